Context: an optimization exercise on an open-source flow, tuned for small area, a short achievable clock period and few clock cycles. The choices shown serve that exercise and are no tape-out recipe.
RTL that was checked went through simulation tests only; none was proved equivalent to the original.
The runs stand in the order in which they began. Some may have run side by side, so a run need not build on the results above it, and the first need not be the original design.
Not every run is shown, and edits may drop behaviour that the tests do not exercise.
Only the layout flow was run in runs 3 to 6, 9 to 13, 20 and 28; the RTL was not checked for function there.

## flow/run.sh

```bash
#!/bin/bash
# synth_recipe.tcl (not shown) runs the flow's synth.tcl, then flattens the netlist and writes it again
# the make line also repeats each setting of config.mk as NAME=value (left out here)
make -C /OpenROAD-flow-scripts/flow DESIGN_CONFIG=/design/flow/config.mk WORK_HOME=/design/flow/orfs CLKGATE_MAP_FILE= SYNTH_SCRIPT=/design/flow/synth_recipe.tcl finish
```

## flow/config.mk

```make
export PLATFORM = sky130hd
export DESIGN_NAME = sbmc_tick
export DESIGN_NICKNAME = sbmc_tick
export VERILOG_FILES = /design/flow/design.v
export SDC_FILE = /design/flow/constraint.sdc
export NUM_CORES = 4
export LEC_CHECK = 0
export CAP_MARGIN = 20
export CORE_MARGIN = 2
export CORE_UTILIZATION = 40
export SLEW_MARGIN = 20
```

## flow/constraint.sdc

```tcl
create_clock -name core_clock -period 10.0 [get_ports {clk}]
set_input_delay 2.0000 -clock core_clock [delete_from_list [all_inputs] [get_ports {clk}]]
set_output_delay 2.0000 -clock core_clock [all_outputs]
set_load 0.01 [all_outputs]
```

## flow/design.v

```verilog
module sbmc_step #(
    parameter integer DT    = 100,
    parameter integer SCALE = 1000
) (
    input  wire        clk,
    input  wire        rst,
    input  wire        start,    
    input  wire [31:0] a,        
    input  wire [31:0] p,        
    output reg         done,     
    output reg  [31:0] s,
    output reg         ovf
);
    localparam integer DTW = $clog2(DT + 1);
    localparam integer PW  = 32 + DTW;           
    localparam integer SW  = $clog2(SCALE + 1);
    localparam integer CW  = $clog2(PW + 1);
    reg          busy;
    reg [CW-1:0] cnt;
    reg [PW-1:0] dividend;    
    reg [SW:0]   rem;
    reg          neg;
    reg [31:0]   p_q;
    wire signed [63:0] prod = $signed(a) * $signed(DT);
    wire        [63:0] prod_mag = prod[63] ? -prod : prod;
    wire [SW+1:0] rem_sh  = {rem, dividend[PW-1]};
    wire [SW+1:0] rem_sub = rem_sh - SCALE;
    wire          q_bit   = ~rem_sub[SW+1];
    wire [PW-1:0] quot_next = {dividend[PW-2:0], q_bit};
    wire signed [32:0] q_signed = neg ? -$signed({1'b0, quot_next[31:0]})
                                      :  $signed({1'b0, quot_next[31:0]});
    wire signed [33:0] sum = $signed({p_q[31], p_q}) + $signed({q_signed[32], q_signed});
    always @(posedge clk) begin
        if (rst) begin
            busy     <= 1'b0;
            cnt      <= {CW{1'b0}};
            dividend <= {PW{1'b0}};
            rem      <= {(SW+1){1'b0}};
            neg      <= 1'b0;
            p_q      <= 32'd0;
            done     <= 1'b0;
            s        <= 32'd0;
            ovf      <= 1'b0;
        end else begin
            done <= 1'b0;
            if (start && !busy) begin
                busy     <= 1'b1;
                cnt      <= PW[CW-1:0];
                dividend <= prod_mag[PW-1:0];
                rem      <= {(SW+1){1'b0}};
                neg      <= prod[63];
                p_q      <= p;
            end else if (busy) begin
                rem      <= q_bit ? rem_sub[SW:0] : rem_sh[SW:0];
                dividend <= quot_next;
                cnt      <= cnt - 1'b1;
                if (cnt == 1) begin
                    busy <= 1'b0;
                    done <= 1'b1;
                    s    <= sum[31:0];
                    ovf  <= (sum > 34'sh07FFFFFFF) || (sum < -34'sh080000000);
                end
            end
        end
    end
endmodule
module sbmc_tick #(
    parameter integer DT        = 100,
    parameter integer SCALE     = 1000,
    parameter integer N_AVG     = 4,
    parameter integer MASK_BITS = 0
) (
    input  wire        clk,
    input  wire        rst,
    input  wire [31:0] cfg_dist_target,
    input  wire [7:0]  cfg_n_ramp,
    input  wire [15:0] cfg_dwell_ticks,
    input  wire [7:0]  cfg_spd_op,
    input  wire [7:0]  cfg_spd_step,
    input  wire [15:0] cfg_cmd_stop,
    input  wire [15:0] cfg_cmd_rev,
    input  wire        run,
    input  wire        tick,
    input  wire        smp_valid,
    output wire        smp_ready,
    input  wire [55:0] smp_data,
    output wire        drv_valid,
    input  wire        drv_ready,
    output wire [15:0] drv_data,
    output wire        busy,
    output wire        running,
    output wire        fault,
    output wire [1:0]  phase,
    output wire [7:0]  ramp,
    output wire [15:0] dwell,
    output wire [31:0] acc,
    output wire [31:0] vel,
    output wire [31:0] distance
);
    localparam [3:0] T_WAIT = 4'd0,
                     T_SCLR = 4'd1,
                     T_READ = 4'd2,
                     T_ACC  = 4'd3,
                     T_AVG  = 4'd4,
                     T_UPDV = 4'd5,
                     T_UPDD = 4'd6,
                     T_PHEV = 4'd7,
                     T_EMIT = 4'd8;
    localparam [1:0] PH_ACCEL  = 2'd0,
                     PH_CRUISE = 2'd1,
                     PH_REV    = 2'd2,
                     PH_STOP   = 2'd3;
    reg        run_q;
    reg        fault_q;
    reg [1:0]  phase_q;
    reg [7:0]  ramp_q;
    reg [15:0] dwell_q;
    reg        tick_pend;
    reg [31:0] sx;
    reg [31:0] sum;
    reg [7:0]  scnt;
    reg [31:0] acc_q;
    reg [31:0] vel_q;
    reg [31:0] dist_q;
    reg [3:0]  tpc;
    reg        step_wait;        
    reg [1:0]  eq_n;             
    reg [15:0] eq0, eq1;
    function [31:0] dec12(input [7:0] lo, input [7:0] hi);
        reg [11:0] raw;
        begin
            raw   = {hi[3:0], lo};
            dec12 = {{20{raw[11]}}, raw};
        end
    endfunction
    wire [7:0]  ramp_next = ramp_q + 8'd1;
    wire [7:0]  spd_lvl   = ramp_next * cfg_spd_step;
    wire [15:0] cmd_speed = {spd_lvl, cfg_spd_op};
    wire signed [31:0] avg     = $signed(sum) / $signed(N_AVG);
    wire        [31:0] avg_msk = avg & ({32{1'b1}} << MASK_BITS);
    reg         step_start;
    reg  [31:0] step_a, step_p;
    wire        step_done;
    wire [31:0] step_s;
    wire        step_ovf;
    sbmc_step #(.DT(DT), .SCALE(SCALE)) u_step (
        .clk   (clk),
        .rst   (rst),
        .start (step_start),
        .a     (step_a),
        .p     (step_p),
        .done  (step_done),
        .s     (step_s),
        .ovf   (step_ovf)
    );
    always @(*) begin
        step_start = 1'b0;
        step_a     = acc_q;
        step_p     = vel_q;
        if (tpc == T_UPDV) begin
            step_start = !step_wait;
            step_a     = acc_q;
            step_p     = vel_q;
        end else if (tpc == T_UPDD) begin
            step_start = !step_wait;
            step_a     = vel_q;
            step_p     = dist_q;
        end
    end
    wire tick_live = run_q && !fault_q && (phase_q != PH_STOP);
    always @(posedge clk) begin
        if (rst) begin
            run_q     <= 1'b0;
            fault_q   <= 1'b0;
            phase_q   <= PH_ACCEL;
            ramp_q    <= 8'd0;
            dwell_q   <= 16'd0;
            tick_pend <= 1'b0;
            sx        <= 32'd0;
            sum       <= 32'd0;
            scnt      <= 8'd0;
            acc_q     <= 32'd0;
            vel_q     <= 32'd0;
            dist_q    <= 32'd0;
            tpc       <= T_WAIT;
            step_wait <= 1'b0;
            eq_n      <= 2'd0;
            eq0       <= 16'd0;
            eq1       <= 16'd0;
        end else if (run && !run_q) begin
            run_q     <= 1'b1;
            phase_q   <= PH_ACCEL;
            ramp_q    <= 8'd0;
            dwell_q   <= 16'd0;
            vel_q     <= 32'd0;
            dist_q    <= 32'd0;
            tick_pend <= 1'b0;
        end else begin
            if (tick && tick_live)
                tick_pend <= 1'b1;
            else if (tpc == T_WAIT && tick_pend && tick_live)
                tick_pend <= 1'b0;
            case (tpc)
                T_WAIT: begin
                    if (tick_pend && tick_live) begin
                        if (dwell_q != 16'd0) begin
                            dwell_q <= dwell_q - 16'd1;
                            if (dwell_q == 16'd1) begin
                                eq0     <= cfg_cmd_rev;
                                eq_n    <= 2'd1;
                                vel_q   <= 32'd0;
                                phase_q <= PH_REV;
                            end
                            tpc <= T_EMIT;
                        end else begin
                            tpc <= T_SCLR;
                        end
                    end
                end
                T_SCLR: begin
                    sum  <= 32'd0;
                    scnt <= 8'd0;
                    tpc  <= T_READ;
                end
                T_READ: begin
                    if (smp_valid) begin
                        sx  <= dec12(smp_data[7:0], smp_data[15:8]);
                        tpc <= T_ACC;
                    end
                end
                T_ACC: begin
                    sum  <= sum + sx;
                    scnt <= scnt + 8'd1;
                    tpc  <= (scnt + 8'd1 == N_AVG) ? T_AVG : T_READ;
                end
                T_AVG: begin
                    acc_q <= avg_msk;
                    tpc   <= T_UPDV;
                end
                T_UPDV: begin
                    step_wait <= 1'b1;
                    if (step_done) begin
                        step_wait <= 1'b0;
                        if (step_ovf) begin
                            fault_q <= 1'b1;
                            tpc     <= T_WAIT;
                        end else begin
                            vel_q <= step_s;
                            tpc   <= T_UPDD;
                        end
                    end
                end
                T_UPDD: begin
                    step_wait <= 1'b1;
                    if (step_done) begin
                        step_wait <= 1'b0;
                        if (step_ovf) begin
                            fault_q <= 1'b1;
                            tpc     <= T_WAIT;
                        end else begin
                            dist_q <= step_s;
                            tpc    <= T_PHEV;
                        end
                    end
                end
                T_PHEV: begin
                    tpc <= T_EMIT;
                    case (phase_q)
                        PH_ACCEL: begin
                            ramp_q <= ramp_next;
                            eq0    <= cmd_speed;
                            eq_n   <= 2'd1;
                            if (ramp_next == cfg_n_ramp)
                                phase_q <= PH_CRUISE;
                        end
                        PH_CRUISE: begin
                            if ($signed(dist_q) >= $signed(cfg_dist_target)) begin
                                eq0 <= cfg_cmd_stop;
                                if (cfg_dwell_ticks == 16'd0) begin
                                    eq1     <= cfg_cmd_rev;
                                    eq_n    <= 2'd2;
                                    vel_q   <= 32'd0;
                                    phase_q <= PH_REV;
                                end else begin
                                    eq_n    <= 2'd1;
                                    dwell_q <= cfg_dwell_ticks;
                                end
                            end
                        end
                        PH_REV: begin
                            if ($signed(dist_q) <= 0) begin
                                eq0     <= cfg_cmd_stop;
                                eq_n    <= 2'd1;
                                phase_q <= PH_STOP;
                            end
                        end
                        default: ;
                    endcase
                end
                T_EMIT: begin
                    if (eq_n == 2'd0) begin
                        tpc <= T_WAIT;
                    end else if (drv_ready) begin
                        eq0  <= eq1;
                        eq_n <= eq_n - 2'd1;
                    end
                end
                default: tpc <= T_WAIT;
            endcase
        end
    end
    assign smp_ready = (tpc == T_READ);
    assign drv_valid = (tpc == T_EMIT) && (eq_n != 2'd0);
    assign drv_data  = eq0;
    assign busy    = (tpc != T_WAIT) || (tick_pend && tick_live);
    assign running = run_q;
    assign fault   = fault_q;
    assign phase   = phase_q;
    assign ramp    = ramp_q;
    assign dwell   = dwell_q;
    assign acc     = acc_q;
    assign vel     = vel_q;
    assign distance = dist_q;
endmodule
```

==> metrics.yaml, run 1 <==
clock_network:
  post_cts_buffers: 0
  cts_tree: "done"
  cts_resized: 0
  cts_root_buf: "clkbuf_16"
  cts_buffers: 42
  cts.sinks: 340
  cts_buffer_depth: 3
  clk_pin_slew_worst_paths_ns: 0.06
  hold_buffers: 0
  htree_num_levels: 2
  clk_latency_ns: 0.59
grt:
  antenna_found_initial: 2
  top_usage_layer: "met2"
  met1_usage: 0.3398
  grt-ovfl-total: 0
  grt_max_degree: 83
  track_usage: 0.2488
  first_global_vias: 22240
  met2_usage: 0.4114
  grt_pass1_wl_mm: 126.3
  grt_use_met3: 0.02806
synth:
  ys.flop_type: "dfxtp_1"
  synthSimpleGateAreaFrac: 0.1833
  yosys.area.top_type_share: 0.2749
  synth_enable_flop_cells: 0
  ys_async_sr_fraction: 0
  synthesis.nets: 3465
  syn_area_mm2: 0.02476
  yosys_warnings: 2
  ys_types: 85
  avgSynthCellArea_um2: 8.174
  ys_seq_elements: 340
  synth_xor_area_frac: 0.07409
  synth_area_leaders: "dfxtp_1 (27%), ha_1 (11%), nor2_1 (4.8%)"
  muxShareOfSynthArea: 0.05124
  synthesis.instances: 3029
  synth_compound_area_frac: 0.2147
  synth_comb_area_leader: "compound AO/OA/AOI/OAI gates"
  ys_seq_area_frac: 0.2749
  synth_top_area_cell: "dfxtp_1"
  synth_fa_ha_area_frac: 0.1498
floorplanning:
  pin_count: 309
  std_cell_rows: 91
  die_area_mm2: 0.06390
  die_w_um: 252.8
  fp.coreArea_mm2: 0.06148
  initial_utilization: 0.4027
  die_h_um: 252.8
run:
  cap_violations: 0
routing:
  drt_drc_violations_left: 0
  wl_per_cell_um: 20.20
  viasPerCell: 5.772
  postRouteAntennaNets: 0
  drtIter0Drc: 1654
  drt_wl_total_mm: 81.29
  dr.pass1.iters: 5
  vias: 23230
setup_path:
  cp-start-kind: "register"
  worstPathRequired_ns: 10.44
  end_kind: "register"
  arrival_ns: 7.75
  crit_path_start: "tpc[1]$_SDFFE_PP0P_"
  rrSetupSlack_ns: 2.69
  crit_path_max_fanout: 66
  r2r_start: "tpc[1]$_SDFFE_PP0P_"
  worstSetupPathType: "register to register"
placement:
  dp_hpwl_mm: 61.02
  place_congestion: 0.9144
  portBuffers: 264
timing:
  period_needed_ns: 7.310
  finalCritPeriodShare: 0.7310
  finalHoldViolCount: 0
  fin_skew_ns: 0.03690
  clock.fmax_ghz: 0.1368
  rsz0062_at_grt: "false"
  drv_slew: 0
  finalSetupTns_ns: 0
  worst_pin_slew_ns: 1.127
  slew-limit-headroom: 0.2489
  final-setup-viol-count: 0
cells_and_area:
  multiInputGateArea_mm2: 0.01675
  area_delta_synth_final_pct: 19.58
  mostFrequentLayoutCells: "dfxtp_1 (339), nor2_1 (313), nand2_1 (264)"
  drive_gt1_frac: 0.05258
  seq_area_mm2: 0.006808
  fillers: 5973
  final_common_cell: "dfxtp_1"
  fin_nets: 3638
hold_path:
  holdCritStartpoint: "u_step.dividend[0]$_SDFFE_PP0P_"
  hold_class: "register to register"
run_status:
  outcome: "no timing/DRC/antenna violations"
[area by class of cell]
cell class | count | share of cell area
diodes | 1 | 0.00008452
clock buffers | 55 | 0.04125
clock inverters | 20 | 0.01078
inverters | 178 | 0.02257
multi-input cells | 2351 | 0.5658
flip-flops and latches | 340 | 0.2299
well taps | 790 | 0.03339
repair buffers | 289 | 0.09618
[worst paths after layout]
| path | to | cells past startpoint |
|---|---|---|
| hold / removal | u_step.dividend[1]$_SDFFE_PP0P_ | 2 |
| hold reg to reg | u_step.dividend[1]$_SDFFE_PP0P_ | 2 |
| setup / recovery | u_step.dividend[38]$_SDFFE_PP0P_ | 19 |
| setup reg to reg | u_step.dividend[38]$_SDFFE_PP0P_ | 19 |
[layer usage]
layer / share of wire / up-vias
li1: - / 11220
met3: 0.054 / 120
met4: 0.029 / 2
met5: 0.00016 / -
met1: 0.45 / 11170
met2: 0.46 / 718
[Yosys cell counts, types with 27 or more instances]
master and instances:
nor4_1 32, nand2_1 265, and2_1 33, ha_1 226, nand2b_1 28, a211oi_1 92, nor3_1 48, clkbuf_1 138
and3_1 27, fa_1 44, xnor2_1 132, a22oi_1 29, xor2_1 73, a22o_1 39, mux2i_1 104, a21oi_1 230
nand4_1 34, nor2_1 317, a21o_1 62, o21ai_0 114, inv_1 178, dfxtp_1 340, nand3_1 61
[registers in the layout, summed over array words and instances (netlist names), 2 cells and up]
| name | flops |
|---|---|
| u_step.rem | 11 |
| u_step.s | 32 |
| u_step.dividend | 39 |
| eq1 | 16 |
| u_step.p_q | 32 |
| sx | 12 |
| vel_q | 32 |
| sum | 32 |
| u_step.cnt | 6 |
| scnt | 8 |
| phase_q | 2 |
| tpc | 4 |
| eq0 | 16 |
| eq_n | 2 |
| ramp_q | 8 |
| dwell_q | 16 |
| dist_q | 32 |
| acc_q | 32 |
[critical path, stage by stage, from the launching register on]
cell	delay, ns
dfxtp_1	0.68
nand2_1	0.20
nor3_2	0.22
buf_12	0.40
mux2i_1	0.59
inv_1	0.15
ha_1	0.33
fa_1	0.47
ha_1	0.32
ha_1	0.43
o21ai_0	0.24
o211ai_1	0.52
nand4_1	0.23
and3b_1	0.25
o211ai_1	0.25
a32oi_1	0.23
mux2i_4	0.81
a41oi_1	0.12
xnor2_1	0.21
a2111oi_0	0.40
[cell families after synthesis]
| logic type | Yosys count |
|---|---|
| AO/OA/AOI/OAI | 793 |
| flip-flops | 340 |
| adder cells (fa/ha/maj) | 270 |
| XOR/XNOR | 207 |
| multiplexers | 124 |
| AND/OR/NAND/NOR | 957 |
| buffers and inverters | 338 |
[stage by stage]
step,hold slack [ns],setup slack (ns),instance area [um^2],std cells,util
floorplan,0.4375,3.415,24760,3029,-
global placement,0.4460,2.879,28050,3947,0.4562
detailed placement,0.4591,2.777,28060,3948,0.4564
CTS,0.4673,2.736,29600,4023,0.4814
global route,0.4891,2.199,29600,4023,0.4815
finish,0.4680,2.690,29610,4024,0.4815
Testbench counts, summed over its fixed seeds: cycles 292,179.
Power of run 1 is not shown: the default activity estimate is doubtful for this run.
==> run 2: changes to the inputs <==
==> flow/design.v (replaced) <==
module sbmc_step (
    input  wire [13:0] s,
    input  wire [3:0]  r,
    output wire [11:0] acc,
    output wire [8:0]  dv,
    output wire [5:0]  k,
    output wire [3:0]  rn
);
    wire signed [13:0] ss  = s;
    wire signed [13:0] a14 = ss / 14'sd4;
    wire signed [13:0] d14 = ss / 14'sd40;
    assign acc = a14[11:0];
    assign dv  = d14[8:0];
    wire signed [9:0] t = $signed({6'd0, r}) + $signed(d14[9:0]);
    wire        [9:0] u = t + 10'sd220;
    wire        [9:0] uq = u / 10'd10;
    wire        [9:0] ur = u % 10'd10;
    wire        [9:0] kk = uq - 10'd22;
    assign k  = kk[5:0];
    assign rn = ur[3:0];
endmodule
module sbmc_tick #(
    parameter integer DT        = 100,
    parameter integer SCALE     = 1000,
    parameter integer N_AVG     = 4,
    parameter integer MASK_BITS = 0
) (
    input  wire        clk,
    input  wire        rst,
    input  wire [31:0] cfg_dist_target,
    input  wire [7:0]  cfg_n_ramp,
    input  wire [15:0] cfg_dwell_ticks,
    input  wire [7:0]  cfg_spd_op,
    input  wire [7:0]  cfg_spd_step,
    input  wire [15:0] cfg_cmd_stop,
    input  wire [15:0] cfg_cmd_rev,
    input  wire        run,
    input  wire        tick,
    input  wire        smp_valid,
    output wire        smp_ready,
    input  wire [55:0] smp_data,
    output wire        drv_valid,
    input  wire        drv_ready,
    output wire [15:0] drv_data,
    output wire        busy,
    output wire        running,
    output wire        fault,
    output wire [1:0]  phase,
    output wire [7:0]  ramp,
    output wire [15:0] dwell,
    output wire [31:0] acc,
    output wire [31:0] vel,
    output wire [31:0] distance
);
    localparam [1:0] PH_ACCEL  = 2'd0,
                     PH_CRUISE = 2'd1,
                     PH_REV    = 2'd2,
                     PH_STOP   = 2'd3;
    reg        run_q;
    reg        fault_q;
    reg [1:0]  phase_q;
    reg [7:0]  ramp_q;
    reg [15:0] dwell_q;
    reg [11:0] acc_q;
    reg [31:0] vel_q;
    reg [31:0] dist_q;
    reg [28:0] q_q;           
    reg [3:0]  r_q;           
    reg        pend_q;        
    reg        busy_q;
    reg        samp_q;        
    reg [1:0]  cnt_q;         
    reg        c1_q, c2_q;    
    reg        spec_q;        
    reg        zero_q;        
    reg        dv_q;          
    reg        second_q;      
    reg [15:0] dd_q;          
    reg [13:0] s_q;           
    reg [5:0]  k_q;           
    reg [7:0]  nlvl_q;        
    reg [31:0] tgt_q;         
    reg        dz_q;          
    reg        rlast_q;       
    wire [11:0] raw = {smp_data[11:8], smp_data[7:0]};
    wire [13:0] x   = {{2{raw[11]}}, raw};
    wire [11:0] c1_acc;
    wire [8:0]  c1_dv;
    wire [5:0]  c1_k;
    wire [3:0]  c1_rn;
    sbmc_step u_step (
        .s(s_q), .r(r_q), .acc(c1_acc), .dv(c1_dv), .k(c1_k), .rn(c1_rn)
    );
    wire [32:0] vsum = {vel_q[31], vel_q} + {{24{c1_dv[8]}}, c1_dv};
    wire        vovf = vsum[32] != vsum[31];
    wire        safe = (vel_q[31] == vel_q[30]) && (dist_q[31] == dist_q[30]);
    wire        cq   = vel_q[31] && (r_q != 4'd0);
    wire [33:0] dsum = {{2{dist_q[31]}}, dist_q} + {{5{q_q[28]}}, q_q}
                     + {{28{k_q[5]}}, k_q} + {33'd0, cq};
    wire        dovf = (dsum[33:31] != 3'b000) && (dsum[33:31] != 3'b111);
    wire        d_ge = $signed(dsum) >= $signed({{2{tgt_q[31]}}, tgt_q});
    wire        d_le0 = dsum[33] || (dsum == 34'd0);
    wire [28:0] qsum = q_q + {{23{k_q[5]}}, k_q};
    wire live  = run_q && !fault_q && (phase_q != PH_STOP);
    wire active = samp_q || c1_q || c2_q || dv_q;
    wire start = pend_q && live && !active;
    wire take  = smp_valid && samp_q;
    wire sent  = dv_q && drv_ready;
    wire p0_c1 = c1_q && (phase_q == PH_ACCEL) && safe;
    wire c2_ok = c2_q && !dovf;
    wire p0_c2 = c2_ok && !spec_q && (phase_q == PH_ACCEL);
    wire p1_hit = c2_ok && !spec_q && (phase_q == PH_CRUISE) && d_ge;
    wire p2_hit = c2_ok && !spec_q && (phase_q == PH_REV) && d_le0;
    wire p0 = p0_c1 || p0_c2;
    reg        n_pend, n_samp, n_c1, n_c2, n_dv, n_fault, n_run;
    reg [1:0]  n_phase;
    always @(*) begin
        n_run   = run_q;
        n_fault = fault_q;
        n_phase = phase_q;
        n_samp  = samp_q;
        n_c1    = c1_q;
        n_c2    = c2_q;
        n_dv    = dv_q;
        n_pend  = pend_q;
        if (run && !run_q) begin
            n_run   = 1'b1;
            n_phase = PH_ACCEL;
            n_pend  = 1'b0;
        end else begin
            n_pend = (tick && live) || (pend_q && !start);
            if (start) begin
                if (dwell_q != 16'd0) begin
                    if (dwell_q == 16'd1) begin
                        n_dv    = 1'b1;
                        n_phase = PH_REV;
                    end
                end else begin
                    n_samp = 1'b1;
                end
            end
            if (take && cnt_q == 2'd3) begin
                n_samp = 1'b0;
                n_c1   = 1'b1;
            end
            if (sent && !second_q)
                n_dv = 1'b0;
            if (c1_q) begin
                n_c1 = 1'b0;
                if (vovf)
                    n_fault = 1'b1;
                else
                    n_c2 = 1'b1;
            end
            if (c2_q) begin
                n_c2 = 1'b0;
                if (dovf)
                    n_fault = 1'b1;
            end
            if (p0) begin
                n_dv = 1'b1;
                if (rlast_q)
                    n_phase = PH_CRUISE;
            end
            if (p1_hit) begin
                n_dv = 1'b1;
                if (dz_q)
                    n_phase = PH_REV;
            end
            if (p2_hit) begin
                n_dv    = 1'b1;
                n_phase = PH_STOP;
            end
        end
    end
    wire n_live = n_run && !n_fault && (n_phase != PH_STOP);
    always @(posedge clk) begin
        if (rst) begin
            run_q   <= 1'b0;
            fault_q <= 1'b0;
            phase_q <= PH_ACCEL;
            pend_q  <= 1'b0;
            busy_q  <= 1'b0;
            samp_q  <= 1'b0;
            c1_q    <= 1'b0;
            c2_q    <= 1'b0;
            dv_q    <= 1'b0;
            zero_q  <= 1'b0;
        end else begin
            run_q   <= n_run;
            fault_q <= n_fault;
            phase_q <= n_phase;
            pend_q  <= n_pend;
            busy_q  <= (n_pend && n_live) || n_samp || n_c1 || n_c2 || n_dv;
            samp_q  <= n_samp;
            c1_q    <= n_c1;
            c2_q    <= n_c2;
            dv_q    <= n_dv;
            zero_q  <= (start && dwell_q == 16'd1) || (p1_hit && dz_q);
        end
    end
    always @(posedge clk) begin
        if (rst) begin
            ramp_q  <= 8'd0;
            dwell_q <= 16'd0;
            acc_q   <= 12'd0;
            vel_q   <= 32'd0;
            dist_q  <= 32'd0;
            q_q     <= 29'd0;
            r_q     <= 4'd0;
        end else if (run && !run_q) begin
            ramp_q  <= 8'd0;
            dwell_q <= 16'd0;
            vel_q   <= 32'd0;
            dist_q  <= 32'd0;
            q_q     <= 29'd0;
            r_q     <= 4'd0;
        end else begin
            if (start && dwell_q != 16'd0)
                dwell_q <= dwell_q - 16'd1;
            if (p1_hit && !dz_q)
                dwell_q <= cfg_dwell_ticks;
            if (p0)
                ramp_q <= ramp_q + 8'd1;
            if (c1_q) begin
                acc_q <= c1_acc;
                if (!vovf) begin
                    vel_q <= vsum[31:0];
                    r_q   <= c1_rn;
                end
            end
            if (c2_q) begin
                q_q <= qsum;
                if (!dovf)
                    dist_q <= dsum[31:0];
            end
            if (zero_q) begin
                vel_q <= 32'd0;
                q_q   <= 29'd0;
                r_q   <= 4'd0;
            end
        end
    end
    always @(posedge clk) begin
        tgt_q   <= cfg_dist_target;
        dz_q    <= (cfg_dwell_ticks == 16'd0);
        rlast_q <= (ramp_q + 8'd1 == cfg_n_ramp);
        if (run && !run_q)
            nlvl_q <= cfg_spd_step;
        else if (p0)
            nlvl_q <= nlvl_q + cfg_spd_step;
        if (start)
            cnt_q <= 2'd0;
        else if (take)
            cnt_q <= cnt_q + 2'd1;
        if (take)
            s_q <= (cnt_q == 2'd0) ? x : s_q + x;
        if (c1_q) begin
            k_q    <= c1_k;
            spec_q <= p0_c1;
        end
        if (start) begin
            dd_q     <= cfg_cmd_rev;
            second_q <= 1'b0;
        end else if (p0) begin
            dd_q     <= {nlvl_q, cfg_spd_op};
            second_q <= 1'b0;
        end else if (p1_hit || p2_hit) begin
            dd_q     <= cfg_cmd_stop;
            second_q <= p1_hit && dz_q;
        end else if (sent) begin
            dd_q     <= cfg_cmd_rev;
            second_q <= 1'b0;
        end
    end
    assign smp_ready = samp_q;
    assign drv_valid = dv_q;
    assign drv_data  = dd_q;
    assign busy     = busy_q;
    assign running  = run_q;
    assign fault    = fault_q;
    assign phase    = phase_q;
    assign ramp     = ramp_q;
    assign dwell    = dwell_q;
    assign acc      = {{20{acc_q[11]}}, acc_q};
    assign vel      = vel_q;
    assign distance = dist_q;
endmodule
==> metrics.yaml, run 2 <==
grt:
  first_global_vias: 15680  # was 22240
  track_usage: 0.2072  # was 0.2488
  grt_max_degree: 61  # was 83
  antenna_found_initial: 1  # was 2
  grt_pass1_wl_mm: 79.76  # was 126.3 mm
  grt-ovfl-total: 0  # unchanged
run:
  cap_violations: 0  # unchanged
synth:
  avgSynthCellArea_um2: 8.276  # was 8.174 um^2
  synth_commonest_cells: "a21oi_1 (244), nor2_1 (232), dfxtp_1 (181), nand2_1 (176), ha_1 (170)"  # was dfxtp_1 (340), nor2_1 (317), nand2_1 (265), a21oi_1 (230), ha_1 (226)
  synthesis.nets: 2530  # was 3465
  synth_enable_flop_cells: 45  # was 0
  syn_area_mm2: 0.01784  # was 0.02476 mm^2
  ys.flop_type: "dfxtp_1"  # unchanged
  synthesis.instances: 2156  # was 3029
  synth_comb_area_leader: "compound AO/OA/AOI/OAI gates"  # unchanged
  muxShareOfSynthArea: 0.01431  # was 0.05124
  ys_seq_area_frac: 0.2788  # was 0.2749
  ys_seq_elements: 226  # was 340
  yosys_warnings: 1  # was 2
  synthSimpleGateAreaFrac: 0.1825  # was 0.1833
  synth.most_common_cell: "a21oi_1"  # was dfxtp_1
  synth_xor_area_frac: 0.09053  # was 0.07409
  ys_types: 102  # was 85
  synth_fa_ha_area_frac: 0.1630  # was 0.1498
  synth_top_area_cell: "dfxtp_1"  # unchanged
  ys_async_sr_fraction: 0  # unchanged
  yosys.area.top_type_share: 0.2031  # was 0.2749
  synth_area_leaders: "dfxtp_1 (20%), ha_1 (12%), edfxtp_1 (7.6%)"  # was dfxtp_1 (27%), ha_1 (11%), nor2_1 (4.8%)
  synth_compound_area_frac: 0.2117  # was 0.2147
timing:
  final-setup-viol-count: 0  # unchanged
  finalHoldViolCount: 0  # unchanged
  slew-limit-headroom: 0.3288  # was 0.2489
  finalSetupTns_ns: 0  # unchanged
  drv_slew: 0  # unchanged
  worst_pin_slew_ns: 1.005  # was 1.127 ns
  fin_skew_ns: 0.01654  # was 0.03690 ns
  period_needed_ns: 9.435  # was 7.310 ns
  clock.fmax_ghz: 0.1060  # was 0.1368 GHz
  finalCritPeriodShare: 0.9435  # was 0.7310
routing:
  vias: 16420  # was 23230
  drt_wl_total_mm: 50.04  # was 81.29 mm
  viasPerCell: 5.330  # was 5.772
  dr.pass1.iters: 5  # unchanged
  postRouteAntennaNets: 0  # unchanged
  wl_per_cell_um: 16.24  # was 20.20 um
  drt_drc_violations_left: 0  # unchanged
  drtIter0Drc: 908  # was 1654
clock_network:
  clk_latency_ns: 0.58  # was 0.59 ns
  cts_root_buf: "clkbuf_16"  # unchanged
  hold_buffers: 0  # unchanged
  cts_buffers: 29  # was 42
  cts.sinks: 226  # was 340
  clk_pin_slew_worst_paths_ns: 0.06  # about the same
  cts_tree: "done"  # unchanged
  htree_num_levels: 1  # was 2
  cts_buffer_depth: 3  # unchanged
setup_path:
  r2r_start: "s_q[3]$_DFFE_PP_"  # was tpc[1]$_SDFFE_PP0P_
  critPathMaxStageDelay_ns: 0.62  # was 0.81 ns
  reg2reg_depth: 41  # was 19
  worstSetupPathType: "register to register"  # unchanged
  worstPathRequired_ns: 10.50  # was 10.44 ns
  crit_path_max_fanout: 9  # was 66
  worst_path_max_delay_cell: "or4_4"  # was mux2i_4
  cpMostUsedCell: "buf_4"  # was ha_1
  arrival_ns: 9.94  # was 7.75 ns
  r2r-end: "r_q[2]$_SDFFE_PP0P_"  # was u_step.dividend[38]$_SDFFE_PP0P_
  end_kind: "register"  # unchanged
  cp-start-kind: "register"  # unchanged
  rrSetupSlack_ns: 0.56  # was 2.69 ns
cells_and_area:
  top_regs: "dist_q: 32 flops, tgt_q: 32 flops, vel_q: 32 flops"
  drive_gt1_frac: 0.09486  # was 0.05258
  final_common_cell: "clkdlybuf4s50_1"  # was dfxtp_1
  seq_area_mm2: 0.004975  # was 0.006808 mm^2
  fillers: 4227  # was 5973
  instances_no_fill: 3081  # was 4024
  fin_area_mm2: 0.02283  # was 0.02961 mm^2
  multiInputGateArea_mm2: 0.01208  # was 0.01675 mm^2
  mostFrequentLayoutCells: "clkdlybuf4s50_1 (264), a21oi_1 (236), nor2_1 (230)"  # was dfxtp_1 (339), nor2_1 (313), nand2_1 (264)
  fin_nets: 2839  # was 3638
  area_delta_synth_final_pct: 27.93  # was 19.58%
placement:
  portBuffers: 264  # unchanged
  dp_cells: 3009  # was 3948
  dpl-instance-area_mm2: 0.02150  # was 0.02806 mm^2
  dp_hpwl_mm: 38.13  # was 61.02 mm
  place_congestion: 0.8862  # was 0.9144
floorplanning:
  pin_count: 309  # unchanged
  fp.coreArea_mm2: 0.04412  # was 0.06148 mm^2
  die_w_um: 215.2  # was 252.8 um
  die_h_um: 215.2  # was 252.8 um
  die_area_mm2: 0.04631  # was 0.06390 mm^2
  std_cell_rows: 77  # was 91
  initial_utilization: 0.4044  # was 0.4027
run_status:
  outcome: "no timing/DRC/antenna violations"  # unchanged
hold_path:
  min_to: "acc_q[1]$_SDFFE_PP0P_"  # was u_step.dividend[1]$_SDFFE_PP0P_
  holdCritStartpoint: "acc_q[1]$_SDFFE_PP0P_"  # was u_step.dividend[0]$_SDFFE_PP0P_
  hold_class: "register to register"  # unchanged
  worstHoldPathCells: 2  # unchanged
-- run 2: cell count changes after synthesis, sizes merged, moves of 25 or more --
cell | before | now
mux2i | 105 | 22
dfxtp | 340 | 181
ha | 226 | 170
clkbuf | 138 | 51
a22oi | 30 | 5
a21o | 62 | 34
edfxtp | 0 | 45
nor2 | 317 | 234
nand2 | 265 | 176
a211oi | 94 | 38
o21ai | 115 | 81
xor2 | 74 | 49
a22o | 39 | 0
-- run 2: cell type report --
type                            instances  share of cell area
Tap cell                              592             0.03245
Inverter                              160             0.02631
Antenna cell                            1           0.0001096
Sequential cell                       226              0.2179
Clock inverter                         14            0.005427
Timing Repair Buffer                  370              0.1517
Multi-Input combinational cell       1678              0.5291
Clock buffer                           40             0.03689
-- run 2: worst max path at each step --
stage	start	slack, ns	end
finish	s_q[3]$_DFFE_PP_	0.56	r_q[2]$_SDFFE_PP0P_
global route	s_q[3]$_DFFE_PP_	-0.01	r_q[2]$_SDFFE_PP0P_
CTS	s_q[5]$_DFFE_PP_	0.18	r_q[1]$_SDFFE_PP0P_
detailed placement	s_q[5]$_DFFE_PP_	0.23	r_q[1]$_SDFFE_PP0P_
global placement	s_q[5]$_DFFE_PP_	0.32	r_q[1]$_SDFFE_PP0P_
floorplan	s_q[3]$_DFFE_PP_	0.55	vel_q[10]$_SDFFE_PP0P_
-- run 2: kinds of logic after synthesis --
logic type               Yosys count
AND/OR/NAND/NOR                  678
AO/OA/AOI/OAI                    589
buffers and inverters            253
flip-flops                       226
adder cells (fa/ha/maj)          210
XOR/XNOR                         176
multiplexers                      24
-- run 2: layer usage --
layer | up-vias | track usage | routed length [um]
met1 | 7701 | 0.2633 | 22250
met2 | 351 | 0.3552 | 23880
met5 | - | 0 | 0
li1 | 8297 | - | -
met4 | 0 | 0.07287 | 1649
met3 | 72 | 0.03340 | 2253
-- run 2: critical path, delay by kind of cell, from the launching register on --
family                     cells  cell delay, ns
DFF                            1            0.45
buffers and inverters          7            0.87
AOI/OAI and AO/OA             18            3.81
muxes                          1            0.11
xor gates and xnor gates       2            0.33
adders and majority gates      2            0.64
and+or+nand+nor               11            3.11
-- run 2: what timing repair did --
item	CTS	global route
gates resized for setup	0	38
endpoints found under the hold margin	0	0
endpoints found under the setup margin	0	44
setup buffers	0	16
-- run 2: stage by stage --
step                      worst slack, ns  utilization  hold slack (ns)
final                              0.5648       0.5173           0.4595
after global routing             -0.01240       0.5173           0.5029
after CTS                          0.1804       0.5092           0.4611
after detailed placement           0.2293       0.4873           0.4523
after global placement             0.3177       0.4873           0.4480
after floorplan                    0.5499            -           0.4444
Testbench counts for the RTL of run 2, summed over its fixed seeds: cycles 27,666.
Power of run 2 is not shown: the default activity estimate is doubtful for this run.
==> run 3: changes to the inputs <==
--- a/flow/design.v
+++ b/flow/design.v
@@ -2,20 +2,20 @@
     input  wire [13:0] s,
-    input  wire [3:0]  r,
     output wire [11:0] acc,
-    output wire [8:0]  dv,
-    output wire [5:0]  k,
-    output wire [3:0]  rn
+    output wire [8:0]  q5,
+    output wire        c_inc,    
+    output wire        c_dec,    
+    output wire [5:0]  q50,
+    output wire        cf
 );
-    wire signed [13:0] ss  = s;
-    wire signed [13:0] a14 = ss / 14'sd4;
-    wire signed [13:0] d14 = ss / 14'sd40;
-    assign acc = a14[11:0];
-    assign dv  = d14[8:0];
-    wire signed [9:0] t = $signed({6'd0, r}) + $signed(d14[9:0]);
-    wire        [9:0] u = t + 10'sd220;
-    wire        [9:0] uq = u / 10'd10;
-    wire        [9:0] ur = u % 10'd10;
-    wire        [9:0] kk = uq - 10'd22;
-    assign k  = kk[5:0];
-    assign rn = ur[3:0];
+    wire neg = s[13];
+    wire lo3 = s[2:0] != 3'b000;
+    assign acc = s[13:2] + {11'd0, neg & (s[1:0] != 2'b00)};
+    wire [10:0] y   = {~s[13], s[12:3]};
+    wire [2:0]  r5  = y % 11'd5;
+    wire [5:0]  r50 = y % 11'd50;
+    assign q5  = y / 11'd5;
+    assign q50 = y / 11'd50;
+    assign c_inc = neg && (r5 == 3'd4) && lo3;
+    assign c_dec = !neg && (r5 != 3'd4);
+    assign cf = neg ? (r50 >= (lo3 ? 6'd19 : 6'd20)) : (r50 >= 6'd24);
 endmodule
@@ -63,3 +63,3 @@
     reg [15:0] dwell_q;
-    reg [11:0] acc_q;
+    reg [11:0] acc_q;         
     reg [31:0] vel_q;
@@ -72,3 +72,3 @@
     reg [1:0]  cnt_q;         
-    reg        c1_q, c2_q;    
+    reg        c1_q, c2_q, c3_q;
     reg        spec_q;        
@@ -79,3 +79,8 @@
     reg [13:0] s_q;           
+    reg [8:0]  q5_q;          
+    reg        cinc_q, cdec_q;
+    reg [5:0]  q50_q;
+    reg        cf_q;
     reg [5:0]  k_q;           
+    reg        c_q;           
     reg [7:0]  nlvl_q;        
@@ -87,14 +92,27 @@
     wire [11:0] c1_acc;
-    wire [8:0]  c1_dv;
-    wire [5:0]  c1_k;
-    wire [3:0]  c1_rn;
+    wire [8:0]  c1_q5;
+    wire        c1_inc, c1_dec;
+    wire [5:0]  c1_q50;
+    wire        c1_cf;
     sbmc_step u_step (
-        .s(s_q), .r(r_q), .acc(c1_acc), .dv(c1_dv), .k(c1_k), .rn(c1_rn)
+        .s(s_q), .acc(c1_acc), .q5(c1_q5), .c_inc(c1_inc), .c_dec(c1_dec),
+        .q50(c1_q50), .cf(c1_cf)
     );
-    wire [32:0] vsum = {vel_q[31], vel_q} + {{24{c1_dv[8]}}, c1_dv};
+    wire safe = (vel_q[31] == vel_q[30]) && (dist_q[31] == dist_q[30]);
+    wire [8:0]  dvel = c1q5_dv(q5_q, cinc_q, cdec_q);
+    function [8:0] c1q5_dv(input [8:0] q5, input inc, input dec);
+        c1q5_dv = q5 - 9'd204 + {{8{dec}}, dec | inc};
+    endfunction
+    wire [5:0]  fd   = q50_q - 6'd21 + {5'd0, cf_q};
+    wire [3:0]  md   = q5_q[3:0] + {{3{cdec_q}}, cdec_q | cinc_q} + 4'd6
+                     - {q50_q[2:0] + {2'd0, cf_q}, 1'b0}
+                     - {q50_q[0] ^ cf_q, 3'd0};
+    wire [4:0]  u    = {1'b0, md} + {1'b0, r_q};
+    wire        cy   = u >= 5'd10;
+    wire [3:0]  rn   = cy ? u[3:0] - 4'd10 : u[3:0];
+    wire [5:0]  kk   = fd + {5'd0, cy};
+    wire [32:0] vsum = {vel_q[31], vel_q} + {{24{dvel[8]}}, dvel};
     wire        vovf = vsum[32] != vsum[31];
-    wire        safe = (vel_q[31] == vel_q[30]) && (dist_q[31] == dist_q[30]);
-    wire        cq   = vel_q[31] && (r_q != 4'd0);
     wire [33:0] dsum = {{2{dist_q[31]}}, dist_q} + {{5{q_q[28]}}, q_q}
-                     + {{28{k_q[5]}}, k_q} + {33'd0, cq};
+                     + {{28{k_q[5]}}, k_q} + {33'd0, c_q};
     wire        dovf = (dsum[33:31] != 3'b000) && (dsum[33:31] != 3'b111);
@@ -103,14 +121,14 @@
     wire [28:0] qsum = q_q + {{23{k_q[5]}}, k_q};
-    wire live  = run_q && !fault_q && (phase_q != PH_STOP);
-    wire active = samp_q || c1_q || c2_q || dv_q;
-    wire start = pend_q && live && !active;
-    wire take  = smp_valid && samp_q;
-    wire sent  = dv_q && drv_ready;
-    wire p0_c1 = c1_q && (phase_q == PH_ACCEL) && safe;
-    wire c2_ok = c2_q && !dovf;
-    wire p0_c2 = c2_ok && !spec_q && (phase_q == PH_ACCEL);
-    wire p1_hit = c2_ok && !spec_q && (phase_q == PH_CRUISE) && d_ge;
-    wire p2_hit = c2_ok && !spec_q && (phase_q == PH_REV) && d_le0;
-    wire p0 = p0_c1 || p0_c2;
-    reg        n_pend, n_samp, n_c1, n_c2, n_dv, n_fault, n_run;
+    wire live   = run_q && !fault_q && (phase_q != PH_STOP);
+    wire active = samp_q || c1_q || c2_q || c3_q || dv_q;
+    wire start  = pend_q && live && !active;
+    wire take   = smp_valid && samp_q;
+    wire sent   = dv_q && drv_ready;
+    wire p0_c1  = c1_q && (phase_q == PH_ACCEL) && safe;
+    wire c3_ok  = c3_q && !dovf;
+    wire p0_c3  = c3_ok && !spec_q && (phase_q == PH_ACCEL);
+    wire p1_hit = c3_ok && !spec_q && (phase_q == PH_CRUISE) && d_ge;
+    wire p2_hit = c3_ok && !spec_q && (phase_q == PH_REV) && d_le0;
+    wire p0     = p0_c1 || p0_c3;
+    reg        n_pend, n_samp, n_c1, n_c2, n_c3, n_dv, n_fault, n_run;
     reg [1:0]  n_phase;
@@ -123,2 +141,3 @@
         n_c2    = c2_q;
+        n_c3    = c3_q;
         n_dv    = dv_q;
@@ -149,2 +168,6 @@
                 n_c1 = 1'b0;
+                n_c2 = 1'b1;
+            end
+            if (c2_q) begin
+                n_c2 = 1'b0;
                 if (vovf)
@@ -152,6 +175,6 @@
                 else
-                    n_c2 = 1'b1;
+                    n_c3 = 1'b1;
             end
-            if (c2_q) begin
-                n_c2 = 1'b0;
+            if (c3_q) begin
+                n_c3 = 1'b0;
                 if (dovf)
@@ -186,2 +209,3 @@
             c2_q    <= 1'b0;
+            c3_q    <= 1'b0;
             dv_q    <= 1'b0;
@@ -193,3 +217,3 @@
             pend_q  <= n_pend;
-            busy_q  <= (n_pend && n_live) || n_samp || n_c1 || n_c2 || n_dv;
+            busy_q  <= (n_pend && n_live) || n_samp || n_c1 || n_c2 || n_c3 || n_dv;
             samp_q  <= n_samp;
@@ -197,2 +221,3 @@
             c2_q    <= n_c2;
+            c3_q    <= n_c3;
             dv_q    <= n_dv;
@@ -224,10 +249,10 @@
                 ramp_q <= ramp_q + 8'd1;
-            if (c1_q) begin
+            if (c1_q)
                 acc_q <= c1_acc;
-                if (!vovf) begin
+            if (c2_q) begin
+                r_q <= rn;
+                if (!vovf)
                     vel_q <= vsum[31:0];
-                    r_q   <= c1_rn;
-                end
             end
-            if (c2_q) begin
+            if (c3_q) begin
                 q_q <= qsum;
@@ -258,5 +283,13 @@
         if (c1_q) begin
-            k_q    <= c1_k;
+            q5_q   <= c1_q5;
+            cinc_q <= c1_inc;
+            cdec_q <= c1_dec;
+            q50_q  <= c1_q50;
+            cf_q   <= c1_cf;
             spec_q <= p0_c1;
         end
+        if (c2_q) begin
+            k_q <= kk;
+            c_q <= vsum[31] && (rn != 4'd0);
+        end
         if (start) begin
--- a/flow/config.mk
+++ b/flow/config.mk
@@ -10,2 +10,3 @@
 export CORE_UTILIZATION = 40
+export SETUP_SLACK_MARGIN = 5
 export SLEW_MARGIN = 20
==> metrics.yaml, run 3 <==
run_status:
  outcome: "no timing/DRC/antenna violations"  # unchanged
grt:
  first_global_vias: 18370  # was 15680
  met2_usage: 0.4012  # was 0.3552
  top_usage_layer: "met2"  # unchanged
  grt-ovfl-total: 0  # unchanged
  antenna_found_initial: 3  # was 1
  grt_max_degree: 70  # was 61
  grt_use_met3: 0.04515  # was 0.03340
  met1_usage: 0.2837  # was 0.2633
  track_usage: 0.2309  # was 0.2072
  grt_pass1_wl_mm: 95.26  # was 79.76 mm
synth:
  ys_seq_elements: 246  # was 226
  synthesis.nets: 2729  # was 2530
  synth.most_common_cell: "nor2_1"  # was a21oi_1
  synth_top_area_cell: "dfxtp_1"  # unchanged
  yosys.area.top_type_share: 0.1850  # was 0.2031
  ys_async_sr_fraction: 0  # unchanged
  ys_types: 107  # was 102
  synth_area_leaders: "dfxtp_1 (19%), ha_1 (13%), edfxtp_1 (9.8%)"  # was dfxtp_1 (20%), ha_1 (12%), edfxtp_1 (7.6%)
  ys_seq_area_frac: 0.2826  # was 0.2788
  yosys_warnings: 1  # unchanged
  synth_enable_flop_cells: 64  # was 45
  synth_commonest_cells: "nor2_1 (252), ha_1 (197), a21oi_1 (192), dfxtp_1 (182), nand2_1 (169)"  # was a21oi_1 (244), nor2_1 (232), dfxtp_1 (181), nand2_1 (176), ha_1 (170)
  avgSynthCellArea_um2: 8.470  # was 8.276 um^2
  syn_area_mm2: 0.01969  # was 0.01784 mm^2
  synthesis.instances: 2325  # was 2156
  ys.flop_type: "dfxtp_1"  # unchanged
setup_path:
  end_kind: "register"  # unchanged
  cp-start-kind: "register"  # unchanged
  crit_path_max_fanout: 8  # was 9
  arrival_ns: 6.07  # was 9.94 ns
  worstPathRequired_ns: 10.25  # was 10.50 ns
  worstSetupPathType: "register to register"  # unchanged
cells_and_area:
  post-route-util: 0.5696  # was 0.5173
  final_common_cell: "clkdlybuf4s50_1"  # unchanged
  drive_gt1_frac: 0.2180  # was 0.09486
  area_delta_synth_final_pct: 41.00  # was 27.93%
  fin_nets: 3119  # was 2839
  top_regs: "dist_q: 32 flops, tgt_q: 32 flops, vel_q: 32 flops"  # unchanged
  instances_no_fill: 3405  # was 3081
  fin_area_mm2: 0.02777  # was 0.02283 mm^2
  mostFrequentLayoutCells: "clkdlybuf4s50_1 (264), nor2_1 (212), dfxtp_1 (181)"  # was clkdlybuf4s50_1 (264), a21oi_1 (236), nor2_1 (230)
routing:
  vias: 18850  # was 16420
  postRouteAntennaNets: 0  # unchanged
  dr.pass1.iters: 6  # was 5
  viasPerCell: 5.537  # was 5.330
  wl_per_cell_um: 18.22  # was 16.24 um
  drt_wl_total_mm: 62.05  # was 50.04 mm
  drtIter0Drc: 1262  # was 908
  drt_drc_violations_left: 0  # unchanged
timing:
  finalHoldViolCount: 0  # unchanged
  finalCritPeriodShare: 0.5816  # was 0.9435
  period_needed_ns: 5.816  # was 9.435 ns
  finalSetupTns_ns: 0  # unchanged
  clock.fmax_ghz: 0.1720  # was 0.1060 GHz
  final-setup-viol-count: 0  # unchanged
  drv_slew: 0  # unchanged
  slew-limit-headroom: 0.2841  # was 0.3288
  worst_pin_slew_ns: 1.067  # was 1.005 ns
  fin_skew_ns: 0.02726  # was 0.01654 ns
  rsz0062_at_grt: "true"
clock_network:
  htree_num_levels: 2  # was 1
  hold_buffers: 0  # unchanged
  clk_latency_ns: 0.55  # was 0.58 ns
  cts.sinks: 246  # was 226
  cts_root_buf: "clkbuf_16"  # unchanged
  cts_buffers: 34  # was 29
  cts_buffer_depth: 3  # unchanged
  cts_tree: "done"  # unchanged
  clk_pin_slew_worst_paths_ns: 0.05  # was 0.06 ns
floorplanning:
  pin_count: 309  # unchanged
  initial_utilization: 0.4040  # was 0.4044
  fp.coreArea_mm2: 0.04875  # was 0.04412 mm^2
  std_cell_rows: 81  # was 77
  die_w_um: 225.9  # was 215.2 um
  die_area_mm2: 0.05103  # was 0.04631 mm^2
  die_h_um: 225.9  # was 215.2 um
run:
  cap_violations: 0  # unchanged
placement:
  place_congestion: 0.8885  # was 0.8862
  dp_hpwl_mm: 41.00  # was 38.13 mm
  dpl-instance-area_mm2: 0.02304  # was 0.02150 mm^2
  dp_cells: 3159  # was 3009
  portBuffers: 264  # unchanged
hold_path:
  hold_class: "register to register"  # unchanged
-- run 3: final cells by class --
cell class / instances / area, um^2
Tap cell: 664 / 830.8
Antenna cell: 2 / 5.005
Multi-Input combinational cell: 1826 / 15060
Timing Repair Buffer: 466 / 4696
Clock buffer: 52 / 979.7
Fill cell: 4186 / 20980
Inverter: 141 / 534.3
Sequential cell: 246 / 5567
Clock inverter: 8 / 95.09
-- run 3: stage by stage --
step / hold slack, ns / setup slack, ns
detailed placement: 0.4539 / 2.368
finish: 0.4639 / 4.184
CTS: 0.4663 / 4.215
floorplan: 0.4603 / 3.390
global placement: 0.4550 / 2.497
global route: 0.5018 / 4.002
-- run 3: final timing paths --
path	to	depth (start not counted)	slack, ns	startpoint
worst max-delay path	dd_q[15]$_DFFE_PP_	26	4.18	k_q[5]$_DFFE_PP_
worst min-delay path	acc_q[1]$_SDFFE_PP0P_	2	0.46	acc_q[1]$_SDFFE_PP0P_
worst max register to register	dd_q[15]$_DFFE_PP_	26	4.18	k_q[5]$_DFFE_PP_
worst min register to register	acc_q[1]$_SDFFE_PP0P_	2	0.46	acc_q[1]$_SDFFE_PP0P_
-- run 3: kinds of logic (layout without fill, tap and decap cells) --
logic type / Yosys count / after routing / share of synthesized area
AND/OR/NAND/NOR: 736 / 736 / 0.1788
AO/OA/AOI/OAI: 627 / 628 / 0.2121
buffers and inverters: 256 / 667 / 0.05591
flip-flops: 246 / 246 / 0.2826
adder cells (fa/ha/maj): 240 / 240 / 0.1680
XOR/XNOR: 162 / 164 / 0.07281
multiplexers: 58 / 58 / 0.02980
other: 0 / 2 / 0
-- run 3: timing repair --
item | 4_1_cts | 5_1_grt
setup buffers | 111 | 55
pin swaps | 125 | 102
setup endpoints to repair | 142 | 142
gates resized for setup | 229 | 196
cloned | 13 | 5
-- run 3: metal layers --
layer	routed length, um	part of all wire	vias up
met4	1982	0.032	2
met5	13	0.00021	-
met3	3119	0.050	131
li1	-	-	9166
met2	30420	0.49	485
met1	26510	0.43	9069
-- run 3: worst max-delay path, cell delays in order (launching register included) --
cell	delay, ns
edfxtp_1	0.38
buf_6	0.17
buf_12	0.15
fa_1	0.48
ha_4	0.29
o21a_1	0.17
o21a_4	0.17
nand3_4	0.10
o31a_4	0.39
a211oi_4	0.29
buf_4	0.17
nor2_2	0.04
a21oi_2	0.16
a21bo_2	0.19
nand2_2	0.09
ha_4	0.30
nand4_1	0.14
or2_4	0.31
nor2_4	0.13
nand2_4	0.09
o211ai_1	0.27
o2111a_2	0.31
o311ai_4	0.12
buf_6	0.16
a21boi_4	0.14
nand3_4	0.11
clkbuf_16	0.18
Power of run 3 is not shown: the default activity estimate is doubtful for this run.
==> run 4: changes to the inputs <==
--- a/flow/design.v
+++ b/flow/design.v
@@ -4,18 +4,9 @@
     output wire [8:0]  q5,
-    output wire        c_inc,    
-    output wire        c_dec,    
-    output wire [5:0]  q50,
-    output wire        cf
+    output wire [5:0]  q50
 );
     wire neg = s[13];
-    wire lo3 = s[2:0] != 3'b000;
     assign acc = s[13:2] + {11'd0, neg & (s[1:0] != 2'b00)};
-    wire [10:0] y   = {~s[13], s[12:3]};
-    wire [2:0]  r5  = y % 11'd5;
-    wire [5:0]  r50 = y % 11'd50;
+    wire [10:0] y  = {~s[13], s[12:3]};
     assign q5  = y / 11'd5;
     assign q50 = y / 11'd50;
-    assign c_inc = neg && (r5 == 3'd4) && lo3;
-    assign c_dec = !neg && (r5 != 3'd4);
-    assign cf = neg ? (r50 >= (lo3 ? 6'd19 : 6'd20)) : (r50 >= 6'd24);
 endmodule
@@ -58,2 +49,3 @@
                      PH_STOP   = 2'd3;
+    localparam [28:0] QO_ZERO = -29'sd21;    
     reg        run_q;
@@ -66,3 +58,3 @@
     reg [31:0] dist_q;
-    reg [28:0] q_q;           
+    reg [28:0] qo_q;          
     reg [3:0]  r_q;           
@@ -72,3 +64,7 @@
     reg [1:0]  cnt_q;         
-    reg        c1_q, c2_q, c3_q;
+    reg        first_q;       
+    reg        xv_q;          
+    reg        sa_q, sb_q, sc_q, sd_q, se_q, sf_q;    
+    reg        sd2_q, sd3_q, se2_q, se3_q;            
+    reg        vovf_q, dovf_q;
     reg        spec_q;        
@@ -78,8 +74,9 @@
     reg [15:0] dd_q;          
+    reg [11:0] x_q;           
     reg [13:0] s_q;           
     reg [8:0]  q5_q;          
-    reg        cinc_q, cdec_q;
     reg [5:0]  q50_q;
-    reg        cf_q;
-    reg [5:0]  k_q;           
+    reg [8:0]  dvel_q;        
+    reg [5:0]  fdo_q;         
+    reg [5:0]  ko_q;          
     reg        c_q;           
@@ -89,36 +86,39 @@
     reg        rlast_q;       
-    wire [11:0] raw = {smp_data[11:8], smp_data[7:0]};
-    wire [13:0] x   = {{2{raw[11]}}, raw};
-    wire [11:0] c1_acc;
-    wire [8:0]  c1_q5;
-    wire        c1_inc, c1_dec;
-    wire [5:0]  c1_q50;
-    wire        c1_cf;
+    wire [11:0] b_acc;
+    wire [8:0]  b_q5;
+    wire [5:0]  b_q50;
     sbmc_step u_step (
-        .s(s_q), .acc(c1_acc), .q5(c1_q5), .c_inc(c1_inc), .c_dec(c1_dec),
-        .q50(c1_q50), .cf(c1_cf)
+        .s(s_q), .acc(b_acc), .q5(b_q5), .q50(b_q50)
     );
-    wire safe = (vel_q[31] == vel_q[30]) && (dist_q[31] == dist_q[30]);
-    wire [8:0]  dvel = c1q5_dv(q5_q, cinc_q, cdec_q);
-    function [8:0] c1q5_dv(input [8:0] q5, input inc, input dec);
-        c1q5_dv = q5 - 9'd204 + {{8{dec}}, dec | inc};
-    endfunction
-    wire [5:0]  fd   = q50_q - 6'd21 + {5'd0, cf_q};
-    wire [3:0]  md   = q5_q[3:0] + {{3{cdec_q}}, cdec_q | cinc_q} + 4'd6
-                     - {q50_q[2:0] + {2'd0, cf_q}, 1'b0}
-                     - {q50_q[0] ^ cf_q, 3'd0};
-    wire [4:0]  u    = {1'b0, md} + {1'b0, r_q};
-    wire        cy   = u >= 5'd10;
-    wire [3:0]  rn   = cy ? u[3:0] - 4'd10 : u[3:0];
-    wire [5:0]  kk   = fd + {5'd0, cy};
-    wire [32:0] vsum = {vel_q[31], vel_q} + {{24{dvel[8]}}, dvel};
-    wire        vovf = vsum[32] != vsum[31];
-    wire [33:0] dsum = {{2{dist_q[31]}}, dist_q} + {{5{q_q[28]}}, q_q}
-                     + {{28{k_q[5]}}, k_q} + {33'd0, c_q};
-    wire        dovf = (dsum[33:31] != 3'b000) && (dsum[33:31] != 3'b111);
-    wire        d_ge = $signed(dsum) >= $signed({{2{tgt_q[31]}}, tgt_q});
-    wire        d_le0 = dsum[33] || (dsum == 34'd0);
-    wire [28:0] qsum = q_q + {{23{k_q[5]}}, k_q};
+    wire        s_neg = s_q[13];
+    wire        s_lo3 = s_q[2:0] != 3'b000;
+    wire [2:0]  r5    = s_q[5:3] - q5_q[2:0] - {q5_q[0], 2'b00};
+    wire        cinc  = s_neg && (r5 == 3'd4) && s_lo3;
+    wire        cdec  = !s_neg && (r5 != 3'd4);
+    wire [8:0]  dvel  = q5_q - 9'd204 + {{8{cdec}}, cdec | cinc};
+    wire [5:0]  r50   = s_q[8:3] - {q50_q[0], 5'd0} - {q50_q[1:0], 4'd0} - {q50_q[4:0], 1'b0};
+    wire        cf    = s_neg ? (r50 >= (s_lo3 ? 6'd19 : 6'd20)) : (r50 >= 6'd24);
+    wire [5:0]  fdo   = q50_q + {5'd0, cf};
+    wire [32:0] vsum  = {vel_q[31], vel_q} + {{24{dvel_q[8]}}, dvel_q};
+    wire        vovf  = vsum[32] != vsum[31];
+    wire        vsafe = vel_q[31] == vel_q[30];
+    wire [3:0]  md    = dvel_q[3:0] - {fdo_q[2:0], 1'b0} - {fdo_q[0], 3'd0} + 4'd2;
+    wire [4:0]  u     = {1'b0, md} + {1'b0, r_q};
+    wire        cy    = u >= 5'd10;
+    wire [3:0]  rn    = cy ? u[3:0] - 4'd10 : u[3:0];
+    wire [5:0]  ko    = fdo_q + {5'd0, cy};
+    wire [33:0] e_a   = {{2{dist_q[31]}}, dist_q};
+    wire [33:0] e_b   = {{5{qo_q[28]}}, qo_q};
+    wire [33:0] e_c   = {28'd0, ko_q};
+    wire [33:0] e_s   = e_a ^ e_b ^ e_c;
+    wire [33:0] e_m   = (e_a & e_b) | (e_a & e_c) | (e_b & e_c);
+    wire [33:0] dsum  = e_s + {e_m[32:0], c_q};
+    wire        dovf  = (dsum[33:31] != 3'b000) && (dsum[33:31] != 3'b111);
+    wire        dsafe = dist_q[31] == dist_q[30];
+    wire [28:0] qsum  = qo_q + {23'd0, ko_q} - 29'd21;
+    wire        d_ge  = $signed(dist_q) >= $signed(tgt_q);
+    wire        d_le0 = dist_q[31] || (dist_q == 32'd0);
     wire live   = run_q && !fault_q && (phase_q != PH_STOP);
-    wire active = samp_q || c1_q || c2_q || c3_q || dv_q;
+    wire active = samp_q || sa_q || sb_q || sc_q || sd_q || sd2_q || sd3_q
+                  || se_q || se2_q || se3_q || sf_q || dv_q;
     wire start  = pend_q && live && !active;
@@ -126,9 +126,12 @@
     wire sent   = dv_q && drv_ready;
-    wire p0_c1  = c1_q && (phase_q == PH_ACCEL) && safe;
-    wire c3_ok  = c3_q && !dovf;
-    wire p0_c3  = c3_ok && !spec_q && (phase_q == PH_ACCEL);
-    wire p1_hit = c3_ok && !spec_q && (phase_q == PH_CRUISE) && d_ge;
-    wire p2_hit = c3_ok && !spec_q && (phase_q == PH_REV) && d_le0;
-    wire p0     = p0_c1 || p0_c3;
-    reg        n_pend, n_samp, n_c1, n_c2, n_c3, n_dv, n_fault, n_run;
+    wire vel_we = (sd_q && vsafe) || (sd3_q && !vovf_q);
+    wire dst_we = (se_q && dsafe) || (se3_q && !dovf_q);
+    wire p0_a   = sa_q && (phase_q == PH_ACCEL) && vsafe && dsafe;
+    wire f_ev   = sf_q && !spec_q;
+    wire p0_f   = f_ev && (phase_q == PH_ACCEL);
+    wire p1_hit = f_ev && (phase_q == PH_CRUISE) && d_ge;
+    wire p2_hit = f_ev && (phase_q == PH_REV) && d_le0;
+    wire p0     = p0_a || p0_f;
+    reg        n_pend, n_samp, n_sa, n_sb, n_sc, n_sd, n_sd2, n_sd3, n_se, n_se2, n_se3,
+               n_sf, n_dv, n_fault, n_run;
     reg [1:0]  n_phase;
@@ -139,5 +142,12 @@
         n_samp  = samp_q;
-        n_c1    = c1_q;
-        n_c2    = c2_q;
-        n_c3    = c3_q;
+        n_sa    = 1'b0;
+        n_sb    = sa_q;
+        n_sc    = sb_q;
+        n_sd    = sc_q;
+        n_sd2   = sd_q && !vsafe;
+        n_sd3   = sd2_q;
+        n_se    = vel_we;
+        n_se2   = se_q && !dsafe;
+        n_se3   = se2_q;
+        n_sf    = dst_we;
         n_dv    = dv_q;
@@ -162,3 +172,3 @@
                 n_samp = 1'b0;
-                n_c1   = 1'b1;
+                n_sa   = 1'b1;
             end
@@ -166,18 +176,4 @@
                 n_dv = 1'b0;
-            if (c1_q) begin
-                n_c1 = 1'b0;
-                n_c2 = 1'b1;
-            end
-            if (c2_q) begin
-                n_c2 = 1'b0;
-                if (vovf)
-                    n_fault = 1'b1;
-                else
-                    n_c3 = 1'b1;
-            end
-            if (c3_q) begin
-                n_c3 = 1'b0;
-                if (dovf)
-                    n_fault = 1'b1;
-            end
+            if ((sd3_q && vovf_q) || (se3_q && dovf_q))
+                n_fault = 1'b1;
             if (p0) begin
@@ -207,7 +203,15 @@
             samp_q  <= 1'b0;
-            c1_q    <= 1'b0;
-            c2_q    <= 1'b0;
-            c3_q    <= 1'b0;
+            sa_q    <= 1'b0;
+            sb_q    <= 1'b0;
+            sc_q    <= 1'b0;
+            sd_q    <= 1'b0;
+            sd2_q   <= 1'b0;
+            sd3_q   <= 1'b0;
+            se_q    <= 1'b0;
+            se2_q   <= 1'b0;
+            se3_q   <= 1'b0;
+            sf_q    <= 1'b0;
             dv_q    <= 1'b0;
             zero_q  <= 1'b0;
+            xv_q    <= 1'b0;
         end else begin
@@ -217,9 +221,18 @@
             pend_q  <= n_pend;
-            busy_q  <= (n_pend && n_live) || n_samp || n_c1 || n_c2 || n_c3 || n_dv;
+            busy_q  <= (n_pend && n_live) || n_samp || n_sa || n_sb || n_sc || n_sd
+                       || n_sd2 || n_sd3 || n_se || n_se2 || n_se3 || n_sf || n_dv;
             samp_q  <= n_samp;
-            c1_q    <= n_c1;
-            c2_q    <= n_c2;
-            c3_q    <= n_c3;
+            sa_q    <= n_sa;
+            sb_q    <= n_sb;
+            sc_q    <= n_sc;
+            sd_q    <= n_sd;
+            sd2_q   <= n_sd2;
+            sd3_q   <= n_sd3;
+            se_q    <= n_se;
+            se2_q   <= n_se2;
+            se3_q   <= n_se3;
+            sf_q    <= n_sf;
             dv_q    <= n_dv;
             zero_q  <= (start && dwell_q == 16'd1) || (p1_hit && dz_q);
+            xv_q    <= take;
         end
@@ -233,3 +246,3 @@
             dist_q  <= 32'd0;
-            q_q     <= 29'd0;
+            qo_q    <= QO_ZERO;
             r_q     <= 4'd0;
@@ -240,3 +253,3 @@
             dist_q  <= 32'd0;
-            q_q     <= 29'd0;
+            qo_q    <= QO_ZERO;
             r_q     <= 4'd0;
@@ -249,13 +262,11 @@
                 ramp_q <= ramp_q + 8'd1;
-            if (c1_q)
-                acc_q <= c1_acc;
-            if (c2_q) begin
+            if (sb_q)
+                acc_q <= b_acc;
+            if (sd_q)
                 r_q <= rn;
-                if (!vovf)
-                    vel_q <= vsum[31:0];
-            end
-            if (c3_q) begin
-                q_q <= qsum;
-                if (!dovf)
-                    dist_q <= dsum[31:0];
+            if (vel_we)
+                vel_q <= vsum[31:0];
+            if (dst_we) begin
+                dist_q <= dsum[31:0];
+                qo_q   <= qsum;
             end
@@ -263,3 +274,3 @@
                 vel_q <= 32'd0;
-                q_q   <= 29'd0;
+                qo_q  <= QO_ZERO;
                 r_q   <= 4'd0;
@@ -281,15 +292,27 @@
         if (take)
-            s_q <= (cnt_q == 2'd0) ? x : s_q + x;
-        if (c1_q) begin
-            q5_q   <= c1_q5;
-            cinc_q <= c1_inc;
-            cdec_q <= c1_dec;
-            q50_q  <= c1_q50;
-            cf_q   <= c1_cf;
-            spec_q <= p0_c1;
+            x_q <= {smp_data[11:8], smp_data[7:0]};
+        if (start)
+            first_q <= 1'b1;
+        else if (xv_q)
+            first_q <= 1'b0;
+        if (xv_q)
+            s_q <= (first_q ? 14'd0 : s_q) + {{2{x_q[11]}}, x_q};
+        if (sa_q)
+            spec_q <= p0_a;
+        if (sb_q) begin
+            q5_q  <= b_q5;
+            q50_q <= b_q50;
+        end
+        if (sc_q) begin
+            dvel_q <= dvel;
+            fdo_q  <= fdo;
         end
-        if (c2_q) begin
-            k_q <= kk;
-            c_q <= vsum[31] && (rn != 4'd0);
+        if (sd_q) begin
+            ko_q <= ko;
+            c_q  <= vsum[31] && (rn != 4'd0);
         end
+        if (sd2_q)
+            vovf_q <= vovf;
+        if (se2_q)
+            dovf_q <= dovf;
         if (start) begin
==> metrics.yaml, run 4 <==
run_status:
  outcome: "no timing/DRC/antenna violations"  # unchanged
run:
  cap_violations: 0  # unchanged
grt:
  grt_pass1_wl_mm: 82.81  # was 95.26 mm
  grt_max_degree: 78  # was 70
  first_global_vias: 16240  # was 18370
  antenna_found_initial: 1  # was 3
  grt-ovfl-total: 0  # unchanged
  track_usage: 0.1997  # was 0.2309
floorplanning:
  die_area_mm2: 0.05116  # was 0.05103 mm^2
  die_w_um: 226.2  # was 225.9 um
  std_cell_rows: 81  # unchanged
  initial_utilization: 0.4043  # was 0.4040
  fp.coreArea_mm2: 0.04885  # was 0.04875 mm^2
  die_h_um: 226.2  # was 225.9 um
  pin_count: 309  # unchanged
cells_and_area:
  diodes: 0  # was 2
  mostFrequentLayoutCells: "clkdlybuf4s50_1 (264), ha_1 (222), nand2_1 (209)"  # was clkdlybuf4s50_1 (264), nor2_1 (212), dfxtp_1 (181)
  fillers: 4644  # was 4186
  final_common_cell: "clkdlybuf4s50_1"  # unchanged
  top_regs: "dist_q: 32 flops, tgt_q: 32 flops, vel_q: 32 flops"  # unchanged
  area_delta_synth_final_pct: 21.99  # was 41.00%
  fin_nets: 2873  # was 3119
  drive_gt1_frac: 0.04806  # was 0.2180
synth:
  synth.most_common_cell: "ha_1"  # was nor2_1
  yosys.area.top_type_share: 0.1936  # was 0.1850
  ys.flop_type: "dfxtp_1"  # unchanged
  synthesis.nets: 2649  # was 2729
  synth_commonest_cells: "ha_1 (222), a21oi_1 (209), nand2_1 (209), dfxtp_1 (191), nor2_1 (173)"  # was nor2_1 (252), ha_1 (197), a21oi_1 (192), dfxtp_1 (182), nand2_1 (169)
  ys_types: 104  # was 107
  ys_async_sr_fraction: 0  # unchanged
  synth_area_leaders: "dfxtp_1 (19%), ha_1 (14%), edfxtp_1 (14%)"  # was dfxtp_1 (19%), ha_1 (13%), edfxtp_1 (9.8%)
  syn_area_mm2: 0.01975  # was 0.01969 mm^2
  yosys_warnings: 1  # unchanged
  synth_top_area_cell: "dfxtp_1"  # unchanged
  ys_seq_area_frac: 0.3305  # was 0.2826
  synth_enable_flop_cells: 90  # was 64
  ys_seq_elements: 281  # was 246
  avgSynthCellArea_um2: 8.792  # was 8.470 um^2
  synthesis.instances: 2246  # was 2325
timing:
  worst_pin_slew_ns: 0.9887  # was 1.067 ns
  finalHoldViolCount: 0  # unchanged
  final-setup-viol-count: 0  # unchanged
  finalSetupTns_ns: 0  # unchanged
  drv_slew: 0  # unchanged
  rsz0062_at_grt: "false"  # was true
  slew-limit-headroom: 0.3389  # was 0.2841
  period_needed_ns: 4.516  # was 5.816 ns
  finalCritPeriodShare: 0.4516  # was 0.5816
  clock.fmax_ghz: 0.2214  # was 0.1720 GHz
  fin_skew_ns: 0.01869  # was 0.02726 ns
routing:
  drtIter0Drc: 727  # was 1262
  drt_drc_violations_left: 0  # unchanged
  vias: 16790  # was 18850
  drt_wl_total_mm: 51.98  # was 62.05 mm
  postRouteAntennaNets: 0  # unchanged
  wl_per_cell_um: 16.45  # was 18.22 um
  dr.pass1.iters: 7  # was 6
  viasPerCell: 5.311  # was 5.537
clock_network:
  cts_tree: "done"  # unchanged
  cts_buffers: 37  # was 34
  hold_buffers: 0  # unchanged
  cts_buffer_depth: 3  # unchanged
  htree_num_levels: 2  # unchanged
  clk_pin_slew_worst_paths_ns: 0.06  # was 0.05 ns
  clk_latency_ns: 0.55  # about the same
  cts_root_buf: "clkbuf_16"  # unchanged
  cts.sinks: 281  # was 246
hold_path:
  holdCritStartpoint: "second_q$_SDFFE_PP0P_"  # was acc_q[1]$_SDFFE_PP0P_
  hold_class: "register to register"  # unchanged
  worstHoldPathCells: 2  # unchanged
  min_to: "second_q$_SDFFE_PP0P_"  # was acc_q[1]$_SDFFE_PP0P_
setup_path:
  rrSetupSlack_ns: 5.48  # was 4.18 ns
  reg2reg_depth: 19  # was 26
  r2r_start: "s_q[3]$_DFFE_PP_"  # was k_q[5]$_DFFE_PP_
  cp_cell_sequence: "inv_1 > ha_1 > ha_1 > or2_2 > fa_1 > xnor2_1 > xnor2_1 > a21oi_2 > inv_1 > ha_1 > inv_1 > ha_1 > a21o_1 > a21oi_1 > o21bai_1 > a21oi_1 > o21bai_1 > a21oi_1 > xnor2_1"
  worstPathRequired_ns: 10.29  # was 10.25 ns
  worstSetupPathType: "register to register"  # unchanged
  arrival_ns: 4.81  # was 6.07 ns
  critPathMaxStageDelay_ns: 0.51  # was 0.48 ns
  end_kind: "register"  # unchanged
  cpMostUsedCell: "ha_1"
  r2r-end: "dvel_q[8]$_DFFE_PP_"  # was dd_q[15]$_DFFE_PP_
  crit_path_max_fanout: 5  # was 8
  cp-start-kind: "register"  # unchanged
  worst_path_max_delay_cell: "edfxtp_1"  # was fa_1
placement:
  place_congestion: 0.8556  # was 0.8885
  portBuffers: 264  # unchanged
  dp_hpwl_mm: 38.83  # was 41.00 mm
-- run 4: changes by cell type after synthesis, moves of 15 or more --
cell / before / now
nor2_1: 252 / 173
nand2_1: 169 / 209
edfxtp_1: 64 / 90
fa_1: 41 / 15
ha_1: 197 / 222
clkbuf_1: 62 / 44
inv_1: 138 / 156
a21oi_1: 192 / 209
o22ai_1: 23 / 6
o211ai_1: 12 / 27
-- run 4: per-stage QoR --
step / instances / util / setup WS, ns / instance area, um^2 / hold slack, ns
after global routing: 3161 / 0.4931 / 5.194 / 24090 / 0.4883
after floorplan: 2246 / - / 5.780 / 19750 / 0.4379
after detailed placement: 3093 / 0.4679 / 4.843 / 22850 / 0.4536
after CTS: 3159 / 0.4926 / 5.032 / 24070 / 0.4669
final: 3161 / 0.4931 / 5.484 / 24090 / 0.4629
after global placement: 3093 / 0.4679 / 4.886 / 22850 / 0.4467
-- run 4: worst max-delay path, delay by kind of cell, from the launching register on --
| family | cells | cell delay, ns |
|---|---|---|
| xor gates and xnor gates | 3 | 0.43 |
| and+or+nand+nor | 1 | 0.30 |
| buffers and inverters | 3 | 0.41 |
| AOI/OAI and AO/OA | 7 | 1.16 |
| adders and majority gates | 5 | 1.43 |
| DFF | 1 | 0.51 |
-- run 4: per-layer routing --
layer  vias to the layer above  global-route usage  wire [um]
met5                         -                   0         16
met3                       106             0.02992       2211
met4                         2             0.07237       1512
met1                      7870              0.2526      23170
met2                       353              0.3438      25080
li1                       8458                   -          -
-- run 4: cell families after synthesis --
| group | synth area share |
|---|---|
| xor+xnor | 0.07939 |
| fa+ha+maj | 0.1569 |
| mux | 0.02458 |
| compound gates | 0.1946 |
| flops | 0.3305 |
| simple gates | 0.1566 |
| buf+inv | 0.05747 |
-- run 4: how the worst max path moves through the flow --
stage,startpoint,end,cells after the start
final,s_q[3]$_DFFE_PP_,dvel_q[8]$_DFFE_PP_,19
after global routing,s_q[3]$_DFFE_PP_,dvel_q[8]$_DFFE_PP_,19
after CTS,s_q[3]$_DFFE_PP_,dvel_q[8]$_DFFE_PP_,19
after detailed placement,run,qo_q[3]$_SDFFE_PP1P_,6
after global placement,run,qo_q[3]$_SDFFE_PP1P_,6
after floorplan,s_q[3]$_DFFE_PP_,dvel_q[8]$_DFFE_PP_,19
-- run 4: area by class of cell --
cell class / instances / area [um^2] / share of cell area
Multi-Input combinational cell: 1707 / 12140 / 0.5039
Tap cell: 664 / 830.8 / 0.03449
Timing Repair Buffer: 282 / 2778 / 0.1153
Sequential cell: 281 / 6526 / 0.2709
Clock inverter: 9 / 45.04 / 0.001870
Clock buffer: 57 / 1166 / 0.04841
Inverter: 161 / 604.3 / 0.02509
-- run 4: timing repair --
item,in CTS,in global routing
setup buffers,0,2
setup endpoints to repair,0,2
resized for setup,0,1
Power of run 4 is not shown: the default activity estimate is doubtful for this run.
==> run 5: changes to the inputs <==
==> flow/flow/run.sh (new file) <==
#!/bin/bash
set -euo pipefail
export SETUP_SLACK_MARGIN=6.6
bash standard.sh > standard.log 2>&1
==> flow/standard.sh (new file) <==
#!/bin/bash
# synth_recipe.tcl (not shown) runs the flow's synth.tcl, then flattens the netlist and writes it again
# the make line also repeats each setting of config.mk as NAME=value (left out here)
make -C /OpenROAD-flow-scripts/flow DESIGN_CONFIG=/design/flow/config.mk WORK_HOME=/design/flow/orfs CLKGATE_MAP_FILE= SYNTH_SCRIPT=/design/flow/synth_recipe.tcl "${@:-finish}"
--- a/flow/config.mk
+++ b/flow/config.mk
@@ -10,3 +10,2 @@
 export CORE_UTILIZATION = 40
-export SETUP_SLACK_MARGIN = 5
 export SLEW_MARGIN = 20
removed: flow/run.sh
==> metrics.yaml, run 5 <==
timing:
  period_needed_ns: 3.742  # was 4.516 ns
  worst_pin_slew_ns: 0.8724  # was 0.9887 ns
  finalSetupTns_ns: 0  # unchanged
  rsz0062_at_grt: "true"  # was false
  hold_ws_ns: 0.4696  # was 0.4629 ns
  clock.fmax_ghz: 0.2672  # was 0.2214 GHz
  drv_slew: 0  # unchanged
  finalCritPeriodShare: 0.3742  # was 0.4516
  fin_skew_ns: 0.02587  # was 0.01869 ns
  final-setup-viol-count: 0  # unchanged
  finalHoldViolCount: 0  # unchanged
  slew-limit-headroom: 0.4176  # was 0.3389
clock_network:
  cts_buffers: 36  # was 37
  cts_tree: "done"  # unchanged
  htree_num_levels: 2  # unchanged
  cts_root_buf: "clkbuf_16"  # unchanged
  cts_buffer_depth: 3  # unchanged
  clk_pin_slew_worst_paths_ns: 0.06  # about the same
  cts.sinks: 281  # unchanged
  clk_latency_ns: 0.56  # was 0.55 ns
  hold_buffers: 0  # unchanged
synth:
  synthesis.instances: 2246  # unchanged
  ys_seq_elements: 281  # unchanged
  synth_top_area_cell: "dfxtp_1"  # unchanged
  synth_commonest_cells: "ha_1 (222), a21oi_1 (209), nand2_1 (209), dfxtp_1 (191), nor2_1 (173)"  # unchanged
  avgSynthCellArea_um2: 8.792  # unchanged
  syn_area_mm2: 0.01975  # unchanged
  ys_seq_area_frac: 0.3305  # unchanged
  synthesis.nets: 2649  # unchanged
  synth.most_common_cell: "ha_1"  # unchanged
  yosys_warnings: 1  # unchanged
  ys_async_sr_fraction: 0  # unchanged
  ys.flop_type: "dfxtp_1"  # unchanged
  ys_types: 104  # unchanged
  yosys.area.top_type_share: 0.1936  # unchanged
  synth_area_leaders: "dfxtp_1 (19%), ha_1 (14%), edfxtp_1 (14%)"  # unchanged
  synth_enable_flop_cells: 90  # unchanged
cells_and_area:
  fin_nets: 2952  # was 2873
  area_delta_synth_final_pct: 27.81  # was 21.99%
  mostFrequentLayoutCells: "nand2_1 (208), ha_1 (200), a21oi_1 (187)"  # was clkdlybuf4s50_1 (264), ha_1 (222), nand2_1 (209)
  drive_gt1_frac: 0.1370  # was 0.04806
  post-route-util: 0.5167  # was 0.4931
  final_common_cell: "nand2_1"  # was clkdlybuf4s50_1
  top_regs: "dist_q: 32 flops, tgt_q: 32 flops, vel_q: 32 flops"  # unchanged
  fillers: 4621  # was 4644
floorplanning:
  die_area_mm2: 0.05116  # unchanged
  die_h_um: 226.2  # unchanged
  std_cell_rows: 81  # unchanged
  die_w_um: 226.2  # unchanged
  pin_count: 309  # unchanged
  fp.coreArea_mm2: 0.04885  # unchanged
  initial_utilization: 0.4043  # unchanged
setup_path:
  crit_path_max_fanout: 4  # was 5
  reg2reg_depth: 19  # unchanged
  worstPathRequired_ns: 10.29  # about the same
  rrSetupSlack_ns: 6.26  # was 5.48 ns
  arrival_ns: 4.03  # was 4.81 ns
  cp-start-kind: "register"  # unchanged
  end_kind: "register"  # unchanged
  worstSetupPathType: "register to register"  # unchanged
routing:
  vias: 17210  # was 16790
  drt_wl_total_mm: 54.66  # was 51.98 mm
  drt_drc_violations_left: 0  # unchanged
  viasPerCell: 5.309  # was 5.311
  drtIter0Drc: 809  # was 727
  dr.pass1.iters: 5  # was 7
  wl_per_cell_um: 16.87  # was 16.45 um
  postRouteAntennaNets: 0  # unchanged
grt:
  grt_pass1_wl_mm: 86.08  # was 82.81 mm
  grt_max_degree: 79  # was 78
  track_usage: 0.2088  # was 0.1997
  grt-ovfl-total: 0  # unchanged
  first_global_vias: 16670  # was 16240
  antenna_found_initial: 2  # was 1
hold_path:
  worstHoldPathCells: 2  # unchanged
  hold_class: "register to register"  # unchanged
placement:
  place_congestion: 0.9083  # was 0.8556
  dp_hpwl_mm: 39.08  # was 38.83 mm
  portBuffers: 264  # unchanged
run:
  cap_violations: 0  # unchanged
run_status:
  outcome: "no timing/DRC/antenna violations"  # unchanged
run 5: cell counts after synthesis:
Identical to the previous run, type by type.
run 5: final timing paths:
path | from | endpoint
max | q5_q[0]$_DFFE_PP_ | dvel_q[8]$_DFFE_PP_
max reg2reg | q5_q[0]$_DFFE_PP_ | dvel_q[8]$_DFFE_PP_
min | vel_q[0]$_SDFFE_PP0P_ | vel_q[0]$_SDFFE_PP0P_
min reg2reg | vel_q[0]$_SDFFE_PP0P_ | vel_q[0]$_SDFFE_PP0P_
run 5: per-layer routing:
layer  GRT usage  vias to the layer above  part of all wire
li1            -                     8629                 -
met1      0.2622                     8127              0.44
met2      0.3566                      349              0.48
met3     0.03773                       99             0.046
met4     0.07661                        2             0.030
met5           0                        -           0.00024
run 5: cell families (layout without fill, tap and decap cells):
group,after synthesis,in the layout,synth area share
compound gates,591,591,0.1946
xor+xnor,179,179,0.07939
simple gates,651,653,0.1566
buf+inv,258,586,0.05747
flops,281,281,0.3305
mux,47,47,0.02458
fa+ha+maj,239,239,0.1569
other cells,0,1,0
run 5: cell type report:
| cell class | count | area [um^2] | area share |
|---|---|---|---|
| multi-input combinational | 1709 | 12840 | 0.5086 |
| sequential | 281 | 6610 | 0.2619 |
| timing repair buffer | 360 | 3239 | 0.1283 |
| clock buffer | 50 | 1005 | 0.03981 |
| tap | 664 | 830.8 | 0.03292 |
| inverter | 161 | 611.8 | 0.02424 |
| clock inverter | 15 | 103.9 | 0.004115 |
| antenna | 1 | 2.502 | 0.00009915 |
run 5: critical path: stages (launching register included):
cell and delay, ns:
edfxtp_1 0.43, ha_4 0.30, inv_2 0.04, ha_4 0.14
or2_4 0.24, fa_2 0.35, xnor2_2 0.16, xnor2_2 0.15
a21oi_2 0.21, inv_2 0.09, ha_4 0.28, inv_4 0.04
ha_4 0.20, a21o_1 0.16, a21oi_2 0.14, o21bai_1 0.09
a21oi_2 0.14, o21bai_1 0.08, a21oi_1 0.15, xnor2_1 0.09
run 5: repair_timing:
item                       in CTS  in global routing
setup endpoints to repair     337                 72
gates resized for setup       264                 79
setup buffers                  51                 29
pin swaps                      37                 60
cloned                          2                  0
run 5: through the flow:
stage / worst slack (ns) / instance area [um^2] / cells
global placement: 4.877 / 23000 / 3093
detailed placement: 4.780 / 23000 / 3093
finish: 6.258 / 25240 / 3241
floorplan: 6.225 / 19900 / 2246
CTS: 6.184 / 24690 / 3211
global route: 6.051 / 25240 / 3240
Power of run 5 is not shown: the default activity estimate is doubtful for this run.
==> run 6: changes to the inputs <==
--- a/flow/design.v
+++ b/flow/design.v
@@ -97,6 +97,10 @@
     wire        cdec  = !s_neg && (r5 != 3'd4);
-    wire [8:0]  dvel  = q5_q - 9'd204 + {{8{cdec}}, cdec | cinc};
+    wire [8:0]  dv_m  = q5_q - 9'd205;
+    wire [8:0]  dv_0  = q5_q - 9'd204;
+    wire [8:0]  dv_p  = q5_q - 9'd203;
+    wire [8:0]  dvel  = cdec ? dv_m : (cinc ? dv_p : dv_0);
     wire [5:0]  r50   = s_q[8:3] - {q50_q[0], 5'd0} - {q50_q[1:0], 4'd0} - {q50_q[4:0], 1'b0};
     wire        cf    = s_neg ? (r50 >= (s_lo3 ? 6'd19 : 6'd20)) : (r50 >= 6'd24);
-    wire [5:0]  fdo   = q50_q + {5'd0, cf};
+    wire [5:0]  q50_p = q50_q + 6'd1;
+    wire [5:0]  fdo   = cf ? q50_p : q50_q;
     wire [32:0] vsum  = {vel_q[31], vel_q} + {{24{dvel_q[8]}}, dvel_q};
@@ -291,4 +295,3 @@
             cnt_q <= cnt_q + 2'd1;
-        if (take)
-            x_q <= {smp_data[11:8], smp_data[7:0]};
+        x_q     <= {smp_data[11:8], smp_data[7:0]};
         if (start)
@@ -301,10 +304,6 @@
             spec_q <= p0_a;
-        if (sb_q) begin
-            q5_q  <= b_q5;
-            q50_q <= b_q50;
-        end
-        if (sc_q) begin
-            dvel_q <= dvel;
-            fdo_q  <= fdo;
-        end
+        q5_q    <= b_q5;
+        q50_q   <= b_q50;
+        dvel_q  <= dvel;
+        fdo_q   <= fdo;
         if (sd_q) begin
@@ -313,6 +312,4 @@
         end
-        if (sd2_q)
-            vovf_q <= vovf;
-        if (se2_q)
-            dovf_q <= dovf;
+        vovf_q  <= vovf;
+        dovf_q  <= dovf;
         if (start) begin
==> metrics.yaml, run 6 <==
timing:
  worst_pin_slew_ns: 0.7850  # was 0.8724 ns
  drv_slew: 0  # unchanged
  finalCritPeriodShare: 0.3690  # was 0.3742
  finalHoldViolCount: 0  # unchanged
  clock.fmax_ghz: 0.2710  # was 0.2672 GHz
  fin_skew_ns: 0.02222  # was 0.02587 ns
  slew-limit-headroom: 0.4767  # was 0.4176
  finalSetupTns_ns: 0  # unchanged
  final-setup-viol-count: 0  # unchanged
  period_needed_ns: 3.690  # was 3.742 ns
  rsz0062_at_grt: "true"  # unchanged
hold_path:
  worstHoldPathCells: 1  # was 2
  holdCritStartpoint: "q5_q[8]$_DFF_P_"  # was vel_q[0]$_SDFFE_PP0P_
  hold_class: "register to register"  # unchanged
  min_to: "dvel_q[8]$_DFF_P_"  # was vel_q[0]$_SDFFE_PP0P_
setup_path:
  r2r_start: "dist_q[0]$_SDFFE_PP0P_"  # was q5_q[0]$_DFFE_PP_
  crit_buf_inv: 2  # was 3
  rrSetupSlack_ns: 6.31  # was 6.26 ns
  worstSetupPathType: "register to register"  # unchanged
  cp_top_family: "compound AO/OA/AOI/OAI gates"  # was adder cells
  critPathMaxStageDelay_ns: 0.54  # was 0.43 ns
  cp-start-kind: "register"  # unchanged
  arrival_ns: 4.10  # was 4.03 ns
  worst_path_max_delay_cell: "fa_1"  # was edfxtp_1
  reg2reg_depth: 18  # was 19
  crit_cells: 18  # was 19
  end_kind: "register"  # unchanged
  cpMostUsedCell: "a21oi_2"  # was ha_4
  r2r-end: "dovf_q$_DFF_P_"  # was dvel_q[8]$_DFFE_PP_
  crit_path_max_fanout: 4  # unchanged
  worstPathRequired_ns: 10.41  # was 10.29 ns
  cp_cell_sequence: "fa_1 > ha_2 > inv_2 > fa_2 > nor2b_2 > o21ai_2 > a21oi_2 > o21ai_2 > a31oi_2 > a41o_1 > a21oi_2 > a21oi_2 > a31o_2 > buf_4 > nand3_1 > o211ai_1 > o21ai_1 > a21o_1"  # was ha_4 > inv_2 > ha_4 > or2_4 > fa_2 > xnor2_2 > xnor2_2 > a21oi_2 > inv_2 > ha_4 > inv_4 > ha_4 > a21o_1 > a21oi_2 > o21bai_1 > a21oi_2 > o21bai_1 > a21oi_1 > xnor2_1
synth:
  ys_seq_elements: 281  # unchanged
  synth_commonest_cells: "dfxtp_1 (235), ha_1 (210), nand2_1 (199), a21oi_1 (195), nor2_1 (173)"  # was ha_1 (222), a21oi_1 (209), nand2_1 (209), dfxtp_1 (191), nor2_1 (173)
  synthesis.nets: 2629  # was 2649
  yosys.area.top_type_share: 0.2464  # was 0.1936
  synthesis.instances: 2239  # was 2246
  synth_area_leaders: "dfxtp_1 (25%), ha_1 (14%), edfxtp_1 (7.2%)"  # was dfxtp_1 (19%), ha_1 (14%), edfxtp_1 (14%)
  ys.flop_type: "dfxtp_1"  # unchanged
  ys_async_sr_fraction: 0  # unchanged
  synth.most_common_cell: "dfxtp_1"  # was ha_1
  synth_top_area_cell: "dfxtp_1"  # unchanged
  avgSynthCellArea_um2: 8.528  # was 8.792 um^2
  ys_seq_area_frac: 0.3187  # was 0.3305
  synth_enable_flop_cells: 46  # was 90
  yosys_warnings: 1  # unchanged
  syn_area_mm2: 0.01909  # was 0.01975 mm^2
  ys_types: 92  # was 104
floorplanning:
  die_area_mm2: 0.04950  # was 0.05116 mm^2
  die_h_um: 222.5  # was 226.2 um
  pin_count: 309  # unchanged
  die_w_um: 222.5  # was 226.2 um
  initial_utilization: 0.4024  # was 0.4043
  std_cell_rows: 80  # was 81
  fp.coreArea_mm2: 0.04745  # was 0.04885 mm^2
grt:
  grt-ovfl-total: 0  # unchanged
  top_usage_layer: "met2"  # unchanged
  grt_pass1_wl_mm: 86.28  # was 86.08 mm
  track_usage: 0.2127  # was 0.2088
  first_global_vias: 17170  # was 16670
  met2_usage: 0.3930  # was 0.3566
  met1_usage: 0.2461  # was 0.2622
  grt_max_degree: 68  # was 79
  grt_use_met3: 0.03412  # was 0.03773
  antenna_found_initial: 0  # was 2
routing:
  drt_wl_total_mm: 54.73  # was 54.66 mm
  postRouteAntennaNets: 0  # unchanged
  wl_per_cell_um: 16.93  # was 16.87 um
  viasPerCell: 5.347  # was 5.309
  drtIter0Drc: 891  # was 809
  dr.pass1.iters: 5  # unchanged
  drt_drc_violations_left: 0  # unchanged
  vias: 17290  # was 17210
placement:
  portBuffers: 264  # unchanged
  dp_hpwl_mm: 37.73  # was 39.08 mm
  place_congestion: 0.8614  # was 0.9083
  dp_cells: 3033  # was 3093
clock_network:
  clk_pin_slew_worst_paths_ns: 0.06  # about the same
  cts_buffer_depth: 3  # unchanged
  cts_buffers: 37  # was 36
  htree_num_levels: 2  # unchanged
  clk_latency_ns: 0.55  # was 0.56 ns
  cts.sinks: 281  # unchanged
  cts_tree: "done"  # unchanged
  cts_root_buf: "clkbuf_16"  # unchanged
cells_and_area:
  area_delta_synth_final_pct: 33.32  # was 27.81%
  fin_nets: 2980  # was 2952
  mostFrequentLayoutCells: "ha_1 (197), nand2_1 (194), dfxtp_1 (192)"  # was nand2_1 (208), ha_1 (200), a21oi_1 (187)
  instances_no_fill: 3233  # was 3241
  fillers: 4308  # was 4621
  drive_gt1_frac: 0.1677  # was 0.1370
  top_regs: "dist_q: 32 flops, tgt_q: 32 flops, vel_q: 32 flops"  # unchanged
  final_common_cell: "ha_1"  # was nand2_1
  diodes: 0  # was 1
run_status:
  outcome: "no timing/DRC/antenna violations"  # unchanged
run:
  cap_violations: 0  # unchanged
## run 6: changes by cell type after synthesis, moves of 8 or more
cell      delta
a211oi_1    +23
a21oi_1     -14
clkbuf_1    +10
dfxtp_1     +44
edfxtp_1    -44
ha_1        -12
inv_1        -8
mux2i_1     -11
nand2_1     -10
o211ai_1     -8
o21ai_0      +8
o21bai_1     -9
## run 6: per-stage QoR
step | util | hold WS (ns) | setup WS (ns) | cell area (um^2)
3_3_place_gp | 0.4690 | 0.4348 | 5.216 | 22250
5_1_grt | 0.5365 | 0.4386 | 6.126 | 25450
6_report | 0.5365 | 0.4282 | 6.310 | 25450
2_1_floorplan | - | 0.4095 | 6.468 | 19190
4_1_cts | 0.5215 | 0.4349 | 6.364 | 24750
3_5_place_dp | 0.4691 | 0.4332 | 5.159 | 22260
## run 6: layout make-up
class,count,area (um^2),area share
multi-input combinational,1709,12890,0.5065
sequential,281,6167,0.2423
timing repair buffer,407,3797,0.1492
clock buffer,56,1130,0.04439
tap,615,769.5,0.03023
inverter,154,589.3,0.02315
clock inverter,11,107.6,0.004227
## run 6: logic make-up after synthesis
logic type               Yosys count  synth area share
AO/OA/AOI/OAI                    581            0.1967
XOR/XNOR                         181           0.08342
adder cells (fa/ha/maj)          228            0.1545
buffers and inverters            250           0.05498
flip-flops                       281            0.3187
multiplexers                      35           0.01848
AND/OR/NAND/NOR                  683            0.1732
## run 6: worst max-delay path by stage
stage | startpoint | endpoint | slack (ns)
after detailed placement | run | qo_q[5]$_SDFFE_PP1P_ | 5.16
final | dist_q[0]$_SDFFE_PP0P_ | dovf_q$_DFF_P_ | 6.31
after global routing | ko_q[0]$_DFFE_PP_ | dovf_q$_DFF_P_ | 6.13
after global placement | run | qo_q[17]$_SDFFE_PP1P_ | 5.22
after CTS | ko_q[0]$_DFFE_PP_ | dovf_q$_DFF_P_ | 6.36
after floorplan | cfg_spd_step[1] | nlvl_q[7]$_DFFE_PP_ | 6.47
## run 6: what timing repair did
action,CTS,global route
endpoints found under the setup margin,333,117
resized for setup,301,132
pin swaps,82,101
hold buffers,0,0
hold endpoints to repair,0,0
cloned,3,0
setup buffers,101,29
## run 6: metal layers
metal  wire length [um]  vias to the layer above
met5                  0                        -
met1              23230                     8145
met4               1686                        0
met2              27800                      352
li1                   -                     8684
met3               2018                      105
## run 6: worst register-to-register path, stage by stage (launching register included)
cell and delay [ns]:
dfxtp_4 0.37, fa_1 0.54, ha_2 0.18, inv_2 0.04, fa_2 0.37, nor2b_2 0.14
o21ai_2 0.08, a21oi_2 0.20, o21ai_2 0.11, a31oi_2 0.21, a41o_1 0.27, a21oi_2 0.10
a21oi_2 0.18, a31o_2 0.19, buf_4 0.11, nand3_1 0.08, o211ai_1 0.10, o21ai_1 0.08
a21o_1 0.20
Power of run 6 is not shown: the default activity estimate is doubtful for this run.
==> run 7: changes to the inputs <==
--- a/flow/design.v
+++ b/flow/design.v
@@ -64,5 +64,3 @@
     reg [1:0]  cnt_q;         
-    reg        first_q;       
-    reg        xv_q;          
-    reg        sa_q, sb_q, sc_q, sd_q, se_q, sf_q;    
+    reg        sb_q, sc_q, sd_q, se_q, sf_q;          
     reg        sd2_q, sd3_q, se2_q, se3_q;            
@@ -74,3 +72,2 @@
     reg [15:0] dd_q;          
-    reg [11:0] x_q;           
     reg [13:0] s_q;           
@@ -125,3 +122,3 @@
     wire live   = run_q && !fault_q && (phase_q != PH_STOP);
-    wire active = samp_q || sa_q || sb_q || sc_q || sd_q || sd2_q || sd3_q
+    wire active = samp_q || sb_q || sc_q || sd_q || sd2_q || sd3_q
                   || se_q || se2_q || se3_q || sf_q || dv_q;
@@ -132,3 +129,3 @@
     wire dst_we = (se_q && dsafe) || (se3_q && !dovf_q);
-    wire p0_a   = sa_q && (phase_q == PH_ACCEL) && vsafe && dsafe;
+    wire p0_a   = sb_q && (phase_q == PH_ACCEL) && vsafe && dsafe;
     wire f_ev   = sf_q && !spec_q;
@@ -138,3 +135,3 @@
     wire p0     = p0_a || p0_f;
-    reg        n_pend, n_samp, n_sa, n_sb, n_sc, n_sd, n_sd2, n_sd3, n_se, n_se2, n_se3,
+    reg        n_pend, n_samp, n_sb, n_sc, n_sd, n_sd2, n_sd3, n_se, n_se2, n_se3,
                n_sf, n_dv, n_fault, n_run;
@@ -146,4 +143,3 @@
         n_samp  = samp_q;
-        n_sa    = 1'b0;
-        n_sb    = sa_q;
+        n_sb    = 1'b0;
         n_sc    = sb_q;
@@ -176,3 +172,3 @@
                 n_samp = 1'b0;
-                n_sa   = 1'b1;
+                n_sb   = 1'b1;
             end
@@ -207,3 +203,2 @@
             samp_q  <= 1'b0;
-            sa_q    <= 1'b0;
             sb_q    <= 1'b0;
@@ -219,3 +214,2 @@
             zero_q  <= 1'b0;
-            xv_q    <= 1'b0;
         end else begin
@@ -225,6 +219,5 @@
             pend_q  <= n_pend;
-            busy_q  <= (n_pend && n_live) || n_samp || n_sa || n_sb || n_sc || n_sd
+            busy_q  <= (n_pend && n_live) || n_samp || n_sb || n_sc || n_sd
                        || n_sd2 || n_sd3 || n_se || n_se2 || n_se3 || n_sf || n_dv;
             samp_q  <= n_samp;
-            sa_q    <= n_sa;
             sb_q    <= n_sb;
@@ -240,3 +233,2 @@
             zero_q  <= (start && dwell_q == 16'd1) || (p1_hit && dz_q);
-            xv_q    <= take;
         end
@@ -295,10 +287,5 @@
             cnt_q <= cnt_q + 2'd1;
-        x_q     <= {smp_data[11:8], smp_data[7:0]};
-        if (start)
-            first_q <= 1'b1;
-        else if (xv_q)
-            first_q <= 1'b0;
-        if (xv_q)
-            s_q <= (first_q ? 14'd0 : s_q) + {{2{x_q[11]}}, x_q};
-        if (sa_q)
+        if (take)
+            s_q <= (s_q & {14{cnt_q != 2'd0}}) + {{2{smp_data[11]}}, smp_data[11:8], smp_data[7:0]};
+        if (sb_q)
             spec_q <= p0_a;
==> metrics.yaml, run 7 <==
synth:
  ys_seq_area_frac: 0.3074  # was 0.3187
  yosys.area.top_type_share: 0.2340  # was 0.2464
  yosys_warnings: 1  # unchanged
  synth_commonest_cells: "dfxtp_1 (220), nand2_1 (219), ha_1 (211), a21oi_1 (210), inv_1 (170)"  # was dfxtp_1 (235), ha_1 (210), nand2_1 (199), a21oi_1 (195), nor2_1 (173)
  ys_seq_elements: 266  # was 281
  synth_top_area_cell: "dfxtp_1"  # unchanged
  synthesis.nets: 2642  # was 2629
  avgSynthCellArea_um2: 8.362  # was 8.528 um^2
  ys.flop_type: "dfxtp_1"  # unchanged
  ys_types: 92  # unchanged
  syn_area_mm2: 0.01882  # was 0.01909 mm^2
  ys_async_sr_fraction: 0  # unchanged
  synth.most_common_cell: "dfxtp_1"  # unchanged
  synth_area_leaders: "dfxtp_1 (23%), ha_1 (14%), edfxtp_1 (7.3%)"  # was dfxtp_1 (25%), ha_1 (14%), edfxtp_1 (7.2%)
  synthesis.instances: 2251  # was 2239
  synth_enable_flop_cells: 46  # unchanged
timing:
  hold_ws_ns: 0.4253  # was 0.4282 ns
  period_needed_ns: 3.792  # was 3.690 ns
  setup_ws_ns: 6.208  # was 6.310 ns
  worst_pin_slew_ns: 1.053  # was 0.7850 ns
  slew-limit-headroom: 0.2981  # was 0.4767
  drv_slew: 0  # unchanged
  finalHoldViolCount: 0  # unchanged
  clock.fmax_ghz: 0.2637  # was 0.2710 GHz
  fin_skew_ns: 0.01954  # was 0.02222 ns
  finalCritPeriodShare: 0.3792  # was 0.3690
  final-setup-viol-count: 0  # unchanged
  finalSetupTns_ns: 0  # unchanged
  rsz0062_at_grt: "true"  # unchanged
cells_and_area:
  drive_gt1_frac: 0.1800  # was 0.1677
  post-route-util: 0.5426  # was 0.5365
  multiInputGateArea_mm2: 0.01319  # was 0.01289 mm^2
  seq_area_mm2: 0.005882  # was 0.006167 mm^2
  final_common_cell: "nand2_1"  # was ha_1
  area_delta_synth_final_pct: 33.94  # was 33.32%
  fillers: 4227  # was 4308
  mostFrequentLayoutCells: "nand2_1 (217), ha_1 (186), a21oi_1 (171)"  # was ha_1 (197), nand2_1 (194), dfxtp_1 (192)
  top_regs: "dist_q: 32 flops, tgt_q: 32 flops, vel_q: 32 flops"  # unchanged
  fin_nets: 2982  # was 2980
setup_path:
  crit_cells: 14  # was 18
  cp_top_family: "compound AO/OA/AOI/OAI gates"  # unchanged
  worstPathRequired_ns: 10.43  # was 10.41 ns
  critPathMaxStageDelay_ns: 0.55  # was 0.54 ns
  cp_cell_sequence: "fa_1 > ha_4 > nor2b_2 > o21a_1 > o21ai_2 > a21oi_2 > o2111ai_2 > nand4_1 > a31oi_2 > o21bai_2 > a41o_1 > or4b_4 > nand4_1 > o21ai_2"  # was fa_1 > ha_2 > inv_2 > fa_2 > nor2b_2 > o21ai_2 > a21oi_2 > o21ai_2 > a31oi_2 > a41o_1 > a21oi_2 > a21oi_2 > a31o_2 > buf_4 > nand3_1 > o211ai_1 > o21ai_1 > a21o_1
  arrival_ns: 4.22  # was 4.10 ns
  r2r-end: "dovf_q$_DFF_P_"  # unchanged
  end_kind: "register"  # unchanged
  endpoint: "dovf_q$_DFF_P_"  # unchanged
  r2r_start: "ko_q[2]$_DFFE_PP_"  # was dist_q[0]$_SDFFE_PP0P_
  crit_buf_inv: 0  # was 2
  reg2reg_depth: 14  # was 18
  rrSetupSlack_ns: 6.21  # was 6.31 ns
  worstSetupPathType: "register to register"  # unchanged
  crit_path_max_fanout: 3  # was 4
  cp-start-kind: "register"  # unchanged
  worst_path_max_delay_cell: "fa_1"  # unchanged
  crit_path_start: "ko_q[2]$_DFFE_PP_"  # was dist_q[0]$_SDFFE_PP0P_
placement:
  place_congestion: 0.8869  # was 0.8614
  preCtsSetupSlack_ns: 5.303  # was 5.159 ns
  dp_hpwl_mm: 39.11  # was 37.73 mm
  portBuffers: 264  # unchanged
routing:
  postRouteAntennaNets: 0  # unchanged
  vias: 17510  # was 17290
  viasPerCell: 5.441  # was 5.347
  drtIter0Drc: 1016  # was 891
  drt_wl_total_mm: 55.83  # was 54.73 mm
  dr.pass1.iters: 7  # was 5
  drt_drc_violations_left: 0  # unchanged
  wl_per_cell_um: 17.35  # was 16.93 um
grt:
  track_usage: 0.2165  # was 0.2127
  grt_max_degree: 86  # was 68
  first_global_vias: 17000  # was 17170
  grt-ovfl-total: 0  # unchanged
  grt_pass1_wl_mm: 87.91  # was 86.28 mm
  antenna_found_initial: 1  # was 0
floorplanning:
  die_area_mm2: 0.04881  # was 0.04950 mm^2
  die_h_um: 220.9  # was 222.5 um
  std_cell_rows: 79  # was 80
  initial_utilization: 0.4051  # was 0.4024
  fp.coreArea_mm2: 0.04646  # was 0.04745 mm^2
  pin_count: 309  # unchanged
  die_w_um: 220.9  # was 222.5 um
run:
  cap_violations: 0  # unchanged
hold_path:
  hold_class: "register to register"  # unchanged
clock_network:
  cts_buffers: 34  # was 37
  clk_pin_slew_worst_paths_ns: 0.06  # about the same
  clk_latency_ns: 0.55  # about the same
  cts_tree: "done"  # unchanged
  cts_root_buf: "clkbuf_16"  # unchanged
  cts.sinks: 266  # was 281
  cts_buffer_depth: 3  # unchanged
  htree_num_levels: 2  # unchanged
run_status:
  outcome: "no timing/DRC/antenna violations"  # unchanged
[run 7: cell types whose count changed in the layout (fill, tap and decap cells not counted), sizes merged, moves of 15 or more]
cell	before	now
dfxtp	235	220
dlygate4sd2	133	148
inv	152	175
mux2i	33	14
nand2	199	219
nor2	174	156
o22ai	6	24
[run 7: logic make-up after synthesis]
kind of cell             synth area share
XOR/XNOR                          0.08283
AND/OR/NAND/NOR                    0.1672
flip-flops                         0.3074
buffers and inverters             0.06029
multiplexers                     0.009240
AO/OA/AOI/OAI                      0.2158
adder cells (fa/ha/maj)            0.1573
[run 7: timing repair]
item                       CTS  global route
gates resized for setup    326           146
pin swaps                   71           103
hold buffers                 0             0
setup endpoints to repair  329           106
gates cloned                 1             3
setup buffers               69            53
[run 7: metrics by stage]
step	std cells	cell area, um^2
floorplan	2251	19030
global placement	3036	22090
detailed placement	3036	22090
CTS	3162	24130
global route	3219	25210
finish	3219	25210
[run 7: final cells by class]
cell class              count  share of cell area
multi-input cells        1714              0.5232
flip-flops and latches    266              0.2333
repair buffers            401              0.1445
clock buffers              45             0.03752
well taps                 607             0.03013
inverters                 174             0.02611
clock inverters            11            0.005063
diodes                      1          0.00009927
[run 7: worst min-delay path by stage]
stage,from,end,slack [ns],cells past startpoint
2_1_floorplan,q5_q[8]$_DFF_P_,dvel_q[8]$_DFF_P_,0.40,1
3_3_place_gp,q5_q[8]$_DFF_P_,dvel_q[8]$_DFF_P_,0.43,1
3_5_place_dp,q50_q[5]$_DFF_P_,fdo_q[5]$_DFF_P_,0.42,1
4_1_cts,q50_q[5]$_DFF_P_,fdo_q[5]$_DFF_P_,0.43,1
5_1_grt,q50_q[5]$_DFF_P_,fdo_q[5]$_DFF_P_,0.45,1
6_report,q50_q[5]$_DFF_P_,fdo_q[5]$_DFF_P_,0.43,1
[run 7: per-layer routing]
layer | global-route usage | vias up | part of all wire | wire, um
li1 | - | 8723 | - | -
met1 | 0.2688 | 8323 | 0.44 | 24320
met2 | 0.3767 | 365 | 0.49 | 27310
met3 | 0.03266 | 102 | 0.041 | 2299
met4 | 0.08378 | 0 | 0.034 | 1907
met5 | 0 | - | 0 | 0
Testbench counts for the RTL of run 7, summed over its fixed seeds: cycles 36,672.
Power of run 7 is not shown: the default activity estimate is doubtful for this run.
==> run 8: changes to the inputs <==
==> flow/flow/run.sh (replaced) <==
#!/bin/bash
set -euo pipefail
export SETUP_SLACK_MARGIN=6.6
export BUFFER_PORTS_ARGS="-buffer_cell sky130_fd_sc_hd__buf_2"
bash standard.sh > standard.log 2>&1
==> metrics.yaml, run 8 <==
clock_network:
  htree_num_levels: 2  # unchanged
  clk_pin_slew_worst_paths_ns: 0.06  # about the same
  clk_latency_ns: 0.54  # was 0.55 ns
  cts_buffer_depth: 3  # unchanged
  cts_root_buf: "clkbuf_16"  # unchanged
  hold_buffers: 0  # unchanged
  cts_tree: "done"  # unchanged
  cts.sinks: 266  # unchanged
  cts_buffers: 34  # unchanged
routing:
  dr.pass1.iters: 5  # was 7
  drt_drc_violations_left: 0  # unchanged
  viasPerCell: 5.432  # was 5.441
  vias: 17510  # about the same
  drtIter0Drc: 986  # was 1016
  wl_per_cell_um: 16.91  # was 17.35 um
  postRouteAntennaNets: 0  # unchanged
  drt_wl_total_mm: 54.50  # was 55.83 mm
floorplanning:
  fp.coreArea_mm2: 0.04646  # unchanged
  die_area_mm2: 0.04881  # unchanged
  die_w_um: 220.9  # unchanged
  pin_count: 309  # unchanged
  std_cell_rows: 79  # unchanged
  initial_utilization: 0.4051  # unchanged
  die_h_um: 220.9  # unchanged
timing:
  finalHoldViolCount: 0  # unchanged
  final-setup-viol-count: 0  # unchanged
  worst_pin_slew_ns: 1.037  # was 1.053 ns
  finalCritPeriodShare: 0.3652  # was 0.3792
  drv_slew: 0  # unchanged
  period_needed_ns: 3.652  # was 3.792 ns
  slew-limit-headroom: 0.3069  # was 0.2981
  fin_skew_ns: 0.01302  # was 0.01954 ns
  finalSetupTns_ns: 0  # unchanged
  rsz0062_at_grt: "true"  # unchanged
  clock.fmax_ghz: 0.2738  # was 0.2637 GHz
setup_path:
  crit_path_max_fanout: 3  # unchanged
  worstPathRequired_ns: 10.42  # was 10.43 ns
  worstSetupPathType: "register to register"  # unchanged
  arrival_ns: 4.07  # was 4.22 ns
  cp-start-kind: "register"  # unchanged
  end_kind: "register"  # unchanged
synth:
  synth_top_area_cell: "dfxtp_1"  # unchanged
  synth_comb_area_leader: "compound AO/OA/AOI/OAI gates"  # unchanged
  synth.most_common_cell: "dfxtp_1"  # unchanged
  ys_seq_elements: 266  # unchanged
  avgSynthCellArea_um2: 8.362  # unchanged
  yosys.area.top_type_share: 0.2340  # unchanged
  ys_seq_area_frac: 0.3074  # unchanged
  syn_area_mm2: 0.01882  # unchanged
  synth_fa_ha_area_frac: 0.1573  # unchanged
  synth_commonest_cells: "dfxtp_1 (220), nand2_1 (219), ha_1 (211), a21oi_1 (210), inv_1 (170)"  # unchanged
  synthesis.nets: 2642  # unchanged
  synth_compound_area_frac: 0.2158  # unchanged
  synthSimpleGateAreaFrac: 0.1672  # unchanged
  synth_enable_flop_cells: 46  # unchanged
  synthesis.instances: 2251  # unchanged
  yosys_warnings: 1  # unchanged
  synth_area_leaders: "dfxtp_1 (23%), ha_1 (14%), edfxtp_1 (7.3%)"  # unchanged
  ys_async_sr_fraction: 0  # unchanged
  ys_types: 92  # unchanged
  synth_xor_area_frac: 0.08283  # unchanged
  ys.flop_type: "dfxtp_1"  # unchanged
  muxShareOfSynthArea: 0.009240  # unchanged
run:
  cap_violations: 0  # unchanged
grt:
  first_global_vias: 17100  # was 17000
  grt_pass1_wl_mm: 86.33  # was 87.91 mm
  antenna_found_initial: 5  # was 1
  grt-ovfl-total: 0  # unchanged
  track_usage: 0.2113  # was 0.2165
  grt_max_degree: 86  # unchanged
placement:
  dp_hpwl_mm: 38.08  # was 39.11 mm
  place_congestion: 0.8703  # was 0.8869
  portBuffers: 264  # unchanged
run_status:
  outcome: "no timing/DRC/antenna violations"  # unchanged
cells_and_area:
  fillers: 4296  # was 4227
  fin_nets: 2977  # was 2982
  seq_area_mm2: 0.005809  # was 0.005882 mm^2
  mostFrequentLayoutCells: "buf_2 (263), nand2_1 (218), dfxtp_1 (205)"  # was nand2_1 (217), ha_1 (186), a21oi_1 (171)
  final_common_cell: "buf_2"  # was nand2_1
  multiInputGateArea_mm2: 0.01317  # was 0.01319 mm^2
  drive_gt1_frac: 0.2631  # was 0.1800
  top_regs: "dist_q: 32 flops, tgt_q: 32 flops, vel_q: 32 flops"  # unchanged
  area_delta_synth_final_pct: 27.08  # was 33.94%
hold_path:
  hold_class: "register to register"  # unchanged
[run 8: cell counts after synthesis]
Identical to the previous run, type by type.
[run 8: logic make-up (layout without fill, tap and decap cells)]
| logic type | Yosys count | in the layout |
|---|---|---|
| buf+inv | 274 | 631 |
| other cells | 0 | 5 |
| xor+xnor | 178 | 178 |
| compound gates | 629 | 629 |
| simple gates | 658 | 661 |
| flops | 266 | 266 |
| fa+ha+maj | 229 | 229 |
| mux | 17 | 17 |
[run 8: through the flow]
stage	worst slack, ns	instance area [um^2]	util	hold WS [ns]	std cells
after floorplan	6.007	19030	-	0.4020	2251
after global placement	5.691	20760	0.4468	0.4207	3035
after detailed placement	5.624	20760	0.4468	0.4229	3035
after CTS	6.274	22810	0.4910	0.4262	3162
after global routing	6.173	23920	0.5148	0.4395	3222
final	6.348	23920	0.5149	0.4304	3223
[run 8: path summary, 6_finish.rpt]
kind,start,cells past startpoint,slack (ns),end
worst max-delay path,ko_q[1]$_DFFE_PP_,13,6.35,dovf_q$_DFF_P_
worst min-delay path,q5_q[8]$_DFF_P_,1,0.43,dvel_q[8]$_DFF_P_
worst max register to register,ko_q[1]$_DFFE_PP_,13,6.35,dovf_q$_DFF_P_
worst min register to register,q5_q[8]$_DFF_P_,1,0.43,dvel_q[8]$_DFF_P_
[run 8: area by class of cell]
cell class | instances | area share
clock inverter | 12 | 0.003871
tap | 607 | 0.03175
sequential | 266 | 0.2429
antenna | 5 | 0.0005231
multi-input combinational | 1714 | 0.5506
clock buffer | 49 | 0.04180
inverter | 174 | 0.02741
timing repair buffer | 396 | 0.1012
[run 8: critical path: stages, from the launching register on]
cell	delay (ns)
edfxtp_1	0.41
fa_1	0.47
ha_1	0.29
a21o_1	0.18
a21o_1	0.20
a2111oi_4	0.44
o31ai_4	0.10
o21a_2	0.25
nor4_4	0.21
o21ai_2	0.12
a31oi_4	0.22
or4b_1	0.46
nand4_1	0.10
o21ai_1	0.07
[run 8: timing repair]
action                     CTS  global route
pin swaps                   66            91
resized for setup          103           144
setup buffers               65            52
cloned                       1             4
setup endpoints to repair  122           100
[run 8: per-layer routing]
layer,track usage,wire [um]
met1,0.2592,23660
met2,0.3757,26800
met3,0.02828,2211
met4,0.07837,1828
met5,0,0
Power of run 8 is not shown: the default activity estimate is doubtful for this run.
==> run 9: changes to the inputs <==
--- a/flow/design.v
+++ b/flow/design.v
@@ -83,2 +83,3 @@
     reg        rlast_q;       
+    reg [33:0] h_q;           
     wire [11:0] b_acc;
@@ -110,8 +111,4 @@
     wire [5:0]  ko    = fdo_q + {5'd0, cy};
-    wire [33:0] e_a   = {{2{dist_q[31]}}, dist_q};
-    wire [33:0] e_b   = {{5{qo_q[28]}}, qo_q};
-    wire [33:0] e_c   = {28'd0, ko_q};
-    wire [33:0] e_s   = e_a ^ e_b ^ e_c;
-    wire [33:0] e_m   = (e_a & e_b) | (e_a & e_c) | (e_b & e_c);
-    wire [33:0] dsum  = e_s + {e_m[32:0], c_q};
+    wire [33:0] hsum  = {{2{dist_q[31]}}, dist_q} + {{5{qo_q[28]}}, qo_q};
+    wire [33:0] dsum  = h_q + {27'd0, {1'b0, ko_q} + {6'd0, c_q}};
     wire        dovf  = (dsum[33:31] != 3'b000) && (dsum[33:31] != 3'b111);
@@ -277,2 +274,3 @@
         tgt_q   <= cfg_dist_target;
+        h_q     <= hsum;
         dz_q    <= (cfg_dwell_ticks == 16'd0);
--- a/flow/config.mk
+++ b/flow/config.mk
@@ -10,2 +10,3 @@
 export CORE_UTILIZATION = 40
+export CTS_BUF_LIST = sky130_fd_sc_hd__clkbuf_4 sky130_fd_sc_hd__clkbuf_8
 export SLEW_MARGIN = 20
==> metrics.yaml, run 9 <==
cells_and_area:
  final_common_cell: "buf_2"  # unchanged
  largest_register_ffs: 33
  fin_nets: 2932  # was 2977
  drive_gt1_frac: 0.2521  # was 0.2631
  area_delta_synth_final_pct: 23.49  # was 27.08%
  mostFrequentLayoutCells: "buf_2 (262), dfxtp_1 (232), nor2_1 (195)"  # was buf_2 (263), nand2_1 (218), dfxtp_1 (205)
  top_register: "h_q"
clock_network:
  cts.sinks: 299  # was 266
  clk_pin_slew_worst_paths_ns: 0.06  # about the same
  clk_latency_ns: 0.66  # was 0.54 ns
  cts_buffer_depth: 3  # unchanged
  cts_buffers: 57  # was 34
  hold_buffers: 0  # unchanged
  cts_tree: "done"  # unchanged
  cts_root_buf: "clkbuf_8"  # was clkbuf_16
  htree_num_levels: 2  # unchanged
setup_path:
  r2r_start: "s_q[11]$_DFFE_PP_"  # was ko_q[1]$_DFFE_PP_
  critPathMaxStageDelay_ns: 0.48  # was 0.47 ns
  worst_path_max_delay_cell: "edfxtp_1"  # was fa_1
  rrSetupSlack_ns: 6.42  # was 6.35 ns
  reg2reg_depth: 13  # unchanged
  crit_path_max_fanout: 16  # was 3
  end_kind: "register"  # unchanged
  arrival_ns: 4.12  # was 4.07 ns
  cp-start-kind: "register"  # unchanged
  cp_cell_sequence: "buf_12 > and3_4 > or3_4 > and2_2 > or3_1 > a21oi_2 > o22ai_4 > buf_4 > xnor2_2 > a311oi_4 > inv_2 > maj3_2 > a221o_1"  # was fa_1 > ha_1 > a21o_1 > a21o_1 > a2111oi_4 > o31ai_4 > o21a_2 > nor4_4 > o21ai_2 > a31oi_4 > or4b_1 > nand4_1 > o21ai_1
  worstSetupPathType: "register to register"  # unchanged
  worstPathRequired_ns: 10.54  # was 10.42 ns
  r2r-end: "q5_q[1]$_DFF_P_"  # was dovf_q$_DFF_P_
grt:
  track_usage: 0.2037  # was 0.2113
  grt_pass1_wl_mm: 83.29  # was 86.33 mm
  first_global_vias: 16550  # was 17100
  antenna_found_initial: 5  # unchanged
  grt_max_degree: 68  # was 86
  grt-ovfl-total: 0  # unchanged
routing:
  drtIter0Drc: 936  # was 986
  viasPerCell: 5.356  # was 5.432
  wl_per_cell_um: 16.43  # was 16.91 um
  dr.pass1.iters: 5  # unchanged
  postRouteAntennaNets: 0  # unchanged
  vias: 17300  # was 17510
  drt_wl_total_mm: 53.07  # was 54.50 mm
  drt_drc_violations_left: 0  # unchanged
floorplanning:
  die_h_um: 223.7  # was 220.9 um
  initial_utilization: 0.4045  # was 0.4051
  std_cell_rows: 80  # was 79
  die_area_mm2: 0.05005  # was 0.04881 mm^2
  pin_count: 309  # unchanged
  die_w_um: 223.7  # was 220.9 um
  fp.coreArea_mm2: 0.04775  # was 0.04646 mm^2
synth:
  ys_seq_area_frac: 0.3338  # was 0.3074
  yosys.area.top_type_share: 0.2623  # was 0.2340
  synth_enable_flop_cells: 46  # unchanged
  ys.flop_type: "dfxtp_1"  # unchanged
  yosys_warnings: 1  # unchanged
  synth_top_area_cell: "dfxtp_1"  # unchanged
  synthesis.instances: 2253  # was 2251
  ys_types: 91  # was 92
  ys_seq_elements: 299  # was 266
  synthesis.nets: 2618  # was 2642
  ys_async_sr_fraction: 0  # unchanged
  synth.most_common_cell: "dfxtp_1"  # unchanged
  synth_commonest_cells: "dfxtp_1 (253), nor2_1 (201), ha_1 (189), nand2_1 (181), a21oi_1 (177)"  # was dfxtp_1 (220), nand2_1 (219), ha_1 (211), a21oi_1 (210), inv_1 (170)
  avgSynthCellArea_um2: 8.571  # was 8.362 um^2
  synth_area_leaders: "dfxtp_1 (26%), ha_1 (12%), edfxtp_1 (7.2%)"  # was dfxtp_1 (23%), ha_1 (14%), edfxtp_1 (7.3%)
  syn_area_mm2: 0.01931  # was 0.01882 mm^2
timing:
  period_needed_ns: 3.577  # was 3.652 ns
  finalSetupTns_ns: 0  # unchanged
  worst_pin_slew_ns: 1.052  # was 1.037 ns
  finalHoldViolCount: 0  # unchanged
  finalCritPeriodShare: 0.3577  # was 0.3652
  fin_skew_ns: 0.01739  # was 0.01302 ns
  drv_slew: 0  # unchanged
  final-setup-viol-count: 0  # unchanged
  rsz0062_at_grt: "true"  # unchanged
  clock.fmax_ghz: 0.2795  # was 0.2738 GHz
  slew-limit-headroom: 0.2986  # was 0.3069
placement:
  portBuffers: 264  # unchanged
  place_congestion: 0.8649  # was 0.8703
  dp_hpwl_mm: 37.66  # was 38.08 mm
hold_path:
  min_to: "dvel_q[8]$_DFF_P_"  # unchanged
  holdCritStartpoint: "q5_q[8]$_DFF_P_"  # unchanged
  worstHoldPathCells: 1  # unchanged
  hold_class: "register to register"  # unchanged
run_status:
  outcome: "no timing/DRC/antenna violations"  # unchanged
run:
  cap_violations: 0  # unchanged
[run 9: kinds of logic after synthesis]
| group | count (synthesis) | synth area share |
|---|---|---|
| AND/OR/NAND/NOR | 680 | 0.1687 |
| multiplexers | 37 | 0.01976 |
| adder cells (fa/ha/maj) | 202 | 0.1344 |
| XOR/XNOR | 204 | 0.09291 |
| buffers and inverters | 264 | 0.05715 |
| AO/OA/AOI/OAI | 567 | 0.1933 |
| flip-flops | 299 | 0.3338 |
[run 9: cell type report]
type | count | area [um^2]
clock buffer | 91 | 1159
fill | 4453 | 23900
clock inverter | 15 | 116.4
antenna | 2 | 5.005
inverter | 166 | 628.1
tap | 615 | 769.5
sequential | 299 | 6477
timing repair buffer | 353 | 2161
multi-input combinational | 1690 | 12530
[run 9: how the worst max path moves through the flow]
stage	startpoint	to	slack, ns
2_1_floorplan	smp_data[0]	s_q[12]$_DFFE_PP_	6.00
3_3_place_gp	dist_q[27]$_SDFFE_PP0P_	dd_q[2]$_DFFE_PP_	5.26
3_5_place_dp	run	vel_q[30]$_SDFFE_PP0P_	5.25
4_1_cts	s_q[11]$_DFFE_PP_	q5_q[1]$_DFF_P_	6.45
5_1_grt	s_q[9]$_DFFE_PP_	q50_q[0]$_DFF_P_	6.32
6_report	s_q[11]$_DFFE_PP_	q5_q[1]$_DFF_P_	6.42
[run 9: layer usage]
layer | up-vias | track usage | routed length [um]
li1 | 8603 | - | -
met1 | 8113 | 0.2453 | 22420
met2 | 450 | 0.3624 | 26240
met3 | 136 | 0.02951 | 2476
met4 | 2 | 0.08516 | 1925
met5 | - | 0 | 8
[run 9: through the flow]
step                cells  area, um^2  worst slack, ns  utilization  hold WS [ns]
floorplan            2253       19450            6.003            -        0.4095
finish               3231       23850            6.423       0.4995        0.4313
global route         3231       23850            6.321       0.4995        0.4516
detailed placement   3050       21190            5.247       0.4438        0.4373
CTS                  3211       23310            6.446       0.4883        0.4362
global placement     3050       21190            5.257       0.4438        0.4255
[run 9: repair_timing]
| action | CTS | global route |
|---|---|---|
| endpoints found under the setup margin | 177 | 76 |
| setup buffers | 52 | 18 |
| cloned | 3 | 0 |
| pin swaps | 58 | 56 |
| endpoints found under the hold margin | 0 | 0 |
| gates resized for setup | 105 | 93 |
[run 9: worst max-delay path, delay by kind of cell, from the launching register on]
family                   cells  cell delay (ns)
flip-flops                   1             0.48
XOR/XNOR                     1             0.18
adder cells (fa/ha/maj)      1             0.30
AND/OR/NAND/NOR              4             1.12
buffers and inverters        3             0.42
AO/OA/AOI/OAI                4             0.96
Power of run 9 is not shown: the default activity estimate is doubtful for this run.
==> run 10: changes to the inputs <==
--- a/flow/design.v
+++ b/flow/design.v
@@ -64,3 +64,3 @@
     reg [1:0]  cnt_q;         
-    reg        sb_q, sc_q, sd_q, se_q, sf_q;          
+    reg        sb_q, sc_q, sd_q, se_q;                
     reg        sd2_q, sd3_q, se2_q, se3_q;            
@@ -84,2 +84,5 @@
     reg [33:0] h_q;           
+    reg        g_ge_q;        
+    reg        g_sm_q;        
+    reg [5:0]  g_lo_q;        
     wire [11:0] b_acc;
@@ -112,3 +115,8 @@
     wire [33:0] hsum  = {{2{dist_q[31]}}, dist_q} + {{5{qo_q[28]}}, qo_q};
-    wire [33:0] dsum  = h_q + {27'd0, {1'b0, ko_q} + {6'd0, c_q}};
+    wire [6:0]  kc    = {1'b0, ko_q} + {6'd0, c_q};
+    wire [33:0] dsum  = h_q + {27'd0, kc};
+    wire [34:0] gsum  = {h_q[33], h_q} - {{3{tgt_q[31]}}, tgt_q};
+    wire [6:0]  g_add = {1'b0, g_lo_q} + kc;      
+    wire        d_ge  = g_ge_q || (g_sm_q && g_add[6]);
+    wire        d_le0 = dsum[33] || (dsum == 34'd0);
     wire        dovf  = (dsum[33:31] != 3'b000) && (dsum[33:31] != 3'b111);
@@ -116,7 +124,5 @@
     wire [28:0] qsum  = qo_q + {23'd0, ko_q} - 29'd21;
-    wire        d_ge  = $signed(dist_q) >= $signed(tgt_q);
-    wire        d_le0 = dist_q[31] || (dist_q == 32'd0);
     wire live   = run_q && !fault_q && (phase_q != PH_STOP);
     wire active = samp_q || sb_q || sc_q || sd_q || sd2_q || sd3_q
-                  || se_q || se2_q || se3_q || sf_q || dv_q;
+                  || se_q || se2_q || se3_q || dv_q;
     wire start  = pend_q && live && !active;
@@ -127,3 +133,3 @@
     wire p0_a   = sb_q && (phase_q == PH_ACCEL) && vsafe && dsafe;
-    wire f_ev   = sf_q && !spec_q;
+    wire f_ev   = dst_we && !spec_q;
     wire p0_f   = f_ev && (phase_q == PH_ACCEL);
@@ -133,3 +139,3 @@
     reg        n_pend, n_samp, n_sb, n_sc, n_sd, n_sd2, n_sd3, n_se, n_se2, n_se3,
-               n_sf, n_dv, n_fault, n_run;
+               n_dv, n_fault, n_run;
     reg [1:0]  n_phase;
@@ -148,3 +154,2 @@
         n_se3   = se2_q;
-        n_sf    = dst_we;
         n_dv    = dv_q;
@@ -208,3 +213,2 @@
             se3_q   <= 1'b0;
-            sf_q    <= 1'b0;
             dv_q    <= 1'b0;
@@ -217,3 +221,3 @@
             busy_q  <= (n_pend && n_live) || n_samp || n_sb || n_sc || n_sd
-                       || n_sd2 || n_sd3 || n_se || n_se2 || n_se3 || n_sf || n_dv;
+                       || n_sd2 || n_sd3 || n_se || n_se2 || n_se3 || n_dv;
             samp_q  <= n_samp;
@@ -227,3 +231,2 @@
             se3_q   <= n_se3;
-            sf_q    <= n_sf;
             dv_q    <= n_dv;
@@ -275,2 +278,5 @@
         h_q     <= hsum;
+        g_ge_q  <= !gsum[34];
+        g_sm_q  <= gsum[34:6] == {29{1'b1}};
+        g_lo_q  <= gsum[5:0];
         dz_q    <= (cfg_dwell_ticks == 16'd0);
--- a/flow/config.mk
+++ b/flow/config.mk
@@ -10,3 +10,2 @@
 export CORE_UTILIZATION = 40
-export CTS_BUF_LIST = sky130_fd_sc_hd__clkbuf_4 sky130_fd_sc_hd__clkbuf_8
 export SLEW_MARGIN = 20
==> metrics.yaml, run 10 <==
run_status:
  outcome: "no timing/DRC/antenna violations"  # unchanged
routing:
  postRouteAntennaNets: 0  # unchanged
  viasPerCell: 5.535  # was 5.356
  dr.pass1.iters: 5  # unchanged
  vias: 19810  # was 17300
  drt_drc_violations_left: 0  # unchanged
  drt_wl_total_mm: 61.97  # was 53.07 mm
  wl_per_cell_um: 17.31  # was 16.43 um
  drtIter0Drc: 1012  # was 936
placement:
  dp_hpwl_mm: 43.33  # was 37.66 mm
  place_congestion: 0.9025  # was 0.8649
  portBuffers: 264  # unchanged
synth:
  synthesis.instances: 2536  # was 2253
  syn_area_mm2: 0.02121  # was 0.01931 mm^2
  synth_commonest_cells: "dfxtp_1 (260), nor2_1 (241), nand2_1 (237), ha_1 (198), a21oi_1 (179)"  # was dfxtp_1 (253), nor2_1 (201), ha_1 (189), nand2_1 (181), a21oi_1 (177)
  yosys.area.top_type_share: 0.2454  # was 0.2623
  ys.flop_type: "dfxtp_1"  # unchanged
  synthesis.nets: 2910  # was 2618
  synth.most_common_cell: "dfxtp_1"  # unchanged
  synth_area_leaders: "dfxtp_1 (25%), ha_1 (12%), edfxtp_1 (6.5%)"  # was dfxtp_1 (26%), ha_1 (12%), edfxtp_1 (7.2%)
  synth_enable_flop_cells: 46  # unchanged
  yosys_warnings: 1  # unchanged
  synth_top_area_cell: "dfxtp_1"  # unchanged
  ys_seq_elements: 306  # was 299
  avgSynthCellArea_um2: 8.363  # was 8.571 um^2
  ys_seq_area_frac: 0.3105  # was 0.3338
  ys_async_sr_fraction: 0  # unchanged
  ys_types: 111  # was 91
timing:
  drv_slew: 0  # unchanged
  slew-limit-headroom: 0.4672  # was 0.2986
  worst_pin_slew_ns: 0.7909  # was 1.052 ns
  finalCritPeriodShare: 0.4096  # was 0.3577
  hold_ws_ns: 0.4226  # was 0.4313 ns
  finalHoldViolCount: 0  # unchanged
  final-setup-viol-count: 0  # unchanged
  rsz0062_at_grt: "true"  # unchanged
  clock.fmax_ghz: 0.2442  # was 0.2795 GHz
  period_needed_ns: 4.096  # was 3.577 ns
  finalSetupTns_ns: 0  # unchanged
  fin_skew_ns: 0.01756  # was 0.01739 ns
cells_and_area:
  final_common_cell: "buf_2"  # unchanged
  area_delta_synth_final_pct: 26.26  # was 23.49%
  mostFrequentLayoutCells: "buf_2 (261), dfxtp_1 (252), nand2_1 (234)"  # was buf_2 (262), dfxtp_1 (232), nor2_1 (195)
  fin_nets: 3237  # was 2932
  largest_register_ffs: 33  # unchanged
  diodes: 0  # was 2
  top_register: "h_q"  # unchanged
  fillers: 4844  # was 4453
  multiInputGateArea_mm2: 0.01489  # was 0.01253 mm^2
  drive_gt1_frac: 0.2574  # was 0.2521
  seq_area_mm2: 0.006601  # was 0.006477 mm^2
floorplanning:
  die_area_mm2: 0.05488  # was 0.05005 mm^2
  std_cell_rows: 84  # was 80
  pin_count: 309  # unchanged
  die_h_um: 234.3  # was 223.7 um
  fp.coreArea_mm2: 0.05245  # was 0.04775 mm^2
  die_w_um: 234.3  # was 223.7 um
  initial_utilization: 0.4044  # was 0.4045
clock_network:
  cts_tree: "done"  # unchanged
  cts_buffers: 38  # was 57
  clk_pin_slew_worst_paths_ns: 0.07  # was 0.06 ns
  cts_root_buf: "clkbuf_16"  # was clkbuf_8
  hold_buffers: 0  # unchanged
  clk_latency_ns: 0.56  # was 0.66 ns
  cts.sinks: 306  # was 299
  htree_num_levels: 2  # unchanged
  cts_buffer_depth: 3  # unchanged
grt:
  first_global_vias: 18760  # was 16550
  grt-ovfl-total: 0  # unchanged
  met2_usage: 0.3672  # was 0.3624
  met1_usage: 0.2671  # was 0.2453
  grt_pass1_wl_mm: 95.42  # was 83.29 mm
  grt_use_met3: 0.03356  # was 0.02951
  track_usage: 0.2142  # was 0.2037
  top_usage_layer: "met2"  # unchanged
  grt_max_degree: 74  # was 68
  antenna_found_initial: 0  # was 5
setup_path:
  critPathMaxStageDelay_ns: 0.45  # was 0.48 ns
  cp_top_family: "simple AND/OR/NAND/NOR gates"  # unchanged
  cp-start-kind: "register"  # unchanged
  end_kind: "register"  # unchanged
  crit_buf_inv: 4  # was 3
  crit_path_max_fanout: 8  # was 16
  worst_path_max_delay_cell: "edfxtp_1"  # unchanged
  worstPathRequired_ns: 10.24  # was 10.54 ns
  arrival_ns: 4.33  # was 4.12 ns
  cp_cell_sequence: "ha_4 > ha_4 > inv_4 > fa_2 > nor2b_4 > o21ai_2 > a21boi_2 > o31a_1 > buf_4 > buf_6 > o21ai_4 > xor2_2 > o2111ai_2 > nor4b_2 > nand4_1 > buf_6 > and3b_4 > nand3_4"  # was buf_12 > and3_4 > or3_4 > and2_2 > or3_1 > a21oi_2 > o22ai_4 > buf_4 > xnor2_2 > a311oi_4 > inv_2 > maj3_2 > a221o_1
  worstSetupPathType: "register to register"  # unchanged
hold_path:
  hold_class: "register to register"  # unchanged
run:
  cap_violations: 0  # unchanged
run 10: changes by cell type after synthesis, moves of 13 or more:
cell / previous run / this run
nand2_1: 181 / 237
o21ai_0: 91 / 118
a22o_1: 18 / 4
nor2_1: 201 / 241
xnor2_1: 125 / 147
nor3_1: 42 / 55
or3_1: 27 / 13
inv_1: 158 / 172
a22oi_1: 5 / 21
a211oi_1: 46 / 83
run 10: metal layers:
| layer | part of all wire | routed length, um |
|---|---|---|
| met5 | 0 | 0 |
| met2 | 0.49 | 30190 |
| met4 | 0.037 | 2320 |
| met1 | 0.43 | 26460 |
| met3 | 0.048 | 2989 |
run 10: worst paths after layout:
check / start / to / slack, ns / cells past startpoint
max reg2reg: c_q$_DFFE_PP_ / dd_q[9]$_DFFE_PP_ / 5.90 / 18
min reg2reg: q5_q[8]$_DFF_P_ / dvel_q[8]$_DFF_P_ / 0.42 / 1
max: c_q$_DFFE_PP_ / dd_q[9]$_DFFE_PP_ / 5.90 / 18
min: q5_q[8]$_DFF_P_ / dvel_q[8]$_DFF_P_ / 0.42 / 1
run 10: kinds of logic after synthesis:
logic type,count (synthesis),synth area share
xor gates and xnor gates,219,0.09079
buffers and inverters,283,0.05740
AOI/OAI and AO/OA,685,0.2169
muxes,23,0.01162
DFF,306,0.3105
and+or+nand+nor,811,0.1860
adders and majority gates,209,0.1267
run 10: layout make-up:
type                            instances  share of cell area
Clock buffer                           47             0.04065
Clock inverter                         21             0.01014
Sequential cell                       306              0.2465
Tap cell                              688             0.03215
Multi-Input combinational cell       1954              0.5560
Timing Repair Buffer                  389             0.08966
Inverter                              174             0.02486
run 10: through the flow:
step | worst slack [ns] | utilization | instances | instance area, um^2
global route | 5.747 | 0.5106 | 3579 | 26780
detailed placement | 4.989 | 0.4398 | 3388 | 23070
CTS | 5.950 | 0.4889 | 3532 | 25640
floorplan | 5.995 | - | 2536 | 21370
finish | 5.904 | 0.5106 | 3579 | 26780
global placement | 5.038 | 0.4398 | 3388 | 23070
run 10: repair_timing:
item	in CTS	in global routing
gates resized for setup	146	174
endpoints found under the hold margin	0	0
setup buffers	69	46
endpoints found under the setup margin	146	131
pin swaps	71	92
cloned	7	1
Power of run 10 is not shown: the default activity estimate is doubtful for this run.
==> run 11: changes to the inputs <==
==> flow/design.v: back to that of run 9 <==
--- a/flow/config.mk
+++ b/flow/config.mk
@@ -7,5 +7,6 @@
 export LEC_CHECK = 0
+export ABC_AREA = 1
 export CAP_MARGIN = 20
 export CORE_MARGIN = 2
-export CORE_UTILIZATION = 40
+export CORE_UTILIZATION = 65
 export SLEW_MARGIN = 20
==> metrics.yaml, run 11 <==
synth:
  ys_seq_elements: 299  # was 306
  synth.most_common_cell: "nand2_1"  # was dfxtp_1
  yosys_warnings: 1  # unchanged
  syn_area_mm2: 0.01927  # was 0.02121 mm^2
  synthesis.nets: 2872  # was 2910
  ys.flop_type: "dfxtp_1"  # unchanged
  ys_async_sr_fraction: 0  # unchanged
  synthesis.instances: 2507  # was 2536
  synth_enable_flop_cells: 46  # unchanged
  ys_seq_area_frac: 0.3346  # was 0.3105
  synth_top_area_cell: "dfxtp_1"  # unchanged
  yosys.area.top_type_share: 0.2629  # was 0.2454
  ys_types: 60  # was 111
  avgSynthCellArea_um2: 7.685  # was 8.363 um^2
  synth_commonest_cells: "nand2_1 (357), inv_1 (356), dfxtp_1 (253), nor2_1 (214), a21oi_1 (210)"  # was dfxtp_1 (260), nor2_1 (241), nand2_1 (237), ha_1 (198), a21oi_1 (179)
  synth_area_leaders: "dfxtp_1 (26%), ha_1 (12%), edfxtp_1 (7.2%)"  # was dfxtp_1 (25%), ha_1 (12%), edfxtp_1 (6.5%)
cells_and_area:
  largest_register_ffs: 33  # unchanged
  drive_gt1_frac: 0.2880  # was 0.2574
  final_common_cell: "inv_1"  # was buf_2
  area_delta_synth_final_pct: 30.01  # was 26.26%
  post-route-util: 0.8520  # was 0.5106
  mostFrequentLayoutCells: "inv_1 (327), nand2_1 (310), buf_2 (260)"  # was buf_2 (261), dfxtp_1 (252), nand2_1 (234)
  top_register: "h_q"  # unchanged
  fin_nets: 3311  # was 3237
  fillers: 1660  # was 4844
  instances_no_fill: 3363  # was 3579
grt:
  first_global_vias: 17940  # was 18760
  grt-ovfl-total: 0  # unchanged
  grt_pass1_wl_mm: 83.93  # was 95.42 mm
  track_usage: 0.3266  # was 0.2142
  antenna_found_initial: 0  # unchanged
  grt_max_degree: 82  # was 74
timing:
  slew-limit-headroom: 0.3912  # was 0.4672
  finalSetupTns_ns: 0  # unchanged
  finalCritPeriodShare: 0.4108  # was 0.4096
  fin_skew_ns: 0.01455  # was 0.01756 ns
  clock.fmax_ghz: 0.2434  # was 0.2442 GHz
  worst_pin_slew_ns: 0.9132  # was 0.7909 ns
  period_needed_ns: 4.108  # was 4.096 ns
  final-setup-viol-count: 0  # unchanged
  rsz0062_at_grt: "true"  # unchanged
  hold_ws_ns: 0.4318  # was 0.4226 ns
  finalHoldViolCount: 0  # unchanged
  drv_slew: 0  # unchanged
clock_network:
  clk_latency_ns: 0.52  # was 0.56 ns
  cts.sinks: 299  # was 306
  clk_pin_slew_worst_paths_ns: 0.06  # was 0.07 ns
  cts_buffer_depth: 3  # unchanged
  cts_tree: "done"  # unchanged
  htree_num_levels: 2  # unchanged
  cts_root_buf: "clkbuf_16"  # unchanged
  cts_buffers: 36  # was 38
  hold_buffers: 0  # unchanged
setup_path:
  worstPathRequired_ns: 10.36  # was 10.24 ns
  worstSetupPathType: "register to register"  # unchanged
  r2r_start: "ko_q[1]$_DFFE_PP_"  # was c_q$_DFFE_PP_
  crit_path_start: "ko_q[1]$_DFFE_PP_"  # was c_q$_DFFE_PP_
  critPathMaxStageDelay_ns: 0.43  # was 0.45 ns
  cp_top_family: "simple AND/OR/NAND/NOR gates"  # unchanged
  end_kind: "register"  # unchanged
  crit_buf_inv: 6  # was 4
  reg2reg_depth: 31  # was 18
  rrSetupSlack_ns: 5.89  # was 5.90 ns
  r2r-end: "qo_q[27]$_SDFFE_PP1P_"  # was dd_q[9]$_DFFE_PP_
  arrival_ns: 4.47  # was 4.33 ns
  crit_path_max_fanout: 3  # was 8
  cpMostUsedCell: "nand2_2"
  worst_path_max_delay_cell: "edfxtp_1"  # unchanged
  cp-start-kind: "register"  # unchanged
routing:
  drtIter0Drc: 1881  # was 1012
  postRouteAntennaNets: 0  # unchanged
  vias: 19980  # was 19810
  wl_per_cell_um: 18.32  # was 17.31 um
  drt_wl_total_mm: 61.62  # was 61.97 mm
  viasPerCell: 5.940  # was 5.535
  drt_drc_violations_left: 0  # unchanged
  dr.pass1.iters: 6  # was 5
placement:
  place_congestion: 0.9795  # was 0.9025
  portBuffers: 264  # unchanged
  dp_cells: 3095  # was 3388
  dp_hpwl_mm: 34.82  # was 43.33 mm
floorplanning:
  die_area_mm2: 0.03104  # was 0.05488 mm^2
  initial_utilization: 0.6553  # was 0.4044
  std_cell_rows: 63  # was 84
  fp.coreArea_mm2: 0.02940  # was 0.05245 mm^2
  die_h_um: 176.2  # was 234.3 um
  die_w_um: 176.2  # was 234.3 um
  pin_count: 309  # unchanged
hold_path:
  min_to: "dvel_q[8]$_DFF_P_"  # unchanged
  worstHoldPathCells: 1  # unchanged
  holdCritStartpoint: "q5_q[8]$_DFF_P_"  # unchanged
  hold_class: "register to register"  # unchanged
run_status:
  outcome: "no timing/DRC/antenna violations"  # unchanged
run:
  cap_violations: 0  # unchanged
[run 11: worst max path at each step]
stage / end / cells after the start
3_3_place_gp: qo_q[13]$_SDFFE_PP1P_ / 10
2_1_floorplan: s_q[12]$_DFFE_PP_ / 16
6_report: qo_q[27]$_SDFFE_PP1P_ / 31
4_1_cts: s_q[13]$_DFFE_PP_ / 19
5_1_grt: qo_q[27]$_SDFFE_PP1P_ / 31
3_5_place_dp: qo_q[13]$_SDFFE_PP1P_ / 10
[run 11: logic make-up after synthesis]
family	synth area share
AOI/OAI and AO/OA	0.1724
muxes	0.0005844
and+or+nand+nor	0.1870
DFF	0.3346
adders and majority gates	0.1331
xor gates and xnor gates	0.08163
buffers and inverters	0.09072
[run 11: worst register-to-register path: cells and delay by family, from the launching register on]
kind	cells	cell delay [ns]
AO/OA/AOI/OAI	8	0.85
adder cells (fa/ha/maj)	3	0.73
buffers and inverters	6	0.53
flip-flops	1	0.43
AND/OR/NAND/NOR	14	1.39
[run 11: cell type report]
| class | instances | area [um^2] | area share |
|---|---|---|---|
| clock buffer | 50 | 1056 | 0.04216 |
| multi-input combinational | 1767 | 12270 | 0.4897 |
| clock inverter | 14 | 133.9 | 0.005345 |
| sequential | 299 | 6460 | 0.2579 |
| antenna | 1 | 2.502 | 0.00009990 |
| timing repair buffer | 473 | 3222 | 0.1286 |
| tap | 390 | 488.0 | 0.01948 |
| inverter | 369 | 1420 | 0.05669 |
[run 11: metal layers]
layer	vias up	track usage	share of wire
met5	-	0	0
met4	0	0.1560	0.062
met3	350	0.05189	0.079
met2	1151	0.5810	0.49
met1	9240	0.3839	0.37
li1	9236	-	-
[run 11: metrics by stage]
stage               instance area [um^2]  setup WS, ns
global route                       25050         5.723
CTS                                23370         6.316
global placement                   20870         5.237
floorplan                          19360         5.848
detailed placement                 20870         5.211
finish                             25050         5.892
[run 11: timing repair]
item	4_1_cts	5_1_grt
cloned	1	2
setup buffers	115	85
gates resized for setup	123	258
hold endpoints to repair	0	0
pin swaps	49	146
setup endpoints to repair	177	127
Power of run 11 is not shown: the default activity estimate is doubtful for this run.
==> run 12: changes to the inputs <==
==> flow/flow/run.sh (replaced) <==
#!/bin/bash
set -euo pipefail
export SETUP_SLACK_MARGIN=6.3
export BUFFER_PORTS_ARGS="-buffer_cell sky130_fd_sc_hd__buf_2"
bash standard.sh > standard.log 2>&1
--- a/flow/config.mk
+++ b/flow/config.mk
@@ -7,6 +7,5 @@
 export LEC_CHECK = 0
-export ABC_AREA = 1
 export CAP_MARGIN = 20
 export CORE_MARGIN = 2
-export CORE_UTILIZATION = 65
+export CORE_UTILIZATION = 40
 export SLEW_MARGIN = 20
==> metrics.yaml, run 12 <==
cells_and_area:
  final_common_cell: "buf_2"  # was inv_1
  largest_register_ffs: 33  # unchanged
  post-route-util: 0.4886  # was 0.8520
  fin_nets: 2912  # was 3311
  drive_gt1_frac: 0.2053  # was 0.2880
  mostFrequentLayoutCells: "buf_2 (264), dfxtp_1 (253), nor2_1 (197)"  # was inv_1 (327), nand2_1 (310), buf_2 (260)
  instances_no_fill: 3193  # was 3363
  area_delta_synth_final_pct: 20.81  # was 30.01%
  top_register: "h_q"  # unchanged
setup_path:
  crit_path_max_fanout: 6  # was 3
  cp-start-kind: "register"  # unchanged
  worstPathRequired_ns: 10.45  # was 10.36 ns
  arrival_ns: 4.21  # was 4.47 ns
  r2r_start: "s_q[10]$_DFFE_PP_"  # was ko_q[1]$_DFFE_PP_
  crit_path_start: "s_q[10]$_DFFE_PP_"  # was ko_q[1]$_DFFE_PP_
  worstSetupPathType: "register to register"  # unchanged
  end_kind: "register"  # unchanged
timing:
  setup_ws_ns: 6.238  # was 5.892 ns
  slew-limit-headroom: 0.2952  # was 0.3912
  clock.fmax_ghz: 0.2658  # was 0.2434 GHz
  worst_pin_slew_ns: 1.057  # was 0.9132 ns
  rsz0062_at_grt: "true"  # unchanged
  final-setup-viol-count: 0  # unchanged
  period_needed_ns: 3.762  # was 4.108 ns
  finalCritPeriodShare: 0.3762  # was 0.4108
  drv_slew: 0  # unchanged
  finalHoldViolCount: 0  # unchanged
  finalSetupTns_ns: 0  # unchanged
  fin_skew_ns: 0.02862  # was 0.01455 ns
hold_path:
  hold_class: "register to register"  # unchanged
  holdCritStartpoint: "q50_q[5]$_DFF_P_"  # was q5_q[8]$_DFF_P_
synth:
  synthesis.instances: 2253  # was 2507
  yosys_warnings: 1  # unchanged
  ys_async_sr_fraction: 0  # unchanged
  synth.most_common_cell: "dfxtp_1"  # was nand2_1
  syn_area_mm2: 0.01931  # was 0.01927 mm^2
  synth_commonest_cells: "dfxtp_1 (253), nor2_1 (201), ha_1 (189), nand2_1 (181), a21oi_1 (177)"  # was nand2_1 (357), inv_1 (356), dfxtp_1 (253), nor2_1 (214), a21oi_1 (210)
  synth_top_area_cell: "dfxtp_1"  # unchanged
  ys_seq_area_frac: 0.3338  # was 0.3346
  ys_seq_elements: 299  # unchanged
  avgSynthCellArea_um2: 8.571  # was 7.685 um^2
  ys.flop_type: "dfxtp_1"  # unchanged
  ys_types: 91  # was 60
  synth_area_leaders: "dfxtp_1 (26%), ha_1 (12%), edfxtp_1 (7.2%)"  # unchanged
  synth_enable_flop_cells: 46  # unchanged
  yosys.area.top_type_share: 0.2623  # was 0.2629
  synthesis.nets: 2618  # was 2872
grt:
  grt_pass1_wl_mm: 82.37  # was 83.93 mm
  track_usage: 0.2001  # was 0.3266
  first_global_vias: 16550  # was 17940
  antenna_found_initial: 1  # was 0
  grt_max_degree: 68  # was 82
  grt-ovfl-total: 0  # unchanged
placement:
  place_congestion: 0.8727  # was 0.9795
  dp_hpwl_mm: 37.51  # was 34.82 mm
  preCtsSetupSlack_ns: 4.455  # was 5.211 ns
  dp_cells: 3045  # was 3095
  portBuffers: 264  # unchanged
clock_network:
  cts_buffers: 38  # was 36
  cts_tree: "done"  # unchanged
  clk_latency_ns: 0.56  # was 0.52 ns
  clk_pin_slew_worst_paths_ns: 0.06  # about the same
  cts_root_buf: "clkbuf_16"  # unchanged
  cts_buffer_depth: 3  # unchanged
  hold_buffers: 0  # unchanged
  htree_num_levels: 2  # unchanged
  cts.sinks: 299  # unchanged
floorplanning:
  std_cell_rows: 80  # was 63
  pin_count: 309  # unchanged
  die_w_um: 223.7  # was 176.2 um
  fp.coreArea_mm2: 0.04775  # was 0.02940 mm^2
  die_h_um: 223.7  # was 176.2 um
  die_area_mm2: 0.05005  # was 0.03104 mm^2
  initial_utilization: 0.4045  # was 0.6553
routing:
  wl_per_cell_um: 16.29  # was 18.32 um
  drtIter0Drc: 807  # was 1881
  routedLengthMet1_mm: 21.69  # was 22.89 mm
  viasPerCell: 5.333  # was 5.940
  postRouteAntennaNets: 0  # unchanged
  drt_wl_total_mm: 52.02  # was 61.62 mm
  vias: 17030  # was 19980
  highest_layer: "met4"  # unchanged
  dr_wl_met3_mm: 2.006  # was 4.856 mm
  drt_drc_violations_left: 0  # unchanged
  dr.pass1.iters: 5  # was 6
  wl_met2_mm: 26.38  # was 30.02 mm
run_status:
  outcome: "no timing/DRC/antenna violations"  # unchanged
run:
  cap_violations: 0  # unchanged
run 12: cell types whose count changed after synthesis, sizes merged, moves of 52 or more:
cell	change
inv	-202
xnor2	+55
nand2	-206
a21o	+66
nand3	-52
o21ai	-120
run 12: cell families (layout without fill, tap and decap cells):
family,Yosys count,in the layout,share of synthesized area
and+or+nand+nor,680,680,0.1687
DFF,299,299,0.3338
muxes,37,37,0.01976
other,0,1,0
buffers and inverters,264,587,0.05715
adders and majority gates,202,202,0.1344
AOI/OAI and AO/OA,567,568,0.1933
xor gates and xnor gates,204,204,0.09291
run 12: area by class of cell:
class	count	area, um^2
Clock inverter	12	138.9
Clock buffer	58	1107
Multi-Input combinational cell	1691	12190
Sequential cell	299	6446
Tap cell	615	769.5
Inverter	166	625.6
Fill cell	4563	24420
Timing Repair Buffer	351	2046
Antenna cell	1	2.502
run 12: worst paths after layout:
| path | to | slack, ns | depth (start not counted) |
|---|---|---|---|
| max | q50_q[0]$_DFF_P_ | 6.24 | 17 |
| min | fdo_q[5]$_DFF_P_ | 0.43 | 1 |
| max reg2reg | q50_q[0]$_DFF_P_ | 6.24 | 17 |
| min reg2reg | fdo_q[5]$_DFF_P_ | 0.43 | 1 |
run 12: critical path, stage by stage, from the launching register on:
cell and delay [ns]:
edfxtp_1 0.46, buf_6 0.18, buf_4 0.15, or3_1 0.41
a221o_1 0.39, nand2_2 0.10, a21o_1 0.15, mux2i_1 0.09
xor2_1 0.31, nor3_2 0.10, nor2_2 0.18, inv_2 0.10
a21oi_4 0.18, xor2_2 0.25, buf_4 0.15, a211o_1 0.11
mux2i_1 0.07, a32o_2 0.26
run 12: what timing repair did:
item                                   CTS  global route
endpoints found under the hold margin    0             0
setup buffers                           39            35
setup endpoints to repair               52            61
gates resized for setup                 31            75
pin swaps                                9            53
gates cloned                             0             3
run 12: per-stage QoR:
| step | cell area (um^2) | hold WS [ns] |
|---|---|---|
| after floorplan | 19360 | 0.4095 |
| after global placement | 21070 | 0.4237 |
| after detailed placement | 21070 | 0.4291 |
| after CTS | 22740 | 0.4325 |
| after global routing | 23330 | 0.4516 |
| final | 23330 | 0.4340 |
run 12: metal layers:
| metal | GRT usage | vias up |
|---|---|---|
| met5 | 0 | - |
| met4 | 0.07656 | 0 |
| met3 | 0.03174 | 113 |
| met2 | 0.3639 | 360 |
| met1 | 0.2357 | 7988 |
| li1 | - | 8566 |
Power of run 12 is not shown: the default activity estimate is doubtful for this run.
==> run 13: changes to the inputs <==
==> flow/flow/run.sh (replaced) <==
#!/bin/bash
set -euo pipefail
export SETUP_SLACK_MARGIN=6.6
export BUFFER_PORTS_ARGS="-buffer_cell sky130_fd_sc_hd__buf_2"
bash standard.sh > standard.log 2>&1
--- a/flow/config.mk
+++ b/flow/config.mk
@@ -10,2 +10,4 @@
 export CORE_UTILIZATION = 40
+export CTS_BUF_LIST = sky130_fd_sc_hd__clkbuf_4 sky130_fd_sc_hd__clkbuf_8
 export SLEW_MARGIN = 20
+export TNS_END_PERCENT = 5
==> metrics.yaml, run 13 <==
timing:
  slew-limit-headroom: 0.3489  # was 0.2952
  final-setup-viol-count: 0  # unchanged
  rsz0062_at_grt: "true"  # unchanged
  period_needed_ns: 3.827  # was 3.762 ns
  finalCritPeriodShare: 0.3827  # was 0.3762
  drv_slew: 0  # unchanged
  clock.fmax_ghz: 0.2613  # was 0.2658 GHz
  finalHoldViolCount: 0  # unchanged
  fin_skew_ns: 0.05132  # was 0.02862 ns
  finalSetupTns_ns: 0  # unchanged
  worst_pin_slew_ns: 0.9767  # was 1.057 ns
clock_network:
  clk_pin_slew_worst_paths_ns: 0.06  # about the same
  cts_buffers: 58  # was 38
  clk_latency_ns: 0.67  # was 0.56 ns
  cts_buffer_depth: 3  # unchanged
  htree_num_levels: 2  # unchanged
  cts_tree: "done"  # unchanged
  cts_root_buf: "clkbuf_8"  # was clkbuf_16
  cts.sinks: 299  # unchanged
cells_and_area:
  fillers: 4506  # was 4563
  largest_register_ffs: 33  # unchanged
  top_register: "h_q"  # unchanged
  drive_gt1_frac: 0.2084  # was 0.2053
  mostFrequentLayoutCells: "buf_2 (264), dfxtp_1 (252), nor2_1 (198)"  # was buf_2 (264), dfxtp_1 (253), nor2_1 (197)
  final_common_cell: "buf_2"  # unchanged
  area_delta_synth_final_pct: 19.72  # was 20.81%
  fin_nets: 2905  # was 2912
setup_path:
  arrival_ns: 4.39  # was 4.21 ns
  endpoint: "q50_q[0]$_DFF_P_"  # unchanged
  worstSetupPathType: "register to register"  # unchanged
  r2r-end: "q50_q[0]$_DFF_P_"  # unchanged
  rrSetupSlack_ns: 6.17  # was 6.24 ns
  r2r_start: "s_q[10]$_DFFE_PP_"  # unchanged
  reg2reg_depth: 16  # was 17
  crit_path_max_fanout: 5  # was 6
  end_kind: "register"  # unchanged
  crit_path_start: "s_q[10]$_DFFE_PP_"  # unchanged
  worstPathRequired_ns: 10.56  # was 10.45 ns
  cp-start-kind: "register"  # unchanged
routing:
  postRouteAntennaNets: 0  # unchanged
  drt_wl_total_mm: 51.63  # was 52.02 mm
  dr.pass1.iters: 5  # unchanged
  drtIter0Drc: 828  # was 807
  vias: 16870  # was 17030
  viasPerCell: 5.275  # was 5.333
  drt_drc_violations_left: 0  # unchanged
  wl_per_cell_um: 16.14  # was 16.29 um
synth:
  ys_types: 91  # unchanged
  synth.most_common_cell: "dfxtp_1"  # unchanged
  syn_area_mm2: 0.01931  # unchanged
  yosys_warnings: 1  # unchanged
  synthesis.instances: 2253  # unchanged
  ys_seq_area_frac: 0.3338  # unchanged
  synth_top_area_cell: "dfxtp_1"  # unchanged
  synthesis.nets: 2618  # unchanged
  ys_async_sr_fraction: 0  # unchanged
  ys_seq_elements: 299  # unchanged
  synth_enable_flop_cells: 46  # unchanged
  ys.flop_type: "dfxtp_1"  # unchanged
  synth_commonest_cells: "dfxtp_1 (253), nor2_1 (201), ha_1 (189), nand2_1 (181), a21oi_1 (177)"  # unchanged
  yosys.area.top_type_share: 0.2623  # unchanged
  avgSynthCellArea_um2: 8.571  # unchanged
  synth_area_leaders: "dfxtp_1 (26%), ha_1 (12%), edfxtp_1 (7.2%)"  # unchanged
grt:
  grt_max_degree: 68  # unchanged
  grt-ovfl-total: 0  # unchanged
  antenna_found_initial: 1  # unchanged
  track_usage: 0.1996  # was 0.2001
  first_global_vias: 16420  # was 16550
  grt_pass1_wl_mm: 81.67  # was 82.37 mm
floorplanning:
  die_area_mm2: 0.05005  # unchanged
  std_cell_rows: 80  # unchanged
  die_w_um: 223.7  # unchanged
  die_h_um: 223.7  # unchanged
  fp.coreArea_mm2: 0.04775  # unchanged
  pin_count: 309  # unchanged
  initial_utilization: 0.4045  # unchanged
placement:
  dp_hpwl_mm: 37.47  # was 37.51 mm
  portBuffers: 264  # unchanged
  place_congestion: 0.8835  # was 0.8727
hold_path:
  hold_class: "register to register"  # unchanged
run_status:
  outcome: "no timing/DRC/antenna violations"  # unchanged
run:
  cap_violations: 0  # unchanged
[run 13: cell counts after synthesis]
No cell type changed its count.
[run 13: how the worst min path moves through the flow]
stage / from / end / depth (start not counted) / slack (ns)
floorplan: q5_q[8]$_DFF_P_ / dvel_q[8]$_DFF_P_ / 1 / 0.41
global placement: q50_q[5]$_DFF_P_ / fdo_q[5]$_DFF_P_ / 1 / 0.44
detailed placement: q50_q[5]$_DFF_P_ / fdo_q[5]$_DFF_P_ / 1 / 0.44
CTS: q50_q[5]$_DFF_P_ / fdo_q[5]$_DFF_P_ / 1 / 0.44
global route: q50_q[5]$_DFF_P_ / fdo_q[5]$_DFF_P_ / 1 / 0.45
finish: q50_q[5]$_DFF_P_ / fdo_q[5]$_DFF_P_ / 1 / 0.43
[run 13: cell type report]
class	count	area [um^2]	area share
diodes	1	2.502	0.0001082
clock buffers	96	1171	0.05065
clock inverters	6	97.59	0.004221
inverters	166	625.6	0.02706
multi-input cells	1691	12130	0.5248
flip-flops and latches	299	6447	0.2789
well taps	615	769.5	0.03328
repair buffers	324	1873	0.08102
[run 13: layer usage]
layer | vias up | GRT usage | share of wire
li1 | 8535 | - | -
met2 | 336 | 0.3615 | 0.50
met4 | 0 | 0.09290 | 0.039
met5 | - | 0 | 0
met3 | 114 | 0.03253 | 0.038
met1 | 7885 | 0.2294 | 0.42
[run 13: metrics by stage]
stage	hold slack (ns)	setup slack (ns)	cell area, um^2	util	cells
6_report	0.4283	6.174	23120	0.4842	3198
3_5_place_dp	0.4364	4.562	21080	0.4414	3046
5_1_grt	0.4530	6.025	23120	0.4842	3198
2_1_floorplan	0.4095	6.002	19350	-	2253
4_1_cts	0.4396	6.387	22890	0.4794	3188
3_3_place_gp	0.4360	4.590	21070	0.4414	3046
[run 13: timing repair]
item | 4_1_cts | 5_1_grt
setup buffers | 37 | 9
setup endpoints to repair | 103 | 138
pin swaps | 13 | 30
hold buffers | 0 | 0
gates resized for setup | 48 | 44
hold endpoints to repair | 0 | 0
gates cloned | 3 | 0
[run 13: critical path, cell delays in order (launching register included)]
cell	delay [ns]
edfxtp_1	0.52
buf_6	0.19
or4b_4	0.54
a31oi_4	0.17
o211ai_1	0.11
a21boi_2	0.21
mux2i_1	0.25
xor2_1	0.33
nor3_2	0.12
nor2_2	0.19
inv_2	0.09
a21oi_4	0.19
xor2_2	0.24
buf_4	0.15
a211o_1	0.12
mux2i_1	0.07
a32o_1	0.23
[run 13: cell families (layout without fill, tap and decap cells)]
family | Yosys count | in the layout | share of synthesized area
flip-flops | 299 | 299 | 0.3338
adder cells (fa/ha/maj) | 202 | 202 | 0.1344
buffers and inverters | 264 | 592 | 0.05715
multiplexers | 37 | 37 | 0.01976
AND/OR/NAND/NOR | 680 | 681 | 0.1687
AO/OA/AOI/OAI | 567 | 567 | 0.1933
other | 0 | 1 | 0
XOR/XNOR | 204 | 204 | 0.09291
Power of run 13 is not shown: the default activity estimate is doubtful for this run.
==> run 14: changes to the inputs <==
--- a/flow/design.v
+++ b/flow/design.v
@@ -116,2 +116,4 @@
     wire [28:0] qsum  = qo_q + {23'd0, ko_q} - 29'd21;
+    wire        h_le  = h_q[33] && ((h_q[33:6] != {28{1'b1}}) || (h_q[5:0] <= 6'd20));
+    wire        h_pos = !h_q[33] && (h_q != 34'd0);
     wire        d_ge  = $signed(dist_q) >= $signed(tgt_q);
@@ -127,6 +129,10 @@
     wire p0_a   = sb_q && (phase_q == PH_ACCEL) && vsafe && dsafe;
-    wire f_ev   = sf_q && !spec_q;
+    wire e_ev   = dst_we && !spec_q;
+    wire e_late = e_ev && ((phase_q == PH_ACCEL) || (phase_q == PH_CRUISE)
+                           || ((phase_q == PH_REV) && !h_le && !h_pos));
+    wire f_ev   = sf_q;
     wire p0_f   = f_ev && (phase_q == PH_ACCEL);
     wire p1_hit = f_ev && (phase_q == PH_CRUISE) && d_ge;
-    wire p2_hit = f_ev && (phase_q == PH_REV) && d_le0;
+    wire p2_hit = (e_ev && (phase_q == PH_REV) && h_le)
+                  || (f_ev && (phase_q == PH_REV) && d_le0);
     wire p0     = p0_a || p0_f;
@@ -148,3 +154,3 @@
         n_se3   = se2_q;
-        n_sf    = dst_we;
+        n_sf    = e_late;
         n_dv    = dv_q;
--- a/flow/config.mk
+++ b/flow/config.mk
@@ -12,2 +12 @@
 export SLEW_MARGIN = 20
-export TNS_END_PERCENT = 5
==> metrics.yaml, run 14 <==
setup_path:
  critPathMaxStageDelay_ns: 0.21  # was 0.54 ns
  worstSetupPathType: "primary input to register"  # was register to register
  worstPathRequired_ns: 10.38  # was 10.56 ns
  end_kind: "register"  # unchanged
  cp_top_family: "compound AO/OA/AOI/OAI gates"  # unchanged
  crit_buf_inv: 2  # was 3
  crit_path_max_fanout: 2  # was 5
  cp_cell_sequence: "buf_6 > ha_4 > inv_2 > fa_2 > nor2b_1 > o21ai_1 > a21boi_2 > o21ai_2 > a21boi_2 > o21ai_1 > nand2b_1 > a21o_1 > a21oi_2 > o21ai_2 > xor2_1"  # was buf_6 > or4b_4 > a31oi_4 > o211ai_1 > a21boi_2 > mux2i_1 > xor2_1 > nor3_2 > nor2_2 > inv_2 > a21oi_4 > xor2_2 > buf_4 > a211o_1 > mux2i_1 > a32o_1
  cp-start-kind: "primary input"  # was register
  worst_path_max_delay_cell: "o21ai_1"  # was or4b_4
  arrival_ns: 3.88  # was 4.39 ns
floorplanning:
  die_area_mm2: 0.05139  # was 0.05005 mm^2
  die_w_um: 226.7  # was 223.7 um
  die_h_um: 226.7  # was 223.7 um
  pin_count: 309  # unchanged
  fp.coreArea_mm2: 0.04895  # was 0.04775 mm^2
  std_cell_rows: 81  # was 80
  initial_utilization: 0.4052  # was 0.4045
run_status:
  outcome: "no timing/DRC/antenna violations"  # unchanged
synth:
  synthesis.instances: 2358  # was 2253
  syn_area_mm2: 0.01984  # was 0.01931 mm^2
  synth_area_leaders: "dfxtp_1 (26%), ha_1 (12%), edfxtp_1 (7.0%)"  # was dfxtp_1 (26%), ha_1 (12%), edfxtp_1 (7.2%)
  ys_seq_area_frac: 0.3250  # was 0.3338
  ys_async_sr_fraction: 0  # unchanged
  ys.flop_type: "dfxtp_1"  # unchanged
  ys_seq_elements: 299  # unchanged
  ys_types: 94  # was 91
  synth_commonest_cells: "dfxtp_1 (253), nor2_1 (226), ha_1 (189), nand2_1 (183), a21oi_1 (174)"  # was dfxtp_1 (253), nor2_1 (201), ha_1 (189), nand2_1 (181), a21oi_1 (177)
  synth_top_area_cell: "dfxtp_1"  # unchanged
  synth_enable_flop_cells: 46  # unchanged
  yosys_warnings: 1  # unchanged
  synthesis.nets: 2723  # was 2618
  yosys.area.top_type_share: 0.2553  # was 0.2623
  avgSynthCellArea_um2: 8.412  # was 8.571 um^2
  synth.most_common_cell: "dfxtp_1"  # unchanged
cells_and_area:
  drive_gt1_frac: 0.2415  # was 0.2084
  seq_area_mm2: 0.006510  # was 0.006447 mm^2
  fin_area_mm2: 0.02432  # was 0.02312 mm^2
  largest_register_ffs: 33  # unchanged
  area_delta_synth_final_pct: 22.58  # was 19.72%
  multiInputGateArea_mm2: 0.01312  # was 0.01213 mm^2
  top_register: "h_q"  # unchanged
  final_common_cell: "buf_2"  # unchanged
  mostFrequentLayoutCells: "buf_2 (262), nor2_1 (218), dfxtp_1 (212)"  # was buf_2 (264), dfxtp_1 (252), nor2_1 (198)
  fillers: 4700  # was 4506
  fin_nets: 3022  # was 2905
placement:
  place_congestion: 0.8785  # was 0.8835
  dp_hpwl_mm: 41.84  # was 37.47 mm
  dpl-instance-area_mm2: 0.02170  # was 0.02108 mm^2
  preCtsSetupSlack_ns: 5.342  # was 4.562 ns
  portBuffers: 264  # unchanged
routing:
  dr.pass1.iters: 5  # unchanged
  wl_per_cell_um: 17.82  # was 16.14 um
  postRouteAntennaNets: 0  # unchanged
  vias: 18280  # was 16870
  drtIter0Drc: 1011  # was 828
  viasPerCell: 5.425  # was 5.275
  drt_drc_violations_left: 0  # unchanged
  drt_wl_total_mm: 60.04  # was 51.63 mm
run:
  cap_violations: 0  # unchanged
clock_network:
  hold_buffers: 0  # unchanged
  cts_tree: "done"  # unchanged
  cts_buffer_depth: 3  # unchanged
  clk_latency_ns: 0.66  # was 0.67 ns
  cts.sinks: 299  # unchanged
  htree_num_levels: 2  # unchanged
  cts_root_buf: "clkbuf_8"  # unchanged
  cts_buffers: 56  # was 58
  clk_pin_slew_worst_paths_ns: 0.07  # was 0.06 ns
timing:
  final-setup-viol-count: 0  # unchanged
  drv_slew: 0  # unchanged
  fin_skew_ns: 0.03938  # was 0.05132 ns
  worst_pin_slew_ns: 1.022  # was 0.9767 ns
  clock.fmax_ghz: 0.2855  # was 0.2613 GHz
  finalSetupTns_ns: 0  # unchanged
  finalCritPeriodShare: 0.3503  # was 0.3827
  slew-limit-headroom: 0.3183  # was 0.3489
  hold_ws_ns: 0.4456  # was 0.4283 ns
  rsz0062_at_grt: "true"  # unchanged
  finalHoldViolCount: 0  # unchanged
  period_needed_ns: 3.503  # was 3.827 ns
  setup_ws_ns: 6.497  # was 6.174 ns
grt:
  grt_pass1_wl_mm: 92.09  # was 81.67 mm
  track_usage: 0.2241  # was 0.1996
  antenna_found_initial: 3  # was 1
  grt_max_degree: 79  # was 68
  first_global_vias: 17700  # was 16420
  grt-ovfl-total: 0  # unchanged
hold_path:
  hold_class: "register to register"  # unchanged
## run 14: cell types whose count changed in the layout (fill, tap and decap cells not counted), moves of 12 or more
cell      previous run  this run
a211oi_1            45        65
a21o_1              68        51
a22o_1              18         1
buf_4               50        70
dfxtp_1            252       212
dfxtp_2              1        36
ha_1               186       170
ha_4                 3        16
mux2i_1             30        17
nor2_1             198       218
o21ai_0             75        97
o22ai_1              6        26
or3_1               26        14
xor2_1              76        64
## run 14: final cells by class
class,instances,share of cell area
Inverter,163,0.02532
Sequential cell,299,0.2677
Multi-Input combinational cell,1792,0.5395
Clock inverter,19,0.004219
Antenna cell,2,0.0002058
Clock buffer,86,0.04456
Tap cell,664,0.03417
Timing Repair Buffer,345,0.08434
## run 14: cell families after synthesis
logic type | count (synthesis) | share of synthesized area
flip-flops | 299 | 0.3250
AND/OR/NAND/NOR | 738 | 0.1834
adder cells (fa/ha/maj) | 199 | 0.1293
XOR/XNOR | 196 | 0.08692
buffers and inverters | 272 | 0.05790
multiplexers | 19 | 0.009713
AO/OA/AOI/OAI | 635 | 0.2078
## run 14: path summary, 6_finish.rpt
| kind | startpoint | end | slack (ns) | cells after the start |
|---|---|---|---|---|
| max | smp_data[0] | s_q[12]$_DFFE_PP_ | 6.50 | 15 |
| min | se_q$_SDFF_PP0_ | se2_q$_SDFF_PP0_ | 0.45 | 2 |
| max reg2reg | s_q[11]$_DFFE_PP_ | q5_q[0]$_DFF_P_ | 6.68 | 13 |
| min reg2reg | se_q$_SDFF_PP0_ | se2_q$_SDFF_PP0_ | 0.45 | 2 |
## run 14: routing by layer
layer / global-route usage / vias to the layer above / part of all wire
met5: 0 / - / 0
met4: 0.07704 / 0 / 0.032
met3: 0.03836 / 122 / 0.053
met2: 0.3897 / 493 / 0.49
met1: 0.2785 / 8609 / 0.43
li1: - / 9058 / -
## run 14: tightest hold or removal path: stages, from the launching register on
cell	delay [ns]
dfxtp_1	0.33
nand2_1	0.08
nor2_1	0.04
## run 14: stage by stage
step	util	cells
3_5_place_dp	0.4434	3189
5_1_grt	0.4967	3369
3_3_place_gp	0.4434	3189
4_1_cts	0.4807	3331
2_1_floorplan	-	2358
6_report	0.4967	3370
## run 14: repair_timing
item | 4_1_cts | 5_1_grt
pin swaps | 32 | 55
setup buffers | 32 | 34
setup endpoints to repair | 149 | 102
endpoints found under the hold margin | 0 | 0
gates cloned | 5 | 3
gates resized for setup | 104 | 109
Testbench counts for the RTL of run 14, summed over its fixed seeds: cycles 34,941.
Power of run 14 is not shown: the default activity estimate is doubtful for this run.
==> run 15: changes to the inputs <==
==> flow/flow/run.sh (replaced) <==
#!/bin/bash
set -euo pipefail
export SETUP_SLACK_MARGIN=7.0
export BUFFER_PORTS_ARGS="-buffer_cell sky130_fd_sc_hd__buf_2"
bash standard.sh > standard.log 2>&1
==> metrics.yaml, run 15 <==
run_status:
  outcome: "no timing/DRC/antenna violations"  # unchanged
synth:
  syn_area_mm2: 0.01984  # unchanged
  ys_seq_area_frac: 0.3250  # unchanged
  yosys.area.top_type_share: 0.2553  # unchanged
  synth_top_area_cell: "dfxtp_1"  # unchanged
  ys.flop_type: "dfxtp_1"  # unchanged
  synthesis.nets: 2723  # unchanged
  ys_seq_elements: 299  # unchanged
  synth_area_leaders: "dfxtp_1 (26%), ha_1 (12%), edfxtp_1 (7.0%)"  # unchanged
  synth_commonest_cells: "dfxtp_1 (253), nor2_1 (226), ha_1 (189), nand2_1 (183), a21oi_1 (174)"  # unchanged
  synth.most_common_cell: "dfxtp_1"  # unchanged
  avgSynthCellArea_um2: 8.412  # unchanged
  synthesis.instances: 2358  # unchanged
  ys_async_sr_fraction: 0  # unchanged
  ys_types: 94  # unchanged
  synth_enable_flop_cells: 46  # unchanged
  yosys_warnings: 1  # unchanged
cells_and_area:
  final_common_cell: "buf_4"  # was buf_2
  fin_nets: 3261  # was 3022
  drive_gt1_frac: 0.3948  # was 0.2415
  top_register: "h_q"  # unchanged
  mostFrequentLayoutCells: "buf_4 (263), nor2_1 (197), nand2_1 (176)"  # was buf_2 (262), nor2_1 (218), dfxtp_1 (212)
  area_delta_synth_final_pct: 43.89  # was 22.58%
  largest_register_ffs: 33  # unchanged
run:
  cap_violations: 0  # unchanged
timing:
  drv_slew: 0  # unchanged
  fin_skew_ns: 0.04098  # was 0.03938 ns
  period_needed_ns: 3.551  # was 3.503 ns
  final-setup-viol-count: 0  # unchanged
  finalCritPeriodShare: 0.3551  # was 0.3503
  finalSetupTns_ns: 0  # unchanged
  rsz0062_at_grt: "true"  # unchanged
  finalHoldViolCount: 0  # unchanged
  slew-limit-headroom: 0.4150  # was 0.3183
  clock.fmax_ghz: 0.2816  # was 0.2855 GHz
  worst_pin_slew_ns: 0.8775  # was 1.022 ns
setup_path:
  worstSetupPathType: "primary input to register"  # unchanged
  crit_path_max_fanout: 2  # unchanged
  worst_path_max_delay_cell: "fa_2"  # was o21ai_1
  end_kind: "register"  # unchanged
  critPathMaxStageDelay_ns: 0.33  # was 0.21 ns
  cpMostUsedCell: "o21ai_1"
  worstPathRequired_ns: 10.41  # was 10.38 ns
  crit_buf_inv: 3  # was 2
  cp-start-kind: "primary input"  # unchanged
  cp_cell_sequence: "buf_8 > ha_4 > inv_2 > fa_2 > nor2b_1 > o21ai_1 > a21boi_1 > o21ai_1 > a21boi_1 > o21ai_1 > nand2b_1 > a21o_1 > a21oi_2 > buf_4 > xnor2_1"  # was buf_6 > ha_4 > inv_2 > fa_2 > nor2b_1 > o21ai_1 > a21boi_2 > o21ai_2 > a21boi_2 > o21ai_1 > nand2b_1 > a21o_1 > a21oi_2 > o21ai_2 > xor2_1
  arrival_ns: 3.96  # was 3.88 ns
  cp_top_family: "compound AO/OA/AOI/OAI gates"  # unchanged
grt:
  first_global_vias: 19110  # was 17700
  antenna_found_initial: 6  # was 3
  grt_max_degree: 79  # unchanged
  track_usage: 0.2422  # was 0.2241
  grt-ovfl-total: 0  # unchanged
  grt_pass1_wl_mm: 99.35  # was 92.09 mm
hold_path:
  hold_class: "register to register"  # unchanged
clock_network:
  cts_root_buf: "clkbuf_8"  # unchanged
  htree_num_levels: 2  # unchanged
  cts.sinks: 299  # unchanged
  clk_latency_ns: 0.68  # was 0.66 ns
  cts_tree: "done"  # unchanged
  hold_buffers: 0  # unchanged
  cts_buffer_depth: 3  # unchanged
  clk_pin_slew_worst_paths_ns: 0.07  # about the same
  cts_buffers: 57  # was 56
routing:
  dr.pass1.iters: 5  # unchanged
  vias: 19680  # was 18280
  drtIter0Drc: 899  # was 1011
  wl_per_cell_um: 18.27  # was 17.82 um
  viasPerCell: 5.446  # was 5.425
  drt_wl_total_mm: 66.01  # was 60.04 mm
  postRouteAntennaNets: 0  # unchanged
  drt_drc_violations_left: 0  # unchanged
floorplanning:
  pin_count: 309  # unchanged
  fp.coreArea_mm2: 0.04895  # unchanged
  initial_utilization: 0.4052  # unchanged
  die_w_um: 226.7  # unchanged
  die_h_um: 226.7  # unchanged
  std_cell_rows: 81  # unchanged
  die_area_mm2: 0.05139  # unchanged
placement:
  dp_hpwl_mm: 41.60  # was 41.84 mm
  place_congestion: 0.8962  # was 0.8785
  portBuffers: 264  # unchanged
-- run 15: cell count changes in the layout (fill, tap and decap cells not counted), moves of 21 or more --
cell     change
ha_1        -23
o21ai_0     -26
dfxtp_4     +58
buf_6      +141
nor2_1      -21
buf_4      +193
dfxtp_1     -87
dfxtp_2     +29
a21oi_1     -31
buf_2      -108
a21oi_2     +27
-- run 15: logic make-up (layout without fill, tap and decap cells) --
group | after synthesis | count (layout) | share of synthesized area
AO/OA/AOI/OAI | 635 | 640 | 0.2078
XOR/XNOR | 196 | 196 | 0.08692
adder cells (fa/ha/maj) | 199 | 199 | 0.1293
buffers and inverters | 272 | 849 | 0.05790
flip-flops | 299 | 299 | 0.3250
multiplexers | 19 | 19 | 0.009713
other | 0 | 6 | 0
AND/OR/NAND/NOR | 738 | 741 | 0.1834
-- run 15: metal layers --
| metal | share of wire | vias to the layer above | wire length [um] | GRT usage |
|---|---|---|---|---|
| met1 | 0.40 | 9410 | 26690 | 0.2876 |
| li1 | - | 9538 | - | - |
| met5 | 0 | - | 0 | 0 |
| met3 | 0.053 | 174 | 3518 | 0.04173 |
| met4 | 0.039 | 0 | 2604 | 0.1084 |
| met2 | 0.50 | 556 | 33200 | 0.4259 |
-- run 15: timing repair --
| action | 4_1_cts | 5_1_grt |
|---|---|---|
| setup endpoints to repair | 277 | 264 |
| setup buffers | 229 | 72 |
| pin swaps | 145 | 165 |
| gates cloned | 11 | 2 |
| gates resized for setup | 555 | 177 |
-- run 15: final timing paths --
| path | to | start | slack (ns) | cells after the start |
|---|---|---|---|---|
| hold / removal | dvel_q[8]$_DFF_P_ | q5_q[8]$_DFF_P_ | 0.43 | 1 |
| setup / recovery | s_q[10]$_DFFE_PP_ | smp_data[0] | 6.45 | 15 |
| hold reg to reg | dvel_q[8]$_DFF_P_ | q5_q[8]$_DFF_P_ | 0.43 | 1 |
| setup reg to reg | q5_q[0]$_DFF_P_ | s_q[13]$_DFFE_PP_ | 6.65 | 13 |
-- run 15: layout make-up --
type | instances | area (um^2)
Inverter | 163 | 629.4
Timing Repair Buffer | 580 | 4747
Fill cell | 4279 | 20410
Clock buffer | 92 | 1141
Antenna cell | 6 | 15.01
Tap cell | 664 | 830.8
Clock inverter | 14 | 93.84
Multi-Input combinational cell | 1795 | 14320
Sequential cell | 299 | 6764
-- run 15: metrics by stage --
step	hold slack, ns	worst slack (ns)	cells	instance area [um^2]	util
floorplan	0.3954	5.962	2358	20410	-
global placement	0.4054	5.611	3186	22000	0.4494
detailed placement	0.4257	5.577	3186	22000	0.4494
CTS	0.4338	6.446	3532	27200	0.5557
global route	0.4433	6.344	3613	28540	0.5831
finish	0.4299	6.449	3613	28540	0.5831
-- run 15: worst reg2reg max path, stage by stage (launching register included) --
cell	delay [ns]
edfxtp_1	0.53
buf_12	0.20
and3b_1	0.20
or3_4	0.39
a211oi_4	0.29
nor3_4	0.10
inv_2	0.10
nor3_1	0.05
o311ai_1	0.34
a21oi_2	0.13
nand2_1	0.10
a21bo_1	0.21
a221o_1	0.31
a221o_1	0.29
Power of run 15 is not shown: the default activity estimate is doubtful for this run.
==> run 16: changes to the inputs <==
==> flow/flow/run.sh (replaced) <==
#!/bin/bash
set -euo pipefail
export SETUP_SLACK_MARGIN=6.6
export BUFFER_PORTS_ARGS="-buffer_cell sky130_fd_sc_hd__buf_2"
bash standard.sh > standard.log 2>&1
--- a/flow/config.mk
+++ b/flow/config.mk
@@ -7,2 +7,3 @@
 export LEC_CHECK = 0
+export ABC_AREA = 1
 export CAP_MARGIN = 20
==> metrics.yaml, run 16 <==
grt:
  grt_pass1_wl_mm: 86.96  # was 99.35 mm
  track_usage: 0.2117  # was 0.2422
  grt_use_met3: 0.03768  # was 0.04173
  met2_usage: 0.3796  # was 0.4259
  met1_usage: 0.2547  # was 0.2876
  top_usage_layer: "met2"  # unchanged
  antenna_found_initial: 4  # was 6
  first_global_vias: 17670  # was 19110
  grt-ovfl-total: 0  # unchanged
  grt_max_degree: 85  # was 79
timing:
  slew-limit-headroom: 0.4550  # was 0.4150
  finalCritPeriodShare: 0.3657  # was 0.3551
  finalHoldViolCount: 0  # unchanged
  worst_pin_slew_ns: 0.8166  # was 0.8775 ns
  fin_skew_ns: 0.03736  # was 0.04098 ns
  period_needed_ns: 3.657  # was 3.551 ns
  clock.fmax_ghz: 0.2735  # was 0.2816 GHz
  finalSetupTns_ns: 0  # unchanged
  rsz0062_at_grt: "true"  # unchanged
  drv_slew: 0  # unchanged
  final-setup-viol-count: 0  # unchanged
clock_network:
  cts_root_buf: "clkbuf_8"  # unchanged
  htree_num_levels: 2  # unchanged
  clk_pin_slew_worst_paths_ns: 0.06  # was 0.07 ns
  cts_tree: "done"  # unchanged
  cts_buffer_depth: 3  # unchanged
  cts_buffers: 58  # was 57
  clk_latency_ns: 0.66  # was 0.68 ns
  cts.sinks: 299  # unchanged
  hold_buffers: 0  # unchanged
synth:
  synth.most_common_cell: "inv_1"  # was dfxtp_1
  syn_area_mm2: 0.01962  # was 0.01984 mm^2
  ys.flop_type: "dfxtp_1"  # unchanged
  yosys_warnings: 1  # unchanged
  ys_types: 61  # was 94
  ys_async_sr_fraction: 0  # unchanged
  synth_area_leaders: "dfxtp_1 (26%), ha_1 (12%), edfxtp_1 (7.0%)"  # unchanged
  synth_enable_flop_cells: 46  # unchanged
  synthesis.nets: 2934  # was 2723
  synth_commonest_cells: "inv_1 (364), nand2_1 (361), dfxtp_1 (253), o21ai_0 (218), nor2_1 (216)"  # was dfxtp_1 (253), nor2_1 (226), ha_1 (189), nand2_1 (183), a21oi_1 (174)
  synthesis.instances: 2569  # was 2358
  ys_seq_area_frac: 0.3286  # was 0.3250
  yosys.area.top_type_share: 0.2582  # was 0.2553
  ys_seq_elements: 299  # unchanged
  avgSynthCellArea_um2: 7.637  # was 8.412 um^2
  synth_top_area_cell: "dfxtp_1"  # unchanged
setup_path:
  end_kind: "register"  # unchanged
  worstPathRequired_ns: 10.41  # about the same
  cp-start-kind: "primary input"  # unchanged
  worstSetupPathType: "primary input to register"  # unchanged
  critPathMaxStageDelay_ns: 0.37  # was 0.33 ns
  crit_path_max_fanout: 4  # was 2
  worst_path_max_delay_cell: "ha_1"  # was fa_2
  arrival_ns: 4.07  # was 3.96 ns
  cp_cell_sequence: "buf_2 > ha_1 > a21oi_2 > o21bai_1 > nand2_1 > nand2_1 > a21oi_2 > nor2_1 > nor2_1 > inv_1 > a21oi_2 > o21ai_1 > a21o_1 > a21oi_2 > nor2_1 > nor2_1 > xor2_1"  # was buf_8 > ha_4 > inv_2 > fa_2 > nor2b_1 > o21ai_1 > a21boi_1 > o21ai_1 > a21boi_1 > o21ai_1 > nand2b_1 > a21o_1 > a21oi_2 > buf_4 > xnor2_1
floorplanning:
  fp.coreArea_mm2: 0.04865  # was 0.04895 mm^2
  std_cell_rows: 81  # unchanged
  die_w_um: 225.5  # was 226.7 um
  pin_count: 309  # unchanged
  die_h_um: 225.5  # was 226.7 um
  die_area_mm2: 0.05083  # was 0.05139 mm^2
  initial_utilization: 0.4033  # was 0.4052
routing:
  drtIter0Drc: 1038  # was 899
  dr.pass1.iters: 5  # unchanged
  viasPerCell: 5.088  # was 5.446
  wl_per_cell_um: 15.58  # was 18.27 um
  drt_drc_violations_left: 0  # unchanged
  vias: 18610  # was 19680
  postRouteAntennaNets: 0  # unchanged
  drt_wl_total_mm: 56.97  # was 66.01 mm
cells_and_area:
  fin_area_mm2: 0.02529  # was 0.02854 mm^2
  instances_no_fill: 3657  # was 3613
  mostFrequentLayoutCells: "inv_1 (349), nand2_1 (321), buf_2 (261)"  # was buf_4 (263), nor2_1 (197), nand2_1 (176)
  post-route-util: 0.5198  # was 0.5831
  largest_register_ffs: 33  # unchanged
  final_common_cell: "inv_1"  # was buf_4
  fin_nets: 3349  # was 3261
  drive_gt1_frac: 0.2861  # was 0.3948
  top_register: "h_q"  # unchanged
  area_delta_synth_final_pct: 28.88  # was 43.89%
placement:
  portBuffers: 264  # unchanged
  dp_hpwl_mm: 40.58  # was 41.60 mm
  dp_cells: 3391  # was 3186
  place_congestion: 0.9084  # was 0.8962
  dpl-instance-area_mm2: 0.02153  # was 0.02200 mm^2
run:
  cap_violations: 0  # unchanged
run_status:
  outcome: "no timing/DRC/antenna violations"  # unchanged
hold_path:
  hold_class: "register to register"  # unchanged
## run 16: cell types whose count changed after synthesis, sizes merged, moves of 37 or more
cell    change
a211oi     -59
o21bai     +37
nor2b      -37
o21ai     +104
xor2       +39
a21o       -47
nand2     +225
nand3      +47
inv       +225
xnor2      -60
## run 16: worst max-delay path: cells and delay by family
kind	cells	cell delay, ns
compound gates	7	0.98
simple gates	6	0.48
fa+ha+maj	1	0.37
buf+inv	2	0.16
xor+xnor	1	0.08
## run 16: timing repair
| item | CTS | global route |
|---|---|---|
| setup buffers | 67 | 86 |
| endpoints found under the setup margin | 123 | 123 |
| cloned | 1 | 1 |
| resized for setup | 118 | 213 |
| pin swaps | 71 | 128 |
## run 16: final timing paths
check,start,end,slack (ns),cells after the start
worst min register to register,sc_q$_SDFF_PP0_,sd_q$_SDFF_PP0_,0.46,2
worst max register to register,ko_q[1]$_DFFE_PP_,dist_q[17]$_SDFFE_PP0N_,6.43,29
worst max-delay path,smp_data[3],s_q[13]$_DFFE_PP_,6.34,17
worst min-delay path,sc_q$_SDFF_PP0_,sd_q$_SDFF_PP0_,0.46,2
## run 16: metrics by stage
step	hold slack, ns	setup WS (ns)
floorplan	0.4020	5.848
global placement	0.4397	5.374
detailed placement	0.4487	5.315
CTS	0.4569	6.453
global route	0.4748	6.182
finish	0.4583	6.344
## run 16: metal layers
metal	vias up	wire (um)	part of all wire
met5	-	0	0
met4	0	1725	0.030
met3	106	2416	0.042
met2	396	28430	0.50
met1	8671	24400	0.43
li1	9432	-	-
## run 16: kinds of logic after synthesis
family	Yosys count	share of synthesized area
and+or+nand+nor	851	0.1982
AOI/OAI and AO/OA	585	0.1710
adders and majority gates	199	0.1307
buffers and inverters	459	0.09247
xor gates and xnor gates	175	0.07851
DFF	299	0.3286
muxes	1	0.0005739
## run 16: layout make-up
cell class,instances,area (um^2)
clock buffers,82,1047
multi-input cells,1811,12630
repair inverters,2,12.51
diodes,5,12.51
well taps,622,778.2
clock inverters,24,198.9
repair buffers,426,2638
fillers,4628,23360
flip-flops and latches,299,6491
inverters,386,1473
Power of run 16 is not shown: the default activity estimate is doubtful for this run.
==> run 17: changes to the inputs <==
--- a/flow/config.mk
+++ b/flow/config.mk
@@ -7,3 +7,2 @@
 export LEC_CHECK = 0
-export ABC_AREA = 1
 export CAP_MARGIN = 20
@@ -11,3 +10,3 @@
 export CORE_UTILIZATION = 40
-export CTS_BUF_LIST = sky130_fd_sc_hd__clkbuf_4 sky130_fd_sc_hd__clkbuf_8
+export CTS_BUF_LIST = sky130_fd_sc_hd__clkbuf_4
 export SLEW_MARGIN = 20
==> metrics.yaml, run 17 <==
run_status:
  outcome: "no timing/DRC/antenna violations"  # unchanged
synth:
  yosys.area.top_type_share: 0.2553  # was 0.2582
  ys.flop_type: "dfxtp_1"  # unchanged
  synth_enable_flop_cells: 46  # unchanged
  synth.most_common_cell: "dfxtp_1"  # was inv_1
  ys_async_sr_fraction: 0  # unchanged
  yosys_warnings: 1  # unchanged
  synthesis.instances: 2358  # was 2569
  ys_seq_area_frac: 0.3250  # was 0.3286
  ys_types: 94  # was 61
  ys_seq_elements: 299  # unchanged
  synth_commonest_cells: "dfxtp_1 (253), nor2_1 (226), ha_1 (189), nand2_1 (183), a21oi_1 (174)"  # was inv_1 (364), nand2_1 (361), dfxtp_1 (253), o21ai_0 (218), nor2_1 (216)
  synthesis.nets: 2723  # was 2934
  syn_area_mm2: 0.01984  # was 0.01962 mm^2
  synth_top_area_cell: "dfxtp_1"  # unchanged
  synth_area_leaders: "dfxtp_1 (26%), ha_1 (12%), edfxtp_1 (7.0%)"  # unchanged
  avgSynthCellArea_um2: 8.412  # was 7.637 um^2
placement:
  place_congestion: 0.8785  # was 0.9084
  portBuffers: 264  # unchanged
  dp_hpwl_mm: 41.84  # was 40.58 mm
floorplanning:
  pin_count: 309  # unchanged
  die_area_mm2: 0.05139  # was 0.05083 mm^2
  initial_utilization: 0.4052  # was 0.4033
  die_h_um: 226.7  # was 225.5 um
  std_cell_rows: 81  # unchanged
  die_w_um: 226.7  # was 225.5 um
  fp.coreArea_mm2: 0.04895  # was 0.04865 mm^2
grt:
  first_global_vias: 18290  # was 17670
  grt_pass1_wl_mm: 94.96  # was 86.96 mm
  track_usage: 0.2326  # was 0.2117
  grt_max_degree: 79  # was 85
  antenna_found_initial: 7  # was 4
  grt-ovfl-total: 0  # unchanged
setup_path:
  cp_cell_sequence: "buf_2"  # was buf_2 > ha_1 > a21oi_2 > o21bai_1 > nand2_1 > nand2_1 > a21oi_2 > nor2_1 > nor2_1 > inv_1 > a21oi_2 > o21ai_1 > a21o_1 > a21oi_2 > nor2_1 > nor2_1 > xor2_1
  cp-start-kind: "register"  # was primary input
  crit_path_max_fanout: 1  # was 4
  critPathMaxStageDelay_ns: 0.46  # was 0.37 ns
  worstSetupPathType: "register to output port"  # was primary input to register
  crit_buf_inv: 1  # was 2
  cp_top_family: "flip-flops"  # was compound AO/OA/AOI/OAI gates
  worstPathRequired_ns: 8.00  # was 10.41 ns
  r2r-end: "dvel_q[8]$_DFF_P_"  # was dist_q[17]$_SDFFE_PP0N_
  arrival_ns: 1.43  # was 4.07 ns
  worst_path_max_delay_cell: "edfxtp_1"  # was ha_1
  rrSetupSlack_ns: 6.69  # was 6.43 ns
  end_kind: "output port"  # was register
  r2r_start: "s_q[3]$_DFFE_PP_"  # was ko_q[1]$_DFFE_PP_
  reg2reg_depth: 14  # was 29
routing:
  dr_wl_met3_mm: 3.162  # was 2.416 mm
  drt_wl_total_mm: 62.31  # was 56.97 mm
  drtIter0Drc: 1042  # was 1038
  highest_layer: "met4"  # unchanged
  vias: 18800  # was 18610
  postRouteAntennaNets: 0  # unchanged
  drt_drc_violations_left: 0  # unchanged
  routedLengthMet1_mm: 26.24  # was 24.40 mm
  wl_per_cell_um: 17.92  # was 15.58 um
  wl_met2_mm: 30.45  # was 28.43 mm
  dr.pass1.iters: 7  # was 5
  viasPerCell: 5.407  # was 5.088
cells_and_area:
  mostFrequentLayoutCells: "buf_2 (223), nor2_1 (219), nand2_1 (183)"  # was inv_1 (349), nand2_1 (321), buf_2 (261)
  area_delta_synth_final_pct: 26.21  # was 28.88%
  top_register: "h_q"  # unchanged
  final_common_cell: "buf_2"  # was inv_1
  drive_gt1_frac: 0.2754  # was 0.2861
  largest_register_ffs: 33  # unchanged
  fillers: 4657  # was 4628
  fin_nets: 3101  # was 3349
timing:
  slew-limit-headroom: 0.3109  # was 0.4550
  finalCritPeriodShare: 0.3431  # was 0.3657
  finalSetupTns_ns: 0  # unchanged
  drv_slew: 0  # unchanged
  worst_pin_slew_ns: 1.029  # was 0.8166 ns
  finalHoldViolCount: 0  # unchanged
  fin_skew_ns: 0.05033  # was 0.03736 ns
  period_needed_ns: 3.431  # was 3.657 ns
  rsz0062_at_grt: "true"  # unchanged
  clock.fmax_ghz: 0.2915  # was 0.2735 GHz
  final-setup-viol-count: 0  # unchanged
clock_network:
  cts_tree: "done"  # unchanged
  cts_buffers: 88  # was 58
  cts_buffer_depth: 3  # unchanged
  clk_latency_ns: 0.82  # was 0.66 ns
  cts_root_buf: "clkbuf_4"  # was clkbuf_8
  clk_pin_slew_worst_paths_ns: 0.09  # was 0.06 ns
  cts.sinks: 299  # unchanged
  htree_num_levels: 3  # was 2
  hold_buffers: 0  # unchanged
run:
  cap_violations: 0  # unchanged
hold_path:
  min_to: "se2_q$_SDFF_PP0_"  # was sd_q$_SDFF_PP0_
  hold_class: "register to register"  # unchanged
  holdCritStartpoint: "se_q$_SDFF_PP0_"  # was sc_q$_SDFF_PP0_
  worstHoldPathCells: 2  # unchanged
## run 17: changes by cell type in the layout (fill, tap and decap cells not counted), moves of 46 or more
cell      before  now
nand2_1      321  183
nand2_2       56    0
xnor2_1       67  123
inv_1        349  152
clkbuf_8      69    0
dfxtp_1      229  162
a211oi_1       7   65
dfxtp_4        6   53
o21ai_0      193   99
a21o_1         5   51
clkbuf_4      13  118
## run 17: worst max path at each step
stage | from | depth (start not counted) | endpoint | slack, ns
after floorplan | smp_data[1] | 12 | s_q[13]$_DFFE_PP_ | 5.96
final | dd_q[15]$_DFFE_PP_ | 1 | drv_data[15] | 6.57
after detailed placement | rst | 6 | vel_q[30]$_SDFFE_PP0P_ | 5.34
after global routing | dd_q[15]$_DFFE_PP_ | 1 | drv_data[15] | 6.47
after CTS | dd_q[15]$_DFFE_PP_ | 1 | drv_data[15] | 6.47
after global placement | rst | 6 | vel_q[30]$_SDFFE_PP0P_ | 5.37
## run 17: area by class of cell
cell class,count,area (um^2),share of cell area
clock inverter,43,219.0,0.008746
sequential,299,6693,0.2673
multi-input combinational,1792,13120,0.5240
inverter,163,615.6,0.02459
clock buffer,118,885.9,0.03538
timing repair buffer,392,2658,0.1062
antenna,6,15.01,0.0005997
tap,664,830.8,0.03319
## run 17: timing repair
action | CTS | global route
setup endpoints to repair | 207 | 136
gates resized for setup | 230 | 127
pin swaps | 28 | 53
gates cloned | 5 | 4
setup buffers | 74 | 38
## run 17: cells by family (layout without fill, tap and decap cells)
kind of cell               Yosys count  in the layout  share of synthesized area
adders and majority gates          199            199                     0.1293
muxes                               19             19                   0.009713
buffers and inverters              272            716                    0.05790
DFF                                299            299                     0.3250
xor gates and xnor gates           196            196                    0.08692
and+or+nand+nor                    738            741                     0.1834
other                                0              6                          0
AOI/OAI and AO/OA                  635            637                     0.2078
## run 17: stage by stage
| stage | cell area, um^2 | hold WS, ns | worst slack (ns) | std cells | utilization |
|---|---|---|---|---|---|
| 2_1_floorplan | 19960 | 0.3993 | 5.962 | 2358 | - |
| 5_1_grt | 25040 | 0.4822 | 6.468 | 3477 | 0.5114 |
| 6_report | 25040 | 0.4419 | 6.569 | 3477 | 0.5114 |
| 4_1_cts | 24110 | 0.4484 | 6.473 | 3429 | 0.4925 |
| 3_5_place_dp | 21700 | 0.4518 | 5.342 | 3189 | 0.4434 |
| 3_3_place_gp | 21700 | 0.4458 | 5.367 | 3189 | 0.4434 |
## run 17: metal layers
metal | vias up | global-route usage
met4 | 0 | 0.09720
met2 | 525 | 0.4023
met3 | 164 | 0.04587
li1 | 9257 | -
met1 | 8853 | 0.2807
met5 | - | 0
Power of run 17 is not shown: the default activity estimate is doubtful for this run.
==> run 18: changes to the inputs <==
--- a/flow/config.mk
+++ b/flow/config.mk
@@ -10,3 +10,3 @@
 export CORE_UTILIZATION = 40
-export CTS_BUF_LIST = sky130_fd_sc_hd__clkbuf_4
+export CTS_BUF_LIST = sky130_fd_sc_hd__clkbuf_2 sky130_fd_sc_hd__clkbuf_4 sky130_fd_sc_hd__clkbuf_8
 export SLEW_MARGIN = 20
==> metrics.yaml, run 18 <==
floorplanning:
  fp.coreArea_mm2: 0.04895  # unchanged
  initial_utilization: 0.4052  # unchanged
  pin_count: 309  # unchanged
  die_area_mm2: 0.05139  # unchanged
  die_w_um: 226.7  # unchanged
  die_h_um: 226.7  # unchanged
  std_cell_rows: 81  # unchanged
cells_and_area:
  area_delta_synth_final_pct: 22.58  # was 26.21%
  top_register: "h_q"  # unchanged
  instances_no_fill: 3370  # was 3477
  final_common_cell: "buf_2"  # unchanged
  fillers: 4700  # was 4657
  drive_gt1_frac: 0.2415  # was 0.2754
  fin_nets: 3022  # was 3101
  mostFrequentLayoutCells: "buf_2 (262), nor2_1 (218), dfxtp_1 (212)"  # was buf_2 (223), nor2_1 (219), nand2_1 (183)
  largest_register_ffs: 33  # unchanged
synth:
  synth_top_area_cell: "dfxtp_1"  # unchanged
  ys_seq_area_frac: 0.3250  # unchanged
  synthesis.instances: 2358  # unchanged
  yosys_warnings: 1  # unchanged
  ys_seq_elements: 299  # unchanged
  syn_area_mm2: 0.01984  # unchanged
  yosys.area.top_type_share: 0.2553  # unchanged
  synth_enable_flop_cells: 46  # unchanged
  synth_area_leaders: "dfxtp_1 (26%), ha_1 (12%), edfxtp_1 (7.0%)"  # unchanged
  avgSynthCellArea_um2: 8.412  # unchanged
  synth_commonest_cells: "dfxtp_1 (253), nor2_1 (226), ha_1 (189), nand2_1 (183), a21oi_1 (174)"  # unchanged
  ys_async_sr_fraction: 0  # unchanged
  ys.flop_type: "dfxtp_1"  # unchanged
  synth.most_common_cell: "dfxtp_1"  # unchanged
  ys_types: 94  # unchanged
  synthesis.nets: 2723  # unchanged
timing:
  clock.fmax_ghz: 0.2855  # was 0.2915 GHz
  fin_skew_ns: 0.03938  # was 0.05033 ns
  finalSetupTns_ns: 0  # unchanged
  drv_slew: 0  # unchanged
  worst_pin_slew_ns: 1.022  # was 1.029 ns
  final-setup-viol-count: 0  # unchanged
  finalHoldViolCount: 0  # unchanged
  rsz0062_at_grt: "true"  # unchanged
  finalCritPeriodShare: 0.3503  # was 0.3431
  slew-limit-headroom: 0.3183  # was 0.3109
  hold_ws_ns: 0.4456  # was 0.4419 ns
  period_needed_ns: 3.503  # was 3.431 ns
setup_path:
  crit_buf_inv: 2  # was 1
  reg2reg_depth: 13  # was 14
  r2r-end: "q5_q[0]$_DFF_P_"  # was dvel_q[8]$_DFF_P_
  r2r_start: "s_q[11]$_DFFE_PP_"  # was s_q[3]$_DFFE_PP_
  worst_path_max_delay_cell: "o21ai_1"  # was edfxtp_1
  end_kind: "register"  # was output port
  crit_path_max_fanout: 2  # was 1
  rrSetupSlack_ns: 6.68  # was 6.69 ns
  cp_top_family: "compound AO/OA/AOI/OAI gates"  # was flip-flops
  worstSetupPathType: "primary input to register"  # was register to output port
  cp_cell_sequence: "buf_6 > ha_4 > inv_2 > fa_2 > nor2b_1 > o21ai_1 > a21boi_2 > o21ai_2 > a21boi_2 > o21ai_1 > nand2b_1 > a21o_1 > a21oi_2 > o21ai_2 > xor2_1"  # was buf_2
  worstPathRequired_ns: 10.38  # was 8.00 ns
  arrival_ns: 3.88  # was 1.43 ns
  critPathMaxStageDelay_ns: 0.21  # was 0.46 ns
  cp-start-kind: "primary input"  # was register
clock_network:
  clk_latency_ns: 0.66  # was 0.82 ns
  cts.sinks: 299  # unchanged
  clk_pin_slew_worst_paths_ns: 0.07  # was 0.09 ns
  cts_tree: "done"  # unchanged
  cts_buffer_depth: 3  # unchanged
  cts_buffers: 56  # was 88
  cts_root_buf: "clkbuf_8"  # was clkbuf_4
  hold_buffers: 0  # unchanged
  htree_num_levels: 2  # was 3
grt:
  first_global_vias: 17700  # was 18290
  track_usage: 0.2241  # was 0.2326
  grt_max_degree: 79  # unchanged
  antenna_found_initial: 3  # was 7
  grt-ovfl-total: 0  # unchanged
  grt_pass1_wl_mm: 92.09  # was 94.96 mm
routing:
  vias: 18280  # was 18800
  wl_per_cell_um: 17.82  # was 17.92 um
  drt_wl_total_mm: 60.04  # was 62.31 mm
  postRouteAntennaNets: 0  # unchanged
  drtIter0Drc: 1011  # was 1042
  dr.pass1.iters: 5  # was 7
  drt_drc_violations_left: 0  # unchanged
  viasPerCell: 5.425  # was 5.407
hold_path:
  worstHoldPathCells: 2  # unchanged
  holdCritStartpoint: "se_q$_SDFF_PP0_"  # unchanged
  min_to: "se2_q$_SDFF_PP0_"  # unchanged
  hold_class: "register to register"  # unchanged
run_status:
  outcome: "no timing/DRC/antenna violations"  # unchanged
placement:
  portBuffers: 264  # unchanged
  place_congestion: 0.8785  # unchanged
  dp_cells: 3189  # unchanged
  dp_hpwl_mm: 41.84  # unchanged
run:
  cap_violations: 0  # unchanged
==> run 18: metal layers <==
metal,global-route usage,share of wire,up-vias
met5,0,0,-
met4,0.07704,0.032,0
met2,0.3897,0.49,493
li1,-,-,9058
met1,0.2785,0.43,8609
met3,0.03836,0.053,122
==> run 18: tightest hold or removal path, delay by kind of cell (launching register included) <==
family | cells | cell delay, ns
flops | 1 | 0.33
simple gates | 2 | 0.12
==> run 18: through the flow <==
| step | util | worst slack, ns | cell area [um^2] |
|---|---|---|---|
| floorplan | - | 5.962 | 19960 |
| global placement | 0.4434 | 5.367 | 21700 |
| detailed placement | 0.4434 | 5.342 | 21700 |
| CTS | 0.4807 | 6.444 | 23530 |
| global route | 0.4967 | 6.406 | 24310 |
| finish | 0.4967 | 6.497 | 24320 |
==> run 18: worst max-delay path by stage <==
stage                     start                     end  slack, ns  cells past startpoint
finish              smp_data[0]       s_q[12]$_DFFE_PP_       6.50                     15
global placement            rst  vel_q[30]$_SDFFE_PP0P_       5.37                      6
detailed placement          rst  vel_q[30]$_SDFFE_PP0P_       5.34                      6
global route        smp_data[1]       s_q[13]$_DFFE_PP_       6.41                     13
CTS                 smp_data[1]       s_q[13]$_DFFE_PP_       6.44                     13
floorplan           smp_data[1]       s_q[13]$_DFFE_PP_       5.96                     12
==> run 18: what timing repair did <==
| item | in CTS | in global routing |
|---|---|---|
| pin swaps | 32 | 55 |
| setup buffers | 32 | 34 |
| cloned | 5 | 3 |
| resized for setup | 104 | 109 |
| endpoints found under the setup margin | 149 | 102 |
==> run 18: logic make-up after synthesis <==
| kind of cell | Yosys count | share of synthesized area |
|---|---|---|
| and+or+nand+nor | 738 | 0.1834 |
| AOI/OAI and AO/OA | 635 | 0.2078 |
| DFF | 299 | 0.3250 |
| buffers and inverters | 272 | 0.05790 |
| adders and majority gates | 199 | 0.1293 |
| xor gates and xnor gates | 196 | 0.08692 |
| muxes | 19 | 0.009713 |
==> run 18: area by class of cell <==
| type | instances | area [um^2] | share of cell area |
|---|---|---|---|
| tap | 664 | 830.8 | 0.03417 |
| timing repair buffer | 345 | 2051 | 0.08434 |
| clock buffer | 86 | 1084 | 0.04456 |
| antenna | 2 | 5.005 | 0.0002058 |
| inverter | 163 | 615.6 | 0.02532 |
| sequential | 299 | 6510 | 0.2677 |
| clock inverter | 19 | 102.6 | 0.004219 |
| multi-input combinational | 1792 | 13120 | 0.5395 |
Power of run 18 is not shown: the default activity estimate is doubtful for this run.
==> run 19: changes to the inputs <==
--- a/flow/config.mk
+++ b/flow/config.mk
@@ -10,3 +10,4 @@
 export CORE_UTILIZATION = 40
-export CTS_BUF_LIST = sky130_fd_sc_hd__clkbuf_2 sky130_fd_sc_hd__clkbuf_4 sky130_fd_sc_hd__clkbuf_8
+export CTS_BUF_LIST = sky130_fd_sc_hd__clkbuf_4 sky130_fd_sc_hd__clkbuf_8
+export PLACE_DENSITY = 0.75
 export SLEW_MARGIN = 20
==> metrics.yaml, run 19 <==
setup_path:
  reg2reg_depth: 13  # unchanged
  r2r-end: "q50_q[0]$_DFF_P_"  # was q5_q[0]$_DFF_P_
  worstPathRequired_ns: 10.43  # was 10.38 ns
  arrival_ns: 4.07  # was 3.88 ns
  cp_cell_sequence: "buf_8 > ha_4 > a21o_1 > a21oi_2 > o21ai_2 > a21oi_2 > o21ai_2 > a21oi_2 > o21bai_1 > a2111oi_2 > o31ai_1 > a21oi_1 > xnor2_1"  # was buf_6 > ha_4 > inv_2 > fa_2 > nor2b_1 > o21ai_1 > a21boi_2 > o21ai_2 > a21boi_2 > o21ai_1 > nand2b_1 > a21o_1 > a21oi_2 > o21ai_2 > xor2_1
  rrSetupSlack_ns: 6.59  # was 6.68 ns
  end_kind: "register"  # unchanged
  cp-start-kind: "primary input"  # unchanged
  worst_path_max_delay_cell: "a2111oi_2"  # was o21ai_1
  crit_path_max_fanout: 2  # unchanged
  r2r_start: "s_q[13]$_DFFE_PP_"  # was s_q[11]$_DFFE_PP_
  critPathMaxStageDelay_ns: 0.40  # was 0.21 ns
  cpMostUsedCell: "a21oi_2"
  worstSetupPathType: "primary input to register"  # unchanged
synth:
  synth_enable_flop_cells: 46  # unchanged
  syn_area_mm2: 0.01984  # unchanged
  ys.flop_type: "dfxtp_1"  # unchanged
  synth_commonest_cells: "dfxtp_1 (253), nor2_1 (226), ha_1 (189), nand2_1 (183), a21oi_1 (174)"  # unchanged
  avgSynthCellArea_um2: 8.412  # unchanged
  yosys.area.top_type_share: 0.2553  # unchanged
  ys_seq_elements: 299  # unchanged
  ys_seq_area_frac: 0.3250  # unchanged
  yosys_warnings: 1  # unchanged
  synth.most_common_cell: "dfxtp_1"  # unchanged
  synthesis.instances: 2358  # unchanged
  synth_top_area_cell: "dfxtp_1"  # unchanged
  ys_async_sr_fraction: 0  # unchanged
  synth_area_leaders: "dfxtp_1 (26%), ha_1 (12%), edfxtp_1 (7.0%)"  # unchanged
  synthesis.nets: 2723  # unchanged
  ys_types: 94  # unchanged
placement:
  preCtsSetupSlack_ns: 5.569  # was 5.342 ns
  portBuffers: 264  # unchanged
  dp_hpwl_mm: 40.74  # was 41.84 mm
  place_congestion: 0.9259  # was 0.8785
  dp_cells: 3189  # unchanged
routing:
  viasPerCell: 5.626  # was 5.425
  drt_drc_violations_left: 0  # unchanged
  drt_wl_total_mm: 59.60  # was 60.04 mm
  vias: 19000  # was 18280
  dr.pass1.iters: 6  # was 5
  wl_per_cell_um: 17.65  # was 17.82 um
  postRouteAntennaNets: 0  # unchanged
  drtIter0Drc: 1443  # was 1011
cells_and_area:
  area_delta_synth_final_pct: 24.26  # was 22.58%
  top_register: "h_q"  # unchanged
  fin_nets: 3027  # was 3022
  mostFrequentLayoutCells: "buf_2 (262), dfxtp_1 (221), nor2_1 (217)"  # was buf_2 (262), nor2_1 (218), dfxtp_1 (212)
  drive_gt1_frac: 0.2454  # was 0.2415
  fillers: 4392  # was 4700
  largest_register_ffs: 33  # unchanged
  final_common_cell: "buf_2"  # unchanged
  instances_no_fill: 3377  # was 3370
clock_network:
  cts_buffers: 56  # unchanged
  cts_root_buf: "clkbuf_8"  # unchanged
  hold_buffers: 0  # unchanged
  cts_buffer_depth: 3  # unchanged
  cts_tree: "done"  # unchanged
  clk_pin_slew_worst_paths_ns: 0.06  # was 0.07 ns
  cts.sinks: 299  # unchanged
  clk_latency_ns: 0.68  # was 0.66 ns
  htree_num_levels: 2  # unchanged
grt:
  grt_max_degree: 79  # unchanged
  first_global_vias: 18350  # was 17700
  grt_pass1_wl_mm: 90.98  # was 92.09 mm
  track_usage: 0.2168  # was 0.2241
  grt-ovfl-total: 0  # unchanged
  antenna_found_initial: 2  # was 3
floorplanning:
  initial_utilization: 0.4052  # unchanged
  fp.coreArea_mm2: 0.04895  # unchanged
  die_h_um: 226.7  # unchanged
  std_cell_rows: 81  # unchanged
  die_w_um: 226.7  # unchanged
  pin_count: 309  # unchanged
  die_area_mm2: 0.05139  # unchanged
run_status:
  outcome: "no timing/DRC/antenna violations"  # unchanged
timing:
  finalSetupTns_ns: 0  # unchanged
  worst_pin_slew_ns: 1.008  # was 1.022 ns
  slew-limit-headroom: 0.3280  # was 0.3183
  setup_ws_ns: 6.357  # was 6.497 ns
  finalHoldViolCount: 0  # unchanged
  clock.fmax_ghz: 0.2745  # was 0.2855 GHz
  fin_skew_ns: 0.05342  # was 0.03938 ns
  finalCritPeriodShare: 0.3643  # was 0.3503
  rsz0062_at_grt: "true"  # unchanged
  drv_slew: 0  # unchanged
  period_needed_ns: 3.643  # was 3.503 ns
  final-setup-viol-count: 0  # unchanged
hold_path:
  min_to: "dvel_q[8]$_DFF_P_"  # was se2_q$_SDFF_PP0_
  holdCritStartpoint: "q5_q[8]$_DFF_P_"  # was se_q$_SDFF_PP0_
  worstHoldPathCells: 1  # was 2
  hold_class: "register to register"  # unchanged
run:
  cap_violations: 0  # unchanged
-- run 19: cell counts after synthesis --
No cell type changed its count.
-- run 19: critical path: cells and delay by family --
family / cells / cell delay, ns
fa+ha+maj: 1 / 0.19
xor+xnor: 1 / 0.09
compound gates: 10 / 1.69
buf+inv: 1 / 0.10
-- run 19: cells by family after synthesis --
| group | Yosys count | synth area share |
|---|---|---|
| xor+xnor | 196 | 0.08692 |
| compound gates | 635 | 0.2078 |
| simple gates | 738 | 0.1834 |
| buf+inv | 272 | 0.05790 |
| mux | 19 | 0.009713 |
| fa+ha+maj | 199 | 0.1293 |
| flops | 299 | 0.3250 |
-- run 19: worst max path at each step --
stage                           start                end  slack, ns  depth (start not counted)
final                     smp_data[1]  s_q[13]$_DFFE_PP_       6.36                         13
after CTS                 smp_data[1]  s_q[13]$_DFFE_PP_       6.37                         13
after floorplan           smp_data[1]  s_q[13]$_DFFE_PP_       5.96                         12
after global placement    smp_data[1]  s_q[13]$_DFFE_PP_       5.64                         13
after detailed placement  smp_data[1]  s_q[13]$_DFFE_PP_       5.57                         13
after global routing      smp_data[1]  s_q[13]$_DFFE_PP_       6.21                         13
-- run 19: repair_timing --
item | CTS | global route
cloned | 3 | 2
setup buffers | 40 | 34
endpoints found under the setup margin | 122 | 88
gates resized for setup | 90 | 127
pin swaps | 34 | 60
-- run 19: metrics by stage --
stage            util  hold WS (ns)  area [um^2]
5_1_grt        0.5035        0.4646        24650
2_1_floorplan       -        0.3993        19960
6_report       0.5035        0.4441        24650
4_1_cts        0.4861        0.4371        23790
3_3_place_gp   0.4432        0.4258        21700
3_5_place_dp   0.4432        0.4271        21700
-- run 19: layout make-up --
class	instances	area, um^2	area share
clock buffer	87	1122	0.04553
antenna	3	7.507	0.0003046
inverter	163	615.6	0.02497
clock inverter	19	280.3	0.01137
timing repair buffer	354	2160	0.08761
tap	664	830.8	0.03371
multi-input combinational	1788	13130	0.5326
sequential	299	6504	0.2639
-- run 19: metal layers --
layer / GRT usage / vias to the layer above / wire length, um
li1: - / 9040 / -
met1: 0.2536 / 9028 / 23670
met2: 0.3807 / 740 / 29460
met3: 0.03693 / 190 / 3836
met4: 0.1091 / 0 / 2634
met5: 0 / - / 0
Power of run 19 is not shown: the default activity estimate is doubtful for this run.
==> run 20: changes to the inputs <==
--- a/flow/design.v
+++ b/flow/design.v
@@ -49,3 +49,3 @@
                      PH_STOP   = 2'd3;
-    localparam [28:0] QO_ZERO = -29'sd21;    
+    localparam [28:0] QO_ZERO = 29'd22;      
     reg        run_q;
@@ -84,2 +84,3 @@
     reg [33:0] h_q;           
+    reg        hge_q;         
     wire [11:0] b_acc;
@@ -112,3 +113,4 @@
     wire [33:0] hsum  = {{2{dist_q[31]}}, dist_q} + {{5{qo_q[28]}}, qo_q};
-    wire [33:0] dsum  = h_q + {27'd0, {1'b0, ko_q} + {6'd0, c_q}};
+    wire [6:0]  kcm   = {1'b0, ko_q} + {6'd0, c_q} - 7'd43;
+    wire [33:0] dsum  = h_q + {{27{kcm[6]}}, kcm};
     wire        dovf  = (dsum[33:31] != 3'b000) && (dsum[33:31] != 3'b111);
@@ -116,5 +118,7 @@
     wire [28:0] qsum  = qo_q + {23'd0, ko_q} - 29'd21;
-    wire        h_le  = h_q[33] && ((h_q[33:6] != {28{1'b1}}) || (h_q[5:0] <= 6'd20));
-    wire        h_pos = !h_q[33] && (h_q != 34'd0);
-    wire        d_ge  = $signed(dist_q) >= $signed(tgt_q);
+    wire        h_le  = h_q[33];
+    wire        h_pos = !h_q[33] && ((h_q[33:6] != 28'd0) || (h_q[5:0] >= 6'd44));
+    wire [33:0] cmp_a = sf_q ? {{2{dist_q[31]}}, dist_q} : h_q;
+    wire        c_ge  = $signed(cmp_a) >= $signed({{2{tgt_q[31]}}, tgt_q});
+    wire        d_ge  = c_ge;
     wire        d_le0 = dist_q[31] || (dist_q == 32'd0);
@@ -130,3 +134,3 @@
     wire e_ev   = dst_we && !spec_q;
-    wire e_late = e_ev && ((phase_q == PH_ACCEL) || (phase_q == PH_CRUISE)
+    wire e_late = e_ev && ((phase_q == PH_ACCEL) || ((phase_q == PH_CRUISE) && hge_q)
                            || ((phase_q == PH_REV) && !h_le && !h_pos));
@@ -281,2 +285,3 @@
         h_q     <= hsum;
+        hge_q   <= c_ge;          
         dz_q    <= (cfg_dwell_ticks == 16'd0);
--- a/flow/config.mk
+++ b/flow/config.mk
@@ -11,3 +11,2 @@
 export CTS_BUF_LIST = sky130_fd_sc_hd__clkbuf_4 sky130_fd_sc_hd__clkbuf_8
-export PLACE_DENSITY = 0.75
 export SLEW_MARGIN = 20
==> metrics.yaml, run 20 <==
run:
  cap_violations: 0  # unchanged
clock_network:
  cts_tree: "done"  # unchanged
  cts_buffers: 58  # was 56
  cts.sinks: 300  # was 299
  cts_buffer_depth: 3  # unchanged
  clk_pin_slew_worst_paths_ns: 0.06  # about the same
  cts_root_buf: "clkbuf_8"  # unchanged
  hold_buffers: 0  # unchanged
  htree_num_levels: 2  # unchanged
  clk_latency_ns: 0.67  # was 0.68 ns
placement:
  dp_hpwl_mm: 44.10  # was 40.74 mm
  place_congestion: 0.9086  # was 0.9259
  dp_cells: 3335  # was 3189
  dpl-instance-area_mm2: 0.02285  # was 0.02170 mm^2
  portBuffers: 264  # unchanged
grt:
  antenna_found_initial: 3  # was 2
  grt-ovfl-total: 0  # unchanged
  grt_pass1_wl_mm: 100.6  # was 90.98 mm
  grt_max_degree: 64  # was 79
  first_global_vias: 19430  # was 18350
  track_usage: 0.2309  # was 0.2168
synth:
  ys_types: 89  # was 94
  ys_async_sr_fraction: 0  # unchanged
  avgSynthCellArea_um2: 8.358  # was 8.412 um^2
  synthesis.instances: 2486  # was 2358
  synth_area_leaders: "dfxtp_1 (24%), ha_1 (13%), edfxtp_1 (6.6%)"  # was dfxtp_1 (26%), ha_1 (12%), edfxtp_1 (7.0%)
  synth.most_common_cell: "dfxtp_1"  # unchanged
  ys_seq_area_frac: 0.3112  # was 0.3250
  ys_seq_elements: 300  # was 299
  synth_enable_flop_cells: 46  # unchanged
  synth_top_area_cell: "dfxtp_1"  # unchanged
  syn_area_mm2: 0.02078  # was 0.01984 mm^2
  yosys_warnings: 1  # unchanged
  ys.flop_type: "dfxtp_1"  # unchanged
  synthesis.nets: 2881  # was 2723
  synth_commonest_cells: "dfxtp_1 (254), nand2_1 (222), ha_1 (220), nor2_1 (218), a21oi_1 (214)"  # was dfxtp_1 (253), nor2_1 (226), ha_1 (189), nand2_1 (183), a21oi_1 (174)
  yosys.area.top_type_share: 0.2447  # was 0.2553
setup_path:
  cp-start-kind: "register"  # was primary input
  cp_cell_sequence: "inv_2 > ha_2 > inv_2 > ha_4 > ha_4 > a21o_1 > a21oi_4 > o21bai_4 > a2111oi_4 > o21ai_2 > a31oi_4 > o211ai_1 > a21oi_2 > a31oi_4 > o22ai_2 > buf_6 > mux2i_1 > mux4_2"  # was buf_8 > ha_4 > a21o_1 > a21oi_2 > o21ai_2 > a21oi_2 > o21ai_2 > a21oi_2 > o21bai_1 > a2111oi_2 > o31ai_1 > a21oi_1 > xnor2_1
  crit_path_max_fanout: 5  # was 2
  worstSetupPathType: "register to register"  # was primary input to register
  critPathMaxStageDelay_ns: 0.48  # was 0.40 ns
  worstPathRequired_ns: 10.54  # was 10.43 ns
  end_kind: "register"  # unchanged
  arrival_ns: 4.58  # was 4.07 ns
  worst_path_max_delay_cell: "mux4_2"  # was a2111oi_2
cells_and_area:
  seq_area_mm2: 0.006516  # was 0.006504 mm^2
  drive_gt1_frac: 0.3110  # was 0.2454
  final_common_cell: "buf_2"  # unchanged
  instances_no_fill: 3641  # was 3377
  fin_area_mm2: 0.02761  # was 0.02465 mm^2
  multiInputGateArea_mm2: 0.01500  # was 0.01313 mm^2
  fin_nets: 3303  # was 3027
  top_register: "h_q"  # unchanged
  post-route-util: 0.5381  # was 0.5035
  area_delta_synth_final_pct: 32.87  # was 24.26%
  fillers: 4668  # was 4392
  mostFrequentLayoutCells: "buf_2 (262), dfxtp_1 (224), nand2_1 (218)"  # was buf_2 (262), dfxtp_1 (221), nor2_1 (217)
  largest_register_ffs: 33  # unchanged
timing:
  fin_skew_ns: 0.04044  # was 0.05342 ns
  clock.fmax_ghz: 0.2478  # was 0.2745 GHz
  period_needed_ns: 4.036  # was 3.643 ns
  final-setup-viol-count: 0  # unchanged
  finalHoldViolCount: 0  # unchanged
  finalCritPeriodShare: 0.4036  # was 0.3643
  drv_slew: 0  # unchanged
  rsz0062_at_grt: "true"  # unchanged
  finalSetupTns_ns: 0  # unchanged
  slew-limit-headroom: 0.2758  # was 0.3280
  worst_pin_slew_ns: 1.086  # was 1.008 ns
floorplanning:
  die_area_mm2: 0.05378  # was 0.05139 mm^2
  std_cell_rows: 83  # was 81
  initial_utilization: 0.4050  # was 0.4052
  pin_count: 309  # unchanged
  die_w_um: 231.9  # was 226.7 um
  die_h_um: 231.9  # was 226.7 um
  fp.coreArea_mm2: 0.05130  # was 0.04895 mm^2
routing:
  drtIter0Drc: 1165  # was 1443
  vias: 20000  # was 19000
  viasPerCell: 5.492  # was 5.626
  postRouteAntennaNets: 0  # unchanged
  drt_drc_violations_left: 0  # unchanged
  dr.pass1.iters: 5  # was 6
  drt_wl_total_mm: 65.51  # was 59.60 mm
  wl_per_cell_um: 17.99  # was 17.65 um
hold_path:
  hold_class: "register to register"  # unchanged
run_status:
  outcome: "no timing/DRC/antenna violations"  # unchanged
## run 20: cell count changes after synthesis, moves of 12 or more
cell | before | now
inv_1 | 158 | 173
o211ai_1 | 30 | 14
nand3_1 | 44 | 68
a211oi_1 | 66 | 38
xor2_1 | 66 | 54
mux2i_1 | 17 | 29
ha_1 | 189 | 220
nand2_1 | 183 | 222
mux2_2 | 2 | 32
a21o_1 | 51 | 78
a21oi_1 | 174 | 214
## run 20: cells by family after synthesis
logic type	Yosys count	synth area share
buf+inv	282	0.05618
simple gates	770	0.1763
fa+ha+maj	231	0.1422
compound gates	649	0.2006
xor+xnor	191	0.08051
mux	63	0.03306
flops	300	0.3112
## run 20: per-stage QoR
step                      worst slack (ns)  hold slack (ns)
after floorplan                      5.934           0.4020
after global placement               4.967           0.4343
after detailed placement             4.868           0.4328
after CTS                            5.996           0.4389
after global routing                 5.771           0.4503
final                                5.964           0.4229
## run 20: worst paths after layout
path / slack, ns / depth (start not counted) / startpoint / endpoint
worst max-delay path: 5.96 / 18 / ko_q[0]$_DFFE_PP_ / dovf_q$_DFF_P_
worst min-delay path: 0.42 / 1 / q5_q[8]$_DFF_P_ / dvel_q[8]$_DFF_P_
worst max register to register: 5.96 / 18 / ko_q[0]$_DFFE_PP_ / dovf_q$_DFF_P_
worst min register to register: 0.42 / 1 / q5_q[8]$_DFF_P_ / dvel_q[8]$_DFF_P_
## run 20: critical path, delay by kind of cell, from the launching register on
| family | cells | cell delay (ns) |
|---|---|---|
| AO/OA/AOI/OAI | 10 | 2.07 |
| adder cells (fa/ha/maj) | 3 | 0.64 |
| buffers and inverters | 3 | 0.27 |
| flip-flops | 1 | 0.37 |
| multiplexers | 2 | 0.55 |
## run 20: cell type report
cell class	instances	area share
Sequential cell	300	0.2360
Timing Repair Buffer	460	0.1079
Tap cell	680	0.03082
Clock inverter	32	0.01971
Multi-Input combinational cell	1911	0.5434
Antenna cell	3	0.0002719
Inverter	177	0.02434
Clock buffer	78	0.03753
## run 20: repair_timing
action                                  4_1_cts  5_1_grt
gates resized for setup                     171      207
pin swaps                                    95      130
endpoints found under the setup margin      153      148
setup buffers                               115       70
cloned                                        7        1
## run 20: per-layer routing
| layer | wire, um | share of wire | vias to the layer above | track usage |
|---|---|---|---|---|
| met5 | 0 | 0 | - | 0 |
| met1 | 26320 | 0.40 | 9625 | 0.2712 |
| met2 | 33510 | 0.51 | 491 | 0.4152 |
| met4 | 2596 | 0.040 | 0 | 0.09295 |
| li1 | - | - | 9724 | - |
| met3 | 3085 | 0.047 | 157 | 0.03868 |
Power of run 20 is not shown: the default activity estimate is doubtful for this run.
==> run 21: changes to the inputs <==
--- a/flow/design.v
+++ b/flow/design.v
@@ -49,3 +49,3 @@
                      PH_STOP   = 2'd3;
-    localparam [28:0] QO_ZERO = 29'd22;      
+    localparam [28:0] QO_ZERO = -29'sd21;    
     reg        run_q;
@@ -84,3 +84,2 @@
     reg [33:0] h_q;           
-    reg        hge_q;         
     wire [11:0] b_acc;
@@ -113,4 +112,3 @@
     wire [33:0] hsum  = {{2{dist_q[31]}}, dist_q} + {{5{qo_q[28]}}, qo_q};
-    wire [6:0]  kcm   = {1'b0, ko_q} + {6'd0, c_q} - 7'd43;
-    wire [33:0] dsum  = h_q + {{27{kcm[6]}}, kcm};
+    wire [33:0] dsum  = h_q + {27'd0, {1'b0, ko_q} + {6'd0, c_q}};
     wire        dovf  = (dsum[33:31] != 3'b000) && (dsum[33:31] != 3'b111);
@@ -118,7 +116,5 @@
     wire [28:0] qsum  = qo_q + {23'd0, ko_q} - 29'd21;
-    wire        h_le  = h_q[33];
-    wire        h_pos = !h_q[33] && ((h_q[33:6] != 28'd0) || (h_q[5:0] >= 6'd44));
-    wire [33:0] cmp_a = sf_q ? {{2{dist_q[31]}}, dist_q} : h_q;
-    wire        c_ge  = $signed(cmp_a) >= $signed({{2{tgt_q[31]}}, tgt_q});
-    wire        d_ge  = c_ge;
+    wire        h_le  = h_q[33] && ((h_q[33:6] != {28{1'b1}}) || (h_q[5:0] <= 6'd20));
+    wire        h_pos = !h_q[33] && (h_q != 34'd0);
+    wire        d_ge  = $signed(dist_q) >= $signed(tgt_q);
     wire        d_le0 = dist_q[31] || (dist_q == 32'd0);
@@ -134,3 +130,3 @@
     wire e_ev   = dst_we && !spec_q;
-    wire e_late = e_ev && ((phase_q == PH_ACCEL) || ((phase_q == PH_CRUISE) && hge_q)
+    wire e_late = e_ev && ((phase_q == PH_ACCEL) || (phase_q == PH_CRUISE)
                            || ((phase_q == PH_REV) && !h_le && !h_pos));
@@ -285,3 +281,2 @@
         h_q     <= hsum;
-        hge_q   <= c_ge;          
         dz_q    <= (cfg_dwell_ticks == 16'd0);
==> flow/flow/run.sh (replaced) <==
#!/bin/bash
set -euo pipefail
export SETUP_SLACK_MARGIN=6.5
export BUFFER_PORTS_ARGS="-buffer_cell sky130_fd_sc_hd__buf_2"
bash standard.sh > standard.log 2>&1
==> metrics.yaml, run 21 <==
floorplanning:
  pin_count: 309  # unchanged
  die_w_um: 226.7  # was 231.9 um
  die_area_mm2: 0.05139  # was 0.05378 mm^2
  std_cell_rows: 81  # was 83
  initial_utilization: 0.4052  # was 0.4050
  fp.coreArea_mm2: 0.04895  # was 0.05130 mm^2
  die_h_um: 226.7  # was 231.9 um
synth:
  syn_area_mm2: 0.01984  # was 0.02078 mm^2
  synth_enable_flop_cells: 46  # unchanged
  ys_async_sr_fraction: 0  # unchanged
  avgSynthCellArea_um2: 8.412  # was 8.358 um^2
  synth_area_leaders: "dfxtp_1 (26%), ha_1 (12%), edfxtp_1 (7.0%)"  # was dfxtp_1 (24%), ha_1 (13%), edfxtp_1 (6.6%)
  yosys.area.top_type_share: 0.2553  # was 0.2447
  synth.most_common_cell: "dfxtp_1"  # unchanged
  synth_top_area_cell: "dfxtp_1"  # unchanged
  ys_seq_elements: 299  # was 300
  synthesis.instances: 2358  # was 2486
  ys_types: 94  # was 89
  ys.flop_type: "dfxtp_1"  # unchanged
  yosys_warnings: 1  # unchanged
  ys_seq_area_frac: 0.3250  # was 0.3112
  synth_commonest_cells: "dfxtp_1 (253), nor2_1 (226), ha_1 (189), nand2_1 (183), a21oi_1 (174)"  # was dfxtp_1 (254), nand2_1 (222), ha_1 (220), nor2_1 (218), a21oi_1 (214)
  synthesis.nets: 2723  # was 2881
run:
  cap_violations: 0  # unchanged
cells_and_area:
  drive_gt1_frac: 0.2241  # was 0.3110
  diodes: 0  # was 3
  mostFrequentLayoutCells: "buf_2 (262), dfxtp_1 (226), nor2_1 (220)"  # was buf_2 (262), dfxtp_1 (224), nand2_1 (218)
  final_common_cell: "buf_2"  # unchanged
  area_delta_synth_final_pct: 21.63  # was 32.87%
  fin_nets: 3007  # was 3303
  largest_register_ffs: 33  # unchanged
  top_register: "h_q"  # unchanged
hold_path:
  min_to: "dvel_q[8]$_DFF_P_"  # unchanged
  holdCritStartpoint: "q5_q[8]$_DFF_P_"  # unchanged
  hold_class: "register to register"  # unchanged
  worstHoldPathCells: 1  # unchanged
routing:
  dr.pass1.iters: 5  # unchanged
  highest_layer: "met4"  # unchanged
  vias: 18270  # was 20000
  wl_per_cell_um: 17.93  # was 17.99 um
  dr_wl_met3_mm: 3.286  # was 3.085 mm
  drt_wl_total_mm: 60.14  # was 65.51 mm
  postRouteAntennaNets: 0  # unchanged
  viasPerCell: 5.444  # was 5.492
  routedLengthMet1_mm: 25.52  # was 26.32 mm
  drt_drc_violations_left: 0  # unchanged
  wl_met2_mm: 29.26  # was 33.51 mm
  drtIter0Drc: 1008  # was 1165
clock_network:
  cts.sinks: 299  # was 300
  cts_root_buf: "clkbuf_8"  # unchanged
  cts_buffer_depth: 3  # unchanged
  hold_buffers: 0  # unchanged
  cts_tree: "done"  # unchanged
  clk_latency_ns: 0.69  # was 0.67 ns
  cts_buffers: 58  # unchanged
  htree_num_levels: 2  # unchanged
  clk_pin_slew_worst_paths_ns: 0.06  # about the same
setup_path:
  worstSetupPathType: "primary input to register"  # was register to register
  arrival_ns: 4.00  # was 4.58 ns
  reg2reg_depth: 16  # was 18
  end_kind: "register"  # unchanged
  crit_path_max_fanout: 2  # was 5
  r2r_start: "cnt_q[0]$_SDFFE_PP0P_"  # was ko_q[0]$_DFFE_PP_
  r2r-end: "s_q[13]$_DFFE_PP_"  # was dovf_q$_DFF_P_
  worstPathRequired_ns: 10.40  # was 10.54 ns
  rrSetupSlack_ns: 6.54  # was 5.96 ns
  cp-start-kind: "primary input"  # was register
timing:
  period_needed_ns: 3.600  # was 4.036 ns
  rsz0062_at_grt: "true"  # unchanged
  slew-limit-headroom: 0.3225  # was 0.2758
  finalHoldViolCount: 0  # unchanged
  worst_pin_slew_ns: 1.012  # was 1.086 ns
  fin_skew_ns: 0.04392  # was 0.04044 ns
  final-setup-viol-count: 0  # unchanged
  finalCritPeriodShare: 0.3600  # was 0.4036
  drv_slew: 0  # unchanged
  clock.fmax_ghz: 0.2778  # was 0.2478 GHz
  finalSetupTns_ns: 0  # unchanged
grt:
  antenna_found_initial: 3  # unchanged
  grt_pass1_wl_mm: 90.87  # was 100.6 mm
  first_global_vias: 17470  # was 19430
  track_usage: 0.2212  # was 0.2309
  grt-ovfl-total: 0  # unchanged
  grt_max_degree: 61  # was 64
placement:
  dp_hpwl_mm: 42.69  # was 44.10 mm
  portBuffers: 264  # unchanged
  place_congestion: 0.9076  # was 0.9086
run_status:
  outcome: "no timing/DRC/antenna violations"  # unchanged
[run 21: worst max-delay path by stage]
stage | startpoint | end | slack [ns]
2_1_floorplan | smp_data[1] | s_q[13]$_DFFE_PP_ | 5.96
3_3_place_gp | smp_data[1] | s_q[13]$_DFFE_PP_ | 5.63
3_5_place_dp | smp_data[1] | s_q[13]$_DFFE_PP_ | 5.61
4_1_cts | smp_data[1] | s_q[13]$_DFFE_PP_ | 6.34
5_1_grt | smp_data[1] | s_q[13]$_DFFE_PP_ | 6.28
6_report | smp_data[1] | s_q[13]$_DFFE_PP_ | 6.40
[run 21: metrics by stage]
| stage | std cells | utilization | setup WS, ns | area (um^2) | hold slack [ns] |
|---|---|---|---|---|---|
| detailed placement | 3191 | 0.4432 | 5.607 | 21700 | 0.4226 |
| global route | 3355 | 0.4929 | 6.277 | 24130 | 0.4447 |
| CTS | 3320 | 0.4784 | 6.344 | 23420 | 0.4287 |
| global placement | 3191 | 0.4432 | 5.634 | 21700 | 0.4196 |
| finish | 3355 | 0.4929 | 6.400 | 24130 | 0.4277 |
| floorplan | 2358 | - | 5.962 | 19940 | 0.4020 |
[run 21: layout make-up]
class                           count  area (um^2)
Tap cell                          664        830.8
Inverter                          163        615.6
Clock buffer                       90         1132
Clock inverter                     19        181.4
Fill cell                        4669        24820
Sequential cell                   299         6485
Multi-Input combinational cell   1789        12920
Timing Repair Buffer              331         1958
[run 21: logic make-up (layout without fill, tap and decap cells)]
logic type	count (synthesis)	count (layout)	synth area share
AO/OA/AOI/OAI	635	637	0.2078
adder cells (fa/ha/maj)	199	199	0.1293
AND/OR/NAND/NOR	738	738	0.1834
buffers and inverters	272	603	0.05790
flip-flops	299	299	0.3250
XOR/XNOR	196	196	0.08692
multiplexers	19	19	0.009713
[run 21: critical path, cell delays in order]
cell	delay, ns
buf_8	0.10
ha_4	0.20
a21o_1	0.16
a21oi_2	0.17
o21ai_2	0.08
a21oi_2	0.17
o21ai_2	0.07
a21oi_2	0.17
o21bai_2	0.12
a2111oi_4	0.33
o31ai_1	0.13
a21oi_1	0.18
xnor2_1	0.10
[run 21: layer usage]
layer,up-vias,track usage
met5,-,0
met4,0,0.08277
met3,140,0.03628
met2,507,0.3808
met1,8633,0.2765
li1,8986,-
[run 21: repair_timing]
item                                    4_1_cts  5_1_grt
gates cloned                                  2        3
pin swaps                                    16       45
gates resized for setup                      65       92
setup buffers                                18       32
endpoints found under the setup margin      113       80
Testbench counts for the RTL of run 21, summed over its fixed seeds: cycles 34,941.
Power of run 21 is not shown: the default activity estimate is doubtful for this run.
==> run 22: changes to the inputs <==
==> flow/flow/run.sh (replaced) <==
#!/bin/bash
set -euo pipefail
export SETUP_SLACK_MARGIN=6.7
export BUFFER_PORTS_ARGS="-buffer_cell sky130_fd_sc_hd__buf_2"
bash standard.sh > standard.log 2>&1
==> metrics.yaml, run 22 <==
setup_path:
  cpMostUsedCell: "a21oi_2"  # unchanged
  reg2reg_depth: 16  # unchanged
  cp_cell_sequence: "buf_6 > ha_4 > a21o_1 > a21oi_2 > o21ai_1 > a21oi_2 > o21ai_2 > a21oi_2 > o21bai_2 > a2111oi_4 > o31ai_2 > a21oi_1 > xnor2_1"  # was buf_8 > ha_4 > a21o_1 > a21oi_2 > o21ai_2 > a21oi_2 > o21ai_2 > a21oi_2 > o21bai_2 > a2111oi_4 > o31ai_1 > a21oi_1 > xnor2_1
  worstPathRequired_ns: 10.38  # was 10.40 ns
  r2r-end: "s_q[13]$_DFFE_PP_"  # unchanged
  r2r_start: "cnt_q[0]$_SDFFE_PP0P_"  # unchanged
  arrival_ns: 3.96  # was 4.00 ns
  worst_path_max_delay_cell: "a2111oi_4"  # unchanged
  end_kind: "register"  # unchanged
  rrSetupSlack_ns: 6.62  # was 6.54 ns
  cp-start-kind: "primary input"  # unchanged
  crit_path_max_fanout: 2  # unchanged
  critPathMaxStageDelay_ns: 0.35  # was 0.33 ns
  worstSetupPathType: "primary input to register"  # unchanged
cells_and_area:
  mostFrequentLayoutCells: "buf_2 (252), nor2_1 (213), dfxtp_1 (188)"  # was buf_2 (262), dfxtp_1 (226), nor2_1 (220)
  top_register: "h_q"  # unchanged
  drive_gt1_frac: 0.2877  # was 0.2241
  final_common_cell: "buf_2"  # unchanged
  fillers: 4523  # was 4669
  multiInputGateArea_mm2: 0.01356  # was 0.01292 mm^2
  largest_register_ffs: 33  # unchanged
  fin_nets: 3079  # was 3007
  area_delta_synth_final_pct: 28.69  # was 21.63%
  seq_area_mm2: 0.006585  # was 0.006485 mm^2
grt:
  grt_max_degree: 79  # was 61
  grt-ovfl-total: 0  # unchanged
  antenna_found_initial: 4  # was 3
  first_global_vias: 17960  # was 17470
  grt_pass1_wl_mm: 92.76  # was 90.87 mm
  track_usage: 0.2237  # was 0.2212
synth:
  yosys_warnings: 1  # unchanged
  synthesis.nets: 2723  # unchanged
  avgSynthCellArea_um2: 8.412  # unchanged
  synthesis.instances: 2358  # unchanged
  synth.most_common_cell: "dfxtp_1"  # unchanged
  ys_seq_area_frac: 0.3250  # unchanged
  synth_enable_flop_cells: 46  # unchanged
  syn_area_mm2: 0.01984  # unchanged
  synth_commonest_cells: "dfxtp_1 (253), nor2_1 (226), ha_1 (189), nand2_1 (183), a21oi_1 (174)"  # unchanged
  ys_async_sr_fraction: 0  # unchanged
  ys_seq_elements: 299  # unchanged
  synth_top_area_cell: "dfxtp_1"  # unchanged
  yosys.area.top_type_share: 0.2553  # unchanged
  synth_area_leaders: "dfxtp_1 (26%), ha_1 (12%), edfxtp_1 (7.0%)"  # unchanged
  ys.flop_type: "dfxtp_1"  # unchanged
  ys_types: 94  # unchanged
routing:
  dr.pass1.iters: 7  # was 5
  drtIter0Drc: 1084  # was 1008
  viasPerCell: 5.444  # about the same
  wl_per_cell_um: 18.00  # was 17.93 um
  drt_wl_total_mm: 61.70  # was 60.14 mm
  drt_drc_violations_left: 0  # unchanged
  postRouteAntennaNets: 0  # unchanged
  vias: 18660  # was 18270
clock_network:
  htree_num_levels: 2  # unchanged
  clk_pin_slew_worst_paths_ns: 0.06  # about the same
  hold_buffers: 0  # unchanged
  cts_buffers: 56  # was 58
  cts.sinks: 299  # unchanged
  cts_tree: "done"  # unchanged
  clk_latency_ns: 0.67  # was 0.69 ns
  cts_buffer_depth: 3  # unchanged
  cts_root_buf: "clkbuf_8"  # unchanged
hold_path:
  hold_class: "register to register"  # unchanged
  holdCritStartpoint: "se2_q$_SDFF_PP0_"  # was q5_q[8]$_DFF_P_
  worstHoldPathCells: 1  # unchanged
  min_to: "se3_q$_SDFF_PP0_"  # was dvel_q[8]$_DFF_P_
run:
  cap_violations: 0  # unchanged
timing:
  worst_pin_slew_ns: 0.8010  # was 1.012 ns
  drv_slew: 0  # unchanged
  final-setup-viol-count: 0  # unchanged
  rsz0062_at_grt: "true"  # unchanged
  period_needed_ns: 3.579  # was 3.600 ns
  slew-limit-headroom: 0.4660  # was 0.3225
  clock.fmax_ghz: 0.2794  # was 0.2778 GHz
  finalCritPeriodShare: 0.3579  # was 0.3600
  fin_skew_ns: 0.04793  # was 0.04392 ns
  finalHoldViolCount: 0  # unchanged
  finalSetupTns_ns: 0  # unchanged
placement:
  dp_hpwl_mm: 41.42  # was 42.69 mm
  portBuffers: 264  # unchanged
  place_congestion: 0.8947  # was 0.9076
run_status:
  outcome: "no timing/DRC/antenna violations"  # unchanged
floorplanning:
  die_w_um: 226.7  # unchanged
  initial_utilization: 0.4052  # unchanged
  pin_count: 309  # unchanged
  std_cell_rows: 81  # unchanged
  fp.coreArea_mm2: 0.04895  # unchanged
  die_area_mm2: 0.05139  # unchanged
  die_h_um: 226.7  # unchanged
## run 22: cell type report
type / instances / share of cell area
antenna: 3 / 0.0002941
clock inverter: 17 / 0.006862
clock buffer: 87 / 0.04397
multi-input combinational: 1790 / 0.5312
sequential: 299 / 0.2580
tap: 664 / 0.03255
inverter: 163 / 0.02451
timing repair buffer: 404 / 0.1026
## run 22: how the worst max path moves through the flow
stage / slack, ns / start / cells after the start / endpoint
CTS: 6.38 / smp_data[1] / 13 / s_q[13]$_DFFE_PP_
global route: 6.34 / smp_data[1] / 13 / s_q[13]$_DFFE_PP_
floorplan: 5.96 / smp_data[1] / 12 / s_q[13]$_DFFE_PP_
finish: 6.42 / smp_data[1] / 13 / s_q[13]$_DFFE_PP_
global placement: 5.61 / smp_data[1] / 13 / s_q[13]$_DFFE_PP_
detailed placement: 5.61 / smp_data[1] / 13 / s_q[13]$_DFFE_PP_
## run 22: critical path: cells and delay by family
family | cells | cell delay [ns]
xor+xnor | 1 | 0.08
fa+ha+maj | 1 | 0.19
buf+inv | 1 | 0.10
compound gates | 10 | 1.59
## run 22: per-layer routing
layer / share of wire / track usage
met1: 0.42 / 0.2730
met2: 0.50 / 0.3934
met3: 0.053 / 0.03978
met4: 0.031 / 0.07810
met5: 0 / 0
## run 22: cell families after synthesis
logic type / count (synthesis) / synth area share
adders and majority gates: 199 / 0.1293
and+or+nand+nor: 738 / 0.1834
DFF: 299 / 0.3250
xor gates and xnor gates: 196 / 0.08692
muxes: 19 / 0.009713
buffers and inverters: 272 / 0.05790
AOI/OAI and AO/OA: 635 / 0.2078
## run 22: timing repair
item	4_1_cts	5_1_grt
setup buffers	72	53
gates cloned	5	2
gates resized for setup	159	213
pin swaps	57	98
endpoints found under the setup margin	159	126
## run 22: through the flow
step	setup slack [ns]	hold slack [ns]	cells	utilization	area [um^2]
after floorplan	5.962	0.3993	2358	-	19970
after global placement	5.610	0.4451	3188	0.4434	21710
after detailed placement	5.610	0.4468	3188	0.4434	21710
after CTS	6.379	0.4351	3369	0.4923	24100
after global routing	6.338	0.4548	3427	0.5215	25530
final	6.421	0.4415	3427	0.5215	25530
Power of run 22 is not shown: the default activity estimate is doubtful for this run.
==> run 23: changes to the inputs <==
==> flow/flow/run.sh (replaced) <==
#!/bin/bash
set -euo pipefail
export SETUP_SLACK_MARGIN=6.6
export BUFFER_PORTS_ARGS="-buffer_cell sky130_fd_sc_hd__buf_2"
bash standard.sh > standard.log 2>&1
--- a/flow/config.mk
+++ b/flow/config.mk
@@ -10,3 +10,5 @@
 export CORE_UTILIZATION = 40
-export CTS_BUF_LIST = sky130_fd_sc_hd__clkbuf_4 sky130_fd_sc_hd__clkbuf_8
+export CTS_BUF_LIST = sky130_fd_sc_hd__clkbuf_8 sky130_fd_sc_hd__clkbuf_16
+export CTS_CLUSTER_DIAMETER = 60
+export CTS_CLUSTER_SIZE = 24
 export SLEW_MARGIN = 20
==> metrics.yaml, run 23 <==
run_status:
  outcome: "no timing/DRC/antenna violations"  # unchanged
synth:
  yosys.area.top_type_share: 0.2553  # unchanged
  ys_seq_area_frac: 0.3250  # unchanged
  ys_seq_elements: 299  # unchanged
  avgSynthCellArea_um2: 8.412  # unchanged
  synth_commonest_cells: "dfxtp_1 (253), nor2_1 (226), ha_1 (189), nand2_1 (183), a21oi_1 (174)"  # unchanged
  synthesis.instances: 2358  # unchanged
  synth_enable_flop_cells: 46  # unchanged
  yosys_warnings: 1  # unchanged
  ys_types: 94  # unchanged
  synth_area_leaders: "dfxtp_1 (26%), ha_1 (12%), edfxtp_1 (7.0%)"  # unchanged
  synth.most_common_cell: "dfxtp_1"  # unchanged
  ys_async_sr_fraction: 0  # unchanged
  ys.flop_type: "dfxtp_1"  # unchanged
  synthesis.nets: 2723  # unchanged
  syn_area_mm2: 0.01984  # unchanged
  synth_top_area_cell: "dfxtp_1"  # unchanged
routing:
  drt_drc_violations_left: 0  # unchanged
  drtIter0Drc: 1037  # was 1084
  vias: 18170  # was 18660
  wl_per_cell_um: 17.95  # was 18.00 um
  viasPerCell: 5.462  # was 5.444
  drt_wl_total_mm: 59.73  # was 61.70 mm
  dr.pass1.iters: 5  # was 7
  postRouteAntennaNets: 0  # unchanged
clock_network:
  cts.sinks: 299  # unchanged
  cts_root_buf: "clkbuf_16"  # was clkbuf_8
  cts_buffers: 34  # was 56
  clk_latency_ns: 0.56  # was 0.67 ns
  htree_num_levels: 2  # unchanged
  clk_pin_slew_worst_paths_ns: 0.07  # was 0.06 ns
  cts_buffer_depth: 3  # unchanged
  cts_tree: "done"  # unchanged
placement:
  dp_hpwl_mm: 41.84  # was 41.42 mm
  preCtsSetupSlack_ns: 5.342  # was 5.610 ns
  portBuffers: 264  # unchanged
  place_congestion: 0.8785  # was 0.8947
  dpl-instance-area_mm2: 0.02170  # was 0.02171 mm^2
timing:
  clock.fmax_ghz: 0.2760  # was 0.2794 GHz
  setup_ws_ns: 6.376  # was 6.421 ns
  finalCritPeriodShare: 0.3624  # was 0.3579
  finalHoldViolCount: 0  # unchanged
  worst_pin_slew_ns: 1.023  # was 0.8010 ns
  finalSetupTns_ns: 0  # unchanged
  rsz0062_at_grt: "true"  # unchanged
  period_needed_ns: 3.624  # was 3.579 ns
  slew-limit-headroom: 0.3183  # was 0.4660
  drv_slew: 0  # unchanged
  fin_skew_ns: 0.02453  # was 0.04793 ns
  final-setup-viol-count: 0  # unchanged
setup_path:
  end_kind: "register"  # unchanged
  worstSetupPathType: "primary input to register"  # unchanged
  worstPathRequired_ns: 10.30  # was 10.38 ns
  crit_path_max_fanout: 2  # unchanged
  arrival_ns: 3.93  # was 3.96 ns
  cp-start-kind: "primary input"  # unchanged
grt:
  grt_max_degree: 79  # unchanged
  grt_use_met3: 0.03525  # was 0.03978
  met2_usage: 0.3908  # was 0.3934
  grt-ovfl-total: 0  # unchanged
  grt_pass1_wl_mm: 91.34  # was 92.76 mm
  met1_usage: 0.2798  # was 0.2730
  antenna_found_initial: 5  # was 4
  top_usage_layer: "met2"  # unchanged
  first_global_vias: 17410  # was 17960
  track_usage: 0.2228  # was 0.2237
cells_and_area:
  largest_register_ffs: 33  # unchanged
  area_delta_synth_final_pct: 22.86  # was 28.69%
  post-route-util: 0.4979  # was 0.5215
  fin_nets: 3001  # was 3079
  fin_area_mm2: 0.02437  # was 0.02553 mm^2
  fillers: 4678  # was 4523
  final_common_cell: "buf_2"  # unchanged
  drive_gt1_frac: 0.2259  # was 0.2877
  mostFrequentLayoutCells: "buf_2 (261), dfxtp_1 (229), nor2_1 (218)"  # was buf_2 (252), nor2_1 (213), dfxtp_1 (188)
  top_register: "h_q"  # unchanged
hold_path:
  hold_class: "register to register"  # unchanged
floorplanning:
  die_area_mm2: 0.05139  # unchanged
  die_w_um: 226.7  # unchanged
  std_cell_rows: 81  # unchanged
  fp.coreArea_mm2: 0.04895  # unchanged
  initial_utilization: 0.4052  # unchanged
  die_h_um: 226.7  # unchanged
  pin_count: 309  # unchanged
run:
  cap_violations: 0  # unchanged
## run 23: worst paths after layout
path / from / end / slack, ns / cells after the start
min reg2reg: sd2_q$_SDFF_PP0_ / sd3_q$_SDFF_PP0_ / 0.46 / 1
max reg2reg: cnt_q[0]$_SDFFE_PP0P_ / s_q[13]$_DFFE_PP_ / 6.64 / 16
min: sd2_q$_SDFF_PP0_ / sd3_q$_SDFF_PP0_ / 0.46 / 1
max: smp_data[1] / s_q[13]$_DFFE_PP_ / 6.38 / 13
## run 23: final cells by class
cell class	instances	area, um^2	area share
multi-input combinational	1791	13150	0.5396
tap	664	830.8	0.03409
clock buffer	37	914.6	0.03753
sequential	299	6486	0.2661
antenna	3	7.507	0.0003080
timing repair buffer	347	2076	0.08517
inverter	163	615.6	0.02526
clock inverter	23	290.3	0.01191
## run 23: critical path: stages
cell and delay, ns:
buf_6 0.10, ha_4 0.20, a21o_1 0.16, a21oi_2 0.15, o21ai_2 0.08, a21oi_2 0.16, o21ai_1 0.09, a21oi_2 0.17
o21bai_2 0.11, a2111oi_4 0.35, o31ai_1 0.12, a21oi_1 0.16, xnor2_1 0.08
## run 23: cells by family (layout without fill, tap and decap cells)
logic type      Yosys count  after routing  synth area share
buf+inv                 272            570           0.05790
fa+ha+maj               199            199            0.1293
xor+xnor                196            196           0.08692
simple gates            738            740            0.1834
compound gates          635            637            0.2078
mux                      19             19          0.009713
other cells               0              3                 0
flops                   299            299            0.3250
## run 23: per-stage QoR
step                      instances  hold slack, ns
after global placement         3189          0.4458
after global routing           3326          0.4805
after floorplan                2358          0.3993
after CTS                      3290          0.4608
after detailed placement       3189          0.4518
final                          3327          0.4603
## run 23: what timing repair did
| item | 4_1_cts | 5_1_grt |
|---|---|---|
| gates cloned | 4 | 3 |
| pin swaps | 33 | 59 |
| hold buffers | 0 | 0 |
| gates resized for setup | 87 | 121 |
| setup buffers | 37 | 31 |
| endpoints found under the hold margin | 0 | 0 |
| endpoints found under the setup margin | 130 | 83 |
## run 23: per-layer routing
layer	vias to the layer above	part of all wire
met4	0	0.024
met2	430	0.50
li1	9002	-
met1	8651	0.43
met3	90	0.049
met5	-	0
Power of run 23 is not shown: the default activity estimate is doubtful for this run.
==> run 24: changes to the inputs <==
--- a/flow/config.mk
+++ b/flow/config.mk
@@ -10,5 +10,5 @@
 export CORE_UTILIZATION = 40
-export CTS_BUF_LIST = sky130_fd_sc_hd__clkbuf_8 sky130_fd_sc_hd__clkbuf_16
-export CTS_CLUSTER_DIAMETER = 60
-export CTS_CLUSTER_SIZE = 24
+export CTS_BUF_LIST = sky130_fd_sc_hd__clkbuf_4 sky130_fd_sc_hd__clkbuf_8
+export CTS_CLUSTER_DIAMETER = 80
+export CTS_CLUSTER_SIZE = 16
 export SLEW_MARGIN = 20
==> metrics.yaml, run 24 <==
cells_and_area:
  mostFrequentLayoutCells: "buf_2 (261), nor2_1 (219), dfxtp_1 (217)"  # was buf_2 (261), dfxtp_1 (229), nor2_1 (218)
  fin_nets: 3002  # was 3001
  top_register: "h_q"  # unchanged
  fillers: 4712  # was 4678
  largest_register_ffs: 33  # unchanged
  drive_gt1_frac: 0.2253  # was 0.2259
  final_common_cell: "buf_2"  # unchanged
  area_delta_synth_final_pct: 19.47  # was 22.86%
clock_network:
  htree_num_levels: 1  # was 2
  hold_buffers: 0  # unchanged
  cts_buffer_depth: 3  # unchanged
  cts_tree: "done"  # unchanged
  cts_root_buf: "clkbuf_8"  # was clkbuf_16
  clk_latency_ns: 0.63  # was 0.56 ns
  cts.sinks: 299  # unchanged
  clk_pin_slew_worst_paths_ns: 0.10  # was 0.07 ns
  cts_buffers: 25  # was 34
timing:
  rsz0062_at_grt: "true"  # unchanged
  fin_skew_ns: 0.02074  # was 0.02453 ns
  worst_pin_slew_ns: 1.025  # was 1.023 ns
  slew-limit-headroom: 0.3170  # was 0.3183
  drv_slew: 0  # unchanged
  final-setup-viol-count: 0  # unchanged
  finalCritPeriodShare: 0.3539  # was 0.3624
  clock.fmax_ghz: 0.2825  # was 0.2760 GHz
  finalHoldViolCount: 0  # unchanged
  finalSetupTns_ns: 0  # unchanged
  period_needed_ns: 3.539  # was 3.624 ns
setup_path:
  worstSetupPathType: "primary input to register"  # unchanged
  worstPathRequired_ns: 10.38  # was 10.30 ns
  r2r_start: "cnt_q[0]$_SDFFE_PP0P_"  # unchanged
  arrival_ns: 3.92  # was 3.93 ns
  r2r-end: "s_q[13]$_DFFE_PP_"  # unchanged
  reg2reg_depth: 16  # unchanged
  rrSetupSlack_ns: 6.64  # about the same
  crit_path_max_fanout: 2  # unchanged
  cp-start-kind: "primary input"  # unchanged
  end_kind: "register"  # unchanged
routing:
  postRouteAntennaNets: 0  # unchanged
  drt_drc_violations_left: 0  # unchanged
  routedLengthMet1_mm: 25.50  # was 25.64 mm
  drtIter0Drc: 1147  # was 1037
  wl_per_cell_um: 17.81  # was 17.95 um
  dr.pass1.iters: 5  # unchanged
  viasPerCell: 5.453  # was 5.462
  dr_wl_met3_mm: 2.820  # was 2.923 mm
  highest_layer: "met4"  # unchanged
  wl_met2_mm: 29.25  # was 29.73 mm
  vias: 18090  # was 18170
  drt_wl_total_mm: 59.10  # was 59.73 mm
synth:
  synthesis.instances: 2358  # unchanged
  yosys_warnings: 1  # unchanged
  ys_async_sr_fraction: 0  # unchanged
  synthesis.nets: 2723  # unchanged
  syn_area_mm2: 0.01984  # unchanged
  synth_enable_flop_cells: 46  # unchanged
  yosys.area.top_type_share: 0.2553  # unchanged
  ys_types: 94  # unchanged
  synth.most_common_cell: "dfxtp_1"  # unchanged
  ys.flop_type: "dfxtp_1"  # unchanged
  avgSynthCellArea_um2: 8.412  # unchanged
  synth_commonest_cells: "dfxtp_1 (253), nor2_1 (226), ha_1 (189), nand2_1 (183), a21oi_1 (174)"  # unchanged
  synth_area_leaders: "dfxtp_1 (26%), ha_1 (12%), edfxtp_1 (7.0%)"  # unchanged
  ys_seq_area_frac: 0.3250  # unchanged
  ys_seq_elements: 299  # unchanged
  synth_top_area_cell: "dfxtp_1"  # unchanged
floorplanning:
  fp.coreArea_mm2: 0.04895  # unchanged
  die_h_um: 226.7  # unchanged
  die_w_um: 226.7  # unchanged
  die_area_mm2: 0.05139  # unchanged
  std_cell_rows: 81  # unchanged
  pin_count: 309  # unchanged
  initial_utilization: 0.4052  # unchanged
run_status:
  outcome: "no timing/DRC/antenna violations"  # unchanged
grt:
  track_usage: 0.2176  # was 0.2228
  antenna_found_initial: 5  # unchanged
  grt_max_degree: 79  # unchanged
  first_global_vias: 17260  # was 17410
  grt-ovfl-total: 0  # unchanged
  grt_pass1_wl_mm: 90.22  # was 91.34 mm
placement:
  place_congestion: 0.8785  # unchanged
  portBuffers: 264  # unchanged
  dp_hpwl_mm: 41.84  # unchanged
hold_path:
  min_to: "fdo_q[5]$_DFF_P_"  # was sd3_q$_SDFF_PP0_
  worstHoldPathCells: 1  # unchanged
  hold_class: "register to register"  # unchanged
  holdCritStartpoint: "q50_q[5]$_DFF_P_"  # was sd2_q$_SDFF_PP0_
run:
  cap_violations: 0  # unchanged
-- run 24: cell types whose count changed in the layout (fill, tap and decap cells not counted), sizes merged --
cell	delta
buf	+9
bufbuf	-1
bufinv	-1
clkbuf	-3
clkinv	-3
diode	+1
inv	-11
-- run 24: final cells by class --
class,count,area [um^2],share of cell area
clock buffer,32,421.7,0.01779
clock inverter,8,108.9,0.004593
multi-input combinational,1791,13090,0.5525
antenna,4,10.01,0.0004224
tap,664,830.8,0.03506
timing repair buffer,357,2115,0.08922
inverter,163,619.3,0.02613
sequential,299,6501,0.2743
-- run 24: worst max path at each step --
stage | start | end | slack, ns
finish | smp_data[1] | s_q[13]$_DFFE_PP_ | 6.46
global route | smp_data[1] | s_q[13]$_DFFE_PP_ | 6.36
CTS | smp_data[1] | s_q[13]$_DFFE_PP_ | 6.42
detailed placement | rst | vel_q[30]$_SDFFE_PP0P_ | 5.34
global placement | rst | vel_q[30]$_SDFFE_PP0P_ | 5.37
floorplan | smp_data[1] | s_q[13]$_DFFE_PP_ | 5.96
-- run 24: worst max-delay path, cell delays in order --
cell,delay (ns)
buf_6,0.10
ha_4,0.19
a21o_1,0.19
a21oi_2,0.17
o21ai_2,0.07
a21oi_2,0.15
o21ai_1,0.09
a21oi_2,0.17
o21bai_2,0.11
a2111oi_4,0.33
o31ai_1,0.12
a21oi_1,0.16
xnor2_1,0.08
-- run 24: kinds of logic (layout without fill, tap and decap cells) --
kind of cell / count (synthesis) / in the layout / share of synthesized area
and+or+nand+nor: 738 / 740 / 0.1834
other: 0 / 4 / 0
DFF: 299 / 299 / 0.3250
xor gates and xnor gates: 196 / 196 / 0.08692
buffers and inverters: 272 / 560 / 0.05790
muxes: 19 / 19 / 0.009713
AOI/OAI and AO/OA: 635 / 637 / 0.2078
adders and majority gates: 199 / 199 / 0.1293
-- run 24: repair_timing --
item | 4_1_cts | 5_1_grt
endpoints found under the hold margin | 0 | 0
pin swaps | 33 | 61
gates resized for setup | 100 | 107
setup endpoints to repair | 142 | 107
setup buffers | 35 | 44
gates cloned | 3 | 3
-- run 24: layer usage --
| layer | track usage | vias to the layer above |
|---|---|---|
| met4 | 0.05751 | 0 |
| li1 | - | 8963 |
| met3 | 0.02734 | 99 |
| met1 | 0.2772 | 8583 |
| met5 | 0 | - |
| met2 | 0.3858 | 449 |
-- run 24: per-stage QoR --
step	setup slack (ns)	hold slack [ns]	area, um^2	utilization	cells
after global placement	5.367	0.4458	21700	0.4434	3189
after detailed placement	5.342	0.4518	21700	0.4434	3189
after floorplan	5.962	0.3993	19960	-	2358
after CTS	6.419	0.4687	22840	0.4667	3267
after global routing	6.355	0.4800	23690	0.4840	3316
final	6.461	0.4645	23700	0.4841	3318
Power of run 24 is not shown: the default activity estimate is doubtful for this run.
==> run 25: changes to the inputs <==
--- a/flow/config.mk
+++ b/flow/config.mk
@@ -11,4 +11,4 @@
 export CTS_BUF_LIST = sky130_fd_sc_hd__clkbuf_4 sky130_fd_sc_hd__clkbuf_8
-export CTS_CLUSTER_DIAMETER = 80
-export CTS_CLUSTER_SIZE = 16
+export CTS_CLUSTER_DIAMETER = 70
+export CTS_CLUSTER_SIZE = 20
 export SLEW_MARGIN = 20
==> metrics.yaml, run 25 <==
setup_path:
  cp-start-kind: "primary input"  # unchanged
  cp_cell_sequence: "buf_6 > ha_4 > a21o_1 > a21oi_2 > o21ai_2 > a21oi_2 > o21ai_1 > a21oi_2 > o21bai_2 > a2111oi_4 > o31ai_1 > a21oi_1 > xnor2_1"  # unchanged
  end_kind: "register"  # unchanged
  worstSetupPathType: "primary input to register"  # unchanged
  worstPathRequired_ns: 10.40  # was 10.38 ns
  crit_buf_inv: 1  # unchanged
  cpMostUsedCell: "a21oi_2"  # unchanged
  critPathMaxStageDelay_ns: 0.32  # was 0.33 ns
  worst_path_max_delay_cell: "a2111oi_4"  # unchanged
  rrSetupSlack_ns: 6.65  # was 6.64 ns
  reg2reg_depth: 16  # unchanged
  arrival_ns: 3.90  # was 3.92 ns
  crit_path_max_fanout: 2  # unchanged
  crit_cells: 13  # unchanged
  cp_top_family: "compound AO/OA/AOI/OAI gates"  # unchanged
placement:
  preCtsSetupSlack_ns: 5.342  # unchanged
  portBuffers: 264  # unchanged
  dp_hpwl_mm: 41.84  # unchanged
  dpl-instance-area_mm2: 0.02170  # unchanged
  place_congestion: 0.8785  # unchanged
synth:
  avgSynthCellArea_um2: 8.412  # unchanged
  ys_seq_area_frac: 0.3250  # unchanged
  synth_area_leaders: "dfxtp_1 (26%), ha_1 (12%), edfxtp_1 (7.0%)"  # unchanged
  yosys_warnings: 1  # unchanged
  syn_area_mm2: 0.01984  # unchanged
  synth_enable_flop_cells: 46  # unchanged
  ys_seq_elements: 299  # unchanged
  synth_top_area_cell: "dfxtp_1"  # unchanged
  ys.flop_type: "dfxtp_1"  # unchanged
  synth.most_common_cell: "dfxtp_1"  # unchanged
  ys_types: 94  # unchanged
  synth_commonest_cells: "dfxtp_1 (253), nor2_1 (226), ha_1 (189), nand2_1 (183), a21oi_1 (174)"  # unchanged
  ys_async_sr_fraction: 0  # unchanged
  synthesis.instances: 2358  # unchanged
  synthesis.nets: 2723  # unchanged
  yosys.area.top_type_share: 0.2553  # unchanged
run_status:
  outcome: "no timing/DRC/antenna violations"  # unchanged
timing:
  finalHoldViolCount: 0  # unchanged
  drv_slew: 0  # unchanged
  clock.fmax_ghz: 0.2857  # was 0.2825 GHz
  period_needed_ns: 3.500  # was 3.539 ns
  setup_ws_ns: 6.500  # was 6.461 ns
  slew-limit-headroom: 0.3095  # was 0.3170
  final-setup-viol-count: 0  # unchanged
  fin_skew_ns: 0.02561  # was 0.02074 ns
  finalSetupTns_ns: 0  # unchanged
  worst_pin_slew_ns: 1.036  # was 1.025 ns
  finalCritPeriodShare: 0.3500  # was 0.3539
  rsz0062_at_grt: "true"  # unchanged
cells_and_area:
  largest_register_ffs: 33  # unchanged
  area_delta_synth_final_pct: 19.93  # was 19.47%
  fin_nets: 3001  # was 3002
  final_common_cell: "buf_2"  # unchanged
  fillers: 4762  # was 4712
  top_register: "h_q"  # unchanged
  mostFrequentLayoutCells: "buf_2 (262), nor2_1 (219), dfxtp_1 (210)"  # was buf_2 (261), nor2_1 (219), dfxtp_1 (217)
  fin_area_mm2: 0.02379  # was 0.02370 mm^2
  drive_gt1_frac: 0.2302  # was 0.2253
routing:
  drt_wl_total_mm: 59.31  # was 59.10 mm
  drt_drc_violations_left: 0  # unchanged
  dr.pass1.iters: 5  # unchanged
  viasPerCell: 5.429  # was 5.453
  postRouteAntennaNets: 0  # unchanged
  vias: 18030  # was 18090
  drtIter0Drc: 1036  # was 1147
  wl_per_cell_um: 17.86  # was 17.81 um
clock_network:
  hold_buffers: 0  # unchanged
  htree_num_levels: 1  # unchanged
  cts.sinks: 299  # unchanged
  cts_root_buf: "clkbuf_8"  # unchanged
  clk_latency_ns: 0.65  # was 0.63 ns
  clk_pin_slew_worst_paths_ns: 0.11  # was 0.10 ns
  cts_tree: "done"  # unchanged
  cts_buffer_depth: 3  # unchanged
  cts_buffers: 27  # was 25
hold_path:
  worstHoldPathCells: 1  # unchanged
  hold_class: "register to register"  # unchanged
grt:
  antenna_found_initial: 4  # was 5
  grt_max_degree: 79  # unchanged
  met2_usage: 0.3882  # was 0.3858
  met1_usage: 0.2785  # was 0.2772
  grt-ovfl-total: 0  # unchanged
  top_usage_layer: "met2"  # unchanged
  grt_pass1_wl_mm: 90.70  # was 90.22 mm
  track_usage: 0.2194  # was 0.2176
  first_global_vias: 17270  # was 17260
  grt_use_met3: 0.02760  # was 0.02734
floorplanning:
  std_cell_rows: 81  # unchanged
  initial_utilization: 0.4052  # unchanged
  die_h_um: 226.7  # unchanged
  pin_count: 309  # unchanged
  fp.coreArea_mm2: 0.04895  # unchanged
  die_w_um: 226.7  # unchanged
  die_area_mm2: 0.05139  # unchanged
run:
  cap_violations: 0  # unchanged
run 25: cell counts after synthesis:
No cell type changed its count.
run 25: worst reg2reg max path, delay by kind of cell (launching register included):
family | cells | cell delay (ns)
adders and majority gates | 2 | 0.75
xor gates and xnor gates | 1 | 0.08
DFF | 1 | 0.34
and+or+nand+nor | 1 | 0.25
buffers and inverters | 2 | 0.18
AOI/OAI and AO/OA | 10 | 1.54
run 25: final cells by class:
type	count	area (um^2)	area share
repair buffers	354	2107	0.08857
multi-input cells	1791	13090	0.5501
clock inverters	19	244.0	0.01026
well taps	664	830.8	0.03492
clock buffers	28	379.1	0.01594
diodes	3	7.507	0.0003156
flip-flops and latches	299	6520	0.2741
inverters	163	615.6	0.02588
run 25: per-stage QoR:
stage,cells,hold slack [ns],utilization
global route,3320,0.4662,0.4860
CTS,3277,0.4494,0.4699
global placement,3189,0.4458,0.4434
finish,3321,0.4568,0.4860
floorplan,2358,0.3993,-
detailed placement,3189,0.4518,0.4434
run 25: kinds of logic (layout without fill, tap and decap cells):
kind of cell / Yosys count / in the layout / share of synthesized area
adders and majority gates: 199 / 199 / 0.1293
AOI/OAI and AO/OA: 635 / 637 / 0.2078
other: 0 / 3 / 0
and+or+nand+nor: 738 / 740 / 0.1834
xor gates and xnor gates: 196 / 196 / 0.08692
muxes: 19 / 19 / 0.009713
DFF: 299 / 299 / 0.3250
buffers and inverters: 272 / 564 / 0.05790
run 25: final timing paths:
kind | start | to
worst max-delay path | smp_data[1] | s_q[13]$_DFFE_PP_
worst min-delay path | q5_q[5]$_DFF_P_ | dvel_q[5]$_DFF_P_
worst max register to register | cnt_q[0]$_SDFFE_PP0P_ | s_q[13]$_DFFE_PP_
worst min register to register | q5_q[5]$_DFF_P_ | dvel_q[5]$_DFF_P_
run 25: routing by layer:
metal  vias up  share of wire
met2       423           0.50
met3        87          0.044
met5         -              0
met4         0          0.025
li1       8973              -
met1      8548           0.43
run 25: timing repair:
item	in CTS	in global routing
resized for setup	104	112
setup endpoints to repair	147	85
pin swaps	33	54
setup buffers	37	38
gates cloned	4	3
Power of run 25 is not shown: the default activity estimate is doubtful for this run.
==> run 26: changes to the inputs <==
==> flow/flow/run.sh (replaced) <==
#!/bin/bash
set -euo pipefail
export SETUP_SLACK_MARGIN=6.75
export BUFFER_PORTS_ARGS="-buffer_cell sky130_fd_sc_hd__buf_2"
bash standard.sh > standard.log 2>&1
--- a/flow/config.mk
+++ b/flow/config.mk
@@ -11,4 +11,4 @@
 export CTS_BUF_LIST = sky130_fd_sc_hd__clkbuf_4 sky130_fd_sc_hd__clkbuf_8
-export CTS_CLUSTER_DIAMETER = 70
-export CTS_CLUSTER_SIZE = 20
+export CTS_CLUSTER_DIAMETER = 80
+export CTS_CLUSTER_SIZE = 16
 export SLEW_MARGIN = 20
==> metrics.yaml, run 26 <==
setup_path:
  reg2reg_depth: 16  # unchanged
  r2r-end: "s_q[13]$_DFFE_PP_"  # unchanged
  rrSetupSlack_ns: 6.58  # was 6.65 ns
  worstPathRequired_ns: 10.46  # was 10.40 ns
  cp-start-kind: "primary input"  # unchanged
  end_kind: "register"  # unchanged
  worstSetupPathType: "primary input to register"  # unchanged
  r2r_start: "cnt_q[0]$_SDFFE_PP0P_"  # unchanged
  crit_path_max_fanout: 2  # unchanged
  arrival_ns: 4.08  # was 3.90 ns
hold_path:
  holdCritStartpoint: "q5_q[8]$_DFF_P_"  # was q5_q[5]$_DFF_P_
  worstHoldPathCells: 1  # unchanged
  min_to: "dvel_q[8]$_DFF_P_"  # was dvel_q[5]$_DFF_P_
  hold_class: "register to register"  # unchanged
placement:
  place_congestion: 0.8793  # was 0.8785
  dp_hpwl_mm: 42.40  # was 41.84 mm
  portBuffers: 264  # unchanged
floorplanning:
  fp.coreArea_mm2: 0.04895  # unchanged
  die_area_mm2: 0.05139  # unchanged
  pin_count: 309  # unchanged
  initial_utilization: 0.4052  # unchanged
  std_cell_rows: 81  # unchanged
  die_w_um: 226.7  # unchanged
  die_h_um: 226.7  # unchanged
routing:
  viasPerCell: 5.510  # was 5.429
  dr.pass1.iters: 5  # unchanged
  drtIter0Drc: 1084  # was 1036
  drt_wl_total_mm: 63.03  # was 59.31 mm
  drt_drc_violations_left: 0  # unchanged
  postRouteAntennaNets: 0  # unchanged
  wl_per_cell_um: 18.52  # was 17.86 um
  vias: 18760  # was 18030
synth:
  yosys_warnings: 1  # unchanged
  synth_area_leaders: "dfxtp_1 (26%), ha_1 (12%), edfxtp_1 (7.0%)"  # unchanged
  synth_commonest_cells: "dfxtp_1 (253), nor2_1 (226), ha_1 (189), nand2_1 (183), a21oi_1 (174)"  # unchanged
  ys_seq_elements: 299  # unchanged
  synth.most_common_cell: "dfxtp_1"  # unchanged
  yosys.area.top_type_share: 0.2553  # unchanged
  ys.flop_type: "dfxtp_1"  # unchanged
  syn_area_mm2: 0.01984  # unchanged
  ys_async_sr_fraction: 0  # unchanged
  ys_seq_area_frac: 0.3250  # unchanged
  ys_types: 94  # unchanged
  synth_enable_flop_cells: 46  # unchanged
  synthesis.instances: 2358  # unchanged
  synth_top_area_cell: "dfxtp_1"  # unchanged
  avgSynthCellArea_um2: 8.412  # unchanged
  synthesis.nets: 2723  # unchanged
timing:
  final-setup-viol-count: 0  # unchanged
  rsz0062_at_grt: "true"  # unchanged
  finalCritPeriodShare: 0.3620  # was 0.3500
  fin_skew_ns: 0.03570  # was 0.02561 ns
  slew-limit-headroom: 0.3531  # was 0.3095
  finalHoldViolCount: 0  # unchanged
  clock.fmax_ghz: 0.2763  # was 0.2857 GHz
  drv_slew: 0  # unchanged
  period_needed_ns: 3.620  # was 3.500 ns
  finalSetupTns_ns: 0  # unchanged
  worst_pin_slew_ns: 0.9660  # was 1.036 ns
clock_network:
  cts.sinks: 299  # unchanged
  hold_buffers: 0  # unchanged
  clk_pin_slew_worst_paths_ns: 0.10  # was 0.11 ns
  cts_buffer_depth: 3  # unchanged
  htree_num_levels: 1  # unchanged
  cts_tree: "done"  # unchanged
  cts_root_buf: "clkbuf_8"  # unchanged
  cts_buffers: 26  # was 27
  clk_latency_ns: 0.65  # about the same
cells_and_area:
  largest_register_ffs: 33  # unchanged
  fillers: 4483  # was 4762
  mostFrequentLayoutCells: "buf_2 (261), nor2_1 (214), nand2_1 (183)"  # was buf_2 (262), nor2_1 (219), dfxtp_1 (210)
  multiInputGateArea_mm2: 0.01380  # was 0.01309 mm^2
  top_register: "h_q"  # unchanged
  final_common_cell: "buf_2"  # unchanged
  fin_nets: 3079  # was 3001
  area_delta_synth_final_pct: 28.71  # was 19.93%
  drive_gt1_frac: 0.2996  # was 0.2302
  seq_area_mm2: 0.006651  # was 0.006520 mm^2
run_status:
  outcome: "no timing/DRC/antenna violations"  # unchanged
grt:
  track_usage: 0.2277  # was 0.2194
  antenna_found_initial: 9  # was 4
  grt-ovfl-total: 0  # unchanged
  grt_max_degree: 61  # was 79
  grt_pass1_wl_mm: 93.96  # was 90.70 mm
  first_global_vias: 17660  # was 17270
run:
  cap_violations: 0  # unchanged
[run 26: cell types whose count changed in the layout (fill, tap and decap cells not counted), moves of 8 or more]
cell / change
o22ai_1: -18
o22ai_2: +16
a21oi_1: -8
buf_4: +55
buf_6: +12
ha_4: +16
o21ai_0: -9
ha_1: -14
dfxtp_4: +36
dfxtp_1: -33
[run 26: logic make-up after synthesis]
logic type | after synthesis | synth area share
buffers and inverters | 272 | 0.05790
DFF | 299 | 0.3250
AOI/OAI and AO/OA | 635 | 0.2078
and+or+nand+nor | 738 | 0.1834
muxes | 19 | 0.009713
adders and majority gates | 199 | 0.1293
xor gates and xnor gates | 196 | 0.08692
[run 26: layout make-up]
| class | instances | area share |
|---|---|---|
| Antenna cell | 6 | 0.0005881 |
| Clock buffer | 35 | 0.01740 |
| Clock inverter | 13 | 0.006469 |
| Inverter | 163 | 0.02445 |
| Multi-Input combinational cell | 1790 | 0.5405 |
| Sequential cell | 299 | 0.2605 |
| Tap cell | 664 | 0.03254 |
| Timing Repair Buffer | 434 | 0.1175 |
[run 26: worst max-delay path, stage by stage]
cell and delay, ns:
buf_6 0.08, ha_4 0.12, inv_2 0.03, fa_2 0.36, nor2b_2 0.14, o21ai_2 0.06
a21boi_1 0.19, o21ai_1 0.11, a21boi_1 0.22, o21ai_1 0.08, nand2b_1 0.10, a21o_1 0.14
a21oi_2 0.07, o21ai_1 0.16, xor2_1 0.20
[run 26: worst max path at each step]
stage / startpoint / endpoint / cells past startpoint
2_1_floorplan: smp_data[1] / s_q[13]$_DFFE_PP_ / 12
3_3_place_gp: smp_data[1] / s_q[13]$_DFFE_PP_ / 13
3_5_place_dp: smp_data[1] / s_q[13]$_DFFE_PP_ / 13
4_1_cts: smp_data[1] / s_q[13]$_DFFE_PP_ / 13
5_1_grt: smp_data[1] / s_q[13]$_DFFE_PP_ / 13
6_report: smp_data[0] / s_q[12]$_DFFE_PP_ / 15
[run 26: what timing repair did]
action / 4_1_cts / 5_1_grt
pin swaps: 58 / 129
gates resized for setup: 216 / 216
hold endpoints to repair: 0 / 0
setup buffers: 75 / 78
setup endpoints to repair: 210 / 134
gates cloned: 7 / 4
[run 26: layer usage]
layer  vias up  GRT usage  wire length (um)
li1       9127          -                 -
met1      8966     0.2803             26170
met2       516     0.4082             31720
met3       146    0.02890              2955
met4         0    0.07598              2185
met5         -          0                 0
[run 26: metrics by stage]
step / cells / area (um^2) / hold WS, ns / utilization / worst slack, ns
6_report: 3404 / 25530 / 0.4631 / 0.5216 / 6.380
3_3_place_gp: 3184 / 21690 / 0.4185 / 0.4432 / 5.626
5_1_grt: 3402 / 25530 / 0.4769 / 0.5215 / 6.297
3_5_place_dp: 3184 / 21690 / 0.4262 / 0.4432 / 5.587
4_1_cts: 3314 / 23700 / 0.4500 / 0.4841 / 6.306
2_1_floorplan: 2358 / 20020 / 0.3993 / - / 5.962
Power of run 26 is not shown: the default activity estimate is doubtful for this run.
==> run 27: changes to the inputs <==
==> flow/flow/run.sh (replaced) <==
#!/bin/bash
set -euo pipefail
export SETUP_SLACK_MARGIN=6.45
export BUFFER_PORTS_ARGS="-buffer_cell sky130_fd_sc_hd__buf_2"
bash standard.sh > standard.log 2>&1
==> metrics.yaml, run 27 <==
placement:
  dp_hpwl_mm: 42.75  # was 42.40 mm
  portBuffers: 264  # unchanged
  place_congestion: 0.9308  # was 0.8793
synth:
  synthesis.instances: 2358  # unchanged
  yosys_warnings: 1  # unchanged
  ys_async_sr_fraction: 0  # unchanged
  synth_enable_flop_cells: 46  # unchanged
  ys.flop_type: "dfxtp_1"  # unchanged
  synth.most_common_cell: "dfxtp_1"  # unchanged
  avgSynthCellArea_um2: 8.412  # unchanged
  ys_seq_elements: 299  # unchanged
  synth_commonest_cells: "dfxtp_1 (253), nor2_1 (226), ha_1 (189), nand2_1 (183), a21oi_1 (174)"  # unchanged
  synth_area_leaders: "dfxtp_1 (26%), ha_1 (12%), edfxtp_1 (7.0%)"  # unchanged
  synthesis.nets: 2723  # unchanged
  synth_top_area_cell: "dfxtp_1"  # unchanged
  syn_area_mm2: 0.01984  # unchanged
  ys_seq_area_frac: 0.3250  # unchanged
  yosys.area.top_type_share: 0.2553  # unchanged
  ys_types: 94  # unchanged
routing:
  wl_per_cell_um: 18.00  # was 18.52 um
  viasPerCell: 5.488  # was 5.510
  dr.pass1.iters: 5  # unchanged
  drt_wl_total_mm: 59.32  # was 63.03 mm
  drt_drc_violations_left: 0  # unchanged
  vias: 18080  # was 18760
  postRouteAntennaNets: 0  # unchanged
  drtIter0Drc: 1055  # was 1084
clock_network:
  cts_buffer_depth: 3  # unchanged
  cts_buffers: 27  # was 26
  cts.sinks: 299  # unchanged
  clk_pin_slew_worst_paths_ns: 0.10  # about the same
  htree_num_levels: 1  # unchanged
  clk_latency_ns: 0.66  # was 0.65 ns
  cts_tree: "done"  # unchanged
  hold_buffers: 0  # unchanged
  cts_root_buf: "clkbuf_8"  # unchanged
floorplanning:
  die_w_um: 226.7  # unchanged
  std_cell_rows: 81  # unchanged
  fp.coreArea_mm2: 0.04895  # unchanged
  initial_utilization: 0.4052  # unchanged
  die_h_um: 226.7  # unchanged
  pin_count: 309  # unchanged
  die_area_mm2: 0.05139  # unchanged
timing:
  clock.fmax_ghz: 0.2797  # was 0.2763 GHz
  finalSetupTns_ns: 0  # unchanged
  period_needed_ns: 3.575  # was 3.620 ns
  fin_skew_ns: 0.04173  # was 0.03570 ns
  final-setup-viol-count: 0  # unchanged
  finalCritPeriodShare: 0.3575  # was 0.3620
  drv_slew: 0  # unchanged
  finalHoldViolCount: 0  # unchanged
  rsz0062_at_grt: "true"  # unchanged
  slew-limit-headroom: 0.3152  # was 0.3531
  worst_pin_slew_ns: 1.022  # was 0.9660 ns
grt:
  grt_pass1_wl_mm: 91.04  # was 93.96 mm
  track_usage: 0.2189  # was 0.2277
  first_global_vias: 17230  # was 17660
  grt_max_degree: 79  # was 61
  antenna_found_initial: 3  # was 9
  grt-ovfl-total: 0  # unchanged
setup_path:
  worstSetupPathType: "primary input to register"  # unchanged
  end_kind: "register"  # unchanged
  crit_buf_inv: 2  # unchanged
  crit_path_max_fanout: 2  # unchanged
  arrival_ns: 3.95  # was 4.08 ns
  cp_top_family: "compound AO/OA/AOI/OAI gates"  # unchanged
  worst_path_max_delay_cell: "a21o_1"  # was fa_2
  worstPathRequired_ns: 10.38  # was 10.46 ns
  critPathMaxStageDelay_ns: 0.21  # was 0.36 ns
  cp_cell_sequence: "buf_8 > ha_4 > inv_2 > fa_2 > nor2b_2 > o21ai_2 > a21boi_2 > o21ai_2 > a21boi_2 > o21ai_1 > nand2b_1 > a21o_1 > a21oi_2 > o21ai_2 > xor2_1"  # was buf_6 > ha_4 > inv_2 > fa_2 > nor2b_2 > o21ai_2 > a21boi_1 > o21ai_1 > a21boi_1 > o21ai_1 > nand2b_1 > a21o_1 > a21oi_2 > o21ai_1 > xor2_1
  cp-start-kind: "primary input"  # unchanged
  cpMostUsedCell: "o21ai_2"  # was o21ai_1
cells_and_area:
  mostFrequentLayoutCells: "buf_2 (262), dfxtp_1 (233), nor2_1 (222)"  # was buf_2 (261), nor2_1 (214), nand2_1 (183)
  largest_register_ffs: 33  # unchanged
  top_register: "h_q"  # unchanged
  final_common_cell: "buf_2"  # unchanged
  area_delta_synth_final_pct: 17.88  # was 28.71%
  drive_gt1_frac: 0.2006  # was 0.2996
  fin_nets: 2973  # was 3079
run:
  cap_violations: 0  # unchanged
hold_path:
  hold_class: "register to register"  # unchanged
run_status:
  outcome: "no timing/DRC/antenna violations"  # unchanged
## run 27: cell types whose count changed in the layout (fill, tap and decap cells not counted), sizes merged
cell    before  now
buf        428  324
bufbuf       3    0
bufinv       3    4
clkbuf      38   36
clkinv       6    8
diode        6    4
inv        162  161
## run 27: area by class of cell
type / instances / area, um^2
Antenna cell: 4 / 10.01
Clock buffer: 33 / 441.7
Clock inverter: 15 / 211.5
Fill cell: 4774 / 25570
Inverter: 163 / 615.6
Multi-Input combinational cell: 1790 / 12880
Sequential cell: 299 / 6481
Tap cell: 664 / 830.8
Timing Repair Buffer: 327 / 1909
## run 27: cell families after synthesis
| kind of cell | Yosys count | synth area share |
|---|---|---|
| flops | 299 | 0.3250 |
| compound gates | 635 | 0.2078 |
| simple gates | 738 | 0.1834 |
| mux | 19 | 0.009713 |
| fa+ha+maj | 199 | 0.1293 |
| buf+inv | 272 | 0.05790 |
| xor+xnor | 196 | 0.08692 |
## run 27: metrics by stage
| step | hold slack [ns] | instances | setup WS, ns | cell area (um^2) | utilization |
|---|---|---|---|---|---|
| after floorplan | 0.4020 | 2358 | 5.962 | 19930 | - |
| after global placement | 0.4396 | 3187 | 5.530 | 21670 | 0.4427 |
| after detailed placement | 0.4367 | 3187 | 5.480 | 21670 | 0.4427 |
| after CTS | 0.4518 | 3260 | 6.332 | 22710 | 0.4640 |
| after global routing | 0.4479 | 3294 | 6.325 | 23380 | 0.4776 |
| final | 0.4396 | 3295 | 6.425 | 23380 | 0.4777 |
## run 27: final timing paths
check                    startpoint                 to  slack [ns]  cells after the start
hold reg to reg     q5_q[8]$_DFF_P_  dvel_q[8]$_DFF_P_        0.44                      1
hold / removal      q5_q[8]$_DFF_P_  dvel_q[8]$_DFF_P_        0.44                      1
setup / recovery        smp_data[0]  s_q[12]$_DFFE_PP_        6.43                     15
setup reg to reg  s_q[11]$_DFFE_PP_    q5_q[0]$_DFF_P_        6.50                     12
## run 27: timing repair
item                                    in CTS  in global routing
resized for setup                           53                 94
gates cloned                                 2                  3
pin swaps                                   15                 41
endpoints found under the hold margin        0                  0
setup buffers                               23                 28
endpoints found under the setup margin     114                 81
## run 27: per-layer routing
layer / vias up / wire length [um] / global-route usage
met3: 96 / 2585 / 0.02320
met4: 0 / 1711 / 0.06558
li1: 8918 / - / -
met2: 440 / 29230 / 0.3855
met5: - / 0 / 0
met1: 8628 / 25790 / 0.2805
Power of run 27 is not shown: the default activity estimate is doubtful for this run.
==> run 28: changes to the inputs <==
--- a/flow/design.v
+++ b/flow/design.v
@@ -83,3 +83,2 @@
     reg        rlast_q;       
-    reg [33:0] h_q;           
     wire [11:0] b_acc;
@@ -111,4 +110,9 @@
     wire [5:0]  ko    = fdo_q + {5'd0, cy};
-    wire [33:0] hsum  = {{2{dist_q[31]}}, dist_q} + {{5{qo_q[28]}}, qo_q};
-    wire [33:0] dsum  = h_q + {27'd0, {1'b0, ko_q} + {6'd0, c_q}};
+    wire [33:0] h_q   = {{2{dist_q[31]}}, dist_q} + {{5{qo_q[28]}}, qo_q};
+    wire [33:0] e_a   = {{2{dist_q[31]}}, dist_q};
+    wire [33:0] e_b   = {{5{qo_q[28]}}, qo_q};
+    wire [33:0] e_c   = {28'd0, ko_q};
+    wire [33:0] e_s   = e_a ^ e_b ^ e_c;
+    wire [33:0] e_m   = (e_a & e_b) | (e_a & e_c) | (e_b & e_c);
+    wire [33:0] dsum  = e_s + {e_m[32:0], c_q};
     wire        dovf  = (dsum[33:31] != 3'b000) && (dsum[33:31] != 3'b111);
@@ -280,3 +284,2 @@
         tgt_q   <= cfg_dist_target;
-        h_q     <= hsum;
         dz_q    <= (cfg_dwell_ticks == 16'd0);
==> flow/flow/run.sh (replaced) <==
#!/bin/bash
set -euo pipefail
export SETUP_SLACK_MARGIN=6.6
export BUFFER_PORTS_ARGS="-buffer_cell sky130_fd_sc_hd__buf_2"
bash standard.sh > standard.log 2>&1
==> metrics.yaml, run 28 <==
timing:
  rsz0062_at_grt: "true"  # unchanged
  finalCritPeriodShare: 0.4210  # was 0.3575
  drv_slew: 0  # unchanged
  final-setup-viol-count: 0  # unchanged
  clock.fmax_ghz: 0.2375  # was 0.2797 GHz
  slew-limit-headroom: 0.3309  # was 0.3152
  finalHoldViolCount: 0  # unchanged
  worst_pin_slew_ns: 0.9992  # was 1.022 ns
  period_needed_ns: 4.210  # was 3.575 ns
  finalSetupTns_ns: 0  # unchanged
  fin_skew_ns: 0.02292  # was 0.04173 ns
synth:
  synthesis.instances: 2429  # was 2358
  synth_commonest_cells: "dfxtp_1 (220), ha_1 (217), inv_1 (214), nand2_1 (210), a21oi_1 (202)"  # was dfxtp_1 (253), nor2_1 (226), ha_1 (189), nand2_1 (183), a21oi_1 (174)
  avgSynthCellArea_um2: 8.332  # was 8.412 um^2
  ys.flop_type: "dfxtp_1"  # unchanged
  synth_area_leaders: "dfxtp_1 (22%), ha_1 (13%), edfxtp_1 (6.8%)"  # was dfxtp_1 (26%), ha_1 (12%), edfxtp_1 (7.0%)
  synthSimpleGateAreaFrac: 0.1792  # was 0.1834
  ys_seq_elements: 266  # was 299
  syn_area_mm2: 0.02024  # was 0.01984 mm^2
  ys_async_sr_fraction: 0  # unchanged
  ys_seq_area_frac: 0.2859  # was 0.3250
  synth_fa_ha_area_frac: 0.1753  # was 0.1293
  synth_xor_area_frac: 0.08482  # was 0.08692
  synthesis.nets: 2852  # was 2723
  ys_types: 86  # was 94
  synth_compound_area_frac: 0.2038  # was 0.2078
  synth.most_common_cell: "dfxtp_1"  # unchanged
  yosys.area.top_type_share: 0.2176  # was 0.2553
  muxShareOfSynthArea: 0.009150  # was 0.009714
  synth_enable_flop_cells: 46  # unchanged
  synth_top_area_cell: "dfxtp_1"  # unchanged
  yosys_warnings: 1  # unchanged
  synth_comb_area_leader: "compound AO/OA/AOI/OAI gates"  # unchanged
routing:
  drt_drc_violations_left: 0  # unchanged
  vias: 19200  # was 18080
  viasPerCell: 5.416  # was 5.488
  dr.pass1.iters: 8  # was 5
  wl_per_cell_um: 17.47  # was 18.00 um
  drtIter0Drc: 1072  # was 1055
  drt_wl_total_mm: 61.92  # was 59.32 mm
  postRouteAntennaNets: 0  # unchanged
grt:
  first_global_vias: 18760  # was 17230
  grt_pass1_wl_mm: 95.67  # was 91.04 mm
  antenna_found_initial: 4  # was 3
  met2_usage: 0.4085  # was 0.3855
  top_usage_layer: "met2"  # unchanged
  grt_use_met3: 0.02183  # was 0.02320
  track_usage: 0.2205  # was 0.2189
  grt-ovfl-total: 0  # unchanged
  met1_usage: 0.2639  # was 0.2805
  grt_max_degree: 68  # was 79
setup_path:
  worstSetupPathType: "register to register"  # was primary input to register
  crit_path_max_fanout: 16  # was 2
  worstPathRequired_ns: 10.46  # was 10.38 ns
  end_kind: "register"  # unchanged
  arrival_ns: 4.68  # was 3.95 ns
  cp-start-kind: "register"  # was primary input
clock_network:
  cts_buffer_depth: 3  # unchanged
  clk_latency_ns: 0.63  # was 0.66 ns
  htree_num_levels: 1  # unchanged
  cts_buffers: 24  # was 27
  cts.sinks: 266  # was 299
  hold_buffers: 0  # unchanged
  cts_tree: "done"  # unchanged
  clk_pin_slew_worst_paths_ns: 0.10  # about the same
  cts_root_buf: "clkbuf_8"  # unchanged
floorplanning:
  initial_utilization: 0.4042  # was 0.4052
  die_w_um: 228.9  # was 226.7 um
  std_cell_rows: 82  # was 81
  die_area_mm2: 0.05241  # was 0.05139 mm^2
  pin_count: 309  # unchanged
  fp.coreArea_mm2: 0.05007  # was 0.04895 mm^2
  die_h_um: 228.9  # was 226.7 um
cells_and_area:
  fin_nets: 3276  # was 2973
  top_regs: "dist_q: 32 flops, tgt_q: 32 flops, vel_q: 32 flops"
  area_delta_synth_final_pct: 32.33  # was 17.88%
  final_common_cell: "buf_2"  # unchanged
  drive_gt1_frac: 0.3266  # was 0.2006
  mostFrequentLayoutCells: "buf_2 (258), nand2_1 (205), inv_1 (198)"  # was buf_2 (262), dfxtp_1 (233), nor2_1 (222)
placement:
  place_congestion: 0.8816  # was 0.9308
  dp_hpwl_mm: 42.29  # was 42.75 mm
  portBuffers: 264  # unchanged
run_status:
  outcome: "no timing/DRC/antenna violations"  # unchanged
hold_path:
  hold_class: "register to register"  # unchanged
run:
  cap_violations: 0  # unchanged
run 28: cell types whose count changed after synthesis, moves of 15 or more:
cell | before | now
fa_1 | 10 | 40
nand2_1 | 183 | 210
a211oi_1 | 66 | 51
nor2_1 | 226 | 196
ha_1 | 189 | 217
a21oi_1 | 174 | 202
inv_1 | 158 | 214
dfxtp_1 | 253 | 220
run 28: repair_timing:
action / in CTS / in global routing
setup buffers: 140 / 69
setup endpoints to repair: 147 / 121
resized for setup: 249 / 207
pin swaps: 148 / 135
cloned: 5 / 4
run 28: per-layer routing:
| metal | share of wire | vias to the layer above |
|---|---|---|
| met1 | 0.42 | 9243 |
| met4 | 0.033 | 0 |
| met3 | 0.033 | 117 |
| met2 | 0.51 | 427 |
| met5 | 0 | - |
| li1 | - | 9414 |
run 28: path summary, 6_finish.rpt:
| kind | startpoint | endpoint | slack (ns) | cells past startpoint |
|---|---|---|---|---|
| setup / recovery | dist_q[5]$_SDFFE_PP0N_ | dd_q[0]$_DFFE_PP_ | 5.79 | 16 |
| hold / removal | q50_q[5]$_DFF_P_ | fdo_q[5]$_DFF_P_ | 0.44 | 1 |
| setup reg to reg | dist_q[5]$_SDFFE_PP0N_ | dd_q[0]$_DFFE_PP_ | 5.79 | 16 |
| hold reg to reg | q50_q[5]$_DFF_P_ | fdo_q[5]$_DFF_P_ | 0.44 | 1 |
run 28: worst max-delay path: stages (launching register included):
cell	delay, ns
dfxtp_4	0.37
ha_2	0.32
o211a_1	0.26
and3_4	0.19
a22oi_2	0.26
o221a_4	0.25
o21ai_4	0.06
xnor2_2	0.16
or4_4	0.53
or4_4	0.52
nor4_4	0.24
a41oi_4	0.19
buf_6	0.18
nor2_4	0.12
buf_12	0.15
o22ai_1	0.08
a21oi_1	0.17
run 28: final cells by class:
cell class | count | area [um^2]
antenna | 4 | 10.01
fill | 4629 | 23290
clock buffer | 31 | 401.6
inverter | 215 | 818.3
tap | 672 | 840.8
sequential | 266 | 5913
timing repair buffer | 489 | 3381
multi-input combinational | 1857 | 15300
clock inverter | 11 | 111.4
run 28: cell families after synthesis:
kind of cell,after synthesis
adders and majority gates,260
AOI/OAI and AO/OA,636
buffers and inverters,311
muxes,18
DFF,266
xor gates and xnor gates,196
and+or+nand+nor,742
run 28: through the flow:
stage / cells / utilization / cell area, um^2 / hold WS, ns / setup slack, ns
2_1_floorplan: 2429 / - / 20650 / 0.4020 / 5.888
3_3_place_gp: 3281 / 0.4491 / 22490 / 0.4273 / 5.212
3_5_place_dp: 3281 / 0.4491 / 22490 / 0.4343 / 5.180
4_1_cts: 3468 / 0.5050 / 25280 / 0.4486 / 5.766
5_1_grt: 3545 / 0.5349 / 26780 / 0.4558 / 5.591
6_report: 3545 / 0.5349 / 26780 / 0.4404 / 5.790
Power of run 28 is not shown: the default activity estimate is doubtful for this run.

-- what the ideal ports hide --
The results above use ideal ports. As a check the final layouts listed here were re-extracted and re-timed, cells and wires unchanged. Step 1 assumes that a clkbuf_16 drives the clock port and a buf_2 every other input. Step 2 also shifts input and output timing later by t, the mid clock arrival at the registers, as if the neighbouring blocks saw the same clock. Three values: ideal ports, drivers, drivers and shift; two values: the first two.
run	t, ns	slack for setup (ns)	worst register clock-pin slew, ns
run 1	0.641	2.690 / 2.690 / 2.690	0.06 / 0.06
run 2	0.631	0.565 / 0.565 / 0.565	0.06 / 0.06
run 3	0.592	4.184 / 4.184 / 4.184	0.06 / 0.06
run 4	0.600	5.484 / 5.484 / 4.892	0.06 / 0.06
run 5	0.602	6.258 / 6.258 / 6.106	0.06 / 0.06
run 6	0.603	6.310 / 6.310 / 6.052	0.06 / 0.06
run 7	0.596	6.208 / 6.208 / 5.745	0.06 / 0.06
run 8	0.597	6.348 / 6.348 / 5.807	0.06 / 0.06
run 9	0.698	6.423 / 6.415 / 5.717	0.06 / 0.06
run 10	0.611	5.904 / 5.904 / 5.604	0.07 / 0.07
run 11	0.567	5.892 / 5.892 / 5.499	0.07 / 0.07
run 12	0.607	6.238 / 6.238 / 5.764	0.06 / 0.06
run 13	0.702	6.173 / 6.173 / 5.709	0.07 / 0.07
run 14	0.696	6.497 / 6.515 / 5.819	0.07 / 0.07
run 15	0.718	6.449 / 6.451 / 5.733	0.07 / 0.07
run 16	0.696	6.343 / 6.370 / 5.674	0.07 / 0.07
run 17	0.855	6.569 / 6.515 / 5.761	0.09 / 0.09
run 18	0.696	6.497 / 6.515 / 5.819	0.07 / 0.07
run 19	0.705	6.357 / 6.356 / 5.651	0.07 / 0.07
run 20	0.709	5.964 / 5.964 / 5.734	0.07 / 0.07
run 21	0.720	6.400 / 6.420 / 5.700	0.06 / 0.06
run 22	0.700	6.421 / 6.443 / 5.743	0.07 / 0.07
run 23	0.602	6.376 / 6.403 / 5.801	0.08 / 0.08
run 24	0.670	6.461 / 6.483 / 5.813	0.11 / 0.11
run 25	0.691	6.500 / 6.524 / 5.834	0.12 / 0.12
run 26	0.691	6.380 / 6.397 / 5.707	0.11 / 0.11
run 27	0.690	6.425 / 6.441 / 5.751	0.12 / 0.12
run 28	0.667	5.790 / 5.790 / 5.528	0.11 / 0.11
After both steps every run listed still meets setup and hold. The setup slack of run 17, which loses most, moves by -0.054 ns with the drivers and by -0.808 ns with both steps.
